Background: an optimization exercise with open tools, aiming at small area, a short achievable clock period and few clock cycles per item. Do not read the settings as production practice. At most, simulation tests tie the RTL to the original design; equivalence was not proved. Order is by start time. A run may have started before the one above it ended, and the first run may already hold edits. Not every run is shown, and edits may drop behaviour that the tests do not exercise. The RTL of run 16 was laid out without a check of its function. Power figures rest on the tool's default switching activity, not on a simulated workload.

==> design.v <==
module vrtb_ts (
    input  wire        clk,
    input  wire        rst,
    input  wire        start,
    input  wire        next,
    input  wire [95:0] t0,
    input  wire [63:0] k0,
    input  wire [31:0] blk_size,
    input  wire [31:0] rate,
    output wire        ready,
    output reg         ts_valid,
    output reg  [31:0] ts_sec,
    output reg  [39:0] ts_frac,
    output reg         ts_err
);
    localparam [39:0]  PS    = 40'd1000000000000;
    localparam [136:0] LIMIT = 137'd4294967296000000000000;
    localparam [2:0] S_IDLE = 3'd0,
                     S_MUL1 = 3'd1,
                     S_MUL2 = 3'd2,
                     S_DIV1 = 3'd3,
                     S_ADD  = 3'd4,
                     S_DIV2 = 3'd5,
                     S_OUT  = 3'd6;
    reg [2:0]   state;
    reg [7:0]   cnt;
    reg [95:0]  t0_r;
    reg [31:0]  b_r;
    reg [31:0]  r_r;
    reg [63:0]  idx;
    reg [135:0] acc;      
    reg [135:0] mcand;    
    reg [39:0]  mplier;   
    reg [40:0]  rem;      
    reg [71:0]  tsq;      
    reg         err;
    assign ready = (state == S_IDLE);
    wire [40:0]  rem1_sh = {rem[39:0], acc[135]};
    wire [41:0]  rem1_df = {1'b0, rem1_sh} - {10'd0, r_r};
    wire [40:0]  rem2_sh = {rem[39:0], tsq[71]};
    wire [41:0]  rem2_df = {1'b0, rem2_sh} - {2'd0, PS};
    wire [136:0] ts_full = {41'd0, t0_r} + {1'b0, acc};
    always @(posedge clk) begin
        if (rst) begin
            state    <= S_IDLE;
            cnt      <= 8'd0;
            t0_r     <= 96'd0;
            b_r      <= 32'd0;
            r_r      <= 32'd0;
            idx      <= 64'd0;
            ts_valid <= 1'b0;
        end else begin
            ts_valid <= 1'b0;
            case (state)
                S_IDLE: begin
                    if (start) begin
                        t0_r <= t0;
                        b_r  <= blk_size;
                        r_r  <= rate;
                        idx  <= k0;
                    end else if (next) begin
                        acc    <= 136'd0;
                        mcand  <= {72'd0, idx};
                        mplier <= {8'd0, b_r};
                        idx    <= idx + 64'd1;
                        cnt    <= 8'd0;
                        state  <= S_MUL1;
                    end
                end
                S_MUL1: begin
                    if (mplier[0])
                        acc <= acc + mcand;
                    mcand  <= mcand << 1;
                    mplier <= mplier >> 1;
                    cnt    <= cnt + 8'd1;
                    if (cnt == 8'd31) begin
                        state <= S_MUL2;
                        cnt   <= 8'd0;
                    end
                end
                S_MUL2: begin
                    if (cnt == 8'd0) begin
                        mcand  <= acc;
                        acc    <= 136'd0;
                        mplier <= PS;
                        cnt    <= 8'd1;
                    end else begin
                        if (mplier[0])
                            acc <= acc + mcand;
                        mcand  <= mcand << 1;
                        mplier <= mplier >> 1;
                        cnt    <= cnt + 8'd1;
                        if (cnt == 8'd40) begin
                            state <= S_DIV1;
                            cnt   <= 8'd0;
                            rem   <= 41'd0;
                        end
                    end
                end
                S_DIV1: begin
                    if (!rem1_df[41]) begin
                        rem <= rem1_df[40:0];
                        acc <= {acc[134:0], 1'b1};
                    end else begin
                        rem <= rem1_sh;
                        acc <= {acc[134:0], 1'b0};
                    end
                    cnt <= cnt + 8'd1;
                    if (cnt == 8'd135)
                        state <= S_ADD;
                end
                S_ADD: begin
                    err   <= (ts_full >= LIMIT);
                    tsq   <= ts_full[71:0];
                    rem   <= 41'd0;
                    cnt   <= 8'd0;
                    state <= S_DIV2;
                end
                S_DIV2: begin
                    if (!rem2_df[41]) begin
                        rem <= rem2_df[40:0];
                        tsq <= {tsq[70:0], 1'b1};
                    end else begin
                        rem <= rem2_sh;
                        tsq <= {tsq[70:0], 1'b0};
                    end
                    cnt <= cnt + 8'd1;
                    if (cnt == 8'd71)
                        state <= S_OUT;
                end
                S_OUT: begin
                    ts_sec   <= tsq[31:0];
                    ts_frac  <= rem[39:0];
                    ts_err   <= err;
                    ts_valid <= 1'b1;
                    state    <= S_IDLE;
                end
                default: state <= S_IDLE;
            endcase
        end
    end
endmodule
==> run.sh <==
#!/bin/bash
# synth_recipe.tcl (not shown) runs the flow's synth.tcl, then flattens the netlist and writes it again
# the make line also repeats each setting of config.mk as NAME=value (left out here)
make -C /OpenROAD-flow-scripts/flow DESIGN_CONFIG=/design/flow/config.mk WORK_HOME=/design/flow/orfs CLKGATE_MAP_FILE= SYNTH_SCRIPT=/design/flow/synth_recipe.tcl finish
==> config.mk <==
export PLATFORM = sky130hd
export DESIGN_NAME = vrtb_ts
export DESIGN_NICKNAME = vrtb_ts
export VERILOG_FILES = /design/flow/design.v
export SDC_FILE = /design/flow/constraint.sdc
export NUM_CORES = 4
export LEC_CHECK = 0
export CAP_MARGIN = 20
export CORE_MARGIN = 2
export CORE_UTILIZATION = 40
export SLEW_MARGIN = 20
==> constraint.sdc <==
create_clock -name core_clock -period 8.0 [get_ports {clk}]
set_input_delay 1.6000 -clock core_clock [delete_from_list [all_inputs] [get_ports {clk}]]
set_output_delay 1.6000 -clock core_clock [all_outputs]
set_load 0.01 [all_outputs]
==> summary.md, run 1 <==
| Metric | Value |
|---|---|
| Die Width | `361 um` |
| Dominant cell type by area after synthesis | `edfxtp_1` |
| Clk slew on worst S/H paths | `0.06 ns` |
| Status | `finished clean` |
| FMAX | `0.165 GHz` |
| Placed Cells | `7745` |
| Post-synth top area share | `0.294` |
| Async S/R FF share, synth | `0` |
| FILL cells | `12482` |
| Hold Worst Slack | `approximately 0.43 ns` |
| Worst r2r src | `acc[8]` |
| Hold crit path type | `reg2reg` |
| DR vias/cell | `6.12` |
| Met2 Resource Use GR | `0.414` |
| Die height | `between 300 and 400 um` |
| GRT met3 Usage | `0.0494` |
| CTS Root Cell | `clkbuf_16` |
| CP Class | `reg2reg` |
| Post-Syn Area per Cell | `~8.3 um2` |
| Min Clock Period, post-route | `6.07 ns` |
| Startpoint Class | `register` |
| # setup viols final | `0` |
| FF-to-FF End | `err` |
| Sequential-to-total area share from yosys stat | `0.387` |
| Initial antenna violation count | `3` |
| Worst Setup SP | `acc[8]` |
| Initial DRT Pass Iterations | `8` |
| Netlist Area Pre-Place | `50800 um2` |
| Initial Utilization | `0.404` |
| Antenna-violating nets left | `0` |
| PD cells | `328 nW/um2` |
| Leading register cell type out of synthesis | `edfxtp_1` |
| Fin. Hold Viols | `0` |
| FF-to-FF setup slack | `1.93 ns` |
| Max clock buf depth | `3` |
| GRT Residual Overflow | `0` |
| Clock sinks | `734` |
| Worst Max-Slew Pin Slew | `1.12 ns` |
| Worst VDD drop | `0.000215 V` |
| Largest net degree at the start of global routing | `roughly 140` |
| Finished Layout Cells | `7916` |
| DIE AREA | `roughly 130000 um2` |
| Total core area | `126000 um2` |
| Final Cycle Share | `0.759` |
| First-pass GRT wire length | `286000 um` |
| Worst endpoint required time | `8.42 ns` |
| Yosys Warn Count | `1` |
| RSZ-0062 raised after global routing | `false` |
| Number of flops mapped to enable cells by yosys | `498` |
| Met1 Use GR | `0.423` |
| WP data arrival | `6.50 ns` |
| Share of layout cells above drive strength 1 | `0.0464` |
| Area contributors post-synth | `edfxtp_1, dfxtp_1, a21oi_1` |
| Place WS | `roughly 2.2 ns` |
| Row cnt | `130` |
| Number of placed I/O pins | `303` |
| Worst setup EP type | `register` |
| IO buf count | `302` |
| Util after Layout | `0.462` |
| Vias in the first global route | `approximately 45000` |
| Flops & latches, synth | `734` |
| P&R area growth vs syn | `14.3%` |
| Detailed Route WL | `190000 um` |
| Post-synth top cells | `nand2_1, a21oi_1, nor2_1` |
| Leak | `around 0.021 uW` |
| Worst Hold Launch | `tsq[25]` |
| Slew headroom | `0.250` |
| Cells on worst reg2reg path | `16` |
| Detail Placement HPWL | `142000 um` |
| Gr busiest metal | `met1` |
| Final setup margin | `1.93 ns` |
| Iter 0 DRT Violations | `5683` |
| Synth Net Count | `6647` |
| Area occupied by multi-input gates | `29200 um2` |
| WL/cell | `24.0 um` |
| Worst Setup EP | `err` |
| DRC errors left | `0` |
| Cell count after synthesis | `6145` |
| TritonCTS buffer count | `90` |
| Crit Path Max Fanout | `6` |
| Total GRT Usage | `0.281` |
| Hold-fix buffers, CTS | `0` |
| Max Cap Viol | `0` |
| Worst skew pair latency | `0.74 ns` |
| Number of vias in the routed layout | `48430` |
| # resized after CTS | `0` |
| Tot Pwr | `around 19000 uW` |
| NumNets Final | `6689` |
| Max-slew violation count | `0` |
| Clk_skew | `about 0.057 ns` |
| Max H-tree Level | `3` |
| Register area | `19700 um2` |
| Count leader, synth | `nand2_1` |
| Distinct cells, synth | `between 90 and 100` |
| CTS tree | `built` |
| Gpl congestion | `0.983` |
| Post-CTS setup buffer count | `0` |
-- how the worst min path moves through the flow --
stage,depth (start not counted),endpoint
2_1_floorplan,0,ts_err
3_3_place_gp,0,ts_sec[19]
3_5_place_dp,0,ts_sec[4]
4_1_cts,0,ts_sec[25]
5_1_grt,0,ts_sec[25]
6_report,0,ts_sec[25]
-- cell type report --
| type | count | share of cell area |
|---|---|---|
| Tap cell | 1650 | 0.0355 |
| Antenna cell | 1 | 0.0000431 |
| Clock buffer | 135 | 0.0477 |
| Multi-Input combinational cell | 4860 | 0.502 |
| Sequential cell | 734 | 0.339 |
| Clock inverter | 35 | 0.00680 |
| Inverter | 145 | 0.00949 |
| Timing Repair Buffer | 356 | 0.0594 |
-- cell usage in the layout, fill, tap and decap left out, types with 149 or more instances in the layout --
cell type,n
o21ai_0,392
nor2_1,668
ha_1,271
a21oi_1,762
nand4_1,149
clkdlybuf4s50_1,300
nand2_1,875
edfxtp_1,498
dfxtp_1,236
-- flip-flops by register name, indices dropped and copies added, names as in the netlist --
signal and cells:
rem 40, err 1, acc 136, t0_r 96, ts_err 1, mplier 40, state 3, b_r 32
r_r 32, ts_valid 1, tsq 72, ts_sec 32, ts_frac 40, cnt 8, mcand 136, idx 64
-- power by group --
part	internal (uW)	total (uW)	leakage, uW	switching, uW
registers	5020	5820	0.00663	802
clock network	2520	4320	0.00156	1800
logic	3070	8940	0.0132	5880
-- logic make-up after synthesis --
family | after synthesis | synth area share
flip-flops | 734 | 0.387
buffers and inverters | 551 | 0.0417
XOR/XNOR | 251 | 0.0432
AO/OA/AOI/OAI | 1991 | 0.243
adder cells (fa/ha/maj) | 274 | 0.0679
multiplexers | 94 | 0.0187
AND/OR/NAND/NOR | 2250 | 0.198
-- metal layers --
metal | wire length [um] | vias to the layer above
li1 | - | 22724
met1 | 88900 | 23339
met2 | 80300 | 2123
met3 | 16700 | 244
met4 | 3940 | 0
met5 | 0 | -
-- stage by stage --
step / setup TNS (ns) / instance area, um2
after floorplan: -1931.30 / 50900
after global placement: 0 / 55000
after detailed placement: 0 / 55000
after CTS: 0 / 58100
after global routing: 0 / 58100
final: 0 / 58100
-- worst max-delay path, cell delays in order (launching register included) --
cell and delay (ns):
edfxtp_1 0.49, ha_1 0.46, nand3_1 0.17, nor2_1 0.13
a21oi_1 0.18, o21ai_1 0.33, a21oi_1 0.26, o21ai_1 0.61
o21ai_1 0.28, o41ai_1 0.81, a211o_1 0.24, a21boi_1 0.13
o21ai_0 0.84, mux2_2 0.31, nand4_1 0.09, a31oi_1 0.28
nand3_1 0.16
Testbench counts, summed over its fixed seeds: cycles 327,216, items 1,152.
==> inputs of run 2 (changes only) <==
==> design.v (replaced) <==
module vrtb_ts (
    input  wire        clk,
    input  wire        rst,
    input  wire        start,
    input  wire        next,
    input  wire [95:0] t0,
    input  wire [63:0] k0,
    input  wire [31:0] blk_size,
    input  wire [31:0] rate,
    output wire        ready,
    output reg         ts_valid,
    output wire [31:0] ts_sec,
    output wire [39:0] ts_frac,
    output wire        ts_err
);
    localparam [39:0] PS = 40'd1000000000000;
    localparam [2:0] S_IDLE = 3'd0,
                     S_LD   = 3'd1,    
                     S_PS   = 3'd2,    
                     S_BZ   = 3'd3,    
                     S_HDBL = 3'd4,    
                     S_HADD = 3'd5,    
                     S_T0   = 3'd6;    
    localparam [2:0] OP_NOP  = 3'd0,
                     OP_DBL  = 3'd1,   
                     OP_ADD  = 3'd2,   
                     OP_ADDT = 3'd3,   
                     OP_LDT  = 3'd4,   
                     OP_ZERO = 3'd5,   
                     OP_INIT = 3'd6;   
    reg [2:0]  state;
    reg        phase;      
    reg [5:0]  cnt;        
    reg        first;      
    reg        kz;         
    reg [5:0]  tcnt;       
    reg [31:0] x_sec;
    reg        x_ovf;
    reg [39:0] x_frac;
    reg [31:0] x_rem;
    reg [31:0] y_sec;
    reg [39:0] y_frac;
    reg [31:0] y_rem;
    reg [31:0] r_r;
    reg [31:0] b_r;
    reg [63:0] idx;
    reg [31:0] t_sec;
    reg        t_ovf;
    reg        t_hi;       
    reg [39:0] t_frac;
    reg [2:0]  op_b;
    reg        cpy_b;
    reg        nx_b;
    reg        cr_b;
    assign ready   = (state == S_IDLE);
    assign ts_sec  = x_sec;
    assign ts_frac = x_frac;
    assign ts_err  = x_ovf;
    function [5:0] msb32(input [31:0] v);
        integer i;
        begin
            msb32 = 6'd0;
            for (i = 0; i < 32; i = i + 1)
                if (v[i]) msb32 = i[5:0];
        end
    endfunction
    function [5:0] msb64(input [63:0] v);
        integer i;
        begin
            msb64 = 6'd0;
            for (i = 0; i < 64; i = i + 1)
                if (v[i]) msb64 = i[5:0];
        end
    endfunction
    reg [2:0] op_a;
    reg       cpy_a;
    reg       nx_a;
    reg       cin;
    wire       bzero  = (b_r == 32'd0);
    wire [5:0] bmsb   = msb32(b_r);
    wire       kzero  = (idx == 64'd0);
    wire [5:0] kmsb   = msb64(idx);
    wire       wrap   = (idx == {64{1'b1}});
    wire [63:0] hv    = phase ? idx : {32'd0, b_r};
    wire       hbit   = hv[cnt];
    wire [5:0] rmsb   = msb32(r_r);
    wire [30:0] ps_hi = PS[39:9];
    wire [30:0] rem_i = ps_hi >> (5'd31 - rmsb[4:0]);
    always @(*) begin
        op_a  = OP_NOP;
        cpy_a = 1'b0;
        nx_a  = 1'b0;
        cin   = 1'b0;
        case (state)
            S_IDLE: if (next) begin
                nx_a = 1'b1;
                if (!first)
                    op_a = wrap ? OP_LDT : OP_ADD;
            end
            S_LD:   op_a = OP_INIT;
            S_PS: begin
                op_a  = OP_DBL;
                cin   = PS[cnt];
                cpy_a = (cnt == 6'd0);
            end
            S_BZ: begin
                op_a  = OP_ZERO;
                cpy_a = 1'b1;
            end
            S_HDBL: begin
                op_a  = OP_DBL;
                cpy_a = !phase && !hbit && cnt == 6'd0;
            end
            S_HADD: begin
                op_a  = OP_ADD;
                cpy_a = !phase && cnt == 6'd0;
            end
            S_T0:   if (tcnt == 6'd0) op_a = kz ? OP_LDT : OP_ADDT;
            default: ;
        endcase
    end
    wire        a_keep = (op_a == OP_DBL || op_a == OP_ADD || op_a == OP_ADDT);
    wire [31:0] ra     = a_keep ? x_rem : 32'd0;
    wire [31:0] rb     = (op_a == OP_DBL)  ? x_rem :
                         (op_a == OP_ADD)  ? y_rem :
                         (op_a == OP_INIT) ? {1'b0, rem_i} : 32'd0;
    wire [32:0] rs     = {1'b0, ra} + {1'b0, rb} + {32'd0, cin};
    wire [33:0] rc0    = {2'b00, ra};
    wire [33:0] rc1    = {2'b00, rb};
    wire [33:0] rc2    = {2'b11, ~r_r};
    wire [33:0] rps    = rc0 ^ rc1 ^ rc2;
    wire [33:0] rpc    = {(rc0[32:0] & rc1[32:0]) | (rc0[32:0] & rc2[32:0]) | (rc1[32:0] & rc2[32:0]), cin};
    wire [33:0] rd     = rps + rpc + 34'd1;
    wire        cr     = !rd[33];
    wire [31:0] rem_n  = cr ? rd[31:0] : rs[31:0];
    wire        b_keep = (op_b == OP_DBL || op_b == OP_ADD || op_b == OP_ADDT);
    wire [39:0] fa     = b_keep ? x_frac : 40'd0;
    wire [31:0] sa     = b_keep ? x_sec  : 32'd0;
    wire        oa     = b_keep ? x_ovf  : 1'b0;
    wire [39:0] fb     = (op_b == OP_DBL) ? x_frac :
                         (op_b == OP_ADD) ? y_frac :
                         (op_b == OP_ADDT || op_b == OP_LDT) ? t_frac : 40'd0;
    wire [31:0] sb     = (op_b == OP_DBL) ? x_sec :
                         (op_b == OP_ADD) ? y_sec :
                         (op_b == OP_ADDT || op_b == OP_LDT) ? t_sec : 32'd0;
    wire        ob     = (op_b == OP_DBL) ? x_ovf :
                         (op_b == OP_ADDT || op_b == OP_LDT) ? t_ovf : 1'b0;
    wire [40:0] fs     = {1'b0, fa} + {1'b0, fb} + {40'd0, cr_b};
    wire [41:0] fc0    = {2'b00, fa};
    wire [41:0] fc1    = {2'b00, fb};
    wire [41:0] fc2    = {2'b11, ~PS};
    wire [41:0] fps    = fc0 ^ fc1 ^ fc2;
    wire [41:0] fpc    = {(fc0[40:0] & fc1[40:0]) | (fc0[40:0] & fc2[40:0]) | (fc1[40:0] & fc2[40:0]), cr_b};
    wire [41:0] fd     = fps + fpc + 42'd1;
    wire        cf     = !fd[41];
    wire [39:0] frac_n = cf ? fd[39:0] : fs[39:0];
    wire [32:0] ss0    = {1'b0, sa} + {1'b0, sb};
    wire [32:0] ss1    = {1'b0, sa} + {1'b0, sb} + 33'd1;
    wire [32:0] ss     = cf ? ss1 : ss0;
    wire [31:0] sec_n  = ss[31:0];
    wire        ovf_n  = oa | ob | ss[32];
    wire [40:0] td_s = {t_frac, t_sec[31]};
    wire [41:0] td_d = {1'b0, td_s} - {2'b0, PS};
    wire        td_q = !td_d[41];
    always @(posedge clk) begin
        if (op_a != OP_NOP) begin
            x_rem <= rem_n;
            if (cpy_a) y_rem <= rem_n;
        end
        cr_b  <= cr;
        op_b  <= op_a;
        cpy_b <= cpy_a;
        if (op_b != OP_NOP) begin
            x_frac <= frac_n;
            x_sec  <= sec_n;
            x_ovf  <= ovf_n;
            if (cpy_b) begin
                y_frac <= frac_n;
                y_sec  <= sec_n;
            end
        end
        if (tcnt != 6'd0) begin
            t_frac <= td_q ? td_d[39:0] : td_s[39:0];
            t_sec  <= {t_sec[30:0], td_q};
        end
        if (rst) begin
            state    <= S_IDLE;
            ts_valid <= 1'b0;
            nx_b     <= 1'b0;
            first    <= 1'b0;
            tcnt     <= 6'd0;
            op_b     <= OP_NOP;
        end else begin
            nx_b     <= nx_a;
            ts_valid <= nx_b;
            if (tcnt != 6'd0)
                tcnt <= tcnt - 6'd1;
            case (state)
                S_IDLE: begin
                    if (start) begin
                        r_r    <= rate;
                        b_r    <= blk_size;
                        idx    <= k0;
                        t_hi   <= (t0[95:72] != 24'd0);
                        t_frac <= t0[71:32];
                        t_sec  <= t0[31:0];
                        first  <= 1'b1;
                        state  <= S_LD;
                    end else if (next) begin
                        first <= 1'b0;
                        if (!first)
                            idx <= idx + 64'd1;
                    end
                end
                S_LD: begin
                    t_ovf <= t_hi || (t_frac >= PS);
                    tcnt  <= 6'd32;
                    cnt   <= 6'd39 - rmsb;
                    state <= S_PS;
                end
                S_PS: begin
                    cnt <= cnt - 6'd1;
                    if (cnt == 6'd0) begin
                        if (bzero) begin
                            state <= S_BZ;
                        end else if (bmsb != 6'd0) begin
                            cnt   <= bmsb - 6'd1;
                            phase <= 1'b0;
                            state <= S_HDBL;
                        end else begin
                            kz    <= kzero;
                            phase <= 1'b1;
                            cnt   <= kmsb - 6'd1;
                            state <= (kzero || kmsb == 6'd0) ? S_T0 : S_HDBL;
                        end
                    end
                end
                S_BZ: begin
                    kz    <= 1'b1;
                    state <= S_T0;
                end
                S_HDBL, S_HADD: begin
                    if (state == S_HDBL && hbit) begin
                        state <= S_HADD;
                    end else if (cnt != 6'd0) begin
                        cnt   <= cnt - 6'd1;
                        state <= S_HDBL;
                    end else if (!phase) begin
                        kz    <= kzero;
                        phase <= 1'b1;
                        cnt   <= kmsb - 6'd1;
                        state <= (kzero || kmsb == 6'd0) ? S_T0 : S_HDBL;
                    end else begin
                        kz    <= 1'b0;
                        state <= S_T0;
                    end
                end
                S_T0: begin
                    if (tcnt == 6'd0)
                        state <= S_IDLE;
                end
                default: state <= S_IDLE;
            endcase
        end
    end
endmodule
==> summary.md, run 2 <==
| Metric | Value |
|---|---|
| Detail Placement HPWL | `82000 um (-42%)` |
| Synth Net Count | `4464 (-33%)` |
| Worst endpoint required time | `8.41 ns (about the same)` |
| RSZ-0062 raised after global routing | `false` |
| IO buf count | `302 (unchanged)` |
| Slew headroom | `0.255 (+0.00540)` |
| Area contributors post-synth | `edfxtp_1, ha_1, nand2_1` |
| Distinct cells, synth | `100 (+9.9%)` |
| Number of vias in the routed layout | `30667 (-37%)` |
| Worst r2r src | `r_r[7]` |
| DRC errors left | `0 (unchanged)` |
| FMAX | `0.135 GHz (-18%)` |
| WP data arrival | `7.82 ns (+1.32 ns)` |
| CP Class | `reg2reg` |
| Max Cap Viol | `0 (unchanged)` |
| Yosys Warn Count | `1 (unchanged)` |
| TritonCTS buffer count | `54 (-40%)` |
| Most common cell after layout, fill and taps aside | `nand2_1` |
| Worst Max-Slew Pin Slew | `1.12 ns (-0.000528 ns)` |
| DR vias/cell | `5.69 (-7.0%)` |
| Gpl congestion | `0.935 (-4.9%)` |
| Largest net degree at the start of global routing | `97 (-29%)` |
| Antenna-violating nets left | `0 (unchanged)` |
| Detailed Route WL | `110000 um (-42%)` |
| GRT Residual Overflow | `0 (unchanged)` |
| Hold crit path type | `reg2reg` |
| Crit path top cell by count | `o31ai_1` |
| Min Clock Period, post-route | `7.41 ns (+1.34 ns)` |
| Initial Utilization | `0.402 (-0.00154)` |
| NumNets Final | `4691 (-30%)` |
| Critical Path Slowest Stage Cell | `a2111oi_2` |
| Worst setup EP type | `register` |
| Clock sinks | `436 (-41%)` |
| Fin. Hold Viols | `0 (unchanged)` |
| Leading register cell type out of synthesis | `edfxtp_1` |
| Clk_skew | `0.0257 ns (-0.0310 ns)` |
| Vias in the first global route | `30192 (-33%)` |
| Finished Layout Cells | `5388 (-32%)` |
| Max reg flops | `64` |
| Startpoint Class | `register` |
| CTS tree | `built` |
| Cell count after synthesis | `3963 (-36%)` |
| Row cnt | `108 (-17%)` |
| Sum Neg Setup Slack | `0 ns (unchanged)` |
| Post-Syn Area per Cell | `8.77 um2 (+5.9%)` |
| Share of layout cells above drive strength 1 | `0.0588 (+0.0124)` |
| Status | `finished clean` |
| Iter 0 DRT Violations | `2358 (-59%)` |
| Hold depth | `1 (+1)` |
| Placed Cells | `5286 (-32%)` |
| Inserted Diodes | `0 (-1)` |
| Commonest non-fill, non-tap cells in the layout | `nand2_1, edfxtp_1, nor2_1` |
| Hold-fix buffers, CTS | `0 (unchanged)` |
| Number of placed I/O pins | `303 (unchanged)` |
| Die height | `299 um (-17%)` |
| WL/cell | `20.4 um (-15%)` |
| Flops & latches, synth | `436 (-41%)` |
| Cells on worst reg2reg path | `32 (+16)` |
| Max clock buf depth | `3 (unchanged)` |
| Worst skew pair latency | `0.64 ns (-0.10 ns)` |
| DIE AREA | `89200 um2 (-31%)` |
| Initial antenna violation count | `1 (-2)` |
| Hold EP | `ts_valid` |
| Async S/R FF share, synth | `0 (unchanged)` |
| Sequential-to-total area share from yosys stat | `0.351 (-0.0358)` |
| FF-to-FF setup slack | `0.59 ns (-1.34 ns)` |
| Total core area | `86300 um2 (-31%)` |
| # setup viols final | `0 (unchanged)` |
| Crit Path Max Fanout | `14 (+8)` |
| Die Width | `299 um (-17%)` |
| Count leader, synth | `nand2_1` |
| Netlist Area Pre-Place | `34700 um2 (-32%)` |
| Clk slew on worst S/H paths | `0.06 ns (about the same)` |
| Number of flops mapped to enable cells by yosys | `347 (-30%)` |
| Post-synth top area share | `0.300 (+0.00583)` |
| Most flop-heavy register | `idx` |
| Initial DRT Pass Iterations | `7 (-1)` |
| First-pass GRT wire length | `171000 um (-40%)` |
| Post-synth top cells | `nand2_1, edfxtp_1, nor2_1` |
| Max-slew violation count | `0 (unchanged)` |
| Final Cycle Share | `0.926 (+0.167)` |
| Worst Hold Launch | `nx_b` |
| Crit path largest cell delay | `0.51 ns (-0.33 ns)` |
| Max H-tree Level | `2 (-1)` |
| Total GRT Usage | `0.242 (-0.0393)` |
| CTS Root Cell | `clkbuf_16` |
| FF-to-FF End | `x_rem[16]` |
| Dominant cell type by area after synthesis | `edfxtp_1` |
| P&R area growth vs syn | `17.6%` |
run 2: stage by stage:
| step | hold WS [ns] | utilization | worst slack, ns | instance area (um2) |
|---|---|---|---|---|
| after floorplan | 0.414 | - | 0.894 | 34700 |
| after detailed placement | 0.450 | 0.451 | 0.304 | 39000 |
| after global routing | 0.480 | 0.473 | 0.0259 | 40900 |
| final | 0.457 | 0.473 | 0.591 | 40900 |
| after CTS | 0.459 | 0.473 | 0.346 | 40800 |
| after global placement | 0.434 | 0.451 | 0.402 | 39000 |
run 2: metal layers:
| layer | up-vias | wire length [um] | track usage |
|---|---|---|---|
| met5 | - | 0 | 0 |
| li1 | 14740 | - | - |
| met3 | 180 | 6990 | 0.0387 |
| met1 | 14747 | 47200 | 0.316 |
| met2 | 1000 | 52000 | 0.409 |
| met4 | 0 | 3630 | 0.0786 |
run 2: worst max-delay path by stage:
stage / startpoint / end / slack, ns / depth (start not counted)
after floorplan: rst / idx[0] / 0.89 / 2
after global placement: next / x_rem[4] / 0.40 / 21
after detailed placement: next / x_rem[8] / 0.30 / 21
after CTS: r_r[5] / x_rem[17] / 0.35 / 28
after global routing: r_r[7] / x_rem[16] / 0.03 / 32
final: r_r[7] / x_rem[16] / 0.59 / 32
run 2: cell type report:
cell class	instances	area (um2)
flip-flops and latches	436	12200
clock buffers	73	1510
fillers	8356	45500
multi-input cells	3061	20800
inverters	274	1030
clock inverters	26	345
repair buffers	363	3520
well taps	1155	1450
run 2: logic make-up after synthesis:
| group | synth area share |
|---|---|
| AO/OA/AOI/OAI | 0.201 |
| XOR/XNOR | 0.0691 |
| adder cells (fa/ha/maj) | 0.109 |
| buffers and inverters | 0.0525 |
| flip-flops | 0.351 |
| multiplexers | 0.0333 |
| AND/OR/NAND/NOR | 0.184 |
run 2: critical path: cells and delay by family, from the launching register on:
kind	cells	cell delay [ns]
AO/OA/AOI/OAI	16	3.90
adder cells (fa/ha/maj)	3	1.02
buffers and inverters	6	0.87
flip-flops	1	0.46
AND/OR/NAND/NOR	7	0.90
run 2: what timing repair did:
item / CTS / global route
gates resized for setup: 0 / 1
endpoints found under the setup margin: 0 / 56
setup buffers: 0 / 3
Testbench counts for the RTL of run 2, summed over its fixed seeds: cycles 3,935, items 1,152.
Power of run 2 is not shown: the default activity estimate is doubtful for this run.
==> inputs of run 3 (changes only) <==
==> design.v (replaced) <==
module vrtb_ts_add #(parameter W = 32, parameter L = 5) (
    input  wire [W-1:0] a,
    input  wire [W-1:0] b,
    input  wire         ci,
    output wire [W-1:0] s,
    output wire         co
);
    wire [W-1:0] p0 = a ^ b;
    wire [W-1:0] g0 = a & b;
    wire [W-1:0] gl [0:L];
    wire [W-1:0] pl [0:L];
    assign gl[0] = {g0[W-1:1], g0[0] | (p0[0] & ci)};
    assign pl[0] = p0;
    genvar l, i;
    generate
        for (l = 0; l < L; l = l + 1) begin : lv
            for (i = 0; i < W; i = i + 1) begin : bt
                if ((i >> l) & 1) begin : cmb
                    localparam integer J = ((i >> l) << l) - 1;
                    assign gl[l+1][i] = gl[l][i] | (pl[l][i] & gl[l][J]);
                    assign pl[l+1][i] = pl[l][i] & pl[l][J];
                end else begin : pas
                    assign gl[l+1][i] = gl[l][i];
                    assign pl[l+1][i] = pl[l][i];
                end
            end
        end
    endgenerate
    assign s  = p0 ^ {gl[L][W-2:0], ci};
    assign co = gl[L][W-1];
endmodule
module vrtb_ts_inc #(parameter W = 64, parameter L = 6) (
    input  wire [W-1:0] a,
    output wire [W-1:0] s
);
    wire [W-1:0] pl [0:L];
    assign pl[0] = a;
    genvar l, i;
    generate
        for (l = 0; l < L; l = l + 1) begin : lv
            for (i = 0; i < W; i = i + 1) begin : bt
                if ((i >> l) & 1) begin : cmb
                    localparam integer J = ((i >> l) << l) - 1;
                    assign pl[l+1][i] = pl[l][i] & pl[l][J];
                end else begin : pas
                    assign pl[l+1][i] = pl[l][i];
                end
            end
        end
    endgenerate
    assign s = a ^ {pl[L][W-2:0], 1'b1};
endmodule
module vrtb_ts (
    input  wire        clk,
    input  wire        rst,
    input  wire        start,
    input  wire        next,
    input  wire [95:0] t0,
    input  wire [63:0] k0,
    input  wire [31:0] blk_size,
    input  wire [31:0] rate,
    output wire        ready,
    output reg         ts_valid,
    output wire [31:0] ts_sec,
    output wire [39:0] ts_frac,
    output wire        ts_err
);
    localparam [39:0] PS  = 40'd1000000000000;
    localparam [27:0] P5  = 28'd244140625;           
    localparam [2:0] S_IDLE = 3'd0,
                     S_LD   = 3'd1,    
                     S_PS   = 3'd2,    
                     S_BZ   = 3'd3,    
                     S_HDBL = 3'd4,    
                     S_HADD = 3'd5,    
                     S_T0   = 3'd6;    
    localparam [1:0] Z_0 = 2'd0, Z_X = 2'd1, Z_Y = 2'd2, Z_T = 2'd3;
    reg [2:0]  state;
    reg        phase;      
    reg [5:0]  cnt;        
    reg        first;      
    reg        kz;         
    reg [5:0]  tcnt;       
    reg        wrap;       
    reg        r1;         
    reg        bzero, kzero;
    reg [5:0]  bmsb, kmsb;
    reg [31:0] x_sec;
    reg        x_ovf;
    reg [39:0] x_frac;
    reg [31:0] x_rem;
    reg [31:0] y_sec;
    reg [39:0] y_frac;
    reg [31:0] y_rem;
    reg [31:0] r_r;
    reg [63:0] idx;
    reg [31:0] t_sec;
    reg        t_ovf;
    reg        t_hi;       
    reg [27:0] t_rem;
    reg [11:0] t_lo;
    wire [39:0] t_frac = {t_rem, t_lo};
    reg        a_en, a_kx, a_cin, a_cpy, a_cps, a_ys0, a_nx;
    reg [1:0]  a_za, a_zb;
    reg        b_en, b_kx, b_cpy, b_cps, b_ys0, b_nx, b_cr;
    reg [1:0]  b_zb;
    reg        blk1;
    assign ready   = (state == S_IDLE) && !blk1;
    assign ts_sec  = x_sec;
    assign ts_frac = x_frac;
    assign ts_err  = x_ovf;
    function [5:0] msb32(input [31:0] v);
        integer i;
        begin
            msb32 = 6'd0;
            for (i = 0; i < 32; i = i + 1)
                if (v[i]) msb32 = i[5:0];
        end
    endfunction
    function [5:0] msb64(input [63:0] v);
        integer i;
        begin
            msb64 = 6'd0;
            for (i = 0; i < 64; i = i + 1)
                if (v[i]) msb64 = i[5:0];
        end
    endfunction
    wire [31:0] ra = a_kx ? x_rem : 32'd0;
    wire [31:0] rb = (a_za == Z_X) ? x_rem : (a_za == Z_Y) ? y_rem : 32'd0;
    wire [31:0] rs;
    wire        rs_c;
    vrtb_ts_add #(32, 5) u_rs (.a(ra), .b(rb), .ci(a_cin), .s(rs), .co(rs_c));
    wire [32:0] rp  = {1'b1, ra ^ rb ^ ~r_r};
    wire [32:0] rg  = {(ra & rb) | (ra & ~r_r) | (rb & ~r_r), a_cin};
    wire [32:0] rd;
    wire        rd_c;
    vrtb_ts_add #(33, 6) u_rd (.a(rp), .b(rg), .ci(1'b1), .s(rd), .co(rd_c));
    wire        cr    = rd_c;
    wire [31:0] rem_n = cr ? rd[31:0] : rs;
    wire [39:0] fa = b_kx ? x_frac : 40'd0;
    wire [31:0] sa = b_kx ? x_sec  : 32'd0;
    wire        oa = b_kx & x_ovf;
    wire [39:0] fb = (b_zb == Z_X) ? x_frac : (b_zb == Z_Y) ? y_frac : (b_zb == Z_T) ? t_frac : 40'd0;
    wire [31:0] sb = (b_zb == Z_X) ? x_sec  :
                     (b_zb == Z_Y) ? (b_ys0 ? {31'd0, r1} : y_sec) :
                     (b_zb == Z_T) ? t_sec  : 32'd0;
    wire        ob = (b_zb == Z_X) ? x_ovf : (b_zb == Z_T) ? t_ovf : 1'b0;
    wire [39:0] fs;
    wire        fs_c;
    vrtb_ts_add #(40, 6) u_fs (.a(fa), .b(fb), .ci(b_cr), .s(fs), .co(fs_c));
    wire [40:0] nps = ~{1'b0, PS};
    wire [40:0] fp  = {1'b1, fa ^ fb ^ nps[39:0]};
    wire [40:0] fg  = {(fa & fb) | (fa & nps[39:0]) | (fb & nps[39:0]), b_cr};
    wire [40:0] fd;
    wire        fd_c;
    vrtb_ts_add #(41, 6) u_fd (.a(fp), .b(fg), .ci(1'b1), .s(fd), .co(fd_c));
    wire        cf     = fd_c;
    wire [39:0] frac_n = cf ? fd[39:0] : fs;
    wire [31:0] ss0, ss1;
    wire        ss0_c, ss1_c;
    vrtb_ts_add #(32, 5) u_s0 (.a(sa), .b(sb), .ci(1'b0), .s(ss0), .co(ss0_c));
    vrtb_ts_add #(32, 5) u_s1 (.a(sa), .b(sb), .ci(1'b1), .s(ss1), .co(ss1_c));
    wire [31:0] sec_n  = cf ? ss1 : ss0;
    wire        ovf_n  = oa | ob | (cf ? ss1_c : ss0_c);
    wire [28:0] td_s = {t_rem, t_sec[31]};
    wire [28:0] td_d;
    wire        td_q;
    vrtb_ts_add #(29, 5) u_td (.a(td_s), .b(~{1'b0, P5}), .ci(1'b1), .s(td_d), .co(td_q));
    wire [63:0] idx_inc;
    vrtb_ts_inc #(64, 6) u_inc (.a(idx), .s(idx_inc));
    wire        idx_m1 = (idx[63:1] == {63{1'b1}}) && !idx[0];
    wire [5:0]  rmsb  = msb32(r_r);
    wire [30:0] ps_hi = PS[39:9];
    wire [30:0] rem_i = ps_hi >> (5'd31 - rmsb[4:0]);
    wire [63:0] hv   = phase ? idx : {32'd0, y_sec};
    wire        hbit = hv[cnt];
    reg        n_en, n_kx, n_cin, n_cpy, n_cps, n_ys0, n_nx;
    reg [1:0]  n_za, n_zb;
    reg [2:0]  n_state;
    reg [5:0]  n_cnt;
    reg        n_phase, n_kz;
    task k_pass;
        begin
            n_kz    = kzero;
            n_phase = 1'b1;
            n_cnt   = kmsb - 6'd1;
            n_state = (kzero || kmsb == 6'd0) ? S_T0 : S_HDBL;
        end
    endtask
    always @(*) begin
        n_en = 1'b0; n_kx = 1'b1; n_cin = 1'b0; n_cpy = 1'b0; n_cps = 1'b0;
        n_ys0 = 1'b0; n_nx = 1'b0; n_za = Z_0; n_zb = Z_0;
        n_state = state; n_cnt = cnt; n_phase = phase; n_kz = kz;
        case (state)
            S_IDLE: if (!blk1) begin
                if (start) begin
                    n_state = S_LD;
                end else if (next) begin
                    n_nx = 1'b1;
                    if (!first) begin
                        n_en = 1'b1;
                        if (wrap) begin
                            n_kx = 1'b0; n_za = Z_0; n_zb = Z_T;
                        end else begin
                            n_za = Z_Y; n_zb = Z_Y;
                        end
                    end
                end
            end
            S_LD: begin
                n_en = 1'b1; n_kx = 1'b0; n_za = Z_Y; n_zb = Z_0;
                n_cnt = 6'd39 - rmsb;
                n_state = S_PS;
            end
            S_PS: begin
                n_en = 1'b1; n_za = Z_X; n_zb = Z_X; n_cin = PS[cnt];
                n_cnt = cnt - 6'd1;
                if (cnt == 6'd0) begin
                    n_cpy = 1'b1;           
                    if (bzero) begin
                        n_state = S_BZ;
                    end else if (bmsb != 6'd0) begin
                        n_cnt   = bmsb - 6'd1;
                        n_phase = 1'b0;
                        n_state = S_HDBL;
                    end else begin
                        n_state = S_BZ;
                    end
                end
            end
            S_BZ: begin
                n_en = 1'b1; n_kx = !bzero; n_za = Z_0; n_zb = Z_0;
                n_cpy = 1'b1; n_cps = 1'b1;
                if (bzero) begin
                    n_kz = 1'b1; n_state = S_T0;
                end else
                    k_pass;
            end
            S_HDBL, S_HADD: begin
                n_en = 1'b1;
                if (state == S_HDBL) begin
                    n_za = Z_X; n_zb = Z_X;
                end else begin
                    n_za = Z_Y; n_zb = Z_Y; n_ys0 = !phase;
                end
                if (state == S_HDBL && hbit) begin
                    n_state = S_HADD;
                end else if (cnt != 6'd0) begin
                    n_cnt   = cnt - 6'd1;
                    n_state = S_HDBL;
                end else if (!phase) begin
                    n_cpy = 1'b1; n_cps = 1'b1;
                    k_pass;
                end else begin
                    n_kz    = 1'b0;
                    n_state = S_T0;
                end
            end
            S_T0: begin
                if (tcnt == 6'd0) begin
                    n_en = 1'b1; n_zb = Z_T;
                    n_kx = !kz;
                    n_state = S_IDLE;
                end
            end
            default: n_state = S_IDLE;
        endcase
    end
    always @(posedge clk) begin
        if (a_en) begin
            x_rem <= rem_n;
            if (a_cpy) y_rem <= rem_n;
        end
        b_kx  <= a_kx;
        b_zb  <= a_zb;
        b_cpy <= a_cpy;
        b_cps <= a_cps;
        b_ys0 <= a_ys0;
        b_cr  <= cr;
        if (b_en) begin
            x_frac <= frac_n;
            x_sec  <= sec_n;
            x_ovf  <= ovf_n;
            if (b_cpy) y_frac <= frac_n;
            if (b_cps) y_sec  <= sec_n;
        end
        if (tcnt != 6'd0) begin
            t_rem <= td_q ? td_d[27:0] : td_s[27:0];
            t_sec <= {t_sec[30:0], td_q};
        end
        a_kx  <= n_kx;
        a_za  <= n_za;
        a_zb  <= n_zb;
        a_cin <= n_cin;
        a_cpy <= n_cpy;
        a_cps <= n_cps;
        a_ys0 <= n_ys0;
        cnt   <= n_cnt;
        phase <= n_phase;
        kz    <= n_kz;
        bzero <= (y_sec == 32'd0);
        bmsb  <= msb32(y_sec);
        kzero <= (idx == 64'd0);
        kmsb  <= msb64(idx);
        if (ready && start) begin
            r_r   <= rate;
            y_rem <= blk_size;      
            idx   <= k0;
            wrap  <= (k0 == {64{1'b1}});
            t_hi  <= (t0[95:72] != 24'd0);
            t_rem <= t0[71:44];
            t_sec <= t0[43:12];
            t_lo  <= t0[11:0];
        end
        if (ready && !start && next && !first) begin
            idx  <= idx_inc;
            wrap <= idx_m1;
        end
        if (state == S_LD) begin
            t_ovf <= t_hi || (t_rem >= P5);
            r1    <= (r_r == 32'd1);
            y_rem <= {1'b0, rem_i};
            y_sec <= y_rem;         
        end
        if (rst) begin
            state    <= S_IDLE;
            first    <= 1'b0;
            tcnt     <= 6'd0;
            a_en     <= 1'b0;
            a_nx     <= 1'b0;
            b_en     <= 1'b0;
            b_nx     <= 1'b0;
            ts_valid <= 1'b0;
            blk1     <= 1'b0;
        end else begin
            state    <= n_state;
            a_en     <= n_en;
            a_nx     <= n_nx;
            b_en     <= a_en;
            b_nx     <= a_nx;
            ts_valid <= b_nx;
            blk1     <= ready && !start && next && !first && wrap;
            if (ready && start) begin
                first <= 1'b1;
                tcnt  <= 6'd32;
            end else begin
                if (ready && next)
                    first <= 1'b0;
                if (tcnt != 6'd0)
                    tcnt <= tcnt - 6'd1;
            end
        end
    end
endmodule
==> summary.md, run 3 <==
| Metric | Value |
|---|---|
| IO buf count | `302 (unchanged)` |
| Register area | `12600 um2 (+3.1%)` |
| FMAX | `0.167 GHz (+23%)` |
| Detailed Route WL | `105000 um (-4.6%)` |
| Most flop-heavy register | `idx` |
| Largest net degree at the start of global routing | `91 (-6.2%)` |
| Leading register cell type out of synthesis | `edfxtp_1` |
| DRC errors left | `0 (unchanged)` |
| Mux share of post-synthesis cell area | `0.0606 (+0.0273)` |
| Die height | `291 um (-2.7%)` |
| NumNets Final | `4229 (-9.8%)` |
| Initial Utilization | `0.402 (-0.000501)` |
| Crit Path Max Fanout | `40 (+26)` |
| Initial DRT Pass Iterations | `6 (-1)` |
| Worst Max-Slew Pin Slew | `1.03 ns (-0.0834 ns)` |
| Async S/R FF share, synth | `0 (unchanged)` |
| Area contributors post-synth | `edfxtp_1, ha_1, nand2_1` |
| Antenna-violating nets left | `0 (unchanged)` |
| Worst Hold Launch | `a_zb[1]` |
| CTS tree | `built` |
| Worst skew pair latency | `0.64 ns (about the same)` |
| Min Clock Period, post-route | `6.00 ns (-1.41 ns)` |
| Max Cap Viol | `0 (unchanged)` |
| Share of layout cells above drive strength 1 | `0.0791 (+0.0202)` |
| CTS Root Cell | `clkbuf_16` |
| Slew headroom | `0.293 (+0.0378)` |
| # setup viols final | `0 (unchanged)` |
| GRT Residual Overflow | `0 (unchanged)` |
| Cells on worst reg2reg path | `19 (-41%)` |
| Adder-Cell Fraction of Synth Area | `0.124 (+0.0151)` |
| FF-to-FF setup slack | `2.00 ns (+1.41 ns)` |
| Main combinational cell family by area after synthesis | `compound AO/OA/AOI/OAI gates` |
| Max reg flops | `64 (unchanged)` |
| Max H-tree Level | `2 (unchanged)` |
| Clk slew on worst S/H paths | `0.06 ns (about the same)` |
| Distinct cells, synth | `96 (-4.0%)` |
| CP Class | `reg2reg` |
| Worst endpoint required time | `8.34 ns (-0.07 ns)` |
| Sequential-to-total area share from yosys stat | `0.383 (+0.0317)` |
| Commonest non-fill, non-tap cells in the layout | `nand2_1, edfxtp_1, clkdlybuf4s50_1` |
| Iter 0 DRT Violations | `2617 (+11%)` |
| Count leader, synth | `nand2_1` |
| Flops & latches, synth | `434 (-0.46%)` |
| Final Cycle Share | `0.750 (-0.176)` |
| Max clock buf depth | `3 (unchanged)` |
| # resized after CTS | `0 (unchanged)` |
| Startpoint Class | `register` |
| Simple-gate share of the synthesized area | `0.164 (-0.0201)` |
| Worst setup EP type | `register` |
| Clk_skew | `0.0396 ns (+0.0139 ns)` |
| Hold crit path type | `reg2reg` |
| P&R area growth vs syn | `17.8%` |
| WL/cell | `21.7 um (+6.5%)` |
| Die Width | `291 um (-2.7%)` |
| Hold depth | `0 (-1)` |
| Total core area | `81700 um2 (-5.4%)` |
| First-pass GRT wire length | `161000 um (-6.3%)` |
| RSZ-0062 raised after global routing | `false` |
| Hold EP | `b_zb[1]` |
| Area occupied by multi-input gates | `18800 um2 (-9.7%)` |
| DIE AREA | `84400 um2 (-5.4%)` |
| Post-synth top area share | `0.355 (+0.0549)` |
| Compound-Gate Fraction of Synth Area | `0.168 (-0.0325)` |
| Fin. Hold Viols | `0 (unchanged)` |
| Biggest regs | `idx x64, x_frac x40, y_frac x40` |
| GRT met3 Usage | `0.0416 (+0.00285)` |
| Met2 Resource Use GR | `0.389 (-0.0197)` |
| Inserted Diodes | `0 (unchanged)` |
| Total GRT Usage | `0.244 (+0.00187)` |
| Post-CTS setup buffer count | `0 (unchanged)` |
| Netlist Area Pre-Place | `32800 um2 (-5.5%)` |
| Detail Placement HPWL | `79300 um (-3.2%)` |
| Dominant cell type by area after synthesis | `edfxtp_1` |
| Yosys Warn Count | `7 (+6)` |
| Cell count after synthesis | `3477 (-12%)` |
| Sum Neg Setup Slack | `0 ns (unchanged)` |
| Post-Syn Area per Cell | `9.44 um2 (+7.7%)` |
| FILL cells | `7720 (-7.6%)` |
| Max-slew violation count | `0 (unchanged)` |
| Synth Net Count | `3992 (-11%)` |
| Gr busiest metal | `met2` |
| FF-to-FF End | `y_rem[13]` |
| Status | `finished clean` |
| WP data arrival | `6.34 ns (-1.48 ns)` |
| Most common cell after layout, fill and taps aside | `nand2_1` |
| Number of flops mapped to enable cells by yosys | `388 (+12%)` |
| Number of vias in the routed layout | `27295 (-11%)` |
| Worst r2r src | `a_za[0]` |
| Initial antenna violation count | `3 (+2)` |
| Hold-fix buffers, CTS | `0 (unchanged)` |
| TritonCTS buffer count | `52 (-3.7%)` |
| Gpl congestion | `0.929 (-0.60%)` |
| Post-synth top cells | `nand2_1, edfxtp_1, nor2_1` |
| Clock sinks | `434 (-0.46%)` |
| Number of placed I/O pins | `303 (unchanged)` |
| Row cnt | `105 (-2.8%)` |
| Vias in the first global route | `26988 (-11%)` |
| Met1 Use GR | `0.346 (+0.0295)` |
| XOR/XNOR share of the synthesized area | `0.0542 (-0.0149)` |
| DR vias/cell | `5.65 (-0.65%)` |
[run 3: changes by cell type after synthesis, sizes merged, moves of 26 or more]
cell    previous run  this run
o21ai            306       237
mux2               8        92
xnor2            174       124
clkbuf           155       125
nor2             347       245
a22oi             81        32
a21oi            231       202
edfxtp           347       388
inv              271       237
a22o               4        65
a31oi             71        21
nand3             88        62
dfxtp             89        46
[run 3: kinds of logic (layout without fill, tap and decap cells)]
kind of cell	Yosys count	in the layout
fa+ha+maj	287	287
buf+inv	391	671
flops	434	434
mux	148	148
compound gates	842	842
xor+xnor	203	203
simple gates	1172	1172
[run 3: worst max path at each step]
stage	from	end	slack, ns
finish	a_za[0]	y_rem[13]	2.00
global route	b_zb[1]	y_sec[3]	1.59
CTS	b_zb[1]	y_sec[3]	2.02
detailed placement	b_zb[1]	y_sec[3]	2.05
global placement	b_zb[1]	y_sec[23]	2.10
floorplan	b_zb[1]	x_frac[32]	3.12
[run 3: final cells by class]
cell class | instances | share of cell area
Clock buffer | 73 | 0.0386
Clock inverter | 24 | 0.00741
Inverter | 240 | 0.0234
Timing Repair Buffer | 334 | 0.0844
Sequential cell | 434 | 0.325
Multi-Input combinational cell | 2652 | 0.486
Tap cell | 1070 | 0.0346
[run 3: per-layer routing]
| layer | wire length [um] | vias up | share of wire |
|---|---|---|---|
| met5 | 0 | - | 0 |
| met4 | 2200 | 0 | 0.021 |
| met3 | 7600 | 120 | 0.073 |
| met2 | 47500 | 971 | 0.45 |
| met1 | 47500 | 13202 | 0.45 |
| li1 | - | 13002 | - |
[run 3: metrics by stage]
| step | instances | area (um2) | hold WS, ns | setup WS [ns] | util |
|---|---|---|---|---|---|
| after floorplan | 3477 | 32800 | 0.310 | 3.12 | - |
| after global placement | 4730 | 36900 | 0.312 | 2.10 | 0.451 |
| after detailed placement | 4730 | 36900 | 0.315 | 2.05 | 0.451 |
| after CTS | 4827 | 38700 | 0.327 | 2.02 | 0.473 |
| after global routing | 4827 | 38700 | 0.330 | 1.59 | 0.473 |
| final | 4827 | 38700 | 0.327 | 2.00 | 0.473 |
[run 3: worst max-delay path, cell delays in order, from the launching register on]
cell       delay, ns
dfxtp_1         0.33
nor2b_2         0.55
a22o_1          0.28
fa_1            0.42
inv_1           0.07
ha_1            0.13
inv_1           0.05
fa_1            0.43
a211oi_1        0.35
o21a_1          0.27
o311a_1         0.36
nor4b_2         0.11
o2111ai_2       0.32
o21ai_2         0.15
o211a_4         0.33
nor2_4          0.38
inv_2           0.43
mux2_4          0.43
mux2i_1         0.17
mux2i_1         0.10
Testbench counts for the RTL of run 3, summed over its fixed seeds: cycles 3,940, items 1,152.
Power of run 3 is not shown: the default activity estimate is doubtful for this run.
==> inputs of run 4 (changes only) <==
--- a/config.mk
+++ b/config.mk
@@ -8,4 +8,5 @@
 export CAP_MARGIN = 20
 export CORE_MARGIN = 2
 export CORE_UTILIZATION = 40
+export SETUP_SLACK_MARGIN = 4
 export SLEW_MARGIN = 20
==> summary.md, run 4 <==
| Metric | Value |
|---|---|
| Place WS | `1.87 ns (-0.178 ns)` |
| IO buf count | `302 (unchanged)` |
| Number of flops mapped to enable cells by yosys | `388 (unchanged)` |
| Final Cycle Share | `0.582 (-0.168)` |
| Max H-tree Level | `2 (unchanged)` |
| Most flop-heavy register | `idx` |
| CP Class | `reg2reg` |
| TritonCTS buffer count | `53 (+1.9%)` |
| Clk slew on worst S/H paths | `0.06 ns (about the same)` |
| Hold-fix buffers, CTS | `0 (unchanged)` |
| Cell count after synthesis | `3477 (unchanged)` |
| Share of layout cells above drive strength 1 | `0.210 (+0.130)` |
| # setup viols final | `0 (unchanged)` |
| WP data arrival | `5.03 ns (-1.31 ns)` |
| WL/cell | `23.4 um (+7.7%)` |
| Worst Max-Slew Pin Slew | `1.01 ns (-0.0212 ns)` |
| Min Clock Period, post-route | `4.66 ns (-1.34 ns)` |
| Flops & latches, synth | `434 (unchanged)` |
| Dominant cell type by area after synthesis | `edfxtp_1` |
| Initial antenna violation count | `2 (-1)` |
| Clk_skew | `0.0452 ns (+0.00559 ns)` |
| P&R area growth vs syn | `33.2%` |
| Row cnt | `105 (unchanged)` |
| CTS tree | `built` |
| DR vias/cell | `5.80 (+2.5%)` |
| Number of vias in the routed layout | `29207 (+7.0%)` |
| Initial DRT Pass Iterations | `6 (unchanged)` |
| CTS Root Cell | `clkbuf_16` |
| Hold crit path type | `reg2reg` |
| Post-Place Cell Area | `37100 um2 (+0.61%)` |
| Post-synth top cells | `nand2_1, edfxtp_1, nor2_1` |
| Gpl congestion | `0.913 (-1.8%)` |
| Count leader, synth | `nand2_1` |
| Detail Placement HPWL | `79500 um (+0.20%)` |
| Biggest regs | `idx x64, x_frac x40, y_frac x40` |
| Iter 0 DRT Violations | `2939 (+12%)` |
| Slew headroom | `0.324 (+0.0310)` |
| Sequential-to-total area share from yosys stat | `0.383 (unchanged)` |
| DRC errors left | `0 (unchanged)` |
| Distinct cells, synth | `96 (unchanged)` |
| Max-slew violation count | `0 (unchanged)` |
| Sum Neg Setup Slack | `0 ns (unchanged)` |
| Synth Net Count | `3992 (unchanged)` |
| Area contributors post-synth | `edfxtp_1, ha_1, nand2_1` |
| Final setup margin | `3.34 ns (+1.34 ns)` |
| Fin. Hold Viols | `0 (unchanged)` |
| Largest net degree at the start of global routing | `91 (unchanged)` |
| NumNets Final | `4437 (+4.9%)` |
| Post-Syn Area per Cell | `9.44 um2 (unchanged)` |
| Total GRT Usage | `0.265 (+0.0210)` |
| Most common cell after layout, fill and taps aside | `nand2_1` |
| Worst skew pair latency | `0.64 ns (about the same)` |
| Netlist Area Pre-Place | `32800 um2 (unchanged)` |
| Status | `finished clean` |
| Yosys Warn Count | `7 (unchanged)` |
| Finished Layout Cells | `5037 (+4.4%)` |
| Number of placed I/O pins | `303 (unchanged)` |
| Max reg flops | `64 (unchanged)` |
| Worst setup EP type | `register` |
| First-pass GRT wire length | `173000 um (+7.8%)` |
| Total core area | `81700 um2 (unchanged)` |
| Detailed Route WL | `118000 um (+12%)` |
| Max clock buf depth | `3 (unchanged)` |
| Max Cap Viol | `0 (unchanged)` |
| Vias in the first global route | `27954 (+3.6%)` |
| Commonest non-fill, non-tap cells in the layout | `nand2_1, edfxtp_1, clkdlybuf4s50_1` |
| Startpoint Class | `register` |
| Die Width | `291 um (unchanged)` |
| Leading register cell type out of synthesis | `edfxtp_1` |
| Crit Path Max Fanout | `6 (-85%)` |
| Async S/R FF share, synth | `0 (unchanged)` |
| GRT Residual Overflow | `0 (unchanged)` |
| Post-synth top area share | `0.355 (unchanged)` |
| DIE AREA | `84400 um2 (unchanged)` |
| Worst endpoint required time | `8.37 ns (+0.03 ns)` |
| Initial Utilization | `0.402 (unchanged)` |
| Placed Cells | `4728 (-0.042%)` |
| Clock sinks | `434 (unchanged)` |
| Antenna-violating nets left | `0 (unchanged)` |
| Design area | `43700 um2 (+13%)` |
| FMAX | `0.215 GHz (+29%)` |
| Die height | `291 um (unchanged)` |
| RSZ-0062 raised after global routing | `true` |
[run 4: cell type report]
| cell class | count | area, um2 |
|---|---|---|
| clock buffers | 72 | 1490 |
| repair buffers | 534 | 5740 |
| multi-input cells | 2653 | 21200 |
| clock inverters | 27 | 305 |
| flip-flops and latches | 434 | 12600 |
| repair inverters | 6 | 111 |
| inverters | 240 | 922 |
| fillers | 7122 | 38000 |
| well taps | 1070 | 1340 |
| diodes | 1 | 2.50 |
[run 4: repair_timing]
| action | CTS | global route |
|---|---|---|
| gates cloned | 24 | 2 |
| endpoints found under the setup margin | 218 | 221 |
| pin swaps | 111 | 146 |
| setup buffers | 124 | 59 |
| resized for setup | 315 | 262 |
[run 4: worst max-delay path: stages (launching register included)]
cell and delay, ns:
dfxtp_4 0.35, buf_12 0.14, buf_6 0.12, mux2_4 0.29
a22o_4 0.25, fa_2 0.35, fa_2 0.38, a21o_1 0.22
and4_1 0.17, or4_4 0.46, a31oi_4 0.23, o21a_4 0.20
o21ai_4 0.08, a21oi_4 0.20, o31ai_4 0.10, nand3_1 0.08
nand2_1 0.08, fa_2 0.41, mux2_4 0.30
[run 4: worst paths after layout]
| kind | cells after the start | slack [ns] | startpoint | end |
|---|---|---|---|---|
| min | 0 | 0.33 | a_cps | b_cps |
| min reg2reg | 0 | 0.33 | a_cps | b_cps |
| max | 18 | 3.34 | b_zb[1] | y_frac[32] |
| max reg2reg | 18 | 3.34 | b_zb[1] | y_frac[32] |
[run 4: per-stage QoR]
stage,hold slack (ns),utilization
floorplan,0.310,-
global placement,0.310,0.454
detailed placement,0.317,0.454
CTS,0.322,0.513
global route,0.320,0.535
finish,0.326,0.535
[run 4: routing by layer]
layer / global-route usage / share of wire / vias up
li1: - / - / 13444
met1: 0.382 / 0.44 / 14275
met2: 0.408 / 0.44 / 1236
met3: 0.0418 / 0.081 / 250
met4: 0.0811 / 0.034 / 2
met5: 0 / 0.00011 / -
[run 4: kinds of logic (layout without fill, tap and decap cells)]
group / Yosys count / in the layout / share of synthesized area
compound gates: 842 / 842 / 0.168
xor+xnor: 203 / 203 / 0.0542
fa+ha+maj: 287 / 287 / 0.124
buf+inv: 391 / 879 / 0.0460
flops: 434 / 434 / 0.383
mux: 148 / 148 / 0.0606
other cells: 0 / 1 / 0
simple gates: 1172 / 1173 / 0.164
Power of run 4 is not shown: the default activity estimate is doubtful for this run.
==> inputs of run 5 (changes only) <==
==> design.v (replaced) <==
module vrtb_ts_add #(parameter W = 32, parameter L = 5) (
    input  wire [W-1:0] a,
    input  wire [W-1:0] b,
    input  wire         ci,
    output wire [W-1:0] s,
    output wire         co
);
    wire [W-1:0] p0 = a ^ b;
    wire [W-1:0] g0 = a & b;
    wire [W-1:0] gl [0:L];
    wire [W-1:0] pl [0:L];
    assign gl[0] = {g0[W-1:1], g0[0] | (p0[0] & ci)};
    assign pl[0] = p0;
    genvar l, i;
    generate
        for (l = 0; l < L; l = l + 1) begin : lv
            for (i = 0; i < W; i = i + 1) begin : bt
                if ((i >> l) & 1) begin : cmb
                    localparam integer J = ((i >> l) << l) - 1;
                    assign gl[l+1][i] = gl[l][i] | (pl[l][i] & gl[l][J]);
                    assign pl[l+1][i] = pl[l][i] & pl[l][J];
                end else begin : pas
                    assign gl[l+1][i] = gl[l][i];
                    assign pl[l+1][i] = pl[l][i];
                end
            end
        end
    endgenerate
    assign s  = p0 ^ {gl[L][W-2:0], ci};
    assign co = gl[L][W-1];
endmodule
module vrtb_ts_inc #(parameter W = 64, parameter L = 6) (
    input  wire [W-1:0] a,
    output wire [W-1:0] s
);
    wire [W-1:0] pl [0:L];
    assign pl[0] = a;
    genvar l, i;
    generate
        for (l = 0; l < L; l = l + 1) begin : lv
            for (i = 0; i < W; i = i + 1) begin : bt
                if ((i >> l) & 1) begin : cmb
                    localparam integer J = ((i >> l) << l) - 1;
                    assign pl[l+1][i] = pl[l][i] & pl[l][J];
                end else begin : pas
                    assign pl[l+1][i] = pl[l][i];
                end
            end
        end
    endgenerate
    assign s = a ^ {pl[L][W-2:0], 1'b1};
endmodule
module vrtb_ts (
    input  wire        clk,
    input  wire        rst,
    input  wire        start,
    input  wire        next,
    input  wire [95:0] t0,
    input  wire [63:0] k0,
    input  wire [31:0] blk_size,
    input  wire [31:0] rate,
    output wire        ready,
    output reg         ts_valid,
    output wire [31:0] ts_sec,
    output wire [39:0] ts_frac,
    output wire        ts_err
);
    localparam [39:0] PS  = 40'd1000000000000;
    localparam [27:0] P5  = 28'd244140625;           
    localparam [3:0] S_IDLE = 4'd0,
                     S_LD   = 4'd1,    
                     S_PS   = 4'd2,    
                     S_CP1  = 4'd3,    
                     S_BZ   = 4'd4,    
                     S_CP2  = 4'd5,    
                     S_HDBL = 4'd6,    
                     S_HADD = 4'd7,    
                     S_T0   = 4'd8;    
    reg [3:0]  state;
    reg        phase;      
    reg [5:0]  cnt;        
    reg        first;      
    reg        kz;         
    reg        bz;         
    reg [5:0]  tcnt;       
    reg        wrap;       
    reg        r1;         
    reg        blk1;       
    reg        bzero, kzero;
    reg [5:0]  bmsb, kmsb;
    reg [31:0] x_sec;
    reg        x_ovf;
    reg [39:0] x_frac;
    reg [31:0] x_rem;
    reg [31:0] y_sec;
    reg [39:0] y_frac;
    reg [31:0] y_rem;
    reg [31:0] y_remn;
    reg [31:0] r_r;
    reg [63:0] idx;
    reg [31:0] t_sec;
    reg        t_ovf;
    reg        t_hi;       
    reg [27:0] t_rem;
    reg [11:0] t_lo;
    wire [39:0] t_frac = {t_rem, t_lo};
    reg        a_kx, a_dbl, a_add, a_ld, a_cin, a_cpy, a_cps, a_ys0, a_t, a_nx;
    reg        b_kx, b_dbl, b_add, b_cpy, b_cps, b_ys0, b_t, b_nx, b_cr;
    assign ready   = (state == S_IDLE) && !blk1;
    assign ts_sec  = x_sec;
    assign ts_frac = x_frac;
    assign ts_err  = x_ovf;
    function [5:0] msb32(input [31:0] v);
        integer i;
        begin
            msb32 = 6'd0;
            for (i = 0; i < 32; i = i + 1)
                if (v[i]) msb32 = i[5:0];
        end
    endfunction
    function [5:0] msb64(input [63:0] v);
        integer i;
        begin
            msb64 = 6'd0;
            for (i = 0; i < 64; i = i + 1)
                if (v[i]) msb64 = i[5:0];
        end
    endfunction
    wire [32:0] ra  = a_dbl ? {x_rem, a_cin} :
                      a_kx  ? {1'b0, x_rem}  :
                      a_ld  ? {1'b0, y_rem}  : 33'd0;
    wire [32:0] rs;
    wire        rs_c;
    vrtb_ts_add #(33, 6) u_rs (.a(ra), .b(a_add ? {1'b0, y_rem} : 33'd0), .ci(1'b0), .s(rs), .co(rs_c));
    wire [33:0] rd;
    wire        rd_c;
    vrtb_ts_add #(34, 6) u_rd (.a({1'b0, ra}), .b(a_add ? {2'b11, y_remn} : {2'b11, ~r_r}),
                               .ci(!a_add), .s(rd), .co(rd_c));
    wire        cr    = !rd[33];
    wire [31:0] rem_n = cr ? rd[31:0] : rs[31:0];
    wire [40:0] fa = b_dbl ? {x_frac, b_cr} : b_kx ? {1'b0, x_frac} : 41'd0;
    wire [39:0] fb = b_add ? y_frac : b_t ? t_frac : 40'd0;
    wire        fc = b_cr & !b_dbl;
    wire [40:0] fs;
    wire        fs_c;
    vrtb_ts_add #(41, 6) u_fs (.a(fa), .b({1'b0, fb}), .ci(fc), .s(fs), .co(fs_c));
    wire [41:0] nps = ~{2'b00, PS};
    wire [41:0] fa2 = {1'b0, fa};
    wire [41:0] fb2 = {2'b00, fb};
    wire [41:0] fp  = fa2 ^ fb2 ^ nps;
    wire [41:0] fg  = {(fa2[40:0] & fb2[40:0]) | (fa2[40:0] & nps[40:0]) | (fb2[40:0] & nps[40:0]), fc};
    wire [41:0] fd;
    wire        fd_c;
    vrtb_ts_add #(42, 6) u_fd (.a(fp), .b(fg), .ci(1'b1), .s(fd), .co(fd_c));
    wire        cf     = !fd[41];
    wire [39:0] frac_n = cf ? fd[39:0] : fs[39:0];
    wire [32:0] sa = b_dbl ? {x_sec, 1'b0} : b_kx ? {1'b0, x_sec} : 33'd0;
    wire [31:0] sb = b_add ? (b_ys0 ? {31'd0, r1} : y_sec) : b_t ? t_sec : 32'd0;
    wire        oa = (b_dbl | b_kx) & x_ovf;
    wire        ob = b_t & t_ovf;
    wire [32:0] ss0, ss1;
    wire        ss0_c, ss1_c;
    vrtb_ts_add #(33, 6) u_s0 (.a(sa), .b({1'b0, sb}), .ci(1'b0), .s(ss0), .co(ss0_c));
    vrtb_ts_add #(33, 6) u_s1 (.a(sa), .b({1'b0, sb}), .ci(1'b1), .s(ss1), .co(ss1_c));
    wire [32:0] ss     = cf ? ss1 : ss0;
    wire        ovf_n  = oa | ob | ss[32];
    wire [28:0] td_s = {t_rem, t_sec[31]};
    wire [28:0] td_d;
    wire        td_q;
    vrtb_ts_add #(29, 5) u_td (.a(td_s), .b(~{1'b0, P5}), .ci(1'b1), .s(td_d), .co(td_q));
    wire [63:0] idx_inc;
    vrtb_ts_inc #(64, 6) u_inc (.a(idx), .s(idx_inc));
    wire        idx_m1 = (idx[63:1] == {63{1'b1}}) && !idx[0];
    wire [5:0]  rmsb  = msb32(r_r);
    wire [30:0] ps_hi = PS[39:9];
    wire [30:0] rem_i = ps_hi >> (5'd31 - rmsb[4:0]);
    wire [63:0] hv   = phase ? idx : {32'd0, y_sec};
    wire        hbit = hv[cnt];
    reg        n_kx, n_dbl, n_add, n_ld, n_cin, n_cpy, n_cps, n_ys0, n_t, n_nx;
    reg [3:0]  n_state;
    reg [5:0]  n_cnt;
    reg        n_phase, n_kz, n_bz;
    task k_pass;
        begin
            n_kz    = kzero;
            n_phase = 1'b1;
            n_cnt   = kmsb - 6'd1;
            n_state = (kzero || kmsb == 6'd0) ? S_T0 : S_HDBL;
        end
    endtask
    task h_end;
        begin
            if (!phase) begin
                n_state = S_CP2;
            end else begin
                n_kz    = 1'b0;
                n_state = S_T0;
            end
        end
    endtask
    always @(*) begin
        n_kx = 1'b1; n_dbl = 1'b0; n_add = 1'b0; n_ld = 1'b0; n_cin = 1'b0;
        n_cpy = 1'b0; n_cps = 1'b0; n_ys0 = 1'b0; n_t = 1'b0; n_nx = 1'b0;
        n_state = state; n_cnt = cnt; n_phase = phase; n_kz = kz; n_bz = bz;
        case (state)
            S_IDLE: if (!blk1) begin
                if (start) begin
                    n_bz    = 1'b0;
                    n_state = S_LD;
                end else if (next) begin
                    n_nx = 1'b1;
                    if (!first) begin
                        if (wrap) begin
                            n_kx = 1'b0; n_t = 1'b1;
                        end else begin
                            n_add = 1'b1;
                        end
                    end
                end
            end
            S_LD: begin
                n_kx = 1'b0; n_ld = 1'b1;
                n_cnt = 6'd39 - rmsb;
                n_state = S_PS;
            end
            S_PS: begin
                n_dbl = 1'b1; n_cin = PS[cnt];
                n_cnt = cnt - 6'd1;
                if (cnt == 6'd0)
                    n_state = bzero ? S_BZ : (bmsb == 6'd0) ? S_CP2 : S_CP1;
            end
            S_CP1: begin
                n_cpy   = 1'b1;
                n_cnt   = bmsb - 6'd1;
                n_phase = 1'b0;
                n_state = S_HDBL;
            end
            S_BZ: begin
                n_kx    = 1'b0;
                n_bz    = 1'b1;
                n_state = S_CP2;
            end
            S_CP2: begin
                n_cpy = 1'b1; n_cps = 1'b1;
                if (bz) begin
                    n_kz    = 1'b1;
                    n_state = S_T0;
                end else
                    k_pass;
            end
            S_HDBL: begin
                n_dbl = 1'b1;
                if (hbit) begin
                    n_state = S_HADD;
                end else if (cnt != 6'd0) begin
                    n_cnt = cnt - 6'd1;
                end else
                    h_end;
            end
            S_HADD: begin
                n_add = 1'b1; n_ys0 = !phase;
                if (cnt != 6'd0) begin
                    n_cnt   = cnt - 6'd1;
                    n_state = S_HDBL;
                end else
                    h_end;
            end
            S_T0: begin
                if (tcnt == 6'd0) begin
                    n_t = 1'b1; n_kx = !kz;
                    n_state = S_IDLE;
                end
            end
            default: n_state = S_IDLE;
        endcase
    end
    always @(posedge clk) begin
        x_rem <= rem_n;
        if (a_cpy) begin
            y_rem  <= x_rem;
            y_remn <= rd[31:0];
        end
        b_kx  <= a_kx;
        b_dbl <= a_dbl;
        b_add <= a_add;
        b_t   <= a_t;
        b_cpy <= a_cpy;
        b_cps <= a_cps;
        b_ys0 <= a_ys0;
        b_cr  <= cr;
        x_frac <= frac_n;
        x_sec  <= ss[31:0];
        x_ovf  <= ovf_n;
        if (b_cpy) y_frac <= x_frac;
        if (b_cps) y_sec  <= x_sec;
        if (tcnt != 6'd0) begin
            t_rem <= td_q ? td_d[27:0] : td_s[27:0];
            t_sec <= {t_sec[30:0], td_q};
        end
        a_kx  <= n_kx;
        a_dbl <= n_dbl;
        a_add <= n_add;
        a_ld  <= n_ld;
        a_t   <= n_t;
        a_cin <= n_cin;
        a_cpy <= n_cpy;
        a_cps <= n_cps;
        a_ys0 <= n_ys0;
        cnt   <= n_cnt;
        phase <= n_phase;
        kz    <= n_kz;
        bz    <= n_bz;
        bzero <= (y_sec == 32'd0);
        bmsb  <= msb32(y_sec);
        kzero <= (idx == 64'd0);
        kmsb  <= msb64(idx);
        if (ready && start) begin
            r_r   <= rate;
            y_rem <= blk_size;      
            idx   <= k0;
            wrap  <= (k0 == {64{1'b1}});
            t_hi  <= (t0[95:72] != 24'd0);
            t_rem <= t0[71:44];
            t_sec <= t0[43:12];
            t_lo  <= t0[11:0];
        end
        if (ready && !start && next && !first) begin
            idx  <= idx_inc;
            wrap <= idx_m1;
        end
        if (state == S_LD) begin
            t_ovf <= t_hi || (t_rem >= P5);
            r1    <= (r_r == 32'd1);
            y_rem <= {1'b0, rem_i};
            y_sec <= y_rem;         
        end
        if (rst) begin
            state    <= S_IDLE;
            first    <= 1'b0;
            tcnt     <= 6'd0;
            blk1     <= 1'b0;
            a_nx     <= 1'b0;
            b_nx     <= 1'b0;
            ts_valid <= 1'b0;
        end else begin
            state    <= n_state;
            a_nx     <= n_nx;
            b_nx     <= a_nx;
            ts_valid <= b_nx;
            blk1     <= ready && !start && next && !first && wrap;
            if (ready && start) begin
                first <= 1'b1;
                tcnt  <= 6'd32;
            end else begin
                if (ready && next)
                    first <= 1'b0;
                if (tcnt != 6'd0)
                    tcnt <= tcnt - 6'd1;
            end
        end
    end
endmodule
--- a/config.mk
+++ b/config.mk
@@ -8,5 +8,5 @@
 export CAP_MARGIN = 20
 export CORE_MARGIN = 2
 export CORE_UTILIZATION = 40
-export SETUP_SLACK_MARGIN = 4
+export SETUP_SLACK_MARGIN = 4.5
 export SLEW_MARGIN = 20
==> summary.md, run 5 <==
| Metric | Value |
|---|---|
| Status | `finished clean` |
| Cell Chain, Critical Path | `buf_12 > buf_6 > buf_6 > buf_12 > buf_8 > nand2_1 > o21a_1 > ha_4 > inv_1 > ha_1 > a2111oi_4 > o21ai_2 > nand4_1 > a21oi_4 > o211a_1 > a211o_4 > o31ai_4 > a21oi_4 > o31ai_4 > o31ai_2 > mux2_4` |
| Flops & latches, synth | `467 (+7.6%)` |
| FMAX | `0.228 GHz (+6.2%)` |
| Max-slew violation count | `0 (unchanged)` |
| WL/cell | `21.5 um (-8.1%)` |
| Worst Max-Slew Pin Slew | `0.962 ns (-0.0513 ns)` |
| Sum Neg Setup Slack | `0 ns (unchanged)` |
| Total GRT Usage | `0.259 (-0.00610)` |
| Leading register cell type out of synthesis | `edfxtp_1` |
| Row cnt | `103 (-1.9%)` |
| Clk_skew | `0.0321 ns (-0.0132 ns)` |
| Detail Placement HPWL | `74200 um (-6.6%)` |
| CP Class | `reg2reg` |
| DRC errors left | `0 (unchanged)` |
| Die height | `287 um (-1.2%)` |
| First-pass GRT wire length | `166000 um (-4.3%)` |
| Biggest regs | `idx x64, x_frac x40, y_frac x40` |
| Startpoint Class | `register` |
| Util after Layout | `0.537 (+0.00227)` |
| CTS tree | `built` |
| NumNets Final | `4533 (+2.2%)` |
| Max Cap Viol | `0 (unchanged)` |
| Max clock buf depth | `3 (unchanged)` |
| Initial antenna violation count | `1 (-1)` |
| Count leader, synth | `nand2_1` |
| Post-synth top cells | `nand2_1, edfxtp_1, o21ai_0` |
| Number of flops mapped to enable cells by yosys | `316 (-19%)` |
| Post-Syn Area per Cell | `8.81 um2 (-6.7%)` |
| Hold Worst Slack | `0.330 ns (+0.00394 ns)` |
| Fin. Hold Viols | `0 (unchanged)` |
| Final Cycle Share | `0.548 (-0.0342)` |
| Clock sinks | `467 (+7.6%)` |
| TritonCTS buffer count | `55 (+3.8%)` |
| Antenna-violating nets left | `0 (unchanged)` |
| Worst setup EP type | `register` |
| Crit Path Max Fanout | `6 (unchanged)` |
| Hold crit path type | `reg2reg` |
| Area contributors post-synth | `edfxtp_1, dfxtp_1, ha_1` |
| Total core area | `79100 um2 (-3.2%)` |
| Netlist Area Pre-Place | `32100 um2 (-2.3%)` |
| Most flop-heavy register | `idx` |
| DIE AREA | `82500 um2 (-2.3%)` |
| PD cells | `around 460 nW/um2` |
| Critical path's top delay family | `compound AO/OA/AOI/OAI gates` |
| Synth Net Count | `4116 (+3.1%)` |
| P&R area growth vs syn | `32.6%` |
| GRT Residual Overflow | `0 (unchanged)` |
| Gpl congestion | `0.946 (+3.6%)` |
| Critical Path Slowest Stage Cell | `dfxtp_4` |
| Worst Path Buf+Inv | `6 (+4)` |
| Number of placed I/O pins | `303 (unchanged)` |
| Hold-fix buffers, CTS | `0 (unchanged)` |
| # setup viols final | `0 (unchanged)` |
| WP data arrival | `4.89 ns (-0.14 ns)` |
| Yosys Warn Count | `7 (unchanged)` |
| Cell count after synthesis | `3640 (+4.7%)` |
| CTS Root Cell | `clkbuf_16` |
| Design area | `42500 um2 (-2.8%)` |
| Max H-tree Level | `2 (unchanged)` |
| Min Clock Period, post-route | `4.39 ns (-0.273 ns)` |
| Iter 0 DRT Violations | `2298 (-22%)` |
| Largest net degree at the start of global routing | `82 (-9.9%)` |
| Initial Utilization | `0.405 (+0.00348)` |
| Die Width | `287 um (-1.2%)` |
| Leak | `0.0173 uW` |
| Initial DRT Pass Iterations | `5 (-1)` |
| Clk slew on worst S/H paths | `0.06 ns (about the same)` |
| Slew headroom | `0.359 (+0.0352)` |
| Distinct cells, synth | `91 (-5.2%)` |
| Post-synth top area share | `0.296 (-0.0590)` |
| Worst endpoint required time | `8.51 ns (+0.14 ns)` |
| Commonest non-fill, non-tap cells in the layout | `nand2_1, edfxtp_1, clkdlybuf4s50_1` |
| RSZ-0062 raised after global routing | `true` |
| DR vias/cell | `5.62 (-3.0%)` |
| Tot Pwr | `19600 uW` |
| Dominant cell type by area after synthesis | `edfxtp_1` |
| Share of layout cells above drive strength 1 | `0.175 (-0.0343)` |
| Post-Place Cell Area | `36100 um2 (-2.6%)` |
| Most common cell after layout, fill and taps aside | `nand2_1` |
| Sequential-to-total area share from yosys stat | `0.390 (+0.00726)` |
| Crit path largest cell delay | `0.36 ns (-0.10 ns)` |
| Max reg flops | `64 (unchanged)` |
| Async S/R FF share, synth | `0 (unchanged)` |
| Worst skew pair latency | `0.64 ns (about the same)` |
| Vias in the first global route | `28034 (+0.29%)` |
| Detailed Route WL | `111000 um (-6.0%)` |
| Worst VDD drop | `0.000230 V` |
| Number of vias in the routed layout | `28986 (-0.76%)` |
| IO buf count | `302 (unchanged)` |
## run 5: cell type report
type,count,area (um2)
Antenna cell,2,5.00
Clock buffer,79,1580
Clock inverter,25,240
Fill cell,7108,36600
Inverter,207,810
Multi-Input combinational cell,2783,20000
Sequential cell,467,12600
Tap cell,1050,1310
Timing Repair Buffer,542,5980
Timing Repair inverter,1,8.76
## run 5: logic make-up (layout without fill, tap and decap cells)
family | count (synthesis) | after routing | share of synthesized area
simple gates | 1324 | 1327 | 0.183
compound gates | 912 | 912 | 0.179
flops | 467 | 467 | 0.390
buf+inv | 393 | 854 | 0.0469
fa+ha+maj | 249 | 249 | 0.105
xor+xnor | 211 | 211 | 0.0576
mux | 84 | 84 | 0.0390
other cells | 0 | 2 | 0
## run 5: routing by layer
metal	up-vias	track usage	part of all wire
met5	-	0	0
met4	0	0.0992	0.043
met3	208	0.0288	0.060
met2	1029	0.432	0.48
met1	13930	0.344	0.42
li1	13819	-	-
## run 5: repair_timing
action / 4_1_cts / 5_1_grt
endpoints found under the hold margin: 0 / 0
setup buffers: 146 / 38
setup endpoints to repair: 367 / 185
pin swaps: 93 / 93
gates resized for setup: 308 / 266
cloned: 27 / 3
## run 5: worst paths after layout
path,start,to,slack (ns),cells after the start
worst min-delay path,a_ys0,b_ys0,0.33,0
worst max register to register,b_t,x_ovf,3.62,21
worst min register to register,a_ys0,b_ys0,0.33,0
worst max-delay path,b_t,x_ovf,3.62,21
## run 5: stage by stage
stage          setup slack, ns  instances
3_5_place_dp              2.58       4836
5_1_grt                   3.49       5155
2_1_floorplan             3.88       3640
6_report                  3.62       5156
3_3_place_gp              2.66       4836
4_1_cts                   3.65       5113
## run 5: worst register-to-register path, stage by stage, from the launching register on
cell       delay (ns)
dfxtp_4          0.36
buf_12           0.12
buf_6            0.09
buf_6            0.10
buf_12           0.11
buf_8            0.13
nand2_1          0.13
o21a_1           0.25
ha_4             0.32
inv_1            0.06
ha_1             0.26
a2111oi_4        0.35
o21ai_2          0.12
nand4_1          0.17
a21oi_4          0.08
o211a_1          0.24
a211o_4          0.31
o31ai_4          0.30
a21oi_4          0.13
o31ai_4          0.27
o31ai_2          0.10
mux2_4           0.30
## run 5: report_power, final
part           internal [uW]  switching, uW  total [uW]
registers               4030           1210        5250
logic                   5380           6360       11700
clock network           1500           1080        2580
Testbench counts for the RTL of run 5, summed over its fixed seeds: cycles 4,032, items 1,152.
==> inputs of run 6 (changes only) <==
--- a/config.mk
+++ b/config.mk
@@ -8,5 +8,5 @@
 export CAP_MARGIN = 20
 export CORE_MARGIN = 2
 export CORE_UTILIZATION = 40
-export SETUP_SLACK_MARGIN = 4.5
+export SETUP_SLACK_MARGIN = 5
 export SLEW_MARGIN = 20
==> summary.md, run 6 <==
| Metric | Value |
|---|---|
| CP Class | `reg2reg` |
| First-pass GRT wire length | `170000 um (+2.7%)` |
| Initial Utilization | `0.405 (unchanged)` |
| FMAX | `0.232 GHz (+1.8%)` |
| Worst skew pair latency | `0.65 ns (about the same)` |
| Max Cap Viol | `0 (unchanged)` |
| WL/cell | `21.6 um (+0.57%)` |
| Hold Worst Slack | `0.328 ns (-0.00202 ns)` |
| Sum Neg Setup Slack | `0 ns (unchanged)` |
| Largest net degree at the start of global routing | `69 (-16%)` |
| Netlist Area Pre-Place | `32100 um2 (unchanged)` |
| RSZ-0062 raised after global routing | `true` |
| Area contributors post-synth | `edfxtp_1, dfxtp_1, ha_1` |
| DR vias/cell | `5.60 (-0.43%)` |
| Yosys Warn Count | `7 (unchanged)` |
| Clk slew on worst S/H paths | `0.06 ns (about the same)` |
| Initial DRT Pass Iterations | `6 (+1)` |
| Post-synth top cells | `nand2_1, edfxtp_1, o21ai_0` |
| Die Width | `287 um (unchanged)` |
| Startpoint Class | `register` |
| Cell count after synthesis | `3640 (unchanged)` |
| Gpl congestion | `0.946 (about the same)` |
| Crit Path Max Fanout | `8 (+2)` |
| Max clock buf depth | `3 (unchanged)` |
| Total core area | `79100 um2 (unchanged)` |
| PD cells | `467 nW/um2 (+1.5%)` |
| CTS tree | `built` |
| Slew headroom | `0.537 (+0.178)` |
| Placed Cells | `4834 (-0.041%)` |
| Vias in the first global route | `28757 (+2.6%)` |
| Share of layout cells above drive strength 1 | `0.231 (+0.0557)` |
| Worst Max-Slew Pin Slew | `0.692 ns (-0.269 ns)` |
| Worst endpoint required time | `8.57 ns (+0.06 ns)` |
| Max H-tree Level | `2 (unchanged)` |
| Simple-gate share of the synthesized area | `0.183 (unchanged)` |
| Max reg flops | `64 (unchanged)` |
| NumNets Final | `4631 (+2.2%)` |
| Initial antenna violation count | `2 (+1)` |
| Mux share of post-synthesis cell area | `0.0390 (unchanged)` |
| # setup viols final | `0 (unchanged)` |
| Finished Layout Cells | `5255 (+1.9%)` |
| Flops & latches, synth | `467 (unchanged)` |
| GRT Residual Overflow | `0 (unchanged)` |
| Number of flops mapped to enable cells by yosys | `316 (unchanged)` |
| Dominant cell type by area after synthesis | `edfxtp_1` |
| Status | `finished clean` |
| Most flop-heavy register | `idx` |
| Leak | `0.0183 uW (+5.7%)` |
| Number of placed I/O pins | `303 (unchanged)` |
| Compound-Gate Fraction of Synth Area | `0.179 (unchanged)` |
| Antenna-violating nets left | `0 (unchanged)` |
| Min Clock Period, post-route | `4.31 ns (-0.0780 ns)` |
| DRC errors left | `0 (unchanged)` |
| Worst VDD drop | `0.000248 V (+7.8%)` |
| Post-Syn Area per Cell | `8.81 um2 (unchanged)` |
| Sequential-to-total area share from yosys stat | `0.390 (unchanged)` |
| XOR/XNOR share of the synthesized area | `0.0576 (unchanged)` |
| Clk_skew | `0.0232 ns (-0.00889 ns)` |
| Fin. Hold Viols | `0 (unchanged)` |
| CTS Root Cell | `clkbuf_16` |
| Total GRT Usage | `0.266 (+0.00762)` |
| Worst setup EP type | `register` |
| Biggest regs | `idx x64, x_frac x40, y_frac x40` |
| Clock sinks | `467 (unchanged)` |
| Most common cell after layout, fill and taps aside | `nand2_1` |
| Detail Placement HPWL | `74900 um (+0.95%)` |
| Leading register cell type out of synthesis | `edfxtp_1` |
| Adder-Cell Fraction of Synth Area | `0.105 (unchanged)` |
| Max-slew violation count | `0 (unchanged)` |
| Main combinational cell family by area after synthesis | `simple AND/OR/NAND/NOR gates` |
| Tot Pwr | `20700 uW (+5.8%)` |
| Hold crit path type | `reg2reg` |
| P&R area growth vs syn | `38.2%` |
| Commonest non-fill, non-tap cells in the layout | `nand2_1, edfxtp_1, clkdlybuf4s50_1` |
| TritonCTS buffer count | `58 (+5.5%)` |
| Row cnt | `103 (unchanged)` |
| Detailed Route WL | `114000 um (+2.5%)` |
| Synth Net Count | `4116 (unchanged)` |
| Inserted Diodes | `0 (-2)` |
| Distinct cells, synth | `91 (unchanged)` |
| IO buf count | `302 (unchanged)` |
| Iter 0 DRT Violations | `2490 (+8.4%)` |
| Die height | `287 um (unchanged)` |
| WP data arrival | `4.87 ns (-0.02 ns)` |
| Final Cycle Share | `0.538 (-0.00974)` |
| Number of vias in the routed layout | `29416 (+1.5%)` |
| Count leader, synth | `nand2_1` |
| Post-synth top area share | `0.296 (unchanged)` |
| Async S/R FF share, synth | `0 (unchanged)` |
| DIE AREA | `82500 um2 (unchanged)` |
==> run 6: path summary, 6_finish.rpt <==
kind,slack (ns),cells past startpoint,start,endpoint
max,3.69,19,b_t,x_frac[16]
min,0.33,0,a_cps,b_cps
max reg2reg,3.69,19,b_t,x_frac[16]
min reg2reg,0.33,0,a_cps,b_cps
==> run 6: per-stage QoR <==
stage,setup slack [ns],util,instance area (um2)
after floorplan,3.88,-,32600
after global placement,2.64,0.458,36300
after detailed placement,2.57,0.458,36300
after CTS,3.60,0.540,42700
after global routing,3.59,0.560,44300
final,3.69,0.560,44300
==> run 6: logic make-up (layout without fill, tap and decap cells) <==
| family | count (synthesis) | count (layout) |
|---|---|---|
| AOI/OAI and AO/OA | 912 | 912 |
| xor gates and xnor gates | 211 | 211 |
| adders and majority gates | 249 | 249 |
| buffers and inverters | 393 | 954 |
| DFF | 467 | 467 |
| muxes | 84 | 84 |
| and+or+nand+nor | 1324 | 1328 |
==> run 6: worst max-delay path: stages (launching register included) <==
cell      delay (ns)
dfxtp_4         0.37
buf_12          0.13
nor2b_4         0.14
buf_12          0.14
a22o_4          0.23
fa_2            0.35
fa_2            0.36
a21oi_2         0.16
o21bai_2        0.11
a2111o_1        0.44
nand2_2         0.12
a21oi_2         0.07
o21a_1          0.22
o21a_2          0.25
a311oi_2        0.25
buf_4           0.16
o21bai_2        0.06
fa_2            0.53
nand2_2         0.06
o21ai_2         0.06
==> run 6: layout make-up <==
cell class / count / area [um2]
timing repair inverter: 2 / 16.3
fill: 6988 / 34800
multi-input combinational: 2784 / 20600
clock buffer: 82 / 1730
tap: 1050 / 1310
sequential: 467 / 12600
inverter: 207 / 815
clock inverter: 28 / 313
timing repair buffer: 635 / 6850
==> run 6: timing repair <==
action	in CTS	in global routing
pin swaps	189	135
setup endpoints to repair	572	354
cloned	33	2
hold buffers	0	0
setup buffers	211	65
gates resized for setup	639	253
==> run 6: per-layer routing <==
layer  up-vias  global-route usage  part of all wire
met5         -                   0                 0
met4         0               0.101             0.041
met3       201              0.0313             0.062
met2      1047               0.446              0.48
met1     14154               0.352              0.42
li1      14014                   -                 -
==> run 6: report_power, final <==
part	leakage [uW]	switching (uW)	internal [uW]
logic	0.0130	6690	5940
registers	0.00431	1210	4060
clock network	0.000997	1140	1670
==> inputs of run 7 (changes only) <==
--- a/design.v
+++ b/design.v
@@ -75,7 +75,8 @@
                      S_CP2  = 4'd5,    
                      S_HDBL = 4'd6,    
                      S_HADD = 4'd7,    
-                     S_T0   = 4'd8;    
+                     S_T0   = 4'd8,    
+                     S_WRAP = 4'd9;    
     reg [3:0]  state;
     reg        phase;      
     reg [5:0]  cnt;        
@@ -85,13 +86,8 @@
     reg [5:0]  tcnt;       
     reg        wrap;       
     reg        r1;         
-    reg        blk1;       
     reg        bzero, kzero;
     reg [5:0]  bmsb, kmsb;
-    reg [31:0] x_sec;
-    reg        x_ovf;
-    reg [39:0] x_frac;
-    reg [31:0] x_rem;
     reg [31:0] y_sec;
     reg [39:0] y_frac;
     reg [31:0] y_rem;
@@ -104,12 +100,23 @@
     reg [27:0] t_rem;
     reg [11:0] t_lo;
     wire [39:0] t_frac = {t_rem, t_lo};
-    reg        a_kx, a_dbl, a_add, a_ld, a_cin, a_cpy, a_cps, a_ys0, a_t, a_nx;
-    reg        b_kx, b_dbl, b_add, b_cpy, b_cps, b_ys0, b_t, b_nx, b_cr;
-    assign ready   = (state == S_IDLE) && !blk1;
-    assign ts_sec  = x_sec;
-    assign ts_frac = x_frac;
-    assign ts_err  = x_ovf;
+    reg        a_kx, a_dbl, a_add, a_t, a_cpy, a_cps, a_ys0, a_nx;
+    reg        b_cpy, b_cps, b_nx;
+    reg [32:0] a_ra;
+    reg [31:0] a_rbs;
+    reg [31:0] a_rbd;
+    reg        a_ci;
+    reg [40:0] b_fa;
+    reg [32:0] b_sa;
+    reg        b_oa;
+    reg [39:0] b_fb;
+    reg [31:0] b_sb;
+    reg        b_ob;
+    reg        b_fc;
+    assign ready   = (state == S_IDLE);
+    assign ts_sec  = b_sa[31:0];
+    assign ts_frac = b_fa[39:0];
+    assign ts_err  = b_oa;
     function [5:0] msb32(input [31:0] v);
         integer i;
         begin
@@ -126,44 +133,33 @@
                 if (v[i]) msb64 = i[5:0];
         end
     endfunction
-    wire [32:0] ra  = a_dbl ? {x_rem, a_cin} :
-                      a_kx  ? {1'b0, x_rem}  :
-                      a_ld  ? {1'b0, y_rem}  : 33'd0;
     wire [32:0] rs;
     wire        rs_c;
-    vrtb_ts_add #(33, 6) u_rs (.a(ra), .b(a_add ? {1'b0, y_rem} : 33'd0), .ci(1'b0), .s(rs), .co(rs_c));
+    vrtb_ts_add #(33, 6) u_rs (.a(a_ra), .b({1'b0, a_rbs}), .ci(1'b0), .s(rs), .co(rs_c));
     wire [33:0] rd;
     wire        rd_c;
-    vrtb_ts_add #(34, 6) u_rd (.a({1'b0, ra}), .b(a_add ? {2'b11, y_remn} : {2'b11, ~r_r}),
-                               .ci(!a_add), .s(rd), .co(rd_c));
+    vrtb_ts_add #(34, 6) u_rd (.a({1'b0, a_ra}), .b({2'b11, a_rbd}), .ci(a_ci), .s(rd), .co(rd_c));
     wire        cr    = !rd[33];
     wire [31:0] rem_n = cr ? rd[31:0] : rs[31:0];
-    wire [40:0] fa = b_dbl ? {x_frac, b_cr} : b_kx ? {1'b0, x_frac} : 41'd0;
-    wire [39:0] fb = b_add ? y_frac : b_t ? t_frac : 40'd0;
-    wire        fc = b_cr & !b_dbl;
     wire [40:0] fs;
     wire        fs_c;
-    vrtb_ts_add #(41, 6) u_fs (.a(fa), .b({1'b0, fb}), .ci(fc), .s(fs), .co(fs_c));
+    vrtb_ts_add #(41, 6) u_fs (.a(b_fa), .b({1'b0, b_fb}), .ci(b_fc), .s(fs), .co(fs_c));
     wire [41:0] nps = ~{2'b00, PS};
-    wire [41:0] fa2 = {1'b0, fa};
-    wire [41:0] fb2 = {2'b00, fb};
+    wire [41:0] fa2 = {1'b0, b_fa};
+    wire [41:0] fb2 = {2'b00, b_fb};
     wire [41:0] fp  = fa2 ^ fb2 ^ nps;
-    wire [41:0] fg  = {(fa2[40:0] & fb2[40:0]) | (fa2[40:0] & nps[40:0]) | (fb2[40:0] & nps[40:0]), fc};
+    wire [41:0] fg  = {(fa2[40:0] & fb2[40:0]) | (fa2[40:0] & nps[40:0]) | (fb2[40:0] & nps[40:0]), b_fc};
     wire [41:0] fd;
     wire        fd_c;
     vrtb_ts_add #(42, 6) u_fd (.a(fp), .b(fg), .ci(1'b1), .s(fd), .co(fd_c));
     wire        cf     = !fd[41];
     wire [39:0] frac_n = cf ? fd[39:0] : fs[39:0];
-    wire [32:0] sa = b_dbl ? {x_sec, 1'b0} : b_kx ? {1'b0, x_sec} : 33'd0;
-    wire [31:0] sb = b_add ? (b_ys0 ? {31'd0, r1} : y_sec) : b_t ? t_sec : 32'd0;
-    wire        oa = (b_dbl | b_kx) & x_ovf;
-    wire        ob = b_t & t_ovf;
     wire [32:0] ss0, ss1;
     wire        ss0_c, ss1_c;
-    vrtb_ts_add #(33, 6) u_s0 (.a(sa), .b({1'b0, sb}), .ci(1'b0), .s(ss0), .co(ss0_c));
-    vrtb_ts_add #(33, 6) u_s1 (.a(sa), .b({1'b0, sb}), .ci(1'b1), .s(ss1), .co(ss1_c));
+    vrtb_ts_add #(33, 6) u_s0 (.a(b_sa), .b({1'b0, b_sb}), .ci(1'b0), .s(ss0), .co(ss0_c));
+    vrtb_ts_add #(33, 6) u_s1 (.a(b_sa), .b({1'b0, b_sb}), .ci(1'b1), .s(ss1), .co(ss1_c));
     wire [32:0] ss     = cf ? ss1 : ss0;
-    wire        ovf_n  = oa | ob | ss[32];
+    wire        ovf_n  = b_oa | b_ob | ss[32];
     wire [28:0] td_s = {t_rem, t_sec[31]};
     wire [28:0] td_d;
     wire        td_q;
@@ -180,6 +176,7 @@
     reg [3:0]  n_state;
     reg [5:0]  n_cnt;
     reg        n_phase, n_kz, n_bz;
+    wire       acc_next = (state == S_IDLE) && !start && next;
     task k_pass;
         begin
             n_kz    = kzero;
@@ -203,21 +200,25 @@
         n_cpy = 1'b0; n_cps = 1'b0; n_ys0 = 1'b0; n_t = 1'b0; n_nx = 1'b0;
         n_state = state; n_cnt = cnt; n_phase = phase; n_kz = kz; n_bz = bz;
         case (state)
-            S_IDLE: if (!blk1) begin
+            S_IDLE: begin
                 if (start) begin
                     n_bz    = 1'b0;
                     n_state = S_LD;
                 end else if (next) begin
-                    n_nx = 1'b1;
-                    if (!first) begin
-                        if (wrap) begin
-                            n_kx = 1'b0; n_t = 1'b1;
-                        end else begin
-                            n_add = 1'b1;
-                        end
+                    if (first) begin
+                        n_nx = 1'b1;
+                    end else if (wrap) begin
+                        n_state = S_WRAP;
+                    end else begin
+                        n_nx  = 1'b1;
+                        n_add = 1'b1;
                     end
                 end
             end
+            S_WRAP: begin
+                n_nx = 1'b1; n_kx = 1'b0; n_t = 1'b1;
+                n_state = S_IDLE;
+            end
             S_LD: begin
                 n_kx = 1'b0; n_ld = 1'b1;
                 n_cnt = 6'd39 - rmsb;
@@ -273,26 +274,29 @@
             end
             default: n_state = S_IDLE;
         endcase
+        if (n_dbl) n_kx = 1'b0;
     end
     always @(posedge clk) begin
-        x_rem <= rem_n;
+        a_ra  <= n_dbl ? {rem_n, n_cin} : n_kx ? {1'b0, rem_n} :
+                 n_ld  ? {2'b00, rem_i} : 33'd0;
+        a_rbs <= n_add ? y_rem  : 32'd0;
+        a_rbd <= n_add ? y_remn : ~r_r;
+        a_ci  <= !n_add;
         if (a_cpy) begin
-            y_rem  <= x_rem;
+            y_rem  <= a_ra[31:0];
             y_remn <= rd[31:0];
         end
-        b_kx  <= a_kx;
-        b_dbl <= a_dbl;
-        b_add <= a_add;
-        b_t   <= a_t;
+        b_fa  <= a_dbl ? {frac_n, cr} : a_kx ? {1'b0, frac_n} : 41'd0;
+        b_sa  <= a_dbl ? {ss[31:0], 1'b0} : a_kx ? {1'b0, ss[31:0]} : 33'd0;
+        b_oa  <= (a_dbl | a_kx) & ovf_n;
+        b_fb  <= a_add ? y_frac : a_t ? t_frac : 40'd0;
+        b_sb  <= a_add ? (a_ys0 ? {31'd0, r1} : y_sec) : a_t ? t_sec : 32'd0;
+        b_ob  <= a_t & t_ovf;
+        b_fc  <= cr & !a_dbl;
         b_cpy <= a_cpy;
         b_cps <= a_cps;
-        b_ys0 <= a_ys0;
-        b_cr  <= cr;
-        x_frac <= frac_n;
-        x_sec  <= ss[31:0];
-        x_ovf  <= ovf_n;
-        if (b_cpy) y_frac <= x_frac;
-        if (b_cps) y_sec  <= x_sec;
+        if (b_cpy) y_frac <= b_fa[39:0];
+        if (b_cps) y_sec  <= b_sa[31:0];
         if (tcnt != 6'd0) begin
             t_rem <= td_q ? td_d[27:0] : td_s[27:0];
             t_sec <= {t_sec[30:0], td_q};
@@ -300,9 +304,7 @@
         a_kx  <= n_kx;
         a_dbl <= n_dbl;
         a_add <= n_add;
-        a_ld  <= n_ld;
         a_t   <= n_t;
-        a_cin <= n_cin;
         a_cpy <= n_cpy;
         a_cps <= n_cps;
         a_ys0 <= n_ys0;
@@ -324,21 +326,19 @@
             t_sec <= t0[43:12];
             t_lo  <= t0[11:0];
         end
-        if (ready && !start && next && !first) begin
+        if (acc_next && !first) begin
             idx  <= idx_inc;
             wrap <= idx_m1;
         end
         if (state == S_LD) begin
             t_ovf <= t_hi || (t_rem >= P5);
             r1    <= (r_r == 32'd1);
-            y_rem <= {1'b0, rem_i};
             y_sec <= y_rem;         
         end
         if (rst) begin
             state    <= S_IDLE;
             first    <= 1'b0;
             tcnt     <= 6'd0;
-            blk1     <= 1'b0;
             a_nx     <= 1'b0;
             b_nx     <= 1'b0;
             ts_valid <= 1'b0;
@@ -347,12 +347,11 @@
             a_nx     <= n_nx;
             b_nx     <= a_nx;
             ts_valid <= b_nx;
-            blk1     <= ready && !start && next && !first && wrap;
             if (ready && start) begin
                 first <= 1'b1;
                 tcnt  <= 6'd32;
             end else begin
-                if (ready && next)
+                if (acc_next)
                     first <= 1'b0;
                 if (tcnt != 6'd0)
                     tcnt <= tcnt - 6'd1;
--- a/config.mk
+++ b/config.mk
@@ -8,5 +8,5 @@
 export CAP_MARGIN = 20
 export CORE_MARGIN = 2
 export CORE_UTILIZATION = 40
-export SETUP_SLACK_MARGIN = 5
+export SETUP_SLACK_MARGIN = 4.5
 export SLEW_MARGIN = 20
==> summary.md, run 7 <==
| Metric | Value |
|---|---|
| Count leader, synth | `nand2_1` |
| Worst r2r src | `b_fa[0]` |
| Detailed Route WL | `116000 um (+1.8%)` |
| Clk_skew | `0.0285 ns (+0.00532 ns)` |
| Hold-fix buffers, CTS | `0 (unchanged)` |
| Flops & latches, synth | `600 (+28%)` |
| Clock sinks | `600 (+28%)` |
| Max-slew violation count | `0 (unchanged)` |
| Worst Hold Launch | `a_cps` |
| WP data arrival | `4.39 ns (-0.48 ns)` |
| Simple-gate share of the synthesized area | `0.165 (-0.0176)` |
| Startpoint Class | `register` |
| CP Class | `reg2reg` |
| Sequential fraction of design power | `0.315 (+0.061)` |
| Max clock buf depth | `3 (unchanged)` |
| Commonest non-fill, non-tap cells in the layout | `nand2_1, edfxtp_1, clkdlybuf4s50_1` |
| GRT Residual Overflow | `0 (unchanged)` |
| Most flop-heavy register | `idx` |
| Final Cycle Share | `0.486 (-0.0520)` |
| Min Clock Period, post-route | `3.89 ns (-0.416 ns)` |
| Die height | `301 um (+4.8%)` |
| Sum Neg Setup Slack | `0 ns (unchanged)` |
| Clock power frac | `0.168 (+0.032)` |
| Initial Utilization | `0.405 (about the same)` |
| FF-to-FF End | `b_sa[6]` |
| Async S/R FF share, synth | `0 (unchanged)` |
| Leak | `0.0177 uW (-3.0%)` |
| Leading register cell type out of synthesis | `edfxtp_1` |
| CTS tree | `built` |
| Hold depth | `0 (unchanged)` |
| Status | `finished clean` |
| Slew headroom | `0.294 (-0.243)` |
| Yosys Warn Count | `7 (unchanged)` |
| Clk slew on worst S/H paths | `0.06 ns (about the same)` |
| Crit path largest cell delay | `0.39 ns (-0.14 ns)` |
| TritonCTS buffer count | `71 (+22%)` |
| Detail Placement HPWL | `81100 um (+8.2%)` |
| Main combinational cell family by area after synthesis | `compound AO/OA/AOI/OAI gates` |
| Cell count after synthesis | `3806 (+4.6%)` |
| Crit path top cell by count | `a211oi_2` |
| CTS Root Cell | `clkbuf_16` |
| Crit Path Max Fanout | `4 (-4)` |
| Total GRT Usage | `0.246 (-0.0202)` |
| WL/cell | `21.7 um (+0.65%)` |
| Synth Net Count | `4284 (+4.1%)` |
| Cell Chain, Critical Path | `inv_2 > ha_4 > ha_4 > inv_2 > fa_2 > a211oi_2 > o21ai_2 > a211oi_4 > nor2_2 > o21ai_4 > a21o_1 > and3_4 > buf_12 > a211oi_2 > a211oi_2 > buf_4 > o21bai_1 > xor2_1 > a22o_1` |
| RSZ-0062 raised after global routing | `true` |
| XOR/XNOR share of the synthesized area | `0.0509 (-0.00672)` |
| Hold EP | `b_cps` |
| Worst endpoint required time | `8.50 ns (-0.07 ns)` |
| FMAX | `0.257 GHz (+11%)` |
| DIE AREA | `90600 um2 (+9.8%)` |
| Biggest regs | `idx x64, b_fa x41` |
| Cells on worst reg2reg path | `19 (unchanged)` |
| FF-to-FF setup slack | `4.11 ns (+0.42 ns)` |
| IO buf count | `302 (unchanged)` |
| P&R area growth vs syn | `26.2%` |
| Most common cell after layout, fill and taps aside | `nand2_1` |
| Worst Max-Slew Pin Slew | `1.05 ns (+0.356 ns)` |
| Initial DRT Pass Iterations | `7 (+1)` |
| PD cells | `441 nW/um2 (-5.5%)` |
| Number of flops mapped to enable cells by yosys | `317 (+0.32%)` |
| Compound-Gate Fraction of Synth Area | `0.168 (-0.0106)` |
| Distinct cells, synth | `97 (+6.6%)` |
| Inserted Diodes | `0 (unchanged)` |
| DRC errors left | `0 (unchanged)` |
| Hold crit path type | `reg2reg` |
| Hold Worst Slack | `0.336 ns (+0.00856 ns)` |
| # setup viols final | `0 (unchanged)` |
| Placed Cells | `5051 (+4.5%)` |
| Number of vias in the routed layout | `29457 (+0.14%)` |
| Total core area | `87000 um2 (+10%)` |
| Worst Path Buf+Inv | `4 (+1)` |
| Vias in the first global route | `28593 (-0.57%)` |
| Number of placed I/O pins | `303 (unchanged)` |
| NumNets Final | `4579 (-1.1%)` |
| Critical path's top delay family | `compound AO/OA/AOI/OAI gates` |
| Switching power | `8420 uW (-6.9%)` |
| Worst VDD drop | `0.000199 V (-20%)` |
| Share of layout cells above drive strength 1 | `0.149 (-0.0824)` |
| Post-Syn Area per Cell | `9.27 um2 (+5.2%)` |
| Max Cap Viol | `0 (unchanged)` |
| Die Width | `301 um (+4.8%)` |
| Row cnt | `108 (+4.9%)` |
| Largest net degree at the start of global routing | `99 (+43%)` |
| Gpl congestion | `0.910 (-3.8%)` |
| Post-synth top cells | `nand2_1, edfxtp_1, dfxtp_1` |
| Mux share of post-synthesis cell area | `0.0299 (-0.00907)` |
| DR vias/cell | `5.54 (-0.99%)` |
| Netlist Area Pre-Place | `35300 um2 (+10%)` |
| Combinational power share | `0.518 (-0.092)` |
| Iter 0 DRT Violations | `2080 (-16%)` |
| Finished Layout Cells | `5315 (+1.1%)` |
| Internal power | `11200 uW (-3.8%)` |
| Worst setup EP type | `register` |
| Max H-tree Level | `3 (+1)` |
| Critical Path Slowest Stage Cell | `a211oi_4` |
| Post-synth top area share | `0.270 (-0.0260)` |
| FILL cells | `8024 (+15%)` |
| First-pass GRT wire length | `172000 um (+1.2%)` |
| Max reg flops | `64 (unchanged)` |
| Sequential-to-total area share from yosys stat | `0.431 (+0.0404)` |
| Antenna-violating nets left | `0 (unchanged)` |
| Dominant cell type by area after synthesis | `edfxtp_1` |
| Worst skew pair latency | `0.62 ns (-0.03 ns)` |
| Adder-Cell Fraction of Synth Area | `0.0962 (-0.00882)` |
| Net Sw Frac | `0.429 (-0.00804)` |
| Initial antenna violation count | `1 (-1)` |
| Fin. Hold Viols | `0 (unchanged)` |
| Area contributors post-synth | `edfxtp_1, dfxtp_1, ha_1` |
-- run 7: worst max path at each step --
stage                       start  endpoint  slack (ns)  cells after the start
after floorplan           b_fa[0]  b_sa[22]        4.49                     17
after global placement      start   idx[50]        3.50                      4
after detailed placement  b_fa[0]   b_sa[4]        3.44                     17
after CTS                 b_fa[0]  b_sa[20]        4.19                     18
after global routing      b_fa[1]   b_sa[7]        3.98                     18
final                     b_fa[0]   b_sa[6]        4.11                     19
-- run 7: kinds of logic after synthesis --
logic type / after synthesis
compound gates: 904
xor+xnor: 205
fa+ha+maj: 251
buf+inv: 471
flops: 600
mux: 72
simple gates: 1303
-- run 7: metal layers --
layer	wire length, um	track usage
met1	50800	0.339
met2	53900	0.401
met3	7650	0.0411
met4	3180	0.0642
met5	0	0
-- run 7: repair_timing --
| action | CTS | global route |
|---|---|---|
| gates cloned | 10 | 4 |
| endpoints found under the setup margin | 406 | 365 |
| pin swaps | 112 | 110 |
| setup buffers | 65 | 53 |
| gates resized for setup | 262 | 225 |
-- run 7: stage by stage --
step                 util  instance area [um2]  total power (uW)  setup WS (ns)
floorplan               -                35300             11600           4.49
global placement    0.446                38800             14000           3.50
detailed placement  0.446                38800             14100           3.44
CTS                 0.494                43000             18500           4.19
global route        0.511                44500             20800           3.98
finish              0.511                44500             19600           4.11
-- run 7: final cells by class --
| type | instances | area, um2 | area share |
|---|---|---|---|
| clock buffer | 111 | 2180 | 0.0491 |
| tap | 1155 | 1450 | 0.0325 |
| sequential | 600 | 15200 | 0.342 |
| multi-input combinational | 2735 | 19800 | 0.444 |
| clock inverter | 21 | 171 | 0.00385 |
| inverter | 232 | 893 | 0.0201 |
| timing repair buffer | 461 | 4840 | 0.109 |
-- run 7: power groups by stage --
stage | sequential (uW) | clock, uW | combinational (uW)
final | 6190 | 3290 | 10200
after global routing | 6300 | 3470 | 11100
after CTS | 6140 | 3350 | 9060
after detailed placement | 6180 | 0 | 7930
after global placement | 6190 | 0 | 7840
after floorplan | 5390 | 0 | 6170
Testbench counts for the RTL of run 7, summed over its fixed seeds: cycles 4,032, items 1,152.
==> inputs of run 8 (changes only) <==
--- a/design.v
+++ b/design.v
@@ -90,6 +90,7 @@
     reg [5:0]  bmsb, kmsb;
     reg [31:0] y_sec;
     reg [39:0] y_frac;
+    reg [39:0] y_fracn;    
     reg [31:0] y_rem;
     reg [31:0] y_remn;
     reg [31:0] r_r;
@@ -98,25 +99,31 @@
     reg        t_ovf;
     reg        t_hi;       
     reg [27:0] t_rem;
+    reg [27:0] t_remn;     
     reg [11:0] t_lo;
-    wire [39:0] t_frac = {t_rem, t_lo};
+    wire [39:0] t_frac  = {t_rem, t_lo};
+    wire [39:0] t_fracn = {t_remn, t_lo};
     reg        a_kx, a_dbl, a_add, a_t, a_cpy, a_cps, a_ys0, a_nx;
-    reg        b_cpy, b_cps, b_nx;
+    reg        b_kx, b_dbl, b_add, b_t, b_cps, b_ys0, b_cpy, b_nx;
+    reg        c_cps, c_nx;
     reg [32:0] a_ra;
     reg [31:0] a_rbs;
     reg [31:0] a_rbd;
     reg        a_ci;
     reg [40:0] b_fa;
-    reg [32:0] b_sa;
-    reg        b_oa;
     reg [39:0] b_fb;
-    reg [31:0] b_sb;
-    reg        b_ob;
+    reg [39:0] b_fbn;
     reg        b_fc;
+    reg [32:0] c_sa;
+    reg        c_oa;
+    reg [31:0] c_sb;
+    reg        c_ob;
+    reg        c_ci;
+    reg [39:0] c_frac;
     assign ready   = (state == S_IDLE);
-    assign ts_sec  = b_sa[31:0];
-    assign ts_frac = b_fa[39:0];
-    assign ts_err  = b_oa;
+    assign ts_sec  = c_sa[31:0];
+    assign ts_frac = c_frac;
+    assign ts_err  = c_oa;
     function [5:0] msb32(input [31:0] v);
         integer i;
         begin
@@ -144,26 +151,21 @@
     wire [40:0] fs;
     wire        fs_c;
     vrtb_ts_add #(41, 6) u_fs (.a(b_fa), .b({1'b0, b_fb}), .ci(b_fc), .s(fs), .co(fs_c));
-    wire [41:0] nps = ~{2'b00, PS};
-    wire [41:0] fa2 = {1'b0, b_fa};
-    wire [41:0] fb2 = {2'b00, b_fb};
-    wire [41:0] fp  = fa2 ^ fb2 ^ nps;
-    wire [41:0] fg  = {(fa2[40:0] & fb2[40:0]) | (fa2[40:0] & nps[40:0]) | (fb2[40:0] & nps[40:0]), b_fc};
     wire [41:0] fd;
     wire        fd_c;
-    vrtb_ts_add #(42, 6) u_fd (.a(fp), .b(fg), .ci(1'b1), .s(fd), .co(fd_c));
+    vrtb_ts_add #(42, 6) u_fd (.a({1'b0, b_fa}), .b({2'b11, b_fbn}), .ci(b_fc), .s(fd), .co(fd_c));
     wire        cf     = !fd[41];
     wire [39:0] frac_n = cf ? fd[39:0] : fs[39:0];
-    wire [32:0] ss0, ss1;
-    wire        ss0_c, ss1_c;
-    vrtb_ts_add #(33, 6) u_s0 (.a(b_sa), .b({1'b0, b_sb}), .ci(1'b0), .s(ss0), .co(ss0_c));
-    vrtb_ts_add #(33, 6) u_s1 (.a(b_sa), .b({1'b0, b_sb}), .ci(1'b1), .s(ss1), .co(ss1_c));
-    wire [32:0] ss     = cf ? ss1 : ss0;
-    wire        ovf_n  = b_oa | b_ob | ss[32];
-    wire [28:0] td_s = {t_rem, t_sec[31]};
+    wire [32:0] ss;
+    wire        ss_c;
+    vrtb_ts_add #(33, 6) u_ss (.a(c_sa), .b({1'b0, c_sb}), .ci(c_ci), .s(ss), .co(ss_c));
+    wire        ovf_n  = c_oa | c_ob | ss[32] | ss_c;
+    reg         tlast;     
+    wire [28:0] td_s = {t_rem, t_sec[31] & !tlast};
+    wire [28:0] td_k = tlast ? ~{P5, 1'b0} : ~{1'b0, P5};
     wire [28:0] td_d;
     wire        td_q;
-    vrtb_ts_add #(29, 5) u_td (.a(td_s), .b(~{1'b0, P5}), .ci(1'b1), .s(td_d), .co(td_q));
+    vrtb_ts_add #(29, 5) u_td (.a(td_s), .b(td_k), .ci(1'b1), .s(td_d), .co(td_q));
     wire [63:0] idx_inc;
     vrtb_ts_inc #(64, 6) u_inc (.a(idx), .s(idx_inc));
     wire        idx_m1 = (idx[63:1] == {63{1'b1}}) && !idx[0];
@@ -177,12 +179,13 @@
     reg [5:0]  n_cnt;
     reg        n_phase, n_kz, n_bz;
     wire       acc_next = (state == S_IDLE) && !start && next;
+    wire [3:0] t0_wait = (tcnt[5:1] == 5'd0) ? S_IDLE : S_T0;
     task k_pass;
         begin
             n_kz    = kzero;
             n_phase = 1'b1;
             n_cnt   = kmsb - 6'd1;
-            n_state = (kzero || kmsb == 6'd0) ? S_T0 : S_HDBL;
+            n_state = (kzero || kmsb == 6'd0) ? t0_wait : S_HDBL;
         end
     endtask
     task h_end;
@@ -191,7 +194,7 @@
                 n_state = S_CP2;
             end else begin
                 n_kz    = 1'b0;
-                n_state = S_T0;
+                n_state = t0_wait;
             end
         end
     endtask
@@ -206,7 +209,7 @@
                     n_state = S_LD;
                 end else if (next) begin
                     if (first) begin
-                        n_nx = 1'b1;
+                        n_nx = 1'b1; n_t = 1'b1; n_kx = !kz;
                     end else if (wrap) begin
                         n_state = S_WRAP;
                     end else begin
@@ -245,7 +248,7 @@
                 n_cpy = 1'b1; n_cps = 1'b1;
                 if (bz) begin
                     n_kz    = 1'b1;
-                    n_state = S_T0;
+                    n_state = t0_wait;
                 end else
                     k_pass;
             end
@@ -267,10 +270,8 @@
                     h_end;
             end
             S_T0: begin
-                if (tcnt == 6'd0) begin
-                    n_t = 1'b1; n_kx = !kz;
+                if (tcnt[5:1] == 5'd0)
                     n_state = S_IDLE;
-                end
             end
             default: n_state = S_IDLE;
         endcase
@@ -282,22 +283,37 @@
         a_rbs <= n_add ? y_rem  : 32'd0;
         a_rbd <= n_add ? y_remn : ~r_r;
         a_ci  <= !n_add;
-        if (a_cpy) begin
+        if (a_cpy && !(ready && start)) begin
             y_rem  <= a_ra[31:0];
             y_remn <= rd[31:0];
         end
         b_fa  <= a_dbl ? {frac_n, cr} : a_kx ? {1'b0, frac_n} : 41'd0;
-        b_sa  <= a_dbl ? {ss[31:0], 1'b0} : a_kx ? {1'b0, ss[31:0]} : 33'd0;
-        b_oa  <= (a_dbl | a_kx) & ovf_n;
         b_fb  <= a_add ? y_frac : a_t ? t_frac : 40'd0;
-        b_sb  <= a_add ? (a_ys0 ? {31'd0, r1} : y_sec) : a_t ? t_sec : 32'd0;
-        b_ob  <= a_t & t_ovf;
+        b_fbn <= a_add ? y_fracn : a_t ? t_fracn : ~PS + 40'd1;
         b_fc  <= cr & !a_dbl;
+        b_kx  <= a_kx;
+        b_dbl <= a_dbl;
+        b_add <= a_add;
+        b_t   <= a_t;
+        b_ys0 <= a_ys0;
         b_cpy <= a_cpy;
         b_cps <= a_cps;
-        if (b_cpy) y_frac <= b_fa[39:0];
-        if (b_cps) y_sec  <= b_sa[31:0];
-        if (tcnt != 6'd0) begin
+        c_sa   <= b_dbl ? {ss[31:0], 1'b0} : b_kx ? {1'b0, ss[31:0]} : 33'd0;
+        c_oa   <= (b_dbl | b_kx) & ovf_n;
+        c_sb   <= b_add ? (b_ys0 ? {31'd0, r1} : y_sec) : b_t ? t_sec : 32'd0;
+        c_ob   <= b_t & t_ovf;
+        c_ci   <= cf;
+        c_frac <= b_fa[39:0];
+        c_cps  <= b_cps;
+        if (b_cpy) begin
+            y_frac  <= b_fa[39:0];
+            y_fracn <= fd[39:0];
+        end
+        if (c_cps && state != S_LD) y_sec <= c_sa[31:0];
+        tlast <= (tcnt == 6'd2);
+        if (tlast)
+            t_remn <= td_d[28:1];
+        else if (tcnt != 6'd0) begin
             t_rem <= td_q ? td_d[27:0] : td_s[27:0];
             t_sec <= {t_sec[30:0], td_q};
         end
@@ -323,7 +339,7 @@
             wrap  <= (k0 == {64{1'b1}});
             t_hi  <= (t0[95:72] != 24'd0);
             t_rem <= t0[71:44];
-            t_sec <= t0[43:12];
+            y_remn <= t0[43:12];    
             t_lo  <= t0[11:0];
         end
         if (acc_next && !first) begin
@@ -334,6 +350,12 @@
             t_ovf <= t_hi || (t_rem >= P5);
             r1    <= (r_r == 32'd1);
             y_sec <= y_rem;         
+            t_sec <= y_remn;        
+        end
+        if (ready && start) begin
+            b_cpy <= 1'b0;
+            b_cps <= 1'b0;
+            c_cps <= 1'b0;
         end
         if (rst) begin
             state    <= S_IDLE;
@@ -341,15 +363,18 @@
             tcnt     <= 6'd0;
             a_nx     <= 1'b0;
             b_nx     <= 1'b0;
+            c_nx     <= 1'b0;
             ts_valid <= 1'b0;
         end else begin
             state    <= n_state;
             a_nx     <= n_nx;
             b_nx     <= a_nx;
-            ts_valid <= b_nx;
-            if (ready && start) begin
+            c_nx     <= b_nx;
+            ts_valid <= c_nx;
+            if (ready && start)
                 first <= 1'b1;
-                tcnt  <= 6'd32;
+            if (state == S_LD) begin
+                tcnt  <= 6'd33;
             end else begin
                 if (acc_next)
                     first <= 1'b0;
==> summary.md, run 8 <==
| Metric | Value |
|---|---|
| Status | `finished clean` |
| PD cells | `440 nW/um2 (-0.37%)` |
| P&R area growth vs syn | `25.6%` |
| DRC errors left | `0 (unchanged)` |
| Flops & latches, synth | `757 (+26%)` |
| CTS Root Cell | `clkbuf_16` |
| FMAX | `0.261 GHz (+1.4%)` |
| Startpoint Class | `register` |
| Count leader, synth | `nand2_1` |
| Dominant cell type by area after synthesis | `edfxtp_1` |
| Initial Utilization | `0.403 (-0.00230)` |
| Hold-fix buffers, CTS | `0 (unchanged)` |
| Min Clock Period, post-route | `3.84 ns (-0.0552 ns)` |
| Worst Max-Slew Pin Slew | `0.991 ns (-0.0578 ns)` |
| DR vias/cell | `5.56 (+0.32%)` |
| Max-slew violation count | `0 (unchanged)` |
| XOR/XNOR share of the synthesized area | `0.0458 (-0.00513)` |
| Adder-Cell Fraction of Synth Area | `0.0819 (-0.0143)` |
| Worst skew pair latency | `0.67 ns (+0.05 ns)` |
| CTS tree | `built` |
| WL/cell | `22.1 um (+1.6%)` |
| Max reg flops | `64 (unchanged)` |
| Crit path largest cell delay | `0.40 ns (about the same)` |
| Vias in the first global route | `30670 (+7.3%)` |
| Antenna-violating nets left | `0 (unchanged)` |
| Critical Path Slowest Stage Cell | `fa_2` |
| Initial DRT Pass Iterations | `6 (-1)` |
| Netlist Area Pre-Place | `39600 um2 (+12%)` |
| Gpl congestion | `0.939 (+3.1%)` |
| # setup viols final | `0 (unchanged)` |
| Crit Path Max Fanout | `3 (-1)` |
| Final Cycle Share | `0.479 (-0.00690)` |
| Cell Chain, Critical Path | `inv_4 > fa_2 > fa_2 > nor2b_2 > o31a_1 > o211ai_1 > a211o_1 > a21o_4 > a221oi_4 > nor2_1 > a211o_1 > o21ba_4 > o21bai_1 > ha_1 > nor4_2 > nor2_1` |
| DIE AREA | `102000 um2 (+12%)` |
| Largest net degree at the start of global routing | `124 (+25%)` |
| Distinct cells, synth | `88 (-9.3%)` |
| Leading register cell type out of synthesis | `edfxtp_1` |
| Row cnt | `115 (+6.5%)` |
| Area contributors post-synth | `edfxtp_1, dfxtp_1, nand2_1` |
| IO buf count | `302 (unchanged)` |
| FILL cells | `8898 (+11%)` |
| Detail Placement HPWL | `87500 um (+7.9%)` |
| Fin. Hold Viols | `0 (unchanged)` |
| Design area | `49700 um2 (+12%)` |
| Number of placed I/O pins | `303 (unchanged)` |
| Iter 0 DRT Violations | `2883 (+39%)` |
| Total core area | `98300 um2 (+13%)` |
| Main combinational cell family by area after synthesis | `simple AND/OR/NAND/NOR gates` |
| Share of layout cells above drive strength 1 | `0.148 (-0.000426)` |
| Slew headroom | `0.336 (+0.0414)` |
| Die Width | `319 um (+5.9%)` |
| Detailed Route WL | `127000 um (+9.6%)` |
| Clk slew on worst S/H paths | `0.06 ns (about the same)` |
| TritonCTS buffer count | `87 (+23%)` |
| Clock sinks | `757 (+26%)` |
| NumNets Final | `4833 (+5.5%)` |
| Synth Net Count | `4473 (+4.4%)` |
| Worst setup EP type | `register` |
| Worst endpoint required time | `8.55 ns (+0.05 ns)` |
| Initial antenna violation count | `7 (+6)` |
| Sequential-to-total area share from yosys stat | `0.480 (+0.0494)` |
| Sum Neg Setup Slack | `0 ns (unchanged)` |
| Yosys Warn Count | `7 (unchanged)` |
| Most common cell after layout, fill and taps aside | `nand2_1` |
| Max clock buf depth | `3 (unchanged)` |
| WP data arrival | `4.39 ns (about the same)` |
| Mux share of post-synthesis cell area | `0.0397 (+0.00971)` |
| Most flop-heavy register | `idx` |
| Area occupied by multi-input gates | `20700 um2 (+4.8%)` |
| Commonest non-fill, non-tap cells in the layout | `nand2_1, edfxtp_1, dfxtp_1` |
| Hold crit path type | `reg2reg` |
| Post-Place Cell Area | `43800 um2 (+13%)` |
| Leak | `0.0199 uW (+12%)` |
| Post-synth top area share | `0.292 (+0.0220)` |
| First-pass GRT wire length | `186000 um (+8.3%)` |
| CP Class | `reg2reg` |
| Compound-Gate Fraction of Synth Area | `0.154 (-0.0144)` |
| Cells on worst reg2reg path | `16 (-3)` |
| Worst VDD drop | `0.000199 V (-0.19%)` |
| Post-synth top cells | `nand2_1, edfxtp_1, dfxtp_1` |
| Number of vias in the routed layout | `31876 (+8.2%)` |
| Async S/R FF share, synth | `0 (unchanged)` |
| Hold depth | `0 (unchanged)` |
| Max H-tree Level | `3 (unchanged)` |
| GRT Residual Overflow | `0 (unchanged)` |
| Cell count after synthesis | `4007 (+5.3%)` |
| Biggest regs | `idx x64, b_fa x41` |
| Register area | `19100 um2 (+25%)` |
| Number of flops mapped to enable cells by yosys | `385 (+21%)` |
| Total GRT Usage | `0.238 (-0.00792)` |
| Clk_skew | `0.0240 ns (-0.00449 ns)` |
| Post-Syn Area per Cell | `9.88 um2 (+6.7%)` |
| Simple-gate share of the synthesized area | `0.159 (-0.00567)` |
| Max Cap Viol | `0 (unchanged)` |
| Die height | `319 um (+5.9%)` |
| RSZ-0062 raised after global routing | `true` |
-- run 8: cell types whose count changed after synthesis, sizes merged, moves of 15 or more --
cell and delta:
a22o +31, a31oi +17, buf -34, dfxtp +89, edfxtp +68, inv -67, mux2 +20, mux2i +15
nand2 +71, o21ai -52
-- run 8: routing by layer --
layer / track usage / wire [um] / vias to the layer above
li1: - / - / 15151
met2: 0.391 / 59800 / 1160
met3: 0.0392 / 8590 / 195
met1: 0.318 / 54000 / 15368
met4: 0.0823 / 4220 / 2
met5: 0 / 9 / -
-- run 8: worst max-delay path: cells and delay by family, from the launching register on --
family / cells / cell delay [ns]
compound gates: 8 / 1.92
fa+ha+maj: 3 / 1.01
buf+inv: 1 / 0.04
flops: 1 / 0.37
simple gates: 4 / 0.40
-- run 8: per-stage QoR --
| stage | hold slack (ns) | instances | utilization | worst slack [ns] | power, uW |
|---|---|---|---|---|---|
| after global routing | 0.359 | 5730 | 0.506 | 3.93 | 23100 |
| after global placement | 0.316 | 5418 | 0.445 | 2.94 | 15500 |
| after floorplan | 0.310 | 4007 | - | 4.23 | 13000 |
| final | 0.347 | 5733 | 0.506 | 4.16 | 21900 |
| after detailed placement | 0.312 | 5418 | 0.445 | 2.86 | 15700 |
| after CTS | 0.342 | 5678 | 0.493 | 4.17 | 20800 |
-- run 8: where the power goes --
group	total [uW]	internal (uW)	leakage (uW)	switching [uW]
registers	7470	6000	0.00672	1470
clock network	4150	2440	0.00147	1710
logic	10300	4520	0.0117	5730
-- run 8: logic make-up after synthesis --
family          Yosys count
flops                   757
mux                     113
simple gates           1407
xor+xnor                207
compound gates          909
buf+inv                 375
fa+ha+maj               239
-- run 8: layout make-up --
type | count | share of cell area
Multi-Input combinational cell | 2880 | 0.416
Sequential cell | 757 | 0.383
Timing Repair Buffer | 472 | 0.0949
Clock buffer | 123 | 0.0514
Tap cell | 1287 | 0.0324
Inverter | 168 | 0.0133
Clock inverter | 41 | 0.00855
Antenna cell | 4 | 0.000201
Timing Repair inverter | 1 | 0.000101
-- run 8: final timing paths --
kind / slack (ns) / start / to
min reg2reg: 0.35 / a_ys0 / b_ys0
max: 4.16 / c_sa[0] / c_oa
max reg2reg: 4.16 / c_sa[0] / c_oa
min: 0.35 / a_ys0 / b_ys0
-- run 8: timing repair --
action                                 4_1_cts  5_1_grt
setup buffers                               86       46
pin swaps                                   88      104
resized for setup                          210      195
endpoints found under the hold margin        0        0
setup endpoints to repair                  389      306
cloned                                      10        4
Testbench counts for the RTL of run 8, summed over its fixed seeds: cycles 3,996, items 1,152.
==> inputs of run 9 (changes only) <==
--- a/config.mk
+++ b/config.mk
@@ -7,6 +7,6 @@
 export LEC_CHECK = 0
 export CAP_MARGIN = 20
 export CORE_MARGIN = 2
-export CORE_UTILIZATION = 40
-export SETUP_SLACK_MARGIN = 4.5
+export CORE_UTILIZATION = 55
+export SETUP_SLACK_MARGIN = 5
 export SLEW_MARGIN = 20
==> summary.md, run 9 <==
| Metric | Value |
|---|---|
| Antenna-violating nets left | `0 (unchanged)` |
| Async S/R FF share, synth | `0 (unchanged)` |
| Dominant cell type by area after synthesis | `edfxtp_1` |
| Iter 0 DRT Violations | `2864 (-0.66%)` |
| Post-Syn Area per Cell | `9.88 um2 (unchanged)` |
| RSZ-0062 raised after global routing | `true` |
| Die Width | `272 um (-15%)` |
| CP Class | `reg2reg` |
| Leak | `0.0207 uW (+4.4%)` |
| Slew headroom | `0.272 (-0.0633)` |
| Final Cycle Share | `0.466 (-0.0139)` |
| Most flop-heavy register | `idx` |
| Worst endpoint required time | `8.52 ns (-0.03 ns)` |
| XOR/XNOR share of the synthesized area | `0.0458 (unchanged)` |
| Simple-gate share of the synthesized area | `0.159 (unchanged)` |
| Initial antenna violation count | `2 (-5)` |
| CTS tree | `built` |
| WP data arrival | `4.24 ns (-0.15 ns)` |
| Status | `finished clean` |
| Yosys Warn Count | `7 (unchanged)` |
| Max H-tree Level | `3 (unchanged)` |
| Total GRT Usage | `0.327 (+0.0884)` |
| Largest net degree at the start of global routing | `83 (-33%)` |
| Distinct cells, synth | `88 (unchanged)` |
| Post-Place Cell Area | `43500 um2 (-0.66%)` |
| DRC errors left | `0 (unchanged)` |
| Gpl congestion | `0.921 (-1.9%)` |
| Commonest non-fill, non-tap cells in the layout | `nand2_1, edfxtp_1, dfxtp_1` |
| Detailed Route WL | `124000 um (-1.8%)` |
| Max reg flops | `64 (unchanged)` |
| Sum Neg Setup Slack | `0 ns (unchanged)` |
| Number of placed I/O pins | `303 (unchanged)` |
| Sequential-to-total area share from yosys stat | `0.480 (unchanged)` |
| Number of vias in the routed layout | `32542 (+2.1%)` |
| Max clock buf depth | `3 (unchanged)` |
| Initial Utilization | `0.555 (+0.152)` |
| Biggest regs | `idx x64, b_fa x41` |
| Worst r2r src | `c_sb[0]` |
| Critical path's top delay family | `compound AO/OA/AOI/OAI gates` |
| Min Clock Period, post-route | `3.72 ns (-0.111 ns)` |
| PD cells | `453 nW/um2 (+2.9%)` |
| Hold crit path type | `reg2reg` |
| Clk_skew | `0.0229 ns (-0.00113 ns)` |
| Share of layout cells above drive strength 1 | `0.185 (+0.0364)` |
| Total core area | `71400 um2 (-27%)` |
| Design area | `50700 um2 (+2.0%)` |
| Worst Max-Slew Pin Slew | `1.08 ns (+0.0904 ns)` |
| Crit path largest cell delay | `0.35 ns (-0.05 ns)` |
| Compound-Gate Fraction of Synth Area | `0.154 (unchanged)` |
| WL/cell | `22.8 um (+3.4%)` |
| Flops & latches, synth | `757 (unchanged)` |
| Max-slew violation count | `0 (unchanged)` |
| Fin. Hold Viols | `0 (unchanged)` |
| DR vias/cell | `5.98 (+7.5%)` |
| TritonCTS buffer count | `83 (-4.6%)` |
| Worst Hold Launch | `a_ys0` |
| Worst Setup SP | `c_sb[0]` |
| CTS Root Cell | `clkbuf_16` |
| Cell count after synthesis | `4007 (unchanged)` |
| Worst setup EP type | `register` |
| Initial DRT Pass Iterations | `6 (unchanged)` |
| Most common cell after layout, fill and taps aside | `nand2_1` |
| Clk slew on worst S/H paths | `0.06 ns (about the same)` |
| Hold-fix buffers, CTS | `0 (unchanged)` |
| Post-synth top area share | `0.292 (unchanged)` |
| Critical Path Slowest Stage Cell | `fa_2` |
| Detail Placement HPWL | `83700 um (-4.4%)` |
| Worst Path Buf+Inv | `1 (unchanged)` |
| Startpoint Class | `register` |
| Main combinational cell family by area after synthesis | `simple AND/OR/NAND/NOR gates` |
| NumNets Final | `4887 (+1.1%)` |
| Number of flops mapped to enable cells by yosys | `385 (unchanged)` |
| Worst VDD drop | `0.000309 V (+55%)` |
| Synth Net Count | `4473 (unchanged)` |
| First-pass GRT wire length | `187000 um (+0.27%)` |
| Max Cap Viol | `0 (unchanged)` |
| Vias in the first global route | `31738 (+3.5%)` |
| DIE AREA | `74200 um2 (-27%)` |
| Die height | `272 um (-15%)` |
| Adder-Cell Fraction of Synth Area | `0.0819 (unchanged)` |
| Cell Chain, Critical Path | `inv_2 > fa_2 > fa_2 > nor2b_2 > o31a_1 > o211ai_1 > a211o_1 > a21o_4 > a221oi_4 > nor2_1 > a211o_1 > o21ba_4 > o21bai_1 > ha_1 > nor4_2 > nor2_1` |
| # setup viols final | `0 (unchanged)` |
| IO buf count | `302 (unchanged)` |
| Count leader, synth | `nand2_1` |
| Hold Worst Slack | `0.335 ns (-0.0116 ns)` |
| GRT Residual Overflow | `0 (unchanged)` |
| Crit Path Max Fanout | `4 (+1)` |
| Worst skew pair latency | `0.64 ns (-0.03 ns)` |
| Row cnt | `98 (-15%)` |
| Netlist Area Pre-Place | `39600 um2 (unchanged)` |
| Leading register cell type out of synthesis | `edfxtp_1` |
| Mux share of post-synthesis cell area | `0.0397 (unchanged)` |
| Area contributors post-synth | `edfxtp_1, dfxtp_1, nand2_1` |
| Post-synth top cells | `nand2_1, edfxtp_1, dfxtp_1` |
| Clock sinks | `757 (unchanged)` |
| P&R area growth vs syn | `28.1%` |
| FMAX | `0.269 GHz (+3.0%)` |
==> run 9: per-layer routing <==
| layer | up-vias | routed length, um | global-route usage |
|---|---|---|---|
| met1 | 15723 | 50600 | 0.425 |
| met5 | - | 0 | 0 |
| met2 | 1273 | 58600 | 0.537 |
| li1 | 15267 | - | - |
| met3 | 279 | 8310 | 0.0465 |
| met4 | 0 | 6840 | 0.157 |
==> run 9: per-stage QoR <==
step	setup slack [ns]	power, uW	std cells	util
floorplan	4.11	13000	4007	-
global placement	3.10	15600	5080	0.609
detailed placement	3.06	15700	5080	0.609
CTS	4.30	21700	5396	0.690
global route	4.13	24100	5442	0.711
finish	4.28	23000	5443	0.711
==> run 9: worst register-to-register path: stages (launching register included) <==
cell and delay, ns:
dfxtp_1 0.32, inv_2 0.07, fa_2 0.36, fa_2 0.35
nor2b_2 0.13, o31a_1 0.17, o211ai_1 0.16, a211o_1 0.32
a21o_4 0.24, a221oi_4 0.32, nor2_1 0.07, a211o_1 0.31
o21ba_4 0.22, o21bai_1 0.13, ha_1 0.25, nor4_2 0.15
nor2_1 0.06
==> run 9: cell families (layout without fill, tap and decap cells) <==
family	count (synthesis)	count (layout)
and+or+nand+nor	1407	1412
muxes	113	113
other	0	1
DFF	757	757
adders and majority gates	239	239
buffers and inverters	375	851
xor gates and xnor gates	207	207
AOI/OAI and AO/OA	909	913
==> run 9: repair_timing <==
| item | in CTS | in global routing |
|---|---|---|
| hold endpoints to repair | 0 | 0 |
| gates cloned | 21 | 1 |
| setup endpoints to repair | 625 | 255 |
| pin swaps | 118 | 111 |
| setup buffers | 139 | 45 |
| resized for setup | 423 | 221 |
==> run 9: final timing paths <==
check | depth (start not counted) | slack, ns | endpoint
worst min-delay path | 0 | 0.33 | b_ys0
worst max register to register | 16 | 4.28 | c_oa
worst max-delay path | 16 | 4.28 | c_oa
worst min register to register | 0 | 0.33 | b_ys0
==> run 9: report_power, final <==
group | internal (uW) | total [uW] | switching (uW)
sequential | 6010 | 7460 | 1460
clock | 2440 | 4050 | 1610
combinational | 5180 | 11500 | 6270
total | 13600 | 23000 | 9340
==> run 9: final cells by class <==
| class | count | area [um2] |
|---|---|---|
| Timing Repair Buffer | 525 | 5360 |
| Inverter | 168 | 682 |
| Clock inverter | 30 | 390 |
| Antenna cell | 1 | 2.50 |
| Fill cell | 5325 | 20600 |
| Timing Repair inverter | 2 | 10.0 |
| Sequential cell | 757 | 19100 |
| Multi-Input combinational cell | 2884 | 21500 |
| Tap cell | 950 | 1190 |
| Clock buffer | 126 | 2520 |
==> inputs of run 10 (changes only) <==
--- a/design.v
+++ b/design.v
@@ -90,7 +90,6 @@
     reg [5:0]  bmsb, kmsb;
     reg [31:0] y_sec;
     reg [39:0] y_frac;
-    reg [39:0] y_fracn;    
     reg [31:0] y_rem;
     reg [31:0] y_remn;
     reg [31:0] r_r;
@@ -99,31 +98,25 @@
     reg        t_ovf;
     reg        t_hi;       
     reg [27:0] t_rem;
-    reg [27:0] t_remn;     
     reg [11:0] t_lo;
-    wire [39:0] t_frac  = {t_rem, t_lo};
-    wire [39:0] t_fracn = {t_remn, t_lo};
+    wire [39:0] t_frac = {t_rem, t_lo};
     reg        a_kx, a_dbl, a_add, a_t, a_cpy, a_cps, a_ys0, a_nx;
-    reg        b_kx, b_dbl, b_add, b_t, b_cps, b_ys0, b_cpy, b_nx;
-    reg        c_cps, c_nx;
+    reg        b_cpy, b_cps, b_nx;
     reg [32:0] a_ra;
     reg [31:0] a_rbs;
     reg [31:0] a_rbd;
     reg        a_ci;
     reg [40:0] b_fa;
+    reg [32:0] b_sa;
+    reg        b_oa;
     reg [39:0] b_fb;
-    reg [39:0] b_fbn;
+    reg [31:0] b_sb;
+    reg        b_ob;
     reg        b_fc;
-    reg [32:0] c_sa;
-    reg        c_oa;
-    reg [31:0] c_sb;
-    reg        c_ob;
-    reg        c_ci;
-    reg [39:0] c_frac;
     assign ready   = (state == S_IDLE);
-    assign ts_sec  = c_sa[31:0];
-    assign ts_frac = c_frac;
-    assign ts_err  = c_oa;
+    assign ts_sec  = b_sa[31:0];
+    assign ts_frac = b_fa[39:0];
+    assign ts_err  = b_oa;
     function [5:0] msb32(input [31:0] v);
         integer i;
         begin
@@ -151,21 +144,26 @@
     wire [40:0] fs;
     wire        fs_c;
     vrtb_ts_add #(41, 6) u_fs (.a(b_fa), .b({1'b0, b_fb}), .ci(b_fc), .s(fs), .co(fs_c));
+    wire [41:0] nps = ~{2'b00, PS};
+    wire [41:0] fa2 = {1'b0, b_fa};
+    wire [41:0] fb2 = {2'b00, b_fb};
+    wire [41:0] fp  = fa2 ^ fb2 ^ nps;
+    wire [41:0] fg  = {(fa2[40:0] & fb2[40:0]) | (fa2[40:0] & nps[40:0]) | (fb2[40:0] & nps[40:0]), b_fc};
     wire [41:0] fd;
     wire        fd_c;
-    vrtb_ts_add #(42, 6) u_fd (.a({1'b0, b_fa}), .b({2'b11, b_fbn}), .ci(b_fc), .s(fd), .co(fd_c));
+    vrtb_ts_add #(42, 6) u_fd (.a(fp), .b(fg), .ci(1'b1), .s(fd), .co(fd_c));
     wire        cf     = !fd[41];
     wire [39:0] frac_n = cf ? fd[39:0] : fs[39:0];
-    wire [32:0] ss;
-    wire        ss_c;
-    vrtb_ts_add #(33, 6) u_ss (.a(c_sa), .b({1'b0, c_sb}), .ci(c_ci), .s(ss), .co(ss_c));
-    wire        ovf_n  = c_oa | c_ob | ss[32] | ss_c;
-    reg         tlast;     
-    wire [28:0] td_s = {t_rem, t_sec[31] & !tlast};
-    wire [28:0] td_k = tlast ? ~{P5, 1'b0} : ~{1'b0, P5};
+    wire [32:0] ss0, ss1;
+    wire        ss0_c, ss1_c;
+    vrtb_ts_add #(33, 6) u_s0 (.a(b_sa), .b({1'b0, b_sb}), .ci(1'b0), .s(ss0), .co(ss0_c));
+    vrtb_ts_add #(33, 6) u_s1 (.a(b_sa), .b({1'b0, b_sb}), .ci(1'b1), .s(ss1), .co(ss1_c));
+    wire [32:0] ss     = cf ? ss1 : ss0;
+    wire        ovf_n  = b_oa | b_ob | ss[32];
+    wire [28:0] td_s = {t_rem, t_sec[31]};
     wire [28:0] td_d;
     wire        td_q;
-    vrtb_ts_add #(29, 5) u_td (.a(td_s), .b(td_k), .ci(1'b1), .s(td_d), .co(td_q));
+    vrtb_ts_add #(29, 5) u_td (.a(td_s), .b(~{1'b0, P5}), .ci(1'b1), .s(td_d), .co(td_q));
     wire [63:0] idx_inc;
     vrtb_ts_inc #(64, 6) u_inc (.a(idx), .s(idx_inc));
     wire        idx_m1 = (idx[63:1] == {63{1'b1}}) && !idx[0];
@@ -283,37 +281,22 @@
         a_rbs <= n_add ? y_rem  : 32'd0;
         a_rbd <= n_add ? y_remn : ~r_r;
         a_ci  <= !n_add;
-        if (a_cpy && !(ready && start)) begin
+        if (a_cpy) begin
             y_rem  <= a_ra[31:0];
             y_remn <= rd[31:0];
         end
         b_fa  <= a_dbl ? {frac_n, cr} : a_kx ? {1'b0, frac_n} : 41'd0;
+        b_sa  <= a_dbl ? {ss[31:0], 1'b0} : a_kx ? {1'b0, ss[31:0]} : 33'd0;
+        b_oa  <= (a_dbl | a_kx) & ovf_n;
         b_fb  <= a_add ? y_frac : a_t ? t_frac : 40'd0;
-        b_fbn <= a_add ? y_fracn : a_t ? t_fracn : ~PS + 40'd1;
+        b_sb  <= a_add ? (a_ys0 ? {31'd0, r1} : y_sec) : a_t ? t_sec : 32'd0;
+        b_ob  <= a_t & t_ovf;
         b_fc  <= cr & !a_dbl;
-        b_kx  <= a_kx;
-        b_dbl <= a_dbl;
-        b_add <= a_add;
-        b_t   <= a_t;
-        b_ys0 <= a_ys0;
         b_cpy <= a_cpy;
         b_cps <= a_cps;
-        c_sa   <= b_dbl ? {ss[31:0], 1'b0} : b_kx ? {1'b0, ss[31:0]} : 33'd0;
-        c_oa   <= (b_dbl | b_kx) & ovf_n;
-        c_sb   <= b_add ? (b_ys0 ? {31'd0, r1} : y_sec) : b_t ? t_sec : 32'd0;
-        c_ob   <= b_t & t_ovf;
-        c_ci   <= cf;
-        c_frac <= b_fa[39:0];
-        c_cps  <= b_cps;
-        if (b_cpy) begin
-            y_frac  <= b_fa[39:0];
-            y_fracn <= fd[39:0];
-        end
-        if (c_cps && state != S_LD) y_sec <= c_sa[31:0];
-        tlast <= (tcnt == 6'd2);
-        if (tlast)
-            t_remn <= td_d[28:1];
-        else if (tcnt != 6'd0) begin
+        if (b_cpy) y_frac <= b_fa[39:0];
+        if (b_cps) y_sec  <= b_sa[31:0];
+        if (tcnt != 6'd0) begin
             t_rem <= td_q ? td_d[27:0] : td_s[27:0];
             t_sec <= {t_sec[30:0], td_q};
         end
@@ -339,7 +322,7 @@
             wrap  <= (k0 == {64{1'b1}});
             t_hi  <= (t0[95:72] != 24'd0);
             t_rem <= t0[71:44];
-            y_remn <= t0[43:12];    
+            t_sec <= t0[43:12];
             t_lo  <= t0[11:0];
         end
         if (acc_next && !first) begin
@@ -350,12 +333,6 @@
             t_ovf <= t_hi || (t_rem >= P5);
             r1    <= (r_r == 32'd1);
             y_sec <= y_rem;         
-            t_sec <= y_remn;        
-        end
-        if (ready && start) begin
-            b_cpy <= 1'b0;
-            b_cps <= 1'b0;
-            c_cps <= 1'b0;
         end
         if (rst) begin
             state    <= S_IDLE;
@@ -363,18 +340,15 @@
             tcnt     <= 6'd0;
             a_nx     <= 1'b0;
             b_nx     <= 1'b0;
-            c_nx     <= 1'b0;
             ts_valid <= 1'b0;
         end else begin
             state    <= n_state;
             a_nx     <= n_nx;
             b_nx     <= a_nx;
-            c_nx     <= b_nx;
-            ts_valid <= c_nx;
-            if (ready && start)
+            ts_valid <= b_nx;
+            if (ready && start) begin
                 first <= 1'b1;
-            if (state == S_LD) begin
-                tcnt  <= 6'd33;
+                tcnt  <= 6'd32;
             end else begin
                 if (acc_next)
                     first <= 1'b0;
--- a/config.mk
+++ b/config.mk
@@ -7,6 +7,6 @@
 export LEC_CHECK = 0
 export CAP_MARGIN = 20
 export CORE_MARGIN = 2
-export CORE_UTILIZATION = 55
-export SETUP_SLACK_MARGIN = 5
+export CORE_UTILIZATION = 40
+export SETUP_SLACK_MARGIN = 4.5
 export SLEW_MARGIN = 20
==> summary.md, run 10 <==
| Metric | Value |
|---|---|
| Yosys Warn Count | `7 (unchanged)` |
| CTS Root Cell | `clkbuf_16` |
| Design area | `43900 um2 (-13%)` |
| Worst Path Buf+Inv | `4 (+3)` |
| Initial DRT Pass Iterations | `6 (unchanged)` |
| Worst Max-Slew Pin Slew | `1.06 ns (-0.0222 ns)` |
| Post-synth top area share | `0.271 (-0.0212)` |
| Worst VDD drop | `0.000243 V (-21%)` |
| Sequential-to-total area share from yosys stat | `0.432 (-0.0481)` |
| Netlist Area Pre-Place | `35200 um2 (-11%)` |
| Async S/R FF share, synth | `0 (unchanged)` |
| FF-to-FF End | `b_sa[25]` |
| Worst endpoint required time | `8.51 ns (about the same)` |
| GRT Residual Overflow | `0 (unchanged)` |
| Max H-tree Level | `3 (unchanged)` |
| Util after Layout | `0.505 (-0.205)` |
| Max reg flops | `64 (unchanged)` |
| NumNets Final | `4535 (-7.2%)` |
| Number of flops mapped to enable cells by yosys | `317 (-18%)` |
| Total GRT Usage | `0.235 (-0.0912)` |
| Area contributors post-synth | `edfxtp_1, dfxtp_1, ha_1` |
| Die Width | `300 um (+10%)` |
| Distinct cells, synth | `88 (unchanged)` |
| Cells on worst reg2reg path | `18 (+2)` |
| Min Clock Period, post-route | `4.16 ns (+0.437 ns)` |
| Biggest regs | `idx x64, b_fa x41` |
| Most flop-heavy register | `idx` |
| DIE AREA | `90300 um2 (+22%)` |
| Largest net degree at the start of global routing | `99 (+19%)` |
| Worst Setup SP | `b_fb[0]` |
| Leading register cell type out of synthesis | `edfxtp_1` |
| Hold crit path type | `reg2reg` |
| Total core area | `86900 um2 (+22%)` |
| RSZ-0062 raised after global routing | `true` |
| Antenna-violating nets left | `0 (unchanged)` |
| Worst r2r src | `b_fb[0]` |
| First-pass GRT wire length | `164000 um (-12%)` |
| Share of layout cells above drive strength 1 | `0.134 (-0.0502)` |
| Gpl congestion | `0.917 (-0.39%)` |
| DRC errors left | `0 (unchanged)` |
| Inserted Diodes | `0 (-1)` |
| Clock sinks | `600 (-21%)` |
| CTS tree | `built` |
| Startpoint Class | `register` |
| Final Cycle Share | `0.520 (+0.0546)` |
| Cell Chain, Critical Path | `inv_2 > ha_4 > ha_4 > inv_2 > fa_2 > a211oi_4 > o21ai_2 > a2111oi_4 > buf_4 > o221a_4 > nand4_1 > o211ai_4 > mux2_4 > buf_12 > o31ai_4 > mux2_4 > a32o_1 > a31o_2` |
| Status | `finished clean` |
| Max Cap Viol | `0 (unchanged)` |
| Number of vias in the routed layout | `29145 (-10%)` |
| Worst skew pair latency | `0.62 ns (-0.02 ns)` |
| # setup viols final | `0 (unchanged)` |
| DR vias/cell | `5.53 (-7.5%)` |
| WL/cell | `21.1 um (-7.7%)` |
| Post-Place Cell Area | `38800 um2 (-11%)` |
| Crit path largest cell delay | `0.39 ns (+0.04 ns)` |
| Max-slew violation count | `0 (unchanged)` |
| Flops & latches, synth | `600 (-21%)` |
| Dominant cell type by area after synthesis | `edfxtp_1` |
| Slew headroom | `0.294 (+0.0215)` |
| Commonest non-fill, non-tap cells in the layout | `nand2_1, edfxtp_1, clkdlybuf4s50_1` |
| Fin. Hold Viols | `0 (unchanged)` |
| IO buf count | `302 (unchanged)` |
| Critical path's top delay family | `compound AO/OA/AOI/OAI gates` |
| Post-synth top cells | `nand2_1, edfxtp_1, o21ai_0` |
| CP Class | `reg2reg` |
| Row cnt | `108 (+10%)` |
| Count leader, synth | `nand2_1` |
| Critical Path Slowest Stage Cell | `mux2_4` |
| Iter 0 DRT Violations | `2278 (-20%)` |
| CP Depth | `18 (+2)` |
| Hold-fix buffers, CTS | `0 (unchanged)` |
| Initial Utilization | `0.405 (-0.150)` |
| Worst Setup EP | `b_sa[25]` |
| Die height | `300 um (+10%)` |
| Vias in the first global route | `27861 (-12%)` |
| Cell count after synthesis | `3787 (-5.5%)` |
| Crit Path Max Fanout | `3 (-1)` |
| Worst setup EP type | `register` |
| Number of placed I/O pins | `303 (unchanged)` |
| P&R area growth vs syn | `24.9%` |
| Max clock buf depth | `3 (unchanged)` |
| Clk slew on worst S/H paths | `0.06 ns (about the same)` |
| Initial antenna violation count | `2 (unchanged)` |
| WP data arrival | `4.67 ns (+0.43 ns)` |
| Clk_skew | `0.0166 ns (-0.00624 ns)` |
| FF-to-FF setup slack | `3.84 ns (-0.44 ns)` |
| TritonCTS buffer count | `70 (-16%)` |
| FMAX | `0.240 GHz (-11%)` |
| Leak | `0.0174 uW (-16%)` |
| PD cells | `425 nW/um2 (-6.0%)` |
| Post-Syn Area per Cell | `9.28 um2 (-6.1%)` |
| Detailed Route WL | `111000 um (-11%)` |
| Detail Placement HPWL | `77300 um (-7.6%)` |
| Synth Net Count | `4264 (-4.7%)` |
| Worst Hold Launch | `a_cps` |
| Sum Neg Setup Slack | `0 ns (unchanged)` |
| Most common cell after layout, fill and taps aside | `nand2_1` |
## run 10: cell types whose count changed after synthesis, moves of 20 or more
cell      change
nand2_1      -82
mux2i_1      -20
o21ai_0      +58
edfxtp_1     -68
dfxtp_1      -89
mux2_2       -22
inv_1        +61
a22o_1       -43
buf_4        +38
## run 10: per-layer routing
metal | vias to the layer above | share of wire | GRT usage
met3 | 241 | 0.061 | 0.0367
met1 | 13986 | 0.43 | 0.315
li1 | 13962 | - | -
met5 | - | 0.000081 | 0
met2 | 954 | 0.46 | 0.380
met4 | 2 | 0.045 | 0.0977
## run 10: layout make-up
type	count	area (um2)
tap	1155	1450
clock inverter	33	338
multi-input combinational	2730	19500
clock buffer	96	2070
fill	7932	43000
inverter	225	877
sequential	600	15200
timing repair buffer	431	4510
## run 10: power breakdown
part	internal, uW	switching (uW)
logic	4010	5430
registers	4720	1150
clock network	2010	1350
total	10700	7930
## run 10: how the worst min path moves through the flow
stage                     slack, ns  endpoint  depth (start not counted)
after floorplan                0.31     b_cps                          0
final                          0.35     b_cps                          0
after CTS                      0.35     b_cps                          0
after global routing           0.36     b_cps                          0
after global placement         0.34     b_cps                          0
after detailed placement       0.34     b_cps                          0
## run 10: stage by stage
step                      setup slack, ns  power, uW  std cells  hold slack [ns]
after global placement               3.11      13600       5033            0.338
after CTS                            3.82      17700       5228            0.353
after global routing                 3.70      19800       5270            0.357
final                                3.84      18700       5270            0.352
after detailed placement             3.06      13700       5033            0.341
after floorplan                      3.93      11200       3787            0.310
## run 10: cell families after synthesis
family,Yosys count,synth area share
compound gates,898,0.166
mux,69,0.0311
xor+xnor,205,0.0511
fa+ha+maj,250,0.0962
simple gates,1303,0.166
buf+inv,462,0.0574
flops,600,0.432
## run 10: what timing repair did
action | 4_1_cts | 5_1_grt
resized for setup | 183 | 209
setup endpoints to repair | 343 | 284
setup buffers | 53 | 34
pin swaps | 55 | 61
gates cloned | 13 | 8
Testbench counts for the RTL of run 10, summed over its fixed seeds: cycles 3,984, items 1,152.
==> inputs of run 11 (changes only) <==
--- a/config.mk
+++ b/config.mk
@@ -8,5 +8,6 @@
 export CAP_MARGIN = 20
 export CORE_MARGIN = 2
 export CORE_UTILIZATION = 40
-export SETUP_SLACK_MARGIN = 4.5
+export SETUP_SLACK_MARGIN = 5
 export SLEW_MARGIN = 20
+export TNS_END_PERCENT = 0
==> summary.md, run 11 <==
| Metric | Value |
|---|---|
| Status | `finished clean` |
| Clk_skew | `0.0323 ns (+0.0156 ns)` |
| WL/cell | `20.2 um (-4.0%)` |
| Total GRT Usage | `0.228 (-0.00751)` |
| Slew headroom | `0.301 (+0.00678)` |
| Crit Path Max Fanout | `6 (+3)` |
| CP Class | `reg2reg` |
| WP data arrival | `4.63 ns (-0.04 ns)` |
| Sum Neg Setup Slack | `0 ns (unchanged)` |
| Max Cap Viol | `0 (unchanged)` |
| Met2 wire len | `48700 um (-4.9%)` |
| Worst Max-Slew Pin Slew | `1.05 ns (-0.0102 ns)` |
| Number of placed I/O pins | `303 (unchanged)` |
| FMAX | `0.242 GHz (+0.65%)` |
| Detail Placement HPWL | `77500 um (+0.26%)` |
| Area contributors post-synth | `edfxtp_1, dfxtp_1, ha_1` |
| Clock sinks | `600 (unchanged)` |
| Detailed Route WL | `105000 um (-5.5%)` |
| IO buf count | `302 (unchanged)` |
| Netlist Area Pre-Place | `35200 um2 (unchanged)` |
| Iter 0 DRT Violations | `2110 (-7.4%)` |
| Hold Worst Slack | `0.333 ns (-0.0196 ns)` |
| # setup viols final | `0 (unchanged)` |
| Yosys Warn Count | `7 (unchanged)` |
| Number of flops mapped to enable cells by yosys | `317 (unchanged)` |
| CTS Root Cell | `clkbuf_16` |
| Min Clock Period, post-route | `4.13 ns (-0.0267 ns)` |
| Most flop-heavy register | `idx` |
| Initial DRT Pass Iterations | `5 (-1)` |
| Dominant cell type by area after synthesis | `edfxtp_1` |
| Max clock buf depth | `3 (unchanged)` |
| Startpoint Class | `register` |
| Distinct cells, synth | `88 (unchanged)` |
| Post-synth top area share | `0.271 (unchanged)` |
| Highest metal used | `met4` |
| Most common cell after layout, fill and taps aside | `nand2_1` |
| Met3 wire len | `5600 um (-17%)` |
| DR vias/cell | `5.45 (-1.4%)` |
| Worst setup EP type | `register` |
| Gpl congestion | `0.934 (+1.8%)` |
| Leading register cell type out of synthesis | `edfxtp_1` |
| Initial Utilization | `0.405 (unchanged)` |
| Number of vias in the routed layout | `28278 (-3.0%)` |
| Antenna-violating nets left | `0 (unchanged)` |
| Sequential-to-total area share from yosys stat | `0.432 (unchanged)` |
| DIE AREA | `90300 um2 (unchanged)` |
| Row cnt | `108 (unchanged)` |
| TritonCTS buffer count | `71 (+1.4%)` |
| Vias in the first global route | `27358 (-1.8%)` |
| Async S/R FF share, synth | `0 (unchanged)` |
| Clk slew on worst S/H paths | `0.06 ns (about the same)` |
| GRT Residual Overflow | `0 (unchanged)` |
| Synth Net Count | `4264 (unchanged)` |
| Total core area | `86900 um2 (unchanged)` |
| Die Width | `300 um (unchanged)` |
| Leak | `0.0165 uW (-5.0%)` |
| Post-synth top cells | `nand2_1, edfxtp_1, o21ai_0` |
| Commonest non-fill, non-tap cells in the layout | `nand2_1, edfxtp_1, clkdlybuf4s50_1` |
| Initial antenna violation count | `0 (-2)` |
| Post-Syn Area per Cell | `9.28 um2 (unchanged)` |
| Flops & latches, synth | `600 (unchanged)` |
| Worst VDD drop | `0.000259 V (+6.5%)` |
| P&R area growth vs syn | `18.1%` |
| NumNets Final | `4450 (-1.9%)` |
| Max H-tree Level | `3 (unchanged)` |
| Hold crit path type | `reg2reg` |
| Metal1 wirelength | `47200 um (-2.0%)` |
| First-pass GRT wire length | `159000 um (-2.6%)` |
| Inserted Diodes | `0 (unchanged)` |
| Biggest regs | `idx x64, b_fa x41` |
| Cell count after synthesis | `3787 (unchanged)` |
| RSZ-0062 raised after global routing | `true` |
| Max-slew violation count | `0 (unchanged)` |
| Worst skew pair latency | `0.62 ns (about the same)` |
| Largest net degree at the start of global routing | `122 (+23%)` |
| Count leader, synth | `nand2_1` |
| Die height | `300 um (unchanged)` |
| Max reg flops | `64 (unchanged)` |
| CTS tree | `built` |
| DRC errors left | `0 (unchanged)` |
| Share of layout cells above drive strength 1 | `0.0712 (-0.0632)` |
| Final Cycle Share | `0.517 (-0.00334)` |
| Fin. Hold Viols | `0 (unchanged)` |
| Worst endpoint required time | `8.50 ns (about the same)` |
| PD cells | `413 nW/um2 (-2.9%)` |
run 11: cell count changes in the layout (fill, tap and decap cells not counted), sizes merged:
cell           delta
buf              -76
inv               +7
clkbuf            -5
bufinv            -4
clkinvlp          -2
o31a              -2
or2               -2
bufbuf            +1
clkdlybuf4s50     +1
clkinv            -1
nand2             -1
run 11: layout make-up:
cell class | count | area, um2
Clock buffer | 98 | 2060
Clock inverter | 33 | 278
Fill cell | 8183 | 45400
Inverter | 225 | 850
Multi-Input combinational cell | 2725 | 18200
Sequential cell | 600 | 15200
Tap cell | 1155 | 1450
Timing Repair Buffer | 350 | 3470
run 11: path summary, 6_finish.rpt:
kind,start,end,slack [ns],cells after the start
worst min-delay path,a_cps,b_cps,0.33,0
worst max register to register,b_fa[0],b_sa[25],3.87,17
worst min register to register,a_cps,b_cps,0.33,0
worst max-delay path,b_fa[0],b_sa[25],3.87,17
run 11: where the power goes:
part | switching, uW | internal, uW
clock network | 1370 | 1890
logic | 4730 | 3270
registers | 1160 | 4720
total | 7260 | 9880
run 11: critical path, cell delays in order (launching register included):
cell       delay, ns
dfxtp_2         0.33
inv_2           0.04
ha_4            0.26
ha_4            0.12
inv_2           0.03
fa_2            0.36
a211oi_4        0.27
o21ai_2         0.10
a2111oi_4       0.28
buf_4           0.20
o221a_4         0.20
nand4_1         0.14
o211ai_4        0.18
mux2_4          0.40
o31ai_4         0.31
mux2_4          0.33
a32o_1          0.25
a31o_2          0.21
run 11: logic make-up after synthesis:
group           synth area share
simple gates               0.166
compound gates             0.166
flops                      0.432
buf+inv                   0.0574
fa+ha+maj                 0.0962
xor+xnor                  0.0511
mux                       0.0311
run 11: repair_timing:
action / in CTS / in global routing
setup buffers: 13 / 3
resized for setup: 23 / 27
gates cloned: 1 / 0
pin swaps: 12 / 7
endpoints found under the setup margin: 632 / 653
hold buffers: 0 / 0
run 11: routing by layer:
| metal | GRT usage | vias up |
|---|---|---|
| met4 | 0.0779 | 0 |
| met3 | 0.0297 | 173 |
| li1 | - | 13794 |
| met5 | 0 | - |
| met2 | 0.370 | 783 |
| met1 | 0.314 | 13528 |
run 11: through the flow:
stage,util,area [um2],std cells,total power [uW],setup WS [ns]
6_report,0.478,41500,5186,17100,3.87
5_1_grt,0.478,41500,5186,18400,3.67
4_1_cts,0.476,41300,5182,17100,3.82
3_5_place_dp,0.446,38800,5037,13700,3.21
3_3_place_gp,0.446,38800,5037,13600,3.25
2_1_floorplan,-,35200,3787,11200,3.93
==> inputs of run 12 (changes only) <==
--- a/config.mk
+++ b/config.mk
@@ -8,6 +8,6 @@
 export CAP_MARGIN = 20
 export CORE_MARGIN = 2
 export CORE_UTILIZATION = 40
-export SETUP_SLACK_MARGIN = 5
+export SETUP_SLACK_MARGIN = 4.5
 export SLEW_MARGIN = 20
 export TNS_END_PERCENT = 0
==> summary.md, run 12 <==
| Metric | Value |
|---|---|
| Met2 Resource Use GR | `0.370 (unchanged)` |
| Max reg flops | `64 (unchanged)` |
| Combinational power share | `0.467 (about the same)` |
| Total core area | `86900 um2 (unchanged)` |
| Tot Pwr | `17100 uW (unchanged)` |
| FMAX | `0.242 GHz (unchanged)` |
| Flops & latches, synth | `600 (unchanged)` |
| Gpl congestion | `0.934 (unchanged)` |
| Async S/R FF share, synth | `0 (unchanged)` |
| Initial Utilization | `0.405 (unchanged)` |
| Clock sinks | `600 (unchanged)` |
| Commonest non-fill, non-tap cells in the layout | `nand2_1, edfxtp_1, clkdlybuf4s50_1` |
| Startpoint Class | `register` |
| Gr busiest metal | `met2` |
| Most common cell after layout, fill and taps aside | `nand2_1` |
| IO buf count | `302 (unchanged)` |
| Critical Path Slowest Stage Cell | `mux2_4` |
| Leading register cell type out of synthesis | `edfxtp_1` |
| FILL cells | `8183 (unchanged)` |
| Finished Layout Cells | `5186 (unchanged)` |
| Placed Cells | `5037 (unchanged)` |
| Clk_skew | `0.0323 ns (unchanged)` |
| Initial antenna violation count | `0 (unchanged)` |
| Worst skew pair latency | `0.62 ns (about the same)` |
| Worst setup EP type | `register` |
| Sequential-to-total area share from yosys stat | `0.432 (unchanged)` |
| Synth Net Count | `4264 (unchanged)` |
| Biggest regs | `idx x64, b_fa x41` |
| Detailed Route WL | `105000 um (unchanged)` |
| Worst Max-Slew Pin Slew | `1.05 ns (unchanged)` |
| Die Width | `300 um (unchanged)` |
| WL/cell | `20.2 um (unchanged)` |
| TritonCTS buffer count | `71 (unchanged)` |
| Netlist Area Pre-Place | `35200 um2 (unchanged)` |
| RSZ-0062 raised after global routing | `true` |
| CTS Root Cell | `clkbuf_16` |
| Fin. Hold Viols | `0 (unchanged)` |
| Yosys Warn Count | `7 (unchanged)` |
| P&R area growth vs syn | `18.1% (unchanged)` |
| CP Class | `reg2reg` |
| Final Cycle Share | `0.517 (unchanged)` |
| Largest net degree at the start of global routing | `122 (unchanged)` |
| Die height | `300 um (unchanged)` |
| Post-Syn Area per Cell | `9.28 um2 (unchanged)` |
| Worst Path Buf+Inv | `3 (unchanged)` |
| Detail Placement HPWL | `77500 um (unchanged)` |
| Leak | `0.0165 uW (unchanged)` |
| NumNets Final | `4450 (unchanged)` |
| Vias in the first global route | `27358 (unchanged)` |
| Crit Path Max Fanout | `6 (unchanged)` |
| CTS tree | `built` |
| Cell count after synthesis | `3787 (unchanged)` |
| # setup viols final | `0 (unchanged)` |
| GRT met3 Usage | `0.0297 (unchanged)` |
| Switching power | `7260 uW (unchanged)` |
| Max clock buf depth | `3 (unchanged)` |
| Dominant cell type by area after synthesis | `edfxtp_1` |
| First-pass GRT wire length | `159000 um (unchanged)` |
| FF-to-FF setup slack | `3.87 ns (about the same)` |
| Status | `finished clean` |
| Min Clock Period, post-route | `4.13 ns (unchanged)` |
| DR vias/cell | `5.45 (unchanged)` |
| Initial DRT Pass Iterations | `5 (unchanged)` |
| CP Depth | `17 (unchanged)` |
| Sequential fraction of design power | `0.343 (about the same)` |
| Slew headroom | `0.301 (unchanged)` |
| Hold-fix buffers, CTS | `0 (unchanged)` |
| Number of flops mapped to enable cells by yosys | `317 (unchanged)` |
| Most flop-heavy register | `idx` |
| Distinct cells, synth | `88 (unchanged)` |
| Clock power frac | `0.190 (about the same)` |
| Hold Worst Slack | `0.333 ns (unchanged)` |
| Net Sw Frac | `0.424 (unchanged)` |
| Count leader, synth | `nand2_1` |
| Cell Chain, Critical Path | `inv_2 > ha_4 > ha_4 > inv_2 > fa_2 > a211oi_4 > o21ai_2 > a2111oi_4 > buf_4 > o221a_4 > nand4_1 > o211ai_4 > mux2_4 > o31ai_4 > mux2_4 > a32o_1 > a31o_2` |
| Number of vias in the routed layout | `28278 (unchanged)` |
| Inserted Diodes | `0 (unchanged)` |
| Row cnt | `108 (unchanged)` |
| Number of placed I/O pins | `303 (unchanged)` |
| DIE AREA | `90300 um2 (unchanged)` |
| Worst VDD drop | `0.000259 V (unchanged)` |
| Area contributors post-synth | `edfxtp_1, dfxtp_1, ha_1` |
| GRT Residual Overflow | `0 (unchanged)` |
| Iter 0 DRT Violations | `2110 (unchanged)` |
| Total GRT Usage | `0.228 (unchanged)` |
| Cells on worst reg2reg path | `17 (unchanged)` |
| WP data arrival | `4.63 ns (about the same)` |
| Share of layout cells above drive strength 1 | `0.0712 (unchanged)` |
| Util after Layout | `0.478 (unchanged)` |
| Max-slew violation count | `0 (unchanged)` |
| Max H-tree Level | `3 (unchanged)` |
| Met1 Use GR | `0.314 (unchanged)` |
| Critical path's top delay family | `compound AO/OA/AOI/OAI gates` |
| Hold depth | `0 (unchanged)` |
| Max Cap Viol | `0 (unchanged)` |
| Internal power | `9880 uW (unchanged)` |
| DRC errors left | `0 (unchanged)` |
| Clk slew on worst S/H paths | `0.06 ns (about the same)` |
| Antenna-violating nets left | `0 (unchanged)` |
| Hold crit path type | `reg2reg` |
| Sum Neg Setup Slack | `0 ns (unchanged)` |
| Crit path largest cell delay | `0.40 ns (about the same)` |
| Worst endpoint required time | `8.50 ns (about the same)` |
| Post-synth top cells | `nand2_1, edfxtp_1, o21ai_0` |
| Post-synth top area share | `0.271 (unchanged)` |
| PD cells | `413 nW/um2 (unchanged)` |
run 12: cell counts in the layout (fill, tap and decap cells not counted):
Identical to the previous run, type by type.
run 12: metrics by stage:
step / area [um2] / setup slack, ns
finish: 41500 / 3.87
global route: 41500 / 3.67
CTS: 41300 / 3.82
detailed placement: 38800 / 3.21
global placement: 38800 / 3.25
floorplan: 35200 / 3.93
run 12: worst paths after layout:
kind | from | to
setup / recovery | b_fa[0] | b_sa[25]
hold / removal | a_cps | b_cps
setup reg to reg | b_fa[0] | b_sa[25]
hold reg to reg | a_cps | b_cps
run 12: worst register-to-register path, cell delays in order, from the launching register on:
cell and delay (ns):
dfxtp_2 0.33, inv_2 0.04, ha_4 0.26, ha_4 0.12
inv_2 0.03, fa_2 0.36, a211oi_4 0.27, o21ai_2 0.10
a2111oi_4 0.28, buf_4 0.20, o221a_4 0.21, nand4_1 0.14
o211ai_4 0.18, mux2_4 0.40, o31ai_4 0.31, mux2_4 0.33
a32o_1 0.25, a31o_2 0.21
run 12: routing by layer:
| layer | share of wire | up-vias |
|---|---|---|
| li1 | - | 13794 |
| met1 | 0.45 | 13528 |
| met2 | 0.46 | 783 |
| met3 | 0.053 | 173 |
| met4 | 0.033 | 0 |
| met5 | 0 | - |
run 12: power groups by stage:
stage	registers, uW	clock network (uW)	logic [uW]
after floorplan	5320	0	5910
after global placement	5910	0	7710
after detailed placement	5920	0	7770
after CTS	5870	3340	7910
after global routing	6020	3440	8900
final	5890	3260	8000
run 12: final cells by class:
| cell class | instances | area, um2 | share of cell area |
|---|---|---|---|
| Clock buffer | 98 | 2060 | 0.0497 |
| Clock inverter | 33 | 278 | 0.00669 |
| Inverter | 225 | 850 | 0.0205 |
| Multi-Input combinational cell | 2725 | 18200 | 0.438 |
| Sequential cell | 600 | 15200 | 0.366 |
| Tap cell | 1155 | 1450 | 0.0348 |
| Timing Repair Buffer | 350 | 3470 | 0.0837 |
run 12: timing repair:
item	CTS	global route
gates resized for setup	23	27
pin swaps	12	7
setup endpoints to repair	230	339
gates cloned	1	0
setup buffers	13	3
run 12: kinds of logic after synthesis:
family          Yosys count  synth area share
fa+ha+maj               250            0.0962
compound gates          898             0.166
simple gates           1303             0.166
xor+xnor                205            0.0511
flops                   600             0.432
mux                      69            0.0311
buf+inv                 462            0.0574
==> inputs of run 13 (changes only) <==
--- a/design.v
+++ b/design.v
@@ -113,7 +113,8 @@
     reg [31:0] b_sb;
     reg        b_ob;
     reg        b_fc;
-    assign ready   = (state == S_IDLE);
+    reg        ready_r;
+    assign ready   = ready_r;
     assign ts_sec  = b_sa[31:0];
     assign ts_frac = b_fa[39:0];
     assign ts_err  = b_oa;
@@ -171,7 +172,9 @@
     wire [30:0] ps_hi = PS[39:9];
     wire [30:0] rem_i = ps_hi >> (5'd31 - rmsb[4:0]);
     wire [63:0] hv   = phase ? idx : {32'd0, y_sec};
-    wire        hbit = hv[cnt];
+    wire [5:0]  cm1  = cnt - 6'd1;
+    wire        hvm1 = hv[cm1];
+    reg         hbit;
     reg        n_kx, n_dbl, n_add, n_ld, n_cin, n_cpy, n_cps, n_ys0, n_t, n_nx;
     reg [3:0]  n_state;
     reg [5:0]  n_cnt;
@@ -181,14 +184,15 @@
     task k_pass;
         begin
             n_kz    = kzero;
-            n_phase = 1'b1;
-            n_cnt   = kmsb - 6'd1;
-            n_state = (kzero || kmsb == 6'd0) ? t0_wait : S_HDBL;
+            n_cnt   = cnt - 6'd1;
+            n_state = (kzero || cnt == 6'd0) ? t0_wait : S_HDBL;
         end
     endtask
     task h_end;
         begin
             if (!phase) begin
+                n_cnt   = kmsb;
+                n_phase = 1'b1;
                 n_state = S_CP2;
             end else begin
                 n_kz    = 1'b0;
@@ -228,13 +232,23 @@
             S_PS: begin
                 n_dbl = 1'b1; n_cin = PS[cnt];
                 n_cnt = cnt - 6'd1;
-                if (cnt == 6'd0)
-                    n_state = bzero ? S_BZ : (bmsb == 6'd0) ? S_CP2 : S_CP1;
+                if (cnt == 6'd0) begin
+                    if (bzero) begin
+                        n_state = S_BZ;
+                    end else if (bmsb == 6'd0) begin
+                        n_cnt   = kmsb;
+                        n_phase = 1'b1;
+                        n_state = S_CP2;
+                    end else begin
+                        n_cnt   = bmsb;
+                        n_phase = 1'b0;
+                        n_state = S_CP1;
+                    end
+                end
             end
             S_CP1: begin
                 n_cpy   = 1'b1;
-                n_cnt   = bmsb - 6'd1;
-                n_phase = 1'b0;
+                n_cnt   = cnt - 6'd1;
                 n_state = S_HDBL;
             end
             S_BZ: begin
@@ -308,6 +322,7 @@
         a_cps <= n_cps;
         a_ys0 <= n_ys0;
         cnt   <= n_cnt;
+        hbit  <= hvm1;
         phase <= n_phase;
         kz    <= n_kz;
         bz    <= n_bz;
@@ -315,7 +330,7 @@
         bmsb  <= msb32(y_sec);
         kzero <= (idx == 64'd0);
         kmsb  <= msb64(idx);
-        if (ready && start) begin
+        if ((state == S_IDLE) && start) begin
             r_r   <= rate;
             y_rem <= blk_size;      
             idx   <= k0;
@@ -336,6 +351,7 @@
         end
         if (rst) begin
             state    <= S_IDLE;
+            ready_r  <= 1'b1;
             first    <= 1'b0;
             tcnt     <= 6'd0;
             a_nx     <= 1'b0;
@@ -343,10 +359,11 @@
             ts_valid <= 1'b0;
         end else begin
             state    <= n_state;
+            ready_r  <= (n_state == S_IDLE);
             a_nx     <= n_nx;
             b_nx     <= a_nx;
             ts_valid <= b_nx;
-            if (ready && start) begin
+            if ((state == S_IDLE) && start) begin
                 first <= 1'b1;
                 tcnt  <= 6'd32;
             end else begin
==> summary.md, run 13 <==
| Metric | Value |
|---|---|
| Status | `finished clean` |
| Antenna-violating nets left | `0 (unchanged)` |
| Yosys Warn Count | `7 (unchanged)` |
| Number of vias in the routed layout | `28240 (-0.13%)` |
| First-pass GRT wire length | `162000 um (+1.5%)` |
| Row cnt | `108 (unchanged)` |
| Worst Path Buf+Inv | `3 (unchanged)` |
| NumNets Final | `4437 (-0.29%)` |
| Min Clock Period, post-route | `3.98 ns (-0.154 ns)` |
| Worst setup EP type | `register` |
| IO buf count | `302 (unchanged)` |
| Crit path largest cell delay | `0.41 ns (about the same)` |
| Post-synth top area share | `0.273 (+0.00242)` |
| # setup viols final | `0 (unchanged)` |
| Total GRT Usage | `0.232 (+0.00443)` |
| GRT Residual Overflow | `0 (unchanged)` |
| FMAX | `0.251 GHz (+3.9%)` |
| Max clock buf depth | `3 (unchanged)` |
| Max reg flops | `64 (unchanged)` |
| Number of placed I/O pins | `303 (unchanged)` |
| Post-Place Cell Area | `38500 um2 (-0.77%)` |
| Crit Path Max Fanout | `4 (-2)` |
| Flops & latches, synth | `602 (+0.33%)` |
| PD cells | `404 nW/um2 (-2.2%)` |
| Synth Net Count | `4233 (-0.73%)` |
| Max-slew violation count | `0 (unchanged)` |
| CP Class | `reg2reg` |
| WL/cell | `20.7 um (+2.1%)` |
| Startpoint Class | `register` |
| Most flop-heavy register | `idx` |
| Area contributors post-synth | `edfxtp_1, dfxtp_1, ha_1` |
| Worst Max-Slew Pin Slew | `1.04 ns (-0.00990 ns)` |
| Worst endpoint required time | `8.49 ns (about the same)` |
| WP data arrival | `4.47 ns (-0.16 ns)` |
| RSZ-0062 raised after global routing | `true` |
| Fin. Hold Viols | `0 (unchanged)` |
| Met2 Resource Use GR | `0.391 (+0.0215)` |
| Hold-fix buffers, CTS | `0 (unchanged)` |
| Initial Utilization | `0.403 (-0.00171)` |
| Total core area | `86500 um2 (-0.47%)` |
| Die Width | `299 um (-0.44%)` |
| CTS Root Cell | `clkbuf_16` |
| Design area | `41900 um2 (+0.90%)` |
| TritonCTS buffer count | `73 (+2.8%)` |
| DIE AREA | `89500 um2 (-0.88%)` |
| Largest net degree at the start of global routing | `103 (-16%)` |
| Slew headroom | `0.300 (-0.000722)` |
| Max Cap Viol | `0 (unchanged)` |
| DR vias/cell | `5.46 (+0.21%)` |
| Initial DRT Pass Iterations | `6 (+1)` |
| Dominant cell type by area after synthesis | `edfxtp_1` |
| Worst VDD drop | `0.000198 V (-24%)` |
| Critical path's top delay family | `compound AO/OA/AOI/OAI gates` |
| Distinct cells, synth | `87 (-1.1%)` |
| Async S/R FF share, synth | `0 (unchanged)` |
| Initial antenna violation count | `2 (+2)` |
| Inserted Diodes | `0 (unchanged)` |
| Critical Path Slowest Stage Cell | `fa_2` |
| Clk_skew | `0.0275 ns (-0.00477 ns)` |
| Final Cycle Share | `0.498 (-0.0192)` |
| Sequential-to-total area share from yosys stat | `0.437 (+0.00501)` |
| Hold crit path type | `reg2reg` |
| Post-synth top cells | `nand2_1, edfxtp_1, dfxtp_1` |
| Number of flops mapped to enable cells by yosys | `317 (unchanged)` |
| GRT met3 Usage | `0.0343 (+0.00456)` |
| DRC errors left | `0 (unchanged)` |
| Post-Syn Area per Cell | `9.29 um2 (about the same)` |
| Count leader, synth | `nand2_1` |
| Netlist Area Pre-Place | `34800 um2 (-0.89%)` |
| Cell count after synthesis | `3751 (-0.95%)` |
| Gr busiest metal | `met2` |
| CTS tree | `built` |
| Detail Placement HPWL | `78700 um (+1.5%)` |
| Worst skew pair latency | `0.62 ns (about the same)` |
| Vias in the first global route | `27142 (-0.79%)` |
| Leak | `0.0168 uW (+1.5%)` |
| Leading register cell type out of synthesis | `edfxtp_1` |
| Most common cell after layout, fill and taps aside | `nand2_1` |
| Biggest regs | `idx x64, b_fa x41` |
| Clock sinks | `602 (+0.33%)` |
| Gpl congestion | `0.918 (-1.7%)` |
| Sum Neg Setup Slack | `0 ns (unchanged)` |
| FILL cells | `8215 (+0.39%)` |
| Detailed Route WL | `107000 um (+1.7%)` |
| Max H-tree Level | `3 (unchanged)` |
| Iter 0 DRT Violations | `2110 (unchanged)` |
| P&R area growth vs syn | `20.2%` |
| Clk slew on worst S/H paths | `0.06 ns (about the same)` |
| Share of layout cells above drive strength 1 | `0.0867 (+0.0155)` |
| Commonest non-fill, non-tap cells in the layout | `nand2_1, edfxtp_1, clkdlybuf4s50_1` |
| Cell Chain, Critical Path | `inv_2 > ha_4 > ha_4 > inv_2 > fa_2 > a211oi_4 > o21ai_2 > a21oi_4 > nor3_4 > or3_4 > nand3_4 > buf_12 > mux2_4 > o21ai_4 > a21boi_2 > o21a_1 > or3_4 > a32o_1` |
| Die height | `299 um (-0.44%)` |
| Met1 Use GR | `0.311 (-0.00222)` |
==> run 13: cell types whose count changed after synthesis, sizes merged, moves of 7 or more <==
| cell | change |
|---|---|
| a21oi | -12 |
| inv | +13 |
| mux2i | -8 |
| nand2 | +27 |
| nand2b | -12 |
| nand3 | -9 |
| nor2 | -15 |
| nor3 | +7 |
| o21ai | -9 |
| o22ai | -7 |
| o31a | -7 |
| or4 | -8 |
| xnor2 | -8 |
==> run 13: power by group <==
| part | leakage (uW) | switching (uW) | internal (uW) | total (uW) |
|---|---|---|---|---|
| clock | 0.00122 | 1360 | 2030 | 3390 |
| combinational | 0.0102 | 4470 | 3230 | 7700 |
| sequential | 0.00539 | 1150 | 4680 | 5830 |
| total | 0.0168 | 6980 | 9940 | 16900 |
==> run 13: path summary, 6_finish.rpt <==
check                from  endpoint  slack (ns)  cells after the start
setup / recovery  b_fa[0]  b_sa[15]        4.02                     18
hold / removal      a_cps     b_cps        0.32                      0
hold reg to reg     a_cps     b_cps        0.32                      0
setup reg to reg  b_fa[0]  b_sa[15]        4.02                     18
==> run 13: layout make-up <==
| type | count | area (um2) | area share |
|---|---|---|---|
| inverters | 238 | 896 | 0.0214 |
| clock inverters | 23 | 267 | 0.00636 |
| well taps | 1155 | 1450 | 0.0345 |
| flip-flops and latches | 602 | 15200 | 0.364 |
| clock buffers | 110 | 2190 | 0.0522 |
| multi-input cells | 2679 | 18300 | 0.436 |
| repair buffers | 361 | 3560 | 0.0851 |
==> run 13: cells by family after synthesis <==
family          after synthesis  share of synthesized area
compound gates              876                      0.163
xor+xnor                    198                     0.0498
fa+ha+maj                   254                     0.0985
buf+inv                     472                     0.0589
flops                       602                      0.437
mux                          61                     0.0289
simple gates               1288                      0.164
==> run 13: metal layers <==
layer / up-vias / routed length (um)
li1: 13632 / -
met1: 13621 / 47000
met2: 818 / 50900
met3: 169 / 5930
met4: 0 / 3050
met5: - / 0
==> run 13: repair_timing <==
action                                  CTS  global route
setup buffers                            14            13
endpoints found under the setup margin  253           427
cloned                                    5             0
pin swaps                                21            30
resized for setup                        69            67
==> run 13: stage by stage <==
stage | power (uW) | hold WS [ns] | setup slack (ns) | std cells | utilization
after floorplan | 10800 | 0.310 | 4.16 | 3751 | -
after global routing | 18100 | 0.330 | 3.89 | 5168 | 0.484
after CTS | 16800 | 0.325 | 4.02 | 5154 | 0.479
after detailed placement | 13100 | 0.316 | 3.04 | 5002 | 0.445
final | 16900 | 0.324 | 4.02 | 5168 | 0.484
after global placement | 13000 | 0.317 | 3.08 | 5002 | 0.445
Testbench counts for the RTL of run 13, summed over its fixed seeds: cycles 3,984, items 1,152.
==> inputs of run 14 (changes only) <==
--- a/config.mk
+++ b/config.mk
@@ -7,7 +7,7 @@
 export LEC_CHECK = 0
 export CAP_MARGIN = 20
 export CORE_MARGIN = 2
-export CORE_UTILIZATION = 40
+export CORE_UTILIZATION = 55
 export SETUP_SLACK_MARGIN = 4.5
 export SLEW_MARGIN = 20
 export TNS_END_PERCENT = 0
==> summary.md, run 14 <==
| Metric | Value |
|---|---|
| DIE AREA | `65400 um2 (-27%)` |
| First-pass GRT wire length | `156000 um (-3.7%)` |
| Clk slew on worst S/H paths | `0.06 ns (about the same)` |
| Startpoint Class | `register` |
| Combinational power share | `0.466 (+0.011)` |
| Initial antenna violation count | `1 (-1)` |
| Max-slew violation count | `0 (unchanged)` |
| # setup viols final | `0 (unchanged)` |
| Number of placed I/O pins | `303 (unchanged)` |
| Iter 0 DRT Violations | `2290 (+8.5%)` |
| Row cnt | `92 (-15%)` |
| Total GRT Usage | `0.300 (+0.0680)` |
| Post-synth top area share | `0.273 (unchanged)` |
| Initial DRT Pass Iterations | `5 (-1)` |
| Detailed Route WL | `102000 um (-4.6%)` |
| PD cells | `404 nW/um2 (about the same)` |
| Max reg flops | `64 (unchanged)` |
| TritonCTS buffer count | `69 (-5.5%)` |
| RSZ-0062 raised after global routing | `true` |
| Sequential-to-total area share from yosys stat | `0.437 (unchanged)` |
| Worst Max-Slew Pin Slew | `1.10 ns (+0.0606 ns)` |
| IO buf count | `302 (unchanged)` |
| Clk_skew | `0.0147 ns (-0.0128 ns)` |
| Min Clock Period, post-route | `4.00 ns (+0.0180 ns)` |
| Initial Utilization | `0.554 (+0.152)` |
| Leak | `0.0166 uW (-1.2%)` |
| Post-synth top cells | `nand2_1, edfxtp_1, dfxtp_1` |
| Post-Syn Area per Cell | `9.29 um2 (unchanged)` |
| DRC errors left | `0 (unchanged)` |
| Dominant cell type by area after synthesis | `edfxtp_1` |
| Net Sw Frac | `0.416 (+0.00371)` |
| Detail Placement HPWL | `74600 um (-5.1%)` |
| Gpl congestion | `0.935 (+1.8%)` |
| Finished Layout Cells | `4848 (-6.2%)` |
| P&R area growth vs syn | `18.3%` |
| Share of layout cells above drive strength 1 | `0.0830 (-0.00370)` |
| Hold crit path type | `reg2reg` |
| Worst VDD drop | `0.000258 V (+30%)` |
| Placed Cells | `4689 (-6.3%)` |
| Hold depth | `0 (unchanged)` |
| Largest net degree at the start of global routing | `74 (-28%)` |
| Worst skew pair latency | `0.61 ns (about the same)` |
| CP Class | `reg2reg` |
| Worst setup EP type | `register` |
| Biggest regs | `idx x64, b_fa x41` |
| Worst endpoint required time | `8.49 ns (about the same)` |
| Distinct cells, synth | `87 (unchanged)` |
| Die height | `256 um (-15%)` |
| Netlist Area Pre-Place | `34800 um2 (unchanged)` |
| Number of flops mapped to enable cells by yosys | `317 (unchanged)` |
| Commonest non-fill, non-tap cells in the layout | `nand2_1, edfxtp_1, clkdlybuf4s50_1` |
| Internal power | `9720 uW (-2.2%)` |
| FMAX | `0.250 GHz (-0.45%)` |
| Slew headroom | `0.262 (-0.0384)` |
| Synth Net Count | `4233 (unchanged)` |
| Total core area | `62900 um2 (-27%)` |
| Clock power frac | `0.183 (-0.017)` |
| NumNets Final | `4427 (-0.23%)` |
| Hold-fix buffers, CTS | `0 (unchanged)` |
| GRT Residual Overflow | `0 (unchanged)` |
| DR vias/cell | `5.92 (+8.3%)` |
| Cells on worst reg2reg path | `18 (unchanged)` |
| Max H-tree Level | `3 (unchanged)` |
| Max clock buf depth | `3 (unchanged)` |
| Async S/R FF share, synth | `0 (unchanged)` |
| Most flop-heavy register | `idx` |
| CTS tree | `built` |
| Sum Neg Setup Slack | `0 ns (unchanged)` |
| Clock sinks | `602 (unchanged)` |
| Vias in the first global route | `28115 (+3.6%)` |
| WL/cell | `21.0 um (+1.7%)` |
| Die Width | `256 um (-15%)` |
| Count leader, synth | `nand2_1` |
| Antenna-violating nets left | `0 (unchanged)` |
| Max Cap Viol | `0 (unchanged)` |
| FILL cells | `5157 (-37%)` |
| Switching power | `6930 uW (-0.68%)` |
| Final Cycle Share | `0.500 (+0.00226)` |
| Yosys Warn Count | `7 (unchanged)` |
| Sequential fraction of design power | `0.351 (+0.007)` |
| Fin. Hold Viols | `0 (unchanged)` |
| Crit Path Max Fanout | `6 (+2)` |
| Flops & latches, synth | `602 (unchanged)` |
| Number of vias in the routed layout | `28684 (+1.6%)` |
| Leading register cell type out of synthesis | `edfxtp_1` |
| Cell count after synthesis | `3751 (unchanged)` |
| WP data arrival | `4.49 ns (+0.02 ns)` |
| CTS Root Cell | `clkbuf_16` |
| Status | `finished clean` |
| Most common cell after layout, fill and taps aside | `nand2_1` |
| Area contributors post-synth | `edfxtp_1, dfxtp_1, ha_1` |
run 14: changes by cell type in the layout (fill, tap and decap cells not counted), sizes merged:
cell / before / now
clkinv: 15 / 19
diode: 0 / 3
o21ai: 287 / 288
clkbuf: 111 / 106
bufinv: 4 / 0
clkinvlp: 0 / 3
a22o: 76 / 74
buf: 55 / 51
bufbuf: 3 / 1
inv: 242 / 237
run 14: what timing repair did:
| item | CTS | global route |
|---|---|---|
| pin swaps | 13 | 33 |
| resized for setup | 63 | 88 |
| setup buffers | 11 | 14 |
| setup endpoints to repair | 340 | 377 |
| cloned | 1 | 3 |
run 14: per-stage QoR:
| stage | utilization | area, um2 | setup WS (ns) | hold WS [ns] | power [uW] |
|---|---|---|---|---|---|
| after detailed placement | 0.605 | 38000 | 3.38 | 0.317 | 13000 |
| after global routing | 0.656 | 41200 | 3.89 | 0.344 | 17700 |
| after CTS | 0.646 | 40600 | 4.04 | 0.332 | 16300 |
| after global placement | 0.605 | 38000 | 3.48 | 0.311 | 12800 |
| final | 0.656 | 41200 | 4.00 | 0.332 | 16700 |
| after floorplan | - | 34900 | 4.16 | 0.310 | 10800 |
run 14: power by group through the flow:
stage          Sequential, uW  Combinational, uW  Clock [uW]
3_3_place_gp             5830               6960           0
5_1_grt                  5950               8530        3200
6_report                 5850               7760        3050
3_5_place_dp             5860               7160           0
2_1_floorplan            5270               5490           0
4_1_cts                  5800               7430        3090
run 14: critical path: stages (launching register included):
cell and delay [ns]:
dfxtp_4 0.37, inv_4 0.04, ha_4 0.26, ha_4 0.12, inv_2 0.03, fa_2 0.35
a211oi_2 0.28, o21ai_2 0.12, a21oi_2 0.15, buf_6 0.14, nor3_4 0.05, or3_4 0.38
nand3_4 0.20, mux2_4 0.37, a32o_2 0.25, nand2_2 0.08, a21boi_1 0.08, or3_1 0.39
a32o_1 0.24
run 14: layout make-up:
class | instances | area, um2 | share of cell area
sequential | 602 | 15300 | 0.370
multi-input combinational | 2678 | 18300 | 0.444
inverter | 238 | 901 | 0.0219
clock buffer | 104 | 2050 | 0.0496
timing repair buffer | 356 | 3540 | 0.0859
antenna | 3 | 7.51 | 0.000182
tap | 846 | 1060 | 0.0257
clock inverter | 21 | 105 | 0.00255
run 14: logic make-up after synthesis:
logic type / count (synthesis) / share of synthesized area
simple gates: 1288 / 0.164
compound gates: 876 / 0.163
flops: 602 / 0.437
buf+inv: 472 / 0.0589
fa+ha+maj: 254 / 0.0985
xor+xnor: 198 / 0.0498
mux: 61 / 0.0289
run 14: final timing paths:
check | endpoint | slack (ns) | startpoint
max reg2reg | b_sa[20] | 4.00 | b_fa[0]
min reg2reg | b_cps | 0.33 | a_cps
max | b_sa[20] | 4.00 | b_fa[0]
min | b_cps | 0.33 | a_cps
run 14: layer usage:
metal  GRT usage  part of all wire
met1       0.392              0.42
met2       0.498              0.47
met3      0.0396             0.059
met4       0.139             0.047
met5           0                 0
==> inputs of run 15 (changes only) <==
--- a/design.v
+++ b/design.v
@@ -103,7 +103,6 @@
     reg        a_kx, a_dbl, a_add, a_t, a_cpy, a_cps, a_ys0, a_nx;
     reg        b_cpy, b_cps, b_nx;
     reg [32:0] a_ra;
-    reg [31:0] a_rbs;
     reg [31:0] a_rbd;
     reg        a_ci;
     reg [40:0] b_fa;
@@ -136,7 +135,7 @@
     endfunction
     wire [32:0] rs;
     wire        rs_c;
-    vrtb_ts_add #(33, 6) u_rs (.a(a_ra), .b({1'b0, a_rbs}), .ci(1'b0), .s(rs), .co(rs_c));
+    vrtb_ts_add #(33, 6) u_rs (.a(a_ra), .b({1'b0, a_add ? y_rem : 32'd0}), .ci(1'b0), .s(rs), .co(rs_c));
     wire [33:0] rd;
     wire        rd_c;
     vrtb_ts_add #(34, 6) u_rd (.a({1'b0, a_ra}), .b({2'b11, a_rbd}), .ci(a_ci), .s(rd), .co(rd_c));
@@ -292,7 +291,6 @@
     always @(posedge clk) begin
         a_ra  <= n_dbl ? {rem_n, n_cin} : n_kx ? {1'b0, rem_n} :
                  n_ld  ? {2'b00, rem_i} : 33'd0;
-        a_rbs <= n_add ? y_rem  : 32'd0;
         a_rbd <= n_add ? y_remn : ~r_r;
         a_ci  <= !n_add;
         if (a_cpy) begin
--- a/config.mk
+++ b/config.mk
@@ -7,7 +7,7 @@
 export LEC_CHECK = 0
 export CAP_MARGIN = 20
 export CORE_MARGIN = 2
-export CORE_UTILIZATION = 55
+export CORE_UTILIZATION = 40
 export SETUP_SLACK_MARGIN = 4.5
 export SLEW_MARGIN = 20
 export TNS_END_PERCENT = 0
==> summary.md, run 15 <==
| Metric | Value |
|---|---|
| Yosys Warn Count | `7 (unchanged)` |
| Startpoint Class | `register` |
| IO buf count | `302 (unchanged)` |
| Synth Net Count | `4204 (-0.69%)` |
| Total core area | `85300 um2 (+36%)` |
| DR vias/cell | `5.40 (-8.7%)` |
| FF-to-FF End | `a_ra[18]` |
| Initial Utilization | `0.404 (-0.151)` |
| Leak | `0.0165 uW (-0.49%)` |
| Sum Neg Setup Slack | `0 ns (unchanged)` |
| Area occupied by multi-input gates | `18000 um2 (-1.5%)` |
| Hold depth | `0 (unchanged)` |
| Crit path top cell by count | `a21o_1` |
| Detailed Route WL | `105000 um (+2.7%)` |
| Util after Layout | `0.478 (-0.178)` |
| Clock sinks | `570 (-5.3%)` |
| Share of layout cells above drive strength 1 | `0.0718 (-0.0112)` |
| Worst setup EP type | `register` |
| Status | `finished clean` |
| Main combinational cell family by area after synthesis | `compound AO/OA/AOI/OAI gates` |
| Worst Max-Slew Pin Slew | `1.04 ns (-0.0575 ns)` |
| Largest net degree at the start of global routing | `123 (+66%)` |
| Compound-Gate Fraction of Synth Area | `0.169 (+0.00642)` |
| Initial antenna violation count | `1 (unchanged)` |
| Post-Syn Area per Cell | `9.25 um2 (-0.46%)` |
| FMAX | `0.225 GHz (-10%)` |
| Slew headroom | `0.304 (+0.0419)` |
| DRC errors left | `0 (unchanged)` |
| Hold EP | `b_cps` |
| First-pass GRT wire length | `160000 um (+2.6%)` |
| Vias in the first global route | `26944 (-4.2%)` |
| Worst r2r src | `a_ra[0]` |
| Crit path largest cell delay | `0.41 ns (+0.02 ns)` |
| TritonCTS buffer count | `70 (+1.4%)` |
| XOR/XNOR share of the synthesized area | `0.0511 (+0.00138)` |
| Inserted Diodes | `0 (-3)` |
| Sequential-to-total area share from yosys stat | `0.424 (-0.0132)` |
| Worst endpoint required time | `8.51 ns (+0.02 ns)` |
| Met1 Use GR | `0.313 (-0.0788)` |
| # setup viols final | `0 (unchanged)` |
| FF-to-FF setup slack | `3.55 ns (-0.45 ns)` |
| WL/cell | `20.5 um (-2.7%)` |
| Initial DRT Pass Iterations | `6 (+1)` |
| Worst VDD drop | `0.000206 V (-20%)` |
| Fin. Hold Viols | `0 (unchanged)` |
| Iter 0 DRT Violations | `2136 (-6.7%)` |
| Worst skew pair latency | `0.62 ns (about the same)` |
| Most flop-heavy register | `idx` |
| Commonest non-fill, non-tap cells in the layout | `nand2_1, edfxtp_1, clkdlybuf4s50_1` |
| RSZ-0062 raised after global routing | `true` |
| Met2 Resource Use GR | `0.384 (-0.114)` |
| Die height | `297 um (+16%)` |
| CTS Root Cell | `clkbuf_16` |
| Async S/R FF share, synth | `0 (unchanged)` |
| Number of placed I/O pins | `303 (unchanged)` |
| Area contributors post-synth | `edfxtp_1, dfxtp_1, ha_1` |
| Gpl congestion | `0.904 (-3.3%)` |
| Crit Path Max Fanout | `21 (+15)` |
| Mux share of post-synthesis cell area | `0.0333 (+0.00439)` |
| Most common cell after layout, fill and taps aside | `nand2_1` |
| Worst Hold Launch | `a_cps` |
| Detail Placement HPWL | `77500 um (+3.8%)` |
| Cell Chain, Critical Path | `inv_1 > fa_1 > inv_1 > fa_1 > a21o_1 > a21o_1 > a2111oi_4 > o41ai_2 > a2111oi_4 > buf_4 > o31ai_4 > a31oi_4 > o21ai_2 > o21ai_4 > buf_12 > mux2_2 > a22o_1 > a21o_1` |
| PD cells | `409 nW/um2 (+1.1%)` |
| GRT met3 Usage | `0.0309 (-0.00872)` |
| FILL cells | `8205 (+59%)` |
| Clk slew on worst S/H paths | `0.06 ns (about the same)` |
| Register area | `14600 um2 (-4.3%)` |
| Hold-fix buffers, CTS | `0 (unchanged)` |
| Max clock buf depth | `3 (unchanged)` |
| CTS tree | `built` |
| Distinct cells, synth | `97 (+11%)` |
| Hold crit path type | `reg2reg` |
| Number of vias in the routed layout | `27618 (-3.7%)` |
| Gr busiest metal | `met2` |
| Max-slew violation count | `0 (unchanged)` |
| Final Cycle Share | `0.556 (+0.0558)` |
| CP Class | `reg2reg` |
| Flops & latches, synth | `570 (-5.3%)` |
| P&R area growth vs syn | `18.4%` |
| Cells on worst reg2reg path | `18 (unchanged)` |
| Count leader, synth | `nand2_1` |
| Critical Path Slowest Stage Cell | `fa_1` |
| Dominant cell type by area after synthesis | `edfxtp_1` |
| NumNets Final | `4393 (-0.77%)` |
| Row cnt | `107 (+16%)` |
| Max H-tree Level | `3 (unchanged)` |
| Clk_skew | `0.0305 ns (+0.0158 ns)` |
| Netlist Area Pre-Place | `34400 um2 (-1.2%)` |
| Post-synth top area share | `0.277 (+0.00340)` |
| Min Clock Period, post-route | `4.45 ns (+0.446 ns)` |
| Cell count after synthesis | `3722 (-0.77%)` |
| GRT Residual Overflow | `0 (unchanged)` |
| Adder-Cell Fraction of Synth Area | `0.0997 (+0.00122)` |
| Total GRT Usage | `0.232 (-0.0688)` |
| Number of flops mapped to enable cells by yosys | `317 (unchanged)` |
| DIE AREA | `88400 um2 (+35%)` |
| Max Cap Viol | `0 (unchanged)` |
| Biggest regs | `idx x64, b_fa x41` |
| Simple-gate share of the synthesized area | `0.163 (-0.00148)` |
| Post-synth top cells | `nand2_1, edfxtp_1, o21ai_0` |
| Die Width | `297 um (+16%)` |
| Antenna-violating nets left | `0 (unchanged)` |
| WP data arrival | `4.96 ns (+0.47 ns)` |
| Leading register cell type out of synthesis | `edfxtp_1` |
| Max reg flops | `64 (unchanged)` |
[run 15: layout make-up]
cell class,instances,area share
Tap cell,1144,0.0351
Clock buffer,102,0.0526
Clock inverter,28,0.00596
Inverter,245,0.0227
Timing Repair Buffer,344,0.0834
Sequential cell,570,0.358
Multi-Input combinational cell,2680,0.442
[run 15: worst max path at each step]
stage            start  slack, ns  depth (start not counted)  endpoint
6_report       a_ra[0]       3.55                         18  a_ra[18]
5_1_grt        b_fb[0]       3.37                         19  b_sa[28]
4_1_cts        b_fa[0]       3.50                         18  b_sa[29]
3_5_place_dp   a_ra[0]       3.22                         17  a_ra[18]
3_3_place_gp      next       3.27                          6  a_ra[18]
2_1_floorplan  b_fa[0]       3.89                         18  b_sa[28]
[run 15: what timing repair did]
item / in CTS / in global routing
gates cloned: 0 / 1
pin swaps: 9 / 21
endpoints found under the setup margin: 264 / 308
gates resized for setup: 12 / 40
setup buffers: 8 / 9
[run 15: worst max-delay path, delay by kind of cell, from the launching register on]
family	cells	cell delay, ns
AOI/OAI and AO/OA	11	2.46
adders and majority gates	2	0.60
buffers and inverters	4	0.57
DFF	1	0.31
muxes	1	0.37
[run 15: layer usage]
metal / vias to the layer above / routed length (um)
li1: 13490 / -
met5: - / 13
met1: 13227 / 46900
met4: 2 / 3220
met2: 747 / 49300
met3: 152 / 5200
[run 15: cell families after synthesis]
| group | count (synthesis) |
|---|---|
| AND/OR/NAND/NOR | 1264 |
| AO/OA/AOI/OAI | 888 |
| flip-flops | 570 |
| buffers and inverters | 472 |
| adder cells (fa/ha/maj) | 254 |
| XOR/XNOR | 201 |
| multiplexers | 73 |
[run 15: report_power, final]
| part | leakage (uW) | total [uW] | internal, uW | switching, uW |
|---|---|---|---|---|
| Sequential | 0.00513 | 5800 | 4580 | 1220 |
| Clock | 0.00117 | 3280 | 1960 | 1310 |
| Combinational | 0.0102 | 7580 | 3160 | 4420 |
| Total | 0.0165 | 16700 | 9700 | 6960 |
[run 15: metrics by stage]
stage                     hold slack (ns)  worst slack (ns)  total power (uW)  cell area [um2]  std cells
after global routing                0.328              3.37             17800            40800       5113
after detailed placement            0.314              3.22             13200            38000       4965
after global placement              0.312              3.27             13200            38000       4965
after CTS                           0.327              3.50             16600            40500       5103
after floorplan                     0.310              3.89             10900            34400       3722
final                               0.326              3.55             16700            40800       5113
Testbench counts for the RTL of run 15, summed over its fixed seeds: cycles 3,984, items 1,152.
==> inputs of run 16 (changes only) <==
--- a/design.v
+++ b/design.v
@@ -70,7 +70,6 @@
     localparam [3:0] S_IDLE = 4'd0,
                      S_LD   = 4'd1,    
                      S_PS   = 4'd2,    
-                     S_CP1  = 4'd3,    
                      S_BZ   = 4'd4,    
                      S_CP2  = 4'd5,    
                      S_HDBL = 4'd6,    
@@ -133,14 +132,17 @@
                 if (v[i]) msb64 = i[5:0];
         end
     endfunction
-    wire [32:0] rs;
+    wire [33:0] rs;
     wire        rs_c;
-    vrtb_ts_add #(33, 6) u_rs (.a(a_ra), .b({1'b0, a_add ? y_rem : 32'd0}), .ci(1'b0), .s(rs), .co(rs_c));
+    vrtb_ts_add #(34, 6) u_rs (.a({1'b0, a_ra}),
+                               .b(a_add ? {2'b00, y_rem} : a_cpy ? ~{1'b0, r_r, 1'b0} : 34'd0),
+                               .ci(a_cpy), .s(rs), .co(rs_c));
     wire [33:0] rd;
     wire        rd_c;
     vrtb_ts_add #(34, 6) u_rd (.a({1'b0, a_ra}), .b({2'b11, a_rbd}), .ci(a_ci), .s(rd), .co(rd_c));
     wire        cr    = !rd[33];
-    wire [31:0] rem_n = cr ? rd[31:0] : rs[31:0];
+    wire [31:0] nc    = (a_dbl | a_cpy) ? a_ra[31:0] : rs[31:0];
+    wire [31:0] rem_n = cr ? rd[31:0] : nc;
     wire [40:0] fs;
     wire        fs_c;
     vrtb_ts_add #(41, 6) u_fs (.a(b_fa), .b({1'b0, b_fb}), .ci(b_fc), .s(fs), .co(fs_c));
@@ -174,24 +176,27 @@
     wire [5:0]  cm1  = cnt - 6'd1;
     wire        hvm1 = hv[cm1];
     reg         hbit;
+    reg         bnext, knext;
+    wire [5:0]  bm1  = bmsb - 6'd1;
+    wire [5:0]  km1  = kmsb - 6'd1;
     reg        n_kx, n_dbl, n_add, n_ld, n_cin, n_cpy, n_cps, n_ys0, n_t, n_nx;
     reg [3:0]  n_state;
     reg [5:0]  n_cnt;
-    reg        n_phase, n_kz, n_bz;
+    reg        n_phase, n_kz, n_bz, n_hb;
     wire       acc_next = (state == S_IDLE) && !start && next;
     wire [3:0] t0_wait = (tcnt[5:1] == 5'd0) ? S_IDLE : S_T0;
     task k_pass;
         begin
             n_kz    = kzero;
-            n_cnt   = cnt - 6'd1;
-            n_state = (kzero || cnt == 6'd0) ? t0_wait : S_HDBL;
+            n_phase = 1'b1;
+            n_cnt   = kmsb - 6'd1;
+            n_hb    = knext;
+            n_state = (kzero || kmsb == 6'd0) ? t0_wait : S_HDBL;
         end
     endtask
     task h_end;
         begin
             if (!phase) begin
-                n_cnt   = kmsb;
-                n_phase = 1'b1;
                 n_state = S_CP2;
             end else begin
                 n_kz    = 1'b0;
@@ -203,6 +208,7 @@
         n_kx = 1'b1; n_dbl = 1'b0; n_add = 1'b0; n_ld = 1'b0; n_cin = 1'b0;
         n_cpy = 1'b0; n_cps = 1'b0; n_ys0 = 1'b0; n_t = 1'b0; n_nx = 1'b0;
         n_state = state; n_cnt = cnt; n_phase = phase; n_kz = kz; n_bz = bz;
+        n_hb = hvm1;
         case (state)
             S_IDLE: begin
                 if (start) begin
@@ -232,24 +238,20 @@
                 n_dbl = 1'b1; n_cin = PS[cnt];
                 n_cnt = cnt - 6'd1;
                 if (cnt == 6'd0) begin
+                    n_cpy = 1'b1;
                     if (bzero) begin
                         n_state = S_BZ;
                     end else if (bmsb == 6'd0) begin
-                        n_cnt   = kmsb;
-                        n_phase = 1'b1;
-                        n_state = S_CP2;
+                        n_cps = 1'b1;
+                        k_pass;
                     end else begin
-                        n_cnt   = bmsb;
+                        n_cnt   = bmsb - 6'd1;
                         n_phase = 1'b0;
-                        n_state = S_CP1;
+                        n_hb    = bnext;
+                        n_state = S_HDBL;
                     end
                 end
             end
-            S_CP1: begin
-                n_cpy   = 1'b1;
-                n_cnt   = cnt - 6'd1;
-                n_state = S_HDBL;
-            end
             S_BZ: begin
                 n_kx    = 1'b0;
                 n_bz    = 1'b1;
@@ -269,6 +271,9 @@
                     n_state = S_HADD;
                 end else if (cnt != 6'd0) begin
                     n_cnt = cnt - 6'd1;
+                end else if (!phase) begin
+                    n_cpy = 1'b1; n_cps = 1'b1;
+                    k_pass;
                 end else
                     h_end;
             end
@@ -294,8 +299,8 @@
         a_rbd <= n_add ? y_remn : ~r_r;
         a_ci  <= !n_add;
         if (a_cpy) begin
-            y_rem  <= a_ra[31:0];
-            y_remn <= rd[31:0];
+            y_rem  <= rem_n;
+            y_remn <= cr ? rs[31:0] : rd[31:0];
         end
         b_fa  <= a_dbl ? {frac_n, cr} : a_kx ? {1'b0, frac_n} : 41'd0;
         b_sa  <= a_dbl ? {ss[31:0], 1'b0} : a_kx ? {1'b0, ss[31:0]} : 33'd0;
@@ -306,8 +311,8 @@
         b_fc  <= cr & !a_dbl;
         b_cpy <= a_cpy;
         b_cps <= a_cps;
-        if (b_cpy) y_frac <= b_fa[39:0];
-        if (b_cps) y_sec  <= b_sa[31:0];
+        if (b_cpy) y_frac <= frac_n;
+        if (b_cps) y_sec  <= ss[31:0];
         if (tcnt != 6'd0) begin
             t_rem <= td_q ? td_d[27:0] : td_s[27:0];
             t_sec <= {t_sec[30:0], td_q};
@@ -320,7 +325,9 @@
         a_cps <= n_cps;
         a_ys0 <= n_ys0;
         cnt   <= n_cnt;
-        hbit  <= hvm1;
+        hbit  <= n_hb;
+        bnext <= y_sec[bm1[4:0]];
+        knext <= idx[km1];
         phase <= n_phase;
         kz    <= n_kz;
         bz    <= n_bz;
==> summary.md, run 16 <==
| Metric | Value |
|---|---|
| Number of vias in the routed layout | `30515 (+10%)` |
| DRC errors left | `0 (unchanged)` |
| First-pass GRT wire length | `180000 um (+13%)` |
| RSZ-0062 raised after global routing | `true` |
| Yosys Warn Count | `7 (unchanged)` |
| Post-synth top cells | `nand2_1, edfxtp_1, o21ai_0` |
| Initial DRT Pass Iterations | `7 (+1)` |
| Total GRT Usage | `0.250 (+0.0185)` |
| Detail Placement HPWL | `85000 um (+9.8%)` |
| Total core area | `89900 um2 (+5.4%)` |
| Clock sinks | `572 (+0.35%)` |
| Post-synth top area share | `0.263 (-0.0135)` |
| Area contributors post-synth | `edfxtp_1, dfxtp_1, ha_1` |
| Compound-Gate Fraction of Synth Area | `0.175 (+0.00555)` |
| Startpoint Class | `register` |
| WP data arrival | `4.86 ns (-0.10 ns)` |
| Flops & latches, synth | `572 (+0.35%)` |
| Count leader, synth | `nand2_1` |
| GRT Residual Overflow | `0 (unchanged)` |
| CP Class | `reg2reg` |
| CTS Root Cell | `clkbuf_16` |
| P&R area growth vs syn | `18.8%` |
| Sequential-to-total area share from yosys stat | `0.404 (-0.0196)` |
| Max H-tree Level | `3 (unchanged)` |
| Worst setup EP type | `register` |
| Cell count after synthesis | `3950 (+6.1%)` |
| Min Clock Period, post-route | `4.38 ns (-0.0695 ns)` |
| Simple-gate share of the synthesized area | `0.161 (-0.00140)` |
| Max reg flops | `64 (unchanged)` |
| IO buf count | `302 (unchanged)` |
| Vias in the first global route | `29542 (+9.6%)` |
| Max-slew violation count | `0 (unchanged)` |
| Post-Syn Area per Cell | `9.16 um2 (-0.94%)` |
| Biggest regs | `idx x64, b_fa x41` |
| Initial antenna violation count | `2 (+1)` |
| TritonCTS buffer count | `70 (unchanged)` |
| Distinct cells, synth | `85 (-12%)` |
| Critical Path Slowest Stage Cell | `a2111oi_4` |
| Leak | `0.0168 uW (+1.8%)` |
| DR vias/cell | `5.67 (+5.0%)` |
| Max Cap Viol | `0 (unchanged)` |
| Iter 0 DRT Violations | `2458 (+15%)` |
| Number of placed I/O pins | `303 (unchanged)` |
| Worst VDD drop | `0.000165 V (-20%)` |
| NumNets Final | `4629 (+5.4%)` |
| WL/cell | `22.0 um (+7.5%)` |
| # setup viols final | `0 (unchanged)` |
| Clk slew on worst S/H paths | `0.06 ns (about the same)` |
| Commonest non-fill, non-tap cells in the layout | `nand2_1, edfxtp_1, clkdlybuf4s50_1` |
| DIE AREA | `92900 um2 (+5.1%)` |
| Max clock buf depth | `3 (unchanged)` |
| Number of flops mapped to enable cells by yosys | `317 (unchanged)` |
| Main combinational cell family by area after synthesis | `compound AO/OA/AOI/OAI gates` |
| Leading register cell type out of synthesis | `edfxtp_1` |
| Hold crit path type | `reg2reg` |
| Share of layout cells above drive strength 1 | `0.0883 (+0.0165)` |
| Netlist Area Pre-Place | `36200 um2 (+5.1%)` |
| Crit path largest cell delay | `0.41 ns (about the same)` |
| Initial Utilization | `0.403 (-0.000997)` |
| Largest net degree at the start of global routing | `122 (-0.81%)` |
| Gpl congestion | `0.929 (+2.8%)` |
| Detailed Route WL | `118000 um (+13%)` |
| Slew headroom | `0.274 (-0.0296)` |
| Worst Max-Slew Pin Slew | `1.09 ns (+0.0469 ns)` |
| Crit Path Max Fanout | `10 (-52%)` |
| PD cells | `373 nW/um2 (-8.7%)` |
| Worst Path Buf+Inv | `4 (unchanged)` |
| Adder-Cell Fraction of Synth Area | `0.0958 (-0.00396)` |
| Die height | `305 um (+2.5%)` |
| Sum Neg Setup Slack | `0 ns (unchanged)` |
| Async S/R FF share, synth | `0 (unchanged)` |
| Most common cell after layout, fill and taps aside | `nand2_1` |
| Mux share of post-synthesis cell area | `0.0530 (+0.0197)` |
| Fin. Hold Viols | `0 (unchanged)` |
| Status | `finished clean` |
| Final Cycle Share | `0.547 (-0.00869)` |
| Dominant cell type by area after synthesis | `edfxtp_1` |
| Final setup margin | `3.62 ns (+0.0695 ns)` |
| Worst endpoint required time | `8.49 ns (-0.02 ns)` |
| Critical path's top delay family | `compound AO/OA/AOI/OAI gates` |
| Cell Chain, Critical Path | `inv_2 > fa_1 > inv_1 > fa_2 > a21o_1 > a21o_1 > a2111oi_4 > o21ai_2 > o311a_1 > a31o_4 > a211o_4 > a221oi_4 > buf_4 > a22o_4 > buf_4 > mux2i_1 > nand2_1 > nand2_1` |
| Most flop-heavy register | `idx` |
| Antenna-violating nets left | `0 (unchanged)` |
| Clk_skew | `0.0323 ns (+0.00186 ns)` |
| Synth Net Count | `4434 (+5.5%)` |
| Place WS | `2.89 ns (-0.338 ns)` |
| Row cnt | `110 (+2.8%)` |
| FMAX | `0.229 GHz (+1.6%)` |
| CTS tree | `built` |
| Worst skew pair latency | `0.63 ns (about the same)` |
| Util after Layout | `0.478 (about the same)` |
| Die Width | `305 um (+2.5%)` |
| XOR/XNOR share of the synthesized area | `0.0513 (+0.000169)` |
| FILL cells | `8567 (+4.4%)` |
[run 16: cell types whose count changed after synthesis, moves of 14 or more]
| cell | before | now |
|---|---|---|
| o31ai_1 | 26 | 55 |
| clkbuf_1 | 141 | 168 |
| and2_1 | 40 | 16 |
| nor2_1 | 246 | 284 |
| mux4_2 | 31 | 62 |
| o21ai_0 | 266 | 311 |
| nor4_1 | 39 | 53 |
| nor3_1 | 66 | 84 |
[run 16: what timing repair did]
item | CTS | global route
setup buffers | 25 | 16
cloned | 4 | 0
setup endpoints to repair | 350 | 374
pin swaps | 14 | 11
hold buffers | 0 | 0
gates resized for setup | 45 | 27
[run 16: per-stage QoR]
step | cells | hold WS (ns) | total power [uW] | area, um2
global route | 5378 | 0.357 | 17100 | 43000
finish | 5380 | 0.331 | 16000 | 43000
floorplan | 3950 | 0.310 | 10000 | 36300
CTS | 5361 | 0.327 | 16000 | 42700
detailed placement | 5203 | 0.314 | 12200 | 39800
global placement | 5203 | 0.312 | 12200 | 39800
[run 16: cell families after synthesis]
family          after synthesis
simple gates               1325
compound gates              975
flops                       572
buf+inv                     498
fa+ha+maj                   256
xor+xnor                    212
mux                         112
[run 16: layer usage]
layer	up-vias	part of all wire	global-route usage
met3	196	0.068	0.0403
li1	14528	-	-
met1	14679	0.43	0.336
met2	1112	0.46	0.406
met5	-	0	0
met4	0	0.038	0.0920
[run 16: final cells by class]
class,count,area [um2],area share
inverters,236,893,0.0208
flip-flops and latches,572,14600,0.340
repair buffers,382,3770,0.0878
clock inverters,25,290,0.00675
clock buffers,104,2050,0.0478
well taps,1176,1470,0.0342
diodes,2,5.00,0.000116
multi-input cells,2883,19900,0.462
[run 16: where the power goes]
group          leakage (uW)  switching, uW  internal (uW)  total, uW
clock               0.00114           1330           1950       3280
combinational        0.0105           4230           3280       7500
sequential          0.00515           1010           4250       5260
total                0.0168           6570           9480      16000
[run 16: worst paths after layout]
kind | start | end | slack, ns | cells past startpoint
worst max-delay path | a_ra[0] | y_rem[5] | 3.62 | 18
worst min-delay path | a_cps | b_cps | 0.33 | 0
worst max register to register | a_ra[0] | y_rem[5] | 3.62 | 18
worst min register to register | a_cps | b_cps | 0.33 | 0
==> inputs of run 17 (changes only) <==
--- a/design.v
+++ b/design.v
@@ -68,8 +68,8 @@
     localparam [39:0] PS  = 40'd1000000000000;
     localparam [27:0] P5  = 28'd244140625;           
     localparam [3:0] S_IDLE = 4'd0,
-                     S_LD   = 4'd1,    
                      S_PS   = 4'd2,    
+                     S_CP1  = 4'd3,    
                      S_BZ   = 4'd4,    
                      S_CP2  = 4'd5,    
                      S_HDBL = 4'd6,    
@@ -85,6 +85,7 @@
     reg [5:0]  tcnt;       
     reg        wrap;       
     reg        r1;         
+    reg        ld1;        
     reg        bzero, kzero;
     reg [5:0]  bmsb, kmsb;
     reg [31:0] y_sec;
@@ -99,9 +100,10 @@
     reg [27:0] t_rem;
     reg [11:0] t_lo;
     wire [39:0] t_frac = {t_rem, t_lo};
-    reg        a_kx, a_dbl, a_add, a_t, a_cpy, a_cps, a_ys0, a_nx;
+    reg        a_kx, a_dbl, a_add, a_t, a_cpy, a_cps, a_ys0, a_nx, a_z;
     reg        b_cpy, b_cps, b_nx;
     reg [32:0] a_ra;
+    reg [31:0] a_rbs;
     reg [31:0] a_rbd;
     reg        a_ci;
     reg [40:0] b_fa;
@@ -132,17 +134,14 @@
                 if (v[i]) msb64 = i[5:0];
         end
     endfunction
-    wire [33:0] rs;
+    wire [32:0] rs;
     wire        rs_c;
-    vrtb_ts_add #(34, 6) u_rs (.a({1'b0, a_ra}),
-                               .b(a_add ? {2'b00, y_rem} : a_cpy ? ~{1'b0, r_r, 1'b0} : 34'd0),
-                               .ci(a_cpy), .s(rs), .co(rs_c));
+    vrtb_ts_add #(33, 6) u_rs (.a(a_ra), .b({1'b0, a_rbs}), .ci(1'b0), .s(rs), .co(rs_c));
     wire [33:0] rd;
     wire        rd_c;
     vrtb_ts_add #(34, 6) u_rd (.a({1'b0, a_ra}), .b({2'b11, a_rbd}), .ci(a_ci), .s(rd), .co(rd_c));
     wire        cr    = !rd[33];
-    wire [31:0] nc    = (a_dbl | a_cpy) ? a_ra[31:0] : rs[31:0];
-    wire [31:0] rem_n = cr ? rd[31:0] : nc;
+    wire [31:0] rem_n = cr ? rd[31:0] : rs[31:0];
     wire [40:0] fs;
     wire        fs_c;
     vrtb_ts_add #(41, 6) u_fs (.a(b_fa), .b({1'b0, b_fb}), .ci(b_fc), .s(fs), .co(fs_c));
@@ -169,34 +168,31 @@
     wire [63:0] idx_inc;
     vrtb_ts_inc #(64, 6) u_inc (.a(idx), .s(idx_inc));
     wire        idx_m1 = (idx[63:1] == {63{1'b1}}) && !idx[0];
-    wire [5:0]  rmsb  = msb32(r_r);
+    wire [5:0]  rmsb  = msb32(rate);
     wire [30:0] ps_hi = PS[39:9];
     wire [30:0] rem_i = ps_hi >> (5'd31 - rmsb[4:0]);
     wire [63:0] hv   = phase ? idx : {32'd0, y_sec};
     wire [5:0]  cm1  = cnt - 6'd1;
     wire        hvm1 = hv[cm1];
     reg         hbit;
-    reg         bnext, knext;
-    wire [5:0]  bm1  = bmsb - 6'd1;
-    wire [5:0]  km1  = kmsb - 6'd1;
-    reg        n_kx, n_dbl, n_add, n_ld, n_cin, n_cpy, n_cps, n_ys0, n_t, n_nx;
+    reg        n_kx, n_dbl, n_add, n_ld, n_cin, n_cpy, n_cps, n_ys0, n_t, n_nx, n_z;
     reg [3:0]  n_state;
     reg [5:0]  n_cnt;
-    reg        n_phase, n_kz, n_bz, n_hb;
+    reg        n_phase, n_kz, n_bz;
     wire       acc_next = (state == S_IDLE) && !start && next;
     wire [3:0] t0_wait = (tcnt[5:1] == 5'd0) ? S_IDLE : S_T0;
     task k_pass;
         begin
             n_kz    = kzero;
-            n_phase = 1'b1;
-            n_cnt   = kmsb - 6'd1;
-            n_hb    = knext;
-            n_state = (kzero || kmsb == 6'd0) ? t0_wait : S_HDBL;
+            n_cnt   = cnt - 6'd1;
+            n_state = (kzero || cnt == 6'd0) ? t0_wait : S_HDBL;
         end
     endtask
     task h_end;
         begin
             if (!phase) begin
+                n_cnt   = kmsb;
+                n_phase = 1'b1;
                 n_state = S_CP2;
             end else begin
                 n_kz    = 1'b0;
@@ -206,14 +202,15 @@
     endtask
     always @(*) begin
         n_kx = 1'b1; n_dbl = 1'b0; n_add = 1'b0; n_ld = 1'b0; n_cin = 1'b0;
-        n_cpy = 1'b0; n_cps = 1'b0; n_ys0 = 1'b0; n_t = 1'b0; n_nx = 1'b0;
+        n_cpy = 1'b0; n_cps = 1'b0; n_ys0 = 1'b0; n_t = 1'b0; n_nx = 1'b0; n_z = 1'b0;
         n_state = state; n_cnt = cnt; n_phase = phase; n_kz = kz; n_bz = bz;
-        n_hb = hvm1;
         case (state)
             S_IDLE: begin
                 if (start) begin
                     n_bz    = 1'b0;
-                    n_state = S_LD;
+                    n_ld = 1'b1;
+                    n_cnt = 6'd39 - rmsb;
+                    n_state = S_PS;
                 end else if (next) begin
                     if (first) begin
                         n_nx = 1'b1; n_t = 1'b1; n_kx = !kz;
@@ -229,29 +226,28 @@
                 n_nx = 1'b1; n_kx = 1'b0; n_t = 1'b1;
                 n_state = S_IDLE;
             end
-            S_LD: begin
-                n_kx = 1'b0; n_ld = 1'b1;
-                n_cnt = 6'd39 - rmsb;
-                n_state = S_PS;
-            end
             S_PS: begin
-                n_dbl = 1'b1; n_cin = PS[cnt];
+                n_dbl = 1'b1; n_cin = PS[cnt]; n_z = ld1;
                 n_cnt = cnt - 6'd1;
                 if (cnt == 6'd0) begin
-                    n_cpy = 1'b1;
                     if (bzero) begin
                         n_state = S_BZ;
                     end else if (bmsb == 6'd0) begin
-                        n_cps = 1'b1;
-                        k_pass;
+                        n_cnt   = kmsb;
+                        n_phase = 1'b1;
+                        n_state = S_CP2;
                     end else begin
-                        n_cnt   = bmsb - 6'd1;
+                        n_cnt   = bmsb;
                         n_phase = 1'b0;
-                        n_hb    = bnext;
-                        n_state = S_HDBL;
+                        n_state = S_CP1;
                     end
                 end
             end
+            S_CP1: begin
+                n_cpy   = 1'b1;
+                n_cnt   = cnt - 6'd1;
+                n_state = S_HDBL;
+            end
             S_BZ: begin
                 n_kx    = 1'b0;
                 n_bz    = 1'b1;
@@ -271,9 +267,6 @@
                     n_state = S_HADD;
                 end else if (cnt != 6'd0) begin
                     n_cnt = cnt - 6'd1;
-                end else if (!phase) begin
-                    n_cpy = 1'b1; n_cps = 1'b1;
-                    k_pass;
                 end else
                     h_end;
             end
@@ -294,40 +287,40 @@
         if (n_dbl) n_kx = 1'b0;
     end
     always @(posedge clk) begin
-        a_ra  <= n_dbl ? {rem_n, n_cin} : n_kx ? {1'b0, rem_n} :
-                 n_ld  ? {2'b00, rem_i} : 33'd0;
-        a_rbd <= n_add ? y_remn : ~r_r;
-        a_ci  <= !n_add;
+        a_ra  <= n_ld  ? {2'b00, rem_i} : n_dbl ? {rem_n, n_cin} :
+                 n_kx  ? {1'b0, rem_n} : 33'd0;
+        a_rbs <= n_add ? y_rem  : 32'd0;
+        a_rbd <= n_add ? y_remn : n_ld ? 32'd0 : ~r_r;
+        a_ci  <= !n_add && !n_ld;
         if (a_cpy) begin
-            y_rem  <= rem_n;
-            y_remn <= cr ? rs[31:0] : rd[31:0];
+            y_rem  <= a_ra[31:0];
+            y_remn <= rd[31:0];
         end
-        b_fa  <= a_dbl ? {frac_n, cr} : a_kx ? {1'b0, frac_n} : 41'd0;
-        b_sa  <= a_dbl ? {ss[31:0], 1'b0} : a_kx ? {1'b0, ss[31:0]} : 33'd0;
-        b_oa  <= (a_dbl | a_kx) & ovf_n;
+        b_fa  <= a_dbl ? {frac_n & {40{!a_z}}, cr} : a_kx ? {1'b0, frac_n} : 41'd0;
+        b_sa  <= (a_dbl & !a_z) ? {ss[31:0], 1'b0} : a_kx ? {1'b0, ss[31:0]} : 33'd0;
+        b_oa  <= ((a_dbl & !a_z) | a_kx) & ovf_n;
         b_fb  <= a_add ? y_frac : a_t ? t_frac : 40'd0;
         b_sb  <= a_add ? (a_ys0 ? {31'd0, r1} : y_sec) : a_t ? t_sec : 32'd0;
         b_ob  <= a_t & t_ovf;
         b_fc  <= cr & !a_dbl;
         b_cpy <= a_cpy;
         b_cps <= a_cps;
-        if (b_cpy) y_frac <= frac_n;
-        if (b_cps) y_sec  <= ss[31:0];
+        if (b_cpy) y_frac <= b_fa[39:0];
+        if (b_cps) y_sec  <= b_sa[31:0];
         if (tcnt != 6'd0) begin
             t_rem <= td_q ? td_d[27:0] : td_s[27:0];
             t_sec <= {t_sec[30:0], td_q};
         end
         a_kx  <= n_kx;
         a_dbl <= n_dbl;
+        a_z   <= n_z;
         a_add <= n_add;
         a_t   <= n_t;
         a_cpy <= n_cpy;
         a_cps <= n_cps;
         a_ys0 <= n_ys0;
         cnt   <= n_cnt;
-        hbit  <= n_hb;
-        bnext <= y_sec[bm1[4:0]];
-        knext <= idx[km1];
+        hbit  <= hvm1;
         phase <= n_phase;
         kz    <= n_kz;
         bz    <= n_bz;
@@ -349,7 +342,8 @@
             idx  <= idx_inc;
             wrap <= idx_m1;
         end
-        if (state == S_LD) begin
+        ld1 <= (state == S_IDLE) && start;
+        if (ld1) begin
             t_ovf <= t_hi || (t_rem >= P5);
             r1    <= (r_r == 32'd1);
             y_sec <= y_rem;         
==> summary.md, run 17 <==
| Metric | Value |
|---|---|
| Post-synth top area share | `0.267 (+0.00394)` |
| Number of flops mapped to enable cells by yosys | `317 (unchanged)` |
| Die Width | `303 um (-0.73%)` |
| Post-synth top cells | `nand2_1, edfxtp_1, nor2_1` |
| Startpoint Class | `input pin` |
| Vias in the first global route | `27930 (-5.5%)` |
| Largest net degree at the start of global routing | `89 (-27%)` |
| Max reg flops | `64 (unchanged)` |
| FMAX | `0.245 GHz (+7.4%)` |
| Fin. Hold Viols | `0 (unchanged)` |
| Synth Net Count | `4290 (-3.2%)` |
| Inserted Diodes | `0 (-2)` |
| Critical path's top delay family | `compound AO/OA/AOI/OAI gates` |
| Distinct cells, synth | `92 (+8.2%)` |
| Clk_skew | `0.0185 ns (-0.0138 ns)` |
| Internal power | `8990 uW (-5.1%)` |
| Min Clock Period, post-route | `4.07 ns (-0.302 ns)` |
| GRT Residual Overflow | `0 (unchanged)` |
| Net Sw Frac | `0.384 (-0.0249)` |
| Area contributors post-synth | `edfxtp_1, dfxtp_1, ha_1` |
| Worst skew pair latency | `0.63 ns (about the same)` |
| Hold crit path type | `reg2reg` |
| Die height | `303 um (-0.73%)` |
| P&R area growth vs syn | `20.8%` |
| Cell Chain, Critical Path | `clkdlybuf4s50_1 > nor2_1 > a211oi_2 > o31ai_2 > a31o_2 > a21oi_2 > buf_6 > clkinvlp_4 > ha_4 > nor2_1 > o22a_1 > nor2_1 > a31oi_1 > o22ai_1 > o21ai_1 > o221ai_1` |
| Max Cap Viol | `0 (unchanged)` |
| Yosys Warn Count | `7 (unchanged)` |
| Critical Path Slowest Stage Cell | `clkdlybuf4s50_1` |
| Commonest non-fill, non-tap cells in the layout | `nand2_1, edfxtp_1, clkdlybuf4s50_1` |
| Worst Max-Slew Pin Slew | `1.02 ns (-0.0701 ns)` |
| Leading register cell type out of synthesis | `edfxtp_1` |
| Total core area | `88400 um2 (-1.7%)` |
| NumNets Final | `4512 (-2.5%)` |
| Antenna-violating nets left | `0 (unchanged)` |
| Flops & latches, synth | `604 (+5.6%)` |
| Netlist Area Pre-Place | `35600 um2 (-1.5%)` |
| FILL cells | `8325 (-2.8%)` |
| Max clock buf depth | `3 (unchanged)` |
| Iter 0 DRT Violations | `2468 (+0.41%)` |
| Gpl congestion | `0.921 (-0.85%)` |
| RSZ-0062 raised after global routing | `true` |
| Crit Path Max Fanout | `6 (-4)` |
| Sequential fraction of design power | `0.347 (+0.019)` |
| Number of placed I/O pins | `303 (unchanged)` |
| WP data arrival | `4.54 ns (-0.32 ns)` |
| Worst r2r src | `b_fa[0]` |
| Sum Neg Setup Slack | `0 ns (unchanged)` |
| Worst Hold Launch | `a_cps` |
| Detail Placement HPWL | `81200 um (-4.5%)` |
| CP Class | `in2reg` |
| Combinational power share | `0.417 (-0.051)` |
| DIE AREA | `91500 um2 (-1.5%)` |
| Placed Cells | `5060 (-2.7%)` |
| Clk slew on worst S/H paths | `0.06 ns (about the same)` |
| CTS Root Cell | `clkbuf_16` |
| Share of layout cells above drive strength 1 | `0.110 (+0.0221)` |
| Worst endpoint required time | `8.47 ns (-0.02 ns)` |
| Clock sinks | `604 (+5.6%)` |
| Leak | `0.0168 uW (+0.15%)` |
| Max H-tree Level | `3 (unchanged)` |
| Crit path top cell by count | `nor2_1` |
| Switching power | `5620 uW (-14%)` |
| Max-slew violation count | `0 (unchanged)` |
| Biggest regs | `idx x64, b_fa x41` |
| Worst setup EP type | `register` |
| Finished Layout Cells | `5258 (-2.3%)` |
| Initial DRT Pass Iterations | `6 (-1)` |
| Count leader, synth | `nand2_1` |
| Final Cycle Share | `0.509 (-0.0377)` |
| TritonCTS buffer count | `73 (+4.3%)` |
| Slew headroom | `0.320 (+0.0460)` |
| Initial Utilization | `0.403 (+0.000783)` |
| Clock power frac | `0.236 (+0.032)` |
| # setup viols final | `0 (unchanged)` |
| CTS tree | `built` |
| Worst Setup SP | `rate[9]` |
| Post-Syn Area per Cell | `9.36 um2 (+2.1%)` |
| Status | `finished clean` |
| Most common cell after layout, fill and taps aside | `nand2_1` |
| Hold-fix buffers, CTS | `0 (unchanged)` |
| WL/cell | `21.2 um (-3.6%)` |
| Total GRT Usage | `0.237 (-0.0130)` |
| Async S/R FF share, synth | `0 (unchanged)` |
| Dominant cell type by area after synthesis | `edfxtp_1` |
| Most flop-heavy register | `idx` |
| DRC errors left | `0 (unchanged)` |
| Detailed Route WL | `111000 um (-5.8%)` |
| Initial antenna violation count | `5 (+3)` |
| First-pass GRT wire length | `167000 um (-7.4%)` |
| IO buf count | `302 (unchanged)` |
| Worst Path Buf+Inv | `3 (-1)` |
| PD cells | `339 nW/um2 (-9.1%)` |
| Number of vias in the routed layout | `29150 (-4.5%)` |
| Sequential-to-total area share from yosys stat | `0.428 (+0.0240)` |
| Crit path largest cell delay | `0.56 ns (+0.15 ns)` |
| Worst VDD drop | `0.000185 V (+12%)` |
| DR vias/cell | `5.54 (-2.3%)` |
| Cell count after synthesis | `3810 (-3.5%)` |
| Row cnt | `109 (-0.91%)` |
==> run 17: power by group through the flow <==
stage	Clock [uW]	Sequential [uW]	Combinational [uW]
after floorplan	0	4650	4200
after global placement	0	5120	5450
after detailed placement	0	5110	5500
after CTS	3500	5060	5850
after global routing	3610	5150	6730
final	3440	5070	6100
==> run 17: path summary, 6_finish.rpt <==
kind / to / slack (ns) / cells past startpoint
worst max-delay path: a_ra[9] / 3.93 / 16
worst min-delay path: b_cps / 0.33 / 0
worst min register to register: b_cps / 0.33 / 0
worst max register to register: b_sa[8] / 4.01 / 16
==> run 17: stage by stage <==
step           utilization  total power, uW  cell area, um2  hold WS [ns]  setup WS, ns
2_1_floorplan            -             8840           35700         0.310          4.01
3_3_place_gp         0.444            10600           39200         0.311          2.48
3_5_place_dp         0.444            10600           39200         0.312          2.56
4_1_cts              0.481            14400           42500         0.325          3.96
5_1_grt              0.487            15500           43100         0.330          3.74
6_report             0.487            14600           43100         0.326          3.93
==> run 17: what timing repair did <==
item / 4_1_cts / 5_1_grt
setup buffers: 30 / 25
pin swaps: 27 / 31
endpoints found under the setup margin: 336 / 412
gates resized for setup: 116 / 70
cloned: 4 / 2
hold endpoints to repair: 0 / 0
==> run 17: cells by family (layout without fill, tap and decap cells) <==
family	after synthesis	after routing	share of synthesized area
and+or+nand+nor	1276	1278	0.163
adders and majority gates	252	252	0.0956
buffers and inverters	477	757	0.0584
muxes	110	110	0.0431
AOI/OAI and AO/OA	896	897	0.164
DFF	604	604	0.428
xor gates and xnor gates	195	195	0.0479
==> run 17: cell type report <==
class / count / area, um2 / area share
timing repair buffer: 391 / 3840 / 0.0892
inverter: 230 / 881 / 0.0205
multi-input combinational: 2732 / 19100 / 0.443
tap: 1165 / 1460 / 0.0338
clock buffer: 98 / 2070 / 0.0480
clock inverter: 38 / 408 / 0.00947
sequential: 604 / 15300 / 0.356
==> run 17: metal layers <==
layer	track usage	up-vias	wire length (um)
met5	0	-	51
met4	0.0753	4	3270
li1	-	14070	-
met3	0.0351	172	7280
met1	0.332	13965	49800
met2	0.378	939	51000
Testbench counts for the RTL of run 17, summed over its fixed seeds: cycles 3,938, items 1,152.
==> inputs of run 18 (changes only) <==
==> design.v: back to that of run 13 <==
--- a/config.mk
+++ b/config.mk
@@ -10,4 +10,4 @@
 export CORE_UTILIZATION = 40
 export SETUP_SLACK_MARGIN = 4.5
 export SLEW_MARGIN = 20
-export TNS_END_PERCENT = 0
+export TNS_END_PERCENT = 10
==> summary.md, run 18 <==
| Metric | Value |
|---|---|
| Status | `finished clean` |
| Count leader, synth | `nand2_1` |
| Cell count after synthesis | `3751 (-1.5%)` |
| Met3 wire len | `6220 um (-15%)` |
| Final setup margin | `4.06 ns (+0.131 ns)` |
| Flops & latches, synth | `602 (-0.33%)` |
| Combinational power share | `0.469 (+0.052)` |
| Util after Layout | `0.493 (+0.00568)` |
| Worst VDD drop | `0.000200 V (+7.7%)` |
| RSZ-0062 raised after global routing | `true` |
| Leading register cell type out of synthesis | `edfxtp_1` |
| Number of flops mapped to enable cells by yosys | `317 (unchanged)` |
| CTS Root Cell | `clkbuf_16` |
| CP Class | `reg2reg` |
| Row cnt | `108 (-0.92%)` |
| Area contributors post-synth | `edfxtp_1, dfxtp_1, ha_1` |
| Clock sinks | `602 (-0.33%)` |
| Number of vias in the routed layout | `28573 (-2.0%)` |
| Design area | `42600 um2 (-1.0%)` |
| Antenna-violating nets left | `0 (unchanged)` |
| Post-Syn Area per Cell | `9.29 um2 (-0.71%)` |
| Worst Max-Slew Pin Slew | `1.02 ns (-0.00211 ns)` |
| Max Cap Viol | `0 (unchanged)` |
| Dominant cell type by area after synthesis | `edfxtp_1` |
| Largest net degree at the start of global routing | `103 (+16%)` |
| Synth Net Count | `4233 (-1.3%)` |
| TritonCTS buffer count | `73 (unchanged)` |
| Die height | `299 um (-1.1%)` |
| Iter 0 DRT Violations | `2072 (-16%)` |
| Max clock buf depth | `3 (unchanged)` |
| Worst setup EP type | `register` |
| Sum Neg Setup Slack | `0 ns (unchanged)` |
| Distinct cells, synth | `87 (-5.4%)` |
| Number of placed I/O pins | `303 (unchanged)` |
| Inserted Diodes | `0 (unchanged)` |
| DRC errors left | `0 (unchanged)` |
| First-pass GRT wire length | `163000 um (-2.4%)` |
| Detail Placement HPWL | `78700 um (-3.1%)` |
| Total GRT Usage | `0.234 (-0.00324)` |
| Max H-tree Level | `3 (unchanged)` |
| WP data arrival | `4.44 ns (-0.10 ns)` |
| FMAX | `0.254 GHz (+3.3%)` |
| PD cells | `407 nW/um2 (+20%)` |
| Leak | `0.0171 uW (+1.5%)` |
| Yosys Warn Count | `7 (unchanged)` |
| Clock power frac | `0.195 (-0.041)` |
| Detailed Route WL | `108000 um (-2.7%)` |
| Net Sw Frac | `0.413 (+0.0286)` |
| IO buf count | `302 (unchanged)` |
| Share of layout cells above drive strength 1 | `0.111 (about the same)` |
| CTS tree | `built` |
| P&R area growth vs syn | `22.4%` |
| Metal1 wirelength | `47300 um (-5.0%)` |
| Commonest non-fill, non-tap cells in the layout | `nand2_1, edfxtp_1, clkdlybuf4s50_1` |
| Max-slew violation count | `0 (unchanged)` |
| Fin. Hold Viols | `0 (unchanged)` |
| Die Width | `299 um (-1.1%)` |
| Highest metal used | `met4` |
| Vias in the first global route | `27448 (-1.7%)` |
| DIE AREA | `89500 um2 (-2.2%)` |
| Most flop-heavy register | `idx` |
| # setup viols final | `0 (unchanged)` |
| Sequential-to-total area share from yosys stat | `0.437 (+0.00871)` |
| Initial DRT Pass Iterations | `7 (+1)` |
| Startpoint Class | `register` |
| Initial antenna violation count | `2 (-3)` |
| Most common cell after layout, fill and taps aside | `nand2_1` |
| Internal power | `10200 uW (+13%)` |
| Crit Path Max Fanout | `4 (-2)` |
| Gpl congestion | `0.918 (-0.31%)` |
| Total core area | `86500 um2 (-2.1%)` |
| Hold Worst Slack | `0.324 ns (-0.00170 ns)` |
| Netlist Area Pre-Place | `34800 um2 (-2.2%)` |
| GRT Residual Overflow | `0 (unchanged)` |
| Initial Utilization | `0.403 (-0.000450)` |
| Max reg flops | `64 (unchanged)` |
| Hold crit path type | `reg2reg` |
| NumNets Final | `4478 (-0.75%)` |
| Sequential fraction of design power | `0.336 (-0.011)` |
| Worst endpoint required time | `8.49 ns (+0.02 ns)` |
| Post-synth top cells | `nand2_1, edfxtp_1, dfxtp_1` |
| Min Clock Period, post-route | `3.94 ns (-0.131 ns)` |
| Clk_skew | `0.0273 ns (+0.00880 ns)` |
| Worst skew pair latency | `0.63 ns (about the same)` |
| WL/cell | `20.8 um (-1.8%)` |
| Biggest regs | `idx x64, b_fa x41` |
| Met2 wire len | `51800 um (+1.5%)` |
| Clk slew on worst S/H paths | `0.06 ns (about the same)` |
| Async S/R FF share, synth | `0 (unchanged)` |
| Place WS | `3.04 ns (+0.484 ns)` |
| Switching power | `7170 uW (+28%)` |
| Post-synth top area share | `0.273 (+0.00615)` |
| DR vias/cell | `5.49 (-1.1%)` |
| Final Cycle Share | `0.493 (-0.0164)` |
| Post-Place Cell Area | `38500 um2 (-2.0%)` |
| Slew headroom | `0.322 (+0.00213)` |
[run 18: power by group through the flow]
stage / logic (uW) / registers, uW / clock network [uW]
detailed placement: 7220 / 5860 / 0
finish: 8150 / 5830 / 3390
floorplan: 5490 / 5270 / 0
global placement: 7140 / 5850 / 0
CTS: 7730 / 5810 / 3450
global route: 9020 / 5940 / 3560
[run 18: critical path, cell delays in order, from the launching register on]
cell      delay (ns)
dfxtp_1         0.44
ha_1            0.30
ha_1            0.37
a21oi_1         0.15
o21ai_1         0.09
or4_1           0.49
or3_4           0.39
nand3_4         0.10
buf_12          0.13
mux2_4          0.34
o21ai_4         0.15
a21boi_2        0.08
o21a_1          0.19
or3_4           0.33
a32o_1          0.26
[run 18: cell families after synthesis]
kind of cell / Yosys count / share of synthesized area
compound gates: 876 / 0.163
xor+xnor: 198 / 0.0498
simple gates: 1288 / 0.164
mux: 61 / 0.0289
flops: 602 / 0.437
buf+inv: 472 / 0.0589
fa+ha+maj: 254 / 0.0985
[run 18: per-stage QoR]
stage	total power (uW)	instances
after floorplan	10800	3751
after global placement	13000	5002
after detailed placement	13100	5002
after CTS	17000	5177
after global routing	18500	5209
final	17400	5209
[run 18: final cells by class]
| cell class | count | area, um2 |
|---|---|---|
| fillers | 8147 | 43800 |
| multi-input cells | 2681 | 18600 |
| flip-flops and latches | 602 | 15200 |
| repair buffers | 400 | 3970 |
| clock buffers | 110 | 2190 |
| well taps | 1155 | 1450 |
| inverters | 238 | 896 |
| clock inverters | 23 | 267 |
[run 18: layer usage]
layer,vias up,GRT usage
li1,13720,-
met1,13800,0.314
met2,868,0.395
met3,185,0.0333
met4,0,0.0636
met5,-,0
[run 18: path summary, 6_finish.rpt]
path                            startpoint        to  slack, ns  depth (start not counted)
worst max-delay path              b_fa[38]  b_sa[15]       4.06                         14
worst min-delay path                 a_cps     b_cps       0.32                          0
worst max register to register    b_fa[38]  b_sa[15]       4.06                         14
worst min register to register       a_cps     b_cps       0.32                          0
[run 18: timing repair]
item,CTS,global route
pin swaps,43,54
hold buffers,0,0
setup buffers,35,27
cloned,7,3
resized for setup,119,126
endpoints found under the setup margin,253,422
Testbench counts for the RTL of run 18, summed over its fixed seeds: cycles 3,984, items 1,152.
==> inputs of run 19 (changes only) <==
--- a/config.mk
+++ b/config.mk
@@ -8,6 +8,7 @@
 export CAP_MARGIN = 20
 export CORE_MARGIN = 2
 export CORE_UTILIZATION = 40
+export PLACE_DENSITY = 0.75
 export SETUP_SLACK_MARGIN = 4.5
 export SLEW_MARGIN = 20
-export TNS_END_PERCENT = 10
+export TNS_END_PERCENT = 0
==> summary.md, run 19 <==
| Metric | Value |
|---|---|
| Yosys Warn Count | `7 (unchanged)` |
| Critical Path Slowest Stage Cell | `or3_4` |
| Vias in the first global route | `27813 (+1.3%)` |
| Number of placed I/O pins | `303 (unchanged)` |
| Most common cell after layout, fill and taps aside | `nand2_1` |
| Post-Place Cell Area | `38400 um2 (about the same)` |
| Total GRT Usage | `0.230 (-0.00362)` |
| Sum Neg Setup Slack | `0 ns (unchanged)` |
| Initial antenna violation count | `3 (+1)` |
| Antenna-violating nets left | `0 (unchanged)` |
| Startpoint Class | `register` |
| # setup viols final | `0 (unchanged)` |
| Clk slew on worst S/H paths | `0.06 ns (about the same)` |
| Total core area | `86500 um2 (unchanged)` |
| Row cnt | `108 (unchanged)` |
| Iter 0 DRT Violations | `2537 (+22%)` |
| First-pass GRT wire length | `161000 um (-1.2%)` |
| Worst endpoint required time | `8.50 ns (about the same)` |
| Leak | `0.0167 uW (-2.1%)` |
| PD cells | `403 nW/um2 (-0.98%)` |
| Distinct cells, synth | `87 (unchanged)` |
| Critical path's top delay family | `compound AO/OA/AOI/OAI gates` |
| Leading register cell type out of synthesis | `edfxtp_1` |
| Sequential-to-total area share from yosys stat | `0.437 (unchanged)` |
| Fin. Hold Viols | `0 (unchanged)` |
| Switching power | `7050 uW (-1.7%)` |
| Die height | `299 um (unchanged)` |
| Initial Utilization | `0.403 (unchanged)` |
| Worst Path Buf+Inv | `2 (+1)` |
| Die Width | `299 um (unchanged)` |
| TritonCTS buffer count | `69 (-5.5%)` |
| Area contributors post-synth | `edfxtp_1, dfxtp_1, ha_1` |
| Status | `finished clean` |
| Clock sinks | `602 (unchanged)` |
| Max reg flops | `64 (unchanged)` |
| Number of vias in the routed layout | `28959 (+1.4%)` |
| FMAX | `0.257 GHz (+1.5%)` |
| Worst VDD drop | `0.000212 V (+6.0%)` |
| Number of flops mapped to enable cells by yosys | `317 (unchanged)` |
| Post-synth top area share | `0.273 (unchanged)` |
| Max H-tree Level | `3 (unchanged)` |
| Sequential fraction of design power | `0.344 (+0.008)` |
| Flops & latches, synth | `602 (unchanged)` |
| IO buf count | `302 (unchanged)` |
| Biggest regs | `idx x64, b_fa x41` |
| DIE AREA | `89500 um2 (unchanged)` |
| Detailed Route WL | `107000 um (-1.3%)` |
| Worst setup EP type | `register` |
| Clock power frac | `0.189 (-0.006)` |
| Util after Layout | `0.485 (-0.00794)` |
| Design area | `42000 um2 (-1.6%)` |
| NumNets Final | `4438 (-0.89%)` |
| DR vias/cell | `5.60 (+2.2%)` |
| Largest net degree at the start of global routing | `124 (+20%)` |
| Min Clock Period, post-route | `3.89 ns (-0.0577 ns)` |
| Tot Pwr | `16900 uW (-2.6%)` |
| Post-synth top cells | `nand2_1, edfxtp_1, dfxtp_1` |
| Share of layout cells above drive strength 1 | `0.0927 (-0.0178)` |
| CTS Root Cell | `clkbuf_16` |
| Count leader, synth | `nand2_1` |
| CTS tree | `built` |
| Clk_skew | `0.0377 ns (+0.0104 ns)` |
| Cell count after synthesis | `3751 (unchanged)` |
| Max clock buf depth | `3 (unchanged)` |
| WP data arrival | `4.38 ns (-0.06 ns)` |
| Net Sw Frac | `0.417 (+0.00369)` |
| Combinational power share | `0.466 (-0.003)` |
| CP Class | `reg2reg` |
| Hold crit path type | `reg2reg` |
| Synth Net Count | `4233 (unchanged)` |
| FILL cells | `7979 (-2.1%)` |
| RSZ-0062 raised after global routing | `true` |
| Internal power | `9870 uW (-3.2%)` |
| Max-slew violation count | `0 (unchanged)` |
| Initial DRT Pass Iterations | `8 (+1)` |
| Max Cap Viol | `0 (unchanged)` |
| Cell Chain, Critical Path | `inv_2 > ha_4 > ha_4 > inv_2 > fa_2 > a211oi_4 > o21ai_2 > a21oi_4 > nor3_4 > or3_4 > nand3_4 > mux2_4 > o21ai_4 > a21boi_2 > o21a_1 > or3_4 > a32o_1` |
| Most flop-heavy register | `idx` |
| Slew headroom | `0.292 (-0.0297)` |
| Netlist Area Pre-Place | `34800 um2 (unchanged)` |
| Dominant cell type by area after synthesis | `edfxtp_1` |
| Worst Max-Slew Pin Slew | `1.05 ns (+0.0365 ns)` |
| DRC errors left | `0 (unchanged)` |
| Post-Syn Area per Cell | `9.29 um2 (unchanged)` |
| Crit Path Max Fanout | `4 (unchanged)` |
| FF-to-FF setup slack | `4.11 ns (+0.06 ns)` |
| Worst skew pair latency | `0.64 ns (about the same)` |
| Detail Placement HPWL | `78100 um (-0.80%)` |
| Inserted Diodes | `0 (unchanged)` |
| Gpl congestion | `0.933 (+1.6%)` |
| Final Cycle Share | `0.486 (-0.00722)` |
| GRT Residual Overflow | `0 (unchanged)` |
| Crit path largest cell delay | `0.39 ns (-0.10 ns)` |
| WL/cell | `20.7 um (-0.49%)` |
| P&R area growth vs syn | `20.4%` |
| Commonest non-fill, non-tap cells in the layout | `nand2_1, edfxtp_1, clkdlybuf4s50_1` |
| Async S/R FF share, synth | `0 (unchanged)` |
## run 19: final timing paths
| check | from | depth (start not counted) | end |
|---|---|---|---|
| min reg2reg | a_cps | 0 | b_cps |
| max reg2reg | b_fa[0] | 17 | b_sa[15] |
| max | b_fa[0] | 17 | b_sa[15] |
| min | a_cps | 0 | b_cps |
## run 19: power by group through the flow
stage               sequential, uW  clock [uW]  combinational [uW]
floorplan                     5270           0                5490
global placement              5810           0                6990
detailed placement            5830           0                7160
CTS                           5780        3250                7550
global route                  5930        3360                8650
finish                        5830        3210                7890
## run 19: cells by family (layout without fill, tap and decap cells)
group / Yosys count / after routing / synth area share
DFF: 602 / 602 / 0.437
xor gates and xnor gates: 198 / 198 / 0.0498
AOI/OAI and AO/OA: 876 / 877 / 0.163
muxes: 61 / 61 / 0.0289
adders and majority gates: 254 / 254 / 0.0985
buffers and inverters: 472 / 733 / 0.0589
and+or+nand+nor: 1288 / 1288 / 0.164
## run 19: what timing repair did
item,CTS,global route
gates resized for setup,96,92
endpoints found under the setup margin,250,302
hold buffers,0,0
gates cloned,4,0
pin swaps,22,47
hold endpoints to repair,0,0
setup buffers,13,22
## run 19: area by class of cell
cell class	count	area, um2	area share
multi-input combinational	2678	18400	0.438
sequential	602	15300	0.364
timing repair buffer	367	3660	0.0873
clock buffer	101	2020	0.0482
tap	1155	1450	0.0344
inverter	238	906	0.0216
clock inverter	27	254	0.00605
## run 19: metal layers
layer | up-vias | global-route usage | wire length (um)
met5 | - | 0 | 29
met3 | 218 | 0.0449 | 8620
met2 | 1158 | 0.386 | 51100
met4 | 4 | 0.0807 | 3800
li1 | 13645 | - | -
met1 | 13934 | 0.296 | 43500
## run 19: worst reg2reg max path: cells and delay by family (launching register included)
family                   cells  cell delay (ns)
buffers and inverters        2             0.08
multiplexers                 1             0.37
adder cells (fa/ha/maj)      3             0.75
flip-flops                   1             0.36
AND/OR/NAND/NOR              4             0.95
AO/OA/AOI/OAI                7             1.28
## run 19: through the flow
step | hold slack [ns] | setup slack (ns) | std cells
floorplan | 0.310 | 4.16 | 3751
global placement | 0.313 | 3.28 | 5000
detailed placement | 0.312 | 3.24 | 5000
CTS | 0.326 | 4.09 | 5145
global route | 0.336 | 4.00 | 5168
finish | 0.326 | 4.11 | 5168
==> inputs of run 20 (changes only) <==
==> design.v: back to that of run 17 <==
==> summary.md, run 20 <==
| Metric | Value |
|---|---|
| Worst endpoint required time | `8.53 ns (+0.03 ns)` |
| Clk slew on worst S/H paths | `0.06 ns (about the same)` |
| Total core area | `88400 um2 (+2.2%)` |
| Number of flops mapped to enable cells by yosys | `317 (unchanged)` |
| Startpoint Class | `register` |
| DIE AREA | `91500 um2 (+2.3%)` |
| Gpl congestion | `0.942 (+0.98%)` |
| DRC errors left | `0 (unchanged)` |
| Detail Placement HPWL | `81000 um (+3.7%)` |
| Cell count after synthesis | `3810 (+1.6%)` |
| Area contributors post-synth | `edfxtp_1, dfxtp_1, ha_1` |
| Async S/R FF share, synth | `0 (unchanged)` |
| Sum Neg Setup Slack | `0 ns (unchanged)` |
| Commonest non-fill, non-tap cells in the layout | `nand2_1, edfxtp_1, nor2_1, clkdlybuf4s50_1, dfxtp_1` |
| Hold-fix buffers, CTS | `0 (unchanged)` |
| Most common cell after layout, fill and taps aside | `nand2_1` |
| TritonCTS buffer count | `71 (+2.9%)` |
| Initial DRT Pass Iterations | `6 (-2)` |
| Switching power | `5630 uW (-20%)` |
| Post-Place Cell Area | `39200 um2 (+2.0%)` |
| Largest net degree at the start of global routing | `101 (-19%)` |
| IO buf count | `302 (unchanged)` |
| Initial Utilization | `0.403 (+0.000450)` |
| Flops & latches, synth | `604 (+0.33%)` |
| Final Cycle Share | `0.504 (+0.0186)` |
| Leading register cell type out of synthesis | `edfxtp_1` |
| FILL cells | `8105 (+1.6%)` |
| Combinational power share | `0.416 (-0.050)` |
| Worst setup EP type | `register` |
| Slew headroom | `0.263 (-0.0297)` |
| Clock power frac | `0.235 (+0.046)` |
| Row cnt | `109 (+0.93%)` |
| Synth Net Count | `4290 (+1.3%)` |
| Sequential fraction of design power | `0.350 (+0.006)` |
| WP data arrival | `4.57 ns (+0.19 ns)` |
| Worst skew pair latency | `0.62 ns (-0.02 ns)` |
| Die Width | `303 um (+1.1%)` |
| Yosys Warn Count | `7 (unchanged)` |
| Dominant cell type by area after synthesis | `edfxtp_1` |
| Number of vias in the routed layout | `29786 (+2.9%)` |
| Status | `finished clean` |
| CP Class | `reg2reg` |
| Detailed Route WL | `110000 um (+3.1%)` |
| Max clock buf depth | `3 (unchanged)` |
| Biggest regs | `idx x64, b_fa x41` |
| Most flop-heavy register | `idx` |
| Leak | `0.0168 uW (+0.14%)` |
| Max Cap Viol | `0 (unchanged)` |
| Hold crit path type | `reg2reg` |
| Antenna-violating nets left | `0 (unchanged)` |
| Iter 0 DRT Violations | `2620 (+3.3%)` |
| Max H-tree Level | `3 (unchanged)` |
| Design area | `42800 um2 (+2.0%)` |
| Max reg flops | `64 (unchanged)` |
| CTS Root Cell | `clkbuf_16` |
| Sequential-to-total area share from yosys stat | `0.428 (-0.00871)` |
| Worst VDD drop | `0.000269 V (+27%)` |
| FMAX | `0.248 GHz (-3.7%)` |
| Count leader, synth | `nand2_1` |
| First-pass GRT wire length | `166000 um (+3.4%)` |
| Initial antenna violation count | `1 (-2)` |
| Die height | `303 um (+1.1%)` |
| # setup viols final | `0 (unchanged)` |
| CTS tree | `built` |
| Clk_skew | `0.0290 ns (-0.00870 ns)` |
| WL/cell | `21.1 um (+1.7%)` |
| DR vias/cell | `5.69 (+1.5%)` |
| Crit Path Max Fanout | `7 (+3)` |
| Post-Syn Area per Cell | `9.36 um2 (+0.72%)` |
| P&R area growth vs syn | `20.0%` |
| Hold Worst Slack | `0.327 ns (+0.000932 ns)` |
| Number of placed I/O pins | `303 (unchanged)` |
| Distinct cells, synth | `92 (+5.7%)` |
| Place WS | `2.55 ns (-0.687 ns)` |
| Post-synth top area share | `0.267 (-0.00615)` |
| Vias in the first global route | `28554 (+2.7%)` |
| GRT Residual Overflow | `0 (unchanged)` |
| Netlist Area Pre-Place | `35600 um2 (+2.3%)` |
| Clock sinks | `604 (+0.33%)` |
| Final setup margin | `3.97 ns (-0.149 ns)` |
| Min Clock Period, post-route | `4.03 ns (+0.149 ns)` |
| Post-synth top cells | `nand2_1, edfxtp_1, nor2_1` |
| PD cells | `339 nW/um2 (-16%)` |
| Fin. Hold Viols | `0 (unchanged)` |
| Total GRT Usage | `0.234 (+0.00365)` |
| RSZ-0062 raised after global routing | `true` |
| Max-slew violation count | `0 (unchanged)` |
| NumNets Final | `4489 (+1.1%)` |
| Worst Max-Slew Pin Slew | `1.10 ns (+0.0448 ns)` |
| Share of layout cells above drive strength 1 | `0.106 (+0.0133)` |
| Net Sw Frac | `0.388 (-0.0284)` |
| Internal power | `8870 uW (-10%)` |
run 20: cell types whose count changed in the layout (fill, tap and decap cells not counted), sizes merged, moves of 27 or more:
cell	previous run	this run
a22o	74	47
o31ai	22	49
nand2	645	540
o22ai	13	59
mux2	8	37
o21ai	287	244
nor2	245	299
run 20: stage by stage:
step           total power [uW]   util  cells
2_1_floorplan              8840      -   3810
4_1_cts                   14300  0.480   5219
3_5_place_dp              10600  0.444   5059
3_3_place_gp              10500  0.444   5059
5_1_grt                   15300  0.484   5233
6_report                  14500  0.484   5235
run 20: what timing repair did:
action / in CTS / in global routing
setup buffers: 28 / 13
setup endpoints to repair: 309 / 342
gates cloned: 0 / 1
pin swaps: 24 / 24
resized for setup: 112 / 62
run 20: cells by family (layout without fill, tap and decap cells):
kind of cell	Yosys count	count (layout)	synth area share
buffers and inverters	477	735	0.0584
xor gates and xnor gates	195	195	0.0479
adders and majority gates	252	252	0.0956
AOI/OAI and AO/OA	896	896	0.164
other	0	2	0
muxes	110	110	0.0431
and+or+nand+nor	1276	1276	0.163
DFF	604	604	0.428
run 20: metal layers:
layer | vias to the layer above | part of all wire | track usage
li1 | 13994 | - | -
met2 | 1224 | 0.47 | 0.388
met4 | 0 | 0.045 | 0.0981
met3 | 251 | 0.071 | 0.0346
met1 | 14317 | 0.41 | 0.305
met5 | - | 0 | 0
run 20: path summary, 6_finish.rpt:
check,depth (start not counted),slack (ns),from,to
worst max-delay path,15,3.97,b_fa[16],b_sa[8]
worst min-delay path,0,0.33,a_cps,b_cps
worst max register to register,15,3.97,b_fa[16],b_sa[8]
worst min register to register,0,0.33,a_cps,b_cps
run 20: worst max-delay path: stages (launching register included):
cell and delay [ns]:
dfxtp_4 0.37, ha_4 0.16, inv_1 0.06, fa_2 0.48, nand3_1 0.25, nor4b_4 0.10, o41ai_4 0.39, nand3_2 0.17
or3b_4 0.45, a21oi_4 0.15, buf_12 0.15, mux2i_4 0.23, and2_4 0.16, fa_1 0.42, or3_1 0.31, o21ai_1 0.08
run 20: layout make-up:
| cell class | count | area (um2) | share of cell area |
|---|---|---|---|
| Timing Repair Buffer | 373 | 3630 | 0.0849 |
| Multi-Input combinational cell | 2729 | 19100 | 0.446 |
| Sequential cell | 604 | 15300 | 0.358 |
| Clock inverter | 45 | 478 | 0.0112 |
| Clock buffer | 87 | 1950 | 0.0456 |
| Antenna cell | 2 | 5.00 | 0.000117 |
| Tap cell | 1165 | 1460 | 0.0341 |
| Inverter | 230 | 877 | 0.0205 |
run 20: power groups by stage:
| stage | sequential [uW] | combinational, uW | clock [uW] |
|---|---|---|---|
| after CTS | 5040 | 5830 | 3450 |
| after global routing | 5130 | 6610 | 3570 |
| after detailed placement | 5090 | 5530 | 0 |
| after global placement | 5090 | 5420 | 0 |
| final | 5070 | 6030 | 3400 |
| after floorplan | 4650 | 4200 | 0 |
Testbench counts for the RTL of run 20, summed over its fixed seeds: cycles 3,938, items 1,152.
==> inputs of run 21 (changes only) <==
==> design.v: back to that of run 13 <==
--- a/config.mk
+++ b/config.mk
@@ -8,7 +8,7 @@
 export CAP_MARGIN = 20
 export CORE_MARGIN = 2
 export CORE_UTILIZATION = 40
-export PLACE_DENSITY = 0.75
+export PLACE_DENSITY = 0.85
 export SETUP_SLACK_MARGIN = 4.5
 export SLEW_MARGIN = 20
 export TNS_END_PERCENT = 0
==> summary.md, run 21 <==
| Metric | Value |
|---|---|
| Status | `finished clean` |
| Area occupied by multi-input gates | `18500 um2 (-2.8%)` |
| Slew headroom | `0.316 (+0.0532)` |
| Flops & latches, synth | `602 (-0.33%)` |
| Netlist Area Pre-Place | `34800 um2 (-2.2%)` |
| WL/cell | `21.5 um (+1.9%)` |
| Leading register cell type out of synthesis | `edfxtp_1` |
| Worst skew pair latency | `0.63 ns (about the same)` |
| CTS tree | `built` |
| Worst Setup SP | `b_fa[35]` |
| Die height | `299 um (-1.1%)` |
| Detail Placement HPWL | `79800 um (-1.4%)` |
| WP data arrival | `4.44 ns (-0.13 ns)` |
| Min Clock Period, post-route | `3.94 ns (-0.0965 ns)` |
| Worst r2r src | `b_fa[35]` |
| Detailed Route WL | `111000 um (+0.47%)` |
| Yosys Warn Count | `7 (unchanged)` |
| Clk_skew | `0.0301 ns (+0.00116 ns)` |
| Cell Chain, Critical Path | `ha_1 > ha_1 > a21oi_1 > o21ai_2 > or4_4 > or3_4 > nand3_4 > mux2_4 > nor2_4 > o21ai_2 > fa_1 > and3_1 > a31o_2` |
| Vias in the first global route | `28219 (-1.2%)` |
| Antenna-violating nets left | `0 (unchanged)` |
| DIE AREA | `89500 um2 (-2.2%)` |
| Clk slew on worst S/H paths | `0.06 ns (about the same)` |
| Crit path largest cell delay | `0.48 ns (about the same)` |
| Number of placed I/O pins | `303 (unchanged)` |
| Cell count after synthesis | `3751 (-1.5%)` |
| # setup viols final | `0 (unchanged)` |
| Distinct cells, synth | `87 (-5.4%)` |
| Number of vias in the routed layout | `29629 (-0.53%)` |
| Total core area | `86500 um2 (-2.1%)` |
| CTS Root Cell | `clkbuf_16` |
| Largest net degree at the start of global routing | `124 (+23%)` |
| Post-synth top cells | `nand2_1, edfxtp_1, dfxtp_1` |
| CP Class | `reg2reg` |
| Post-synth top area share | `0.273 (+0.00615)` |
| Startpoint Class | `register` |
| Gpl congestion | `0.953 (+1.1%)` |
| Max clock buf depth | `3 (unchanged)` |
| IO buf count | `302 (unchanged)` |
| Max reg flops | `64 (unchanged)` |
| Worst VDD drop | `0.000211 V (-22%)` |
| DR vias/cell | `5.74 (+0.84%)` |
| Max H-tree Level | `3 (unchanged)` |
| Crit Path Max Fanout | `5 (-2)` |
| TritonCTS buffer count | `66 (-7.0%)` |
| FILL cells | `7619 (-6.0%)` |
| Leak | `0.0167 uW (-0.13%)` |
| Dominant cell type by area after synthesis | `edfxtp_1` |
| PD cells | `408 nW/um2 (+21%)` |
| Count leader, synth | `nand2_1` |
| Hold crit path type | `reg2reg` |
| Finished Layout Cells | `5164 (-1.4%)` |
| Number of flops mapped to enable cells by yosys | `317 (unchanged)` |
| Sum Neg Setup Slack | `0 ns (unchanged)` |
| Initial DRT Pass Iterations | `6 (unchanged)` |
| Biggest regs | `idx x64, b_fa x41` |
| GRT Residual Overflow | `0 (unchanged)` |
| Final Cycle Share | `0.492 (-0.0121)` |
| Iter 0 DRT Violations | `3181 (+21%)` |
| P&R area growth vs syn | `20.8%` |
| Worst endpoint required time | `8.50 ns (-0.03 ns)` |
| Most common cell after layout, fill and taps aside | `nand2_1` |
| FMAX | `0.254 GHz (+2.5%)` |
| Fin. Hold Viols | `0 (unchanged)` |
| Async S/R FF share, synth | `0 (unchanged)` |
| Sequential-to-total area share from yosys stat | `0.437 (+0.00871)` |
| Row cnt | `108 (-0.92%)` |
| Critical path's top delay family | `simple AND/OR/NAND/NOR gates` |
| Worst Hold Launch | `a_cps` |
| Max Cap Viol | `0 (unchanged)` |
| NumNets Final | `4436 (-1.2%)` |
| First-pass GRT wire length | `165000 um (-0.82%)` |
| Worst Path Buf+Inv | `0 (-2)` |
| Initial antenna violation count | `6 (+5)` |
| Placed Cells | `4996 (-1.2%)` |
| Tot Pwr | `17200 uW (+19%)` |
| FF-to-FF setup slack | `4.06 ns (+0.10 ns)` |
| Area contributors post-synth | `edfxtp_1, dfxtp_1, ha_1` |
| Most flop-heavy register | `idx` |
| Post-Syn Area per Cell | `9.29 um2 (-0.71%)` |
| RSZ-0062 raised after global routing | `true` |
| Register area | `15300 um2 (-0.22%)` |
| Critical Path Slowest Stage Cell | `fa_1` |
| Worst setup EP type | `register` |
| Share of layout cells above drive strength 1 | `0.0981 (-0.00789)` |
| Max-slew violation count | `0 (unchanged)` |
| Clock sinks | `602 (-0.33%)` |
| Total GRT Usage | `0.236 (+0.00256)` |
| Die Width | `299 um (-1.1%)` |
| Commonest non-fill, non-tap cells in the layout | `nand2_1, edfxtp_1, clkdlybuf4s50_1` |
| Synth Net Count | `4233 (-1.3%)` |
| Worst Max-Slew Pin Slew | `1.02 ns (-0.0798 ns)` |
| Initial Utilization | `0.403 (-0.000450)` |
| DRC errors left | `0 (unchanged)` |
==> run 21: changes by cell type after synthesis, sizes merged, moves of 27 or more <==
cell   change
nand2    +105
nor2      -54
o22ai     -46
o21ai     +43
mux2      -29
a22o      +27
o31ai     -27
==> run 21: per-stage QoR <==
step / setup WS [ns] / area (um2) / hold WS [ns] / utilization
after floorplan: 4.16 / 34900 / 0.310 / -
after global placement: 3.31 / 38400 / 0.325 / 0.444
after detailed placement: 3.24 / 38400 / 0.321 / 0.444
after CTS: 4.01 / 41200 / 0.336 / 0.476
after global routing: 3.86 / 42100 / 0.347 / 0.487
final: 4.06 / 42100 / 0.337 / 0.487
==> run 21: worst paths after layout <==
path / to / cells after the start
worst max-delay path: b_sa[16] / 13
worst max register to register: b_sa[16] / 13
worst min-delay path: b_cps / 0
worst min register to register: b_cps / 0
==> run 21: power breakdown <==
part | switching, uW | total, uW | internal, uW
clock network | 1330 | 3220 | 1900
registers | 1170 | 5850 | 4680
logic | 4680 | 8110 | 3430
total | 7180 | 17200 | 10000
==> run 21: cells by family after synthesis <==
family / synth area share
buf+inv: 0.0589
flops: 0.437
compound gates: 0.163
mux: 0.0289
xor+xnor: 0.0498
fa+ha+maj: 0.0985
simple gates: 0.164
==> run 21: per-layer routing <==
layer	vias up	share of wire	global-route usage
li1	13641	-	-
met1	14166	0.38	0.296
met2	1507	0.48	0.395
met3	307	0.10	0.0587
met4	8	0.041	0.0850
met5	-	0.00040	0
==> run 21: final cells by class <==
type	count	area share
diodes	1	0.0000595
clock buffers	94	0.0477
clock inverters	28	0.00722
inverters	238	0.0214
multi-input cells	2681	0.441
flip-flops and latches	602	0.363
well taps	1155	0.0343
repair buffers	365	0.0857
==> run 21: repair_timing <==
action                                  in CTS  in global routing
gates cloned                                 5                  0
endpoints found under the setup margin     367                357
gates resized for setup                     63                140
hold buffers                                 0                  0
setup buffers                                9                 27
pin swaps                                   13                 47
Testbench counts for the RTL of run 21, summed over its fixed seeds: cycles 3,984, items 1,152.
==> inputs of run 22 (changes only) <==
==> config.mk (replaced) <==
export PLATFORM = sky130hd
export DESIGN_NAME = vrtb_ts
export DESIGN_NICKNAME = vrtb_ts
export VERILOG_FILES = /design/flow/design.v
export SDC_FILE = /design/flow/constraint.sdc
export NUM_CORES = 4
export LEC_CHECK = 0
export CAP_MARGIN = 10
export CORE_MARGIN = 2
export CORE_UTILIZATION = 40
export PLACE_DENSITY = 0.75
export SETUP_SLACK_MARGIN = 4.5
export SLEW_MARGIN = 10
export TNS_END_PERCENT = 0
==> summary.md, run 22 <==
| Metric | Value |
|---|---|
| Status | `finished clean` |
| Die Width | `299 um (unchanged)` |
| Share of layout cells above drive strength 1 | `0.0924 (-0.00560)` |
| Final Cycle Share | `0.488 (-0.00452)` |
| CP Class | `reg2reg` |
| Detailed Route WL | `107000 um (-3.6%)` |
| # setup viols final | `0 (unchanged)` |
| Die height | `299 um (unchanged)` |
| Switching power | `7030 uW (-2.0%)` |
| WL/cell | `20.7 um (-3.6%)` |
| Max-slew violation count | `0 (unchanged)` |
| Fin. Hold Viols | `0 (unchanged)` |
| Cell count after synthesis | `3751 (unchanged)` |
| Most common cell after layout, fill and taps aside | `nand2_1` |
| CTS Root Cell | `clkbuf_16` |
| Register area | `15300 um2 (about the same)` |
| Worst Max-Slew Pin Slew | `1.16 ns (+0.145 ns)` |
| Count leader, synth | `nand2_1` |
| Initial antenna violation count | `3 (-3)` |
| Worst VDD drop | `0.000211 V (+0.11%)` |
| Clock power frac | `0.189 (about the same)` |
| Slew headroom | `0.223 (-0.0932)` |
| RSZ-0062 raised after global routing | `true` |
| WP data arrival | `4.40 ns (-0.04 ns)` |
| Area occupied by multi-input gates | `18400 um2 (-0.83%)` |
| Net Sw Frac | `0.416 (-0.00132)` |
| Flops & latches, synth | `602 (unchanged)` |
| Async S/R FF share, synth | `0 (unchanged)` |
| Max reg flops | `64 (unchanged)` |
| Design area | `41900 um2 (-0.39%)` |
| Max H-tree Level | `3 (unchanged)` |
| Area contributors post-synth | `edfxtp_1, dfxtp_1, ha_1` |
| Post-synth top area share | `0.273 (unchanged)` |
| Max clock buf depth | `3 (unchanged)` |
| Leak | `0.0167 uW (about the same)` |
| Internal power | `9860 uW (-1.5%)` |
| Crit Path Max Fanout | `6 (+1)` |
| Place WS | `3.24 ns (+0.00109 ns)` |
| TritonCTS buffer count | `69 (+4.5%)` |
| Most flop-heavy register | `idx` |
| Netlist Area Pre-Place | `34800 um2 (unchanged)` |
| Clk_skew | `0.0385 ns (+0.00840 ns)` |
| Total GRT Usage | `0.230 (-0.00621)` |
| GRT Residual Overflow | `0 (unchanged)` |
| Commonest non-fill, non-tap cells in the layout | `nand2_1, edfxtp_1, clkdlybuf4s50_1` |
| Vias in the first global route | `27813 (-1.4%)` |
| Inserted Diodes | `0 (-1)` |
| Post-synth top cells | `nand2_1, edfxtp_1, dfxtp_1` |
| Sequential-to-total area share from yosys stat | `0.437 (unchanged)` |
| Leading register cell type out of synthesis | `edfxtp_1` |
| Min Clock Period, post-route | `3.90 ns (-0.0362 ns)` |
| FILL cells | `7981 (+4.8%)` |
| Antenna-violating nets left | `0 (unchanged)` |
| Yosys Warn Count | `7 (unchanged)` |
| NumNets Final | `4438 (+0.045%)` |
| Sum Neg Setup Slack | `0 ns (unchanged)` |
| Row cnt | `108 (unchanged)` |
| Clock sinks | `602 (unchanged)` |
| P&R area growth vs syn | `20.3%` |
| PD cells | `403 nW/um2 (-1.3%)` |
| Startpoint Class | `register` |
| IO buf count | `302 (unchanged)` |
| DR vias/cell | `5.61 (-2.2%)` |
| FMAX | `0.256 GHz (+0.93%)` |
| Distinct cells, synth | `87 (unchanged)` |
| DRC errors left | `0 (unchanged)` |
| Hold crit path type | `reg2reg` |
| Iter 0 DRT Violations | `2549 (-20%)` |
| Post-Place Cell Area | `38400 um2 (about the same)` |
| Worst skew pair latency | `0.64 ns (about the same)` |
| Worst setup EP type | `register` |
| Detail Placement HPWL | `78100 um (-2.2%)` |
| Number of vias in the routed layout | `29009 (-2.1%)` |
| Final setup margin | `4.10 ns (+0.0362 ns)` |
| Worst endpoint required time | `8.50 ns (about the same)` |
| Initial Utilization | `0.403 (unchanged)` |
| CTS tree | `built` |
| Hold-fix buffers, CTS | `0 (unchanged)` |
| Biggest regs | `idx x64, b_fa x41` |
| Synth Net Count | `4233 (unchanged)` |
| DIE AREA | `89500 um2 (unchanged)` |
| Number of flops mapped to enable cells by yosys | `317 (unchanged)` |
| Largest net degree at the start of global routing | `124 (unchanged)` |
| Combinational power share | `0.466 (-0.006)` |
| Total core area | `86500 um2 (unchanged)` |
| First-pass GRT wire length | `161000 um (-2.5%)` |
| Post-Syn Area per Cell | `9.29 um2 (unchanged)` |
| Number of placed I/O pins | `303 (unchanged)` |
| Sequential fraction of design power | `0.345 (+0.005)` |
| Clk slew on worst S/H paths | `0.06 ns (about the same)` |
| Initial DRT Pass Iterations | `6 (unchanged)` |
| Dominant cell type by area after synthesis | `edfxtp_1` |
| Gpl congestion | `0.933 (-2.1%)` |
| Max Cap Viol | `0 (unchanged)` |
==> run 22: cell counts after synthesis <==
No cell type changed its count.
==> run 22: kinds of logic (layout without fill, tap and decap cells) <==
group,after synthesis,after routing,share of synthesized area
mux,61,61,0.0289
buf+inv,472,733,0.0589
fa+ha+maj,254,254,0.0985
xor+xnor,198,198,0.0498
compound gates,876,877,0.163
simple gates,1288,1288,0.164
flops,602,602,0.437
==> run 22: worst paths after layout <==
path	start	to	slack (ns)	cells past startpoint
max	b_fa[20]	b_sa[15]	4.10	16
min	a_cps	b_cps	0.33	0
max reg2reg	b_fa[20]	b_sa[15]	4.10	16
min reg2reg	a_cps	b_cps	0.33	0
==> run 22: cell type report <==
class,count,share of cell area
clock inverter,27,0.00606
sequential,602,0.364
multi-input combinational,2678,0.439
tap,1155,0.0345
timing repair buffer,367,0.0869
clock buffer,101,0.0482
inverter,238,0.0216
==> run 22: power groups by stage <==
stage	combinational (uW)	clock (uW)	sequential, uW
after floorplan	5490	0	5270
final	7860	3200	5830
after global routing	8630	3360	5930
after CTS	7550	3250	5780
after global placement	6990	0	5810
after detailed placement	7160	0	5830
==> run 22: per-layer routing <==
layer | global-route usage | vias to the layer above | wire length (um)
met3 | 0.0449 | 234 | 8990
met5 | 0 | - | 31
met4 | 0.0807 | 4 | 4060
met2 | 0.386 | 1239 | 50700
met1 | 0.296 | 13889 | 43100
li1 | - | 13643 | -
==> run 22: stage by stage <==
stage | std cells | utilization | hold slack (ns) | power [uW]
floorplan | 3751 | - | 0.310 | 10800
global placement | 5000 | 0.444 | 0.313 | 12800
detailed placement | 5000 | 0.444 | 0.312 | 13000
CTS | 5145 | 0.478 | 0.326 | 16600
global route | 5168 | 0.485 | 0.336 | 17900
finish | 5168 | 0.485 | 0.326 | 16900
==> run 22: what timing repair did <==
item,CTS,global route
gates cloned,4,0
pin swaps,22,48
setup endpoints to repair,250,302
setup buffers,13,23
gates resized for setup,96,92
==> run 22: worst max-delay path, cell delays in order (launching register included) <==
cell	delay (ns)
dfxtp_2	0.35
inv_1	0.07
ha_4	0.29
inv_1	0.04
ha_1	0.22
a21o_1	0.19
a211o_1	0.33
a21oi_2	0.17
o221ai_4	0.15
or3_4	0.43
nand3_4	0.13
mux2_4	0.37
o21ai_4	0.16
a21boi_2	0.08
o21a_1	0.19
or3_4	0.33
a32o_1	0.26
==> inputs of run 23 (changes only) <==
==> config.mk (replaced) <==
export PLATFORM = sky130hd
export DESIGN_NAME = vrtb_ts
export DESIGN_NICKNAME = vrtb_ts
export VERILOG_FILES = /design/flow/design.v
export SDC_FILE = /design/flow/constraint.sdc
export NUM_CORES = 4
export LEC_CHECK = 0
export CAP_MARGIN = 20
export CORE_MARGIN = 2
export CORE_UTILIZATION = 50
export PLACE_DENSITY = 0.75
export SETUP_SLACK_MARGIN = 4.5
export SLEW_MARGIN = 20
export TNS_END_PERCENT = 0
==> summary.md, run 23 <==
| Metric | Value |
|---|---|
| Status | `finished clean` |
| Post-Syn Area per Cell | `9.29 um2 (unchanged)` |
| Slew headroom | `0.284 (+0.0613)` |
| Min Clock Period, post-route | `3.85 ns (-0.0517 ns)` |
| Commonest non-fill, non-tap cells in the layout | `nand2_1, edfxtp_1, clkdlybuf4s50_1` |
| DIE AREA | `71800 um2 (-20%)` |
| Leading register cell type out of synthesis | `edfxtp_1` |
| Clk slew on worst S/H paths | `0.06 ns (about the same)` |
| Worst setup EP type | `register` |
| Cell Chain, Critical Path | `ha_2 > ha_4 > a21o_1 > a211o_1 > a21oi_1 > o221ai_2 > or3_4 > nand3_4 > mux2_4 > o21ai_4 > a21boi_2 > o21a_1 > or3_4 > a32o_1` |
| Iter 0 DRT Violations | `2808 (+10%)` |
| Max-slew violation count | `0 (unchanged)` |
| Initial DRT Pass Iterations | `7 (+1)` |
| Hold depth | `0 (unchanged)` |
| CTS Root Cell | `clkbuf_16` |
| Synth Net Count | `4233 (unchanged)` |
| Antenna-violating nets left | `0 (unchanged)` |
| Count leader, synth | `nand2_1` |
| Inserted Diodes | `0 (unchanged)` |
| Number of placed I/O pins | `303 (unchanged)` |
| Max reg flops | `64 (unchanged)` |
| Distinct cells, synth | `87 (unchanged)` |
| FF-to-FF setup slack | `4.15 ns (+0.05 ns)` |
| Area contributors post-synth | `edfxtp_1, dfxtp_1, ha_1` |
| Cell count after synthesis | `3751 (unchanged)` |
| Die Width | `268 um (-10%)` |
| GRT met3 Usage | `0.0496 (+0.00471)` |
| NumNets Final | `4426 (-0.27%)` |
| Worst Hold Launch | `a_cps` |
| Flops & latches, synth | `602 (unchanged)` |
| Detailed Route WL | `102000 um (-4.2%)` |
| Met1 Use GR | `0.364 (+0.0677)` |
| Worst skew pair latency | `0.63 ns (about the same)` |
| Biggest regs | `idx x64, b_fa x41` |
| Most common cell after layout, fill and taps aside | `nand2_1` |
| GRT Residual Overflow | `0 (unchanged)` |
| Gr busiest metal | `met2` |
| DR vias/cell | `5.82 (+3.7%)` |
| Worst Max-Slew Pin Slew | `1.07 ns (-0.0917 ns)` |
| Clock sinks | `602 (unchanged)` |
| Dominant cell type by area after synthesis | `edfxtp_1` |
| Number of vias in the routed layout | `28723 (-0.99%)` |
| Sum Neg Setup Slack | `0 ns (unchanged)` |
| Crit Path Max Fanout | `6 (unchanged)` |
| Hold-fix buffers, CTS | `0 (unchanged)` |
| Crit path top cell by count | `or3_4` |
| Hold EP | `b_cps` |
| WL/cell | `20.7 um (+0.30%)` |
| Max clock buf depth | `3 (unchanged)` |
| Max H-tree Level | `3 (unchanged)` |
| Startpoint Class | `register` |
| Post-Place Cell Area | `38200 um2 (-0.72%)` |
| Initial Utilization | `0.506 (+0.103)` |
| Async S/R FF share, synth | `0 (unchanged)` |
| Die height | `268 um (-10%)` |
| P&R area growth vs syn | `19.2%` |
| Most flop-heavy register | `idx` |
| Clk_skew | `0.0224 ns (-0.0162 ns)` |
| CTS tree | `built` |
| Max Cap Viol | `0 (unchanged)` |
| Fin. Hold Viols | `0 (unchanged)` |
| Hold Worst Slack | `0.336 ns (+0.00988 ns)` |
| FF-to-FF End | `b_sa[15]` |
| RSZ-0062 raised after global routing | `true` |
| Crit path largest cell delay | `0.43 ns (about the same)` |
| Hold crit path type | `reg2reg` |
| DRC errors left | `0 (unchanged)` |
| Detail Placement HPWL | `74500 um (-4.5%)` |
| Netlist Area Pre-Place | `34800 um2 (unchanged)` |
| Initial antenna violation count | `1 (-2)` |
| Util after Layout | `0.603 (+0.118)` |
| Post-synth top cells | `nand2_1, edfxtp_1, dfxtp_1` |
| PD cells | `409 nW/um2 (+1.6%)` |
| Gpl congestion | `0.973 (+4.3%)` |
| Yosys Warn Count | `7 (unchanged)` |
| Worst VDD drop | `0.000237 V (+12%)` |
| Worst r2r src | `b_fa[21]` |
| Final Cycle Share | `0.481 (-0.00646)` |
| WP data arrival | `4.35 ns (-0.05 ns)` |
| # setup viols final | `0 (unchanged)` |
| Row cnt | `96 (-11%)` |
| Leak | `0.0167 uW (-0.34%)` |
| Worst endpoint required time | `8.50 ns (about the same)` |
| Design area | `41500 um2 (-0.97%)` |
| Critical Path Slowest Stage Cell | `or3_4` |
| Total core area | `68800 um2 (-20%)` |
| IO buf count | `302 (unchanged)` |
| TritonCTS buffer count | `71 (+2.9%)` |
| First-pass GRT wire length | `156000 um (-3.1%)` |
| CP Class | `reg2reg` |
| Cells on worst reg2reg path | `14 (-2)` |
| Vias in the first global route | `27629 (-0.66%)` |
| Number of flops mapped to enable cells by yosys | `317 (unchanged)` |
| Share of layout cells above drive strength 1 | `0.0889 (-0.00352)` |
| Largest net degree at the start of global routing | `123 (-0.81%)` |
| Post-synth top area share | `0.273 (unchanged)` |
| Met2 Resource Use GR | `0.466 (+0.0805)` |
| Total GRT Usage | `0.279 (+0.0492)` |
| Sequential-to-total area share from yosys stat | `0.437 (unchanged)` |
| FMAX | `0.260 GHz (+1.3%)` |
[run 23: cell counts after synthesis]
Identical to the previous run, type by type.
[run 23: final cells by class]
class,instances,area [um2]
Tap cell,931,1160
Inverter,238,896
Sequential cell,602,15300
Multi-Input combinational cell,2679,18300
Clock inverter,34,420
Timing Repair Buffer,352,3510
Clock buffer,98,1980
Fill cell,5802,27300
[run 23: kinds of logic (layout without fill, tap and decap cells)]
kind of cell | count (synthesis) | in the layout | synth area share
simple gates | 1288 | 1289 | 0.164
mux | 61 | 61 | 0.0289
fa+ha+maj | 254 | 254 | 0.0985
buf+inv | 472 | 722 | 0.0589
flops | 602 | 602 | 0.437
compound gates | 876 | 877 | 0.163
xor+xnor | 198 | 198 | 0.0498
[run 23: power by group]
part	total (uW)	switching (uW)	leakage, uW	internal (uW)
clock	3340	1360	0.00116	1980
combinational	7820	4490	0.0101	3330
sequential	5830	1150	0.00539	4680
total	17000	6990	0.0167	9990
[run 23: worst max path at each step]
stage	cells past startpoint	end	from
after floorplan	17	b_sa[16]	b_fa[0]
after global placement	4	t_rem[7]	start
after detailed placement	4	t_rem[7]	start
after CTS	17	b_sa[15]	b_fa[0]
after global routing	14	b_fa[32]	b_fa[0]
final	14	b_sa[15]	b_fa[21]
[run 23: per-layer routing]
metal  up-vias  wire length [um]
met5         -                 9
met4         2              3760
met3       227              8000
met2      1151             48800
met1     13727             41800
li1      13616                 -
[run 23: per-stage QoR]
stage	power, uW	instances	worst slack [ns]
6_report	17000	4934	4.15
5_1_grt	18000	4934	4.00
4_1_cts	16700	4920	4.09
3_5_place_dp	12900	4774	3.32
3_3_place_gp	12800	4773	3.39
2_1_floorplan	10800	3751	4.16
[run 23: what timing repair did]
| action | 4_1_cts | 5_1_grt |
|---|---|---|
| setup endpoints to repair | 235 | 312 |
| gates cloned | 3 | 1 |
| pin swaps | 24 | 34 |
| setup buffers | 11 | 10 |
| resized for setup | 78 | 80 |
[run 23: worst max-delay path, delay by kind of cell (launching register included)]
| kind | cells | cell delay [ns] |
|---|---|---|
| fa+ha+maj | 2 | 0.64 |
| flops | 1 | 0.33 |
| mux | 1 | 0.36 |
| simple gates | 3 | 0.93 |
| compound gates | 8 | 1.48 |
==> inputs of run 24 (changes only) <==
--- a/config.mk
+++ b/config.mk
@@ -7,8 +7,8 @@
 export LEC_CHECK = 0
 export CAP_MARGIN = 20
 export CORE_MARGIN = 2
-export CORE_UTILIZATION = 50
-export PLACE_DENSITY = 0.75
+export CORE_UTILIZATION = 40
+export PLACE_DENSITY = 0.7
 export SETUP_SLACK_MARGIN = 4.5
 export SLEW_MARGIN = 20
 export TNS_END_PERCENT = 0
==> summary.md, run 24 <==
| Metric | Value |
|---|---|
| Critical Path Slowest Stage Cell | `fa_2` |
| Final Cycle Share | `0.485 (+0.00429)` |
| Worst Max-Slew Pin Slew | `1.03 ns (-0.0451 ns)` |
| Max reg flops | `64 (unchanged)` |
| Tot Pwr | `16800 uW (-0.83%)` |
| Initial DRT Pass Iterations | `5 (-2)` |
| PD cells | `404 nW/um2 (-1.3%)` |
| Row cnt | `108 (+13%)` |
| Post-Syn Area per Cell | `9.29 um2 (unchanged)` |
| Commonest non-fill, non-tap cells in the layout | `nand2_1, edfxtp_1, clkdlybuf4s50_1` |
| Count leader, synth | `nand2_1` |
| Vias in the first global route | `28267 (+2.3%)` |
| Die height | `299 um (+12%)` |
| TritonCTS buffer count | `70 (-1.4%)` |
| NumNets Final | `4427 (+0.023%)` |
| Most common cell after layout, fill and taps aside | `nand2_1` |
| Clock sinks | `602 (unchanged)` |
| Slew headroom | `0.311 (+0.0269)` |
| Flops & latches, synth | `602 (unchanged)` |
| Detailed Route WL | `106000 um (+3.9%)` |
| Max Cap Viol | `0 (unchanged)` |
| Post-synth top area share | `0.273 (unchanged)` |
| Leading register cell type out of synthesis | `edfxtp_1` |
| Cell count after synthesis | `3751 (unchanged)` |
| Clk slew on worst S/H paths | `0.06 ns (about the same)` |
| Cell Chain, Critical Path | `ha_2 > inv_1 > fa_2 > nand4_1 > nor4_4 > nand2_2 > nor3_4 > or3_4 > nand3_4 > mux2_4 > nor2_4 > o21ai_1 > fa_1 > and3_1 > a31o_2` |
| Biggest regs | `idx x64, b_fa x41` |
| Worst skew pair latency | `0.63 ns (about the same)` |
| IO buf count | `302 (unchanged)` |
| Detail Placement HPWL | `78600 um (+5.4%)` |
| DIE AREA | `89500 um2 (+25%)` |
| Inserted Diodes | `0 (unchanged)` |
| Number of placed I/O pins | `303 (unchanged)` |
| Initial Utilization | `0.403 (-0.103)` |
| P&R area growth vs syn | `19.7%` |
| Hold crit path type | `reg2reg` |
| Max H-tree Level | `3 (unchanged)` |
| Post-synth top cells | `nand2_1, edfxtp_1, dfxtp_1` |
| DR vias/cell | `5.54 (-4.9%)` |
| Min Clock Period, post-route | `3.88 ns (+0.0343 ns)` |
| Leak | `0.0166 uW (-0.18%)` |
| Distinct cells, synth | `87 (unchanged)` |
| CTS tree | `built` |
| DRC errors left | `0 (unchanged)` |
| Gpl congestion | `0.926 (-4.9%)` |
| Async S/R FF share, synth | `0 (unchanged)` |
| Crit Path Max Fanout | `5 (-1)` |
| Startpoint Class | `register` |
| FMAX | `0.257 GHz (-0.88%)` |
| Hold Worst Slack | `0.328 ns (-0.00786 ns)` |
| FILL cells | `8022 (+38%)` |
| Die Width | `299 um (+12%)` |
| Max-slew violation count | `0 (unchanged)` |
| Initial antenna violation count | `1 (unchanged)` |
| Clk_skew | `0.0278 ns (+0.00540 ns)` |
| Iter 0 DRT Violations | `2531 (-9.9%)` |
| First-pass GRT wire length | `163000 um (+4.7%)` |
| GRT Residual Overflow | `0 (unchanged)` |
| WL/cell | `20.6 um (-0.59%)` |
| CP Class | `reg2reg` |
| Worst setup EP type | `register` |
| Sum Neg Setup Slack | `0 ns (unchanged)` |
| CTS Root Cell | `clkbuf_16` |
| Fin. Hold Viols | `0 (unchanged)` |
| RSZ-0062 raised after global routing | `true` |
| Largest net degree at the start of global routing | `82 (-33%)` |
| Most flop-heavy register | `idx` |
| WP data arrival | `4.38 ns (+0.03 ns)` |
| Yosys Warn Count | `7 (unchanged)` |
| Worst VDD drop | `0.000206 V (-13%)` |
| Sequential-to-total area share from yosys stat | `0.437 (unchanged)` |
| Number of flops mapped to enable cells by yosys | `317 (unchanged)` |
| Status | `finished clean` |
| Number of vias in the routed layout | `28557 (-0.58%)` |
| Total core area | `86500 um2 (+26%)` |
| Crit path largest cell delay | `0.61 ns (+0.18 ns)` |
| Worst endpoint required time | `8.50 ns (about the same)` |
| Synth Net Count | `4233 (unchanged)` |
| Netlist Area Pre-Place | `34800 um2 (unchanged)` |
| Share of layout cells above drive strength 1 | `0.0882 (-0.000727)` |
| Antenna-violating nets left | `0 (unchanged)` |
| # setup viols final | `0 (unchanged)` |
| Dominant cell type by area after synthesis | `edfxtp_1` |
| Max clock buf depth | `3 (unchanged)` |
| Total GRT Usage | `0.233 (-0.0468)` |
| Area contributors post-synth | `edfxtp_1, dfxtp_1, ha_1` |
-- run 24: cell counts after synthesis --
Identical to the previous run, type by type.
-- run 24: kinds of logic (layout without fill, tap and decap cells) --
logic type | after synthesis | count (layout) | synth area share
buffers and inverters | 472 | 722 | 0.0589
DFF | 602 | 602 | 0.437
AOI/OAI and AO/OA | 876 | 877 | 0.163
xor gates and xnor gates | 198 | 198 | 0.0498
and+or+nand+nor | 1288 | 1288 | 0.164
muxes | 61 | 61 | 0.0289
adders and majority gates | 254 | 254 | 0.0985
-- run 24: final timing paths --
path	from	to	slack, ns	cells past startpoint
hold / removal	a_cps	b_cps	0.33	0
setup reg to reg	b_fa[16]	b_sa[16]	4.12	15
setup / recovery	b_fa[16]	b_sa[16]	4.12	15
hold reg to reg	a_cps	b_cps	0.33	0
-- run 24: final cells by class --
cell class | instances | area [um2] | area share
Clock inverter | 31 | 317 | 0.00759
Inverter | 238 | 896 | 0.0215
Timing Repair Buffer | 355 | 3480 | 0.0834
Multi-Input combinational cell | 2678 | 18300 | 0.439
Sequential cell | 602 | 15300 | 0.366
Clock buffer | 98 | 1980 | 0.0475
Tap cell | 1155 | 1450 | 0.0346
-- run 24: layer usage --
layer	GRT usage	vias to the layer above	routed length, um
met5	0	-	0
met4	0.0994	0	4840
met3	0.0421	248	7560
met2	0.383	1070	50100
met1	0.300	13633	43800
li1	-	13606	-
-- run 24: repair_timing --
action	in CTS	in global routing
hold buffers	0	0
cloned	1	1
gates resized for setup	87	77
pin swaps	22	38
setup endpoints to repair	308	389
setup buffers	9	12
-- run 24: worst max-delay path: cells and delay by family (launching register included) --
| family | cells | cell delay [ns] |
|---|---|---|
| muxes | 1 | 0.37 |
| adders and majority gates | 3 | 1.26 |
| and+or+nand+nor | 8 | 1.44 |
| AOI/OAI and AO/OA | 2 | 0.29 |
| buffers and inverters | 1 | 0.06 |
| DFF | 1 | 0.35 |
-- run 24: power by group --
part           internal (uW)  total [uW]  switching (uW)
registers               4680        5810            1120
logic                   3300        7810            4510
clock network           1850        3230            1380
-- run 24: metrics by stage --
stage	setup slack (ns)	utilization	instances	area, um2
final	4.12	0.482	5157	41700
after global routing	3.97	0.482	5157	41700
after CTS	4.09	0.477	5142	41300
after detailed placement	3.43	0.445	5003	38500
after global placement	3.53	0.445	5002	38400
after floorplan	4.16	-	3751	34900
==> inputs of run 25 (changes only) <==
==> design.v: back to that of run 17 <==
--- a/config.mk
+++ b/config.mk
@@ -7,8 +7,8 @@
 export LEC_CHECK = 0
 export CAP_MARGIN = 20
 export CORE_MARGIN = 2
-export CORE_UTILIZATION = 40
-export PLACE_DENSITY = 0.7
+export CORE_UTILIZATION = 50
+export PLACE_DENSITY = 0.75
 export SETUP_SLACK_MARGIN = 4.5
 export SLEW_MARGIN = 20
 export TNS_END_PERCENT = 0
==> summary.md, run 25 <==
| Metric | Value |
|---|---|
| Status | `finished clean` |
| Initial Utilization | `0.507 (+0.104)` |
| Finished Layout Cells | `5023 (-2.6%)` |
| Post-Syn Area per Cell | `9.36 um2 (+0.72%)` |
| Most flop-heavy register | `idx` |
| Crit Path Max Fanout | `6 (+1)` |
| Total core area | `70300 um2 (-19%)` |
| Netlist Area Pre-Place | `35600 um2 (+2.3%)` |
| Flops & latches, synth | `604 (+0.33%)` |
| Worst Max-Slew Pin Slew | `1.12 ns (+0.0957 ns)` |
| Number of placed I/O pins | `303 (unchanged)` |
| Share of layout cells above drive strength 1 | `0.106 (+0.0174)` |
| Gpl congestion | `0.910 (-1.7%)` |
| Leak | `0.0167 uW (+0.59%)` |
| Number of flops mapped to enable cells by yosys | `317 (unchanged)` |
| Crit path largest cell delay | `0.48 ns (-0.13 ns)` |
| Startpoint Class | `input pin` |
| Count leader, synth | `nand2_1` |
| Initial DRT Pass Iterations | `7 (+2)` |
| Number of vias in the routed layout | `29979 (+5.0%)` |
| Max H-tree Level | `3 (unchanged)` |
| Most common cell after layout, fill and taps aside | `nand2_1` |
| Worst Hold Launch | `a_cps` |
| Row cnt | `97 (-10%)` |
| DR vias/cell | `5.97 (+7.8%)` |
| Cell count after synthesis | `3810 (+1.6%)` |
| Cell Chain, Critical Path | `clkdlybuf4s50_1 > o31ai_1 > a211oi_1 > o31ai_1 > a31o_2 > a21oi_2 > buf_6 > buf_4 > buf_4 > nand2_1 > a21boi_0 > a21oi_1 > o211ai_1 > o221ai_1` |
| Async S/R FF share, synth | `0 (unchanged)` |
| Max reg flops | `64 (unchanged)` |
| Worst r2r src | `a_ra[0]` |
| Detail Placement HPWL | `76800 um (-2.2%)` |
| DIE AREA | `73400 um2 (-18%)` |
| Final Cycle Share | `0.509 (+0.0237)` |
| WP data arrival | `4.53 ns (+0.15 ns)` |
| Worst endpoint required time | `8.45 ns (-0.05 ns)` |
| Distinct cells, synth | `92 (+5.7%)` |
| NumNets Final | `4507 (+1.8%)` |
| Final setup margin | `3.93 ns (-0.189 ns)` |
| Worst setup EP type | `register` |
| Yosys Warn Count | `7 (unchanged)` |
| Max clock buf depth | `3 (unchanged)` |
| GRT Residual Overflow | `0 (unchanged)` |
| Biggest regs | `idx x64, b_fa x41` |
| IO buf count | `302 (unchanged)` |
| Fin. Hold Viols | `0 (unchanged)` |
| Leading register cell type out of synthesis | `edfxtp_1` |
| Clock sinks | `604 (+0.33%)` |
| CTS Root Cell | `clkbuf_16` |
| Post-synth top area share | `0.267 (-0.00615)` |
| Max Cap Viol | `0 (unchanged)` |
| FMAX | `0.246 GHz (-4.6%)` |
| Largest net degree at the start of global routing | `124 (+51%)` |
| Vias in the first global route | `28972 (+2.5%)` |
| Die height | `271 um (-9.4%)` |
| DRC errors left | `0 (unchanged)` |
| Worst VDD drop | `0.000194 V (-5.6%)` |
| Hold-fix buffers, CTS | `0 (unchanged)` |
| Commonest non-fill, non-tap cells in the layout | `nand2_1, edfxtp_1, clkdlybuf4s50_1` |
| Post-synth top cells | `nand2_1, edfxtp_1, nor2_1` |
| # setup viols final | `0 (unchanged)` |
| Max-slew violation count | `0 (unchanged)` |
| Clk slew on worst S/H paths | `0.06 ns (about the same)` |
| Synth Net Count | `4290 (+1.3%)` |
| CP Class | `in2reg` |
| First-pass GRT wire length | `164000 um (+0.28%)` |
| Critical Path Slowest Stage Cell | `clkdlybuf4s50_1` |
| Hold crit path type | `reg2reg` |
| PD cells | `337 nW/um2 (-17%)` |
| Worst skew pair latency | `0.62 ns (about the same)` |
| Area contributors post-synth | `edfxtp_1, dfxtp_1, ha_1` |
| Sum Neg Setup Slack | `0 ns (unchanged)` |
| P&R area growth vs syn | `19.2%` |
| WL/cell | `21.4 um (+3.7%)` |
| Detailed Route WL | `107000 um (+1.0%)` |
| Antenna-violating nets left | `0 (unchanged)` |
| Worst Path Buf+Inv | `4 (+3)` |
| TritonCTS buffer count | `68 (-2.9%)` |
| RSZ-0062 raised after global routing | `true` |
| Die Width | `271 um (-9.4%)` |
| Dominant cell type by area after synthesis | `edfxtp_1` |
| Clk_skew | `0.0320 ns (+0.00427 ns)` |
| Total GRT Usage | `0.284 (+0.0512)` |
| CTS tree | `built` |
| Iter 0 DRT Violations | `2865 (+13%)` |
| Placed Cells | `4833 (-3.4%)` |
| Sequential-to-total area share from yosys stat | `0.428 (-0.00871)` |
| Place WS | `2.81 ns (-0.619 ns)` |
| Worst Setup SP | `rate[4]` |
| Initial antenna violation count | `6 (+5)` |
| Slew headroom | `0.247 (-0.0642)` |
| Critical path's top delay family | `compound AO/OA/AOI/OAI gates` |
| Min Clock Period, post-route | `4.07 ns (+0.189 ns)` |
[run 25: cell types whose count changed in the layout (fill, tap and decap cells not counted), sizes merged, moves of 29 or more]
cell	delta
buf	+37
mux2	+29
nand2	-105
nor2	+56
o21ai	-44
o22ai	+46
[run 25: cells by family (layout without fill, tap and decap cells)]
family          Yosys count  in the layout  share of synthesized area
fa+ha+maj               252            252                     0.0956
xor+xnor                195            195                     0.0479
flops                   604            604                      0.428
compound gates          896            896                      0.164
buf+inv                 477            747                     0.0584
simple gates           1276           1278                      0.163
other cells               0              1                          0
mux                     110            110                     0.0431
[run 25: routing by layer]
layer	part of all wire	routed length (um)	global-route usage	vias to the layer above
li1	-	-	-	14028
met1	0.41	43900	0.370	14426
met2	0.46	49800	0.462	1270
met3	0.086	9220	0.0549	247
met4	0.042	4480	0.118	8
met5	0.00060	64	0	-
[run 25: layout make-up]
| cell class | count | area, um2 |
|---|---|---|
| Clock inverter | 26 | 262 |
| Antenna cell | 1 | 2.50 |
| Inverter | 230 | 877 |
| Tap cell | 940 | 1180 |
| Timing Repair Buffer | 392 | 3830 |
| Fill cell | 5810 | 27800 |
| Clock buffer | 99 | 1990 |
| Multi-Input combinational cell | 2731 | 19000 |
| Sequential cell | 604 | 15300 |
[run 25: worst register-to-register path: cells and delay by family, from the launching register on]
kind                       cells  cell delay [ns]
and+or+nand+nor                2             0.28
DFF                            1             0.36
AOI/OAI and AO/OA              7             1.98
adders and majority gates      2             0.64
muxes                          1             0.41
buffers and inverters          2             0.28
[run 25: worst paths after layout]
kind | to | slack [ns] | cells after the start
min reg2reg | b_cps | 0.33 | 0
min | b_cps | 0.33 | 0
max reg2reg | a_ra[26] | 3.93 | 14
max | a_ra[6] | 3.93 | 14
[run 25: power by group]
group | switching, uW | internal (uW)
Combinational | 3350 | 2730
Clock | 1320 | 1870
Sequential | 834 | 4210
Total | 5500 | 8810
[run 25: repair_timing]
action / in CTS / in global routing
pin swaps: 35 / 27
cloned: 2 / 2
endpoints found under the setup margin: 358 / 330
setup buffers: 40 / 18
gates resized for setup: 137 / 33
[run 25: stage by stage]
step | util | power [uW] | area, um2 | hold slack (ns)
2_1_floorplan | - | 8840 | 35700 | 0.310
3_3_place_gp | 0.554 | 10400 | 38900 | 0.313
3_5_place_dp | 0.554 | 10500 | 38900 | 0.312
4_1_cts | 0.600 | 14100 | 42100 | 0.326
5_1_grt | 0.605 | 15100 | 42500 | 0.350
6_report | 0.605 | 14300 | 42500 | 0.327
Testbench counts for the RTL of run 25, summed over its fixed seeds: cycles 3,938, items 1,152.

[port drivers added, routing unchanged]
No port has a modelled driver above. Below, the same layouts with a new extraction and two added sets of constraints.
Step 1 assumes that a clkbuf_16 drives the clock port and a buf_2 every other input.
Step 2 adds t to the input delays and takes it off the output delays; t is the mean of the earliest and latest rising clock arrival at the registers after step 1. Input paths then give back, and output paths get back, about the clock's delay inside the block.
a / b / c = ideal / step 1 / step 2; a / b = the first two.
run	shift t [ns]	slack for setup (ns)	clock arrival spread, ns	cell pins on the clock port's net
run 1	0.802	1.927 / 1.927 / 1.927	0.062 / 0.063	1
run 2	0.692	0.591 / 0.591 / 0.420	0.026 / 0.026	1
run 3	0.688	2.000 / 2.000 / 2.000	0.040 / 0.040	1
run 4	0.688	3.342 / 3.342 / 3.342	0.052 / 0.052	1
run 5	0.696	3.615 / 3.615 / 3.615	0.034 / 0.034	1
run 6	0.712	3.693 / 3.693 / 3.693	0.026 / 0.025	1
run 7	0.677	4.109 / 4.109 / 3.952	0.030 / 0.030	1
run 8	0.732	4.164 / 4.164 / 3.782	0.029 / 0.029	1
run 9	0.699	4.276 / 4.276 / 4.090	0.023 / 0.023	1
run 10	0.685	3.839 / 3.839 / 3.839	0.018 / 0.018	1
run 11	0.679	3.865 / 3.838 / 3.630	0.035 / 0.035	1
run 12	0.679	3.865 / 3.838 / 3.630	0.035 / 0.035	1
run 13	0.681	4.019 / 4.019 / 3.558	0.032 / 0.032	1
run 14	0.667	4.001 / 4.001 / 3.550	0.015 / 0.016	1
run 15	0.671	3.555 / 3.555 / 3.274	0.031 / 0.032	1
run 16	0.687	3.624 / 3.624 / 3.558	0.032 / 0.032	1
run 17	0.697	3.926 / 3.974 / 3.277	0.021 / 0.022	1
run 18	0.677	4.057 / 4.057 / 3.545	0.028 / 0.028	1
run 19	0.683	4.115 / 4.115 / 3.530	0.038 / 0.038	1
run 20	0.678	3.966 / 3.966 / 3.379	0.035 / 0.035	1
run 21	0.684	4.062 / 4.062 / 3.410	0.033 / 0.033	1
run 22	0.685	4.099 / 4.099 / 3.528	0.039 / 0.039	1
run 23	0.688	4.150 / 4.150 / 3.559	0.025 / 0.025	1
run 24	0.681	4.116 / 4.116 / 3.644	0.033 / 0.033	1
run 25	0.676	3.927 / 3.933 / 3.296	0.032 / 0.032	1
After both steps setup and hold are still met in every run listed. The setup slack of run 21, which loses most, moves by 0.000 ns with the drivers and by -0.652 ns with both steps.
